From an optimization exercise on the open Yosys and OpenROAD flow, aimed at small area, a short achievable clock period and few clock cycles per item; shortcuts taken in it are not production practice. At most, simulation tests tie the RTL to the original design; equivalence was not proved. Runs are listed by start time; runs that overlapped did not see each other's results, and the first one shown may already differ from the original design. Not every run is shown, and edits may drop behaviour that the tests do not exercise. The RTL of runs 4 to 9, 11 to 16, 20 and 21 was laid out without a check of its function.

==> design/flow/design.v <==
module rcg_modmul (
    input  wire        clk,
    input  wire        rst,
    input  wire        start,
    input  wire [13:0] a,
    input  wire [13:0] b,
    input  wire [13:0] m,
    output reg         done,
    output reg  [13:0] r
);
    reg        running;
    reg [13:0] a_q;
    reg [13:0] b_q;
    reg [3:0]  cnt;
    reg [14:0] dbl;
    reg [14:0] dbl_red;
    reg [14:0] sum;
    reg [14:0] sum_red;
    always @(*) begin
        dbl     = {r, 1'b0};
        dbl_red = (dbl >= {1'b0, m}) ? dbl - {1'b0, m} : dbl;
        sum     = b_q[13] ? dbl_red + {1'b0, a_q} : dbl_red;
        sum_red = (sum >= {1'b0, m}) ? sum - {1'b0, m} : sum;
    end
    always @(posedge clk) begin
        if (rst) begin
            running <= 1'b0;
            done    <= 1'b0;
            cnt     <= 4'd0;
        end else begin
            done <= 1'b0;
            if (start) begin
                running <= 1'b1;
                a_q     <= a;
                b_q     <= b;
                r       <= 14'd0;
                cnt     <= 4'd0;
            end else if (running) begin
                r   <= sum_red[13:0];
                b_q <= {b_q[12:0], 1'b0};
                cnt <= cnt + 4'd1;
                if (cnt == 4'd13) begin
                    running <= 1'b0;
                    done    <= 1'b1;
                end
            end
        end
    end
endmodule
module ranging_code_gen (
    input  wire        clk,
    input  wire        rst,
    input  wire        cmd_valid,
    output wire        cmd_ready,
    input  wire [1:0]  cmd_mode,    
    input  wire [13:0] cmd_arg,     
    input  wire [13:0] cmd_p,       
    input  wire [13:0] cmd_len,     
    output reg         chip_valid,
    output reg         chip
);
    localparam [1:0] MODE_B1I  = 2'd0;
    localparam [1:0] MODE_B3I  = 2'd1;
    localparam [1:0] MODE_MAIN = 2'd2;
    localparam [1:0] MODE_SUB  = 2'd3;
    localparam [13:0] N_MAIN = 14'd10243;
    localparam [13:0] N_SUB  = 14'd3607;
    localparam [12:0] E_MAIN = 13'd5121;    
    localparam [12:0] E_SUB  = 13'd1803;    
    localparam [3:0] S_IDLE   = 4'd0;
    localparam [3:0] S_GOLD   = 4'd1;
    localparam [3:0] S_REDUCE = 4'd2;
    localparam [3:0] S_SETK   = 4'd3;
    localparam [3:0] S_SETKW  = 4'd4;
    localparam [3:0] S_LEG    = 4'd5;
    localparam [3:0] S_MMWAIT = 4'd6;
    localparam [3:0] S_LEGEND = 4'd7;
    reg [3:0]  state;
    reg [1:0]  mode;
    reg [13:0] remaining;
    reg [12:0] g1;
    reg [12:0] g2;
    reg [10:0] mask;
    reg [12:0] g1_cnt;     
    reg [13:0] modn;
    reg [12:0] expo;
    reg [3:0]  ebit;       
    reg [13:0] wr;
    reg [13:0] pr;
    reg [13:0] k;
    reg [13:0] kw;
    reg [13:0] x;          
    reg [13:0] acc;
    reg        mul_phase;  
    reg        second;     
    reg        leg0;
    reg        mm_start;
    reg [13:0] mm_a;
    reg [13:0] mm_b;
    wire       mm_done;
    wire [13:0] mm_r;
    rcg_modmul u_mm (
        .clk   (clk),
        .rst   (rst),
        .start (mm_start),
        .a     (mm_a),
        .b     (mm_b),
        .m     (modn),
        .done  (mm_done),
        .r     (mm_r)
    );
    assign cmd_ready = (state == S_IDLE);
    wire        b1i_g1_out = g1[10];
    wire        b1i_g1_fb  = ^(g1[10:0] & 11'b11111000001);
    wire        b1i_g2_fb  = ^(g2[10:0] & 11'b10110011111);
    wire        b1i_sel    = ^(g2[10:0] & mask);
    wire        b3i_g1_out = g1[12];
    wire        b3i_g2_out = g2[12];
    wire        b3i_g1_fb  = ^(g1 & 13'b1000000001101);
    wire        b3i_g2_fb  = ^(g2 & 13'b1101101110001);
    wire        b3i_reload = (g1_cnt == 13'd8190);
    wire [12:0] b3i_g1_cur = b3i_reload ? 13'h1FFF : g1;
    wire        b3i_g1_bit = b3i_g1_cur[12];
    wire        b3i_g1_nfb = ^(b3i_g1_cur & 13'b1000000001101);
    wire [14:0] k_plus_w = {1'b0, k} + {1'b0, wr};
    always @(posedge clk) begin
        if (rst) begin
            state      <= S_IDLE;
            chip_valid <= 1'b0;
            chip       <= 1'b0;
            mm_start   <= 1'b0;
        end else begin
            chip_valid <= 1'b0;
            mm_start   <= 1'b0;
            case (state)
                S_IDLE: begin
                    if (cmd_valid) begin
                        mode      <= cmd_mode;
                        remaining <= cmd_len;
                        case (cmd_mode)
                            MODE_B1I: begin
                                g1   <= 13'b0001010101010;
                                g2   <= 13'b0001010101010;
                                mask <= cmd_arg[10:0];
                            end
                            MODE_B3I: begin
                                g1     <= 13'h1FFF;
                                g2     <= cmd_arg[12:0];
                                g1_cnt <= 13'd0;
                            end
                            MODE_MAIN: begin
                                modn <= N_MAIN;
                                expo <= E_MAIN;
                            end
                            default: begin
                                modn <= N_SUB;
                                expo <= E_SUB;
                            end
                        endcase
                        wr <= cmd_arg;
                        pr <= cmd_p;
                        if (cmd_len != 14'd0)
                            state <= cmd_mode[1] ? S_REDUCE : S_GOLD;
                    end
                end
                S_GOLD: begin
                    chip_valid <= 1'b1;
                    if (mode == MODE_B1I) begin
                        chip <= b1i_g1_out ^ b1i_sel;
                        g1   <= {2'b00, g1[9:0], b1i_g1_fb};
                        g2   <= {2'b00, g2[9:0], b1i_g2_fb};
                    end else begin
                        chip   <= b3i_g1_bit ^ b3i_g2_out;
                        g1     <= {b3i_g1_cur[11:0], b3i_g1_nfb};
                        g2     <= {g2[11:0], b3i_g2_fb};
                        g1_cnt <= b3i_reload ? 13'd1 : g1_cnt + 13'd1;
                    end
                    remaining <= remaining - 14'd1;
                    if (remaining == 14'd1)
                        state <= S_IDLE;
                end
                S_REDUCE: begin
                    if (wr >= modn)
                        wr <= wr - modn;
                    else if (pr >= modn)
                        pr <= pr - modn;
                    else
                        state <= S_SETK;
                end
                S_SETK: begin
                    k     <= (pr == 14'd0) ? modn - 14'd1 : pr - 14'd1;
                    state <= S_SETKW;
                end
                S_SETKW: begin
                    kw     <= (k_plus_w >= {1'b0, modn}) ? k_plus_w[13:0] - modn : k_plus_w[13:0];
                    x      <= k;
                    second <= 1'b0;
                    state  <= S_LEG;
                end
                S_LEG: begin
                    if (x == 14'd0) begin
                        acc   <= 14'd0;
                        state <= S_LEGEND;
                    end else begin
                        acc       <= x;
                        ebit      <= (mode == MODE_MAIN) ? 4'd11 : 4'd9;
                        mul_phase <= 1'b0;
                        mm_a      <= x;
                        mm_b      <= x;
                        mm_start  <= 1'b1;
                        state     <= S_MMWAIT;
                    end
                end
                S_MMWAIT: begin
                    if (mm_done) begin
                        acc <= mm_r;
                        if (!mul_phase && expo[ebit]) begin
                            mul_phase <= 1'b1;
                            mm_a      <= mm_r;
                            mm_b      <= x;
                            mm_start  <= 1'b1;
                        end else if (ebit == 4'd0) begin
                            state <= S_LEGEND;
                        end else begin
                            ebit      <= ebit - 4'd1;
                            mul_phase <= 1'b0;
                            mm_a      <= mm_r;
                            mm_b      <= mm_r;
                            mm_start  <= 1'b1;
                        end
                    end
                end
                S_LEGEND: begin
                    if (!second) begin
                        leg0   <= (acc == 14'd1);
                        x      <= kw;
                        second <= 1'b1;
                        state  <= S_LEG;
                    end else begin
                        chip_valid <= 1'b1;
                        chip       <= leg0 ^ (acc == 14'd1);
                        k          <= (k == modn - 14'd1) ? 14'd0 : k + 14'd1;
                        kw         <= (kw == modn - 14'd1) ? 14'd0 : kw + 14'd1;
                        x          <= (k == modn - 14'd1) ? 14'd0 : k + 14'd1;
                        second     <= 1'b0;
                        remaining  <= remaining - 14'd1;
                        state      <= (remaining == 14'd1) ? S_IDLE : S_LEG;
                    end
                end
                default: state <= S_IDLE;
            endcase
        end
    end
endmodule
==> design/flow/run.sh <==
#!/bin/bash
# synth_recipe.tcl (not shown) runs the flow's synth.tcl, then flattens the netlist and writes it again
# the make line also repeats each setting of config.mk as NAME=value (left out here)
make -C /OpenROAD-flow-scripts/flow DESIGN_CONFIG=/design/flow/config.mk WORK_HOME=/design/flow/orfs CLKGATE_MAP_FILE= SYNTH_SCRIPT=/design/flow/synth_recipe.tcl finish
==> design/flow/config.mk <==
export PLATFORM = sky130hd
export DESIGN_NAME = ranging_code_gen
export DESIGN_NICKNAME = ranging_code_gen
export VERILOG_FILES = /design/flow/design.v
export SDC_FILE = /design/flow/constraint.sdc
export NUM_CORES = 4
export LEC_CHECK = 0
export CAP_MARGIN = 20
export CORE_MARGIN = 2
export CORE_UTILIZATION = 40
export SLEW_MARGIN = 20
==> design/flow/constraint.sdc <==
create_clock -name core_clock -period 8.0 [get_ports {clk}]
set_input_delay 1.6000 -clock core_clock [delete_from_list [all_inputs] [get_ports {clk}]]
set_output_delay 1.6000 -clock core_clock [all_outputs]
set_load 0.01 [all_outputs]
==> results of run 1 <==
[kinds of logic (layout without fill, tap and decap cells)]
family	count (synthesis)	count (layout)	share of synthesized area, %
simple gates	567	567	17.61
compound gates	318	318	13.38
flops	241	241	47.15
xor+xnor	155	155	8.994
buf+inv	105	166	2.760
fa+ha+maj	72	72	6.068
mux	57	57	4.037
[cell usage after synthesis, types with 5 or more instances]
library cell and number:
dfxtp_1 12, o21ai_0 92, a211oi_1 14, or4_1 10
mux2i_1 26, nor3b_1 5, o22ai_1 19, nand2b_1 12
a21o_1 9, or2_2 9, nor2b_1 12, o211ai_1 6
o21ai_1 8, xnor2_1 90, a21oi_1 71, inv_1 44
nand3b_1 5, edfxtp_1 229, nor2_1 140, o31ai_1 18
buf_1 8, nor3_1 50, xor2_1 65, ha_1 70
nand4_1 13, or3_1 9, and2_1 15, clkbuf_1 47
nand2_1 198, o21a_1 19, a31oi_1 12, nand3_1 41
and3_1 12, mux2_2 30, nor4_1 21
[metrics by stage]
step / util [%] / hold slack [ns] / std cells
detailed placement: 43.20 / 0.4045 / 2033
global route: 46.01 / 0.4286 / 2087
global placement: 43.18 / 0.4014 / 2033
CTS: 45.97 / 0.4168 / 2087
floorplan: - / 0.4003 / 1515
finish: 46.01 / 0.4174 / 2087
[path summary, 6_finish.rpt]
path / to / slack [ns] / startpoint / depth (start not counted)
setup reg to reg: u_mm.r[9] / 1.78 / expo[9] / 25
hold reg to reg: u_mm.a_q[10] / 0.42 / mm_a[10] / 0
setup / recovery: u_mm.r[9] / 1.78 / expo[9] / 25
hold / removal: u_mm.a_q[10] / 0.42 / mm_a[10] / 0
[sequential cells by signal (all words and copies together) (netlist names), 13 cells and up]
| register | cells |
|---|---|
| u_mm.b_q | 14 |
| pr | 14 |
| acc | 14 |
| g1_cnt | 13 |
| mm_a | 14 |
| u_mm.r | 14 |
| g1 | 13 |
| wr | 14 |
| kw | 14 |
| k | 14 |
| remaining | 14 |
| u_mm.a_q | 14 |
| g2 | 13 |
| x | 14 |
| mm_b | 14 |
[cell type report]
type | instances | area (um^2) | area share [%]
clock buffer | 42 | 834.6 | 4.850
clock inverter | 12 | 201.4 | 1.171
inverter | 45 | 168.9 | 0.9817
multi-input combinational | 1169 | 7620 | 44.28
sequential | 241 | 7117 | 41.36
tap | 511 | 639.4 | 3.716
timing repair buffer | 67 | 625.6 | 3.636
[metal layers]
layer	share of wire [%]	track usage (%)	routed length (um)	vias to the layer above
met5	0	0	0	-
met4	2.5	6.015	954	0
met3	4.3	2.265	1647	61
met2	48	33.39	18380	280
met1	45	26.25	17130	5444
li1	-	-	-	5640
==> key figures, run 1 <==
Critical path
  – CP top delay family: compound AO/OA/AOI/OAI gates
  – CP required: a little over 8 ns
  – Startpoint types: flip-flop
  – CP peak stage delay: 0.48 ns
  – CP Capture Type: flip-flop
  – CP Class: reg2reg
  – Crit path arrival time: 6.51 ns
  – Crit path buffers/inverters: 2
  – Max FO, Critical Path: 17
  – Slowest stage cell on the critical path: edfxtp_1

Placed design
  – Post-DP HPWL: between 20 and 30 mm
  – Final GP Congestion: between 0.8 and 0.9
  – Pre-CTS WS: 1.820 ns
  – Port buffer count: a little under 50
  – Placed inst area: 16160 um^2

Global routing
  – GRT Util Overall: 19.65%
  – Congestion Overflow GR: 0
  – Initial antenna violation count: 0
  – Global-route wire length before repair: 61.00 mm
  – Largest net degree at the start of global routing: 48
  – Vias in the first global route: about 11000

Min path
  – Worst Hold Class: reg2reg

Synth
  – Cell Area, Synth: around 15000 um^2
  – Synth area leaders: edfxtp_1, ha_1, xnor2_1
  – Ys async rst share: 0%
  – Post-synthesis register bit count: 241
  – Ys flop type: edfxtp_1
  – Count of unique library cells instantiated by Yosys: a little under 80
  – Share of the synthesized area in the top cell type: 45.56%
  – Synth Instances: 1515
  – Yosys warnings: 2
  – Number of synthesized flops with an enable pin: 229
  – Avg Cell Area, Syn: 9.963 um^2
  – Seq/Total Area, Yosys: between 40% and 50%
  – Synth area leader: edfxtp_1

STA
  – Setup ws final: ~1.8 ns
  – Headroom to the max-slew limit: 40.37%
  – Final Max Tran Viols: 0
  – Clock Skews: 0.01390 ns
  – RSZ-0062 raised after global routing: false
  – F_max: 160.7 MHz
  – Finish-stage setup viols: 0
  – Fin. Hold Viols: 0
  – Worst-margin pin slew: slightly below 0.9 ns
  – Setup TNS: 0 ns
  – Fin crit period: 6.221 ns
  – Fin crit share: between 70% and 80%

Die
  – Number of cell rows: 71
  – Starting density of the core: about two fifths
  – Io pins: 50
  – Die width: between 150 and 200 um
  – Die Area: around 39000 um^2
  – Core area: roughly 37000 um^2
  – Die Y: 198.3 um

Route
  – Aggregate routed wire length: ~38 mm
  – Avg WL per Cell: approximately 18 um
  – Antenna Nets Post-Route: 0
  – Vias per cell: roughly 5.5
  – Via Count: between 10000 and 15000
  – Violation count after the first detailed-route iteration: slightly below 700
  – Drt first pass iters: 5
  – # DRC: 0

Clocking
  – CTS H-tree lvls: 1
  – Clock transition at path regs: roughly 0.060 ns
  – Total CTS buffers: 29
  – CTS tree: done
  – Hold-fix buffers, CTS: 0
  – Root Driver: clkbuf_16
  – CTS resizes: 0
  – Longest Clk Path Bufs: 3
  – Post-CTS Setup Bufs: 0
  – Clk latency of the worst-skew pair: around 0.56 ns
  – TritonCTS Sinks: between 200 and 250

Status
  – Status: no timing/DRC/antenna violations

Finish
  – Number of fill cells: between 3000 and 4000
  – Most frequent cells in the layout: edfxtp_1, nand2_1, nor2_1
  – Layout Nets: 1672
  – Antenna fix cells: 0
  – Share of cells above drive strength 1: 7.805%
  – Commonest non-fill, non-tap cell in the layout: edfxtp_1
  – Area grow syn2layout: 13.99%
  – Final instance area: about 17000 um^2

Job
  – Max-Cap Viols: 0
Testbench counts, summed over its fixed seeds: cycles 977,560, chips 14,062.
Power of run 1 is not shown: the default activity estimate is doubtful for this run.
==> run 2, diff against run 1 <==
==> design/flow/design.v (replaced) <==
module rcg_legrom (
    input  wire [12:0] a,
    output reg         q
);
    always @(*) begin
        case (a)
            13'd0: q = 1'b1;
            13'd4: q = 1'b1;
            13'd5: q = 1'b1;
            13'd6: q = 1'b1;
            13'd7: q = 1'b1;
            13'd8: q = 1'b1;
            13'd9: q = 1'b1;
            13'd10: q = 1'b1;
            13'd12: q = 1'b1;
            13'd14: q = 1'b1;
            13'd15: q = 1'b1;
            13'd17: q = 1'b1;
            13'd23: q = 1'b1;
            13'd24: q = 1'b1;
            13'd30: q = 1'b1;
            13'd34: q = 1'b1;
            13'd36: q = 1'b1;
            13'd40: q = 1'b1;
            13'd41: q = 1'b1;
            13'd44: q = 1'b1;
            13'd49: q = 1'b1;
            13'd53: q = 1'b1;
            13'd54: q = 1'b1;
            13'd55: q = 1'b1;
            13'd57: q = 1'b1;
            13'd58: q = 1'b1;
            13'd60: q = 1'b1;
            13'd61: q = 1'b1;
            13'd63: q = 1'b1;
            13'd64: q = 1'b1;
            13'd67: q = 1'b1;
            13'd68: q = 1'b1;
            13'd71: q = 1'b1;
            13'd75: q = 1'b1;
            13'd76: q = 1'b1;
            13'd79: q = 1'b1;
            13'd80: q = 1'b1;
            13'd81: q = 1'b1;
            13'd82: q = 1'b1;
            13'd84: q = 1'b1;
            13'd85: q = 1'b1;
            13'd86: q = 1'b1;
            13'd88: q = 1'b1;
            13'd89: q = 1'b1;
            13'd92: q = 1'b1;
            13'd93: q = 1'b1;
            13'd94: q = 1'b1;
            13'd96: q = 1'b1;
            13'd97: q = 1'b1;
            13'd98: q = 1'b1;
            13'd100: q = 1'b1;
            13'd102: q = 1'b1;
            13'd104: q = 1'b1;
            13'd105: q = 1'b1;
            13'd106: q = 1'b1;
            13'd107: q = 1'b1;
            13'd110: q = 1'b1;
            13'd111: q = 1'b1;
            13'd112: q = 1'b1;
            13'd114: q = 1'b1;
            13'd115: q = 1'b1;
            13'd116: q = 1'b1;
            13'd118: q = 1'b1;
            13'd119: q = 1'b1;
            13'd120: q = 1'b1;
            13'd123: q = 1'b1;
            13'd125: q = 1'b1;
            13'd127: q = 1'b1;
            13'd129: q = 1'b1;
            13'd130: q = 1'b1;
            13'd132: q = 1'b1;
            13'd134: q = 1'b1;
            13'd135: q = 1'b1;
            13'd136: q = 1'b1;
            13'd137: q = 1'b1;
            13'd139: q = 1'b1;
            13'd141: q = 1'b1;
            13'd142: q = 1'b1;
            13'd143: q = 1'b1;
            13'd144: q = 1'b1;
            13'd145: q = 1'b1;
            13'd147: q = 1'b1;
            13'd150: q = 1'b1;
            13'd151: q = 1'b1;
            13'd154: q = 1'b1;
            13'd155: q = 1'b1;
            13'd157: q = 1'b1;
            13'd158: q = 1'b1;
            13'd159: q = 1'b1;
            13'd161: q = 1'b1;
            13'd162: q = 1'b1;
            13'd167: q = 1'b1;
            13'd169: q = 1'b1;
            13'd170: q = 1'b1;
            13'd173: q = 1'b1;
            13'd174: q = 1'b1;
            13'd177: q = 1'b1;
            13'd178: q = 1'b1;
            13'd180: q = 1'b1;
            13'd183: q = 1'b1;
            13'd185: q = 1'b1;
            13'd187: q = 1'b1;
            13'd188: q = 1'b1;
            13'd189: q = 1'b1;
            13'd191: q = 1'b1;
            13'd192: q = 1'b1;
            13'd194: q = 1'b1;
            13'd196: q = 1'b1;
            13'd197: q = 1'b1;
            13'd198: q = 1'b1;
            13'd199: q = 1'b1;
            13'd200: q = 1'b1;
            13'd201: q = 1'b1;
            13'd204: q = 1'b1;
            13'd206: q = 1'b1;
            13'd208: q = 1'b1;
            13'd210: q = 1'b1;
            13'd211: q = 1'b1;
            13'd212: q = 1'b1;
            13'd217: q = 1'b1;
            13'd220: q = 1'b1;
            13'd221: q = 1'b1;
            13'd223: q = 1'b1;
            13'd227: q = 1'b1;
            13'd228: q = 1'b1;
            13'd232: q = 1'b1;
            13'd234: q = 1'b1;
            13'd235: q = 1'b1;
            13'd237: q = 1'b1;
            13'd242: q = 1'b1;
            13'd245: q = 1'b1;
            13'd246: q = 1'b1;
            13'd248: q = 1'b1;
            13'd250: q = 1'b1;
            13'd252: q = 1'b1;
            13'd257: q = 1'b1;
            13'd258: q = 1'b1;
            13'd261: q = 1'b1;
            13'd262: q = 1'b1;
            13'd263: q = 1'b1;
            13'd264: q = 1'b1;
            13'd269: q = 1'b1;
            13'd270: q = 1'b1;
            13'd271: q = 1'b1;
            13'd273: q = 1'b1;
            13'd274: q = 1'b1;
            13'd275: q = 1'b1;
            13'd276: q = 1'b1;
            13'd281: q = 1'b1;
            13'd282: q = 1'b1;
            13'd284: q = 1'b1;
            13'd286: q = 1'b1;
            13'd294: q = 1'b1;
            13'd296: q = 1'b1;
            13'd297: q = 1'b1;
            13'd298: q = 1'b1;
            13'd300: q = 1'b1;
            13'd303: q = 1'b1;
            13'd304: q = 1'b1;
            13'd305: q = 1'b1;
            13'd310: q = 1'b1;
            13'd312: q = 1'b1;
            13'd315: q = 1'b1;
            13'd318: q = 1'b1;
            13'd320: q = 1'b1;
            13'd323: q = 1'b1;
            13'd325: q = 1'b1;
            13'd326: q = 1'b1;
            13'd327: q = 1'b1;
            13'd328: q = 1'b1;
            13'd329: q = 1'b1;
            13'd332: q = 1'b1;
            13'd335: q = 1'b1;
            13'd336: q = 1'b1;
            13'd338: q = 1'b1;
            13'd339: q = 1'b1;
            13'd340: q = 1'b1;
            13'd347: q = 1'b1;
            13'd350: q = 1'b1;
            13'd352: q = 1'b1;
            13'd353: q = 1'b1;
            13'd360: q = 1'b1;
            13'd362: q = 1'b1;
            13'd363: q = 1'b1;
            13'd364: q = 1'b1;
            13'd366: q = 1'b1;
            13'd367: q = 1'b1;
            13'd371: q = 1'b1;
            13'd372: q = 1'b1;
            13'd373: q = 1'b1;
            13'd375: q = 1'b1;
            13'd378: q = 1'b1;
            13'd379: q = 1'b1;
            13'd384: q = 1'b1;
            13'd385: q = 1'b1;
            13'd387: q = 1'b1;
            13'd392: q = 1'b1;
            13'd393: q = 1'b1;
            13'd394: q = 1'b1;
            13'd395: q = 1'b1;
            13'd396: q = 1'b1;
            13'd398: q = 1'b1;
            13'd399: q = 1'b1;
            13'd400: q = 1'b1;
            13'd401: q = 1'b1;
            13'd411: q = 1'b1;
            13'd413: q = 1'b1;
            13'd414: q = 1'b1;
            13'd415: q = 1'b1;
            13'd416: q = 1'b1;
            13'd417: q = 1'b1;
            13'd420: q = 1'b1;
            13'd421: q = 1'b1;
            13'd425: q = 1'b1;
            13'd428: q = 1'b1;
            13'd429: q = 1'b1;
            13'd431: q = 1'b1;
            13'd437: q = 1'b1;
            13'd438: q = 1'b1;
            13'd439: q = 1'b1;
            13'd440: q = 1'b1;
            13'd441: q = 1'b1;
            13'd445: q = 1'b1;
            13'd446: q = 1'b1;
            13'd448: q = 1'b1;
            13'd449: q = 1'b1;
            13'd452: q = 1'b1;
            13'd455: q = 1'b1;
            13'd456: q = 1'b1;
            13'd457: q = 1'b1;
            13'd458: q = 1'b1;
            13'd460: q = 1'b1;
            13'd465: q = 1'b1;
            13'd468: q = 1'b1;
            13'd469: q = 1'b1;
            13'd471: q = 1'b1;
            13'd473: q = 1'b1;
            13'd474: q = 1'b1;
            13'd476: q = 1'b1;
            13'd477: q = 1'b1;
            13'd480: q = 1'b1;
            13'd481: q = 1'b1;
            13'd485: q = 1'b1;
            13'd486: q = 1'b1;
            13'd488: q = 1'b1;
            13'd489: q = 1'b1;
            13'd490: q = 1'b1;
            13'd493: q = 1'b1;
            13'd494: q = 1'b1;
            13'd495: q = 1'b1;
            13'd496: q = 1'b1;
            13'd497: q = 1'b1;
            13'd499: q = 1'b1;
            13'd505: q = 1'b1;
            13'd506: q = 1'b1;
            13'd507: q = 1'b1;
            13'd509: q = 1'b1;
            13'd510: q = 1'b1;
            13'd514: q = 1'b1;
            13'd517: q = 1'b1;
            13'd518: q = 1'b1;
            13'd521: q = 1'b1;
            13'd524: q = 1'b1;
            13'd526: q = 1'b1;
            13'd529: q = 1'b1;
            13'd530: q = 1'b1;
            13'd534: q = 1'b1;
            13'd538: q = 1'b1;
            13'd539: q = 1'b1;
            13'd542: q = 1'b1;
            13'd544: q = 1'b1;
            13'd547: q = 1'b1;
            13'd548: q = 1'b1;
            13'd549: q = 1'b1;
            13'd551: q = 1'b1;
            13'd553: q = 1'b1;
            13'd559: q = 1'b1;
            13'd561: q = 1'b1;
            13'd567: q = 1'b1;
            13'd571: q = 1'b1;
            13'd575: q = 1'b1;
            13'd576: q = 1'b1;
            13'd578: q = 1'b1;
            13'd579: q = 1'b1;
            13'd580: q = 1'b1;
            13'd581: q = 1'b1;
            13'd584: q = 1'b1;
            13'd585: q = 1'b1;
            13'd586: q = 1'b1;
            13'd587: q = 1'b1;
            13'd588: q = 1'b1;
            13'd593: q = 1'b1;
            13'd599: q = 1'b1;
            13'd606: q = 1'b1;
            13'd607: q = 1'b1;
            13'd609: q = 1'b1;
            13'd610: q = 1'b1;
            13'd612: q = 1'b1;
            13'd615: q = 1'b1;
            13'd616: q = 1'b1;
            13'd618: q = 1'b1;
            13'd620: q = 1'b1;
            13'd622: q = 1'b1;
            13'd624: q = 1'b1;
            13'd628: q = 1'b1;
            13'd629: q = 1'b1;
            13'd632: q = 1'b1;
            13'd633: q = 1'b1;
            13'd639: q = 1'b1;
            13'd640: q = 1'b1;
            13'd642: q = 1'b1;
            13'd643: q = 1'b1;
            13'd645: q = 1'b1;
            13'd646: q = 1'b1;
            13'd648: q = 1'b1;
            13'd649: q = 1'b1;
            13'd651: q = 1'b1;
            13'd655: q = 1'b1;
            13'd657: q = 1'b1;
            13'd658: q = 1'b1;
            13'd663: q = 1'b1;
            13'd665: q = 1'b1;
            13'd667: q = 1'b1;
            13'd668: q = 1'b1;
            13'd673: q = 1'b1;
            13'd676: q = 1'b1;
            13'd678: q = 1'b1;
            13'd679: q = 1'b1;
            13'd680: q = 1'b1;
            13'd681: q = 1'b1;
            13'd683: q = 1'b1;
            13'd684: q = 1'b1;
            13'd686: q = 1'b1;
            13'd688: q = 1'b1;
            13'd690: q = 1'b1;
            13'd691: q = 1'b1;
            13'd692: q = 1'b1;
            13'd693: q = 1'b1;
            13'd694: q = 1'b1;
            13'd695: q = 1'b1;
            13'd696: q = 1'b1;
            13'd698: q = 1'b1;
            13'd700: q = 1'b1;
            13'd702: q = 1'b1;
            13'd705: q = 1'b1;
            13'd708: q = 1'b1;
            13'd709: q = 1'b1;
            13'd710: q = 1'b1;
            13'd711: q = 1'b1;
            13'd714: q = 1'b1;
            13'd715: q = 1'b1;
            13'd718: q = 1'b1;
            13'd719: q = 1'b1;
            13'd721: q = 1'b1;
            13'd723: q = 1'b1;
            13'd724: q = 1'b1;
            13'd725: q = 1'b1;
            13'd728: q = 1'b1;
            13'd730: q = 1'b1;
            13'd732: q = 1'b1;
            13'd733: q = 1'b1;
            13'd741: q = 1'b1;
            13'd742: q = 1'b1;
            13'd743: q = 1'b1;
            13'd744: q = 1'b1;
            13'd747: q = 1'b1;
            13'd748: q = 1'b1;
            13'd753: q = 1'b1;
            13'd754: q = 1'b1;
            13'd756: q = 1'b1;
            13'd758: q = 1'b1;
            13'd759: q = 1'b1;
            13'd760: q = 1'b1;
            13'd761: q = 1'b1;
            13'd762: q = 1'b1;
            13'd763: q = 1'b1;
            13'd765: q = 1'b1;
            13'd766: q = 1'b1;
            13'd767: q = 1'b1;
            13'd769: q = 1'b1;
            13'd770: q = 1'b1;
            13'd771: q = 1'b1;
            13'd776: q = 1'b1;
            13'd778: q = 1'b1;
            13'd779: q = 1'b1;
            13'd781: q = 1'b1;
            13'd782: q = 1'b1;
            13'd785: q = 1'b1;
            13'd786: q = 1'b1;
            13'd788: q = 1'b1;
            13'd794: q = 1'b1;
            13'd795: q = 1'b1;
            13'd796: q = 1'b1;
            13'd798: q = 1'b1;
            13'd799: q = 1'b1;
            13'd802: q = 1'b1;
            13'd805: q = 1'b1;
            13'd813: q = 1'b1;
            13'd816: q = 1'b1;
            13'd817: q = 1'b1;
            13'd822: q = 1'b1;
            13'd825: q = 1'b1;
            13'd827: q = 1'b1;
            13'd830: q = 1'b1;
            13'd832: q = 1'b1;
            13'd835: q = 1'b1;
            13'd838: q = 1'b1;
            13'd840: q = 1'b1;
            13'd841: q = 1'b1;
            13'd842: q = 1'b1;
            13'd845: q = 1'b1;
            13'd846: q = 1'b1;
            13'd850: q = 1'b1;
            13'd854: q = 1'b1;
            13'd856: q = 1'b1;
            13'd857: q = 1'b1;
            13'd860: q = 1'b1;
            13'd862: q = 1'b1;
            13'd865: q = 1'b1;
            13'd868: q = 1'b1;
            13'd871: q = 1'b1;
            13'd873: q = 1'b1;
            13'd874: q = 1'b1;
            13'd876: q = 1'b1;
            13'd877: q = 1'b1;
            13'd879: q = 1'b1;
            13'd880: q = 1'b1;
            13'd881: q = 1'b1;
            13'd882: q = 1'b1;
            13'd884: q = 1'b1;
            13'd885: q = 1'b1;
            13'd886: q = 1'b1;
            13'd890: q = 1'b1;
            13'd891: q = 1'b1;
            13'd894: q = 1'b1;
            13'd896: q = 1'b1;
            13'd897: q = 1'b1;
            13'd898: q = 1'b1;
            13'd899: q = 1'b1;
            13'd900: q = 1'b1;
            13'd904: q = 1'b1;
            13'd907: q = 1'b1;
            13'd908: q = 1'b1;
            13'd909: q = 1'b1;
            13'd911: q = 1'b1;
            13'd912: q = 1'b1;
            13'd915: q = 1'b1;
            13'd919: q = 1'b1;
            13'd920: q = 1'b1;
            13'd922: q = 1'b1;
            13'd924: q = 1'b1;
            13'd925: q = 1'b1;
            13'd926: q = 1'b1;
            13'd928: q = 1'b1;
            13'd929: q = 1'b1;
            13'd932: q = 1'b1;
            13'd934: q = 1'b1;
            13'd936: q = 1'b1;
            13'd938: q = 1'b1;
            13'd940: q = 1'b1;
            13'd943: q = 1'b1;
            13'd945: q = 1'b1;
            13'd949: q = 1'b1;
            13'd950: q = 1'b1;
            13'd951: q = 1'b1;
            13'd952: q = 1'b1;
            13'd953: q = 1'b1;
            13'd958: q = 1'b1;
            13'd964: q = 1'b1;
            13'd967: q = 1'b1;
            13'd969: q = 1'b1;
            13'd973: q = 1'b1;
            13'd974: q = 1'b1;
            13'd977: q = 1'b1;
            13'd980: q = 1'b1;
            13'd981: q = 1'b1;
            13'd983: q = 1'b1;
            13'd984: q = 1'b1;
            13'd991: q = 1'b1;
            13'd994: q = 1'b1;
            13'd996: q = 1'b1;
            13'd1000: q = 1'b1;
            13'd1003: q = 1'b1;
            13'd1005: q = 1'b1;
            13'd1008: q = 1'b1;
            13'd1012: q = 1'b1;
            13'd1016: q = 1'b1;
            13'd1017: q = 1'b1;
            13'd1024: q = 1'b1;
            13'd1025: q = 1'b1;
            13'd1026: q = 1'b1;
            13'd1027: q = 1'b1;
            13'd1028: q = 1'b1;
            13'd1030: q = 1'b1;
            13'd1031: q = 1'b1;
            13'd1033: q = 1'b1;
            13'd1035: q = 1'b1;
            13'd1036: q = 1'b1;
            13'd1037: q = 1'b1;
            13'd1039: q = 1'b1;
            13'd1040: q = 1'b1;
            13'd1041: q = 1'b1;
            13'd1043: q = 1'b1;
            13'd1045: q = 1'b1;
            13'd1046: q = 1'b1;
            13'd1047: q = 1'b1;
            13'd1048: q = 1'b1;
            13'd1049: q = 1'b1;
            13'd1054: q = 1'b1;
            13'd1056: q = 1'b1;
            13'd1058: q = 1'b1;
            13'd1059: q = 1'b1;
            13'd1061: q = 1'b1;
            13'd1063: q = 1'b1;
            13'd1064: q = 1'b1;
            13'd1065: q = 1'b1;
            13'd1066: q = 1'b1;
            13'd1067: q = 1'b1;
            13'd1068: q = 1'b1;
            13'd1069: q = 1'b1;
            13'd1070: q = 1'b1;
            13'd1072: q = 1'b1;
            13'd1074: q = 1'b1;
            13'd1075: q = 1'b1;
            13'd1076: q = 1'b1;
            13'd1077: q = 1'b1;
            13'd1078: q = 1'b1;
            13'd1079: q = 1'b1;
            13'd1082: q = 1'b1;
            13'd1083: q = 1'b1;
            13'd1084: q = 1'b1;
            13'd1086: q = 1'b1;
            13'd1091: q = 1'b1;
            13'd1092: q = 1'b1;
            13'd1095: q = 1'b1;
            13'd1096: q = 1'b1;
            13'd1097: q = 1'b1;
            13'd1098: q = 1'b1;
            13'd1103: q = 1'b1;
            13'd1104: q = 1'b1;
            13'd1105: q = 1'b1;
            13'd1108: q = 1'b1;
            13'd1111: q = 1'b1;
            13'd1112: q = 1'b1;
            13'd1115: q = 1'b1;
            13'd1118: q = 1'b1;
            13'd1121: q = 1'b1;
            13'd1122: q = 1'b1;
            13'd1123: q = 1'b1;
            13'd1124: q = 1'b1;
            13'd1125: q = 1'b1;
            13'd1127: q = 1'b1;
            13'd1129: q = 1'b1;
            13'd1131: q = 1'b1;
            13'd1132: q = 1'b1;
            13'd1134: q = 1'b1;
            13'd1139: q = 1'b1;
            13'd1141: q = 1'b1;
            13'd1144: q = 1'b1;
            13'd1146: q = 1'b1;
            13'd1147: q = 1'b1;
            13'd1148: q = 1'b1;
            13'd1149: q = 1'b1;
            13'd1150: q = 1'b1;
            13'd1151: q = 1'b1;
            13'd1152: q = 1'b1;
            13'd1154: q = 1'b1;
            13'd1157: q = 1'b1;
            13'd1158: q = 1'b1;
            13'd1159: q = 1'b1;
            13'd1160: q = 1'b1;
            13'd1161: q = 1'b1;
            13'd1163: q = 1'b1;
            13'd1164: q = 1'b1;
            13'd1165: q = 1'b1;
            13'd1167: q = 1'b1;
            13'd1168: q = 1'b1;
            13'd1169: q = 1'b1;
            13'd1171: q = 1'b1;
            13'd1173: q = 1'b1;
            13'd1174: q = 1'b1;
            13'd1175: q = 1'b1;
            13'd1178: q = 1'b1;
            13'd1179: q = 1'b1;
            13'd1182: q = 1'b1;
            13'd1184: q = 1'b1;
            13'd1190: q = 1'b1;
            13'd1191: q = 1'b1;
            13'd1192: q = 1'b1;
            13'd1194: q = 1'b1;
            13'd1197: q = 1'b1;
            13'd1200: q = 1'b1;
            13'd1202: q = 1'b1;
            13'd1203: q = 1'b1;
            13'd1205: q = 1'b1;
            13'd1206: q = 1'b1;
            13'd1207: q = 1'b1;
            13'd1208: q = 1'b1;
            13'd1209: q = 1'b1;
            13'd1210: q = 1'b1;
            13'd1213: q = 1'b1;
            13'd1215: q = 1'b1;
            13'd1216: q = 1'b1;
            13'd1217: q = 1'b1;
            13'd1218: q = 1'b1;
            13'd1219: q = 1'b1;
            13'd1220: q = 1'b1;
            13'd1222: q = 1'b1;
            13'd1225: q = 1'b1;
            13'd1226: q = 1'b1;
            13'd1228: q = 1'b1;
            13'd1229: q = 1'b1;
            13'd1231: q = 1'b1;
            13'd1235: q = 1'b1;
            13'd1236: q = 1'b1;
            13'd1237: q = 1'b1;
            13'd1239: q = 1'b1;
            13'd1247: q = 1'b1;
            13'd1254: q = 1'b1;
            13'd1255: q = 1'b1;
            13'd1256: q = 1'b1;
            13'd1257: q = 1'b1;
            13'd1258: q = 1'b1;
            13'd1259: q = 1'b1;
            13'd1265: q = 1'b1;
            13'd1267: q = 1'b1;
            13'd1268: q = 1'b1;
            13'd1269: q = 1'b1;
            13'd1270: q = 1'b1;
            13'd1271: q = 1'b1;
            13'd1272: q = 1'b1;
            13'd1273: q = 1'b1;
            13'd1275: q = 1'b1;
            13'd1277: q = 1'b1;
            13'd1279: q = 1'b1;
            13'd1280: q = 1'b1;
            13'd1281: q = 1'b1;
            13'd1282: q = 1'b1;
            13'd1283: q = 1'b1;
            13'd1286: q = 1'b1;
            13'd1289: q = 1'b1;
            13'd1290: q = 1'b1;
            13'd1291: q = 1'b1;
            13'd1295: q = 1'b1;
            13'd1296: q = 1'b1;
            13'd1297: q = 1'b1;
            13'd1299: q = 1'b1;
            13'd1300: q = 1'b1;
            13'd1301: q = 1'b1;
            13'd1302: q = 1'b1;
            13'd1303: q = 1'b1;
            13'd1304: q = 1'b1;
            13'd1305: q = 1'b1;
            13'd1306: q = 1'b1;
            13'd1308: q = 1'b1;
            13'd1309: q = 1'b1;
            13'd1310: q = 1'b1;
            13'd1313: q = 1'b1;
            13'd1314: q = 1'b1;
            13'd1316: q = 1'b1;
            13'd1325: q = 1'b1;
            13'd1327: q = 1'b1;
            13'd1328: q = 1'b1;
            13'd1329: q = 1'b1;
            13'd1330: q = 1'b1;
            13'd1331: q = 1'b1;
            13'd1332: q = 1'b1;
            13'd1333: q = 1'b1;
            13'd1335: q = 1'b1;
            13'd1337: q = 1'b1;
            13'd1338: q = 1'b1;
            13'd1342: q = 1'b1;
            13'd1343: q = 1'b1;
            13'd1346: q = 1'b1;
            13'd1349: q = 1'b1;
            13'd1351: q = 1'b1;
            13'd1354: q = 1'b1;
            13'd1355: q = 1'b1;
            13'd1356: q = 1'b1;
            13'd1358: q = 1'b1;
            13'd1360: q = 1'b1;
            13'd1362: q = 1'b1;
            13'd1363: q = 1'b1;
            13'd1364: q = 1'b1;
            13'd1365: q = 1'b1;
            13'd1368: q = 1'b1;
            13'd1370: q = 1'b1;
            13'd1371: q = 1'b1;
            13'd1373: q = 1'b1;
            13'd1376: q = 1'b1;
            13'd1378: q = 1'b1;
            13'd1379: q = 1'b1;
            13'd1380: q = 1'b1;
            13'd1384: q = 1'b1;
            13'd1385: q = 1'b1;
            13'd1387: q = 1'b1;
            13'd1390: q = 1'b1;
            13'd1392: q = 1'b1;
            13'd1393: q = 1'b1;
            13'd1394: q = 1'b1;
            13'd1395: q = 1'b1;
            13'd1397: q = 1'b1;
            13'd1399: q = 1'b1;
            13'd1400: q = 1'b1;
            13'd1402: q = 1'b1;
            13'd1404: q = 1'b1;
            13'd1411: q = 1'b1;
            13'd1416: q = 1'b1;
            13'd1417: q = 1'b1;
            13'd1424: q = 1'b1;
            13'd1425: q = 1'b1;
            13'd1426: q = 1'b1;
            13'd1427: q = 1'b1;
            13'd1433: q = 1'b1;
            13'd1434: q = 1'b1;
            13'd1435: q = 1'b1;
            13'd1436: q = 1'b1;
            13'd1437: q = 1'b1;
            13'd1438: q = 1'b1;
            13'd1440: q = 1'b1;
            13'd1442: q = 1'b1;
            13'd1447: q = 1'b1;
            13'd1449: q = 1'b1;
            13'd1450: q = 1'b1;
            13'd1451: q = 1'b1;
            13'd1452: q = 1'b1;
            13'd1453: q = 1'b1;
            13'd1454: q = 1'b1;
            13'd1455: q = 1'b1;
            13'd1457: q = 1'b1;
            13'd1461: q = 1'b1;
            13'd1462: q = 1'b1;
            13'd1463: q = 1'b1;
            13'd1466: q = 1'b1;
            13'd1467: q = 1'b1;
            13'd1469: q = 1'b1;
            13'd1470: q = 1'b1;
            13'd1474: q = 1'b1;
            13'd1477: q = 1'b1;
            13'd1479: q = 1'b1;
            13'd1484: q = 1'b1;
            13'd1488: q = 1'b1;
            13'd1490: q = 1'b1;
            13'd1494: q = 1'b1;
            13'd1495: q = 1'b1;
            13'd1497: q = 1'b1;
            13'd1499: q = 1'b1;
            13'd1500: q = 1'b1;
            13'd1501: q = 1'b1;
            13'd1504: q = 1'b1;
            13'd1505: q = 1'b1;
            13'd1506: q = 1'b1;
            13'd1507: q = 1'b1;
            13'd1508: q = 1'b1;
            13'd1510: q = 1'b1;
            13'd1511: q = 1'b1;
            13'd1512: q = 1'b1;
            13'd1513: q = 1'b1;
            13'd1514: q = 1'b1;
            13'd1515: q = 1'b1;
            13'd1518: q = 1'b1;
            13'd1521: q = 1'b1;
            13'd1525: q = 1'b1;
            13'd1526: q = 1'b1;
            13'd1529: q = 1'b1;
            13'd1530: q = 1'b1;
            13'd1532: q = 1'b1;
            13'd1533: q = 1'b1;
            13'd1534: q = 1'b1;
            13'd1536: q = 1'b1;
            13'd1537: q = 1'b1;
            13'd1539: q = 1'b1;
            13'd1540: q = 1'b1;
            13'd1542: q = 1'b1;
            13'd1544: q = 1'b1;
            13'd1546: q = 1'b1;
            13'd1547: q = 1'b1;
            13'd1548: q = 1'b1;
            13'd1549: q = 1'b1;
            13'd1551: q = 1'b1;
            13'd1553: q = 1'b1;
            13'd1554: q = 1'b1;
            13'd1556: q = 1'b1;
            13'd1557: q = 1'b1;
            13'd1558: q = 1'b1;
            13'd1561: q = 1'b1;
            13'd1563: q = 1'b1;
            13'd1566: q = 1'b1;
            13'd1567: q = 1'b1;
            13'd1568: q = 1'b1;
            13'd1570: q = 1'b1;
            13'd1571: q = 1'b1;
            13'd1572: q = 1'b1;
            13'd1576: q = 1'b1;
            13'd1578: q = 1'b1;
            13'd1580: q = 1'b1;
            13'd1582: q = 1'b1;
            13'd1584: q = 1'b1;
            13'd1585: q = 1'b1;
            13'd1587: q = 1'b1;
            13'd1589: q = 1'b1;
            13'd1594: q = 1'b1;
            13'd1597: q = 1'b1;
            13'd1598: q = 1'b1;
            13'd1600: q = 1'b1;
            13'd1604: q = 1'b1;
            13'd1605: q = 1'b1;
            13'd1606: q = 1'b1;
            13'd1607: q = 1'b1;
            13'd1609: q = 1'b1;
            13'd1612: q = 1'b1;
            13'd1613: q = 1'b1;
            13'd1619: q = 1'b1;
            13'd1620: q = 1'b1;
            13'd1621: q = 1'b1;
            13'd1622: q = 1'b1;
            13'd1624: q = 1'b1;
            13'd1625: q = 1'b1;
            13'd1626: q = 1'b1;
            13'd1628: q = 1'b1;
            13'd1630: q = 1'b1;
            13'd1631: q = 1'b1;
            13'd1634: q = 1'b1;
            13'd1636: q = 1'b1;
            13'd1639: q = 1'b1;
            13'd1640: q = 1'b1;
            13'd1643: q = 1'b1;
            13'd1651: q = 1'b1;
            13'd1652: q = 1'b1;
            13'd1655: q = 1'b1;
            13'd1656: q = 1'b1;
            13'd1657: q = 1'b1;
            13'd1658: q = 1'b1;
            13'd1663: q = 1'b1;
            13'd1664: q = 1'b1;
            13'd1665: q = 1'b1;
            13'd1666: q = 1'b1;
            13'd1667: q = 1'b1;
            13'd1669: q = 1'b1;
            13'd1672: q = 1'b1;
            13'd1673: q = 1'b1;
            13'd1674: q = 1'b1;
            13'd1675: q = 1'b1;
            13'd1676: q = 1'b1;
            13'd1680: q = 1'b1;
            13'd1681: q = 1'b1;
            13'd1683: q = 1'b1;
            13'd1685: q = 1'b1;
            13'd1686: q = 1'b1;
            13'd1687: q = 1'b1;
            13'd1689: q = 1'b1;
            13'd1690: q = 1'b1;
            13'd1693: q = 1'b1;
            13'd1694: q = 1'b1;
            13'd1696: q = 1'b1;
            13'd1698: q = 1'b1;
            13'd1699: q = 1'b1;
            13'd1700: q = 1'b1;
            13'd1704: q = 1'b1;
            13'd1705: q = 1'b1;
            13'd1706: q = 1'b1;
            13'd1707: q = 1'b1;
            13'd1708: q = 1'b1;
            13'd1710: q = 1'b1;
            13'd1711: q = 1'b1;
            13'd1712: q = 1'b1;
            13'd1713: q = 1'b1;
            13'd1715: q = 1'b1;
            13'd1717: q = 1'b1;
            13'd1720: q = 1'b1;
            13'd1722: q = 1'b1;
            13'd1723: q = 1'b1;
            13'd1724: q = 1'b1;
            13'd1727: q = 1'b1;
            13'd1728: q = 1'b1;
            13'd1731: q = 1'b1;
            13'd1732: q = 1'b1;
            13'd1734: q = 1'b1;
            13'd1740: q = 1'b1;
            13'd1742: q = 1'b1;
            13'd1743: q = 1'b1;
            13'd1745: q = 1'b1;
            13'd1746: q = 1'b1;
            13'd1747: q = 1'b1;
            13'd1748: q = 1'b1;
            13'd1749: q = 1'b1;
            13'd1750: q = 1'b1;
            13'd1754: q = 1'b1;
            13'd1757: q = 1'b1;
            13'd1758: q = 1'b1;
            13'd1760: q = 1'b1;
            13'd1761: q = 1'b1;
            13'd1763: q = 1'b1;
            13'd1768: q = 1'b1;
            13'd1769: q = 1'b1;
            13'd1770: q = 1'b1;
            13'd1771: q = 1'b1;
            13'd1772: q = 1'b1;
            13'd1774: q = 1'b1;
            13'd1775: q = 1'b1;
            13'd1776: q = 1'b1;
            13'd1777: q = 1'b1;
            13'd1781: q = 1'b1;
            13'd1782: q = 1'b1;
            13'd1783: q = 1'b1;
            13'd1786: q = 1'b1;
            13'd1787: q = 1'b1;
            13'd1788: q = 1'b1;
            13'd1789: q = 1'b1;
            13'd1790: q = 1'b1;
            13'd1792: q = 1'b1;
            13'd1793: q = 1'b1;
            13'd1794: q = 1'b1;
            13'd1795: q = 1'b1;
            13'd1797: q = 1'b1;
            13'd1801: q = 1'b1;
            13'd1803: q = 1'b1;
            13'd1804: q = 1'b1;
            13'd1805: q = 1'b1;
            13'd1806: q = 1'b1;
            13'd1807: q = 1'b1;
            13'd1808: q = 1'b1;
            13'd1810: q = 1'b1;
            13'd1813: q = 1'b1;
            13'd1815: q = 1'b1;
            13'd1816: q = 1'b1;
            13'd1818: q = 1'b1;
            13'd1823: q = 1'b1;
            13'd1825: q = 1'b1;
            13'd1827: q = 1'b1;
            13'd1829: q = 1'b1;
            13'd1833: q = 1'b1;
            13'd1834: q = 1'b1;
            13'd1835: q = 1'b1;
            13'd1839: q = 1'b1;
            13'd1840: q = 1'b1;
            13'd1841: q = 1'b1;
            13'd1842: q = 1'b1;
            13'd1843: q = 1'b1;
            13'd1847: q = 1'b1;
            13'd1848: q = 1'b1;
            13'd1852: q = 1'b1;
            13'd1858: q = 1'b1;
            13'd1859: q = 1'b1;
            13'd1860: q = 1'b1;
            13'd1863: q = 1'b1;
            13'd1864: q = 1'b1;
            13'd1865: q = 1'b1;
            13'd1868: q = 1'b1;
            13'd1870: q = 1'b1;
            13'd1871: q = 1'b1;
            13'd1872: q = 1'b1;
            13'd1875: q = 1'b1;
            13'd1876: q = 1'b1;
            13'd1878: q = 1'b1;
            13'd1879: q = 1'b1;
            13'd1880: q = 1'b1;
            13'd1881: q = 1'b1;
            13'd1882: q = 1'b1;
            13'd1883: q = 1'b1;
            13'd1887: q = 1'b1;
            13'd1889: q = 1'b1;
            13'd1891: q = 1'b1;
            13'd1894: q = 1'b1;
            13'd1895: q = 1'b1;
            13'd1896: q = 1'b1;
            13'd1902: q = 1'b1;
            13'd1903: q = 1'b1;
            13'd1905: q = 1'b1;
            13'd1906: q = 1'b1;
            13'd1907: q = 1'b1;
            13'd1908: q = 1'b1;
            13'd1909: q = 1'b1;
            13'd1910: q = 1'b1;
            13'd1912: q = 1'b1;
            13'd1915: q = 1'b1;
            13'd1917: q = 1'b1;
            13'd1919: q = 1'b1;
            13'd1920: q = 1'b1;
            13'd1924: q = 1'b1;
            13'd1925: q = 1'b1;
            13'd1926: q = 1'b1;
            13'd1931: q = 1'b1;
            13'd1932: q = 1'b1;
            13'd1933: q = 1'b1;
            13'd1942: q = 1'b1;
            13'd1946: q = 1'b1;
            13'd1947: q = 1'b1;
            13'd1949: q = 1'b1;
            13'd1950: q = 1'b1;
            13'd1951: q = 1'b1;
            13'd1952: q = 1'b1;
            13'd1955: q = 1'b1;
            13'd1956: q = 1'b1;
            13'd1957: q = 1'b1;
            13'd1959: q = 1'b1;
            13'd1960: q = 1'b1;
            13'd1963: q = 1'b1;
            13'd1964: q = 1'b1;
            13'd1965: q = 1'b1;
            13'd1968: q = 1'b1;
            13'd1969: q = 1'b1;
            13'd1971: q = 1'b1;
            13'd1973: q = 1'b1;
            13'd1976: q = 1'b1;
            13'd1978: q = 1'b1;
            13'd1980: q = 1'b1;
            13'd1981: q = 1'b1;
            13'd1983: q = 1'b1;
            13'd1984: q = 1'b1;
            13'd1985: q = 1'b1;
            13'd1986: q = 1'b1;
            13'd1987: q = 1'b1;
            13'd1988: q = 1'b1;
            13'd1993: q = 1'b1;
            13'd1994: q = 1'b1;
            13'd1998: q = 1'b1;
            13'd1999: q = 1'b1;
            13'd2001: q = 1'b1;
            13'd2004: q = 1'b1;
            13'd2006: q = 1'b1;
            13'd2008: q = 1'b1;
            13'd2011: q = 1'b1;
            13'd2012: q = 1'b1;
            13'd2014: q = 1'b1;
            13'd2017: q = 1'b1;
            13'd2018: q = 1'b1;
            13'd2019: q = 1'b1;
            13'd2021: q = 1'b1;
            13'd2022: q = 1'b1;
            13'd2023: q = 1'b1;
            13'd2024: q = 1'b1;
            13'd2025: q = 1'b1;
            13'd2026: q = 1'b1;
            13'd2027: q = 1'b1;
            13'd2028: q = 1'b1;
            13'd2031: q = 1'b1;
            13'd2032: q = 1'b1;
            13'd2033: q = 1'b1;
            13'd2036: q = 1'b1;
            13'd2037: q = 1'b1;
            13'd2040: q = 1'b1;
            13'd2042: q = 1'b1;
            13'd2045: q = 1'b1;
            13'd2046: q = 1'b1;
            13'd2047: q = 1'b1;
            13'd2048: q = 1'b1;
            13'd2052: q = 1'b1;
            13'd2054: q = 1'b1;
            13'd2056: q = 1'b1;
            13'd2060: q = 1'b1;
            13'd2062: q = 1'b1;
            13'd2063: q = 1'b1;
            13'd2068: q = 1'b1;
            13'd2070: q = 1'b1;
            13'd2073: q = 1'b1;
            13'd2078: q = 1'b1;
            13'd2081: q = 1'b1;
            13'd2084: q = 1'b1;
            13'd2085: q = 1'b1;
            13'd2090: q = 1'b1;
            13'd2091: q = 1'b1;
            13'd2092: q = 1'b1;
            13'd2093: q = 1'b1;
            13'd2094: q = 1'b1;
            13'd2096: q = 1'b1;
            13'd2097: q = 1'b1;
            13'd2098: q = 1'b1;
            13'd2099: q = 1'b1;
            13'd2100: q = 1'b1;
            13'd2104: q = 1'b1;
            13'd2106: q = 1'b1;
            13'd2108: q = 1'b1;
            13'd2110: q = 1'b1;
            13'd2111: q = 1'b1;
            13'd2112: q = 1'b1;
            13'd2113: q = 1'b1;
            13'd2115: q = 1'b1;
            13'd2117: q = 1'b1;
            13'd2118: q = 1'b1;
            13'd2119: q = 1'b1;
            13'd2120: q = 1'b1;
            13'd2122: q = 1'b1;
            13'd2123: q = 1'b1;
            13'd2126: q = 1'b1;
            13'd2129: q = 1'b1;
            13'd2130: q = 1'b1;
            13'd2132: q = 1'b1;
            13'd2133: q = 1'b1;
            13'd2135: q = 1'b1;
            13'd2137: q = 1'b1;
            13'd2139: q = 1'b1;
            13'd2140: q = 1'b1;
            13'd2141: q = 1'b1;
            13'd2144: q = 1'b1;
            13'd2145: q = 1'b1;
            13'd2149: q = 1'b1;
            13'd2152: q = 1'b1;
            13'd2159: q = 1'b1;
            13'd2161: q = 1'b1;
            13'd2162: q = 1'b1;
            13'd2163: q = 1'b1;
            13'd2166: q = 1'b1;
            13'd2167: q = 1'b1;
            13'd2169: q = 1'b1;
            13'd2171: q = 1'b1;
            13'd2172: q = 1'b1;
            13'd2175: q = 1'b1;
            13'd2177: q = 1'b1;
            13'd2179: q = 1'b1;
            13'd2180: q = 1'b1;
            13'd2181: q = 1'b1;
            13'd2182: q = 1'b1;
            13'd2183: q = 1'b1;
            13'd2186: q = 1'b1;
            13'd2188: q = 1'b1;
            13'd2189: q = 1'b1;
            13'd2194: q = 1'b1;
            13'd2195: q = 1'b1;
            13'd2196: q = 1'b1;
            13'd2198: q = 1'b1;
            13'd2201: q = 1'b1;
            13'd2203: q = 1'b1;
            13'd2205: q = 1'b1;
            13'd2206: q = 1'b1;
            13'd2209: q = 1'b1;
            13'd2210: q = 1'b1;
            13'd2211: q = 1'b1;
            13'd2212: q = 1'b1;
            13'd2213: q = 1'b1;
            13'd2214: q = 1'b1;
            13'd2215: q = 1'b1;
            13'd2216: q = 1'b1;
            13'd2217: q = 1'b1;
            13'd2218: q = 1'b1;
            13'd2220: q = 1'b1;
            13'd2221: q = 1'b1;
            13'd2222: q = 1'b1;
            13'd2226: q = 1'b1;
            13'd2231: q = 1'b1;
            13'd2236: q = 1'b1;
            13'd2237: q = 1'b1;
            13'd2239: q = 1'b1;
            13'd2240: q = 1'b1;
            13'd2244: q = 1'b1;
            13'd2246: q = 1'b1;
            13'd2248: q = 1'b1;
            13'd2249: q = 1'b1;
            13'd2250: q = 1'b1;
            13'd2251: q = 1'b1;
            13'd2252: q = 1'b1;
            13'd2254: q = 1'b1;
            13'd2255: q = 1'b1;
            13'd2257: q = 1'b1;
            13'd2266: q = 1'b1;
            13'd2267: q = 1'b1;
            13'd2268: q = 1'b1;
            13'd2270: q = 1'b1;
            13'd2271: q = 1'b1;
            13'd2272: q = 1'b1;
            13'd2286: q = 1'b1;
            13'd2288: q = 1'b1;
            13'd2289: q = 1'b1;
            13'd2291: q = 1'b1;
            13'd2293: q = 1'b1;
            13'd2295: q = 1'b1;
            13'd2297: q = 1'b1;
            13'd2298: q = 1'b1;
            13'd2301: q = 1'b1;
            13'd2303: q = 1'b1;
            13'd2305: q = 1'b1;
            13'd2307: q = 1'b1;
            13'd2312: q = 1'b1;
            13'd2313: q = 1'b1;
            13'd2315: q = 1'b1;
            13'd2316: q = 1'b1;
            13'd2317: q = 1'b1;
            13'd2320: q = 1'b1;
            13'd2322: q = 1'b1;
            13'd2323: q = 1'b1;
            13'd2326: q = 1'b1;
            13'd2330: q = 1'b1;
            13'd2331: q = 1'b1;
            13'd2332: q = 1'b1;
            13'd2334: q = 1'b1;
            13'd2336: q = 1'b1;
            13'd2337: q = 1'b1;
            13'd2340: q = 1'b1;
            13'd2341: q = 1'b1;
            13'd2346: q = 1'b1;
            13'd2350: q = 1'b1;
            13'd2352: q = 1'b1;
            13'd2353: q = 1'b1;
            13'd2360: q = 1'b1;
            13'd2361: q = 1'b1;
            13'd2362: q = 1'b1;
            13'd2363: q = 1'b1;
            13'd2364: q = 1'b1;
            13'd2368: q = 1'b1;
            13'd2371: q = 1'b1;
            13'd2374: q = 1'b1;
            13'd2377: q = 1'b1;
            13'd2378: q = 1'b1;
            13'd2379: q = 1'b1;
            13'd2380: q = 1'b1;
            13'd2384: q = 1'b1;
            13'd2385: q = 1'b1;
            13'd2390: q = 1'b1;
            13'd2391: q = 1'b1;
            13'd2392: q = 1'b1;
            13'd2394: q = 1'b1;
            13'd2396: q = 1'b1;
            13'd2397: q = 1'b1;
            13'd2400: q = 1'b1;
            13'd2401: q = 1'b1;
            13'd2404: q = 1'b1;
            13'd2405: q = 1'b1;
            13'd2408: q = 1'b1;
            13'd2410: q = 1'b1;
            13'd2411: q = 1'b1;
            13'd2412: q = 1'b1;
            13'd2413: q = 1'b1;
            13'd2417: q = 1'b1;
            13'd2418: q = 1'b1;
            13'd2419: q = 1'b1;
            13'd2422: q = 1'b1;
            13'd2423: q = 1'b1;
            13'd2425: q = 1'b1;
            13'd2428: q = 1'b1;
            13'd2429: q = 1'b1;
            13'd2431: q = 1'b1;
            13'd2434: q = 1'b1;
            13'd2435: q = 1'b1;
            13'd2436: q = 1'b1;
            13'd2437: q = 1'b1;
            13'd2439: q = 1'b1;
            13'd2443: q = 1'b1;
            13'd2444: q = 1'b1;
            13'd2446: q = 1'b1;
            13'd2450: q = 1'b1;
            13'd2454: q = 1'b1;
            13'd2455: q = 1'b1;
            13'd2456: q = 1'b1;
            13'd2457: q = 1'b1;
            13'd2458: q = 1'b1;
            13'd2460: q = 1'b1;
            13'd2461: q = 1'b1;
            13'd2462: q = 1'b1;
            13'd2463: q = 1'b1;
            13'd2464: q = 1'b1;
            13'd2466: q = 1'b1;
            13'd2470: q = 1'b1;
            13'd2471: q = 1'b1;
            13'd2473: q = 1'b1;
            13'd2475: q = 1'b1;
            13'd2479: q = 1'b1;
            13'd2481: q = 1'b1;
            13'd2483: q = 1'b1;
            13'd2485: q = 1'b1;
            13'd2488: q = 1'b1;
            13'd2489: q = 1'b1;
            13'd2492: q = 1'b1;
            13'd2493: q = 1'b1;
            13'd2494: q = 1'b1;
            13'd2495: q = 1'b1;
            13'd2500: q = 1'b1;
            13'd2501: q = 1'b1;
            13'd2502: q = 1'b1;
            13'd2503: q = 1'b1;
            13'd2504: q = 1'b1;
            13'd2505: q = 1'b1;
            13'd2507: q = 1'b1;
            13'd2508: q = 1'b1;
            13'd2509: q = 1'b1;
            13'd2510: q = 1'b1;
            13'd2511: q = 1'b1;
            13'd2512: q = 1'b1;
            13'd2513: q = 1'b1;
            13'd2514: q = 1'b1;
            13'd2516: q = 1'b1;
            13'd2517: q = 1'b1;
            13'd2518: q = 1'b1;
            13'd2519: q = 1'b1;
            13'd2520: q = 1'b1;
            13'd2522: q = 1'b1;
            13'd2526: q = 1'b1;
            13'd2528: q = 1'b1;
            13'd2530: q = 1'b1;
            13'd2531: q = 1'b1;
            13'd2533: q = 1'b1;
            13'd2538: q = 1'b1;
            13'd2540: q = 1'b1;
            13'd2542: q = 1'b1;
            13'd2543: q = 1'b1;
            13'd2545: q = 1'b1;
            13'd2548: q = 1'b1;
            13'd2553: q = 1'b1;
            13'd2554: q = 1'b1;
            13'd2555: q = 1'b1;
            13'd2556: q = 1'b1;
            13'd2557: q = 1'b1;
            13'd2558: q = 1'b1;
            13'd2560: q = 1'b1;
            13'd4096: q = 1'b1;
            13'd4100: q = 1'b1;
            13'd4101: q = 1'b1;
            13'd4103: q = 1'b1;
            13'd4106: q = 1'b1;
            13'd4107: q = 1'b1;
            13'd4108: q = 1'b1;
            13'd4111: q = 1'b1;
            13'd4113: q = 1'b1;
            13'd4115: q = 1'b1;
            13'd4116: q = 1'b1;
            13'd4119: q = 1'b1;
            13'd4120: q = 1'b1;
            13'd4121: q = 1'b1;
            13'd4124: q = 1'b1;
            13'd4125: q = 1'b1;
            13'd4128: q = 1'b1;
            13'd4136: q = 1'b1;
            13'd4138: q = 1'b1;
            13'd4139: q = 1'b1;
            13'd4140: q = 1'b1;
            13'd4141: q = 1'b1;
            13'd4143: q = 1'b1;
            13'd4144: q = 1'b1;
            13'd4145: q = 1'b1;
            13'd4151: q = 1'b1;
            13'd4152: q = 1'b1;
            13'd4155: q = 1'b1;
            13'd4156: q = 1'b1;
            13'd4159: q = 1'b1;
            13'd4160: q = 1'b1;
            13'd4161: q = 1'b1;
            13'd4162: q = 1'b1;
            13'd4163: q = 1'b1;
            13'd4165: q = 1'b1;
            13'd4168: q = 1'b1;
            13'd4170: q = 1'b1;
            13'd4171: q = 1'b1;
            13'd4174: q = 1'b1;
            13'd4175: q = 1'b1;
            13'd4178: q = 1'b1;
            13'd4180: q = 1'b1;
            13'd4186: q = 1'b1;
            13'd4187: q = 1'b1;
            13'd4188: q = 1'b1;
            13'd4190: q = 1'b1;
            13'd4194: q = 1'b1;
            13'd4196: q = 1'b1;
            13'd4197: q = 1'b1;
            13'd4199: q = 1'b1;
            13'd4202: q = 1'b1;
            13'd4203: q = 1'b1;
            13'd4205: q = 1'b1;
            13'd4206: q = 1'b1;
            13'd4208: q = 1'b1;
            13'd4209: q = 1'b1;
            13'd4210: q = 1'b1;
            13'd4211: q = 1'b1;
            13'd4212: q = 1'b1;
            13'd4214: q = 1'b1;
            13'd4216: q = 1'b1;
            13'd4219: q = 1'b1;
            13'd4220: q = 1'b1;
            13'd4222: q = 1'b1;
            13'd4224: q = 1'b1;
            13'd4225: q = 1'b1;
            13'd4227: q = 1'b1;
            13'd4228: q = 1'b1;
            13'd4231: q = 1'b1;
            13'd4233: q = 1'b1;
            13'd4235: q = 1'b1;
            13'd4240: q = 1'b1;
            13'd4242: q = 1'b1;
            13'd4246: q = 1'b1;
            13'd4247: q = 1'b1;
            13'd4248: q = 1'b1;
            13'd4249: q = 1'b1;
            13'd4250: q = 1'b1;
            13'd4251: q = 1'b1;
            13'd4253: q = 1'b1;
            13'd4256: q = 1'b1;
            13'd4257: q = 1'b1;
            13'd4259: q = 1'b1;
            13'd4263: q = 1'b1;
            13'd4264: q = 1'b1;
            13'd4266: q = 1'b1;
            13'd4268: q = 1'b1;
            13'd4271: q = 1'b1;
            13'd4273: q = 1'b1;
            13'd4276: q = 1'b1;
            13'd4278: q = 1'b1;
            13'd4279: q = 1'b1;
            13'd4280: q = 1'b1;
            13'd4281: q = 1'b1;
            13'd4282: q = 1'b1;
            13'd4283: q = 1'b1;
            13'd4284: q = 1'b1;
            13'd4287: q = 1'b1;
            13'd4288: q = 1'b1;
            13'd4290: q = 1'b1;
            13'd4293: q = 1'b1;
            13'd4294: q = 1'b1;
            13'd4296: q = 1'b1;
            13'd4301: q = 1'b1;
            13'd4303: q = 1'b1;
            13'd4305: q = 1'b1;
            13'd4306: q = 1'b1;
            13'd4307: q = 1'b1;
            13'd4309: q = 1'b1;
            13'd4310: q = 1'b1;
            13'd4312: q = 1'b1;
            13'd4316: q = 1'b1;
            13'd4317: q = 1'b1;
            13'd4321: q = 1'b1;
            13'd4324: q = 1'b1;
            13'd4325: q = 1'b1;
            13'd4326: q = 1'b1;
            13'd4327: q = 1'b1;
            13'd4328: q = 1'b1;
            13'd4329: q = 1'b1;
            13'd4330: q = 1'b1;
            13'd4335: q = 1'b1;
            13'd4336: q = 1'b1;
            13'd4337: q = 1'b1;
            13'd4339: q = 1'b1;
            13'd4340: q = 1'b1;
            13'd4341: q = 1'b1;
            13'd4342: q = 1'b1;
            13'd4344: q = 1'b1;
            13'd4345: q = 1'b1;
            13'd4346: q = 1'b1;
            13'd4348: q = 1'b1;
            13'd4350: q = 1'b1;
            13'd4351: q = 1'b1;
            13'd4352: q = 1'b1;
            13'd4353: q = 1'b1;
            13'd4354: q = 1'b1;
            13'd4355: q = 1'b1;
            13'd4356: q = 1'b1;
            13'd4357: q = 1'b1;
            13'd4358: q = 1'b1;
            13'd4360: q = 1'b1;
            13'd4361: q = 1'b1;
            13'd4363: q = 1'b1;
            13'd4364: q = 1'b1;
            13'd4365: q = 1'b1;
            13'd4366: q = 1'b1;
            13'd4368: q = 1'b1;
            13'd4371: q = 1'b1;
            13'd4372: q = 1'b1;
            13'd4374: q = 1'b1;
            13'd4375: q = 1'b1;
            13'd4376: q = 1'b1;
            13'd4377: q = 1'b1;
            13'd4381: q = 1'b1;
            13'd4382: q = 1'b1;
            13'd4383: q = 1'b1;
            13'd4384: q = 1'b1;
            13'd4385: q = 1'b1;
            13'd4386: q = 1'b1;
            13'd4388: q = 1'b1;
            13'd4389: q = 1'b1;
            13'd4392: q = 1'b1;
            13'd4394: q = 1'b1;
            13'd4396: q = 1'b1;
            13'd4402: q = 1'b1;
            13'd4403: q = 1'b1;
            13'd4405: q = 1'b1;
            13'd4408: q = 1'b1;
            13'd4409: q = 1'b1;
            13'd4410: q = 1'b1;
            13'd4411: q = 1'b1;
            13'd4412: q = 1'b1;
            13'd4416: q = 1'b1;
            13'd4417: q = 1'b1;
            13'd4420: q = 1'b1;
            13'd4421: q = 1'b1;
            13'd4425: q = 1'b1;
            13'd4426: q = 1'b1;
            13'd4430: q = 1'b1;
            13'd4432: q = 1'b1;
            13'd4434: q = 1'b1;
            13'd4438: q = 1'b1;
            13'd4440: q = 1'b1;
            13'd4446: q = 1'b1;
            13'd4447: q = 1'b1;
            13'd4448: q = 1'b1;
            13'd4449: q = 1'b1;
            13'd4450: q = 1'b1;
            13'd4452: q = 1'b1;
            13'd4453: q = 1'b1;
            13'd4454: q = 1'b1;
            13'd4456: q = 1'b1;
            13'd4459: q = 1'b1;
            13'd4460: q = 1'b1;
            13'd4461: q = 1'b1;
            13'd4462: q = 1'b1;
            13'd4463: q = 1'b1;
            13'd4467: q = 1'b1;
            13'd4470: q = 1'b1;
            13'd4471: q = 1'b1;
            13'd4472: q = 1'b1;
            13'd4477: q = 1'b1;
            13'd4478: q = 1'b1;
            13'd4483: q = 1'b1;
            13'd4487: q = 1'b1;
            13'd4492: q = 1'b1;
            13'd4496: q = 1'b1;
            13'd4498: q = 1'b1;
            13'd4499: q = 1'b1;
            13'd4501: q = 1'b1;
            13'd4503: q = 1'b1;
            13'd4504: q = 1'b1;
            13'd4505: q = 1'b1;
            13'd4509: q = 1'b1;
            13'd4510: q = 1'b1;
            13'd4511: q = 1'b1;
            13'd4513: q = 1'b1;
            13'd4515: q = 1'b1;
            13'd4516: q = 1'b1;
            13'd4517: q = 1'b1;
            13'd4520: q = 1'b1;
            13'd4522: q = 1'b1;
            13'd4523: q = 1'b1;
            13'd4524: q = 1'b1;
            13'd4525: q = 1'b1;
            13'd4526: q = 1'b1;
            13'd4527: q = 1'b1;
            13'd4528: q = 1'b1;
            13'd4531: q = 1'b1;
            13'd4532: q = 1'b1;
            13'd4533: q = 1'b1;
            13'd4536: q = 1'b1;
            13'd4537: q = 1'b1;
            13'd4538: q = 1'b1;
            13'd4541: q = 1'b1;
            13'd4543: q = 1'b1;
            13'd4544: q = 1'b1;
            13'd4546: q = 1'b1;
            13'd4549: q = 1'b1;
            13'd4557: q = 1'b1;
            13'd4563: q = 1'b1;
            13'd4565: q = 1'b1;
            13'd4566: q = 1'b1;
            13'd4567: q = 1'b1;
            13'd4569: q = 1'b1;
            13'd4570: q = 1'b1;
            13'd4571: q = 1'b1;
            13'd4573: q = 1'b1;
            13'd4574: q = 1'b1;
            13'd4575: q = 1'b1;
            13'd4576: q = 1'b1;
            13'd4578: q = 1'b1;
            13'd4583: q = 1'b1;
            13'd4584: q = 1'b1;
            13'd4585: q = 1'b1;
            13'd4589: q = 1'b1;
            13'd4592: q = 1'b1;
            13'd4593: q = 1'b1;
            13'd4595: q = 1'b1;
            13'd4596: q = 1'b1;
            13'd4599: q = 1'b1;
            13'd4600: q = 1'b1;
            13'd4604: q = 1'b1;
            13'd4605: q = 1'b1;
            13'd4608: q = 1'b1;
            13'd4609: q = 1'b1;
            13'd4610: q = 1'b1;
            13'd4611: q = 1'b1;
            13'd4612: q = 1'b1;
            13'd4614: q = 1'b1;
            13'd4616: q = 1'b1;
            13'd4618: q = 1'b1;
            13'd4619: q = 1'b1;
            13'd4621: q = 1'b1;
            13'd4623: q = 1'b1;
            13'd4625: q = 1'b1;
            13'd4629: q = 1'b1;
            13'd4630: q = 1'b1;
            13'd4631: q = 1'b1;
            13'd4632: q = 1'b1;
            13'd4634: q = 1'b1;
            13'd4635: q = 1'b1;
            13'd4636: q = 1'b1;
            13'd4638: q = 1'b1;
            13'd4640: q = 1'b1;
            13'd4642: q = 1'b1;
            13'd4647: q = 1'b1;
            13'd4650: q = 1'b1;
            13'd4653: q = 1'b1;
            13'd4654: q = 1'b1;
            13'd4657: q = 1'b1;
            13'd4659: q = 1'b1;
            13'd4664: q = 1'b1;
            13'd4665: q = 1'b1;
            13'd4666: q = 1'b1;
            13'd4667: q = 1'b1;
            13'd4675: q = 1'b1;
            13'd4676: q = 1'b1;
            13'd4677: q = 1'b1;
            13'd4680: q = 1'b1;
            13'd4681: q = 1'b1;
            13'd4682: q = 1'b1;
            13'd4683: q = 1'b1;
            13'd4685: q = 1'b1;
            13'd4686: q = 1'b1;
            13'd4689: q = 1'b1;
            13'd4693: q = 1'b1;
            13'd4694: q = 1'b1;
            13'd4696: q = 1'b1;
            13'd4699: q = 1'b1;
            13'd4700: q = 1'b1;
            13'd4701: q = 1'b1;
            13'd4703: q = 1'b1;
            13'd4706: q = 1'b1;
            13'd4708: q = 1'b1;
            13'd4709: q = 1'b1;
            13'd4710: q = 1'b1;
            13'd4711: q = 1'b1;
            13'd4714: q = 1'b1;
            13'd4715: q = 1'b1;
            13'd4716: q = 1'b1;
            13'd4717: q = 1'b1;
            13'd4719: q = 1'b1;
            13'd4721: q = 1'b1;
            13'd4722: q = 1'b1;
            13'd4723: q = 1'b1;
            13'd4731: q = 1'b1;
            13'd4732: q = 1'b1;
            13'd4733: q = 1'b1;
            13'd4734: q = 1'b1;
            13'd4735: q = 1'b1;
            13'd4742: q = 1'b1;
            13'd4744: q = 1'b1;
            13'd4746: q = 1'b1;
            13'd4748: q = 1'b1;
            13'd4750: q = 1'b1;
            13'd4751: q = 1'b1;
            13'd4752: q = 1'b1;
            13'd4754: q = 1'b1;
            13'd4755: q = 1'b1;
            13'd4759: q = 1'b1;
            13'd4761: q = 1'b1;
            13'd4763: q = 1'b1;
            13'd4764: q = 1'b1;
            13'd4765: q = 1'b1;
            13'd4766: q = 1'b1;
            13'd4767: q = 1'b1;
            13'd4768: q = 1'b1;
            13'd4769: q = 1'b1;
            13'd4770: q = 1'b1;
            13'd4771: q = 1'b1;
            13'd4774: q = 1'b1;
            13'd4775: q = 1'b1;
            13'd4778: q = 1'b1;
            13'd4780: q = 1'b1;
            13'd4786: q = 1'b1;
            13'd4788: q = 1'b1;
            13'd4789: q = 1'b1;
            13'd4791: q = 1'b1;
            13'd4792: q = 1'b1;
            13'd4794: q = 1'b1;
            13'd4795: q = 1'b1;
            13'd4798: q = 1'b1;
            13'd4800: q = 1'b1;
            13'd4801: q = 1'b1;
            13'd4802: q = 1'b1;
            13'd4803: q = 1'b1;
            13'd4804: q = 1'b1;
            13'd4805: q = 1'b1;
            13'd4807: q = 1'b1;
            13'd4808: q = 1'b1;
            13'd4811: q = 1'b1;
            13'd4812: q = 1'b1;
            13'd4813: q = 1'b1;
            13'd4816: q = 1'b1;
            13'd4823: q = 1'b1;
            13'd4824: q = 1'b1;
            13'd4827: q = 1'b1;
            13'd4831: q = 1'b1;
            13'd4833: q = 1'b1;
            13'd4834: q = 1'b1;
            13'd4836: q = 1'b1;
            13'd4838: q = 1'b1;
            13'd4842: q = 1'b1;
            13'd4843: q = 1'b1;
            13'd4845: q = 1'b1;
            13'd4846: q = 1'b1;
            13'd4850: q = 1'b1;
            13'd4855: q = 1'b1;
            13'd4856: q = 1'b1;
            13'd4860: q = 1'b1;
            13'd4864: q = 1'b1;
            13'd4876: q = 1'b1;
            13'd4878: q = 1'b1;
            13'd4879: q = 1'b1;
            13'd4884: q = 1'b1;
            13'd4885: q = 1'b1;
            13'd4886: q = 1'b1;
            13'd4888: q = 1'b1;
            13'd4891: q = 1'b1;
            13'd4893: q = 1'b1;
            13'd4894: q = 1'b1;
            13'd4895: q = 1'b1;
            13'd4896: q = 1'b1;
            13'd4899: q = 1'b1;
            13'd4902: q = 1'b1;
            13'd4908: q = 1'b1;
            13'd4909: q = 1'b1;
            13'd4910: q = 1'b1;
            13'd4914: q = 1'b1;
            13'd4915: q = 1'b1;
            13'd4916: q = 1'b1;
            13'd4918: q = 1'b1;
            13'd4919: q = 1'b1;
            13'd4923: q = 1'b1;
            13'd4926: q = 1'b1;
            13'd4927: q = 1'b1;
            13'd4928: q = 1'b1;
            13'd4929: q = 1'b1;
            13'd4930: q = 1'b1;
            13'd4932: q = 1'b1;
            13'd4936: q = 1'b1;
            13'd4943: q = 1'b1;
            13'd4945: q = 1'b1;
            13'd4946: q = 1'b1;
            13'd4949: q = 1'b1;
            13'd4953: q = 1'b1;
            13'd4954: q = 1'b1;
            13'd4957: q = 1'b1;
            13'd4959: q = 1'b1;
            13'd4962: q = 1'b1;
            13'd4963: q = 1'b1;
            13'd4966: q = 1'b1;
            13'd4968: q = 1'b1;
            13'd4970: q = 1'b1;
            13'd4971: q = 1'b1;
            13'd4972: q = 1'b1;
            13'd4974: q = 1'b1;
            13'd4978: q = 1'b1;
            13'd4979: q = 1'b1;
            13'd4980: q = 1'b1;
            13'd4982: q = 1'b1;
            13'd4984: q = 1'b1;
            13'd4986: q = 1'b1;
            13'd4988: q = 1'b1;
            13'd4989: q = 1'b1;
            13'd4990: q = 1'b1;
            13'd4993: q = 1'b1;
            13'd4994: q = 1'b1;
            13'd4996: q = 1'b1;
            default: q = 1'b0;
        endcase
    end
endmodule
module ranging_code_gen (
    input  wire        clk,
    input  wire        rst,
    input  wire        cmd_valid,
    output wire        cmd_ready,
    input  wire [1:0]  cmd_mode,    
    input  wire [13:0] cmd_arg,     
    input  wire [13:0] cmd_p,       
    input  wire [13:0] cmd_len,     
    output reg         chip_valid,
    output reg         chip
);
    localparam [15:0] N_M = 16'd10243;
    localparam [15:0] N_S = 16'd3607;
    localparam [12:0] H_M = 13'd5121;    
    localparam [12:0] H_S = 13'd1803;
    reg        st_gold;
    reg        st_wset;
    reg        st_wrun;
    reg [1:0]  mode;
    reg [13:0] rem;
    reg [12:0] g1;
    reg [12:0] g2;
    reg [10:0] mask;
    reg [15:0] x;
    reg [15:0] y;
    reg [3:0]  sc;
    reg        ph;
    reg [11:0] l_idx;
    reg        l_sg;
    reg        l_z;
    reg        l_ph;
    reg        l_valid;
    reg        leg_a;
    wire sub = mode[0];
    wire idle   = ~(st_gold | st_wset | st_wrun);
    wire emit_w = st_wrun & l_valid & l_ph;
    wire emit   = st_gold | emit_w;
    wire last   = emit & (rem == 14'd1);
    assign cmd_ready = idle | last;
    wire acc = cmd_valid & cmd_ready;
    wire g1_fb = sub ? ^(g1 & 13'b1000000001101) : ^(g1[10:0] & 11'b11111000001);
    wire g2_fb = sub ? ^(g2 & 13'b1101101110001) : ^(g2[10:0] & 11'b10110011111);
    wire g1_rl = sub & (g1 == 13'h07FF);      
    wire gold_chip = sub ? (g1[12] ^ g2[12]) : (g1[10] ^ (^(g2[10:0] & mask)));
    wire [12:0] hh = sub ? H_S : H_M;
    wire [15:0] nn = sub ? N_S : N_M;
    wire [12:0] v  = x[12:0];
    wire        vs = x[15];
    wire        v_z = (v == 13'd0);
    wire        v_h = (v == hh);
    reg  [15:0] red_c;
    always @(*) begin
        case (sc[2:1])
            2'd1:    red_c = sub ? 16'd28856 : 16'd40972;    
            2'd2:    red_c = sub ? 16'd14428 : 16'd20486;    
            2'd3:    red_c = sub ? 16'd7214  : 16'd10243;    
            default: red_c = nn;                             
        endcase
    end
    wire op_init = st_wset & (sc == 4'd0);
    wire op_addy = st_wset & (sc == 4'd1);
    wire op_fold = st_wset & sc[3] & sc[1];                
    wire op_red  = st_wset & ~op_init & ~op_addy & ~op_fold;
    wire w_dec   = vs & ~v_z;
    wire w_hold  = ~vs & v_h;
    reg  [15:0] ad_a;
    reg  [15:0] ad_b;
    reg         ad_c;
    always @(*) begin
        ad_a = x;
        ad_b = 16'd0;
        ad_c = 1'b0;
        if (op_init) begin
            ad_b = nn - 16'd1;
        end else if (op_addy) begin
            ad_b = y;
        end else if (op_fold) begin
            ad_a = ~x;
            ad_b = nn;
            ad_c = 1'b1;
        end else if (op_red) begin
            ad_b = ~red_c;
            ad_c = 1'b1;
        end else begin
            ad_a = {3'b000, v};
            ad_b = w_hold ? 16'd0 : (w_dec ? 16'hFFFF : 16'd1);
        end
    end
    wire [16:0] ad_s = {1'b0, ad_a} + {1'b0, ad_b} + {16'd0, ad_c};
    reg [15:0] y_nx;
    always @(*) begin
        if (op_init | op_addy)
            y_nx = ad_s[15:0];
        else if (op_red)
            y_nx = ad_s[16] ? ad_s[15:0] : x;
        else if (op_fold)
            y_nx = (x[13:0] > {1'b0, hh}) ? {1'b1, 2'b00, ad_s[12:0]} : x;
        else
            y_nx = {(w_dec | w_hold), 2'b00, ad_s[12:0]};
    end
    wire        s8 = (v[7:0] == 8'd0);
    wire [12:0] a1 = s8 ? {8'd0, v[12:8]} : v;
    wire        s4 = (a1[3:0] == 4'd0);
    wire [12:0] a2 = s4 ? {4'd0, a1[12:4]} : a1;
    wire        s2 = (a2[1:0] == 2'd0);
    wire [12:0] a3 = s2 ? {2'd0, a2[12:2]} : a2;
    wire        s1 = ~a3[0];
    wire [12:0] a4 = s1 ? {1'd0, a3[12:1]} : a3;
    wire rom_q;
    rcg_legrom u_rom (.a({sub, l_idx}), .q(rom_q));
    wire leg = ~l_z & (rom_q ^ l_sg);
    always @(posedge clk) begin
        if (rst) begin
            st_gold    <= 1'b0;
            st_wset    <= 1'b0;
            st_wrun    <= 1'b0;
            chip_valid <= 1'b0;
            l_valid    <= 1'b0;
        end else begin
            chip_valid <= emit;
            l_valid    <= st_wrun & ~last;
            if (acc) begin
                st_gold <= ~cmd_mode[1] & (cmd_len != 14'd0);
                st_wset <= cmd_mode[1] & (cmd_len != 14'd0);
                st_wrun <= 1'b0;
            end else if (last) begin
                st_gold <= 1'b0;
                st_wrun <= 1'b0;
            end else if (st_wset & (sc == 4'd11)) begin
                st_wset <= 1'b0;
                st_wrun <= 1'b1;
            end
        end
    end
    always @(posedge clk) begin
        chip <= st_gold ? gold_chip : (leg_a ^ leg);
        if (emit)
            rem <= rem - 14'd1;
        if (st_gold) begin
            g1 <= g1_rl ? 13'h1FFF : {g1[11:0], g1_fb};
            g2 <= {g2[11:0], g2_fb};
        end
        sc <= sc + 4'd1;
        ph <= st_wrun & ~ph;
        if (st_wset | st_wrun) begin
            x <= y;
            y <= y_nx;
        end
        l_idx <= a4[12:1];
        l_sg  <= vs ^ (~sub & s1);
        l_z   <= v_z;
        l_ph  <= ph;
        if (~l_ph)
            leg_a <= leg;
        if (cmd_ready) begin
            mode <= cmd_mode;
            rem  <= cmd_len;
            g1   <= cmd_mode[0] ? 13'h1FFF : 13'b0001010101010;
            g2   <= cmd_mode[0] ? cmd_arg[12:0] : 13'b0001010101010;
            mask <= cmd_arg[10:0];
            x    <= {2'b00, cmd_p};
            y    <= {2'b00, cmd_arg};
            sc   <= 4'd0;
        end
    end
endmodule
==> key figures, run 2 <==
Status
  – Status: aborted with a tool error
  – Fail Step: synthesis
  – Error: ERROR: TCL interpreter returned an error: Source files actually used in the design:

Synth
  – Yosys warnings: 2
Testbench counts for the RTL of run 2, summed over its fixed seeds: cycles 16,758, chips 14,062.
==> run 3, diff against run 2 <==
--- a/design/flow/config.mk
+++ b/design/flow/config.mk
@@ -9,3 +9,4 @@
 export CORE_MARGIN = 2
 export CORE_UTILIZATION = 40
 export SLEW_MARGIN = 20
+export SYNTH_MEMORY_MAX_BITS = 16384
==> key figures, run 3 <==
Status
  – Status: no timing/DRC/antenna violations

Finish
  – Number of fill cells: 3166
  – Area of the multi-input gates: 8588 um^2
  – Layout Nets: 1671
  – Antenna fix cells: 0
  – Top Registers: x (16), y (16), rem (14)
  – Commonest non-fill, non-tap cell in the layout: nand2_1
  – Sequential cell area: about 3000 um^2
  – Most frequent cells in the layout: nand2_1, nor2_1, a21oi_1
  – Area grow syn2layout: 7.119%
  – Share of cells above drive strength 1: approximately 6.9%

Die
  – Die Area: about 33000 um^2
  – Io pins: 50
  – Die Y: around 180 um
  – Starting density of the core: between 40% and 50%
  – Die width: between 150 and 200 um
  – Core area: a little over 30000 um^2
  – Number of cell rows: 64

Clocking
  – CTS tree: done
  – CTS resizes: 0
  – Longest Clk Path Bufs: 2
  – CTS H-tree lvls: 3
  – Root Driver: clkbuf_16
  – Total CTS buffers: 9
  – Hold-fix buffers, CTS: 0
  – TritonCTS Sinks: approximately 110
  – Clock transition at path regs: ~0.09 ns
  – Clk latency of the worst-skew pair: about 0.36 ns
  – Post-CTS Setup Bufs: 0

Synth
  – Synth Instances: 1609
  – Post-synth top cells: nand2_1, nor2_1, a21oi_1, o21ai_0, edfxtp_1
  – Yosys warnings: 2
  – Cell Area, Synth: between 10000 and 15000 um^2
  – Number of synthesized flops with an enable pin: 81
  – Ys async rst share: 0%
  – Most common cell in the netlist: nand2_1
  – Post-synthesis register bit count: roughly 110
  – Count of unique library cells instantiated by Yosys: 84
  – Avg Cell Area, Syn: between 7 and 8 um^2
  – Ys flop type: edfxtp_1
  – Synth area leaders: edfxtp_1, ha_1, nand2_1
  – Synth area leader: edfxtp_1
  – Share of the synthesized area in the top cell type: slightly below 20%
  – Seq/Total Area, Yosys: between 20 and 25%

Global routing
  – Vias in the first global route: approximately 13000
  – Met2 Usage GRT: 53.85%
  – Initial antenna violation count: 0
  – GRT Util Overall: 33.81%
  – GR Layer Usage met3: between 7 and 8%
  – Global-route wire length before repair: 83.84 mm
  – Largest net degree at the start of global routing: 67
  – M1 GR Usage: a little over two fifths
  – GRT busiest layer: met2
  – Congestion Overflow GR: 0

Route
  – Vias per cell: slightly below 7
  – Aggregate routed wire length: between 50 and 60 mm
  – Drt first pass iters: 8
  – Antenna Nets Post-Route: 0
  – Via Count: about 14000
  – Violation count after the first detailed-route iteration: ~2200
  – Avg WL per Cell: between 20 and 30 um
  – # DRC: 0

STA
  – Worst-margin pin slew: 1.009 ns
  – RSZ-0062 raised after global routing: false
  – F_max: approximately 160 MHz
  – Headroom to the max-slew limit: 31.91%
  – Setup TNS: 0 ns
  – Fin crit period: ~6.4 ns
  – Fin. Hold Viols: 0
  – Clock Skews: 0.01560 ns
  – Final Max Tran Viols: 0
  – Fin crit share: 79.67%
  – Finish-stage setup viols: 0

Critical path
  – Max FO, Critical Path: 24
  – CP Capture Type: flip-flop
  – CP Class: reg2reg
  – CP required: slightly above 8 ns
  – CP peak stage delay: around 0.9 ns
  – Crit path arrival time: around 6.6 ns
  – Startpoint types: flip-flop
  – CP Cell Sequence: inv_1 > ha_1 > nand4b_1 > nor2_1 > nand3_1 > o21ai_0 > o311a_1 > a21oi_1 > fa_1 > fa_1 > a21oi_2 > o21bai_1 > a2111o_1 > a311o_1 > a2111oi_4 > o31ai_1 > or2_2 > nand2_1 > o21bai_1 > o31ai_1
  – Slowest stage cell on the critical path: edfxtp_1
  – Crit path buffers/inverters: 1
  – CP top delay family: compound AO/OA/AOI/OAI gates

Placed design
  – Final GP Congestion: approximately 1.1
  – Port buffer count: 49
  – Post-DP HPWL: roughly 39 mm

Job
  – Max-Cap Viols: 0

Min path
  – Worst Hold Class: reg2reg
==> run 3: logic make-up (layout without fill, tap and decap cells) <==
kind of cell,Yosys count,in the layout,synth area share [%]
adders and majority gates,70,70,7.370
DFF,111,111,24.34
xor gates and xnor gates,77,77,5.412
muxes,40,40,4.367
AOI/OAI and AO/OA,530,530,29.42
and+or+nand+nor,585,585,22.25
buffers and inverters,196,147,6.847
==> run 3: final cells by class <==
type	instances	share of cell area (%)
clock inverters	7	0.5249
clock buffers	9	1.687
inverters	48	1.350
repair buffers	83	5.586
well taps	396	3.712
multi-input cells	1302	64.34
flip-flops and latches	111	22.80
==> run 3: worst reg2reg max path, stage by stage, from the launching register on <==
cell,delay [ns]
edfxtp_1,0.89
inv_1,0.39
ha_1,0.42
nand4b_1,0.10
nor2_1,0.12
nand3_1,0.13
o21ai_0,0.21
o311a_1,0.18
a21oi_1,0.08
fa_1,0.45
fa_1,0.43
a21oi_2,0.14
o21bai_1,0.12
a2111o_1,0.45
a311o_1,0.38
a2111oi_4,0.42
o31ai_1,0.19
or2_2,0.40
nand2_1,0.38
o21bai_1,0.14
o31ai_1,0.20
==> run 3: final timing paths <==
check | start | to | slack [ns] | cells past startpoint
worst min register to register | ph | l_ph | 0.35 | 0
worst min-delay path | ph | l_ph | 0.35 | 0
worst max-delay path | mode[0] | y[3] | 1.63 | 20
worst max register to register | mode[0] | y[3] | 1.63 | 20
==> run 3: stage by stage <==
stage	cell area, um^2	hold slack [ns]	cells	util, %	worst slack [ns]
final	13350	0.3503	1956	43.53	1.626
after global routing	13350	0.3634	1956	43.53	1.115
after CTS	13350	0.3581	1956	43.52	1.671
after global placement	13050	0.3341	1940	42.55	1.816
after floorplan	12460	0.3314	1609	-	2.570
after detailed placement	13050	0.3382	1940	42.55	1.689
==> run 3: routing by layer <==
| metal | part of all wire (%) | vias to the layer above |
|---|---|---|
| met2 | 44 | 1033 |
| met5 | 0 | - |
| met3 | 11 | 250 |
| met1 | 38 | 6371 |
| li1 | - | 5893 |
| met4 | 7.3 | 0 |
Power of run 3 is not shown: the default activity estimate is doubtful for this run.
==> run 4, diff against run 3 <==
==> design/flow/design.v (replaced) <==
module rcg_legrom(a, q);
  input [12:0] a;
  wire [12:0] a;
  output q;
  wire q;
  wire _0000_;
  wire _0001_;
  wire _0002_;
  wire _0003_;
  wire _0004_;
  wire _0005_;
  wire _0006_;
  wire _0007_;
  wire _0008_;
  wire _0009_;
  wire _0010_;
  wire _0011_;
  wire _0012_;
  wire _0013_;
  wire _0014_;
  wire _0015_;
  wire _0016_;
  wire _0017_;
  wire _0018_;
  wire _0019_;
  wire _0020_;
  wire _0021_;
  wire _0022_;
  wire _0023_;
  wire _0024_;
  wire _0025_;
  wire _0026_;
  wire _0027_;
  wire _0028_;
  wire _0029_;
  wire _0030_;
  wire _0031_;
  wire _0032_;
  wire _0033_;
  wire _0034_;
  wire _0035_;
  wire _0036_;
  wire _0037_;
  wire _0038_;
  wire _0039_;
  wire _0040_;
  wire _0041_;
  wire _0042_;
  wire _0043_;
  wire _0044_;
  wire _0045_;
  wire _0046_;
  wire _0047_;
  wire _0048_;
  wire _0049_;
  wire _0050_;
  wire _0051_;
  wire _0052_;
  wire _0053_;
  wire _0054_;
  wire _0055_;
  wire _0056_;
  wire _0057_;
  wire _0058_;
  wire _0059_;
  wire _0060_;
  wire _0061_;
  wire _0062_;
  wire _0063_;
  wire _0064_;
  wire _0065_;
  wire _0066_;
  wire _0067_;
  wire _0068_;
  wire _0069_;
  wire _0070_;
  wire _0071_;
  wire _0072_;
  wire _0073_;
  wire _0074_;
  wire _0075_;
  wire _0076_;
  wire _0077_;
  wire _0078_;
  wire _0079_;
  wire _0080_;
  wire _0081_;
  wire _0082_;
  wire _0083_;
  wire _0084_;
  wire _0085_;
  wire _0086_;
  wire _0087_;
  wire _0088_;
  wire _0089_;
  wire _0090_;
  wire _0091_;
  wire _0092_;
  wire _0093_;
  wire _0094_;
  wire _0095_;
  wire _0096_;
  wire _0097_;
  wire _0098_;
  wire _0099_;
  wire _0100_;
  wire _0101_;
  wire _0102_;
  wire _0103_;
  wire _0104_;
  wire _0105_;
  wire _0106_;
  wire _0107_;
  wire _0108_;
  wire _0109_;
  wire _0110_;
  wire _0111_;
  wire _0112_;
  wire _0113_;
  wire _0114_;
  wire _0115_;
  wire _0116_;
  wire _0117_;
  wire _0118_;
  wire _0119_;
  wire _0120_;
  wire _0121_;
  wire _0122_;
  wire _0123_;
  wire _0124_;
  wire _0125_;
  wire _0126_;
  wire _0127_;
  wire _0128_;
  wire _0129_;
  wire _0130_;
  wire _0131_;
  wire _0132_;
  wire _0133_;
  wire _0134_;
  wire _0135_;
  wire _0136_;
  wire _0137_;
  wire _0138_;
  wire _0139_;
  wire _0140_;
  wire _0141_;
  wire _0142_;
  wire _0143_;
  wire _0144_;
  wire _0145_;
  wire _0146_;
  wire _0147_;
  wire _0148_;
  wire _0149_;
  wire _0150_;
  wire _0151_;
  wire _0152_;
  wire _0153_;
  wire _0154_;
  wire _0155_;
  wire _0156_;
  wire _0157_;
  wire _0158_;
  wire _0159_;
  wire _0160_;
  wire _0161_;
  wire _0162_;
  wire _0163_;
  wire _0164_;
  wire _0165_;
  wire _0166_;
  wire _0167_;
  wire _0168_;
  wire _0169_;
  wire _0170_;
  wire _0171_;
  wire _0172_;
  wire _0173_;
  wire _0174_;
  wire _0175_;
  wire _0176_;
  wire _0177_;
  wire _0178_;
  wire _0179_;
  wire _0180_;
  wire _0181_;
  wire _0182_;
  wire _0183_;
  wire _0184_;
  wire _0185_;
  wire _0186_;
  wire _0187_;
  wire _0188_;
  wire _0189_;
  wire _0190_;
  wire _0191_;
  wire _0192_;
  wire _0193_;
  wire _0194_;
  wire _0195_;
  wire _0196_;
  wire _0197_;
  wire _0198_;
  wire _0199_;
  wire _0200_;
  wire _0201_;
  wire _0202_;
  wire _0203_;
  wire _0204_;
  wire _0205_;
  wire _0206_;
  wire _0207_;
  wire _0208_;
  wire _0209_;
  wire _0210_;
  wire _0211_;
  wire _0212_;
  wire _0213_;
  wire _0214_;
  wire _0215_;
  wire _0216_;
  wire _0217_;
  wire _0218_;
  wire _0219_;
  wire _0220_;
  wire _0221_;
  wire _0222_;
  wire _0223_;
  wire _0224_;
  wire _0225_;
  wire _0226_;
  wire _0227_;
  wire _0228_;
  wire _0229_;
  wire _0230_;
  wire _0231_;
  wire _0232_;
  wire _0233_;
  wire _0234_;
  wire _0235_;
  wire _0236_;
  wire _0237_;
  wire _0238_;
  wire _0239_;
  wire _0240_;
  wire _0241_;
  wire _0242_;
  wire _0243_;
  wire _0244_;
  wire _0245_;
  wire _0246_;
  wire _0247_;
  wire _0248_;
  wire _0249_;
  wire _0250_;
  wire _0251_;
  wire _0252_;
  wire _0253_;
  wire _0254_;
  wire _0255_;
  wire _0256_;
  wire _0257_;
  wire _0258_;
  wire _0259_;
  wire _0260_;
  wire _0261_;
  wire _0262_;
  wire _0263_;
  wire _0264_;
  wire _0265_;
  wire _0266_;
  wire _0267_;
  wire _0268_;
  wire _0269_;
  wire _0270_;
  wire _0271_;
  wire _0272_;
  wire _0273_;
  wire _0274_;
  wire _0275_;
  wire _0276_;
  wire _0277_;
  wire _0278_;
  wire _0279_;
  wire _0280_;
  wire _0281_;
  wire _0282_;
  wire _0283_;
  wire _0284_;
  wire _0285_;
  wire _0286_;
  wire _0287_;
  wire _0288_;
  wire _0289_;
  wire _0290_;
  wire _0291_;
  wire _0292_;
  wire _0293_;
  wire _0294_;
  wire _0295_;
  wire _0296_;
  wire _0297_;
  wire _0298_;
  wire _0299_;
  wire _0300_;
  wire _0301_;
  wire _0302_;
  wire _0303_;
  wire _0304_;
  wire _0305_;
  wire _0306_;
  wire _0307_;
  wire _0308_;
  wire _0309_;
  wire _0310_;
  wire _0311_;
  wire _0312_;
  wire _0313_;
  wire _0314_;
  wire _0315_;
  wire _0316_;
  wire _0317_;
  wire _0318_;
  wire _0319_;
  wire _0320_;
  wire _0321_;
  wire _0322_;
  wire _0323_;
  wire _0324_;
  wire _0325_;
  wire _0326_;
  wire _0327_;
  wire _0328_;
  wire _0329_;
  wire _0330_;
  wire _0331_;
  wire _0332_;
  wire _0333_;
  wire _0334_;
  wire _0335_;
  wire _0336_;
  wire _0337_;
  wire _0338_;
  wire _0339_;
  wire _0340_;
  wire _0341_;
  wire _0342_;
  wire _0343_;
  wire _0344_;
  wire _0345_;
  wire _0346_;
  wire _0347_;
  wire _0348_;
  wire _0349_;
  wire _0350_;
  wire _0351_;
  wire _0352_;
  wire _0353_;
  wire _0354_;
  wire _0355_;
  wire _0356_;
  wire _0357_;
  wire _0358_;
  wire _0359_;
  wire _0360_;
  wire _0361_;
  wire _0362_;
  wire _0363_;
  wire _0364_;
  wire _0365_;
  wire _0366_;
  wire _0367_;
  wire _0368_;
  wire _0369_;
  wire _0370_;
  wire _0371_;
  wire _0372_;
  wire _0373_;
  wire _0374_;
  wire _0375_;
  wire _0376_;
  wire _0377_;
  wire _0378_;
  wire _0379_;
  wire _0380_;
  wire _0381_;
  wire _0382_;
  wire _0383_;
  wire _0384_;
  wire _0385_;
  wire _0386_;
  wire _0387_;
  wire _0388_;
  wire _0389_;
  wire _0390_;
  wire _0391_;
  wire _0392_;
  wire _0393_;
  wire _0394_;
  wire _0395_;
  wire _0396_;
  wire _0397_;
  wire _0398_;
  wire _0399_;
  wire _0400_;
  wire _0401_;
  wire _0402_;
  wire _0403_;
  wire _0404_;
  wire _0405_;
  wire _0406_;
  wire _0407_;
  wire _0408_;
  wire _0409_;
  wire _0410_;
  wire _0411_;
  wire _0412_;
  wire _0413_;
  wire _0414_;
  wire _0415_;
  wire _0416_;
  wire _0417_;
  wire _0418_;
  wire _0419_;
  wire _0420_;
  wire _0421_;
  wire _0422_;
  wire _0423_;
  wire _0424_;
  wire _0425_;
  wire _0426_;
  wire _0427_;
  wire _0428_;
  wire _0429_;
  wire _0430_;
  wire _0431_;
  wire _0432_;
  wire _0433_;
  wire _0434_;
  wire _0435_;
  wire _0436_;
  wire _0437_;
  wire _0438_;
  wire _0439_;
  wire _0440_;
  wire _0441_;
  wire _0442_;
  wire _0443_;
  wire _0444_;
  wire _0445_;
  wire _0446_;
  wire _0447_;
  wire _0448_;
  wire _0449_;
  wire _0450_;
  wire _0451_;
  wire _0452_;
  wire _0453_;
  wire _0454_;
  wire _0455_;
  wire _0456_;
  wire _0457_;
  wire _0458_;
  wire _0459_;
  wire _0460_;
  wire _0461_;
  wire _0462_;
  wire _0463_;
  wire _0464_;
  wire _0465_;
  wire _0466_;
  wire _0467_;
  wire _0468_;
  wire _0469_;
  wire _0470_;
  wire _0471_;
  wire _0472_;
  wire _0473_;
  wire _0474_;
  wire _0475_;
  wire _0476_;
  wire _0477_;
  wire _0478_;
  wire _0479_;
  wire _0480_;
  wire _0481_;
  wire _0482_;
  wire _0483_;
  wire _0484_;
  wire _0485_;
  wire _0486_;
  wire _0487_;
  wire _0488_;
  wire _0489_;
  wire _0490_;
  wire _0491_;
  wire _0492_;
  wire _0493_;
  wire _0494_;
  wire _0495_;
  wire _0496_;
  wire _0497_;
  wire _0498_;
  wire _0499_;
  wire _0500_;
  wire _0501_;
  wire _0502_;
  wire _0503_;
  wire _0504_;
  wire _0505_;
  wire _0506_;
  wire _0507_;
  wire _0508_;
  wire _0509_;
  wire _0510_;
  wire _0511_;
  wire _0512_;
  wire _0513_;
  wire _0514_;
  wire _0515_;
  wire _0516_;
  wire _0517_;
  wire _0518_;
  wire _0519_;
  wire _0520_;
  wire _0521_;
  wire _0522_;
  wire _0523_;
  wire _0524_;
  wire _0525_;
  wire _0526_;
  wire _0527_;
  wire _0528_;
  wire _0529_;
  wire _0530_;
  wire _0531_;
  wire _0532_;
  wire _0533_;
  wire _0534_;
  wire _0535_;
  wire _0536_;
  wire _0537_;
  wire _0538_;
  wire _0539_;
  wire _0540_;
  wire _0541_;
  wire _0542_;
  wire _0543_;
  wire _0544_;
  wire _0545_;
  wire _0546_;
  wire _0547_;
  wire _0548_;
  wire _0549_;
  wire _0550_;
  wire _0551_;
  wire _0552_;
  wire _0553_;
  wire _0554_;
  wire _0555_;
  wire _0556_;
  wire _0557_;
  wire _0558_;
  wire _0559_;
  wire _0560_;
  wire _0561_;
  wire _0562_;
  wire _0563_;
  wire _0564_;
  wire _0565_;
  wire _0566_;
  wire _0567_;
  wire _0568_;
  wire _0569_;
  wire _0570_;
  wire _0571_;
  wire _0572_;
  wire _0573_;
  wire _0574_;
  wire _0575_;
  wire _0576_;
  wire _0577_;
  wire _0578_;
  wire _0579_;
  wire _0580_;
  wire _0581_;
  wire _0582_;
  wire _0583_;
  wire _0584_;
  wire _0585_;
  wire _0586_;
  wire _0587_;
  wire _0588_;
  wire _0589_;
  wire _0590_;
  wire _0591_;
  wire _0592_;
  wire _0593_;
  wire _0594_;
  wire _0595_;
  wire _0596_;
  wire _0597_;
  wire _0598_;
  wire _0599_;
  wire _0600_;
  wire _0601_;
  wire _0602_;
  wire _0603_;
  wire _0604_;
  wire _0605_;
  wire _0606_;
  wire _0607_;
  wire _0608_;
  wire _0609_;
  wire _0610_;
  wire _0611_;
  wire _0612_;
  wire _0613_;
  wire _0614_;
  wire _0615_;
  wire _0616_;
  wire _0617_;
  wire _0618_;
  wire _0619_;
  wire _0620_;
  wire _0621_;
  wire _0622_;
  wire _0623_;
  wire _0624_;
  wire _0625_;
  wire _0626_;
  wire _0627_;
  wire _0628_;
  wire _0629_;
  wire _0630_;
  wire _0631_;
  wire _0632_;
  wire _0633_;
  wire _0634_;
  wire _0635_;
  wire _0636_;
  wire _0637_;
  wire _0638_;
  wire _0639_;
  wire _0640_;
  wire _0641_;
  wire _0642_;
  wire _0643_;
  wire _0644_;
  wire _0645_;
  wire _0646_;
  wire _0647_;
  wire _0648_;
  wire _0649_;
  wire _0650_;
  wire _0651_;
  wire _0652_;
  wire _0653_;
  wire _0654_;
  wire _0655_;
  wire _0656_;
  wire _0657_;
  wire _0658_;
  wire _0659_;
  wire _0660_;
  wire _0661_;
  wire _0662_;
  wire _0663_;
  wire _0664_;
  wire _0665_;
  wire _0666_;
  wire _0667_;
  wire _0668_;
  wire _0669_;
  wire _0670_;
  wire _0671_;
  wire _0672_;
  wire _0673_;
  wire _0674_;
  wire _0675_;
  wire _0676_;
  wire _0677_;
  wire _0678_;
  wire _0679_;
  wire _0680_;
  wire _0681_;
  wire _0682_;
  wire _0683_;
  wire _0684_;
  wire _0685_;
  wire _0686_;
  wire _0687_;
  wire _0688_;
  wire _0689_;
  wire _0690_;
  wire _0691_;
  wire _0692_;
  wire _0693_;
  wire _0694_;
  wire _0695_;
  wire _0696_;
  wire _0697_;
  wire _0698_;
  wire _0699_;
  wire _0700_;
  wire _0701_;
  wire _0702_;
  wire _0703_;
  wire _0704_;
  wire _0705_;
  wire _0706_;
  wire _0707_;
  wire _0708_;
  wire _0709_;
  wire _0710_;
  wire _0711_;
  wire _0712_;
  wire _0713_;
  wire _0714_;
  wire _0715_;
  wire _0716_;
  wire _0717_;
  wire _0718_;
  wire _0719_;
  wire _0720_;
  wire _0721_;
  wire _0722_;
  wire _0723_;
  wire _0724_;
  wire _0725_;
  wire _0726_;
  wire _0727_;
  wire _0728_;
  wire _0729_;
  wire _0730_;
  wire _0731_;
  wire _0732_;
  wire _0733_;
  wire _0734_;
  wire _0735_;
  wire _0736_;
  wire _0737_;
  wire _0738_;
  wire _0739_;
  wire _0740_;
  wire _0741_;
  wire _0742_;
  wire _0743_;
  wire _0744_;
  wire _0745_;
  wire _0746_;
  wire _0747_;
  wire _0748_;
  wire _0749_;
  wire _0750_;
  wire _0751_;
  wire _0752_;
  wire _0753_;
  wire _0754_;
  wire _0755_;
  wire _0756_;
  wire _0757_;
  wire _0758_;
  wire _0759_;
  wire _0760_;
  wire _0761_;
  wire _0762_;
  wire _0763_;
  wire _0764_;
  wire _0765_;
  wire _0766_;
  wire _0767_;
  wire _0768_;
  wire _0769_;
  wire _0770_;
  wire _0771_;
  wire _0772_;
  wire _0773_;
  wire _0774_;
  wire _0775_;
  wire _0776_;
  wire _0777_;
  wire _0778_;
  wire _0779_;
  wire _0780_;
  wire _0781_;
  wire _0782_;
  wire _0783_;
  wire _0784_;
  wire _0785_;
  wire _0786_;
  wire _0787_;
  wire _0788_;
  wire _0789_;
  wire _0790_;
  wire _0791_;
  wire _0792_;
  wire _0793_;
  wire _0794_;
  wire _0795_;
  wire _0796_;
  wire _0797_;
  wire _0798_;
  wire _0799_;
  wire _0800_;
  wire _0801_;
  wire _0802_;
  wire _0803_;
  wire _0804_;
  wire _0805_;
  wire _0806_;
  wire _0807_;
  wire _0808_;
  wire _0809_;
  wire _0810_;
  wire _0811_;
  wire _0812_;
  wire _0813_;
  wire _0814_;
  wire _0815_;
  wire _0816_;
  wire _0817_;
  wire _0818_;
  wire _0819_;
  wire _0820_;
  wire _0821_;
  wire _0822_;
  wire _0823_;
  wire _0824_;
  wire _0825_;
  wire _0826_;
  wire _0827_;
  wire _0828_;
  wire _0829_;
  wire _0830_;
  wire _0831_;
  wire _0832_;
  wire _0833_;
  wire _0834_;
  wire _0835_;
  wire _0836_;
  wire _0837_;
  wire _0838_;
  wire _0839_;
  wire _0840_;
  wire _0841_;
  wire _0842_;
  wire _0843_;
  wire _0844_;
  wire _0845_;
  wire _0846_;
  wire _0847_;
  wire _0848_;
  wire _0849_;
  wire _0850_;
  wire _0851_;
  wire _0852_;
  wire _0853_;
  wire _0854_;
  wire _0855_;
  wire _0856_;
  wire _0857_;
  wire _0858_;
  wire _0859_;
  wire _0860_;
  wire _0861_;
  wire _0862_;
  wire _0863_;
  wire _0864_;
  wire _0865_;
  wire _0866_;
  wire _0867_;
  wire _0868_;
  wire _0869_;
  wire _0870_;
  wire _0871_;
  wire _0872_;
  wire _0873_;
  wire _0874_;
  wire _0875_;
  wire _0876_;
  wire _0877_;
  wire _0878_;
  wire _0879_;
  wire _0880_;
  wire _0881_;
  wire _0882_;
  wire _0883_;
  wire _0884_;
  wire _0885_;
  wire _0886_;
  wire _0887_;
  wire _0888_;
  wire _0889_;
  wire _0890_;
  wire _0891_;
  wire _0892_;
  wire _0893_;
  wire _0894_;
  wire _0895_;
  wire _0896_;
  wire _0897_;
  wire _0898_;
  wire _0899_;
  wire _0900_;
  wire _0901_;
  wire _0902_;
  wire _0903_;
  wire _0904_;
  wire _0905_;
  wire _0906_;
  wire _0907_;
  wire _0908_;
  wire _0909_;
  wire _0910_;
  wire _0911_;
  wire _0912_;
  wire _0913_;
  wire _0914_;
  wire _0915_;
  wire _0916_;
  wire _0917_;
  wire _0918_;
  wire _0919_;
  wire _0920_;
  wire _0921_;
  wire _0922_;
  wire _0923_;
  wire _0924_;
  wire _0925_;
  wire _0926_;
  wire _0927_;
  wire _0928_;
  wire _0929_;
  wire _0930_;
  wire _0931_;
  wire _0932_;
  wire _0933_;
  wire _0934_;
  wire _0935_;
  wire _0936_;
  wire _0937_;
  wire _0938_;
  wire _0939_;
  wire _0940_;
  wire _0941_;
  wire _0942_;
  wire _0943_;
  wire _0944_;
  wire _0945_;
  wire _0946_;
  wire _0947_;
  wire _0948_;
  wire _0949_;
  wire _0950_;
  wire _0951_;
  wire _0952_;
  wire _0953_;
  wire _0954_;
  wire _0955_;
  wire _0956_;
  wire _0957_;
  wire _0958_;
  wire _0959_;
  wire _0960_;
  wire _0961_;
  wire _0962_;
  wire _0963_;
  wire _0964_;
  wire _0965_;
  wire _0966_;
  wire _0967_;
  wire _0968_;
  wire _0969_;
  wire _0970_;
  wire _0971_;
  wire _0972_;
  wire _0973_;
  wire _0974_;
  wire _0975_;
  wire _0976_;
  wire _0977_;
  wire _0978_;
  wire _0979_;
  wire _0980_;
  wire _0981_;
  wire _0982_;
  wire _0983_;
  wire _0984_;
  wire _0985_;
  wire _0986_;
  wire _0987_;
  wire _0988_;
  wire _0989_;
  wire _0990_;
  wire _0991_;
  wire _0992_;
  wire _0993_;
  wire _0994_;
  wire _0995_;
  wire _0996_;
  wire _0997_;
  wire _0998_;
  wire _0999_;
  wire _1000_;
  wire _1001_;
  wire _1002_;
  wire _1003_;
  wire _1004_;
  wire _1005_;
  wire _1006_;
  wire _1007_;
  wire _1008_;
  wire _1009_;
  wire _1010_;
  wire _1011_;
  wire _1012_;
  wire _1013_;
  wire _1014_;
  wire _1015_;
  wire _1016_;
  wire _1017_;
  wire _1018_;
  wire _1019_;
  wire _1020_;
  wire _1021_;
  wire _1022_;
  wire _1023_;
  wire _1024_;
  wire _1025_;
  wire _1026_;
  wire _1027_;
  wire _1028_;
  wire _1029_;
  wire _1030_;
  wire _1031_;
  wire _1032_;
  wire _1033_;
  wire _1034_;
  wire _1035_;
  wire _1036_;
  wire _1037_;
  wire _1038_;
  wire _1039_;
  wire _1040_;
  wire _1041_;
  wire _1042_;
  wire _1043_;
  wire _1044_;
  wire _1045_;
  wire _1046_;
  wire _1047_;
  wire _1048_;
  wire _1049_;
  wire _1050_;
  wire _1051_;
  wire _1052_;
  wire _1053_;
  wire _1054_;
  wire _1055_;
  wire _1056_;
  wire _1057_;
  wire _1058_;
  wire _1059_;
  wire _1060_;
  wire _1061_;
  wire _1062_;
  wire _1063_;
  wire _1064_;
  wire _1065_;
  wire _1066_;
  wire _1067_;
  wire _1068_;
  wire _1069_;
  wire _1070_;
  wire _1071_;
  wire _1072_;
  assign _0138_ = ~a[8];
  assign _0149_ = a[5] | ~(a[4]);
  assign _0160_ = ~_0149_;
  assign _0171_ = a[1] | ~(a[2]);
  assign _0182_ = ~a[1];
  assign _0193_ = a[0] & ~(a[2]);
  assign _0204_ = a[2] | ~(a[0]);
  assign _0215_ = a[2] & ~(a[0]);
  assign _0226_ = _0204_ & ~(_0215_);
  assign _0237_ = _0182_ ? _0193_ : _0226_;
  assign _0248_ = _0171_ & ~(_0237_);
  assign _0259_ = a[0] & a[2];
  assign _0270_ = _0259_ | a[3];
  assign _0281_ = ~_0270_;
  assign _0292_ = _0281_ & ~(_0248_);
  assign _0303_ = _0182_ & ~(_0215_);
  assign _0314_ = a[3] & ~(_0303_);
  assign _0325_ = ~(_0314_ | _0292_);
  assign _0336_ = _0160_ & ~(_0325_);
  assign _0347_ = ~a[4];
  assign _0358_ = a[2] & ~(a[1]);
  assign _0369_ = a[2] | ~(a[1]);
  assign _0380_ = _0369_ & ~(_0358_);
  assign _0391_ = _0380_ & ~(_0270_);
  assign _0402_ = _0391_ | _0347_;
  assign _0413_ = _0215_ | _0193_;
  assign _0424_ = ~a[3];
  assign _0435_ = _0358_ | _0424_;
  assign _0446_ = _0435_ | ~(_0413_);
  assign _0457_ = _0402_ | ~(_0446_);
  assign _0468_ = ~a[5];
  assign _0479_ = a[2] | a[3];
  assign _0490_ = a[0] | ~(a[1]);
  assign _0501_ = _0490_ | _0479_;
  assign _0512_ = ~(a[0] & a[2]);
  assign _0523_ = _0182_ & ~(_0512_);
  assign _0534_ = _0523_ | a[4];
  assign _0545_ = _0501_ & ~(_0534_);
  assign _0556_ = _0545_ | _0468_;
  assign _0567_ = _0457_ & ~(_0556_);
  assign _0578_ = ~(a[5] | a[4]);
  assign _0589_ = ~_0578_;
  assign _0600_ = a[1] & ~(a[2]);
  assign _0611_ = _0193_ | a[3];
  assign _0622_ = _0611_ | _0600_;
  assign _0633_ = _0622_ & ~(_0589_);
  assign _0644_ = a[1] ? _0259_ : _0413_;
  assign _0655_ = _0644_ & ~(_0424_);
  assign _0666_ = _0633_ & ~(_0655_);
  assign _0677_ = _0666_ | a[6];
  assign _0688_ = _0677_ | _0567_;
  assign _0699_ = _0688_ | _0336_;
  assign _0710_ = ~(_0435_ | _0237_);
  assign _0721_ = _0644_ | a[3];
  assign _0732_ = _0721_ & ~(_0710_);
  assign _0743_ = _0347_ & ~(_0732_);
  assign _0754_ = a[0] & a[1];
  assign _0765_ = _0754_ | a[3];
  assign _0776_ = a[1] & a[3];
  assign _0787_ = _0776_ | _0347_;
  assign _0798_ = a[4] & ~(_0512_);
  assign _0809_ = _0787_ & ~(_0798_);
  assign _0820_ = _0765_ & ~(_0809_);
  assign _0831_ = _0820_ | _0468_;
  assign _0842_ = _0831_ | _0743_;
  assign _0853_ = _0424_ & ~(_0248_);
  assign _0864_ = a[0] & ~(a[1]);
  assign _0875_ = ~_0864_;
  assign _0886_ = a[0] | a[2];
  assign _0897_ = _0886_ & ~(_0424_);
  assign _0908_ = ~(_0897_ & _0490_);
  assign _0919_ = _0875_ & ~(_0908_);
  assign _0930_ = _0578_ & ~(_0919_);
  assign _0941_ = _0930_ & ~(_0853_);
  assign _0952_ = ~a[6];
  assign _0963_ = _0424_ & ~(_0193_);
  assign _0974_ = _0259_ | _0424_;
  assign _0985_ = _0369_ & ~(_0974_);
  assign _0996_ = _0985_ | _0963_;
  assign _1007_ = a[1] & ~(a[0]);
  assign _1018_ = _1007_ | a[3];
  assign _1029_ = ~(_0160_ & _1018_);
  assign _1040_ = _0996_ & ~(_1029_);
  assign _1051_ = _1040_ | _0952_;
  assign _1062_ = _1051_ | _0941_;
  assign _0000_ = _0842_ & ~(_1062_);
  assign _0011_ = _0699_ & ~(_0000_);
  assign _0022_ = _0011_ | a[7];
  assign _0033_ = _0358_ | ~(_0369_);
  assign _0044_ = a[0] | a[3];
  assign _0055_ = _0033_ & ~(_0044_);
  assign _0066_ = _0055_ | a[4];
  assign _0077_ = _0182_ & ~(_0204_);
  assign _0088_ = a[3] & ~(_1007_);
  assign _0097_ = _0088_ & ~(_0077_);
  assign _0098_ = ~a[2];
  assign _0099_ = ~(_1007_ | _0864_);
  assign _0100_ = _0099_ & ~(_0098_);
  assign _0101_ = _0097_ & ~(_0100_);
  assign _0102_ = _0101_ | _0066_;
  assign _0103_ = a[3] & ~(a[2]);
  assign _0104_ = _0103_ & ~(a[1]);
  assign _0105_ = a[4] & ~(_0104_);
  assign _0106_ = _0182_ & ~(_0044_);
  assign _0107_ = _0105_ & ~(_0106_);
  assign _0108_ = _0102_ & ~(_0107_);
  assign _0109_ = a[5] & ~(_0108_);
  assign _0110_ = ~(_0479_ | _0864_);
  assign _0111_ = ~(_0110_ | _1018_);
  assign _0112_ = a[1] ? _0512_ : _0886_;
  assign _0113_ = a[3] & ~(_0112_);
  assign _0114_ = _0160_ & ~(_0113_);
  assign _0115_ = _0114_ & ~(_0111_);
  assign _0116_ = _0182_ ? a[0] : _0215_;
  assign _0117_ = ~(_0116_ & a[3]);
  assign _0118_ = _0864_ | a[3];
  assign _0119_ = a[2] & ~(_1007_);
  assign _0120_ = _0119_ & ~(_0118_);
  assign _0121_ = _0120_ | _0589_;
  assign _0122_ = _0117_ & ~(_0121_);
  assign _0123_ = _0122_ | _0952_;
  assign _0124_ = _0123_ | _0115_;
  assign _0125_ = _0124_ | _0109_;
  assign _0126_ = ~a[7];
  assign _0127_ = a[0] | a[1];
  assign _0128_ = a[3] | ~(a[2]);
  assign _0129_ = _0127_ & ~(_0128_);
  assign _0130_ = _0129_ | _0347_;
  assign _0131_ = _0864_ & ~(_0479_);
  assign _0132_ = ~(_0131_ | _0130_);
  assign _0133_ = _0974_ | _0033_;
  assign _0134_ = _0133_ & _0132_;
  assign _0135_ = _0193_ | _0424_;
  assign _0136_ = _0116_ | _0135_;
  assign _0137_ = _0106_ | a[4];
  assign _0139_ = _0137_ | _0391_;
  assign _0140_ = _0136_ & ~(_0139_);
  assign _0141_ = _0140_ | _0468_;
  assign _0142_ = _0141_ | _0134_;
  assign _0143_ = _0886_ & ~(_0435_);
  assign _0144_ = _0143_ | _0347_;
  assign _0145_ = _0182_ & ~(_0886_);
  assign _0146_ = ~(_0145_ | _0765_);
  assign _0147_ = _0146_ | _0144_;
  assign _0148_ = a[3] & ~(a[0]);
  assign _0150_ = a[4] & ~(_0148_);
  assign _0151_ = ~(_0150_ & _0147_);
  assign _0152_ = ~(_0479_ & _0347_);
  assign _0153_ = ~(_0106_ | _0152_);
  assign _0154_ = _0153_ & ~(_0097_);
  assign _0155_ = _0154_ | a[5];
  assign _0156_ = _0151_ & ~(_0155_);
  assign _0157_ = _0142_ & ~(_0156_);
  assign _0158_ = _0952_ & ~(_0157_);
  assign _0159_ = _0158_ | _0126_;
  assign _0161_ = _0125_ & ~(_0159_);
  assign _0162_ = _0022_ & ~(_0161_);
  assign _0163_ = _0162_ | _0138_;
  assign _0164_ = ~a[9];
  assign _0165_ = _0853_ & ~(_0523_);
  assign _0166_ = _0148_ | a[4];
  assign _0167_ = _0166_ | _0165_;
  assign _0168_ = _0215_ | _0424_;
  assign _0169_ = _0380_ & ~(_0168_);
  assign _0170_ = ~(a[1] | a[3]);
  assign _0172_ = _0170_ & ~(_0193_);
  assign _0173_ = _0172_ | _0347_;
  assign _0174_ = ~(_0173_ | _0169_);
  assign _0175_ = _0167_ & ~(_0174_);
  assign _0176_ = _0175_ | _0468_;
  assign _0177_ = ~(_0172_ | _0110_);
  assign _0178_ = a[2] & a[1];
  assign _0179_ = _0178_ | _0424_;
  assign _0180_ = _0179_ | _0259_;
  assign _0181_ = ~(_0180_ & _0578_);
  assign _0183_ = _0177_ & ~(_0181_);
  assign _0184_ = a[0] & ~(a[3]);
  assign _0185_ = ~_0184_;
  assign _0186_ = _0380_ & ~(_0185_);
  assign _0187_ = ~(_0178_ & a[3]);
  assign _0188_ = _0187_ & ~(_0149_);
  assign _0189_ = _0188_ & ~(_0186_);
  assign _0190_ = _0189_ | _0952_;
  assign _0191_ = _0190_ | _0183_;
  assign _0192_ = _0176_ & ~(_0191_);
  assign _0194_ = _0754_ | _0424_;
  assign _0195_ = _0194_ | _0226_;
  assign _0196_ = _0099_ | _0611_;
  assign _0197_ = ~(_0196_ & _0347_);
  assign _0198_ = _0195_ & ~(_0197_);
  assign _0199_ = ~(_0270_ | _0099_);
  assign _0200_ = ~(_0809_ | _0199_);
  assign _0201_ = _0200_ | a[5];
  assign _0202_ = _0201_ | _0198_;
  assign _0203_ = _0186_ | _0347_;
  assign _0205_ = ~(a[0] & a[3]);
  assign _0206_ = a[1] & ~(_0205_);
  assign _0207_ = _0206_ | _0203_;
  assign _0208_ = _1018_ | _0077_;
  assign _0209_ = _0380_ & ~(_0205_);
  assign _0210_ = _0209_ | a[4];
  assign _0211_ = _0208_ & ~(_0210_);
  assign _0212_ = _0211_ | _0468_;
  assign _0213_ = _0207_ & ~(_0212_);
  assign _0214_ = _0202_ & ~(_0213_);
  assign _0216_ = _0952_ & ~(_0214_);
  assign _0217_ = _0216_ | a[7];
  assign _0218_ = _0217_ | _0192_;
  assign _0219_ = _0237_ & ~(a[3]);
  assign _0220_ = _0413_ & ~(_0179_);
  assign _0221_ = _0220_ | _0347_;
  assign _0222_ = _0221_ | _0219_;
  assign _0223_ = _0490_ & ~(_0435_);
  assign _0224_ = _0223_ | a[4];
  assign _0225_ = _0721_ & ~(_0224_);
  assign _0227_ = _0222_ & ~(_0225_);
  assign _0228_ = _0952_ & ~(_0227_);
  assign _0229_ = a[3] & ~(a[1]);
  assign _0230_ = _0347_ & ~(_0110_);
  assign _0231_ = _0230_ & ~(_0229_);
  assign _0232_ = _0611_ | _0358_;
  assign _0233_ = _0232_ & ~(_0144_);
  assign _0234_ = _0233_ | _0231_;
  assign _0235_ = a[6] & ~(_0234_);
  assign _0236_ = _0235_ | a[5];
  assign _0238_ = _0236_ | _0228_;
  assign _0239_ = ~(_0864_ | _0128_);
  assign _0240_ = ~(_0239_ | _0199_);
  assign _0241_ = _0171_ | a[0];
  assign _0242_ = _0241_ & ~(_0424_);
  assign _0243_ = _0242_ | _0347_;
  assign _0244_ = _0240_ & ~(_0243_);
  assign _0245_ = _0179_ | ~(_0099_);
  assign _0246_ = _0129_ | a[4];
  assign _0247_ = _0245_ & ~(_0246_);
  assign _0249_ = _0247_ | _0952_;
  assign _0250_ = _0249_ | _0244_;
  assign _0251_ = _0104_ | a[4];
  assign _0252_ = _0118_ ? _0413_ : a[2];
  assign _0253_ = _0252_ | _0251_;
  assign _0254_ = ~(a[2] | a[1]);
  assign _0255_ = _0254_ | a[3];
  assign _0256_ = ~(_0255_ & a[4]);
  assign _0257_ = a[0] & ~(_0256_);
  assign _0258_ = _0257_ | a[6];
  assign _0260_ = _0253_ & ~(_0258_);
  assign _0261_ = _0250_ & ~(_0260_);
  assign _0262_ = a[5] & ~(_0261_);
  assign _0263_ = _0262_ | _0126_;
  assign _0264_ = _0238_ & ~(_0263_);
  assign _0265_ = _0218_ & ~(_0264_);
  assign _0266_ = _0138_ & ~(_0265_);
  assign _0267_ = _0266_ | _0164_;
  assign _0268_ = _0267_ | ~(_0163_);
  assign _0269_ = ~a[10];
  assign _0271_ = ~a[0];
  assign _0272_ = _0271_ & ~(_0380_);
  assign _0273_ = a[3] & ~(_0272_);
  assign _0274_ = _0273_ | a[4];
  assign _0275_ = _0240_ & ~(_0274_);
  assign _0276_ = ~(a[0] | a[1]);
  assign _0277_ = a[2] & ~(_0276_);
  assign _0278_ = _0277_ & ~(_0194_);
  assign _0279_ = _0278_ | _0787_;
  assign _0280_ = _0424_ & ~(_0272_);
  assign _0282_ = ~(_0280_ & _0171_);
  assign _0283_ = _0282_ & ~(_0279_);
  assign _0284_ = _0283_ | _0275_;
  assign _0285_ = _0468_ & ~(_0284_);
  assign _0286_ = _0952_ & ~(_0285_);
  assign _0287_ = ~(_0908_ & a[4]);
  assign _0288_ = _0287_ | _0165_;
  assign _0289_ = a[3] & ~(_0099_);
  assign _0290_ = _0347_ & ~(_0289_);
  assign _0291_ = _0290_ & ~(_0219_);
  assign _0293_ = _0291_ | _0468_;
  assign _0294_ = _0288_ & ~(_0293_);
  assign _0295_ = _0286_ & ~(_0294_);
  assign _0296_ = _0347_ & ~(_0996_);
  assign _0297_ = ~_0178_;
  assign _0298_ = _0297_ & ~(_0118_);
  assign _0299_ = a[1] & ~(_0259_);
  assign _0300_ = _0897_ & ~(_0299_);
  assign _0301_ = a[4] & ~(_0300_);
  assign _0302_ = _0301_ & ~(_0298_);
  assign _0304_ = _0302_ | a[5];
  assign _0305_ = _0304_ | _0296_;
  assign _0306_ = _0644_ | _0179_;
  assign _0307_ = _0118_ | _0178_;
  assign _0308_ = _0886_ & ~(_0307_);
  assign _0309_ = _0347_ & ~(_0308_);
  assign _0310_ = ~(_0309_ & _0306_);
  assign _0311_ = _0148_ & ~(_0178_);
  assign _0312_ = a[4] & ~(_0311_);
  assign _0313_ = _0312_ & _0196_;
  assign _0315_ = _0313_ | _0468_;
  assign _0316_ = _0310_ & ~(_0315_);
  assign _0317_ = _0316_ | _0952_;
  assign _0318_ = _0305_ & ~(_0317_);
  assign _0319_ = _0318_ | _0126_;
  assign _0320_ = _0319_ | _0295_;
  assign _0321_ = _0248_ | _0424_;
  assign _0322_ = ~(_0321_ & _0132_);
  assign _0323_ = ~(_0229_ & _0512_);
  assign _0324_ = _0323_ & ~(_0066_);
  assign _0326_ = _0324_ | _0468_;
  assign _0327_ = _0322_ & ~(_0326_);
  assign _0328_ = ~_0148_;
  assign _0329_ = _0328_ | _0033_;
  assign _0330_ = _0329_ & ~(_0203_);
  assign _0331_ = _0523_ | _0424_;
  assign _0332_ = _0776_ & ~(_0204_);
  assign _0333_ = _0332_ | _0331_;
  assign _0334_ = _0333_ & _0633_;
  assign _0335_ = _0334_ | _0330_;
  assign _0337_ = _0468_ & ~(_0335_);
  assign _0338_ = _0337_ | _0327_;
  assign _0339_ = _0338_ | a[6];
  assign _0340_ = _0413_ & ~(a[1]);
  assign _0341_ = _0088_ & ~(_0340_);
  assign _0342_ = _0341_ | _0347_;
  assign _0343_ = _0118_ & ~(_0342_);
  assign _0344_ = _0044_ & ~(_0254_);
  assign _0345_ = _0776_ | a[4];
  assign _0346_ = _0344_ & ~(_0345_);
  assign _0348_ = _0346_ | _0343_;
  assign _0349_ = _0348_ | _0468_;
  assign _0350_ = ~_0754_;
  assign _0351_ = a[3] & ~(_0369_);
  assign _0352_ = a[4] & ~(_0351_);
  assign _0353_ = ~(_0352_ & _0350_);
  assign _0354_ = _0099_ & ~(_0251_);
  assign _0355_ = _0353_ & ~(_0354_);
  assign _0356_ = _0468_ & ~(_0355_);
  assign _0357_ = _0356_ | _0952_;
  assign _0359_ = _0349_ & ~(_0357_);
  assign _0360_ = _0359_ | a[7];
  assign _0361_ = _0339_ & ~(_0360_);
  assign _0362_ = _0361_ | a[8];
  assign _0363_ = _0320_ & ~(_0362_);
  assign _0364_ = _0644_ | _0276_;
  assign _0365_ = _0364_ & ~(a[3]);
  assign _0366_ = _0194_ | _0277_;
  assign _0367_ = _0365_ | ~(_0366_);
  assign _0368_ = ~(_0367_ & _0578_);
  assign _0370_ = a[1] & ~(_0215_);
  assign _0371_ = _0135_ & _0370_;
  assign _0372_ = _0241_ & ~(_0371_);
  assign _0373_ = _0372_ | a[4];
  assign _0374_ = _0289_ | _0347_;
  assign _0375_ = _0490_ & ~(_0479_);
  assign _0376_ = _0204_ & ~(_0375_);
  assign _0377_ = _0376_ & ~(_0374_);
  assign _0378_ = _0377_ | _0468_;
  assign _0379_ = _0373_ & ~(_0378_);
  assign _0381_ = a[6] & ~(_0379_);
  assign _0382_ = _0179_ | _0248_;
  assign _0383_ = _0382_ & ~(_0111_);
  assign _0384_ = _0383_ | _0149_;
  assign _0385_ = ~(_0384_ & _0381_);
  assign _0386_ = _0368_ & ~(_0385_);
  assign _0387_ = ~_0278_;
  assign _0388_ = _0104_ | _0130_;
  assign _0389_ = _0387_ & ~(_0388_);
  assign _0390_ = _0170_ | a[4];
  assign _0392_ = ~(_0390_ | _0300_);
  assign _0393_ = _0392_ | _0468_;
  assign _0394_ = _0393_ | _0389_;
  assign _0395_ = _0331_ & ~(_0375_);
  assign _0396_ = _0578_ & ~(_0395_);
  assign _0397_ = _0256_ | a[5];
  assign _0398_ = _0366_ & ~(_0397_);
  assign _0399_ = _0398_ | a[6];
  assign _0400_ = _0399_ | _0396_;
  assign _0401_ = _0394_ & ~(_0400_);
  assign _0403_ = _0401_ | _0126_;
  assign _0404_ = _0403_ | _0386_;
  assign _0405_ = _0710_ | _0402_;
  assign _0406_ = _0178_ & ~(_0044_);
  assign _0407_ = _0406_ | _0251_;
  assign _0408_ = _0136_ & ~(_0407_);
  assign _0409_ = _0408_ | _0468_;
  assign _0410_ = _0405_ & ~(_0409_);
  assign _0411_ = _0276_ & ~(_0479_);
  assign _0412_ = _0411_ | _0130_;
  assign _0414_ = _0412_ | _0341_;
  assign _0415_ = _0099_ | a[3];
  assign _0416_ = _0127_ ? a[2] : _0103_;
  assign _0417_ = _0415_ & ~(_0416_);
  assign _0418_ = _0347_ & ~(_0417_);
  assign _0419_ = _0414_ & ~(_0418_);
  assign _0420_ = _0468_ & ~(_0419_);
  assign _0421_ = _0420_ | a[6];
  assign _0422_ = _0421_ | _0410_;
  assign _0423_ = a[3] & ~(_0276_);
  assign _0425_ = _0423_ & ~(_0644_);
  assign _0426_ = _0425_ | _0589_;
  assign _0427_ = _0426_ | _0292_;
  assign _0428_ = _0864_ | _0424_;
  assign _0429_ = ~_0428_;
  assign _0430_ = _0152_ & _0390_;
  assign _0431_ = _0430_ | _0429_;
  assign _0432_ = _0255_ | _1007_;
  assign _0433_ = _0432_ & _0352_;
  assign _0434_ = _0433_ | _0468_;
  assign _0436_ = _0431_ & ~(_0434_);
  assign _0437_ = a[1] ? a[2] : a[0];
  assign _0438_ = _0148_ | ~(_0437_);
  assign _0439_ = _0149_ | _0311_;
  assign _0440_ = _0438_ & ~(_0439_);
  assign _0441_ = _0440_ | _0952_;
  assign _0442_ = _0441_ | _0436_;
  assign _0443_ = _0427_ & ~(_0442_);
  assign _0444_ = _0443_ | a[7];
  assign _0445_ = _0422_ & ~(_0444_);
  assign _0447_ = _0445_ | _0138_;
  assign _0448_ = _0404_ & ~(_0447_);
  assign _0449_ = _0448_ | a[9];
  assign _0450_ = _0449_ | _0363_;
  assign _0451_ = ~(_0450_ & _0269_);
  assign _0452_ = _0268_ & ~(_0451_);
  assign _0453_ = _0135_ & ~(_0292_);
  assign _0454_ = _0453_ | _0166_;
  assign _0455_ = a[4] & ~(_0406_);
  assign _0456_ = _0204_ ? _0229_ : _0776_;
  assign _0458_ = _0455_ & ~(_0456_);
  assign _0459_ = _0454_ & ~(_0458_);
  assign _0460_ = _0459_ | _0468_;
  assign _0461_ = _1018_ | _0098_;
  assign _0462_ = _0135_ | _0370_;
  assign _0463_ = ~(_0462_ & _0578_);
  assign _0464_ = _0461_ & ~(_0463_);
  assign _0465_ = _0206_ | _0149_;
  assign _0466_ = _0501_ & ~(_0465_);
  assign _0467_ = _0466_ | a[6];
  assign _0469_ = _0467_ | _0464_;
  assign _0470_ = _0460_ & ~(_0469_);
  assign _0471_ = _0177_ & _0306_;
  assign _0472_ = _0471_ | _0149_;
  assign _0473_ = _0512_ | _0182_;
  assign _0474_ = _0271_ & ~(_0369_);
  assign _0475_ = _0474_ | _0435_;
  assign _0476_ = _0473_ & ~(_0475_);
  assign _0477_ = _0298_ | a[4];
  assign _0478_ = _0477_ | _0476_;
  assign _0480_ = _0424_ & ~(_0215_);
  assign _0481_ = _0312_ & ~(_0480_);
  assign _0482_ = _0481_ | _0468_;
  assign _0483_ = _0478_ & ~(_0482_);
  assign _0484_ = _0474_ | _0270_;
  assign _0485_ = _0484_ & ~(_0589_);
  assign _0486_ = _0369_ & ~(_0168_);
  assign _0487_ = _0485_ & ~(_0486_);
  assign _0488_ = _0487_ | _0952_;
  assign _0489_ = _0488_ | _0483_;
  assign _0491_ = _0472_ & ~(_0489_);
  assign _0492_ = _0491_ | a[7];
  assign _0493_ = _0492_ | _0470_;
  assign _0494_ = _0204_ & ~(_0358_);
  assign _0495_ = _0424_ & ~(_0494_);
  assign _0496_ = a[4] & ~(_0495_);
  assign _0497_ = _0204_ & ~(_0435_);
  assign _0498_ = _0496_ & ~(_0497_);
  assign _0499_ = _0242_ | a[4];
  assign _0500_ = _0484_ & ~(_0499_);
  assign _0502_ = _0500_ | _0952_;
  assign _0503_ = _0502_ | _0498_;
  assign _0504_ = _0754_ & ~(_0479_);
  assign _0505_ = _0504_ | _0251_;
  assign _0506_ = _0479_ & ~(_0347_);
  assign _0507_ = _0112_ & ~(_0424_);
  assign _0508_ = _0506_ & ~(_0507_);
  assign _0509_ = _0505_ & ~(_0508_);
  assign _0510_ = _0952_ & ~(_0509_);
  assign _0511_ = _0503_ & ~(_0510_);
  assign _0513_ = _0511_ | a[5];
  assign _0514_ = ~_0229_;
  assign _0515_ = ~_0886_;
  assign _0516_ = ~(_0112_ & _0424_);
  assign _0517_ = _0515_ ? _0514_ : _0516_;
  assign _0518_ = _0347_ & ~(_0517_);
  assign _0519_ = _0132_ & ~(_0425_);
  assign _0520_ = _0519_ | a[6];
  assign _0521_ = _0520_ | _0518_;
  assign _0522_ = _0776_ & ~(a[0]);
  assign _0524_ = _0886_ & _0229_;
  assign _0525_ = _0524_ | _0347_;
  assign _0526_ = _0525_ | _0522_;
  assign _0527_ = _0526_ | _0116_;
  assign _0528_ = a[1] & ~(a[3]);
  assign _0529_ = _0528_ | a[4];
  assign _0530_ = _0529_ | ~(_0270_);
  assign _0531_ = _0119_ & ~(_0530_);
  assign _0532_ = _0531_ | _0952_;
  assign _0533_ = _0527_ & ~(_0532_);
  assign _0535_ = _0533_ | _0468_;
  assign _0536_ = _0521_ & ~(_0535_);
  assign _0537_ = _0536_ | _0126_;
  assign _0538_ = _0513_ & ~(_0537_);
  assign _0539_ = _0538_ | _0138_;
  assign _0540_ = _0493_ & ~(_0539_);
  assign _0541_ = a[0] ? _0098_ : _0358_;
  assign _0542_ = _0541_ | _0522_;
  assign _0543_ = _0220_ | a[4];
  assign _0544_ = _0542_ & ~(_0543_);
  assign _0546_ = ~(_0809_ | _0280_);
  assign _0547_ = _0546_ | a[5];
  assign _0548_ = _0547_ | _0544_;
  assign _0549_ = _0110_ | _0130_;
  assign _0550_ = _0204_ | _0182_;
  assign _0551_ = _0550_ & ~(_0168_);
  assign _0552_ = _0551_ | _0549_;
  assign _0553_ = _0413_ | _0424_;
  assign _0554_ = _0553_ | _0178_;
  assign _0555_ = _0528_ & ~(_0098_);
  assign _0557_ = _0145_ | a[4];
  assign _0558_ = _0557_ | _0555_;
  assign _0559_ = _0554_ & ~(_0558_);
  assign _0560_ = _0559_ | _0468_;
  assign _0561_ = _0552_ & ~(_0560_);
  assign _0562_ = _0561_ | a[6];
  assign _0563_ = _0548_ & ~(_0562_);
  assign _0564_ = ~(_0270_ & _0347_);
  assign _0565_ = _0321_ & ~(_0564_);
  assign _0566_ = a[4] & ~(_0259_);
  assign _0568_ = _0787_ & ~(_0566_);
  assign _0569_ = _0432_ & ~(_0568_);
  assign _0570_ = _0569_ | a[5];
  assign _0571_ = _0570_ | _0565_;
  assign _0572_ = _0128_ & ~(_0103_);
  assign _0573_ = _0572_ | _0390_;
  assign _0574_ = _0254_ | ~(_0148_);
  assign _0575_ = _0424_ & ~(_0886_);
  assign _0576_ = _0575_ | _0347_;
  assign _0577_ = _0574_ & ~(_0576_);
  assign _0579_ = _0573_ & ~(_0577_);
  assign _0580_ = a[5] & ~(_0579_);
  assign _0581_ = _0580_ | _0952_;
  assign _0582_ = _0571_ & ~(_0581_);
  assign _0583_ = _0582_ | _0126_;
  assign _0584_ = _0583_ | _0563_;
  assign _0585_ = _0710_ | _0149_;
  assign _0586_ = _0585_ | _0365_;
  assign _0587_ = _0754_ ? a[2] : _0103_;
  assign _0588_ = ~(_0587_ | _0308_);
  assign _0590_ = _0588_ & ~(_0589_);
  assign _0591_ = _0411_ | a[4];
  assign _0592_ = _0406_ | ~(_0553_);
  assign _0593_ = _0592_ | _0591_;
  assign _0594_ = _0875_ & ~(_0611_);
  assign _0595_ = _0077_ | _0347_;
  assign _0596_ = ~(_0595_ | _0594_);
  assign _0597_ = _0596_ | _0468_;
  assign _0598_ = _0593_ & ~(_0597_);
  assign _0599_ = _0598_ | _0590_;
  assign _0601_ = _0586_ & ~(_0599_);
  assign _0602_ = _0601_ | _0952_;
  assign _0603_ = _0280_ | _0347_;
  assign _0604_ = _0133_ & ~(_0603_);
  assign _0605_ = _0908_ & ~(_0530_);
  assign _0606_ = _0605_ | a[5];
  assign _0607_ = _0606_ | _0604_;
  assign _0608_ = _0413_ & ~(_0765_);
  assign _0609_ = _0187_ & ~(_0608_);
  assign _0610_ = _0609_ | _0166_;
  assign _0612_ = _0215_ | _0600_;
  assign _0613_ = a[4] & ~(_0963_);
  assign _0614_ = _0613_ & ~(_0612_);
  assign _0615_ = _0614_ | _0468_;
  assign _0616_ = _0610_ & ~(_0615_);
  assign _0617_ = _0616_ | a[6];
  assign _0618_ = _0607_ & ~(_0617_);
  assign _0619_ = _0618_ | a[7];
  assign _0620_ = _0602_ & ~(_0619_);
  assign _0621_ = _0620_ | a[8];
  assign _0623_ = _0584_ & ~(_0621_);
  assign _0624_ = _0623_ | a[9];
  assign _0625_ = _0624_ | _0540_;
  assign _0626_ = _0406_ | _0279_;
  assign _0627_ = _0044_ | _0600_;
  assign _0628_ = _0358_ | a[4];
  assign _0629_ = _0628_ | _0332_;
  assign _0630_ = _0627_ & ~(_0629_);
  assign _0631_ = _0626_ & ~(_0630_);
  assign _0632_ = _0631_ | a[5];
  assign _0634_ = _0127_ & ~(_0333_);
  assign _0635_ = _0634_ | a[4];
  assign _0636_ = _0635_ | _0199_;
  assign _0637_ = _0303_ | _0611_;
  assign _0638_ = ~(_0637_ & a[4]);
  assign _0639_ = _0446_ & ~(_0638_);
  assign _0640_ = _0639_ | _0468_;
  assign _0641_ = _0636_ & ~(_0640_);
  assign _0642_ = _0632_ & ~(_0641_);
  assign _0643_ = _0642_ | a[6];
  assign _0645_ = _0153_ & ~(_0634_);
  assign _0646_ = _0098_ & ~(_0099_);
  assign _0647_ = ~(_0646_ | _0974_);
  assign _0648_ = a[4] & ~(_0608_);
  assign _0649_ = _0648_ & ~(_0647_);
  assign _0650_ = _0649_ | a[5];
  assign _0651_ = _0650_ | _0645_;
  assign _0652_ = _0221_ | _0528_;
  assign _0653_ = ~(_0137_ | _0278_);
  assign _0654_ = _0652_ & ~(_0653_);
  assign _0656_ = a[5] & ~(_0654_);
  assign _0657_ = _0656_ | _0952_;
  assign _0658_ = _0651_ & ~(_0657_);
  assign _0659_ = _0658_ | _0126_;
  assign _0660_ = _0643_ & ~(_0659_);
  assign _0661_ = ~_0391_;
  assign _0662_ = _0523_ | a[5];
  assign _0663_ = _0662_ | _0351_;
  assign _0664_ = _0661_ & ~(_0663_);
  assign _0665_ = _0204_ & ~(_0229_);
  assign _0667_ = _0665_ | _0897_;
  assign _0668_ = _0178_ | a[4];
  assign _0669_ = _0667_ & ~(_0668_);
  assign _0670_ = _0589_ & ~(_0669_);
  assign _0671_ = _0670_ | _0664_;
  assign _0672_ = _0435_ | _0215_;
  assign _0673_ = ~(_0474_ | _0118_);
  assign _0674_ = _0673_ | _0149_;
  assign _0675_ = _0672_ & ~(_0674_);
  assign _0676_ = _0516_ & ~(_0468_);
  assign _0678_ = _0676_ & ~(_0342_);
  assign _0679_ = _0678_ | _0675_;
  assign _0680_ = _0671_ & ~(_0679_);
  assign _0681_ = _0680_ | _0952_;
  assign _0682_ = _0462_ & ~(a[4]);
  assign _0683_ = _0682_ & ~(_0594_);
  assign _0684_ = _0424_ & ~(_0171_);
  assign _0685_ = a[2] & ~(_0490_);
  assign _0686_ = _0685_ | _0684_;
  assign _0687_ = a[4] & ~(_0423_);
  assign _0689_ = _0687_ & ~(_0686_);
  assign _0690_ = _0689_ | _0468_;
  assign _0691_ = _0690_ | _0683_;
  assign _0692_ = _0864_ & ~(a[3]);
  assign _0693_ = _0692_ | _0152_;
  assign _0694_ = _0468_ & ~(_0897_);
  assign _0695_ = _0694_ & ~(_0693_);
  assign _0696_ = ~(_0524_ | _0413_);
  assign _0697_ = _0160_ & ~(_0696_);
  assign _0698_ = _0697_ | _0695_;
  assign _0700_ = _0691_ & ~(_0698_);
  assign _0701_ = _0952_ & ~(_0700_);
  assign _0702_ = _0701_ | a[7];
  assign _0703_ = _0681_ & ~(_0702_);
  assign _0704_ = _0703_ | _0138_;
  assign _0705_ = _0704_ | _0660_;
  assign _0706_ = _0117_ & ~(_0638_);
  assign _0707_ = _0331_ & ~(_0298_);
  assign _0708_ = _0347_ & ~(_0707_);
  assign _0709_ = _0708_ | a[6];
  assign _0711_ = _0709_ | _0706_;
  assign _0712_ = _0033_ & ~(_0270_);
  assign _0713_ = _0169_ | _0347_;
  assign _0714_ = _0713_ | _0712_;
  assign _0715_ = _0347_ & ~(_0395_);
  assign _0716_ = _0715_ | _0952_;
  assign _0717_ = _0714_ & ~(_0716_);
  assign _0718_ = _0711_ & ~(_0717_);
  assign _0719_ = a[5] & ~(_0718_);
  assign _0720_ = _0374_ | _0280_;
  assign _0722_ = _0180_ & ~(_0693_);
  assign _0723_ = _0720_ & ~(_0722_);
  assign _0724_ = _0428_ | _0098_;
  assign _0725_ = ~(_0646_ | _0270_);
  assign _0726_ = _0724_ & ~(_0725_);
  assign _0727_ = _0347_ & ~(_0726_);
  assign _0728_ = _0112_ & ~(_0221_);
  assign _0729_ = _0728_ | _0727_;
  assign _0730_ = _0952_ ? _0723_ : _0729_;
  assign _0731_ = _0468_ & ~(_0730_);
  assign _0733_ = _0731_ | _0126_;
  assign _0734_ = _0733_ | _0719_;
  assign _0735_ = _0088_ & ~(_0523_);
  assign _0736_ = _0637_ & ~(_0735_);
  assign _0737_ = _0736_ | _0347_;
  assign _0738_ = _0307_ & ~(_0166_);
  assign _0739_ = _0737_ & ~(_0738_);
  assign _0740_ = a[5] & ~(_0739_);
  assign _0741_ = _0468_ & ~(_0147_);
  assign _0742_ = a[3] & ~(_0077_);
  assign _0744_ = _0742_ & ~(_0685_);
  assign _0745_ = _0485_ & ~(_0744_);
  assign _0746_ = _0745_ | a[6];
  assign _0747_ = _0746_ | _0741_;
  assign _0748_ = _0747_ | _0740_;
  assign _0749_ = a[4] & ~(_0588_);
  assign _0750_ = _0099_ & ~(_0572_);
  assign _0751_ = _0501_ & ~(_0750_);
  assign _0752_ = _0347_ & ~(_0751_);
  assign _0753_ = _0752_ | _0468_;
  assign _0755_ = _0753_ | _0749_;
  assign _0756_ = _0033_ ? _0205_ : _0185_;
  assign _0757_ = ~(_0756_ & _0044_);
  assign _0758_ = _0149_ | _0215_;
  assign _0759_ = _0757_ & ~(_0758_);
  assign _0760_ = _0633_ & ~(_0524_);
  assign _0761_ = _0760_ | _0952_;
  assign _0762_ = _0761_ | _0759_;
  assign _0763_ = _0755_ & ~(_0762_);
  assign _0764_ = _0748_ & ~(_0763_);
  assign _0766_ = _0126_ & ~(_0764_);
  assign _0767_ = _0766_ | a[8];
  assign _0768_ = _0734_ & ~(_0767_);
  assign _0769_ = _0768_ | _0164_;
  assign _0770_ = _0705_ & ~(_0769_);
  assign _0771_ = _0770_ | _0269_;
  assign _0772_ = _0625_ & ~(_0771_);
  assign _0773_ = _0772_ | a[12];
  assign _0774_ = _0773_ | _0452_;
  assign _0775_ = _0100_ | _0611_;
  assign _0777_ = _0775_ & ~(_0787_);
  assign _0778_ = _0270_ | _0276_;
  assign _0779_ = _0278_ | _0251_;
  assign _0780_ = _0778_ & ~(_0779_);
  assign _0781_ = _0780_ | _0777_;
  assign _0782_ = _0468_ & ~(_0781_);
  assign _0783_ = _0380_ | a[3];
  assign _0784_ = a[1] ? _0271_ : _0423_;
  assign _0785_ = _0783_ & ~(_0784_);
  assign _0786_ = _0785_ | _0347_;
  assign _0788_ = ~(_0744_ | _0591_);
  assign _0789_ = _0786_ & ~(_0788_);
  assign _0790_ = a[5] & ~(_0789_);
  assign _0791_ = _0790_ | a[6];
  assign _0792_ = _0791_ | _0782_;
  assign _0793_ = ~(_0603_ | _0486_);
  assign _0794_ = _0347_ & ~(_0239_);
  assign _0795_ = _0794_ & ~(_0524_);
  assign _0796_ = _0795_ | a[5];
  assign _0797_ = _0796_ | _0793_;
  assign _0799_ = _0119_ & ~(_0428_);
  assign _0800_ = _0799_ | _0251_;
  assign _0801_ = _0406_ | _0375_;
  assign _0802_ = _0801_ | _0800_;
  assign _0803_ = _0103_ & ~(_0754_);
  assign _0804_ = ~(_0803_ & _0127_);
  assign _0805_ = _0804_ & _0566_;
  assign _0806_ = _0805_ | _0468_;
  assign _0807_ = _0802_ & ~(_0806_);
  assign _0808_ = _0807_ | _0952_;
  assign _0810_ = _0797_ & ~(_0808_);
  assign _0811_ = _0810_ | a[7];
  assign _0812_ = _0792_ & ~(_0811_);
  assign _0813_ = _0135_ & ~(_0197_);
  assign _0814_ = _0724_ & _0496_;
  assign _0815_ = _0814_ | _0813_;
  assign _0816_ = _0468_ & ~(_0815_);
  assign _0817_ = _0116_ & _0344_;
  assign _0818_ = ~(_0817_ | _0110_);
  assign _0819_ = _0818_ | _0347_;
  assign _0821_ = _0754_ & ~(a[3]);
  assign _0822_ = _0821_ | _0430_;
  assign _0823_ = _0136_ & ~(_0822_);
  assign _0824_ = _0819_ & ~(_0823_);
  assign _0825_ = a[5] & ~(_0824_);
  assign _0826_ = _0825_ | a[6];
  assign _0827_ = _0826_ | _0816_;
  assign _0828_ = a[1] & ~(_0413_);
  assign _0829_ = _0424_ & ~(_0828_);
  assign _0830_ = _0333_ & ~(_0829_);
  assign _0832_ = a[4] & ~(_0830_);
  assign _0833_ = a[3] & ~(_0587_);
  assign _0834_ = _0230_ & ~(_0833_);
  assign _0835_ = _0834_ | _0468_;
  assign _0836_ = _0835_ | _0832_;
  assign _0837_ = _0821_ | a[4];
  assign _0838_ = _0837_ | _0542_;
  assign _0839_ = _0254_ & ~(_0205_);
  assign _0840_ = _0839_ | _0787_;
  assign _0841_ = ~(_0099_ & _0963_);
  assign _0843_ = _0841_ & ~(_0840_);
  assign _0844_ = _0843_ | a[5];
  assign _0845_ = _0838_ & ~(_0844_);
  assign _0846_ = _0845_ | _0952_;
  assign _0847_ = _0836_ & ~(_0846_);
  assign _0848_ = _0847_ | _0126_;
  assign _0849_ = _0827_ & ~(_0848_);
  assign _0850_ = _0849_ | a[8];
  assign _0851_ = _0850_ | _0812_;
  assign _0852_ = _0271_ & ~(_0358_);
  assign _0854_ = ~(_0852_ | _0776_);
  assign _0855_ = _0352_ & ~(_0854_);
  assign _0856_ = ~_0529_;
  assign _0857_ = _0856_ & ~(_0097_);
  assign _0858_ = _0857_ | a[5];
  assign _0859_ = _0858_ | _0855_;
  assign _0860_ = _0182_ ? a[3] : _0168_;
  assign _0861_ = _0576_ | ~(_0860_);
  assign _0862_ = _0861_ | _0340_;
  assign _0863_ = _0804_ & ~(_0837_);
  assign _0865_ = _0863_ | _0468_;
  assign _0866_ = _0862_ & ~(_0865_);
  assign _0867_ = _0866_ | _0952_;
  assign _0868_ = _0859_ & ~(_0867_);
  assign _0869_ = _0103_ | ~(_0312_);
  assign _0870_ = _0480_ & ~(_0380_);
  assign _0871_ = _0870_ | _0869_;
  assign _0872_ = _0886_ & ~(_0276_);
  assign _0873_ = _0872_ & ~(_0390_);
  assign _0874_ = _0871_ & ~(_0873_);
  assign _0876_ = _0874_ | _0468_;
  assign _0877_ = ~(_0303_ | _0179_);
  assign _0878_ = ~(_0692_ | _0474_);
  assign _0879_ = _0878_ & ~(_0877_);
  assign _0880_ = _0160_ & ~(_0879_);
  assign _0881_ = ~(_0578_ & _0479_);
  assign _0882_ = _0828_ & ~(_0881_);
  assign _0883_ = _0882_ | a[6];
  assign _0884_ = _0883_ | _0880_;
  assign _0885_ = _0876_ & ~(_0884_);
  assign _0887_ = _0885_ | a[7];
  assign _0888_ = _0887_ | _0868_;
  assign _0889_ = _0886_ & ~(_0516_);
  assign _0890_ = _0889_ | a[4];
  assign _0891_ = _0890_ | _0314_;
  assign _0892_ = _0196_ & ~(_0840_);
  assign _0893_ = _0892_ | _0468_;
  assign _0894_ = _0891_ & ~(_0893_);
  assign _0895_ = _0575_ | _0534_;
  assign _0896_ = _0821_ | _0129_;
  assign _0898_ = _0687_ & ~(_0896_);
  assign _0899_ = _0895_ & ~(_0898_);
  assign _0900_ = _0468_ & ~(_0899_);
  assign _0901_ = _0900_ | _0952_;
  assign _0902_ = _0901_ | _0894_;
  assign _0903_ = _0648_ & ~(_0877_);
  assign _0904_ = _0765_ & ~(_0499_);
  assign _0905_ = _0904_ | a[5];
  assign _0906_ = _0905_ | _0903_;
  assign _0907_ = _0413_ & ~(_0428_);
  assign _0909_ = _0555_ | _0347_;
  assign _0910_ = _0909_ | _0907_;
  assign _0911_ = _0910_ | _0199_;
  assign _0912_ = _0839_ | a[4];
  assign _0913_ = _0232_ & ~(_0912_);
  assign _0914_ = _0913_ | _0468_;
  assign _0915_ = _0911_ & ~(_0914_);
  assign _0916_ = _0915_ | a[6];
  assign _0917_ = _0906_ & ~(_0916_);
  assign _0918_ = _0917_ | _0126_;
  assign _0920_ = _0902_ & ~(_0918_);
  assign _0921_ = _0920_ | _0138_;
  assign _0922_ = _0888_ & ~(_0921_);
  assign _0923_ = _0851_ & ~(_0922_);
  assign _0924_ = _0164_ & ~(_0923_);
  assign _0925_ = ~(_0890_ | _0735_);
  assign _0926_ = _0098_ & ~(_0576_);
  assign _0927_ = _0926_ | _0468_;
  assign _0928_ = _0927_ | _0925_;
  assign _0929_ = _0298_ | _0347_;
  assign _0931_ = _0369_ & ~(_0205_);
  assign _0932_ = _0931_ | _0929_;
  assign _0933_ = _0424_ & ~(_0512_);
  assign _0934_ = _0933_ | a[4];
  assign _0935_ = _0195_ & ~(_0934_);
  assign _0936_ = _0935_ | a[5];
  assign _0937_ = _0932_ & ~(_0936_);
  assign _0938_ = _0937_ | a[6];
  assign _0939_ = _0928_ & ~(_0938_);
  assign _0940_ = _0375_ | a[4];
  assign _0942_ = _0133_ & ~(_0940_);
  assign _0943_ = _0803_ | _0347_;
  assign _0944_ = _0622_ & ~(_0943_);
  assign _0945_ = _0944_ | _0468_;
  assign _0946_ = _0945_ | _0942_;
  assign _0947_ = _0432_ & ~(_0242_);
  assign _0948_ = _0473_ & ~(_0947_);
  assign _0949_ = _0578_ & ~(_0948_);
  assign _0950_ = _0692_ | a[5];
  assign _0951_ = _0950_ | _0097_;
  assign _0953_ = _0455_ & ~(_0951_);
  assign _0954_ = _0953_ | _0952_;
  assign _0955_ = _0954_ | _0949_;
  assign _0956_ = _0946_ & ~(_0955_);
  assign _0957_ = _0956_ | a[7];
  assign _0958_ = _0957_ | _0939_;
  assign _0959_ = _0685_ | _0635_;
  assign _0960_ = _0516_ & ~(_0526_);
  assign _0961_ = _0960_ | a[5];
  assign _0962_ = _0959_ & ~(_0961_);
  assign _0964_ = ~_1018_;
  assign _0965_ = _0964_ & ~(_0340_);
  assign _0966_ = _0965_ | _0800_;
  assign _0967_ = _0687_ & ~(_0829_);
  assign _0968_ = _0967_ | _0468_;
  assign _0969_ = _0966_ & ~(_0968_);
  assign _0970_ = _0969_ | _0952_;
  assign _0971_ = _0970_ | _0962_;
  assign _0972_ = ~(_0274_ | _0684_);
  assign _0973_ = _0301_ & ~(_0801_);
  assign _0975_ = _0973_ | _0468_;
  assign _0976_ = _0975_ | _0972_;
  assign _0977_ = _0897_ | _0754_;
  assign _0978_ = _0977_ | _0576_;
  assign _0979_ = _0184_ | ~(_0178_);
  assign _0980_ = _0979_ & ~(_0166_);
  assign _0981_ = _0978_ & ~(_0980_);
  assign _0982_ = _0468_ & ~(_0981_);
  assign _0983_ = _0982_ | a[6];
  assign _0984_ = _0976_ & ~(_0983_);
  assign _0986_ = _0984_ | _0126_;
  assign _0987_ = _0971_ & ~(_0986_);
  assign _0988_ = _0958_ & ~(_0987_);
  assign _0989_ = _0988_ | a[8];
  assign _0990_ = _0853_ | a[4];
  assign _0991_ = _0990_ | ~(_0672_);
  assign _0992_ = _0312_ & ~(_0303_);
  assign _0993_ = _0992_ | _0468_;
  assign _0994_ = _0991_ & ~(_0993_);
  assign _0995_ = _0160_ & ~(_0686_);
  assign _0997_ = _0995_ & ~(_0341_);
  assign _0998_ = _0411_ | _0589_;
  assign _0999_ = _0724_ & ~(_0998_);
  assign _1000_ = _0999_ | a[6];
  assign _1001_ = _1000_ | _0997_;
  assign _1002_ = _1001_ | _0994_;
  assign _1003_ = a[4] & ~(_0647_);
  assign _1004_ = _1003_ & ~(_0673_);
  assign _1005_ = ~(_0837_ | _0129_);
  assign _1006_ = _1005_ & ~(_0507_);
  assign _1008_ = _1006_ | a[5];
  assign _1009_ = _1008_ | _1004_;
  assign _1010_ = _0424_ & ~(_0612_);
  assign _1011_ = _0595_ | _0206_;
  assign _1012_ = _1011_ | _1010_;
  assign _1013_ = _0328_ & ~(_0299_);
  assign _1014_ = _0347_ & ~(_1013_);
  assign _1015_ = _1014_ | _0468_;
  assign _1016_ = _1012_ & ~(_1015_);
  assign _1017_ = _1016_ | _0952_;
  assign _1019_ = _1009_ & ~(_1017_);
  assign _1020_ = _1002_ & ~(_1019_);
  assign _1021_ = _1020_ | a[7];
  assign _1022_ = ~(_0578_ & _0952_);
  assign _1023_ = _1022_ | _0126_;
  assign _1024_ = _0292_ & ~(_1023_);
  assign _1025_ = _1024_ | _0138_;
  assign _1026_ = _1021_ & ~(_1025_);
  assign _1027_ = _1026_ | _0164_;
  assign _1028_ = _0989_ & ~(_1027_);
  assign _1030_ = _1028_ | _0924_;
  assign _1031_ = a[10] | ~(a[12]);
  assign _1032_ = _1030_ & ~(_1031_);
  assign _1033_ = _1032_ | ~(_0774_);
  assign _1034_ = _1033_ & ~(a[11]);
  assign _1035_ = _0112_ & ~(_0549_);
  assign _1036_ = _0665_ | _0168_;
  assign _1037_ = _0077_ | ~(_0794_);
  assign _1038_ = _1036_ & ~(_1037_);
  assign _1039_ = _1038_ | _0468_;
  assign _1041_ = _1039_ | _1035_;
  assign _1042_ = _0504_ | _0287_;
  assign _1043_ = ~(_0152_ | _0474_);
  assign _1044_ = _1043_ | a[5];
  assign _1045_ = _1042_ & ~(_1044_);
  assign _1046_ = _1045_ | _0952_;
  assign _1047_ = _1041_ & ~(_1046_);
  assign _1048_ = _0229_ & ~(_0193_);
  assign _1049_ = ~(_1048_ | _0166_);
  assign _1050_ = _1049_ & ~(_0495_);
  assign _1052_ = _0352_ & ~(_0594_);
  assign _1053_ = _1052_ | _0468_;
  assign _1054_ = _1053_ | _1050_;
  assign _1055_ = ~(_0551_ | _0391_);
  assign _1056_ = _0578_ & ~(_1055_);
  assign _1057_ = _0182_ ? a[3] : _0204_;
  assign _1058_ = _0160_ & ~(_1057_);
  assign _1059_ = _1058_ | a[6];
  assign _1060_ = _1059_ | _1056_;
  assign _1061_ = _1054_ & ~(_1060_);
  assign _1063_ = _1061_ | _0126_;
  assign _1064_ = _1063_ | _1047_;
  assign _1065_ = _0276_ | a[2];
  assign _1066_ = ~(_0242_ & _1065_);
  assign _1067_ = _1066_ & ~(_0990_);
  assign _1068_ = _0783_ & ~(_0144_);
  assign _1069_ = _1068_ | a[5];
  assign _1070_ = _1069_ | _1067_;
  assign _1071_ = ~(_0119_ | _0428_);
  assign _1072_ = _1071_ | _0173_;
  assign _0001_ = _0897_ & ~(_0033_);
  assign _0002_ = _0856_ & ~(_0001_);
  assign _0003_ = _0002_ | _0468_;
  assign _0004_ = _1072_ & ~(_0003_);
  assign _0005_ = _0004_ | _0952_;
  assign _0006_ = _0005_ | ~(_1070_);
  assign _0007_ = _0522_ | _0390_;
  assign _0008_ = ~(_0869_ | _0254_);
  assign _0009_ = _0007_ & ~(_0008_);
  assign _0010_ = _0009_ | _0468_;
  assign _0012_ = ~(_0486_ | _0111_);
  assign _0013_ = _0160_ & ~(_0012_);
  assign _0014_ = _0665_ & ~(_0589_);
  assign _0015_ = _0014_ | a[6];
  assign _0016_ = _0015_ | _0013_;
  assign _0017_ = _0010_ & ~(_0016_);
  assign _0018_ = _0017_ | a[7];
  assign _0019_ = _0006_ & ~(_0018_);
  assign _0020_ = _1064_ & ~(_0019_);
  assign _0021_ = _0020_ | _0138_;
  assign _0023_ = _0575_ | _0529_;
  assign _0024_ = _0023_ | _0169_;
  assign _0025_ = _0205_ | _0178_;
  assign _0026_ = _0025_ & ~(_0130_);
  assign _0027_ = _0026_ | _0468_;
  assign _0028_ = _0024_ & ~(_0027_);
  assign _0029_ = _0480_ | _0347_;
  assign _0030_ = _0744_ | _0029_;
  assign _0031_ = _1065_ & ~(_0184_);
  assign _0032_ = _0031_ & ~(_0534_);
  assign _0034_ = _0032_ | a[5];
  assign _0035_ = _0030_ & ~(_0034_);
  assign _0036_ = _0035_ | _0028_;
  assign _0037_ = _0952_ & ~(_0036_);
  assign _0038_ = _0886_ & ~(_0179_);
  assign _0039_ = _0038_ | _0149_;
  assign _0040_ = _0039_ | _0853_;
  assign _0041_ = ~(_0100_ | _0135_);
  assign _0042_ = _0041_ | _0173_;
  assign _0043_ = _0529_ | _0239_;
  assign _0045_ = _0043_ | _0507_;
  assign _0046_ = ~(_0045_ & a[5]);
  assign _0047_ = _0042_ & ~(_0046_);
  assign _0048_ = ~(_0300_ | _0055_);
  assign _0049_ = _0578_ & ~(_0048_);
  assign _0050_ = _0049_ | _0952_;
  assign _0051_ = _0050_ | _0047_;
  assign _0052_ = _0040_ & ~(_0051_);
  assign _0053_ = _0052_ | a[7];
  assign _0054_ = _0053_ | _0037_;
  assign _0056_ = _0591_ | _0206_;
  assign _0057_ = a[3] & ~(_0119_);
  assign _0058_ = a[4] & ~(_0057_);
  assign _0059_ = _0058_ & ~(_0829_);
  assign _0060_ = _0056_ & ~(_0059_);
  assign _0061_ = _0060_ | _0468_;
  assign _0062_ = _1010_ | _0149_;
  assign _0063_ = _0136_ & ~(_0062_);
  assign _0064_ = _0575_ | _0589_;
  assign _0065_ = _0475_ & ~(_0064_);
  assign _0067_ = _0065_ | _0063_;
  assign _0068_ = _0061_ & ~(_0067_);
  assign _0069_ = _0068_ | a[6];
  assign _0070_ = ~(_0254_ | _0044_);
  assign _0071_ = _1003_ & ~(_0070_);
  assign _0072_ = _0529_ | _0103_;
  assign _0073_ = _0852_ & ~(_0072_);
  assign _0074_ = _0073_ | _0468_;
  assign _0075_ = _0074_ | _0071_;
  assign _0076_ = _0160_ & ~(_0131_);
  assign _0078_ = _0076_ & ~(_0314_);
  assign _0079_ = _0271_ & ~(_0600_);
  assign _0080_ = _0079_ | _0589_;
  assign _0081_ = _0435_ & ~(_0080_);
  assign _0082_ = _0081_ | _0078_;
  assign _0083_ = _0082_ | _0952_;
  assign _0084_ = _0075_ & ~(_0083_);
  assign _0085_ = _0084_ | _0126_;
  assign _0086_ = _0069_ & ~(_0085_);
  assign _0087_ = _0054_ & ~(_0086_);
  assign _0089_ = _0138_ & ~(_0087_);
  assign _0090_ = _0411_ & ~(_1022_);
  assign _0091_ = a[9] & ~(_0090_);
  assign _0092_ = a[10] | ~(a[11]);
  assign _0093_ = _0092_ | a[12];
  assign _0094_ = _0093_ | _0091_;
  assign _0095_ = _0094_ | _0089_;
  assign _0096_ = _0021_ & ~(_0095_);
  assign q = _0096_ | _1034_;
endmodule
module ranging_code_gen (
    input  wire        clk,
    input  wire        rst,
    input  wire        cmd_valid,
    output wire        cmd_ready,
    input  wire [1:0]  cmd_mode,    
    input  wire [13:0] cmd_arg,     
    input  wire [13:0] cmd_p,       
    input  wire [13:0] cmd_len,     
    output reg         chip_valid,
    output reg         chip
);
    localparam [15:0] N_M = 16'd10243;
    localparam [15:0] N_S = 16'd3607;
    localparam [12:0] H_M = 13'd5121;    
    localparam [12:0] H_S = 13'd1803;
    reg        st_gold;
    reg        st_wset;
    reg        st_wrun;
    reg [1:0]  mode;
    reg [13:0] rem;
    reg [15:0] x;
    reg [15:0] y;
    reg [3:0]  sc;
    reg [11:0] l_idx;
    reg        l_sg;
    reg        l_z;
    reg        l_ph;
    reg        leg_a;
    wire sub = mode[0];
    wire idle   = ~(st_gold | st_wset | st_wrun);
    wire emit   = st_gold | (st_wrun & l_ph);
    wire last   = emit & (rem == 14'd1);
    assign cmd_ready = idle | last;
    wire acc = cmd_valid & cmd_ready;
    wire [12:0] g1 = x[12:0];
    wire [12:0] g2 = y[12:0];
    wire g1_fb = sub ? ^(g1 & 13'b1000000001101) : ^(g1[10:0] & 11'b11111000001);
    wire g2_fb = sub ? ^(g2 & 13'b1101101110001) : ^(g2[10:0] & 11'b10110011111);
    wire g1_rl = sub & (g1 == 13'h07FF);      
    wire gold_chip = sub ? (g1[12] ^ g2[12]) : (g1[10] ^ (^(g2[10:0] & l_idx[10:0])));
    wire [12:0] hh = sub ? H_S : H_M;
    wire [15:0] nn = sub ? N_S : N_M;
    wire [12:0] v  = x[12:0];
    wire        vs = x[15];
    wire        v_z = (v == 13'd0);
    wire        v_h = (v == hh);
    reg  [15:0] red_c;
    always @(*) begin
        case (sc[2:1])
            2'd1:    red_c = sub ? 16'd28856 : 16'd40972;    
            2'd2:    red_c = sub ? 16'd14428 : 16'd20486;    
            2'd3:    red_c = sub ? 16'd7214  : 16'd10243;    
            default: red_c = nn;                             
        endcase
    end
    wire op_init = st_wset & (sc == 4'd0);
    wire op_addy = st_wset & (sc == 4'd1);
    wire op_fold = st_wset & sc[3] & sc[1];                
    wire op_red  = st_wset & ~op_init & ~op_addy & ~op_fold;
    wire w_dec   = vs & ~v_z;
    wire w_hold  = ~vs & v_h;
    reg  [15:0] ad_a;
    reg  [15:0] ad_b;
    reg         ad_c;
    always @(*) begin
        ad_a = x;
        ad_b = 16'd0;
        ad_c = 1'b0;
        if (op_init) begin
            ad_b = nn - 16'd1;
        end else if (op_addy) begin
            ad_b = y;
        end else if (op_fold) begin
            ad_a = ~x;
            ad_b = nn;
            ad_c = 1'b1;
        end else if (op_red) begin
            ad_b = ~red_c;
            ad_c = 1'b1;
        end else begin
            ad_a = {3'b000, v};
            ad_b = w_hold ? 16'd0 : (w_dec ? 16'hFFFF : 16'd1);
        end
    end
    wire [16:0] ad_s = {1'b0, ad_a} + {1'b0, ad_b} + {16'd0, ad_c};
    reg [15:0] y_nx;
    always @(*) begin
        if (op_init | op_addy)
            y_nx = ad_s[15:0];
        else if (op_red)
            y_nx = ad_s[16] ? ad_s[15:0] : x;
        else if (op_fold)
            y_nx = (x[13:0] > {1'b0, hh}) ? {1'b1, 2'b00, ad_s[12:0]} : x;
        else
            y_nx = {(w_dec | w_hold), 2'b00, ad_s[12:0]};
    end
    wire        s8 = (v[7:0] == 8'd0);
    wire [12:0] a1 = s8 ? {8'd0, v[12:8]} : v;
    wire        s4 = (a1[3:0] == 4'd0);
    wire [12:0] a2 = s4 ? {4'd0, a1[12:4]} : a1;
    wire        s2 = (a2[1:0] == 2'd0);
    wire [12:0] a3 = s2 ? {2'd0, a2[12:2]} : a2;
    wire        s1 = ~a3[0];
    wire [12:0] a4 = s1 ? {1'd0, a3[12:1]} : a3;
    wire rom_q;
    rcg_legrom u_rom (.a({sub, l_idx}), .q(rom_q));
    wire leg = ~l_z & (rom_q ^ l_sg);
    always @(posedge clk) begin
        if (rst) begin
            st_gold    <= 1'b0;
            st_wset    <= 1'b0;
            st_wrun    <= 1'b0;
            chip_valid <= 1'b0;
        end else begin
            chip_valid <= emit;
            if (acc) begin
                st_gold <= ~cmd_mode[1] & (cmd_len != 14'd0);
                st_wset <= cmd_mode[1] & (cmd_len != 14'd0);
                st_wrun <= 1'b0;
            end else if (last) begin
                st_gold <= 1'b0;
                st_wrun <= 1'b0;
            end else if (st_wset & (sc == 4'd11)) begin
                st_wset <= 1'b0;
                st_wrun <= 1'b1;
            end
        end
    end
    always @(posedge clk) begin
        chip <= st_gold ? gold_chip : (leg_a ^ leg);
        if (emit)
            rem <= rem - 14'd1;
        sc <= sc + 4'd1;
        if (st_gold) begin
            x <= {3'b000, g1_rl ? 13'h1FFF : {g1[11:0], g1_fb}};
            y <= {3'b000, g2[11:0], g2_fb};
        end else if (st_wset | st_wrun) begin
            x <= y;
            y <= y_nx;
        end
        if (~st_gold) begin
            l_idx <= a4[12:1];
        end
        l_sg  <= vs ^ (~sub & s1);
        l_z   <= v_z;
        l_ph  <= st_wrun & sc[0];
        if (~l_ph)
            leg_a <= leg;
        if (cmd_ready) begin
            mode  <= cmd_mode;
            rem   <= cmd_len;
            x     <= cmd_mode[1] ? {2'b00, cmd_p} : (cmd_mode[0] ? 16'h1FFF : 16'h02AA);
            y     <= (cmd_mode == 2'd0) ? 16'h02AA : {2'b00, cmd_arg};
            l_idx <= {1'b0, cmd_arg[10:0]};
            sc    <= 4'd0;
        end
    end
endmodule
--- a/design/flow/config.mk
+++ b/design/flow/config.mk
@@ -7,6 +7,6 @@
 export LEC_CHECK = 0
 export CAP_MARGIN = 20
 export CORE_MARGIN = 2
-export CORE_UTILIZATION = 40
+export CORE_UTILIZATION = 60
+export SETUP_SLACK_MARGIN = 5
 export SLEW_MARGIN = 20
-export SYNTH_MEMORY_MAX_BITS = 16384
==> key figures, run 4 <==
Synth
  – Yosys warnings: 1
  – Number of synthesized flops with an enable pin: 59
  – Post-synthesis register bit count: between 70 and 80
  – Synth area leader: edfxtp_1
  – Most common cell in the netlist: nand2_1
  – Largest family of logic cells by synthesized area: compound AO/OA/AOI/OAI gates
  – Ys async rst share: 0%
  – Compound-Gate Fraction of Synth Area: approximately 33%
  – Xor/xnor share of the synthesized area: a little under 6%
  – Post-synth top cells: nand2_1, nor2_1, a21oi_1, o21ai_0, clkbuf_1
  – Multiplexer area fraction after synthesis: approximately 2.4%
  – Share of the synthesized area in the top cell type: 16.42%
  – Count of unique library cells instantiated by Yosys: 102
  – Adder-cell share of the synthesized area: 6.054%
  – Synth area leaders: edfxtp_1, ha_1, nand2_1
  – Avg Cell Area, Syn: around 7.3 um^2
  – Ys flop type: edfxtp_1
  – Cell Area, Synth: approximately 11000 um^2
  – Synth Instances: roughly 1500
  – Simple-Gate Fraction of Synth Area: 26.24%
  – Seq/Total Area, Yosys: 18.83%

Clocking
  – CTS H-tree lvls: 3
  – Longest Clk Path Bufs: 2
  – Root Driver: clkbuf_16
  – Total CTS buffers: 9
  – TritonCTS Sinks: between 70 and 80

Die
  – Starting density of the core: slightly above 60%
  – Io pins: 50
  – Number of cell rows: 49
  – Die width: about 140 um
  – Die Y: 138.1 um

Placed design
  – Final GP Congestion: around 1.2
  – Post-DP HPWL: around 34 mm
  – Port buffer count: a little under 50

Global routing
  – GRT Util Overall: approximately 65%
  – Congestion Overflow GR: 2
  – Largest net degree at the start of global routing: 71

Status
  – Status: aborted with a tool error
  – Fail Step: global routing
  – Error: [ERROR GRT-0232] Routing congestion too high. Check the congestion heatmap in the GUI.
==> run 4: cell types whose count changed after synthesis, sizes merged, moves of 12 or more <==
cell	delta
a31oi	-14
buf	-19
ha	-14
dfxtp	-17
o211ai	+21
a311oi	-12
nand2	-45
nand3	+13
o21ai	+15
edfxtp	-22
==> run 4: logic make-up after synthesis <==
kind of cell | Yosys count
AND/OR/NAND/NOR | 564
flip-flops | 72
adder cells (fa/ha/maj) | 51
other | 1
multiplexers | 23
buffers and inverters | 177
AO/OA/AOI/OAI | 528
XOR/XNOR | 72
==> run 4: timing repair <==
item                       4_1_cts
setup endpoints to repair       56
pin swaps                       46
hold buffers                     0
setup buffers                   77
resized for setup              139
cloned                          10
==> run 4: routing by layer <==
metal  track usage (%)  GRT overflow
met5             10.78             0
met4             62.14             1
met3             44.99             0
met2             86.22             1
met1             65.52             0
==> run 4: worst min-delay path by stage <==
| stage | startpoint | to | cells past startpoint |
|---|---|---|---|
| after floorplan | l_idx[11] | l_idx[11] | 2 |
| after global placement | sc[0] | sc[0] | 1 |
| after detailed placement | sc[0] | sc[0] | 1 |
| after CTS | sc[0] | sc[0] | 1 |
==> run 4: stage by stage <==
stage	instances	setup slack (ns)	instance area (um^2)	hold WS (ns)	utilization, %
detailed placement	1683	2.851	11380	0.4998	64.02
CTS	1786	3.485	13130	0.5130	73.83
floorplan	1519	3.594	11140	0.4474	-
global placement	1683	2.982	11380	0.4966	64.02
==> run 5, diff against run 4 <==
--- a/design/flow/design.v
+++ b/design/flow/design.v
@@ -2172,6 +2172,7 @@
     reg        st_wrun;
     reg [1:0]  mode;
     reg [13:0] rem;
+    reg        rem1;        
     reg [15:0] x;
     reg [15:0] y;
     reg [3:0]  sc;
@@ -2183,7 +2184,7 @@
     wire sub = mode[0];
     wire idle   = ~(st_gold | st_wset | st_wrun);
     wire emit   = st_gold | (st_wrun & l_ph);
-    wire last   = emit & (rem == 14'd1);
+    wire last   = emit & rem1;
     assign cmd_ready = idle | last;
     wire acc = cmd_valid & cmd_ready;
     wire [12:0] g1 = x[12:0];
@@ -2197,7 +2198,8 @@
     wire [12:0] v  = x[12:0];
     wire        vs = x[15];
     wire        v_z = (v == 13'd0);
-    wire        v_h = (v == hh);
+    reg         fz;
+    reg         fh;
     reg  [15:0] red_c;
     always @(*) begin
         case (sc[2:1])
@@ -2211,32 +2213,24 @@
     wire op_addy = st_wset & (sc == 4'd1);
     wire op_fold = st_wset & sc[3] & sc[1];                
     wire op_red  = st_wset & ~op_init & ~op_addy & ~op_fold;
-    wire w_dec   = vs & ~v_z;
-    wire w_hold  = ~vs & v_h;
-    reg  [15:0] ad_a;
+    wire w_hold = ~vs & fh;
+    wire w_dec  = vs & ~fz;
     reg  [15:0] ad_b;
-    reg         ad_c;
     always @(*) begin
-        ad_a = x;
-        ad_b = 16'd0;
-        ad_c = 1'b0;
-        if (op_init) begin
+        if (op_init)
             ad_b = nn - 16'd1;
-        end else if (op_addy) begin
+        else if (op_addy)
             ad_b = y;
-        end else if (op_fold) begin
-            ad_a = ~x;
+        else if (op_fold)
             ad_b = nn;
-            ad_c = 1'b1;
-        end else if (op_red) begin
+        else if (op_red)
             ad_b = ~red_c;
-            ad_c = 1'b1;
-        end else begin
-            ad_a = {3'b000, v};
+        else
             ad_b = w_hold ? 16'd0 : (w_dec ? 16'hFFFF : 16'd1);
-        end
     end
-    wire [16:0] ad_s = {1'b0, ad_a} + {1'b0, ad_b} + {16'd0, ad_c};
+    wire        ad_c = op_fold | op_red;
+    wire [16:0] ad_s = {1'b0, x ^ {16{op_fold}}} + {1'b0, ad_b} + {16'd0, ad_c};
+    wire [15:0] w_nx = {(w_dec | w_hold), 2'b00, ad_s[12:0]};
     reg [15:0] y_nx;
     always @(*) begin
         if (op_init | op_addy)
@@ -2246,7 +2240,7 @@
         else if (op_fold)
             y_nx = (x[13:0] > {1'b0, hh}) ? {1'b1, 2'b00, ad_s[12:0]} : x;
         else
-            y_nx = {(w_dec | w_hold), 2'b00, ad_s[12:0]};
+            y_nx = w_nx;
     end
     wire        s8 = (v[7:0] == 8'd0);
     wire [12:0] a1 = s8 ? {8'd0, v[12:8]} : v;
@@ -2282,8 +2276,10 @@
     end
     always @(posedge clk) begin
         chip <= st_gold ? gold_chip : (leg_a ^ leg);
-        if (emit)
-            rem <= rem - 14'd1;
+        if (emit) begin
+            rem  <= rem - 14'd1;
+            rem1 <= (rem == 14'd2);
+        end
         sc <= sc + 4'd1;
         if (st_gold) begin
             x <= {3'b000, g1_rl ? 13'h1FFF : {g1[11:0], g1_fb}};
@@ -2295,6 +2291,8 @@
         if (~st_gold) begin
             l_idx <= a4[12:1];
         end
+        fz    <= (y[12:0] == 13'd0);
+        fh    <= (y[12:0] == hh);
         l_sg  <= vs ^ (~sub & s1);
         l_z   <= v_z;
         l_ph  <= st_wrun & sc[0];
@@ -2303,6 +2301,7 @@
         if (cmd_ready) begin
             mode  <= cmd_mode;
             rem   <= cmd_len;
+            rem1  <= (cmd_len == 14'd1);
             x     <= cmd_mode[1] ? {2'b00, cmd_p} : (cmd_mode[0] ? 16'h1FFF : 16'h02AA);
             y     <= (cmd_mode == 2'd0) ? 16'h02AA : {2'b00, cmd_arg};
             l_idx <= {1'b0, cmd_arg[10:0]};
--- a/design/flow/config.mk
+++ b/design/flow/config.mk
@@ -5,8 +5,9 @@
 export SDC_FILE = /design/flow/constraint.sdc
 export NUM_CORES = 4
 export LEC_CHECK = 0
+export ABC_AREA = 1
 export CAP_MARGIN = 20
 export CORE_MARGIN = 2
-export CORE_UTILIZATION = 60
-export SETUP_SLACK_MARGIN = 5
+export CORE_UTILIZATION = 50
+export SETUP_SLACK_MARGIN = 4
 export SLEW_MARGIN = 20
==> key figures, run 5 <==
Route
  – Violation count after the first detailed-route iteration: about 2300
  – Avg WL per Cell: between 20 and 25 um
  – # DRC: 0
  – Antenna Nets Post-Route: 0
  – Drt first pass iters: 9
  – Via Count: 13720
  – Aggregate routed wire length: 51.42 mm
  – Vias per cell: roughly 6.6

Die
  – Core area: ~20000 um^2
  – Die Area: ~22000 um^2
  – Number of cell rows: 52
  – Die width: approximately 150 um
  – Starting density of the core: 51.22%
  – Io pins: 50
  – Die Y: approximately 150 um

Critical path
  – Max FO, Critical Path: 8
  – Crit Reg-Reg Endpoint: y[4]
  – CP required: between 8 and 9 ns
  – Slowest stage cell on the critical path: dfxtp_4
  – CP Capture Type: flip-flop
  – Reg2Reg Depth: 23
  – R2r setup slk: 3.70 ns
  – RR Startpoint: sc[1]
  – CP peak stage delay: roughly 0.40 ns
  – Crit path arrival time: about 4.4 ns
  – Startpoint types: flip-flop
  – CP Class: reg2reg
  – CP Cell Sequence: inv_8 > ha_4 > o21ai_2 > nand2_2 > nor2_4 > clkinvlp_4 > buf_6 > o31ai_2 > a21oi_1 > o21a_1 > ha_1 > nand2_1 > nor3_2 > a21oi_1 > nand2_2 > nor2_1 > inv_1 > nand2_4 > clkinvlp_4 > nand2_2 > o211ai_1 > o211ai_1 > o211ai_1

Clocking
  – CTS H-tree lvls: 3
  – Clock transition at path regs: around 0.070 ns
  – CTS tree: done
  – TritonCTS Sinks: 75
  – Longest Clk Path Bufs: 2
  – Clk latency of the worst-skew pair: ~0.36 ns
  – Root Driver: clkbuf_16
  – Hold-fix buffers, CTS: 0
  – Total CTS buffers: 9

Global routing
  – Largest net degree at the start of global routing: 67
  – Global-route wire length before repair: about 75 mm
  – Initial antenna violation count: 0
  – Vias in the first global route: 12530
  – Congestion Overflow GR: 0
  – GRT Util Overall: 45.26%

Placed design
  – Port buffer count: 49
  – Pre-CTS WS: 3.267 ns
  – Post-DP HPWL: 37.50 mm
  – Final GP Congestion: 1.118

Min path
  – Hold Crit Depth: 1
  – HP Start: l_ph
  – Worst hold endpoint: leg_a
  – Worst Hold Class: reg2reg

Synth
  – Cell Area, Synth: between 10000 and 15000 um^2
  – Avg Cell Area, Syn: approximately 6 um^2
  – Share of the synthesized area in the top cell type: 18.16%
  – Yosys warnings: 1
  – Synth area leaders: nand2_1, edfxtp_1, nand3_1
  – Synth area leader: nand2_1
  – Post-synth top cells: nand2_1, nand3_1, inv_1, nor2_1, a21oi_1
  – Synth Instances: 1730
  – Post-synthesis register bit count: 75
  – Number of synthesized flops with an enable pin: 60
  – Count of unique library cells instantiated by Yosys: between 50 and 60
  – Ys flop type: edfxtp_1
  – Seq/Total Area, Yosys: 20.22%
  – Ys async rst share: 0%
  – Most common cell in the netlist: nand2_1

Finish
  – Commonest non-fill, non-tap cell in the layout: nand2_1
  – Antenna fix cells: 0
  – Area grow syn2layout: 17.08%
  – Most frequent cells in the layout: nand2_1, nand3_1, inv_1
  – Share of cells above drive strength 1: 10.01%
  – Layout Nets: between 1500 and 2000
  – Final Util: ~60%
  – Top Registers: x (16), y (16), rem (14)

STA
  – Setup ws final: 3.702 ns
  – Final Max Tran Viols: 0
  – Clock Skews: 0.01880 ns
  – Headroom to the max-slew limit: between 20% and 30%
  – Fin crit period: between 4 and 5 ns
  – Fin. Hold Viols: 0
  – RSZ-0062 raised after global routing: true
  – Finish-stage setup viols: 0
  – Setup TNS: 0 ns
  – F_max: ~230 MHz
  – Fin crit share: between 50% and 60%
  – Worst-margin pin slew: ~1.1 ns

Job
  – Max-Cap Viols: 0

Status
  – Status: no timing/DRC/antenna violations
run 5: stage by stage:
step,instance area [um^2],hold WS (ns),instances
floorplan,10530,0.4205,1761
global placement,11140,0.4604,2017
detailed placement,11140,0.4643,2017
CTS,11660,0.4540,2048
global route,12170,0.5133,2078
finish,12170,0.4837,2078
run 5: cell type report:
cell class                 count  area, um^2
fill                        1987        8127
multi-input combinational   1427        7686
sequential                    75        2110
timing repair buffer         114        1022
inverter                     175       695.7
tap                          270       337.8
clock buffer                   9       225.2
clock inverter                 7       88.84
timing repair inverter         1       7.507
run 5: worst max path at each step:
| stage | from | end | cells past startpoint |
|---|---|---|---|
| finish | sc[1] | y[4] | 23 |
| global route | sc[1] | y[2] | 24 |
| CTS | sc[0] | y[5] | 26 |
| detailed placement | sc[1] | y[3] | 26 |
| global placement | sc[1] | y[4] | 26 |
| floorplan | sc[1] | y[5] | 27 |
run 5: logic make-up (layout without fill, tap and decap cells):
| kind of cell | after synthesis | count (layout) | synth area share, % |
|---|---|---|---|
| multiplexers | 2 | 2 | 0.1925 |
| AND/OR/NAND/NOR | 936 | 936 | 37.99 |
| flip-flops | 75 | 75 | 20.22 |
| other | 1 | 32 | 0.03607 |
| buffers and inverters | 259 | 306 | 10.01 |
| adder cells (fa/ha/maj) | 58 | 58 | 7.124 |
| XOR/XNOR | 62 | 62 | 5.223 |
| AO/OA/AOI/OAI | 337 | 337 | 19.21 |
run 5: timing repair:
item,in CTS,in global routing
setup buffers,14,29
pin swaps,13,33
endpoints found under the setup margin,18,19
gates cloned,1,1
resized for setup,34,84
run 5: critical path, delay by kind of cell (launching register included):
kind	cells	cell delay, ns
buffers and inverters	5	0.77
adder cells (fa/ha/maj)	2	0.53
AO/OA/AOI/OAI	8	1.33
AND/OR/NAND/NOR	8	0.95
flip-flops	1	0.40
run 5: routing by layer:
metal  track usage, %  part of all wire (%)  wire (um)  up-vias
met3            18.90                    18       9398      287
met2            62.55                    39      19950     1349
met1            61.34                    37      19000     6142
met4            20.00                   5.8       3001        2
li1                 -                     -          -     5940
met5                0                  0.13         69        -
Power of run 5 is not shown: the default activity estimate is doubtful for this run.
==> run 6, diff against run 5 <==
--- a/design/flow/design.v
+++ b/design/flow/design.v
@@ -2163,8 +2163,8 @@
     output reg         chip_valid,
     output reg         chip
 );
-    localparam [15:0] N_M = 16'd10243;
-    localparam [15:0] N_S = 16'd3607;
+    localparam [14:0] N_M = 15'd10243;
+    localparam [14:0] N_S = 15'd3607;
     localparam [12:0] H_M = 13'd5121;    
     localparam [12:0] H_S = 13'd1803;
     reg        st_gold;
@@ -2173,8 +2173,8 @@
     reg [1:0]  mode;
     reg [13:0] rem;
     reg        rem1;        
-    reg [15:0] x;
-    reg [15:0] y;
+    reg [14:0] x;
+    reg [14:0] y;
     reg [3:0]  sc;
     reg [11:0] l_idx;
     reg        l_sg;
@@ -2194,31 +2194,31 @@
     wire g1_rl = sub & (g1 == 13'h07FF);      
     wire gold_chip = sub ? (g1[12] ^ g2[12]) : (g1[10] ^ (^(g2[10:0] & l_idx[10:0])));
     wire [12:0] hh = sub ? H_S : H_M;
-    wire [15:0] nn = sub ? N_S : N_M;
+    wire [14:0] nn = sub ? N_S : N_M;
     wire [12:0] v  = x[12:0];
-    wire        vs = x[15];
+    wire        vs = x[14];
     wire        v_z = (v == 13'd0);
     reg         fz;
     reg         fh;
-    reg  [15:0] red_c;
+    reg  [14:0] red_c;
     always @(*) begin
-        case (sc[2:1])
-            2'd1:    red_c = sub ? 16'd28856 : 16'd40972;    
-            2'd2:    red_c = sub ? 16'd14428 : 16'd20486;    
-            2'd3:    red_c = sub ? 16'd7214  : 16'd10243;    
-            default: red_c = nn;                             
+        case (sc)
+            4'd1, 4'd2: red_c = sub ? 15'd14428 : 15'd20486;    
+            4'd3, 4'd4: red_c = sub ? 15'd7214  : 15'd10243;    
+            4'd10:      red_c = 15'h7FFF;                       
+            default:    red_c = nn;
         endcase
     end
     wire op_init = st_wset & (sc == 4'd0);
-    wire op_addy = st_wset & (sc == 4'd1);
-    wire op_fold = st_wset & sc[3] & sc[1];                
+    wire op_addy = st_wset & (sc == 4'd7);
+    wire op_fold = st_wset & sc[3] & ~sc[2] & (sc[1] ~^ sc[0]);    
     wire op_red  = st_wset & ~op_init & ~op_addy & ~op_fold;
     wire w_hold = ~vs & fh;
     wire w_dec  = vs & ~fz;
-    reg  [15:0] ad_b;
+    reg  [14:0] ad_b;
     always @(*) begin
         if (op_init)
-            ad_b = nn - 16'd1;
+            ad_b = nn - 15'd1;
         else if (op_addy)
             ad_b = y;
         else if (op_fold)
@@ -2226,19 +2226,19 @@
         else if (op_red)
             ad_b = ~red_c;
         else
-            ad_b = w_hold ? 16'd0 : (w_dec ? 16'hFFFF : 16'd1);
+            ad_b = w_hold ? 15'd0 : (w_dec ? 15'h7FFF : 15'd1);
     end
     wire        ad_c = op_fold | op_red;
-    wire [16:0] ad_s = {1'b0, x ^ {16{op_fold}}} + {1'b0, ad_b} + {16'd0, ad_c};
-    wire [15:0] w_nx = {(w_dec | w_hold), 2'b00, ad_s[12:0]};
-    reg [15:0] y_nx;
+    wire [15:0] ad_s = {1'b0, x ^ {15{op_fold}}} + {1'b0, ad_b} + {15'd0, ad_c};
+    wire [14:0] w_nx = {(w_dec | w_hold), 1'b0, ad_s[12:0]};
+    reg [14:0] y_nx;
     always @(*) begin
         if (op_init | op_addy)
-            y_nx = ad_s[15:0];
+            y_nx = ad_s[14:0];
         else if (op_red)
-            y_nx = ad_s[16] ? ad_s[15:0] : x;
+            y_nx = ad_s[15] ? ad_s[14:0] : x;
         else if (op_fold)
-            y_nx = (x[13:0] > {1'b0, hh}) ? {1'b1, 2'b00, ad_s[12:0]} : x;
+            y_nx = (x[13:0] > {1'b0, hh}) ? {1'b1, 1'b0, ad_s[12:0]} : x;
         else
             y_nx = w_nx;
     end
@@ -2282,8 +2282,8 @@
         end
         sc <= sc + 4'd1;
         if (st_gold) begin
-            x <= {3'b000, g1_rl ? 13'h1FFF : {g1[11:0], g1_fb}};
-            y <= {3'b000, g2[11:0], g2_fb};
+            x <= {2'b00, g1_rl ? 13'h1FFF : {g1[11:0], g1_fb}};
+            y <= {2'b00, g2[11:0], g2_fb};
         end else if (st_wset | st_wrun) begin
             x <= y;
             y <= y_nx;
@@ -2302,8 +2302,8 @@
             mode  <= cmd_mode;
             rem   <= cmd_len;
             rem1  <= (cmd_len == 14'd1);
-            x     <= cmd_mode[1] ? {2'b00, cmd_p} : (cmd_mode[0] ? 16'h1FFF : 16'h02AA);
-            y     <= (cmd_mode == 2'd0) ? 16'h02AA : {2'b00, cmd_arg};
+            x     <= cmd_mode[1] ? {1'b0, cmd_p} : (cmd_mode[0] ? 15'h1FFF : 15'h02AA);
+            y     <= (cmd_mode == 2'd0) ? 15'h02AA : {1'b0, cmd_arg};
             l_idx <= {1'b0, cmd_arg[10:0]};
             sc    <= 4'd0;
         end
--- a/design/flow/config.mk
+++ b/design/flow/config.mk
@@ -7,7 +7,10 @@
 export LEC_CHECK = 0
 export ABC_AREA = 1
 export CAP_MARGIN = 20
+export CELL_PAD_IN_SITES_DETAIL_PLACEMENT = 1
+export CELL_PAD_IN_SITES_GLOBAL_PLACEMENT = 1
 export CORE_MARGIN = 2
-export CORE_UTILIZATION = 50
+export CORE_UTILIZATION = 35
+export PLACE_DENSITY = 0.45
 export SETUP_SLACK_MARGIN = 4
 export SLEW_MARGIN = 20
==> key figures, run 6 <==
Status
  – Status: no timing/DRC/antenna violations

STA
  – Hold WS: 0.4630 ns
  – Setup TNS: 0 ns
  – Fin. Hold Viols: 0
  – Worst-margin pin slew: between 1 and 1.5 ns
  – Headroom to the max-slew limit: between 20 and 30%
  – F_max: about 260 MHz
  – Fin crit period: a little under 4 ns
  – RSZ-0062 raised after global routing: true
  – Fin crit share: roughly half
  – Finish-stage setup viols: 0
  – Final Max Tran Viols: 0
  – Clock Skews: roughly 0.013 ns

Synth
  – Post-synthesis register bit count: 73
  – Count of unique library cells instantiated by Yosys: 60
  – Simple-Gate Fraction of Synth Area: between 30% and 40%
  – Compound-Gate Fraction of Synth Area: a little under a fifth
  – Avg Cell Area, Syn: between 5 and 6 um^2
  – Xor/xnor share of the synthesized area: around 5.3%
  – Adder-cell share of the synthesized area: under 10%
  – Yosys warnings: 1
  – Post-synth top cells: nand2_1, nand3_1, nor2_1, inv_1, a21oi_1
  – Ys flop type: edfxtp_1
  – Most common cell in the netlist: nand2_1
  – Ys async rst share: 0%
  – Share of the synthesized area in the top cell type: roughly a fifth
  – Number of synthesized flops with an enable pin: 58
  – Seq/Total Area, Yosys: slightly below 20%
  – Multiplexer area fraction after synthesis: less than 1%
  – Synth area leaders: nand2_1, edfxtp_1, nand3_1
  – Largest family of logic cells by synthesized area: simple AND/OR/NAND/NOR gates
  – Cell Area, Synth: slightly above 10000 um^2
  – Synth Instances: between 1500 and 2000
  – Synth area leader: nand2_1

Critical path
  – CP Cell Sequence: inv_2 > buf_4 > ha_2 > nand2_1 > nand2_1 > nand2_1 > nand3_1 > nand2_1 > nand2_1 > nand3_1 > nand3_1 > nand2_1 > nand2_1 > nand3_1 > nand2_1 > nand3_1 > nand2_1 > nand2_1 > nand3_1 > nand2_1 > nand3_1 > nand2_1
  – Crit path arrival time: 4.13 ns
  – Slowest stage cell on the critical path: edfxtp_1
  – CP Capture Type: flip-flop
  – Startpoint types: flip-flop
  – CP peak stage delay: slightly above 0.6 ns
  – CP most frequent cell: nand2_1
  – Max FO, Critical Path: 37
  – CP required: a little over 8 ns
  – CP Class: reg2reg

Placed design
  – Final GP Congestion: 1.055
  – Port buffer count: between 40 and 50
  – Post-DP HPWL: between 40 and 50 mm

Finish
  – Antenna fix cells: 0
  – Layout Nets: 1894
  – Top Registers: x (15), y (15), rem (14)
  – Most frequent cells in the layout: nand2_1, nand3_1, nor2_1
  – Share of cells above drive strength 1: between 8 and 9%
  – Area grow syn2layout: 16.40%
  – Commonest non-fill, non-tap cell in the layout: nand2_1

Clocking
  – CTS tree: done
  – Clk latency of the worst-skew pair: around 0.35 ns
  – Longest Clk Path Bufs: 2
  – CTS H-tree lvls: 3
  – Total CTS buffers: 9
  – Root Driver: clkbuf_16
  – Clock transition at path regs: around 0.070 ns
  – TritonCTS Sinks: 73

Die
  – Die Y: 175.6 um
  – Core area: 28860 um^2
  – Starting density of the core: around 36%
  – Die width: 175.6 um
  – Die Area: around 31000 um^2
  – Io pins: 50
  – Number of cell rows: between 60 and 70

Route
  – # DRC: 0
  – Drt first pass iters: 5
  – Aggregate routed wire length: between 50 and 60 mm
  – Via Count: 13490
  – Antenna Nets Post-Route: 0
  – Vias per cell: 6.189
  – Violation count after the first detailed-route iteration: roughly 1900
  – Avg WL per Cell: about 27 um

Global routing
  – Congestion Overflow GR: 0
  – Vias in the first global route: approximately 13000
  – Initial antenna violation count: 0
  – GRT Util Overall: 36.98%
  – Global-route wire length before repair: about 85 mm
  – Largest net degree at the start of global routing: 53

Job
  – Max-Cap Viols: 0

Min path
  – Worst Hold Class: reg2reg
==> run 6: cell count changes in the layout (fill, tap and decap cells not counted), moves of 8 or more <==
cell	before	now
nor3_1	8	16
nor2_1	138	151
buf_4	54	42
nand2_1	489	504
ha_1	52	43
inv_1	155	139
o211ai_1	46	30
==> run 6: path summary, 6_finish.rpt <==
kind            start     to  slack [ns]  cells after the start
max          l_idx[3]   chip        4.08                     22
min             sc[0]  sc[0]        0.46                      1
max reg2reg  l_idx[3]   chip        4.08                     22
min reg2reg     sc[0]  sc[0]        0.46                      1
==> run 6: layer usage <==
metal / wire, um / vias up / track usage [%]
met1: 25840 / 6501 / 52.82
met2: 22760 / 879 / 51.30
met3: 6773 / 190 / 10.61
met4: 2823 / 0 / 15.94
li1: - / 5922 / -
met5: 0 / - / 0
==> run 6: critical path: cells and delay by family (launching register included) <==
family | cells | cell delay [ns]
and+or+nand+nor | 19 | 2.03
DFF | 1 | 0.62
adders and majority gates | 1 | 0.56
buffers and inverters | 2 | 0.55
==> run 6: logic make-up after synthesis <==
logic type | after synthesis
flops | 73
compound gates | 333
buf+inv | 249
other cells | 1
simple gates | 961
fa+ha+maj | 55
xor+xnor | 62
mux | 3
==> run 6: per-stage QoR <==
stage               util (%)  worst slack, ns  cells  instance area, um^2
global placement       38.67            3.211   2132                11160
CTS                    40.28            3.969   2159                11620
detailed placement     38.67            3.043   2132                11160
global route           41.58            3.900   2180                12000
floorplan                  -            4.047   1766                10440
finish                 41.58            4.079   2180                12000
==> run 6: layout make-up <==
class	instances	area [um^2]
multi-input combinational	1444	7631
sequential	73	2056
clock buffer	10	229.0
clock inverter	5	23.77
fill	3925	16860
timing repair inverter	1	5.005
tap	384	480.5
timing repair buffer	100	929.6
inverter	163	643.1
==> run 6: what timing repair did <==
item / 4_1_cts / 5_1_grt
cloned: 0 / 2
setup buffers: 12 / 19
gates resized for setup: 41 / 70
pin swaps: 3 / 19
hold buffers: 0 / 0
endpoints found under the setup margin: 18 / 21
Power of run 6 is not shown: the default activity estimate is doubtful for this run.
==> run 7, diff against run 6 <==
--- a/design/flow/design.v
+++ b/design/flow/design.v
@@ -2170,7 +2170,7 @@
     reg        st_gold;
     reg        st_wset;
     reg        st_wrun;
-    reg [1:0]  mode;
+    reg        sub;         
     reg [13:0] rem;
     reg        rem1;        
     reg [14:0] x;
@@ -2181,7 +2181,6 @@
     reg        l_z;
     reg        l_ph;
     reg        leg_a;
-    wire sub = mode[0];
     wire idle   = ~(st_gold | st_wset | st_wrun);
     wire emit   = st_gold | (st_wrun & l_ph);
     wire last   = emit & rem1;
@@ -2229,18 +2228,49 @@
             ad_b = w_hold ? 15'd0 : (w_dec ? 15'h7FFF : 15'd1);
     end
     wire        ad_c = op_fold | op_red;
-    wire [15:0] ad_s = {1'b0, x ^ {15{op_fold}}} + {1'b0, ad_b} + {15'd0, ad_c};
-    wire [14:0] w_nx = {(w_dec | w_hold), 1'b0, ad_s[12:0]};
-    reg [14:0] y_nx;
+    wire [14:0] ad_a = x ^ {15{op_fold}};
+    reg  [15:0] pg;
+    reg  [15:0] pp;
+    reg  [15:0] ad_s;
+    integer     i;
+    integer     d;
     always @(*) begin
-        if (op_init | op_addy)
-            y_nx = ad_s[14:0];
-        else if (op_red)
-            y_nx = ad_s[15] ? ad_s[14:0] : x;
-        else if (op_fold)
-            y_nx = (x[13:0] > {1'b0, hh}) ? {1'b1, 1'b0, ad_s[12:0]} : x;
-        else
-            y_nx = w_nx;
+        pg = {ad_a & ad_b, ad_c};
+        pp = {ad_a ^ ad_b, 1'b0};
+        for (d = 0; d < 4; d = d + 1)
+            for (i = 0; i < 16; i = i + 1)
+                if (((i + 1) % (2 << d)) == 0) begin
+                    pg[i] = pg[i] | (pp[i] & pg[i - (1 << d)]);
+                    pp[i] = pp[i] & pp[i - (1 << d)];
+                end
+        for (d = 2; d >= 0; d = d - 1)
+            for (i = 0; i < 16; i = i + 1)
+                if (((i + 1) % (2 << d)) == (1 << d) && i >= (2 << d)) begin
+                    pg[i] = pg[i] | (pp[i] & pg[i - (1 << d)]);
+                    pp[i] = pp[i] & pp[i - (1 << d)];
+                end
+        ad_s = {pg[15], (ad_a ^ ad_b) ^ pg[14:0]};
+    end
+    reg         x_gt_h;
+    integer     j;
+    always @(*) begin
+        x_gt_h = 1'b0;
+        for (j = 0; j < 13; j = j + 1)
+            x_gt_h = hh[j] ? (x[j] & x_gt_h) : (x[j] | x_gt_h);
+        x_gt_h = x[13] | x_gt_h;
+    end
+    wire        keep_x = (op_red & ~ad_s[15]) | (op_fold & ~x_gt_h);
+    wire        y_top  = st_wset ? (op_fold | ad_s[14]) : (w_dec | w_hold);
+    wire [14:0] y_nx   = keep_x ? x : {y_top, ad_s[13:0]};
+    reg  [13:0] rem_dec;
+    reg         rem_b;
+    integer     n;
+    always @(*) begin
+        rem_b = 1'b1;
+        for (n = 0; n < 14; n = n + 1) begin
+            rem_dec[n] = rem[n] ^ rem_b;
+            rem_b      = rem_b & ~rem[n];
+        end
     end
     wire        s8 = (v[7:0] == 8'd0);
     wire [12:0] a1 = s8 ? {8'd0, v[12:8]} : v;
@@ -2277,14 +2307,14 @@
     always @(posedge clk) begin
         chip <= st_gold ? gold_chip : (leg_a ^ leg);
         if (emit) begin
-            rem  <= rem - 14'd1;
+            rem  <= rem_dec;
             rem1 <= (rem == 14'd2);
         end
         sc <= sc + 4'd1;
         if (st_gold) begin
-            x <= {2'b00, g1_rl ? 13'h1FFF : {g1[11:0], g1_fb}};
-            y <= {2'b00, g2[11:0], g2_fb};
-        end else if (st_wset | st_wrun) begin
+            x <= {y[14:13], g1_rl ? 13'h1FFF : {g1[11:0], g1_fb}};
+            y <= {y_nx[14:13], g2[11:0], g2_fb};
+        end else begin
             x <= y;
             y <= y_nx;
         end
@@ -2296,10 +2326,9 @@
         l_sg  <= vs ^ (~sub & s1);
         l_z   <= v_z;
         l_ph  <= st_wrun & sc[0];
-        if (~l_ph)
-            leg_a <= leg;
+        leg_a <= leg;           
         if (cmd_ready) begin
-            mode  <= cmd_mode;
+            sub   <= cmd_mode[0];
             rem   <= cmd_len;
             rem1  <= (cmd_len == 14'd1);
             x     <= cmd_mode[1] ? {1'b0, cmd_p} : (cmd_mode[0] ? 15'h1FFF : 15'h02AA);
==> key figures, run 7 <==
Global routing
  – Global-route wire length before repair: around 81 mm
  – M1 GR Usage: 53.39%
  – GR Layer Usage met3: 11.76%
  – Congestion Overflow GR: 0
  – GRT Util Overall: a little under two fifths
  – Vias in the first global route: roughly 12000
  – Largest net degree at the start of global routing: ~60
  – Initial antenna violation count: 2
  – GRT busiest layer: met2
  – Met2 Usage GRT: between 50% and 60%

STA
  – Fin crit period: about 4.3 ns
  – Setup TNS: 0 ns
  – Worst-margin pin slew: roughly 0.89 ns
  – Finish-stage setup viols: 0
  – Fin crit share: about 54%
  – RSZ-0062 raised after global routing: true
  – Final Max Tran Viols: 0
  – Fin. Hold Viols: 0
  – F_max: around 230 MHz
  – Clock Skews: approximately 0.018 ns
  – Setup ws final: about 3.7 ns
  – Headroom to the max-slew limit: between 40% and 50%

Finish
  – Area grow syn2layout: 18.24%
  – Share of cells above drive strength 1: around 12%
  – Area of the multi-input gates: ~7500 um^2
  – Final Util: 42.07%
  – Final cell count without fillers: 2098
  – Sequential cell area: 1748 um^2
  – Number of fill cells: about 3700
  – Commonest non-fill, non-tap cell in the layout: nand2_1
  – Most frequent cells in the layout: nand2_1, nand3_1, inv_1
  – Top Registers: x (15), y (15), rem (14)
  – Layout Nets: between 1500 and 2000
  – Antenna fix cells: 0

Clocking
  – Clock transition at path regs: 0.07 ns
  – TritonCTS Sinks: 73
  – CTS tree: done
  – Longest Clk Path Bufs: 2
  – Clk latency of the worst-skew pair: about 0.37 ns
  – Hold-fix buffers, CTS: 0
  – Root Driver: clkbuf_16
  – CTS H-tree lvls: 3
  – Total CTS buffers: 9

Status
  – Status: no timing/DRC/antenna violations

Critical path
  – Startpoint types: flip-flop
  – CP Class: reg2reg
  – CP Capture Type: flip-flop
  – CP peak stage delay: approximately 0.38 ns
  – Max FO, Critical Path: 7
  – CP required: between 8 and 9 ns
  – Crit path arrival time: between 4 and 5 ns
  – Slowest stage cell on the critical path: dfxtp_4

Placed design
  – Port buffer count: 49
  – Final GP Congestion: 1.057
  – Pre-CTS WS: about 3.0 ns
  – Placed Instances: 2028
  – Post-DP HPWL: just over 40 mm

Synth
  – Number of synthesized flops with an enable pin: 27
  – Multiplexer area fraction after synthesis: less than 1%
  – Share of the synthesized area in the top cell type: 17.42%
  – Synth area leaders: nand2_1, nand3_1, dfxtp_1
  – Largest family of logic cells by synthesized area: simple AND/OR/NAND/NOR gates
  – Adder-cell share of the synthesized area: ~8.7%
  – Synth Instances: ~1700
  – Avg Cell Area, Syn: roughly 5.9 um^2
  – Cell Area, Synth: 9911 um^2
  – Ys flop type: dfxtp_1
  – Most common cell in the netlist: nand2_1
  – Ys async rst share: 0%
  – Yosys warnings: 1
  – Simple-Gate Fraction of Synth Area: 40.05%
  – Xor/xnor share of the synthesized area: ~4.3%
  – Post-synth top cells: nand2_1, nand3_1, inv_1, nor2_1, a21oi_1
  – Synth area leader: nand2_1
  – Count of unique library cells instantiated by Yosys: between 50 and 60
  – Post-synthesis register bit count: 73
  – Compound-Gate Fraction of Synth Area: between 10% and 20%
  – Seq/Total Area, Yosys: around 17%

Die
  – Core area: between 20000 and 30000 um^2
  – Number of cell rows: slightly above 60
  – Die width: roughly 170 um
  – Die Area: between 20000 and 30000 um^2
  – Die Y: roughly 170 um
  – Io pins: 50
  – Starting density of the core: 35.58%

Route
  – Antenna Nets Post-Route: 0
  – Drt first pass iters: 6
  – Avg WL per Cell: ~27 um
  – Via Count: about 13000
  – Aggregate routed wire length: about 57 mm
  – Violation count after the first detailed-route iteration: 1570
  – # DRC: 0
  – Vias per cell: a little over 6

Job
  – Max-Cap Viols: 0

Min path
  – Worst Hold Class: reg2reg
## run 7: path summary, 6_finish.rpt
path,startpoint,to,slack (ns),depth (start not counted)
hold / removal,y[14],x[14],0.45,2
hold reg to reg,y[14],x[14],0.45,2
setup / recovery,sc[0],y[14],3.69,29
setup reg to reg,sc[0],y[14],3.69,29
## run 7: what timing repair did
action / in CTS / in global routing
gates resized for setup: 53 / 72
setup endpoints to repair: 18 / 18
setup buffers: 26 / 24
pin swaps: 22 / 35
cloned: 2 / 2
## run 7: cell families (layout without fill, tap and decap cells)
kind of cell    after synthesis  in the layout
buf+inv                     252            295
simple gates                915            917
mux                           3              3
compound gates              319            319
xor+xnor                     49             49
flops                        73             73
fa+ha+maj                    64             64
## run 7: routing by layer
layer	routed length, um	share of wire, %	vias to the layer above
li1	-	-	5693
met1	24900	44	6185
met2	23210	41	829
met3	6717	12	174
met4	2161	3.8	2
met5	12	0.021	-
## run 7: worst max-delay path: cells and delay by family (launching register included)
| kind | cells | cell delay [ns] |
|---|---|---|
| flops | 1 | 0.38 |
| fa+ha+maj | 3 | 0.88 |
| buf+inv | 5 | 0.39 |
| simple gates | 12 | 1.23 |
| compound gates | 9 | 1.36 |
## run 7: area by class of cell
class / count / area share [%]
well taps: 378 / 4.036
clock inverters: 6 / 0.3523
flip-flops and latches: 73 / 14.92
inverters: 161 / 5.531
clock buffers: 10 / 1.954
multi-input cells: 1352 / 63.78
repair buffers: 118 / 9.428
## run 7: stage by stage
step / hold slack (ns) / area, um^2
global placement: 0.4574 / 10570
global route: 0.4580 / 11720
CTS: 0.4578 / 11280
detailed placement: 0.4604 / 10570
floorplan: 0.4084 / 9925
finish: 0.4532 / 11720
Power of run 7 is not shown: the default activity estimate is doubtful for this run.
==> run 8, diff against run 7 <==
--- a/design/flow/design.v
+++ b/design/flow/design.v
@@ -2176,6 +2176,12 @@
     reg [14:0] x;
     reg [14:0] y;
     reg [3:0]  sc;
+    reg        d_init;
+    reg        d_addy;
+    reg        d_fold;
+    reg        d_c1;
+    reg        d_c2;
+    reg        d_pass;
     reg [11:0] l_idx;
     reg        l_sg;
     reg        l_z;
@@ -2201,17 +2207,19 @@
     reg         fh;
     reg  [14:0] red_c;
     always @(*) begin
-        case (sc)
-            4'd1, 4'd2: red_c = sub ? 15'd14428 : 15'd20486;    
-            4'd3, 4'd4: red_c = sub ? 15'd7214  : 15'd10243;    
-            4'd10:      red_c = 15'h7FFF;                       
-            default:    red_c = nn;
-        endcase
-    end
-    wire op_init = st_wset & (sc == 4'd0);
-    wire op_addy = st_wset & (sc == 4'd7);
-    wire op_fold = st_wset & sc[3] & ~sc[2] & (sc[1] ~^ sc[0]);    
-    wire op_red  = st_wset & ~op_init & ~op_addy & ~op_fold;
+        if (d_c1)
+            red_c = sub ? 15'd14428 : 15'd20486;    
+        else if (d_c2)
+            red_c = sub ? 15'd7214  : 15'd10243;    
+        else if (d_pass)
+            red_c = 15'h7FFF;                       
+        else
+            red_c = nn;
+    end
+    wire op_init = st_wset & d_init;
+    wire op_addy = st_wset & d_addy;
+    wire op_fold = st_wset & d_fold;
+    wire op_red  = st_wset & ~d_init & ~d_addy & ~d_fold;
     wire w_hold = ~vs & fh;
     wire w_dec  = vs & ~fz;
     reg  [14:0] ad_b;
@@ -2262,6 +2270,7 @@
     wire        keep_x = (op_red & ~ad_s[15]) | (op_fold & ~x_gt_h);
     wire        y_top  = st_wset ? (op_fold | ad_s[14]) : (w_dec | w_hold);
     wire [14:0] y_nx   = keep_x ? x : {y_top, ad_s[13:0]};
+    wire [3:0] sc_nx = cmd_ready ? 4'd0 : sc + 4'd1;
     reg  [13:0] rem_dec;
     reg         rem_b;
     integer     n;
@@ -2310,7 +2319,13 @@
             rem  <= rem_dec;
             rem1 <= (rem == 14'd2);
         end
-        sc <= sc + 4'd1;
+        sc     <= sc_nx;
+        d_init <= (sc_nx == 4'd0);
+        d_addy <= (sc_nx == 4'd7);
+        d_fold <= (sc_nx == 4'd8) | (sc_nx == 4'd11);
+        d_c1   <= (sc_nx == 4'd1) | (sc_nx == 4'd2);
+        d_c2   <= (sc_nx == 4'd3) | (sc_nx == 4'd4);
+        d_pass <= (sc_nx == 4'd10);
         if (st_gold) begin
             x <= {y[14:13], g1_rl ? 13'h1FFF : {g1[11:0], g1_fb}};
             y <= {y_nx[14:13], g2[11:0], g2_fb};
@@ -2334,7 +2349,6 @@
             x     <= cmd_mode[1] ? {1'b0, cmd_p} : (cmd_mode[0] ? 15'h1FFF : 15'h02AA);
             y     <= (cmd_mode == 2'd0) ? 15'h02AA : {1'b0, cmd_arg};
             l_idx <= {1'b0, cmd_arg[10:0]};
-            sc    <= 4'd0;
         end
     end
 endmodule
==> key figures, run 8 <==
STA
  – Setup TNS: 0 ns
  – Fin crit share: between 50% and 60%
  – F_max: roughly 250 MHz
  – Headroom to the max-slew limit: 37.20%
  – Final Max Tran Viols: 0
  – Clock Skews: a little over 0.009 ns
  – Worst-margin pin slew: approximately 0.94 ns
  – Finish-stage setup viols: 0
  – Fin. Hold Viols: 0
  – Fin crit period: 4.027 ns
  – RSZ-0062 raised after global routing: true

Synth
  – Adder-cell share of the synthesized area: a little under a tenth
  – Simple-Gate Fraction of Synth Area: roughly two fifths
  – Count of unique library cells instantiated by Yosys: 53
  – Synth area leader: nand2_1
  – Seq/Total Area, Yosys: 19.01%
  – Multiplexer area fraction after synthesis: 0.4110%
  – Share of the synthesized area in the top cell type: between 10% and 20%
  – Post-synth top cells: nand2_1, nand3_1, inv_1, nor2_1, a21oi_1
  – Compound-Gate Fraction of Synth Area: between 10% and 20%
  – Synth Instances: between 1500 and 2000
  – Cell Area, Synth: between 9000 and 10000 um^2
  – Largest family of logic cells by synthesized area: simple AND/OR/NAND/NOR gates
  – Ys async rst share: 0%
  – Ys flop type: dfxtp_1
  – Yosys warnings: 1
  – Most common cell in the netlist: nand2_1
  – Number of synthesized flops with an enable pin: 27
  – Xor/xnor share of the synthesized area: about 4.5%
  – Post-synthesis register bit count: between 70 and 80
  – Avg Cell Area, Syn: around 6 um^2
  – Synth area leaders: nand2_1, nand3_1, dfxtp_1

Die
  – Starting density of the core: a little over a third
  – Die Area: roughly 29000 um^2
  – Die width: ~170 um
  – Core area: about 28000 um^2
  – Number of cell rows: 61
  – Io pins: 50
  – Die Y: 170.8 um

Global routing
  – Initial antenna violation count: 2
  – Vias in the first global route: 12530
  – Global-route wire length before repair: roughly 84 mm
  – GRT Util Overall: 39.80%
  – Largest net degree at the start of global routing: 51
  – Congestion Overflow GR: 0

Route
  – Violation count after the first detailed-route iteration: ~1500
  – Vias per cell: just over 6
  – Via Count: between 10000 and 15000
  – Drt first pass iters: 7
  – Avg WL per Cell: between 20 and 30 um
  – Antenna Nets Post-Route: 0
  – # DRC: 0
  – Aggregate routed wire length: about 57 mm

Critical path
  – CP Class: reg2reg
  – CP Capture Type: flip-flop
  – CP required: around 8.3 ns
  – Crit path arrival time: ~4.3 ns
  – Startpoint types: flip-flop
  – Max FO, Critical Path: 34

Min path
  – Worst Hold Class: reg2reg

Clocking
  – CTS H-tree lvls: 3
  – TritonCTS Sinks: between 70 and 80
  – CTS tree: done
  – Longest Clk Path Bufs: 2
  – Clk latency of the worst-skew pair: roughly 0.36 ns
  – Root Driver: clkbuf_16
  – Total CTS buffers: 9
  – Clock transition at path regs: roughly 0.070 ns

Finish
  – Number of fill cells: 3679
  – Area grow syn2layout: 12.28%
  – Commonest non-fill, non-tap cell in the layout: nand2_1
  – Share of cells above drive strength 1: 5.875%
  – Top Registers: x (15), y (15), rem (14)
  – Layout Nets: 1742
  – Most frequent cells in the layout: nand2_1, nand3_1, inv_1

Placed design
  – Port buffer count: 49
  – Post-DP HPWL: 42.56 mm
  – Final GP Congestion: 1.021

Status
  – Status: no timing/DRC/antenna violations

Job
  – Max-Cap Viols: 0
run 8: cell types whose count changed after synthesis, sizes merged, moves of 5 or more:
cell / delta
o211ai: +19
a311oi: +5
a211oi: +10
buf: -7
o21ai: -32
a22o: -7
nor2: -15
nor3: +6
nand2: +6
a21oi: -14
nand3: -25
dfxtp: +6
run 8: final timing paths:
| path | from | endpoint | slack [ns] | depth (start not counted) |
|---|---|---|---|---|
| hold / removal | st_wrun | l_ph | 0.48 | 2 |
| hold reg to reg | st_wrun | l_ph | 0.48 | 2 |
| setup reg to reg | l_idx[3] | chip | 3.97 | 22 |
| setup / recovery | l_idx[3] | chip | 3.97 | 22 |
run 8: cell families (layout without fill, tap and decap cells):
kind of cell	after synthesis	count (layout)
DFF	79	79
xor gates and xnor gates	50	50
AOI/OAI and AO/OA	300	300
and+or+nand+nor	880	880
other	0	1
buffers and inverters	243	255
adders and majority gates	66	66
muxes	4	4
run 8: cell type report:
| type | count | area, um^2 | share of cell area, % |
|---|---|---|---|
| Multi-Input combinational cell | 1300 | 6977 | 63.78 |
| Sequential cell | 79 | 1856 | 16.96 |
| Timing Repair Buffer | 77 | 704.4 | 6.440 |
| Inverter | 162 | 620.6 | 5.674 |
| Tap cell | 378 | 473.0 | 4.324 |
| Clock buffer | 9 | 225.2 | 2.059 |
| Clock inverter | 7 | 80.08 | 0.7321 |
| Antenna cell | 1 | 2.502 | 0.02288 |
run 8: stage by stage:
step | area, um^2 | hold slack [ns] | worst slack [ns] | util, % | std cells
final | 10940 | 0.4775 | 3.973 | 39.59 | 2013
after global routing | 10940 | 0.5077 | 3.878 | 39.58 | 2012
after CTS | 10870 | 0.4824 | 4.035 | 39.35 | 2011
after detailed placement | 10450 | 0.4731 | 3.137 | 37.81 | 1987
after global placement | 10450 | 0.4541 | 3.315 | 37.81 | 1987
after floorplan | 9742 | 0.4165 | 4.391 | - | 1622
run 8: timing repair:
item / in CTS / in global routing
pin swaps: 2 / 5
resized for setup: 19 / 20
hold buffers: 0 / 0
setup buffers: 8 / 1
setup endpoints to repair: 17 / 20
run 8: worst max-delay path: stages (launching register included):
cell,delay (ns)
edfxtp_1,0.82
inv_1,0.09
buf_4,0.31
nor2_1,0.49
nand2_1,0.23
nand2_1,0.14
nor2_1,0.05
nor2_1,0.46
nand2_1,0.20
nand2_1,0.10
nand3_1,0.07
nand3_1,0.13
nand3_1,0.11
nand3_1,0.10
nand2_1,0.05
nor2_1,0.08
nand2_1,0.07
nand2_1,0.06
nand2_1,0.07
nand3_1,0.09
nand2_1,0.05
nand3_1,0.07
nand2_1,0.05
run 8: metal layers:
metal  track usage, %  wire length [um]
met1            43.93             20790
met2            65.23             26210
met3            9.623              4779
met4            32.35              5491
met5                0                11
Power of run 8 is not shown: the default activity estimate is doubtful for this run.
## Run 9: large edit since run 8, in outline
design/flow/design.v: 2354 -> 2491 lines; modules unchanged: 1
  rcg_legrom: edited, 2153 -> 2290 lines, shown in part
==> module rcg_legrom as of run 9, first 82 of 2290 lines <==
module rcg_legrom (
    input  wire [12:0] a,
    output wire        q
);
    wire n_new_n100;
    wire n_new_n1000;
    wire n_new_n1001;
    wire n_new_n1002;
    wire n_new_n1003;
    wire n_new_n1004;
    wire n_new_n1005;
    wire n_new_n1006;
    wire n_new_n1007;
    wire n_new_n1008;
    wire n_new_n1009;
    wire n_new_n101;
    wire n_new_n1010;
    wire n_new_n1011;
    wire n_new_n1012;
    wire n_new_n1013;
    wire n_new_n1014;
    wire n_new_n1015;
    wire n_new_n1016;
    wire n_new_n1017;
    wire n_new_n1018;
    wire n_new_n1019;
    wire n_new_n102;
    wire n_new_n1020;
    wire n_new_n1021;
    wire n_new_n1022;
    wire n_new_n1023;
    wire n_new_n1024;
    wire n_new_n1025;
    wire n_new_n1026;
    wire n_new_n1027;
    wire n_new_n1028;
    wire n_new_n1029;
    wire n_new_n103;
    wire n_new_n1030;
    wire n_new_n1031;
    wire n_new_n1032;
    wire n_new_n1033;
    wire n_new_n1034;
    wire n_new_n1035;
    wire n_new_n1036;
    wire n_new_n1037;
    wire n_new_n1038;
    wire n_new_n1039;
    wire n_new_n104;
    wire n_new_n1040;
    wire n_new_n1041;
    wire n_new_n1042;
    wire n_new_n1043;
    wire n_new_n1044;
    wire n_new_n1045;
    wire n_new_n1046;
    wire n_new_n1047;
    wire n_new_n1048;
    wire n_new_n1049;
    wire n_new_n105;
    wire n_new_n1050;
    wire n_new_n1051;
    wire n_new_n1052;
    wire n_new_n1053;
    wire n_new_n1054;
    wire n_new_n1055;
    wire n_new_n1056;
    wire n_new_n1057;
    wire n_new_n1058;
    wire n_new_n1059;
    wire n_new_n106;
    wire n_new_n1060;
    wire n_new_n1061;
    wire n_new_n1062;
    wire n_new_n1063;
    wire n_new_n1064;
    wire n_new_n1065;
    wire n_new_n1066;
    wire n_new_n1067;
    wire n_new_n1068;
    wire n_new_n1069;
    wire n_new_n107;
==> key figures, run 9 <==
Die
  – Io pins: 50
  – Number of cell rows: 61
  – Die Y: approximately 170 um
  – Starting density of the core: between 30 and 40%
  – Core area: about 28000 um^2
  – Die Area: 29480 um^2
  – Die width: 171.7 um

Synth
  – Ys async rst share: 0%
  – Cell Area, Synth: about 9800 um^2
  – Simple-Gate Fraction of Synth Area: between 30% and 40%
  – Avg Cell Area, Syn: about 5.9 um^2
  – Ys flop type: dfxtp_1
  – Synth area leaders: nand2_1, nand3_1, dfxtp_1
  – Multiplexer area fraction after synthesis: less than 1%
  – Post-synth top cells: nand2_1, nand3_1, nor2_1, inv_1, a21oi_1
  – Largest family of logic cells by synthesized area: simple AND/OR/NAND/NOR gates
  – Most common cell in the netlist: nand2_1
  – Seq/Total Area, Yosys: approximately a fifth
  – Compound-Gate Fraction of Synth Area: a little under a fifth
  – Synth Instances: between 1500 and 2000
  – Share of the synthesized area in the top cell type: 17.62%
  – Number of synthesized flops with an enable pin: 27
  – Xor/xnor share of the synthesized area: 4.182%
  – Count of unique library cells instantiated by Yosys: 53
  – Post-synthesis register bit count: a little under 80
  – Adder-cell share of the synthesized area: 8.618%
  – Synth area leader: nand2_1
  – Yosys warnings: 1

Finish
  – Share of cells above drive strength 1: 7.647%
  – Top Registers: x (15), y (15), rem (14)
  – Most frequent cells in the layout: nand2_1, nand3_1, nor2_1
  – Commonest non-fill, non-tap cell in the layout: nand2_1
  – Area grow syn2layout: 14.85%
  – Layout Nets: 1805

STA
  – Headroom to the max-slew limit: between 10% and 20%
  – F_max: ~260 MHz
  – Final Max Tran Viols: 0
  – Clock Skews: about 0.0092 ns
  – Worst-margin pin slew: between 1 and 1.5 ns
  – RSZ-0062 raised after global routing: true
  – Finish-stage setup viols: 0
  – Fin crit period: just under 4 ns
  – Setup TNS: 0 ns
  – Fin. Hold Viols: 0
  – Fin crit share: 48.52%

Clocking
  – Clk latency of the worst-skew pair: approximately 0.36 ns
  – Root Driver: clkbuf_16
  – Longest Clk Path Bufs: 2
  – CTS H-tree lvls: 3
  – Clock transition at path regs: ~0.070 ns
  – TritonCTS Sinks: 79
  – CTS tree: done
  – Total CTS buffers: 9
  – Hold-fix buffers, CTS: 0

Placed design
  – Post-DP HPWL: between 40 and 50 mm
  – Port buffer count: between 40 and 50
  – Final GP Congestion: 1.091

Route
  – Antenna Nets Post-Route: 0
  – Aggregate routed wire length: 60.50 mm
  – Vias per cell: 6.174
  – Drt first pass iters: 6
  – Avg WL per Cell: slightly below 30 um
  – Via Count: roughly 13000
  – # DRC: 0
  – Violation count after the first detailed-route iteration: approximately 1800

Global routing
  – Vias in the first global route: ~13000
  – GRT Util Overall: a little over 40%
  – Global-route wire length before repair: around 87 mm
  – Initial antenna violation count: 11
  – Congestion Overflow GR: 0
  – Largest net degree at the start of global routing: between 90 and 100

Critical path
  – Max FO, Critical Path: 20
  – R2r setup slk: just over 4 ns
  – CP required: 8.25 ns
  – CP Class: reg2reg
  – CP Capture Type: flip-flop
  – Startpoint types: flip-flop
  – Crit path arrival time: a little over 4 ns

Job
  – Max-Cap Viols: 0

Status
  – Status: no timing/DRC/antenna violations

Min path
  – Worst Hold Class: reg2reg
==> run 9: metrics by stage <==
step	instance area, um^2	utilization (%)	worst slack, ns	cells	hold WS [ns]
final	11300	40.80	4.118	2083	0.4532
after floorplan	9843	-	4.387	1676	0.4084
after detailed placement	10570	38.16	3.149	2037	0.4559
after CTS	10970	39.59	4.032	2055	0.4652
after global placement	10570	38.16	3.326	2037	0.4535
after global routing	11290	40.77	3.904	2079	0.4921
==> run 9: what timing repair did <==
action	4_1_cts	5_1_grt
setup endpoints to repair	16	17
gates resized for setup	14	40
pin swaps	1	14
setup buffers	2	22
gates cloned	0	1
==> run 9: layout make-up <==
class,count,area (um^2)
flip-flops and latches,79,1853
clock buffers,10,250.2
fillers,3742,16400
diodes,5,12.51
inverters,155,614.3
repair buffers,92,833.3
multi-input cells,1358,7181
well taps,378,473.0
clock inverters,6,87.58
==> run 9: critical path, stage by stage, from the launching register on <==
cell and delay [ns]:
edfxtp_1 0.35, buf_4 0.26, ha_1 0.42, nor2_1 0.68
nand3_1 0.45, o211ai_1 0.46, nand3_1 0.17, nand3_1 0.11
nand3_1 0.12, nand3_1 0.14, nand2_1 0.07, nand3_1 0.10
nand3_1 0.12, nand3_1 0.12, nand2_1 0.06, nand3_1 0.07
nand2_1 0.06
==> run 9: worst paths after layout <==
path | startpoint | to | depth (start not counted)
worst max-delay path | l_idx[0] | chip | 16
worst min-delay path | y[14] | x[14] | 2
worst max register to register | l_idx[0] | chip | 16
worst min register to register | y[14] | x[14] | 2
==> run 9: logic make-up (layout without fill, tap and decap cells) <==
logic type,Yosys count,in the layout
AOI/OAI and AO/OA,327,327
xor gates and xnor gates,47,47
adders and majority gates,63,63
buffers and inverters,240,263
DFF,79,79
muxes,4,4
other,0,5
and+or+nand+nor,916,917
==> run 9: layer usage <==
layer	wire [um]	track usage, %
met1	21210	44.48
met5	64	0
met4	6586	36.33
met3	5785	14.08
met2	26850	65.57
Power of run 9 is not shown: the default activity estimate is doubtful for this run.
==> run 10, diff against run 9 <==
==> design/flow/design.v (replaced) <==
module rcg_legrom(a, q);
  input [12:0] a;
  wire [12:0] a;
  output q;
  wire q;
  wire _0000_;
  wire _0001_;
  wire _0002_;
  wire _0003_;
  wire _0004_;
  wire _0005_;
  wire _0006_;
  wire _0007_;
  wire _0008_;
  wire _0009_;
  wire _0010_;
  wire _0011_;
  wire _0012_;
  wire _0013_;
  wire _0014_;
  wire _0015_;
  wire _0016_;
  wire _0017_;
  wire _0018_;
  wire _0019_;
  wire _0020_;
  wire _0021_;
  wire _0022_;
  wire _0023_;
  wire _0024_;
  wire _0025_;
  wire _0026_;
  wire _0027_;
  wire _0028_;
  wire _0029_;
  wire _0030_;
  wire _0031_;
  wire _0032_;
  wire _0033_;
  wire _0034_;
  wire _0035_;
  wire _0036_;
  wire _0037_;
  wire _0038_;
  wire _0039_;
  wire _0040_;
  wire _0041_;
  wire _0042_;
  wire _0043_;
  wire _0044_;
  wire _0045_;
  wire _0046_;
  wire _0047_;
  wire _0048_;
  wire _0049_;
  wire _0050_;
  wire _0051_;
  wire _0052_;
  wire _0053_;
  wire _0054_;
  wire _0055_;
  wire _0056_;
  wire _0057_;
  wire _0058_;
  wire _0059_;
  wire _0060_;
  wire _0061_;
  wire _0062_;
  wire _0063_;
  wire _0064_;
  wire _0065_;
  wire _0066_;
  wire _0067_;
  wire _0068_;
  wire _0069_;
  wire _0070_;
  wire _0071_;
  wire _0072_;
  wire _0073_;
  wire _0074_;
  wire _0075_;
  wire _0076_;
  wire _0077_;
  wire _0078_;
  wire _0079_;
  wire _0080_;
  wire _0081_;
  wire _0082_;
  wire _0083_;
  wire _0084_;
  wire _0085_;
  wire _0086_;
  wire _0087_;
  wire _0088_;
  wire _0089_;
  wire _0090_;
  wire _0091_;
  wire _0092_;
  wire _0093_;
  wire _0094_;
  wire _0095_;
  wire _0096_;
  wire _0097_;
  wire _0098_;
  wire _0099_;
  wire _0100_;
  wire _0101_;
  wire _0102_;
  wire _0103_;
  wire _0104_;
  wire _0105_;
  wire _0106_;
  wire _0107_;
  wire _0108_;
  wire _0109_;
  wire _0110_;
  wire _0111_;
  wire _0112_;
  wire _0113_;
  wire _0114_;
  wire _0115_;
  wire _0116_;
  wire _0117_;
  wire _0118_;
  wire _0119_;
  wire _0120_;
  wire _0121_;
  wire _0122_;
  wire _0123_;
  wire _0124_;
  wire _0125_;
  wire _0126_;
  wire _0127_;
  wire _0128_;
  wire _0129_;
  wire _0130_;
  wire _0131_;
  wire _0132_;
  wire _0133_;
  wire _0134_;
  wire _0135_;
  wire _0136_;
  wire _0137_;
  wire _0138_;
  wire _0139_;
  wire _0140_;
  wire _0141_;
  wire _0142_;
  wire _0143_;
  wire _0144_;
  wire _0145_;
  wire _0146_;
  wire _0147_;
  wire _0148_;
  wire _0149_;
  wire _0150_;
  wire _0151_;
  wire _0152_;
  wire _0153_;
  wire _0154_;
  wire _0155_;
  wire _0156_;
  wire _0157_;
  wire _0158_;
  wire _0159_;
  wire _0160_;
  wire _0161_;
  wire _0162_;
  wire _0163_;
  wire _0164_;
  wire _0165_;
  wire _0166_;
  wire _0167_;
  wire _0168_;
  wire _0169_;
  wire _0170_;
  wire _0171_;
  wire _0172_;
  wire _0173_;
  wire _0174_;
  wire _0175_;
  wire _0176_;
  wire _0177_;
  wire _0178_;
  wire _0179_;
  wire _0180_;
  wire _0181_;
  wire _0182_;
  wire _0183_;
  wire _0184_;
  wire _0185_;
  wire _0186_;
  wire _0187_;
  wire _0188_;
  wire _0189_;
  wire _0190_;
  wire _0191_;
  wire _0192_;
  wire _0193_;
  wire _0194_;
  wire _0195_;
  wire _0196_;
  wire _0197_;
  wire _0198_;
  wire _0199_;
  wire _0200_;
  wire _0201_;
  wire _0202_;
  wire _0203_;
  wire _0204_;
  wire _0205_;
  wire _0206_;
  wire _0207_;
  wire _0208_;
  wire _0209_;
  wire _0210_;
  wire _0211_;
  wire _0212_;
  wire _0213_;
  wire _0214_;
  wire _0215_;
  wire _0216_;
  wire _0217_;
  wire _0218_;
  wire _0219_;
  wire _0220_;
  wire _0221_;
  wire _0222_;
  wire _0223_;
  wire _0224_;
  wire _0225_;
  wire _0226_;
  wire _0227_;
  wire _0228_;
  wire _0229_;
  wire _0230_;
  wire _0231_;
  wire _0232_;
  wire _0233_;
  wire _0234_;
  wire _0235_;
  wire _0236_;
  wire _0237_;
  wire _0238_;
  wire _0239_;
  wire _0240_;
  wire _0241_;
  wire _0242_;
  wire _0243_;
  wire _0244_;
  wire _0245_;
  wire _0246_;
  wire _0247_;
  wire _0248_;
  wire _0249_;
  wire _0250_;
  wire _0251_;
  wire _0252_;
  wire _0253_;
  wire _0254_;
  wire _0255_;
  wire _0256_;
  wire _0257_;
  wire _0258_;
  wire _0259_;
  wire _0260_;
  wire _0261_;
  wire _0262_;
  wire _0263_;
  wire _0264_;
  wire _0265_;
  wire _0266_;
  wire _0267_;
  wire _0268_;
  wire _0269_;
  wire _0270_;
  wire _0271_;
  wire _0272_;
  wire _0273_;
  wire _0274_;
  wire _0275_;
  wire _0276_;
  wire _0277_;
  wire _0278_;
  wire _0279_;
  wire _0280_;
  wire _0281_;
  wire _0282_;
  wire _0283_;
  wire _0284_;
  wire _0285_;
  wire _0286_;
  wire _0287_;
  wire _0288_;
  wire _0289_;
  wire _0290_;
  wire _0291_;
  wire _0292_;
  wire _0293_;
  wire _0294_;
  wire _0295_;
  wire _0296_;
  wire _0297_;
  wire _0298_;
  wire _0299_;
  wire _0300_;
  wire _0301_;
  wire _0302_;
  wire _0303_;
  wire _0304_;
  wire _0305_;
  wire _0306_;
  wire _0307_;
  wire _0308_;
  wire _0309_;
  wire _0310_;
  wire _0311_;
  wire _0312_;
  wire _0313_;
  wire _0314_;
  wire _0315_;
  wire _0316_;
  wire _0317_;
  wire _0318_;
  wire _0319_;
  wire _0320_;
  wire _0321_;
  wire _0322_;
  wire _0323_;
  wire _0324_;
  wire _0325_;
  wire _0326_;
  wire _0327_;
  wire _0328_;
  wire _0329_;
  wire _0330_;
  wire _0331_;
  wire _0332_;
  wire _0333_;
  wire _0334_;
  wire _0335_;
  wire _0336_;
  wire _0337_;
  wire _0338_;
  wire _0339_;
  wire _0340_;
  wire _0341_;
  wire _0342_;
  wire _0343_;
  wire _0344_;
  wire _0345_;
  wire _0346_;
  wire _0347_;
  wire _0348_;
  wire _0349_;
  wire _0350_;
  wire _0351_;
  wire _0352_;
  wire _0353_;
  wire _0354_;
  wire _0355_;
  wire _0356_;
  wire _0357_;
  wire _0358_;
  wire _0359_;
  wire _0360_;
  wire _0361_;
  wire _0362_;
  wire _0363_;
  wire _0364_;
  wire _0365_;
  wire _0366_;
  wire _0367_;
  wire _0368_;
  wire _0369_;
  wire _0370_;
  wire _0371_;
  wire _0372_;
  wire _0373_;
  wire _0374_;
  wire _0375_;
  wire _0376_;
  wire _0377_;
  wire _0378_;
  wire _0379_;
  wire _0380_;
  wire _0381_;
  wire _0382_;
  wire _0383_;
  wire _0384_;
  wire _0385_;
  wire _0386_;
  wire _0387_;
  wire _0388_;
  wire _0389_;
  wire _0390_;
  wire _0391_;
  wire _0392_;
  wire _0393_;
  wire _0394_;
  wire _0395_;
  wire _0396_;
  wire _0397_;
  wire _0398_;
  wire _0399_;
  wire _0400_;
  wire _0401_;
  wire _0402_;
  wire _0403_;
  wire _0404_;
  wire _0405_;
  wire _0406_;
  wire _0407_;
  wire _0408_;
  wire _0409_;
  wire _0410_;
  wire _0411_;
  wire _0412_;
  wire _0413_;
  wire _0414_;
  wire _0415_;
  wire _0416_;
  wire _0417_;
  wire _0418_;
  wire _0419_;
  wire _0420_;
  wire _0421_;
  wire _0422_;
  wire _0423_;
  wire _0424_;
  wire _0425_;
  wire _0426_;
  wire _0427_;
  wire _0428_;
  wire _0429_;
  wire _0430_;
  wire _0431_;
  wire _0432_;
  wire _0433_;
  wire _0434_;
  wire _0435_;
  wire _0436_;
  wire _0437_;
  wire _0438_;
  wire _0439_;
  wire _0440_;
  wire _0441_;
  wire _0442_;
  wire _0443_;
  wire _0444_;
  wire _0445_;
  wire _0446_;
  wire _0447_;
  wire _0448_;
  wire _0449_;
  wire _0450_;
  wire _0451_;
  wire _0452_;
  wire _0453_;
  wire _0454_;
  wire _0455_;
  wire _0456_;
  wire _0457_;
  wire _0458_;
  wire _0459_;
  wire _0460_;
  wire _0461_;
  wire _0462_;
  wire _0463_;
  wire _0464_;
  wire _0465_;
  wire _0466_;
  wire _0467_;
  wire _0468_;
  wire _0469_;
  wire _0470_;
  wire _0471_;
  wire _0472_;
  wire _0473_;
  wire _0474_;
  wire _0475_;
  wire _0476_;
  wire _0477_;
  wire _0478_;
  wire _0479_;
  wire _0480_;
  wire _0481_;
  wire _0482_;
  wire _0483_;
  wire _0484_;
  wire _0485_;
  wire _0486_;
  wire _0487_;
  wire _0488_;
  wire _0489_;
  wire _0490_;
  wire _0491_;
  wire _0492_;
  wire _0493_;
  wire _0494_;
  wire _0495_;
  wire _0496_;
  wire _0497_;
  wire _0498_;
  wire _0499_;
  wire _0500_;
  wire _0501_;
  wire _0502_;
  wire _0503_;
  wire _0504_;
  wire _0505_;
  wire _0506_;
  wire _0507_;
  wire _0508_;
  wire _0509_;
  wire _0510_;
  wire _0511_;
  wire _0512_;
  wire _0513_;
  wire _0514_;
  wire _0515_;
  wire _0516_;
  wire _0517_;
  wire _0518_;
  wire _0519_;
  wire _0520_;
  wire _0521_;
  wire _0522_;
  wire _0523_;
  wire _0524_;
  wire _0525_;
  wire _0526_;
  wire _0527_;
  wire _0528_;
  wire _0529_;
  wire _0530_;
  wire _0531_;
  wire _0532_;
  wire _0533_;
  wire _0534_;
  wire _0535_;
  wire _0536_;
  wire _0537_;
  wire _0538_;
  wire _0539_;
  wire _0540_;
  wire _0541_;
  wire _0542_;
  wire _0543_;
  wire _0544_;
  wire _0545_;
  wire _0546_;
  wire _0547_;
  wire _0548_;
  wire _0549_;
  wire _0550_;
  wire _0551_;
  wire _0552_;
  wire _0553_;
  wire _0554_;
  wire _0555_;
  wire _0556_;
  wire _0557_;
  wire _0558_;
  wire _0559_;
  wire _0560_;
  wire _0561_;
  wire _0562_;
  wire _0563_;
  wire _0564_;
  wire _0565_;
  wire _0566_;
  wire _0567_;
  wire _0568_;
  wire _0569_;
  wire _0570_;
  wire _0571_;
  wire _0572_;
  wire _0573_;
  wire _0574_;
  wire _0575_;
  wire _0576_;
  wire _0577_;
  wire _0578_;
  wire _0579_;
  wire _0580_;
  wire _0581_;
  wire _0582_;
  wire _0583_;
  wire _0584_;
  wire _0585_;
  wire _0586_;
  wire _0587_;
  wire _0588_;
  wire _0589_;
  wire _0590_;
  wire _0591_;
  wire _0592_;
  wire _0593_;
  wire _0594_;
  wire _0595_;
  wire _0596_;
  wire _0597_;
  wire _0598_;
  wire _0599_;
  wire _0600_;
  wire _0601_;
  wire _0602_;
  wire _0603_;
  wire _0604_;
  wire _0605_;
  wire _0606_;
  wire _0607_;
  wire _0608_;
  wire _0609_;
  wire _0610_;
  wire _0611_;
  wire _0612_;
  wire _0613_;
  wire _0614_;
  wire _0615_;
  wire _0616_;
  wire _0617_;
  wire _0618_;
  wire _0619_;
  wire _0620_;
  wire _0621_;
  wire _0622_;
  wire _0623_;
  wire _0624_;
  wire _0625_;
  wire _0626_;
  wire _0627_;
  wire _0628_;
  wire _0629_;
  wire _0630_;
  wire _0631_;
  wire _0632_;
  wire _0633_;
  wire _0634_;
  wire _0635_;
  wire _0636_;
  wire _0637_;
  wire _0638_;
  wire _0639_;
  wire _0640_;
  wire _0641_;
  wire _0642_;
  wire _0643_;
  wire _0644_;
  wire _0645_;
  wire _0646_;
  wire _0647_;
  wire _0648_;
  wire _0649_;
  wire _0650_;
  wire _0651_;
  wire _0652_;
  wire _0653_;
  wire _0654_;
  wire _0655_;
  wire _0656_;
  wire _0657_;
  wire _0658_;
  wire _0659_;
  wire _0660_;
  wire _0661_;
  wire _0662_;
  wire _0663_;
  wire _0664_;
  wire _0665_;
  wire _0666_;
  wire _0667_;
  wire _0668_;
  wire _0669_;
  wire _0670_;
  wire _0671_;
  wire _0672_;
  wire _0673_;
  wire _0674_;
  wire _0675_;
  wire _0676_;
  wire _0677_;
  wire _0678_;
  wire _0679_;
  wire _0680_;
  wire _0681_;
  wire _0682_;
  wire _0683_;
  wire _0684_;
  wire _0685_;
  wire _0686_;
  wire _0687_;
  wire _0688_;
  wire _0689_;
  wire _0690_;
  wire _0691_;
  wire _0692_;
  wire _0693_;
  wire _0694_;
  wire _0695_;
  wire _0696_;
  wire _0697_;
  wire _0698_;
  wire _0699_;
  wire _0700_;
  wire _0701_;
  wire _0702_;
  wire _0703_;
  wire _0704_;
  wire _0705_;
  wire _0706_;
  wire _0707_;
  wire _0708_;
  wire _0709_;
  wire _0710_;
  wire _0711_;
  wire _0712_;
  wire _0713_;
  wire _0714_;
  wire _0715_;
  wire _0716_;
  wire _0717_;
  wire _0718_;
  wire _0719_;
  wire _0720_;
  wire _0721_;
  wire _0722_;
  wire _0723_;
  wire _0724_;
  wire _0725_;
  wire _0726_;
  wire _0727_;
  wire _0728_;
  wire _0729_;
  wire _0730_;
  wire _0731_;
  wire _0732_;
  wire _0733_;
  wire _0734_;
  wire _0735_;
  wire _0736_;
  wire _0737_;
  wire _0738_;
  wire _0739_;
  wire _0740_;
  wire _0741_;
  wire _0742_;
  wire _0743_;
  wire _0744_;
  wire _0745_;
  wire _0746_;
  wire _0747_;
  wire _0748_;
  wire _0749_;
  wire _0750_;
  wire _0751_;
  wire _0752_;
  wire _0753_;
  wire _0754_;
  wire _0755_;
  wire _0756_;
  wire _0757_;
  wire _0758_;
  wire _0759_;
  wire _0760_;
  wire _0761_;
  wire _0762_;
  wire _0763_;
  wire _0764_;
  wire _0765_;
  wire _0766_;
  wire _0767_;
  wire _0768_;
  wire _0769_;
  wire _0770_;
  wire _0771_;
  wire _0772_;
  wire _0773_;
  wire _0774_;
  wire _0775_;
  wire _0776_;
  wire _0777_;
  wire _0778_;
  wire _0779_;
  wire _0780_;
  wire _0781_;
  wire _0782_;
  wire _0783_;
  wire _0784_;
  wire _0785_;
  wire _0786_;
  wire _0787_;
  wire _0788_;
  wire _0789_;
  wire _0790_;
  wire _0791_;
  wire _0792_;
  wire _0793_;
  wire _0794_;
  wire _0795_;
  wire _0796_;
  wire _0797_;
  wire _0798_;
  wire _0799_;
  wire _0800_;
  wire _0801_;
  wire _0802_;
  wire _0803_;
  wire _0804_;
  wire _0805_;
  wire _0806_;
  wire _0807_;
  wire _0808_;
  wire _0809_;
  wire _0810_;
  wire _0811_;
  wire _0812_;
  wire _0813_;
  wire _0814_;
  wire _0815_;
  wire _0816_;
  wire _0817_;
  wire _0818_;
  wire _0819_;
  wire _0820_;
  wire _0821_;
  wire _0822_;
  wire _0823_;
  wire _0824_;
  wire _0825_;
  wire _0826_;
  wire _0827_;
  wire _0828_;
  wire _0829_;
  wire _0830_;
  wire _0831_;
  wire _0832_;
  wire _0833_;
  wire _0834_;
  wire _0835_;
  wire _0836_;
  wire _0837_;
  wire _0838_;
  wire _0839_;
  wire _0840_;
  wire _0841_;
  wire _0842_;
  wire _0843_;
  wire _0844_;
  wire _0845_;
  wire _0846_;
  wire _0847_;
  wire _0848_;
  wire _0849_;
  wire _0850_;
  wire _0851_;
  wire _0852_;
  wire _0853_;
  wire _0854_;
  wire _0855_;
  wire _0856_;
  wire _0857_;
  wire _0858_;
  wire _0859_;
  wire _0860_;
  wire _0861_;
  wire _0862_;
  wire _0863_;
  wire _0864_;
  wire _0865_;
  wire _0866_;
  wire _0867_;
  wire _0868_;
  wire _0869_;
  wire _0870_;
  wire _0871_;
  wire _0872_;
  wire _0873_;
  wire _0874_;
  wire _0875_;
  wire _0876_;
  wire _0877_;
  wire _0878_;
  wire _0879_;
  wire _0880_;
  wire _0881_;
  wire _0882_;
  wire _0883_;
  wire _0884_;
  wire _0885_;
  wire _0886_;
  wire _0887_;
  wire _0888_;
  wire _0889_;
  wire _0890_;
  wire _0891_;
  wire _0892_;
  wire _0893_;
  wire _0894_;
  wire _0895_;
  wire _0896_;
  wire _0897_;
  wire _0898_;
  wire _0899_;
  wire _0900_;
  wire _0901_;
  wire _0902_;
  wire _0903_;
  wire _0904_;
  wire _0905_;
  wire _0906_;
  wire _0907_;
  wire _0908_;
  wire _0909_;
  wire _0910_;
  wire _0911_;
  wire _0912_;
  wire _0913_;
  wire _0914_;
  wire _0915_;
  wire _0916_;
  wire _0917_;
  wire _0918_;
  wire _0919_;
  wire _0920_;
  wire _0921_;
  wire _0922_;
  wire _0923_;
  wire _0924_;
  wire _0925_;
  wire _0926_;
  wire _0927_;
  wire _0928_;
  wire _0929_;
  wire _0930_;
  wire _0931_;
  wire _0932_;
  wire _0933_;
  wire _0934_;
  wire _0935_;
  wire _0936_;
  wire _0937_;
  wire _0938_;
  wire _0939_;
  wire _0940_;
  wire _0941_;
  wire _0942_;
  wire _0943_;
  wire _0944_;
  wire _0945_;
  wire _0946_;
  wire _0947_;
  wire _0948_;
  wire _0949_;
  wire _0950_;
  wire _0951_;
  wire _0952_;
  wire _0953_;
  wire _0954_;
  wire _0955_;
  wire _0956_;
  wire _0957_;
  wire _0958_;
  wire _0959_;
  wire _0960_;
  wire _0961_;
  wire _0962_;
  wire _0963_;
  wire _0964_;
  wire _0965_;
  wire _0966_;
  wire _0967_;
  wire _0968_;
  wire _0969_;
  wire _0970_;
  wire _0971_;
  wire _0972_;
  wire _0973_;
  wire _0974_;
  wire _0975_;
  wire _0976_;
  wire _0977_;
  wire _0978_;
  wire _0979_;
  wire _0980_;
  wire _0981_;
  wire _0982_;
  wire _0983_;
  wire _0984_;
  wire _0985_;
  wire _0986_;
  wire _0987_;
  wire _0988_;
  wire _0989_;
  wire _0990_;
  wire _0991_;
  wire _0992_;
  wire _0993_;
  wire _0994_;
  wire _0995_;
  wire _0996_;
  wire _0997_;
  wire _0998_;
  wire _0999_;
  wire _1000_;
  wire _1001_;
  wire _1002_;
  wire _1003_;
  wire _1004_;
  wire _1005_;
  wire _1006_;
  wire _1007_;
  wire _1008_;
  wire _1009_;
  wire _1010_;
  wire _1011_;
  wire _1012_;
  wire _1013_;
  wire _1014_;
  wire _1015_;
  wire _1016_;
  wire _1017_;
  wire _1018_;
  wire _1019_;
  wire _1020_;
  wire _1021_;
  wire _1022_;
  wire _1023_;
  wire _1024_;
  wire _1025_;
  wire _1026_;
  wire _1027_;
  wire _1028_;
  wire _1029_;
  wire _1030_;
  wire _1031_;
  wire _1032_;
  wire _1033_;
  wire _1034_;
  wire _1035_;
  wire _1036_;
  wire _1037_;
  wire _1038_;
  wire _1039_;
  wire _1040_;
  wire _1041_;
  wire _1042_;
  wire _1043_;
  wire _1044_;
  wire _1045_;
  wire _1046_;
  wire _1047_;
  wire _1048_;
  wire _1049_;
  wire _1050_;
  wire _1051_;
  wire _1052_;
  wire _1053_;
  wire _1054_;
  wire _1055_;
  wire _1056_;
  wire _1057_;
  wire _1058_;
  wire _1059_;
  wire _1060_;
  wire _1061_;
  wire _1062_;
  wire _1063_;
  wire _1064_;
  wire _1065_;
  wire _1066_;
  wire _1067_;
  wire _1068_;
  wire _1069_;
  wire _1070_;
  wire _1071_;
  wire _1072_;
  assign _0138_ = ~a[8];
  assign _0149_ = a[5] | ~(a[4]);
  assign _0160_ = ~_0149_;
  assign _0171_ = a[1] | ~(a[2]);
  assign _0182_ = ~a[1];
  assign _0193_ = a[0] & ~(a[2]);
  assign _0204_ = a[2] | ~(a[0]);
  assign _0215_ = a[2] & ~(a[0]);
  assign _0226_ = _0204_ & ~(_0215_);
  assign _0237_ = _0182_ ? _0193_ : _0226_;
  assign _0248_ = _0171_ & ~(_0237_);
  assign _0259_ = a[0] & a[2];
  assign _0270_ = _0259_ | a[3];
  assign _0281_ = ~_0270_;
  assign _0292_ = _0281_ & ~(_0248_);
  assign _0303_ = _0182_ & ~(_0215_);
  assign _0314_ = a[3] & ~(_0303_);
  assign _0325_ = ~(_0314_ | _0292_);
  assign _0336_ = _0160_ & ~(_0325_);
  assign _0347_ = ~a[4];
  assign _0358_ = a[2] & ~(a[1]);
  assign _0369_ = a[2] | ~(a[1]);
  assign _0380_ = _0369_ & ~(_0358_);
  assign _0391_ = _0380_ & ~(_0270_);
  assign _0402_ = _0391_ | _0347_;
  assign _0413_ = _0215_ | _0193_;
  assign _0424_ = ~a[3];
  assign _0435_ = _0358_ | _0424_;
  assign _0446_ = _0435_ | ~(_0413_);
  assign _0457_ = _0402_ | ~(_0446_);
  assign _0468_ = ~a[5];
  assign _0479_ = a[2] | a[3];
  assign _0490_ = a[0] | ~(a[1]);
  assign _0501_ = _0490_ | _0479_;
  assign _0512_ = ~(a[0] & a[2]);
  assign _0523_ = _0182_ & ~(_0512_);
  assign _0534_ = _0523_ | a[4];
  assign _0545_ = _0501_ & ~(_0534_);
  assign _0556_ = _0545_ | _0468_;
  assign _0567_ = _0457_ & ~(_0556_);
  assign _0578_ = ~(a[5] | a[4]);
  assign _0589_ = ~_0578_;
  assign _0600_ = a[1] & ~(a[2]);
  assign _0611_ = _0193_ | a[3];
  assign _0622_ = _0611_ | _0600_;
  assign _0633_ = _0622_ & ~(_0589_);
  assign _0644_ = a[1] ? _0259_ : _0413_;
  assign _0655_ = _0644_ & ~(_0424_);
  assign _0666_ = _0633_ & ~(_0655_);
  assign _0677_ = _0666_ | a[6];
  assign _0688_ = _0677_ | _0567_;
  assign _0699_ = _0688_ | _0336_;
  assign _0710_ = ~(_0435_ | _0237_);
  assign _0721_ = _0644_ | a[3];
  assign _0732_ = _0721_ & ~(_0710_);
  assign _0743_ = _0347_ & ~(_0732_);
  assign _0754_ = a[0] & a[1];
  assign _0765_ = _0754_ | a[3];
  assign _0776_ = a[1] & a[3];
  assign _0787_ = _0776_ | _0347_;
  assign _0798_ = a[4] & ~(_0512_);
  assign _0809_ = _0787_ & ~(_0798_);
  assign _0820_ = _0765_ & ~(_0809_);
  assign _0831_ = _0820_ | _0468_;
  assign _0842_ = _0831_ | _0743_;
  assign _0853_ = _0424_ & ~(_0248_);
  assign _0864_ = a[0] & ~(a[1]);
  assign _0875_ = ~_0864_;
  assign _0886_ = a[0] | a[2];
  assign _0897_ = _0886_ & ~(_0424_);
  assign _0908_ = ~(_0897_ & _0490_);
  assign _0919_ = _0875_ & ~(_0908_);
  assign _0930_ = _0578_ & ~(_0919_);
  assign _0941_ = _0930_ & ~(_0853_);
  assign _0952_ = ~a[6];
  assign _0963_ = _0424_ & ~(_0193_);
  assign _0974_ = _0259_ | _0424_;
  assign _0985_ = _0369_ & ~(_0974_);
  assign _0996_ = _0985_ | _0963_;
  assign _1007_ = a[1] & ~(a[0]);
  assign _1018_ = _1007_ | a[3];
  assign _1029_ = ~(_0160_ & _1018_);
  assign _1040_ = _0996_ & ~(_1029_);
  assign _1051_ = _1040_ | _0952_;
  assign _1062_ = _1051_ | _0941_;
  assign _0000_ = _0842_ & ~(_1062_);
  assign _0011_ = _0699_ & ~(_0000_);
  assign _0022_ = _0011_ | a[7];
  assign _0033_ = _0358_ | ~(_0369_);
  assign _0044_ = a[0] | a[3];
  assign _0055_ = _0033_ & ~(_0044_);
  assign _0066_ = _0055_ | a[4];
  assign _0077_ = _0182_ & ~(_0204_);
  assign _0088_ = a[3] & ~(_1007_);
  assign _0097_ = _0088_ & ~(_0077_);
  assign _0098_ = ~a[2];
  assign _0099_ = ~(_1007_ | _0864_);
  assign _0100_ = _0099_ & ~(_0098_);
  assign _0101_ = _0097_ & ~(_0100_);
  assign _0102_ = _0101_ | _0066_;
  assign _0103_ = a[3] & ~(a[2]);
  assign _0104_ = _0103_ & ~(a[1]);
  assign _0105_ = a[4] & ~(_0104_);
  assign _0106_ = _0182_ & ~(_0044_);
  assign _0107_ = _0105_ & ~(_0106_);
  assign _0108_ = _0102_ & ~(_0107_);
  assign _0109_ = a[5] & ~(_0108_);
  assign _0110_ = ~(_0479_ | _0864_);
  assign _0111_ = ~(_0110_ | _1018_);
  assign _0112_ = a[1] ? _0512_ : _0886_;
  assign _0113_ = a[3] & ~(_0112_);
  assign _0114_ = _0160_ & ~(_0113_);
  assign _0115_ = _0114_ & ~(_0111_);
  assign _0116_ = _0182_ ? a[0] : _0215_;
  assign _0117_ = ~(_0116_ & a[3]);
  assign _0118_ = _0864_ | a[3];
  assign _0119_ = a[2] & ~(_1007_);
  assign _0120_ = _0119_ & ~(_0118_);
  assign _0121_ = _0120_ | _0589_;
  assign _0122_ = _0117_ & ~(_0121_);
  assign _0123_ = _0122_ | _0952_;
  assign _0124_ = _0123_ | _0115_;
  assign _0125_ = _0124_ | _0109_;
  assign _0126_ = ~a[7];
  assign _0127_ = a[0] | a[1];
  assign _0128_ = a[3] | ~(a[2]);
  assign _0129_ = _0127_ & ~(_0128_);
  assign _0130_ = _0129_ | _0347_;
  assign _0131_ = _0864_ & ~(_0479_);
  assign _0132_ = ~(_0131_ | _0130_);
  assign _0133_ = _0974_ | _0033_;
  assign _0134_ = _0133_ & _0132_;
  assign _0135_ = _0193_ | _0424_;
  assign _0136_ = _0116_ | _0135_;
  assign _0137_ = _0106_ | a[4];
  assign _0139_ = _0137_ | _0391_;
  assign _0140_ = _0136_ & ~(_0139_);
  assign _0141_ = _0140_ | _0468_;
  assign _0142_ = _0141_ | _0134_;
  assign _0143_ = _0886_ & ~(_0435_);
  assign _0144_ = _0143_ | _0347_;
  assign _0145_ = _0182_ & ~(_0886_);
  assign _0146_ = ~(_0145_ | _0765_);
  assign _0147_ = _0146_ | _0144_;
  assign _0148_ = a[3] & ~(a[0]);
  assign _0150_ = a[4] & ~(_0148_);
  assign _0151_ = ~(_0150_ & _0147_);
  assign _0152_ = ~(_0479_ & _0347_);
  assign _0153_ = ~(_0106_ | _0152_);
  assign _0154_ = _0153_ & ~(_0097_);
  assign _0155_ = _0154_ | a[5];
  assign _0156_ = _0151_ & ~(_0155_);
  assign _0157_ = _0142_ & ~(_0156_);
  assign _0158_ = _0952_ & ~(_0157_);
  assign _0159_ = _0158_ | _0126_;
  assign _0161_ = _0125_ & ~(_0159_);
  assign _0162_ = _0022_ & ~(_0161_);
  assign _0163_ = _0162_ | _0138_;
  assign _0164_ = ~a[9];
  assign _0165_ = _0853_ & ~(_0523_);
  assign _0166_ = _0148_ | a[4];
  assign _0167_ = _0166_ | _0165_;
  assign _0168_ = _0215_ | _0424_;
  assign _0169_ = _0380_ & ~(_0168_);
  assign _0170_ = ~(a[1] | a[3]);
  assign _0172_ = _0170_ & ~(_0193_);
  assign _0173_ = _0172_ | _0347_;
  assign _0174_ = ~(_0173_ | _0169_);
  assign _0175_ = _0167_ & ~(_0174_);
  assign _0176_ = _0175_ | _0468_;
  assign _0177_ = ~(_0172_ | _0110_);
  assign _0178_ = a[2] & a[1];
  assign _0179_ = _0178_ | _0424_;
  assign _0180_ = _0179_ | _0259_;
  assign _0181_ = ~(_0180_ & _0578_);
  assign _0183_ = _0177_ & ~(_0181_);
  assign _0184_ = a[0] & ~(a[3]);
  assign _0185_ = ~_0184_;
  assign _0186_ = _0380_ & ~(_0185_);
  assign _0187_ = ~(_0178_ & a[3]);
  assign _0188_ = _0187_ & ~(_0149_);
  assign _0189_ = _0188_ & ~(_0186_);
  assign _0190_ = _0189_ | _0952_;
  assign _0191_ = _0190_ | _0183_;
  assign _0192_ = _0176_ & ~(_0191_);
  assign _0194_ = _0754_ | _0424_;
  assign _0195_ = _0194_ | _0226_;
  assign _0196_ = _0099_ | _0611_;
  assign _0197_ = ~(_0196_ & _0347_);
  assign _0198_ = _0195_ & ~(_0197_);
  assign _0199_ = ~(_0270_ | _0099_);
  assign _0200_ = ~(_0809_ | _0199_);
  assign _0201_ = _0200_ | a[5];
  assign _0202_ = _0201_ | _0198_;
  assign _0203_ = _0186_ | _0347_;
  assign _0205_ = ~(a[0] & a[3]);
  assign _0206_ = a[1] & ~(_0205_);
  assign _0207_ = _0206_ | _0203_;
  assign _0208_ = _1018_ | _0077_;
  assign _0209_ = _0380_ & ~(_0205_);
  assign _0210_ = _0209_ | a[4];
  assign _0211_ = _0208_ & ~(_0210_);
  assign _0212_ = _0211_ | _0468_;
  assign _0213_ = _0207_ & ~(_0212_);
  assign _0214_ = _0202_ & ~(_0213_);
  assign _0216_ = _0952_ & ~(_0214_);
  assign _0217_ = _0216_ | a[7];
  assign _0218_ = _0217_ | _0192_;
  assign _0219_ = _0237_ & ~(a[3]);
  assign _0220_ = _0413_ & ~(_0179_);
  assign _0221_ = _0220_ | _0347_;
  assign _0222_ = _0221_ | _0219_;
  assign _0223_ = _0490_ & ~(_0435_);
  assign _0224_ = _0223_ | a[4];
  assign _0225_ = _0721_ & ~(_0224_);
  assign _0227_ = _0222_ & ~(_0225_);
  assign _0228_ = _0952_ & ~(_0227_);
  assign _0229_ = a[3] & ~(a[1]);
  assign _0230_ = _0347_ & ~(_0110_);
  assign _0231_ = _0230_ & ~(_0229_);
  assign _0232_ = _0611_ | _0358_;
  assign _0233_ = _0232_ & ~(_0144_);
  assign _0234_ = _0233_ | _0231_;
  assign _0235_ = a[6] & ~(_0234_);
  assign _0236_ = _0235_ | a[5];
  assign _0238_ = _0236_ | _0228_;
  assign _0239_ = ~(_0864_ | _0128_);
  assign _0240_ = ~(_0239_ | _0199_);
  assign _0241_ = _0171_ | a[0];
  assign _0242_ = _0241_ & ~(_0424_);
  assign _0243_ = _0242_ | _0347_;
  assign _0244_ = _0240_ & ~(_0243_);
  assign _0245_ = _0179_ | ~(_0099_);
  assign _0246_ = _0129_ | a[4];
  assign _0247_ = _0245_ & ~(_0246_);
  assign _0249_ = _0247_ | _0952_;
  assign _0250_ = _0249_ | _0244_;
  assign _0251_ = _0104_ | a[4];
  assign _0252_ = _0118_ ? _0413_ : a[2];
  assign _0253_ = _0252_ | _0251_;
  assign _0254_ = ~(a[2] | a[1]);
  assign _0255_ = _0254_ | a[3];
  assign _0256_ = ~(_0255_ & a[4]);
  assign _0257_ = a[0] & ~(_0256_);
  assign _0258_ = _0257_ | a[6];
  assign _0260_ = _0253_ & ~(_0258_);
  assign _0261_ = _0250_ & ~(_0260_);
  assign _0262_ = a[5] & ~(_0261_);
  assign _0263_ = _0262_ | _0126_;
  assign _0264_ = _0238_ & ~(_0263_);
  assign _0265_ = _0218_ & ~(_0264_);
  assign _0266_ = _0138_ & ~(_0265_);
  assign _0267_ = _0266_ | _0164_;
  assign _0268_ = _0267_ | ~(_0163_);
  assign _0269_ = ~a[10];
  assign _0271_ = ~a[0];
  assign _0272_ = _0271_ & ~(_0380_);
  assign _0273_ = a[3] & ~(_0272_);
  assign _0274_ = _0273_ | a[4];
  assign _0275_ = _0240_ & ~(_0274_);
  assign _0276_ = ~(a[0] | a[1]);
  assign _0277_ = a[2] & ~(_0276_);
  assign _0278_ = _0277_ & ~(_0194_);
  assign _0279_ = _0278_ | _0787_;
  assign _0280_ = _0424_ & ~(_0272_);
  assign _0282_ = ~(_0280_ & _0171_);
  assign _0283_ = _0282_ & ~(_0279_);
  assign _0284_ = _0283_ | _0275_;
  assign _0285_ = _0468_ & ~(_0284_);
  assign _0286_ = _0952_ & ~(_0285_);
  assign _0287_ = ~(_0908_ & a[4]);
  assign _0288_ = _0287_ | _0165_;
  assign _0289_ = a[3] & ~(_0099_);
  assign _0290_ = _0347_ & ~(_0289_);
  assign _0291_ = _0290_ & ~(_0219_);
  assign _0293_ = _0291_ | _0468_;
  assign _0294_ = _0288_ & ~(_0293_);
  assign _0295_ = _0286_ & ~(_0294_);
  assign _0296_ = _0347_ & ~(_0996_);
  assign _0297_ = ~_0178_;
  assign _0298_ = _0297_ & ~(_0118_);
  assign _0299_ = a[1] & ~(_0259_);
  assign _0300_ = _0897_ & ~(_0299_);
  assign _0301_ = a[4] & ~(_0300_);
  assign _0302_ = _0301_ & ~(_0298_);
  assign _0304_ = _0302_ | a[5];
  assign _0305_ = _0304_ | _0296_;
  assign _0306_ = _0644_ | _0179_;
  assign _0307_ = _0118_ | _0178_;
  assign _0308_ = _0886_ & ~(_0307_);
  assign _0309_ = _0347_ & ~(_0308_);
  assign _0310_ = ~(_0309_ & _0306_);
  assign _0311_ = _0148_ & ~(_0178_);
  assign _0312_ = a[4] & ~(_0311_);
  assign _0313_ = _0312_ & _0196_;
  assign _0315_ = _0313_ | _0468_;
  assign _0316_ = _0310_ & ~(_0315_);
  assign _0317_ = _0316_ | _0952_;
  assign _0318_ = _0305_ & ~(_0317_);
  assign _0319_ = _0318_ | _0126_;
  assign _0320_ = _0319_ | _0295_;
  assign _0321_ = _0248_ | _0424_;
  assign _0322_ = ~(_0321_ & _0132_);
  assign _0323_ = ~(_0229_ & _0512_);
  assign _0324_ = _0323_ & ~(_0066_);
  assign _0326_ = _0324_ | _0468_;
  assign _0327_ = _0322_ & ~(_0326_);
  assign _0328_ = ~_0148_;
  assign _0329_ = _0328_ | _0033_;
  assign _0330_ = _0329_ & ~(_0203_);
  assign _0331_ = _0523_ | _0424_;
  assign _0332_ = _0776_ & ~(_0204_);
  assign _0333_ = _0332_ | _0331_;
  assign _0334_ = _0333_ & _0633_;
  assign _0335_ = _0334_ | _0330_;
  assign _0337_ = _0468_ & ~(_0335_);
  assign _0338_ = _0337_ | _0327_;
  assign _0339_ = _0338_ | a[6];
  assign _0340_ = _0413_ & ~(a[1]);
  assign _0341_ = _0088_ & ~(_0340_);
  assign _0342_ = _0341_ | _0347_;
  assign _0343_ = _0118_ & ~(_0342_);
  assign _0344_ = _0044_ & ~(_0254_);
  assign _0345_ = _0776_ | a[4];
  assign _0346_ = _0344_ & ~(_0345_);
  assign _0348_ = _0346_ | _0343_;
  assign _0349_ = _0348_ | _0468_;
  assign _0350_ = ~_0754_;
  assign _0351_ = a[3] & ~(_0369_);
  assign _0352_ = a[4] & ~(_0351_);
  assign _0353_ = ~(_0352_ & _0350_);
  assign _0354_ = _0099_ & ~(_0251_);
  assign _0355_ = _0353_ & ~(_0354_);
  assign _0356_ = _0468_ & ~(_0355_);
  assign _0357_ = _0356_ | _0952_;
  assign _0359_ = _0349_ & ~(_0357_);
  assign _0360_ = _0359_ | a[7];
  assign _0361_ = _0339_ & ~(_0360_);
  assign _0362_ = _0361_ | a[8];
  assign _0363_ = _0320_ & ~(_0362_);
  assign _0364_ = _0644_ | _0276_;
  assign _0365_ = _0364_ & ~(a[3]);
  assign _0366_ = _0194_ | _0277_;
  assign _0367_ = _0365_ | ~(_0366_);
  assign _0368_ = ~(_0367_ & _0578_);
  assign _0370_ = a[1] & ~(_0215_);
  assign _0371_ = _0135_ & _0370_;
  assign _0372_ = _0241_ & ~(_0371_);
  assign _0373_ = _0372_ | a[4];
  assign _0374_ = _0289_ | _0347_;
  assign _0375_ = _0490_ & ~(_0479_);
  assign _0376_ = _0204_ & ~(_0375_);
  assign _0377_ = _0376_ & ~(_0374_);
  assign _0378_ = _0377_ | _0468_;
  assign _0379_ = _0373_ & ~(_0378_);
  assign _0381_ = a[6] & ~(_0379_);
  assign _0382_ = _0179_ | _0248_;
  assign _0383_ = _0382_ & ~(_0111_);
  assign _0384_ = _0383_ | _0149_;
  assign _0385_ = ~(_0384_ & _0381_);
  assign _0386_ = _0368_ & ~(_0385_);
  assign _0387_ = ~_0278_;
  assign _0388_ = _0104_ | _0130_;
  assign _0389_ = _0387_ & ~(_0388_);
  assign _0390_ = _0170_ | a[4];
  assign _0392_ = ~(_0390_ | _0300_);
  assign _0393_ = _0392_ | _0468_;
  assign _0394_ = _0393_ | _0389_;
  assign _0395_ = _0331_ & ~(_0375_);
  assign _0396_ = _0578_ & ~(_0395_);
  assign _0397_ = _0256_ | a[5];
  assign _0398_ = _0366_ & ~(_0397_);
  assign _0399_ = _0398_ | a[6];
  assign _0400_ = _0399_ | _0396_;
  assign _0401_ = _0394_ & ~(_0400_);
  assign _0403_ = _0401_ | _0126_;
  assign _0404_ = _0403_ | _0386_;
  assign _0405_ = _0710_ | _0402_;
  assign _0406_ = _0178_ & ~(_0044_);
  assign _0407_ = _0406_ | _0251_;
  assign _0408_ = _0136_ & ~(_0407_);
  assign _0409_ = _0408_ | _0468_;
  assign _0410_ = _0405_ & ~(_0409_);
  assign _0411_ = _0276_ & ~(_0479_);
  assign _0412_ = _0411_ | _0130_;
  assign _0414_ = _0412_ | _0341_;
  assign _0415_ = _0099_ | a[3];
  assign _0416_ = _0127_ ? a[2] : _0103_;
  assign _0417_ = _0415_ & ~(_0416_);
  assign _0418_ = _0347_ & ~(_0417_);
  assign _0419_ = _0414_ & ~(_0418_);
  assign _0420_ = _0468_ & ~(_0419_);
  assign _0421_ = _0420_ | a[6];
  assign _0422_ = _0421_ | _0410_;
  assign _0423_ = a[3] & ~(_0276_);
  assign _0425_ = _0423_ & ~(_0644_);
  assign _0426_ = _0425_ | _0589_;
  assign _0427_ = _0426_ | _0292_;
  assign _0428_ = _0864_ | _0424_;
  assign _0429_ = ~_0428_;
  assign _0430_ = _0152_ & _0390_;
  assign _0431_ = _0430_ | _0429_;
  assign _0432_ = _0255_ | _1007_;
  assign _0433_ = _0432_ & _0352_;
  assign _0434_ = _0433_ | _0468_;
  assign _0436_ = _0431_ & ~(_0434_);
  assign _0437_ = a[1] ? a[2] : a[0];
  assign _0438_ = _0148_ | ~(_0437_);
  assign _0439_ = _0149_ | _0311_;
  assign _0440_ = _0438_ & ~(_0439_);
  assign _0441_ = _0440_ | _0952_;
  assign _0442_ = _0441_ | _0436_;
  assign _0443_ = _0427_ & ~(_0442_);
  assign _0444_ = _0443_ | a[7];
  assign _0445_ = _0422_ & ~(_0444_);
  assign _0447_ = _0445_ | _0138_;
  assign _0448_ = _0404_ & ~(_0447_);
  assign _0449_ = _0448_ | a[9];
  assign _0450_ = _0449_ | _0363_;
  assign _0451_ = ~(_0450_ & _0269_);
  assign _0452_ = _0268_ & ~(_0451_);
  assign _0453_ = _0135_ & ~(_0292_);
  assign _0454_ = _0453_ | _0166_;
  assign _0455_ = a[4] & ~(_0406_);
  assign _0456_ = _0204_ ? _0229_ : _0776_;
  assign _0458_ = _0455_ & ~(_0456_);
  assign _0459_ = _0454_ & ~(_0458_);
  assign _0460_ = _0459_ | _0468_;
  assign _0461_ = _1018_ | _0098_;
  assign _0462_ = _0135_ | _0370_;
  assign _0463_ = ~(_0462_ & _0578_);
  assign _0464_ = _0461_ & ~(_0463_);
  assign _0465_ = _0206_ | _0149_;
  assign _0466_ = _0501_ & ~(_0465_);
  assign _0467_ = _0466_ | a[6];
  assign _0469_ = _0467_ | _0464_;
  assign _0470_ = _0460_ & ~(_0469_);
  assign _0471_ = _0177_ & _0306_;
  assign _0472_ = _0471_ | _0149_;
  assign _0473_ = _0512_ | _0182_;
  assign _0474_ = _0271_ & ~(_0369_);
  assign _0475_ = _0474_ | _0435_;
  assign _0476_ = _0473_ & ~(_0475_);
  assign _0477_ = _0298_ | a[4];
  assign _0478_ = _0477_ | _0476_;
  assign _0480_ = _0424_ & ~(_0215_);
  assign _0481_ = _0312_ & ~(_0480_);
  assign _0482_ = _0481_ | _0468_;
  assign _0483_ = _0478_ & ~(_0482_);
  assign _0484_ = _0474_ | _0270_;
  assign _0485_ = _0484_ & ~(_0589_);
  assign _0486_ = _0369_ & ~(_0168_);
  assign _0487_ = _0485_ & ~(_0486_);
  assign _0488_ = _0487_ | _0952_;
  assign _0489_ = _0488_ | _0483_;
  assign _0491_ = _0472_ & ~(_0489_);
  assign _0492_ = _0491_ | a[7];
  assign _0493_ = _0492_ | _0470_;
  assign _0494_ = _0204_ & ~(_0358_);
  assign _0495_ = _0424_ & ~(_0494_);
  assign _0496_ = a[4] & ~(_0495_);
  assign _0497_ = _0204_ & ~(_0435_);
  assign _0498_ = _0496_ & ~(_0497_);
  assign _0499_ = _0242_ | a[4];
  assign _0500_ = _0484_ & ~(_0499_);
  assign _0502_ = _0500_ | _0952_;
  assign _0503_ = _0502_ | _0498_;
  assign _0504_ = _0754_ & ~(_0479_);
  assign _0505_ = _0504_ | _0251_;
  assign _0506_ = _0479_ & ~(_0347_);
  assign _0507_ = _0112_ & ~(_0424_);
  assign _0508_ = _0506_ & ~(_0507_);
  assign _0509_ = _0505_ & ~(_0508_);
  assign _0510_ = _0952_ & ~(_0509_);
  assign _0511_ = _0503_ & ~(_0510_);
  assign _0513_ = _0511_ | a[5];
  assign _0514_ = ~_0229_;
  assign _0515_ = ~_0886_;
  assign _0516_ = ~(_0112_ & _0424_);
  assign _0517_ = _0515_ ? _0514_ : _0516_;
  assign _0518_ = _0347_ & ~(_0517_);
  assign _0519_ = _0132_ & ~(_0425_);
  assign _0520_ = _0519_ | a[6];
  assign _0521_ = _0520_ | _0518_;
  assign _0522_ = _0776_ & ~(a[0]);
  assign _0524_ = _0886_ & _0229_;
  assign _0525_ = _0524_ | _0347_;
  assign _0526_ = _0525_ | _0522_;
  assign _0527_ = _0526_ | _0116_;
  assign _0528_ = a[1] & ~(a[3]);
  assign _0529_ = _0528_ | a[4];
  assign _0530_ = _0529_ | ~(_0270_);
  assign _0531_ = _0119_ & ~(_0530_);
  assign _0532_ = _0531_ | _0952_;
  assign _0533_ = _0527_ & ~(_0532_);
  assign _0535_ = _0533_ | _0468_;
  assign _0536_ = _0521_ & ~(_0535_);
  assign _0537_ = _0536_ | _0126_;
  assign _0538_ = _0513_ & ~(_0537_);
  assign _0539_ = _0538_ | _0138_;
  assign _0540_ = _0493_ & ~(_0539_);
  assign _0541_ = a[0] ? _0098_ : _0358_;
  assign _0542_ = _0541_ | _0522_;
  assign _0543_ = _0220_ | a[4];
  assign _0544_ = _0542_ & ~(_0543_);
  assign _0546_ = ~(_0809_ | _0280_);
  assign _0547_ = _0546_ | a[5];
  assign _0548_ = _0547_ | _0544_;
  assign _0549_ = _0110_ | _0130_;
  assign _0550_ = _0204_ | _0182_;
  assign _0551_ = _0550_ & ~(_0168_);
  assign _0552_ = _0551_ | _0549_;
  assign _0553_ = _0413_ | _0424_;
  assign _0554_ = _0553_ | _0178_;
  assign _0555_ = _0528_ & ~(_0098_);
  assign _0557_ = _0145_ | a[4];
  assign _0558_ = _0557_ | _0555_;
  assign _0559_ = _0554_ & ~(_0558_);
  assign _0560_ = _0559_ | _0468_;
  assign _0561_ = _0552_ & ~(_0560_);
  assign _0562_ = _0561_ | a[6];
  assign _0563_ = _0548_ & ~(_0562_);
  assign _0564_ = ~(_0270_ & _0347_);
  assign _0565_ = _0321_ & ~(_0564_);
  assign _0566_ = a[4] & ~(_0259_);
  assign _0568_ = _0787_ & ~(_0566_);
  assign _0569_ = _0432_ & ~(_0568_);
  assign _0570_ = _0569_ | a[5];
  assign _0571_ = _0570_ | _0565_;
  assign _0572_ = _0128_ & ~(_0103_);
  assign _0573_ = _0572_ | _0390_;
  assign _0574_ = _0254_ | ~(_0148_);
  assign _0575_ = _0424_ & ~(_0886_);
  assign _0576_ = _0575_ | _0347_;
  assign _0577_ = _0574_ & ~(_0576_);
  assign _0579_ = _0573_ & ~(_0577_);
  assign _0580_ = a[5] & ~(_0579_);
  assign _0581_ = _0580_ | _0952_;
  assign _0582_ = _0571_ & ~(_0581_);
  assign _0583_ = _0582_ | _0126_;
  assign _0584_ = _0583_ | _0563_;
  assign _0585_ = _0710_ | _0149_;
  assign _0586_ = _0585_ | _0365_;
  assign _0587_ = _0754_ ? a[2] : _0103_;
  assign _0588_ = ~(_0587_ | _0308_);
  assign _0590_ = _0588_ & ~(_0589_);
  assign _0591_ = _0411_ | a[4];
  assign _0592_ = _0406_ | ~(_0553_);
  assign _0593_ = _0592_ | _0591_;
  assign _0594_ = _0875_ & ~(_0611_);
  assign _0595_ = _0077_ | _0347_;
  assign _0596_ = ~(_0595_ | _0594_);
  assign _0597_ = _0596_ | _0468_;
  assign _0598_ = _0593_ & ~(_0597_);
  assign _0599_ = _0598_ | _0590_;
  assign _0601_ = _0586_ & ~(_0599_);
  assign _0602_ = _0601_ | _0952_;
  assign _0603_ = _0280_ | _0347_;
  assign _0604_ = _0133_ & ~(_0603_);
  assign _0605_ = _0908_ & ~(_0530_);
  assign _0606_ = _0605_ | a[5];
  assign _0607_ = _0606_ | _0604_;
  assign _0608_ = _0413_ & ~(_0765_);
  assign _0609_ = _0187_ & ~(_0608_);
  assign _0610_ = _0609_ | _0166_;
  assign _0612_ = _0215_ | _0600_;
  assign _0613_ = a[4] & ~(_0963_);
  assign _0614_ = _0613_ & ~(_0612_);
  assign _0615_ = _0614_ | _0468_;
  assign _0616_ = _0610_ & ~(_0615_);
  assign _0617_ = _0616_ | a[6];
  assign _0618_ = _0607_ & ~(_0617_);
  assign _0619_ = _0618_ | a[7];
  assign _0620_ = _0602_ & ~(_0619_);
  assign _0621_ = _0620_ | a[8];
  assign _0623_ = _0584_ & ~(_0621_);
  assign _0624_ = _0623_ | a[9];
  assign _0625_ = _0624_ | _0540_;
  assign _0626_ = _0406_ | _0279_;
  assign _0627_ = _0044_ | _0600_;
  assign _0628_ = _0358_ | a[4];
  assign _0629_ = _0628_ | _0332_;
  assign _0630_ = _0627_ & ~(_0629_);
  assign _0631_ = _0626_ & ~(_0630_);
  assign _0632_ = _0631_ | a[5];
  assign _0634_ = _0127_ & ~(_0333_);
  assign _0635_ = _0634_ | a[4];
  assign _0636_ = _0635_ | _0199_;
  assign _0637_ = _0303_ | _0611_;
  assign _0638_ = ~(_0637_ & a[4]);
  assign _0639_ = _0446_ & ~(_0638_);
  assign _0640_ = _0639_ | _0468_;
  assign _0641_ = _0636_ & ~(_0640_);
  assign _0642_ = _0632_ & ~(_0641_);
  assign _0643_ = _0642_ | a[6];
  assign _0645_ = _0153_ & ~(_0634_);
  assign _0646_ = _0098_ & ~(_0099_);
  assign _0647_ = ~(_0646_ | _0974_);
  assign _0648_ = a[4] & ~(_0608_);
  assign _0649_ = _0648_ & ~(_0647_);
  assign _0650_ = _0649_ | a[5];
  assign _0651_ = _0650_ | _0645_;
  assign _0652_ = _0221_ | _0528_;
  assign _0653_ = ~(_0137_ | _0278_);
  assign _0654_ = _0652_ & ~(_0653_);
  assign _0656_ = a[5] & ~(_0654_);
  assign _0657_ = _0656_ | _0952_;
  assign _0658_ = _0651_ & ~(_0657_);
  assign _0659_ = _0658_ | _0126_;
  assign _0660_ = _0643_ & ~(_0659_);
  assign _0661_ = ~_0391_;
  assign _0662_ = _0523_ | a[5];
  assign _0663_ = _0662_ | _0351_;
  assign _0664_ = _0661_ & ~(_0663_);
  assign _0665_ = _0204_ & ~(_0229_);
  assign _0667_ = _0665_ | _0897_;
  assign _0668_ = _0178_ | a[4];
  assign _0669_ = _0667_ & ~(_0668_);
  assign _0670_ = _0589_ & ~(_0669_);
  assign _0671_ = _0670_ | _0664_;
  assign _0672_ = _0435_ | _0215_;
  assign _0673_ = ~(_0474_ | _0118_);
  assign _0674_ = _0673_ | _0149_;
  assign _0675_ = _0672_ & ~(_0674_);
  assign _0676_ = _0516_ & ~(_0468_);
  assign _0678_ = _0676_ & ~(_0342_);
  assign _0679_ = _0678_ | _0675_;
  assign _0680_ = _0671_ & ~(_0679_);
  assign _0681_ = _0680_ | _0952_;
  assign _0682_ = _0462_ & ~(a[4]);
  assign _0683_ = _0682_ & ~(_0594_);
  assign _0684_ = _0424_ & ~(_0171_);
  assign _0685_ = a[2] & ~(_0490_);
  assign _0686_ = _0685_ | _0684_;
  assign _0687_ = a[4] & ~(_0423_);
  assign _0689_ = _0687_ & ~(_0686_);
  assign _0690_ = _0689_ | _0468_;
  assign _0691_ = _0690_ | _0683_;
  assign _0692_ = _0864_ & ~(a[3]);
  assign _0693_ = _0692_ | _0152_;
  assign _0694_ = _0468_ & ~(_0897_);
  assign _0695_ = _0694_ & ~(_0693_);
  assign _0696_ = ~(_0524_ | _0413_);
  assign _0697_ = _0160_ & ~(_0696_);
  assign _0698_ = _0697_ | _0695_;
  assign _0700_ = _0691_ & ~(_0698_);
  assign _0701_ = _0952_ & ~(_0700_);
  assign _0702_ = _0701_ | a[7];
  assign _0703_ = _0681_ & ~(_0702_);
  assign _0704_ = _0703_ | _0138_;
  assign _0705_ = _0704_ | _0660_;
  assign _0706_ = _0117_ & ~(_0638_);
  assign _0707_ = _0331_ & ~(_0298_);
  assign _0708_ = _0347_ & ~(_0707_);
  assign _0709_ = _0708_ | a[6];
  assign _0711_ = _0709_ | _0706_;
  assign _0712_ = _0033_ & ~(_0270_);
  assign _0713_ = _0169_ | _0347_;
  assign _0714_ = _0713_ | _0712_;
  assign _0715_ = _0347_ & ~(_0395_);
  assign _0716_ = _0715_ | _0952_;
  assign _0717_ = _0714_ & ~(_0716_);
  assign _0718_ = _0711_ & ~(_0717_);
  assign _0719_ = a[5] & ~(_0718_);
  assign _0720_ = _0374_ | _0280_;
  assign _0722_ = _0180_ & ~(_0693_);
  assign _0723_ = _0720_ & ~(_0722_);
  assign _0724_ = _0428_ | _0098_;
  assign _0725_ = ~(_0646_ | _0270_);
  assign _0726_ = _0724_ & ~(_0725_);
  assign _0727_ = _0347_ & ~(_0726_);
  assign _0728_ = _0112_ & ~(_0221_);
  assign _0729_ = _0728_ | _0727_;
  assign _0730_ = _0952_ ? _0723_ : _0729_;
  assign _0731_ = _0468_ & ~(_0730_);
  assign _0733_ = _0731_ | _0126_;
  assign _0734_ = _0733_ | _0719_;
  assign _0735_ = _0088_ & ~(_0523_);
  assign _0736_ = _0637_ & ~(_0735_);
  assign _0737_ = _0736_ | _0347_;
  assign _0738_ = _0307_ & ~(_0166_);
  assign _0739_ = _0737_ & ~(_0738_);
  assign _0740_ = a[5] & ~(_0739_);
  assign _0741_ = _0468_ & ~(_0147_);
  assign _0742_ = a[3] & ~(_0077_);
  assign _0744_ = _0742_ & ~(_0685_);
  assign _0745_ = _0485_ & ~(_0744_);
  assign _0746_ = _0745_ | a[6];
  assign _0747_ = _0746_ | _0741_;
  assign _0748_ = _0747_ | _0740_;
  assign _0749_ = a[4] & ~(_0588_);
  assign _0750_ = _0099_ & ~(_0572_);
  assign _0751_ = _0501_ & ~(_0750_);
  assign _0752_ = _0347_ & ~(_0751_);
  assign _0753_ = _0752_ | _0468_;
  assign _0755_ = _0753_ | _0749_;
  assign _0756_ = _0033_ ? _0205_ : _0185_;
  assign _0757_ = ~(_0756_ & _0044_);
  assign _0758_ = _0149_ | _0215_;
  assign _0759_ = _0757_ & ~(_0758_);
  assign _0760_ = _0633_ & ~(_0524_);
  assign _0761_ = _0760_ | _0952_;
  assign _0762_ = _0761_ | _0759_;
  assign _0763_ = _0755_ & ~(_0762_);
  assign _0764_ = _0748_ & ~(_0763_);
  assign _0766_ = _0126_ & ~(_0764_);
  assign _0767_ = _0766_ | a[8];
  assign _0768_ = _0734_ & ~(_0767_);
  assign _0769_ = _0768_ | _0164_;
  assign _0770_ = _0705_ & ~(_0769_);
  assign _0771_ = _0770_ | _0269_;
  assign _0772_ = _0625_ & ~(_0771_);
  assign _0773_ = _0772_ | a[12];
  assign _0774_ = _0773_ | _0452_;
  assign _0775_ = _0100_ | _0611_;
  assign _0777_ = _0775_ & ~(_0787_);
  assign _0778_ = _0270_ | _0276_;
  assign _0779_ = _0278_ | _0251_;
  assign _0780_ = _0778_ & ~(_0779_);
  assign _0781_ = _0780_ | _0777_;
  assign _0782_ = _0468_ & ~(_0781_);
  assign _0783_ = _0380_ | a[3];
  assign _0784_ = a[1] ? _0271_ : _0423_;
  assign _0785_ = _0783_ & ~(_0784_);
  assign _0786_ = _0785_ | _0347_;
  assign _0788_ = ~(_0744_ | _0591_);
  assign _0789_ = _0786_ & ~(_0788_);
  assign _0790_ = a[5] & ~(_0789_);
  assign _0791_ = _0790_ | a[6];
  assign _0792_ = _0791_ | _0782_;
  assign _0793_ = ~(_0603_ | _0486_);
  assign _0794_ = _0347_ & ~(_0239_);
  assign _0795_ = _0794_ & ~(_0524_);
  assign _0796_ = _0795_ | a[5];
  assign _0797_ = _0796_ | _0793_;
  assign _0799_ = _0119_ & ~(_0428_);
  assign _0800_ = _0799_ | _0251_;
  assign _0801_ = _0406_ | _0375_;
  assign _0802_ = _0801_ | _0800_;
  assign _0803_ = _0103_ & ~(_0754_);
  assign _0804_ = ~(_0803_ & _0127_);
  assign _0805_ = _0804_ & _0566_;
  assign _0806_ = _0805_ | _0468_;
  assign _0807_ = _0802_ & ~(_0806_);
  assign _0808_ = _0807_ | _0952_;
  assign _0810_ = _0797_ & ~(_0808_);
  assign _0811_ = _0810_ | a[7];
  assign _0812_ = _0792_ & ~(_0811_);
  assign _0813_ = _0135_ & ~(_0197_);
  assign _0814_ = _0724_ & _0496_;
  assign _0815_ = _0814_ | _0813_;
  assign _0816_ = _0468_ & ~(_0815_);
  assign _0817_ = _0116_ & _0344_;
  assign _0818_ = ~(_0817_ | _0110_);
  assign _0819_ = _0818_ | _0347_;
  assign _0821_ = _0754_ & ~(a[3]);
  assign _0822_ = _0821_ | _0430_;
  assign _0823_ = _0136_ & ~(_0822_);
  assign _0824_ = _0819_ & ~(_0823_);
  assign _0825_ = a[5] & ~(_0824_);
  assign _0826_ = _0825_ | a[6];
  assign _0827_ = _0826_ | _0816_;
  assign _0828_ = a[1] & ~(_0413_);
  assign _0829_ = _0424_ & ~(_0828_);
  assign _0830_ = _0333_ & ~(_0829_);
  assign _0832_ = a[4] & ~(_0830_);
  assign _0833_ = a[3] & ~(_0587_);
  assign _0834_ = _0230_ & ~(_0833_);
  assign _0835_ = _0834_ | _0468_;
  assign _0836_ = _0835_ | _0832_;
  assign _0837_ = _0821_ | a[4];
  assign _0838_ = _0837_ | _0542_;
  assign _0839_ = _0254_ & ~(_0205_);
  assign _0840_ = _0839_ | _0787_;
  assign _0841_ = ~(_0099_ & _0963_);
  assign _0843_ = _0841_ & ~(_0840_);
  assign _0844_ = _0843_ | a[5];
  assign _0845_ = _0838_ & ~(_0844_);
  assign _0846_ = _0845_ | _0952_;
  assign _0847_ = _0836_ & ~(_0846_);
  assign _0848_ = _0847_ | _0126_;
  assign _0849_ = _0827_ & ~(_0848_);
  assign _0850_ = _0849_ | a[8];
  assign _0851_ = _0850_ | _0812_;
  assign _0852_ = _0271_ & ~(_0358_);
  assign _0854_ = ~(_0852_ | _0776_);
  assign _0855_ = _0352_ & ~(_0854_);
  assign _0856_ = ~_0529_;
  assign _0857_ = _0856_ & ~(_0097_);
  assign _0858_ = _0857_ | a[5];
  assign _0859_ = _0858_ | _0855_;
  assign _0860_ = _0182_ ? a[3] : _0168_;
  assign _0861_ = _0576_ | ~(_0860_);
  assign _0862_ = _0861_ | _0340_;
  assign _0863_ = _0804_ & ~(_0837_);
  assign _0865_ = _0863_ | _0468_;
  assign _0866_ = _0862_ & ~(_0865_);
  assign _0867_ = _0866_ | _0952_;
  assign _0868_ = _0859_ & ~(_0867_);
  assign _0869_ = _0103_ | ~(_0312_);
  assign _0870_ = _0480_ & ~(_0380_);
  assign _0871_ = _0870_ | _0869_;
  assign _0872_ = _0886_ & ~(_0276_);
  assign _0873_ = _0872_ & ~(_0390_);
  assign _0874_ = _0871_ & ~(_0873_);
  assign _0876_ = _0874_ | _0468_;
  assign _0877_ = ~(_0303_ | _0179_);
  assign _0878_ = ~(_0692_ | _0474_);
  assign _0879_ = _0878_ & ~(_0877_);
  assign _0880_ = _0160_ & ~(_0879_);
  assign _0881_ = ~(_0578_ & _0479_);
  assign _0882_ = _0828_ & ~(_0881_);
  assign _0883_ = _0882_ | a[6];
  assign _0884_ = _0883_ | _0880_;
  assign _0885_ = _0876_ & ~(_0884_);
  assign _0887_ = _0885_ | a[7];
  assign _0888_ = _0887_ | _0868_;
  assign _0889_ = _0886_ & ~(_0516_);
  assign _0890_ = _0889_ | a[4];
  assign _0891_ = _0890_ | _0314_;
  assign _0892_ = _0196_ & ~(_0840_);
  assign _0893_ = _0892_ | _0468_;
  assign _0894_ = _0891_ & ~(_0893_);
  assign _0895_ = _0575_ | _0534_;
  assign _0896_ = _0821_ | _0129_;
  assign _0898_ = _0687_ & ~(_0896_);
  assign _0899_ = _0895_ & ~(_0898_);
  assign _0900_ = _0468_ & ~(_0899_);
  assign _0901_ = _0900_ | _0952_;
  assign _0902_ = _0901_ | _0894_;
  assign _0903_ = _0648_ & ~(_0877_);
  assign _0904_ = _0765_ & ~(_0499_);
  assign _0905_ = _0904_ | a[5];
  assign _0906_ = _0905_ | _0903_;
  assign _0907_ = _0413_ & ~(_0428_);
  assign _0909_ = _0555_ | _0347_;
  assign _0910_ = _0909_ | _0907_;
  assign _0911_ = _0910_ | _0199_;
  assign _0912_ = _0839_ | a[4];
  assign _0913_ = _0232_ & ~(_0912_);
  assign _0914_ = _0913_ | _0468_;
  assign _0915_ = _0911_ & ~(_0914_);
  assign _0916_ = _0915_ | a[6];
  assign _0917_ = _0906_ & ~(_0916_);
  assign _0918_ = _0917_ | _0126_;
  assign _0920_ = _0902_ & ~(_0918_);
  assign _0921_ = _0920_ | _0138_;
  assign _0922_ = _0888_ & ~(_0921_);
  assign _0923_ = _0851_ & ~(_0922_);
  assign _0924_ = _0164_ & ~(_0923_);
  assign _0925_ = ~(_0890_ | _0735_);
  assign _0926_ = _0098_ & ~(_0576_);
  assign _0927_ = _0926_ | _0468_;
  assign _0928_ = _0927_ | _0925_;
  assign _0929_ = _0298_ | _0347_;
  assign _0931_ = _0369_ & ~(_0205_);
  assign _0932_ = _0931_ | _0929_;
  assign _0933_ = _0424_ & ~(_0512_);
  assign _0934_ = _0933_ | a[4];
  assign _0935_ = _0195_ & ~(_0934_);
  assign _0936_ = _0935_ | a[5];
  assign _0937_ = _0932_ & ~(_0936_);
  assign _0938_ = _0937_ | a[6];
  assign _0939_ = _0928_ & ~(_0938_);
  assign _0940_ = _0375_ | a[4];
  assign _0942_ = _0133_ & ~(_0940_);
  assign _0943_ = _0803_ | _0347_;
  assign _0944_ = _0622_ & ~(_0943_);
  assign _0945_ = _0944_ | _0468_;
  assign _0946_ = _0945_ | _0942_;
  assign _0947_ = _0432_ & ~(_0242_);
  assign _0948_ = _0473_ & ~(_0947_);
  assign _0949_ = _0578_ & ~(_0948_);
  assign _0950_ = _0692_ | a[5];
  assign _0951_ = _0950_ | _0097_;
  assign _0953_ = _0455_ & ~(_0951_);
  assign _0954_ = _0953_ | _0952_;
  assign _0955_ = _0954_ | _0949_;
  assign _0956_ = _0946_ & ~(_0955_);
  assign _0957_ = _0956_ | a[7];
  assign _0958_ = _0957_ | _0939_;
  assign _0959_ = _0685_ | _0635_;
  assign _0960_ = _0516_ & ~(_0526_);
  assign _0961_ = _0960_ | a[5];
  assign _0962_ = _0959_ & ~(_0961_);
  assign _0964_ = ~_1018_;
  assign _0965_ = _0964_ & ~(_0340_);
  assign _0966_ = _0965_ | _0800_;
  assign _0967_ = _0687_ & ~(_0829_);
  assign _0968_ = _0967_ | _0468_;
  assign _0969_ = _0966_ & ~(_0968_);
  assign _0970_ = _0969_ | _0952_;
  assign _0971_ = _0970_ | _0962_;
  assign _0972_ = ~(_0274_ | _0684_);
  assign _0973_ = _0301_ & ~(_0801_);
  assign _0975_ = _0973_ | _0468_;
  assign _0976_ = _0975_ | _0972_;
  assign _0977_ = _0897_ | _0754_;
  assign _0978_ = _0977_ | _0576_;
  assign _0979_ = _0184_ | ~(_0178_);
  assign _0980_ = _0979_ & ~(_0166_);
  assign _0981_ = _0978_ & ~(_0980_);
  assign _0982_ = _0468_ & ~(_0981_);
  assign _0983_ = _0982_ | a[6];
  assign _0984_ = _0976_ & ~(_0983_);
  assign _0986_ = _0984_ | _0126_;
  assign _0987_ = _0971_ & ~(_0986_);
  assign _0988_ = _0958_ & ~(_0987_);
  assign _0989_ = _0988_ | a[8];
  assign _0990_ = _0853_ | a[4];
  assign _0991_ = _0990_ | ~(_0672_);
  assign _0992_ = _0312_ & ~(_0303_);
  assign _0993_ = _0992_ | _0468_;
  assign _0994_ = _0991_ & ~(_0993_);
  assign _0995_ = _0160_ & ~(_0686_);
  assign _0997_ = _0995_ & ~(_0341_);
  assign _0998_ = _0411_ | _0589_;
  assign _0999_ = _0724_ & ~(_0998_);
  assign _1000_ = _0999_ | a[6];
  assign _1001_ = _1000_ | _0997_;
  assign _1002_ = _1001_ | _0994_;
  assign _1003_ = a[4] & ~(_0647_);
  assign _1004_ = _1003_ & ~(_0673_);
  assign _1005_ = ~(_0837_ | _0129_);
  assign _1006_ = _1005_ & ~(_0507_);
  assign _1008_ = _1006_ | a[5];
  assign _1009_ = _1008_ | _1004_;
  assign _1010_ = _0424_ & ~(_0612_);
  assign _1011_ = _0595_ | _0206_;
  assign _1012_ = _1011_ | _1010_;
  assign _1013_ = _0328_ & ~(_0299_);
  assign _1014_ = _0347_ & ~(_1013_);
  assign _1015_ = _1014_ | _0468_;
  assign _1016_ = _1012_ & ~(_1015_);
  assign _1017_ = _1016_ | _0952_;
  assign _1019_ = _1009_ & ~(_1017_);
  assign _1020_ = _1002_ & ~(_1019_);
  assign _1021_ = _1020_ | a[7];
  assign _1022_ = ~(_0578_ & _0952_);
  assign _1023_ = _1022_ | _0126_;
  assign _1024_ = _0292_ & ~(_1023_);
  assign _1025_ = _1024_ | _0138_;
  assign _1026_ = _1021_ & ~(_1025_);
  assign _1027_ = _1026_ | _0164_;
  assign _1028_ = _0989_ & ~(_1027_);
  assign _1030_ = _1028_ | _0924_;
  assign _1031_ = a[10] | ~(a[12]);
  assign _1032_ = _1030_ & ~(_1031_);
  assign _1033_ = _1032_ | ~(_0774_);
  assign _1034_ = _1033_ & ~(a[11]);
  assign _1035_ = _0112_ & ~(_0549_);
  assign _1036_ = _0665_ | _0168_;
  assign _1037_ = _0077_ | ~(_0794_);
  assign _1038_ = _1036_ & ~(_1037_);
  assign _1039_ = _1038_ | _0468_;
  assign _1041_ = _1039_ | _1035_;
  assign _1042_ = _0504_ | _0287_;
  assign _1043_ = ~(_0152_ | _0474_);
  assign _1044_ = _1043_ | a[5];
  assign _1045_ = _1042_ & ~(_1044_);
  assign _1046_ = _1045_ | _0952_;
  assign _1047_ = _1041_ & ~(_1046_);
  assign _1048_ = _0229_ & ~(_0193_);
  assign _1049_ = ~(_1048_ | _0166_);
  assign _1050_ = _1049_ & ~(_0495_);
  assign _1052_ = _0352_ & ~(_0594_);
  assign _1053_ = _1052_ | _0468_;
  assign _1054_ = _1053_ | _1050_;
  assign _1055_ = ~(_0551_ | _0391_);
  assign _1056_ = _0578_ & ~(_1055_);
  assign _1057_ = _0182_ ? a[3] : _0204_;
  assign _1058_ = _0160_ & ~(_1057_);
  assign _1059_ = _1058_ | a[6];
  assign _1060_ = _1059_ | _1056_;
  assign _1061_ = _1054_ & ~(_1060_);
  assign _1063_ = _1061_ | _0126_;
  assign _1064_ = _1063_ | _1047_;
  assign _1065_ = _0276_ | a[2];
  assign _1066_ = ~(_0242_ & _1065_);
  assign _1067_ = _1066_ & ~(_0990_);
  assign _1068_ = _0783_ & ~(_0144_);
  assign _1069_ = _1068_ | a[5];
  assign _1070_ = _1069_ | _1067_;
  assign _1071_ = ~(_0119_ | _0428_);
  assign _1072_ = _1071_ | _0173_;
  assign _0001_ = _0897_ & ~(_0033_);
  assign _0002_ = _0856_ & ~(_0001_);
  assign _0003_ = _0002_ | _0468_;
  assign _0004_ = _1072_ & ~(_0003_);
  assign _0005_ = _0004_ | _0952_;
  assign _0006_ = _0005_ | ~(_1070_);
  assign _0007_ = _0522_ | _0390_;
  assign _0008_ = ~(_0869_ | _0254_);
  assign _0009_ = _0007_ & ~(_0008_);
  assign _0010_ = _0009_ | _0468_;
  assign _0012_ = ~(_0486_ | _0111_);
  assign _0013_ = _0160_ & ~(_0012_);
  assign _0014_ = _0665_ & ~(_0589_);
  assign _0015_ = _0014_ | a[6];
  assign _0016_ = _0015_ | _0013_;
  assign _0017_ = _0010_ & ~(_0016_);
  assign _0018_ = _0017_ | a[7];
  assign _0019_ = _0006_ & ~(_0018_);
  assign _0020_ = _1064_ & ~(_0019_);
  assign _0021_ = _0020_ | _0138_;
  assign _0023_ = _0575_ | _0529_;
  assign _0024_ = _0023_ | _0169_;
  assign _0025_ = _0205_ | _0178_;
  assign _0026_ = _0025_ & ~(_0130_);
  assign _0027_ = _0026_ | _0468_;
  assign _0028_ = _0024_ & ~(_0027_);
  assign _0029_ = _0480_ | _0347_;
  assign _0030_ = _0744_ | _0029_;
  assign _0031_ = _1065_ & ~(_0184_);
  assign _0032_ = _0031_ & ~(_0534_);
  assign _0034_ = _0032_ | a[5];
  assign _0035_ = _0030_ & ~(_0034_);
  assign _0036_ = _0035_ | _0028_;
  assign _0037_ = _0952_ & ~(_0036_);
  assign _0038_ = _0886_ & ~(_0179_);
  assign _0039_ = _0038_ | _0149_;
  assign _0040_ = _0039_ | _0853_;
  assign _0041_ = ~(_0100_ | _0135_);
  assign _0042_ = _0041_ | _0173_;
  assign _0043_ = _0529_ | _0239_;
  assign _0045_ = _0043_ | _0507_;
  assign _0046_ = ~(_0045_ & a[5]);
  assign _0047_ = _0042_ & ~(_0046_);
  assign _0048_ = ~(_0300_ | _0055_);
  assign _0049_ = _0578_ & ~(_0048_);
  assign _0050_ = _0049_ | _0952_;
  assign _0051_ = _0050_ | _0047_;
  assign _0052_ = _0040_ & ~(_0051_);
  assign _0053_ = _0052_ | a[7];
  assign _0054_ = _0053_ | _0037_;
  assign _0056_ = _0591_ | _0206_;
  assign _0057_ = a[3] & ~(_0119_);
  assign _0058_ = a[4] & ~(_0057_);
  assign _0059_ = _0058_ & ~(_0829_);
  assign _0060_ = _0056_ & ~(_0059_);
  assign _0061_ = _0060_ | _0468_;
  assign _0062_ = _1010_ | _0149_;
  assign _0063_ = _0136_ & ~(_0062_);
  assign _0064_ = _0575_ | _0589_;
  assign _0065_ = _0475_ & ~(_0064_);
  assign _0067_ = _0065_ | _0063_;
  assign _0068_ = _0061_ & ~(_0067_);
  assign _0069_ = _0068_ | a[6];
  assign _0070_ = ~(_0254_ | _0044_);
  assign _0071_ = _1003_ & ~(_0070_);
  assign _0072_ = _0529_ | _0103_;
  assign _0073_ = _0852_ & ~(_0072_);
  assign _0074_ = _0073_ | _0468_;
  assign _0075_ = _0074_ | _0071_;
  assign _0076_ = _0160_ & ~(_0131_);
  assign _0078_ = _0076_ & ~(_0314_);
  assign _0079_ = _0271_ & ~(_0600_);
  assign _0080_ = _0079_ | _0589_;
  assign _0081_ = _0435_ & ~(_0080_);
  assign _0082_ = _0081_ | _0078_;
  assign _0083_ = _0082_ | _0952_;
  assign _0084_ = _0075_ & ~(_0083_);
  assign _0085_ = _0084_ | _0126_;
  assign _0086_ = _0069_ & ~(_0085_);
  assign _0087_ = _0054_ & ~(_0086_);
  assign _0089_ = _0138_ & ~(_0087_);
  assign _0090_ = _0411_ & ~(_1022_);
  assign _0091_ = a[9] & ~(_0090_);
  assign _0092_ = a[10] | ~(a[11]);
  assign _0093_ = _0092_ | a[12];
  assign _0094_ = _0093_ | _0091_;
  assign _0095_ = _0094_ | _0089_;
  assign _0096_ = _0021_ & ~(_0095_);
  assign q = _0096_ | _1034_;
endmodule
module ranging_code_gen (
    input  wire        clk,
    input  wire        rst,
    input  wire        cmd_valid,
    output wire        cmd_ready,
    input  wire [1:0]  cmd_mode,    
    input  wire [13:0] cmd_arg,     
    input  wire [13:0] cmd_p,       
    input  wire [13:0] cmd_len,     
    output reg         chip_valid,
    output reg         chip
);
    localparam [14:0] N_M = 15'd10243;
    localparam [14:0] N_S = 15'd3607;
    localparam [12:0] H_M = 13'd5121;    
    localparam [12:0] H_S = 13'd1803;
    reg        st_gold;
    reg        st_wset;
    reg        st_wrun;
    reg        sub;         
    reg [13:0] rem;
    reg        rem1;        
    reg [14:0] x;
    reg [14:0] y;
    reg [3:0]  sc;
    reg        d_init;
    reg        d_addy;
    reg        d_fold;
    reg        d_c1;
    reg        d_c2;
    reg        d_pass;
    reg [11:0] l_idx;
    reg        l_sg;
    reg        leg_q;       
    reg        leg_ph;
    reg        leg_a;
    wire idle   = ~(st_gold | st_wset | st_wrun);
    wire emit   = st_gold | (st_wrun & leg_ph);
    wire last   = emit & rem1;
    assign cmd_ready = idle | last;
    wire acc = cmd_valid & cmd_ready;
    wire [12:0] g1 = x[12:0];
    wire [12:0] g2 = y[12:0];
    wire g1_fb = sub ? ^(g1 & 13'b1000000001101) : ^(g1[10:0] & 11'b11111000001);
    wire g2_fb = sub ? ^(g2 & 13'b1101101110001) : ^(g2[10:0] & 11'b10110011111);
    wire g1_rl = sub & (g1 == 13'h07FF);      
    wire gold_chip = sub ? (g1[12] ^ g2[12]) : (g1[10] ^ (^(g2[10:0] & l_idx[10:0])));
    wire [12:0] hh = sub ? H_S : H_M;
    wire [14:0] nn = sub ? N_S : N_M;
    wire [12:0] v  = x[12:0];
    wire        vs = x[14];
    reg         fz;
    reg         fh;
    reg  [14:0] red_c;
    always @(*) begin
        if (d_c1)
            red_c = sub ? 15'd14428 : 15'd20486;    
        else if (d_c2)
            red_c = sub ? 15'd7214  : 15'd10243;    
        else if (d_pass)
            red_c = 15'h7FFF;                       
        else
            red_c = nn;
    end
    wire op_init = st_wset & d_init;
    wire op_addy = st_wset & d_addy;
    wire op_fold = st_wset & d_fold;
    wire op_red  = st_wset & ~d_init & ~d_addy & ~d_fold;
    wire w_hold = ~vs & fh;
    wire w_dec  = vs & ~fz;
    reg  [14:0] ad_b;
    always @(*) begin
        if (op_init)
            ad_b = nn - 15'd1;
        else if (op_addy)
            ad_b = y;
        else if (op_fold)
            ad_b = nn;
        else if (op_red)
            ad_b = ~red_c;
        else
            ad_b = w_hold ? 15'd0 : (w_dec ? 15'h7FFF : 15'd1);
    end
    wire        ad_c = op_fold | op_red;
    wire [14:0] ad_a = x ^ {15{op_fold}};
    reg  [15:0] pg;
    reg  [15:0] pp;
    reg  [15:0] ad_s;
    integer     i;
    integer     d;
    always @(*) begin
        pg = {ad_a & ad_b, ad_c};
        pp = {ad_a ^ ad_b, 1'b0};
        for (d = 0; d < 4; d = d + 1)
            for (i = 0; i < 16; i = i + 1)
                if (((i + 1) % (2 << d)) == 0) begin
                    pg[i] = pg[i] | (pp[i] & pg[i - (1 << d)]);
                    pp[i] = pp[i] & pp[i - (1 << d)];
                end
        for (d = 2; d >= 0; d = d - 1)
            for (i = 0; i < 16; i = i + 1)
                if (((i + 1) % (2 << d)) == (1 << d) && i >= (2 << d)) begin
                    pg[i] = pg[i] | (pp[i] & pg[i - (1 << d)]);
                    pp[i] = pp[i] & pp[i - (1 << d)];
                end
        ad_s = {pg[15], (ad_a ^ ad_b) ^ pg[14:0]};
    end
    reg         x_gt_h;
    integer     j;
    always @(*) begin
        x_gt_h = 1'b0;
        for (j = 0; j < 13; j = j + 1)
            x_gt_h = hh[j] ? (x[j] & x_gt_h) : (x[j] | x_gt_h);
        x_gt_h = x[13] | x_gt_h;
    end
    wire        keep_x = (op_red & ~ad_s[15]) | (op_fold & ~x_gt_h);
    wire        y_top  = st_wset ? (op_fold | ad_s[14]) : (w_dec | w_hold);
    wire [14:0] y_nx   = keep_x ? x : {y_top, ad_s[13:0]};
    wire [3:0] sc_nx = cmd_ready ? 4'd0 : sc + 4'd1;
    reg  [13:0] rem_dec;
    reg         rem_b;
    integer     n;
    always @(*) begin
        rem_b = 1'b1;
        for (n = 0; n < 14; n = n + 1) begin
            rem_dec[n] = rem[n] ^ rem_b;
            rem_b      = rem_b & ~rem[n];
        end
    end
    wire [12:0] yv = y[12:0];
    wire        s8 = (yv[7:0] == 8'd0);
    wire [12:0] a1 = s8 ? {8'd0, yv[12:8]} : yv;
    wire        s4 = (a1[3:0] == 4'd0);
    wire [12:0] a2 = s4 ? {4'd0, a1[12:4]} : a1;
    wire        s2 = (a2[1:0] == 2'd0);
    wire [12:0] a3 = s2 ? {2'd0, a2[12:2]} : a2;
    wire        s1 = ~a3[0];
    wire [12:0] a4 = s1 ? {1'd0, a3[12:1]} : a3;
    wire rom_q;
    rcg_legrom u_rom (.a({sub, l_idx}), .q(rom_q));
    wire leg = ~fz & (rom_q ^ l_sg);
    always @(posedge clk) begin
        if (rst) begin
            st_gold    <= 1'b0;
            st_wset    <= 1'b0;
            st_wrun    <= 1'b0;
            chip_valid <= 1'b0;
        end else begin
            chip_valid <= emit;
            if (acc) begin
                st_gold <= ~cmd_mode[1] & (cmd_len != 14'd0);
                st_wset <= cmd_mode[1] & (cmd_len != 14'd0);
                st_wrun <= 1'b0;
            end else if (last) begin
                st_gold <= 1'b0;
                st_wrun <= 1'b0;
            end else if (st_wset & (sc == 4'd11)) begin
                st_wset <= 1'b0;
                st_wrun <= 1'b1;
            end
        end
    end
    always @(posedge clk) begin
        chip <= st_gold ? gold_chip : (leg_a ^ leg_q);
        if (emit) begin
            rem  <= rem_dec;
            rem1 <= (rem == 14'd2);
        end
        sc     <= sc_nx;
        d_init <= (sc_nx == 4'd0);
        d_addy <= (sc_nx == 4'd7);
        d_fold <= (sc_nx == 4'd8) | (sc_nx == 4'd11);
        d_c1   <= (sc_nx == 4'd1) | (sc_nx == 4'd2);
        d_c2   <= (sc_nx == 4'd3) | (sc_nx == 4'd4);
        d_pass <= (sc_nx == 4'd10);
        if (st_gold) begin
            x <= {y[14:13], g1_rl ? 13'h1FFF : {g1[11:0], g1_fb}};
            y <= {y_nx[14:13], g2[11:0], g2_fb};
        end else begin
            x <= y;
            y <= y_nx;
        end
        if (~st_gold) begin
            l_idx <= a4[12:1];
        end
        fz    <= (y[12:0] == 13'd0);
        fh    <= (y[12:0] == hh);
        l_sg  <= y[14] ^ (~sub & s1);
        leg_q  <= leg;
        leg_ph <= st_wrun & sc[0];
        leg_a  <= leg_q;        
        if (cmd_ready) begin
            sub   <= cmd_mode[0];
            rem   <= cmd_len;
            rem1  <= (cmd_len == 14'd1);
            x     <= cmd_mode[1] ? {1'b0, cmd_p} : (cmd_mode[0] ? 15'h1FFF : 15'h02AA);
            y     <= (cmd_mode == 2'd0) ? 15'h02AA : {1'b0, cmd_arg};
            l_idx <= {1'b0, cmd_arg[10:0]};
        end
    end
endmodule
==> key figures, run 10 <==
Route
  – Antenna Nets Post-Route: 0
  – Violation count after the first detailed-route iteration: roughly 1400
  – # DRC: 0
  – Vias per cell: around 6.3
  – Drt first pass iters: 5
  – Via Count: between 10000 and 15000
  – Avg WL per Cell: between 20 and 30 um
  – Aggregate routed wire length: about 57 mm

Critical path
  – Max FO, Critical Path: 19
  – CP Capture Type: flip-flop
  – CP Class: reg2reg
  – Crit path arrival time: 4.21 ns
  – CP required: between 8 and 9 ns
  – Startpoint types: flip-flop

STA
  – Headroom to the max-slew limit: around 28%
  – Clock Skews: roughly 0.01 ns
  – Fin crit period: 3.971 ns
  – Fin crit share: between 40% and 50%
  – Setup TNS: 0 ns
  – Worst-margin pin slew: between 1 and 1.5 ns
  – F_max: approximately 250 MHz
  – Final Max Tran Viols: 0
  – Finish-stage setup viols: 0
  – Fin. Hold Viols: 0
  – RSZ-0062 raised after global routing: false

Synth
  – Post-synth top cells: nand2_1, nand3_1, inv_1, nor2_1, a21oi_1
  – Share of the synthesized area in the top cell type: between 15 and 20%
  – Most common cell in the netlist: nand2_1
  – Synth area leader: nand2_1
  – Post-synthesis register bit count: 79
  – Ys flop type: dfxtp_1
  – Ys async rst share: 0%
  – Seq/Total Area, Yosys: 19.19%
  – Synth area leaders: nand2_1, nand3_1, dfxtp_1
  – Number of synthesized flops with an enable pin: 27
  – Yosys warnings: 1
  – Count of unique library cells instantiated by Yosys: between 60 and 70
  – Synth Instances: 1608
  – Cell Area, Synth: a little under 10000 um^2
  – Avg Cell Area, Syn: ~6.0 um^2

Die
  – Io pins: 50
  – Die Y: 170.0 um
  – Die Area: a little under 30000 um^2
  – Core area: between 20000 and 30000 um^2
  – Die width: 170.0 um
  – Starting density of the core: 35.70%
  – Number of cell rows: 60

Clocking
  – CTS tree: done
  – CTS H-tree lvls: 3
  – Total CTS buffers: 9
  – Clock transition at path regs: about 0.06 ns
  – Root Driver: clkbuf_16
  – Longest Clk Path Bufs: 2
  – TritonCTS Sinks: 79
  – Clk latency of the worst-skew pair: around 0.35 ns
  – Hold-fix buffers, CTS: 0

Finish
  – Area grow syn2layout: 13.19%
  – Commonest non-fill, non-tap cell in the layout: nand2_1
  – Share of cells above drive strength 1: 7.579%
  – Layout Nets: ~1700
  – Top Registers: x (15), y (15), rem (14)
  – Most frequent cells in the layout: nand2_1, nand3_1, nor2_1

Global routing
  – GRT Util Overall: 39.56%
  – Congestion Overflow GR: 0
  – Largest net degree at the start of global routing: 76
  – Vias in the first global route: ~12000
  – Global-route wire length before repair: slightly above 80 mm
  – Initial antenna violation count: 2

Placed design
  – Post-DP HPWL: 41.85 mm
  – Port buffer count: about 50
  – Final GP Congestion: between 1 and 1.5

Status
  – Status: no timing/DRC/antenna violations

Job
  – Max-Cap Viols: 0

Min path
  – Worst Hold Class: reg2reg
==> run 10: changes by cell type after synthesis, moves of 6 or more <==
cell and change:
nand4_1 -13, a21oi_1 -26, nor2_2 +6, nor2_1 -36
a221oi_1 +10, o21ai_0 -26, nand3_1 +15, clkbuf_1 +9
nand2_1 -12, o211ai_1 -6
==> run 10: path summary, 6_finish.rpt <==
path | slack [ns] | cells after the start | end | from
hold / removal | 0.37 | 0 | leg_a | leg_q
setup reg to reg | 4.03 | 16 | leg_q | l_idx[2]
setup / recovery | 4.03 | 16 | leg_q | l_idx[2]
hold reg to reg | 0.37 | 0 | leg_a | leg_q
==> run 10: cell type report <==
type | count | area (um^2)
clock buffer | 9 | 225.2
sequential | 79 | 1856
fill | 3665 | 16100
inverter | 149 | 590.6
multi-input combinational | 1294 | 6984
tap | 341 | 426.7
antenna | 1 | 2.502
clock inverter | 7 | 72.57
timing repair buffer | 85 | 764.5
==> run 10: logic make-up (layout without fill, tap and decap cells) <==
family / count (synthesis) / in the layout / share of synthesized area, %
buf+inv: 236 / 250 / 9.907
simple gates: 877 / 878 / 38.52
fa+ha+maj: 60 / 60 / 8.402
flops: 79 / 79 / 19.19
mux: 4 / 4 / 0.4150
other cells: 0 / 1 / 0
xor+xnor: 50 / 50 / 4.538
compound gates: 302 / 302 / 19.02
==> run 10: per-stage QoR <==
| stage | cell area (um^2) | instances | hold WS [ns] | utilization [%] | worst slack [ns] |
|---|---|---|---|---|---|
| final | 10920 | 1965 | 0.3694 | 40.41 | 4.029 |
| after global routing | 10920 | 1964 | 0.3845 | 40.40 | 3.936 |
| after CTS | 10670 | 1949 | 0.3693 | 39.47 | 4.003 |
| after detailed placement | 10320 | 1930 | 0.3611 | 38.17 | 3.405 |
| after global placement | 10320 | 1930 | 0.3553 | 38.17 | 3.578 |
| after floorplan | 9649 | 1608 | 0.3501 | - | 4.471 |
==> run 10: timing repair <==
item                                   CTS  global route
endpoints found under the hold margin    0             0
pin swaps                                1            15
cloned                                   0             1
gates resized for setup                 11            38
setup buffers                            3            14
setup endpoints to repair               16            16
==> run 10: critical path: stages (launching register included) <==
cell	delay, ns
edfxtp_1	0.32
buf_4	0.32
clkinvlp_4	0.26
ha_1	0.49
inv_1	0.26
nand2_1	0.23
nor3_1	0.09
nor3_2	0.68
o21ai_0	0.22
nand3_1	0.15
nand3_1	0.25
nand3_1	0.16
nand3_1	0.09
nand2_1	0.07
nand2_1	0.06
a21oi_1	0.13
nor2_1	0.07
==> run 10: metal layers <==
layer	GRT usage, %	share of wire [%]	up-vias	wire, um
met5	0	0.021	-	12
met4	33.67	11	2	6086
met3	9.419	8.9	290	5091
met2	63.15	44	765	25440
met1	44.50	36	5891	20760
li1	-	-	5454	-
Testbench counts for the RTL of run 10, summed over its fixed seeds: cycles 16,758, chips 14,062.
Power of run 10 is not shown: the default activity estimate is doubtful for this run.
==> run 11, diff against run 10 <==
--- a/design/flow/design.v
+++ b/design/flow/design.v
@@ -2170,6 +2170,7 @@
     reg        st_gold;
     reg        st_wset;
     reg        st_wrun;
+    reg        ready_q;     
     reg        sub;         
     reg [13:0] rem;
     reg        rem1;        
@@ -2182,16 +2183,26 @@
     reg        d_c1;
     reg        d_c2;
     reg        d_pass;
+    reg        d_end;
+    reg        fz;          
+    reg        wd;          
+    reg        wh;          
     reg [11:0] l_idx;
     reg        l_sg;
     reg        leg_q;       
-    reg        leg_ph;
-    reg        leg_a;
-    wire idle   = ~(st_gold | st_wset | st_wrun);
-    wire emit   = st_gold | (st_wrun & leg_ph);
-    wire last   = emit & rem1;
-    assign cmd_ready = idle | last;
-    wire acc = cmd_valid & cmd_ready;
+    reg        leg_ph;      
+    reg        leg_a;       
+    wire emit = st_gold | (st_wrun & leg_ph);
+    wire last = emit & rem1;
+    assign cmd_ready = ready_q;
+    wire acc  = cmd_valid & ready_q;
+    wire len_nz  = (cmd_len != 14'd0);
+    wire gold_nx = acc ? (~cmd_mode[1] & len_nz) : (st_gold & ~last);
+    wire wset_nx = acc ? (cmd_mode[1] & len_nz) : (st_wset & ~d_end);
+    wire wrun_nx = acc ? 1'b0 : ((st_wrun & ~last) | (st_wset & d_end));
+    wire lph_nx  = st_wrun & sc[0];
+    wire rem1_nx = ready_q ? (cmd_len == 14'd1) : (emit ? (rem == 14'd2) : rem1);
+    wire rdy_nx  = ~(gold_nx | wset_nx | wrun_nx) | ((gold_nx | (wrun_nx & lph_nx)) & rem1_nx);
     wire [12:0] g1 = x[12:0];
     wire [12:0] g2 = y[12:0];
     wire g1_fb = sub ? ^(g1 & 13'b1000000001101) : ^(g1[10:0] & 11'b11111000001);
@@ -2200,10 +2211,6 @@
     wire gold_chip = sub ? (g1[12] ^ g2[12]) : (g1[10] ^ (^(g2[10:0] & l_idx[10:0])));
     wire [12:0] hh = sub ? H_S : H_M;
     wire [14:0] nn = sub ? N_S : N_M;
-    wire [12:0] v  = x[12:0];
-    wire        vs = x[14];
-    reg         fz;
-    reg         fh;
     reg  [14:0] red_c;
     always @(*) begin
         if (d_c1)
@@ -2215,27 +2222,23 @@
         else
             red_c = nn;
     end
-    wire op_init = st_wset & d_init;
-    wire op_addy = st_wset & d_addy;
     wire op_fold = st_wset & d_fold;
     wire op_red  = st_wset & ~d_init & ~d_addy & ~d_fold;
-    wire w_hold = ~vs & fh;
-    wire w_dec  = vs & ~fz;
-    reg  [14:0] ad_b;
+    reg  [14:0] b_set;
     always @(*) begin
-        if (op_init)
-            ad_b = nn - 15'd1;
-        else if (op_addy)
-            ad_b = y;
-        else if (op_fold)
-            ad_b = nn;
-        else if (op_red)
-            ad_b = ~red_c;
+        if (d_init)
+            b_set = nn - 15'd1;
+        else if (d_addy)
+            b_set = y;
+        else if (d_fold)
+            b_set = nn;
         else
-            ad_b = w_hold ? 15'd0 : (w_dec ? 15'h7FFF : 15'd1);
+            b_set = ~red_c;
     end
-    wire        ad_c = op_fold | op_red;
-    wire [14:0] ad_a = x ^ {15{op_fold}};
+    wire [14:0] b_walk = {{14{wd}}, ~wh};
+    wire [14:0] ad_b   = st_wset ? b_set : b_walk;
+    wire        ad_c   = op_fold | op_red;
+    wire [14:0] ad_a   = x ^ {15{op_fold}};
     reg  [15:0] pg;
     reg  [15:0] pp;
     reg  [15:0] ad_s;
@@ -2267,9 +2270,9 @@
         x_gt_h = x[13] | x_gt_h;
     end
     wire        keep_x = (op_red & ~ad_s[15]) | (op_fold & ~x_gt_h);
-    wire        y_top  = st_wset ? (op_fold | ad_s[14]) : (w_dec | w_hold);
+    wire        y_top  = st_wset ? (d_fold | ad_s[14]) : (wd | wh);
     wire [14:0] y_nx   = keep_x ? x : {y_top, ad_s[13:0]};
-    wire [3:0] sc_nx = cmd_ready ? 4'd0 : sc + 4'd1;
+    wire [3:0] sc_nx = ready_q ? 4'd0 : sc + 4'd1;
     reg  [13:0] rem_dec;
     reg         rem_b;
     integer     n;
@@ -2280,15 +2283,17 @@
             rem_b      = rem_b & ~rem[n];
         end
     end
-    wire [12:0] yv = y[12:0];
-    wire        s8 = (yv[7:0] == 8'd0);
-    wire [12:0] a1 = s8 ? {8'd0, yv[12:8]} : yv;
-    wire        s4 = (a1[3:0] == 4'd0);
-    wire [12:0] a2 = s4 ? {4'd0, a1[12:4]} : a1;
-    wire        s2 = (a2[1:0] == 2'd0);
-    wire [12:0] a3 = s2 ? {2'd0, a2[12:2]} : a2;
-    wire        s1 = ~a3[0];
-    wire [12:0] a4 = s1 ? {1'd0, a3[12:1]} : a3;
+    wire [12:0] yv  = y[12:0];
+    wire        z4  = (yv[3:0] == 4'd0);
+    wire        z8  = (yv[7:0] == 8'd0);
+    wire        z12 = (yv[11:0] == 12'd0);
+    wire [12:0] sb  = z12 ? {12'd0, yv[12]} :
+                      z8  ? {8'd0, yv[12:8]} :
+                      z4  ? {4'd0, yv[12:4]} : yv;
+    wire [12:0] sm  = sb[0] ? sb :
+                      sb[1] ? {1'd0, sb[12:1]} :
+                      sb[2] ? {2'd0, sb[12:2]} : {3'd0, sb[12:3]};
+    wire        t_odd = ~sb[0] & (sb[1] | ~sb[2]);    
     wire rom_q;
     rcg_legrom u_rom (.a({sub, l_idx}), .q(rom_q));
     wire leg = ~fz & (rom_q ^ l_sg);
@@ -2297,28 +2302,21 @@
             st_gold    <= 1'b0;
             st_wset    <= 1'b0;
             st_wrun    <= 1'b0;
+            ready_q    <= 1'b1;
             chip_valid <= 1'b0;
         end else begin
+            st_gold    <= gold_nx;
+            st_wset    <= wset_nx;
+            st_wrun    <= wrun_nx;
+            ready_q    <= rdy_nx;
             chip_valid <= emit;
-            if (acc) begin
-                st_gold <= ~cmd_mode[1] & (cmd_len != 14'd0);
-                st_wset <= cmd_mode[1] & (cmd_len != 14'd0);
-                st_wrun <= 1'b0;
-            end else if (last) begin
-                st_gold <= 1'b0;
-                st_wrun <= 1'b0;
-            end else if (st_wset & (sc == 4'd11)) begin
-                st_wset <= 1'b0;
-                st_wrun <= 1'b1;
-            end
         end
     end
     always @(posedge clk) begin
         chip <= st_gold ? gold_chip : (leg_a ^ leg_q);
-        if (emit) begin
-            rem  <= rem_dec;
-            rem1 <= (rem == 14'd2);
-        end
+        rem1 <= rem1_nx;
+        if (emit)
+            rem <= rem_dec;
         sc     <= sc_nx;
         d_init <= (sc_nx == 4'd0);
         d_addy <= (sc_nx == 4'd7);
@@ -2326,6 +2324,7 @@
         d_c1   <= (sc_nx == 4'd1) | (sc_nx == 4'd2);
         d_c2   <= (sc_nx == 4'd3) | (sc_nx == 4'd4);
         d_pass <= (sc_nx == 4'd10);
+        d_end  <= (sc_nx == 4'd11);
         if (st_gold) begin
             x <= {y[14:13], g1_rl ? 13'h1FFF : {g1[11:0], g1_fb}};
             y <= {y_nx[14:13], g2[11:0], g2_fb};
@@ -2334,18 +2333,18 @@
             y <= y_nx;
         end
         if (~st_gold) begin
-            l_idx <= a4[12:1];
+            l_idx <= sm[12:1];
         end
-        fz    <= (y[12:0] == 13'd0);
-        fh    <= (y[12:0] == hh);
-        l_sg  <= y[14] ^ (~sub & s1);
+        fz     <= (yv == 13'd0);
+        wd     <= y[14] & (yv != 13'd0);
+        wh     <= ~y[14] & (yv == hh);
+        l_sg   <= y[14] ^ (~sub & t_odd);
         leg_q  <= leg;
-        leg_ph <= st_wrun & sc[0];
-        leg_a  <= leg_q;        
-        if (cmd_ready) begin
+        leg_ph <= lph_nx;
+        leg_a  <= leg_q;
+        if (ready_q) begin
             sub   <= cmd_mode[0];
             rem   <= cmd_len;
-            rem1  <= (cmd_len == 14'd1);
             x     <= cmd_mode[1] ? {1'b0, cmd_p} : (cmd_mode[0] ? 15'h1FFF : 15'h02AA);
             y     <= (cmd_mode == 2'd0) ? 15'h02AA : {1'b0, cmd_arg};
             l_idx <= {1'b0, cmd_arg[10:0]};
--- a/design/flow/config.mk
+++ b/design/flow/config.mk
@@ -12,5 +12,5 @@
 export CORE_MARGIN = 2
 export CORE_UTILIZATION = 35
 export PLACE_DENSITY = 0.45
-export SETUP_SLACK_MARGIN = 4
+export SETUP_SLACK_MARGIN = 4.5
 export SLEW_MARGIN = 20
==> key figures, run 11 <==
STA
  – Setup TNS: 0 ns
  – Final Max Tran Viols: 0
  – RSZ-0062 raised after global routing: false
  – F_max: roughly 290 MHz
  – Clock Skews: 0.01543 ns
  – Finish-stage setup viols: 0
  – Headroom to the max-slew limit: around two fifths
  – Worst-margin pin slew: about 0.9 ns
  – Fin crit share: between 40% and 50%
  – Fin. Hold Viols: 0
  – Fin crit period: around 3.5 ns

Finish
  – Share of cells above drive strength 1: under 10%
  – Final Util: roughly two fifths
  – Most frequent cells in the layout: nand2_1, nand3_1, inv_1
  – Top Registers: x (15), y (15), rem (14)
  – Area grow syn2layout: 16.46%
  – Layout Nets: between 1500 and 2000
  – Antenna fix cells: 0
  – Commonest non-fill, non-tap cell in the layout: nand2_1

Route
  – Vias per cell: roughly 6
  – Via Count: around 13000
  – Drt first pass iters: 5
  – Violation count after the first detailed-route iteration: 1358
  – # DRC: 0
  – Aggregate routed wire length: between 50 and 60 mm
  – Antenna Nets Post-Route: 0
  – Avg WL per Cell: around 28 um

Critical path
  – CP Capture Type: flip-flop
  – Slowest stage cell on the critical path: clkinv_2
  – Crit path arrival time: 3.75 ns
  – CP Cell Sequence: buf_4 > clkinv_2 > a21oi_1 > o21ai_0 > o311ai_2 > a21oi_1 > nand2_1 > nand2_1 > nand2_1 > nand4_1 > a21oi_1 > nor2_1
  – Worst path depth: 12
  – CP peak stage delay: 0.72 ns
  – Startpoint types: flip-flop
  – CP Class: reg2reg
  – CP top delay family: compound AO/OA/AOI/OAI gates
  – Max FO, Critical Path: approximately 40
  – CP required: 8.25 ns
  – Reg2Reg Depth: 12
  – Crit path buffers/inverters: 2

Synth
  – Seq/Total Area, Yosys: around 19%
  – Ys async rst share: 0%
  – Synth Instances: 1644
  – Cell Area, Synth: 9791 um^2
  – Share of the synthesized area in the top cell type: 17.37%
  – Ys flop type: dfxtp_1
  – Yosys warnings: 1
  – Synth area leader: nand2_1
  – Count of unique library cells instantiated by Yosys: 52
  – Post-synth top cells: nand2_1, nand3_1, inv_1, nor2_1, o21ai_0
  – Most common cell in the netlist: nand2_1
  – Number of synthesized flops with an enable pin: 26
  – Post-synthesis register bit count: 82
  – Avg Cell Area, Syn: 5.955 um^2
  – Synth area leaders: nand2_1, dfxtp_1, nand3_1

Clocking
  – Root Driver: clkbuf_16
  – Longest Clk Path Bufs: 2
  – TritonCTS Sinks: 82
  – CTS H-tree lvls: 3
  – Clock transition at path regs: roughly 0.070 ns
  – Total CTS buffers: 9
  – Clk latency of the worst-skew pair: around 0.35 ns
  – CTS tree: done

Die
  – Core area: 27630 um^2
  – Starting density of the core: roughly 35%
  – Io pins: 50
  – Die Area: around 29000 um^2
  – Die Y: approximately 170 um
  – Number of cell rows: 61
  – Die width: ~170 um

Global routing
  – Vias in the first global route: 12500
  – Largest net degree at the start of global routing: 54
  – Initial antenna violation count: 4
  – Global-route wire length before repair: 84.04 mm
  – Congestion Overflow GR: 0
  – GRT Util Overall: slightly below 40%

Min path
  – Worst Hold Class: reg2reg
  – Hold Crit Depth: 0

Job
  – Max-Cap Viols: 0

Status
  – Status: no timing/DRC/antenna violations

Placed design
  – Final GP Congestion: around 1.1
  – Port buffer count: a little under 50
  – Post-DP HPWL: roughly 43 mm
-- run 11: cell count changes after synthesis, moves of 7 or more --
cell      previous run  this run
inv_1              138       160
o211ai_1            18        26
clkbuf_1            44        37
nor3_1              21        13
o21ai_0             91       121
a221oi_1            12         0
buf_4                1        11
o221ai_1             1        13
nand3_1            238       217
-- run 11: what timing repair did --
item                                    in CTS  in global routing
gates resized for setup                     40                 75
gates cloned                                 0                  1
endpoints found under the setup margin      17                 20
pin swaps                                    4                 13
setup buffers                               12                  9
hold buffers                                 0                  0
-- run 11: layout make-up --
type                            count  area (um^2)
Tap cell                          378        473.0
Clock inverter                      7        81.33
Timing Repair Buffer               86        820.8
Multi-Input combinational cell   1310         7206
Timing Repair inverter              1        7.507
Inverter                          171        670.6
Clock buffer                        9        225.2
Fill cell                        3764        16230
Sequential cell                    82         1918
-- run 11: layer usage --
layer  up-vias  GRT usage [%]  wire length, um
li1       5564              -                -
met1      5948          45.58            21410
met2       767          63.46            25860
met3       272          9.319             5312
met4         4          31.87             5635
met5         -              0               25
-- run 11: final timing paths --
| kind | endpoint | from | slack [ns] |
|---|---|---|---|
| setup / recovery | leg_q | l_idx[4] | 4.49 |
| setup reg to reg | leg_q | l_idx[4] | 4.49 |
| hold reg to reg | leg_a | leg_q | 0.39 |
| hold / removal | leg_a | leg_q | 0.39 |
-- run 11: metrics by stage --
| step | area, um^2 | hold slack, ns | worst slack, ns | instances |
|---|---|---|---|---|
| 2_1_floorplan | 9791 | 0.3501 | 4.556 | 1644 |
| 3_3_place_gp | 10500 | 0.3873 | 3.766 | 2006 |
| 3_5_place_dp | 10500 | 0.3924 | 3.559 | 2006 |
| 4_1_cts | 11030 | 0.3958 | 4.509 | 2034 |
| 5_1_grt | 11400 | 0.3947 | 4.444 | 2044 |
| 6_report | 11400 | 0.3939 | 4.495 | 2044 |
-- run 11: kinds of logic (layout without fill, tap and decap cells) --
logic type / Yosys count / in the layout / synth area share, %
and+or+nand+nor: 868 / 868 / 37.78
AOI/OAI and AO/OA: 330 / 330 / 19.35
buffers and inverters: 252 / 274 / 10.40
DFF: 82 / 82 / 19.42
adders and majority gates: 63 / 63 / 8.664
xor gates and xnor gates: 49 / 49 / 4.383
Power of run 11 is not shown: the default activity estimate is doubtful for this run.
==> run 12: too many edits to list; what changed since run 11 <==
design/flow/design.v: 2353 -> 2490 lines; modules unchanged: 1
  rcg_legrom: edited, 2153 -> 2290 lines, shown in part
==> module rcg_legrom as of run 12, first 82 of 2290 lines <==
module rcg_legrom (
    input  wire [12:0] a,
    output wire        q
);
    wire n_new_n100;
    wire n_new_n1000;
    wire n_new_n1001;
    wire n_new_n1002;
    wire n_new_n1003;
    wire n_new_n1004;
    wire n_new_n1005;
    wire n_new_n1006;
    wire n_new_n1007;
    wire n_new_n1008;
    wire n_new_n1009;
    wire n_new_n101;
    wire n_new_n1010;
    wire n_new_n1011;
    wire n_new_n1012;
    wire n_new_n1013;
    wire n_new_n1014;
    wire n_new_n1015;
    wire n_new_n1016;
    wire n_new_n1017;
    wire n_new_n1018;
    wire n_new_n1019;
    wire n_new_n102;
    wire n_new_n1020;
    wire n_new_n1021;
    wire n_new_n1022;
    wire n_new_n1023;
    wire n_new_n1024;
    wire n_new_n1025;
    wire n_new_n1026;
    wire n_new_n1027;
    wire n_new_n1028;
    wire n_new_n1029;
    wire n_new_n103;
    wire n_new_n1030;
    wire n_new_n1031;
    wire n_new_n1032;
    wire n_new_n1033;
    wire n_new_n1034;
    wire n_new_n1035;
    wire n_new_n1036;
    wire n_new_n1037;
    wire n_new_n1038;
    wire n_new_n1039;
    wire n_new_n104;
    wire n_new_n1040;
    wire n_new_n1041;
    wire n_new_n1042;
    wire n_new_n1043;
    wire n_new_n1044;
    wire n_new_n1045;
    wire n_new_n1046;
    wire n_new_n1047;
    wire n_new_n1048;
    wire n_new_n1049;
    wire n_new_n105;
    wire n_new_n1050;
    wire n_new_n1051;
    wire n_new_n1052;
    wire n_new_n1053;
    wire n_new_n1054;
    wire n_new_n1055;
    wire n_new_n1056;
    wire n_new_n1057;
    wire n_new_n1058;
    wire n_new_n1059;
    wire n_new_n106;
    wire n_new_n1060;
    wire n_new_n1061;
    wire n_new_n1062;
    wire n_new_n1063;
    wire n_new_n1064;
    wire n_new_n1065;
    wire n_new_n1066;
    wire n_new_n1067;
    wire n_new_n1068;
    wire n_new_n1069;
    wire n_new_n107;
==> key figures, run 12 <==
Die
  – Io pins: 50
  – Die width: about 170 um
  – Die Y: roughly 170 um
  – Core area: roughly 28000 um^2
  – Die Area: 29930 um^2
  – Number of cell rows: a little over 60
  – Starting density of the core: a little over a third

Finish
  – Layout Nets: approximately 1800
  – Number of fill cells: between 3000 and 4000
  – Top Registers: x (15), y (15), rem (14)
  – Area grow syn2layout: 15.30%
  – Most frequent cells in the layout: nand2_1, nand3_1, nor2_1
  – Share of cells above drive strength 1: 8.908%
  – Sequential cell area: 1913 um^2
  – Commonest non-fill, non-tap cell in the layout: nand2_1
  – Area of the multi-input gates: around 7200 um^2

Clocking
  – Total CTS buffers: 9
  – Longest Clk Path Bufs: 2
  – TritonCTS Sinks: 82
  – Root Driver: clkbuf_16
  – Hold-fix buffers, CTS: 0
  – Clk latency of the worst-skew pair: around 0.36 ns
  – CTS H-tree lvls: 3
  – CTS tree: done
  – Clock transition at path regs: 0.07 ns

Synth
  – Synth area leader: nand2_1
  – Seq/Total Area, Yosys: 19.03%
  – Avg Cell Area, Syn: 5.870 um^2
  – Share of the synthesized area in the top cell type: between 10% and 20%
  – Post-synth top cells: nand2_1, nand3_1, nor2_1, inv_1, o21ai_0
  – Yosys warnings: 1
  – Ys flop type: dfxtp_1
  – Count of unique library cells instantiated by Yosys: 50
  – Post-synthesis register bit count: around 80
  – Synth Instances: between 1500 and 2000
  – Number of synthesized flops with an enable pin: 26
  – Synth area leaders: nand2_1, nand3_1, dfxtp_1
  – Ys async rst share: 0%
  – Most common cell in the netlist: nand2_1
  – Cell Area, Synth: roughly 10000 um^2

STA
  – Headroom to the max-slew limit: 45.52%
  – Fin crit share: between 40% and 50%
  – Clock Skews: 0.008619 ns
  – Final Max Tran Viols: 0
  – Setup TNS: 0 ns
  – Fin. Hold Viols: 0
  – Fin crit period: about 3.6 ns
  – RSZ-0062 raised after global routing: true
  – F_max: approximately 280 MHz
  – Worst-margin pin slew: 0.8087 ns
  – Hold WS: 0.3736 ns
  – Finish-stage setup viols: 0

Route
  – Avg WL per Cell: between 20 and 30 um
  – Met3 WL post-DR: 6.575 mm
  – Via Count: 13370
  – Violation count after the first detailed-route iteration: 1683
  – Aggregate routed wire length: 62.51 mm
  – Met2 wire length: approximately 28 mm
  – WL met1: between 20 and 25 mm
  – # DRC: 0
  – Max Used Layer: met5
  – Drt first pass iters: 7
  – Vias per cell: between 6 and 7
  – Antenna Nets Post-Route: 0

Global routing
  – Largest net degree at the start of global routing: 60
  – Initial antenna violation count: 4
  – GRT Util Overall: approximately two fifths
  – Global-route wire length before repair: 89.74 mm
  – Vias in the first global route: approximately 13000
  – Congestion Overflow GR: 0

Job
  – Max-Cap Viols: 0

Critical path
  – Max FO, Critical Path: 26
  – Crit path arrival time: just under 4 ns
  – CP Class: reg2reg
  – CP Capture Type: flip-flop
  – RR Startpoint: l_idx[1]
  – R2r setup slk: about 4.4 ns
  – Startpoint types: flip-flop
  – Crit Reg-Reg Endpoint: leg_q
  – CP required: around 8.3 ns
  – Reg2Reg Depth: 17

Min path
  – HP Start: leg_q
  – Worst hold endpoint: leg_a
  – Worst Hold Class: reg2reg
  – Hold Crit Depth: 0

Status
  – Status: no timing/DRC/antenna violations

Placed design
  – Port buffer count: between 40 and 50
  – Post-DP HPWL: roughly 45 mm
  – Final GP Congestion: approximately 1.1
==> run 12: critical path: stages, from the launching register on <==
cell and delay, ns:
edfxtp_1 0.32, buf_4 0.38, ha_1 0.71, inv_1 0.37, nand2_1 0.44, nand2_1 0.11, inv_1 0.08, a21oi_1 0.06
nand3_1 0.25, nand3_1 0.15, nand3_1 0.11, nand2_1 0.07, nand2_1 0.08, nand3_1 0.09, inv_1 0.08, nor2_1 0.04
nor2_1 0.08, nor2_1 0.05
==> run 12: per-stage QoR <==
stage | util [%] | cell area [um^2] | std cells | setup WS, ns
2_1_floorplan | - | 9996 | 1703 | 4.594
3_3_place_gp | 38.24 | 10680 | 2065 | 4.152
3_5_place_dp | 38.24 | 10680 | 2065 | 3.922
4_1_cts | 39.74 | 11100 | 2088 | 4.461
5_1_grt | 41.25 | 11520 | 2118 | 4.320
6_report | 41.26 | 11520 | 2119 | 4.390
==> run 12: layer usage <==
layer | GRT usage (%) | vias up
met5 | 0 | -
met4 | 32.56 | 6
met3 | 10.88 | 355
met2 | 64.50 | 920
met1 | 45.50 | 6335
li1 | - | 5758
==> run 12: layout make-up <==
cell class	instances	area share, %
Inverter	175	5.873
Sequential cell	82	16.60
Clock buffer	9	1.954
Clock inverter	7	0.7274
Multi-Input combinational cell	1361	62.31
Antenna cell	1	0.02171
Tap cell	378	4.104
Timing Repair Buffer	106	8.414
==> run 12: kinds of logic (layout without fill, tap and decap cells) <==
kind of cell	count (synthesis)	in the layout	share of synthesized area, %
xor+xnor	49	49	4.293
compound gates	315	315	17.91
buf+inv	261	297	10.96
simple gates	936	937	39.69
fa+ha+maj	60	60	8.111
other cells	0	1	0
flops	82	82	19.03
==> run 12: worst max path at each step <==
stage	startpoint	to	slack [ns]	depth (start not counted)
after floorplan	st_wset	y[14]	4.59	21
final	l_idx[1]	leg_q	4.39	17
after detailed placement	st_wset	y[14]	3.92	21
after global placement	sub	y[14]	4.15	23
after CTS	sub	y[14]	4.46	23
after global routing	sub	y[14]	4.32	23
==> run 12: what timing repair did <==
| item | 4_1_cts | 5_1_grt |
|---|---|---|
| setup buffers | 7 | 27 |
| gates resized for setup | 22 | 50 |
| pin swaps | 0 | 11 |
| endpoints found under the setup margin | 16 | 21 |
| cloned | 0 | 3 |
Power of run 12 is not shown: the default activity estimate is doubtful for this run.
==> run 13, diff against run 12 <==
==> design/flow/design.v: back to that of run 11 <==
--- a/design/flow/config.mk
+++ b/design/flow/config.mk
@@ -12,5 +12,5 @@
 export CORE_MARGIN = 2
 export CORE_UTILIZATION = 35
 export PLACE_DENSITY = 0.45
-export SETUP_SLACK_MARGIN = 4.5
+export SETUP_SLACK_MARGIN = 5
 export SLEW_MARGIN = 20
==> key figures, run 13 <==
Finish
  – Layout Nets: between 1500 and 2000
  – Share of cells above drive strength 1: approximately 16%
  – Commonest non-fill, non-tap cell in the layout: nand2_1
  – Top Registers: x (15), y (15), rem (14)
  – Most frequent cells in the layout: nand2_1, nand3_1, inv_1
  – Area grow syn2layout: 24.37%
  – Number of fill cells: approximately 3700

Min path
  – Hold Crit Depth: 0
  – Worst Hold Class: reg2reg

Synth
  – Post-synth top cells: nand2_1, nand3_1, inv_1, nor2_1, o21ai_0
  – Ys async rst share: 0%
  – Count of unique library cells instantiated by Yosys: 52
  – Cell Area, Synth: 9791 um^2
  – Post-synthesis register bit count: 82
  – Synth area leaders: nand2_1, dfxtp_1, nand3_1
  – Number of synthesized flops with an enable pin: 26
  – Yosys warnings: 1
  – Share of the synthesized area in the top cell type: between 15 and 20%
  – Synth area leader: nand2_1
  – Seq/Total Area, Yosys: between 10% and 20%
  – Synth Instances: between 1500 and 2000
  – Avg Cell Area, Syn: ~6.0 um^2
  – Most common cell in the netlist: nand2_1
  – Ys flop type: dfxtp_1

Route
  – # DRC: 0
  – Avg WL per Cell: 29.70 um
  – Drt first pass iters: 6
  – Aggregate routed wire length: a little over 60 mm
  – Via Count: around 13000
  – Antenna Nets Post-Route: 0
  – Vias per cell: about 6.3
  – Violation count after the first detailed-route iteration: around 1800

Die
  – Die Y: around 170 um
  – Core area: approximately 28000 um^2
  – Die Area: 29330 um^2
  – Number of cell rows: a little over 60
  – Starting density of the core: between 30% and 40%
  – Die width: 171.3 um
  – Io pins: 50

Global routing
  – Largest net degree at the start of global routing: just under 60
  – Vias in the first global route: about 13000
  – Congestion Overflow GR: 0
  – Global-route wire length before repair: ~90 mm
  – GRT Util Overall: 42.59%
  – Initial antenna violation count: 8

Clocking
  – Clk latency of the worst-skew pair: 0.35 ns
  – Root Driver: clkbuf_16
  – TritonCTS Sinks: between 80 and 90
  – CTS tree: done
  – Hold-fix buffers, CTS: 0
  – CTS H-tree lvls: 3
  – Clock transition at path regs: ~0.07 ns
  – Total CTS buffers: 9
  – Longest Clk Path Bufs: 2

STA
  – Fin crit share: between 40% and 50%
  – Final Max Tran Viols: 0
  – RSZ-0062 raised after global routing: true
  – Headroom to the max-slew limit: 14.54%
  – Finish-stage setup viols: 0
  – Worst-margin pin slew: about 1.3 ns
  – F_max: about 290 MHz
  – Setup TNS: 0 ns
  – Clock Skews: around 0.015 ns
  – Fin crit period: approximately 3.4 ns
  – Fin. Hold Viols: 0

Status
  – Status: no timing/DRC/antenna violations

Critical path
  – CP Capture Type: flip-flop
  – Reg2Reg Depth: 19
  – CP required: 8.24 ns
  – Startpoint types: flip-flop
  – Crit path arrival time: 3.64 ns
  – Max FO, Critical Path: 21
  – CP Class: reg2reg

Placed design
  – Port buffer count: between 40 and 50
  – Final GP Congestion: 1.041
  – Post-DP HPWL: ~43 mm

Job
  – Max-Cap Viols: 0
run 13: critical path, cell delays in order (launching register included):
cell and delay, ns:
edfxtp_1 0.45, buf_12 0.23, ha_4 0.32, inv_1 0.15, nand2_1 0.16, nand2_1 0.20
nand2_1 0.41, nand3_1 0.13, nand2_1 0.09, nand2_1 0.05, nand3_1 0.11, nand3_1 0.28
nand3_1 0.22, nand3_1 0.08, nand3_1 0.08, nand2_1 0.05, nand2_1 0.07, nand3_1 0.07
nand2_1 0.06, nor2_1 0.03
run 13: metal layers:
layer / track usage, % / vias to the layer above / share of wire [%]
met5: 0 / - / 0.10
met4: 35.37 / 10 / 10
met3: 15.46 / 342 / 11
met2: 65.50 / 903 / 44
met1: 47.02 / 6239 / 36
li1: - / 5639 / -
run 13: repair_timing:
action / CTS / global route
setup endpoints to repair: 35 / 24
gates cloned: 4 / 2
pin swaps: 20 / 32
setup buffers: 36 / 20
hold endpoints to repair: 0 / 0
resized for setup: 149 / 80
run 13: logic make-up after synthesis:
kind of cell / share of synthesized area (%)
AOI/OAI and AO/OA: 19.35
xor gates and xnor gates: 4.383
adders and majority gates: 8.664
buffers and inverters: 10.40
DFF: 19.42
and+or+nand+nor: 37.78
run 13: final timing paths:
path | from | to | slack (ns)
hold reg to reg | leg_q | leg_a | 0.39
hold / removal | leg_q | leg_a | 0.39
setup reg to reg | l_idx[2] | leg_q | 4.60
setup / recovery | l_idx[2] | leg_q | 4.60
run 13: layout make-up:
| cell class | instances | area (um^2) | share of cell area (%) |
|---|---|---|---|
| Antenna cell | 3 | 7.507 | 0.06165 |
| Timing Repair inverter | 1 | 8.758 | 0.07193 |
| Multi-Input combinational cell | 1314 | 7533 | 61.87 |
| Timing Repair Buffer | 121 | 1215 | 9.977 |
| Clock inverter | 7 | 81.33 | 0.6679 |
| Inverter | 171 | 710.7 | 5.836 |
| Sequential cell | 82 | 1922 | 15.78 |
| Tap cell | 378 | 473.0 | 3.884 |
| Clock buffer | 9 | 225.2 | 1.850 |
run 13: stage by stage:
stage / cells / cell area [um^2] / setup slack (ns) / utilization [%] / hold slack, ns
finish: 2086 / 12180 / 4.605 / 44.07 / 0.3859
global route: 2083 / 12170 / 4.521 / 44.04 / 0.3940
CTS: 2061 / 11670 / 4.758 / 42.25 / 0.3932
detailed placement: 2005 / 10510 / 3.954 / 38.04 / 0.3865
global placement: 2005 / 10510 / 4.115 / 38.04 / 0.3820
floorplan: 1644 / 9832 / 4.946 / - / 0.3501
Power of run 13 is not shown: the default activity estimate is doubtful for this run.
==> run 14, diff against run 13 <==
--- a/design/flow/design.v
+++ b/design/flow/design.v
@@ -2269,9 +2269,13 @@
             x_gt_h = hh[j] ? (x[j] & x_gt_h) : (x[j] | x_gt_h);
         x_gt_h = x[13] | x_gt_h;
     end
-    wire        keep_x = (op_red & ~ad_s[15]) | (op_fold & ~x_gt_h);
-    wire        y_top  = st_wset ? (d_fold | ad_s[14]) : (wd | wh);
-    wire [14:0] y_nx   = keep_x ? x : {y_top, ad_s[13:0]};
+    wire        keep_x  = (op_red & ~ad_s[15]) | (op_fold & ~x_gt_h);
+    wire        y_top   = st_wset ? (d_fold | ad_s[14]) : (wd | wh);
+    wire [14:0] y_load  = (cmd_mode == 2'd0) ? 15'h02AA : {1'b0, cmd_arg};
+    wire [14:0] y_gold  = {y[14:13], g2[11:0], g2_fb};
+    wire [14:0] y_other = ready_q ? y_load : (st_gold ? y_gold : x);
+    wire        use_sum = ~ready_q & ~st_gold & ~keep_x;
+    wire [14:0] y_d     = use_sum ? {y_top, ad_s[13:0]} : y_other;
     wire [3:0] sc_nx = ready_q ? 4'd0 : sc + 4'd1;
     reg  [13:0] rem_dec;
     reg         rem_b;
@@ -2325,13 +2329,11 @@
         d_c2   <= (sc_nx == 4'd3) | (sc_nx == 4'd4);
         d_pass <= (sc_nx == 4'd10);
         d_end  <= (sc_nx == 4'd11);
-        if (st_gold) begin
+        y <= y_d;
+        if (st_gold)
             x <= {y[14:13], g1_rl ? 13'h1FFF : {g1[11:0], g1_fb}};
-            y <= {y_nx[14:13], g2[11:0], g2_fb};
-        end else begin
+        else
             x <= y;
-            y <= y_nx;
-        end
         if (~st_gold) begin
             l_idx <= sm[12:1];
         end
@@ -2346,7 +2348,6 @@
             sub   <= cmd_mode[0];
             rem   <= cmd_len;
             x     <= cmd_mode[1] ? {1'b0, cmd_p} : (cmd_mode[0] ? 15'h1FFF : 15'h02AA);
-            y     <= (cmd_mode == 2'd0) ? 15'h02AA : {1'b0, cmd_arg};
             l_idx <= {1'b0, cmd_arg[10:0]};
         end
     end
==> key figures, run 14 <==
Status
  – Status: no timing/DRC/antenna violations

Global routing
  – Global-route wire length before repair: 89.69 mm
  – Largest net degree at the start of global routing: 64
  – Congestion Overflow GR: 0
  – Initial antenna violation count: 12
  – GRT Util Overall: between 40% and 50%
  – Vias in the first global route: 13050

Synth
  – Synth Instances: 1653
  – Share of the synthesized area in the top cell type: 16.86%
  – Post-synthesis register bit count: slightly above 80
  – Number of synthesized flops with an enable pin: 28
  – Synth area leaders: nand2_1, dfxtp_1, nand3_1
  – Post-synth top cells: nand2_1, nand3_1, inv_1, o21ai_0, nor2_1
  – Synth area leader: nand2_1
  – Avg Cell Area, Syn: between 6 and 7 um^2
  – Ys async rst share: 0%
  – Adder-cell share of the synthesized area: 8.541%
  – Count of unique library cells instantiated by Yosys: 55
  – Seq/Total Area, Yosys: between 10% and 20%
  – Yosys warnings: 1
  – Multiplexer area fraction after synthesis: 0%
  – Simple-Gate Fraction of Synth Area: 37.52%
  – Largest family of logic cells by synthesized area: simple AND/OR/NAND/NOR gates
  – Cell Area, Synth: slightly below 10000 um^2
  – Ys flop type: dfxtp_1
  – Compound-Gate Fraction of Synth Area: between 15 and 20%
  – Most common cell in the netlist: nand2_1
  – Xor/xnor share of the synthesized area: 4.233%

Route
  – Antenna Nets Post-Route: 0
  – Vias per cell: around 6.3
  – Violation count after the first detailed-route iteration: around 1300
  – Via Count: ~13000
  – Avg WL per Cell: between 20 and 30 um
  – Aggregate routed wire length: roughly 63 mm
  – Drt first pass iters: 5
  – # DRC: 0

STA
  – F_max: 286.0 MHz
  – Headroom to the max-slew limit: between 30% and 40%
  – Finish-stage setup viols: 0
  – Worst-margin pin slew: 0.9530 ns
  – Setup TNS: 0 ns
  – Fin crit period: between 3 and 4 ns
  – Fin. Hold Viols: 0
  – RSZ-0062 raised after global routing: true
  – Clock Skews: 0.006958 ns
  – Final Max Tran Viols: 0
  – Fin crit share: around 44%

Finish
  – Final instance area: around 12000 um^2
  – Layout Nets: ~1800
  – Final cell count without fillers: around 2100
  – Share of cells above drive strength 1: around 15%
  – Number of fill cells: about 3700
  – Most frequent cells in the layout: nand2_1, nand3_1, inv_1
  – Area grow syn2layout: 23.23%
  – Commonest non-fill, non-tap cell in the layout: nand2_1
  – Top Registers: x (15), y (15), rem (14)

Critical path
  – CP Capture Type: flip-flop
  – Startpoint types: flip-flop
  – CP Class: reg2reg
  – Max FO, Critical Path: 24
  – CP required: 8.25 ns
  – Crit path arrival time: between 3 and 4 ns

Die
  – Die Y: 172.5 um
  – Die width: between 150 and 200 um
  – Core area: 27860 um^2
  – Number of cell rows: just over 60
  – Io pins: 50
  – Starting density of the core: a little over a third
  – Die Area: between 20000 and 30000 um^2

Placed design
  – Post-DP HPWL: 42.66 mm
  – Placed inst area: 10650 um^2
  – Final GP Congestion: approximately 1.0
  – Port buffer count: 49
  – Placed Instances: 2017

Clocking
  – Clk latency of the worst-skew pair: between 0.3 and 0.4 ns
  – TritonCTS Sinks: slightly above 80
  – Clock transition at path regs: 0.07 ns
  – Total CTS buffers: 9
  – Hold-fix buffers, CTS: 0
  – Longest Clk Path Bufs: 2
  – CTS H-tree lvls: 3
  – CTS tree: done
  – Root Driver: clkbuf_16

Min path
  – Worst Hold Class: reg2reg

Job
  – Max-Cap Viols: 0
==> run 14: changes by cell type in the layout (fill, tap and decap cells not counted), sizes merged, moves of 5 or more <==
| cell | delta |
|---|---|
| o22ai | +5 |
| nand2 | -7 |
| clkinvlp | -5 |
| clkinv | +6 |
| a21oi | -7 |
| a31oi | -5 |
| o21ai | +34 |
| inv | -5 |
==> run 14: through the flow <==
| stage | hold slack (ns) | setup slack [ns] | utilization, % |
|---|---|---|---|
| after CTS | 0.3820 | 4.631 | 42.01 |
| after floorplan | 0.3501 | 4.785 | - |
| after detailed placement | 0.3704 | 3.972 | 38.22 |
| after global routing | 0.3878 | 4.311 | 43.92 |
| final | 0.3815 | 4.503 | 43.93 |
| after global placement | 0.3732 | 4.105 | 38.22 |
==> run 14: final timing paths <==
path                               start    end  slack, ns  cells after the start
worst min-delay path               leg_q  leg_a       0.38                      0
worst max-delay path            l_idx[3]  leg_q       4.50                     19
worst max register to register  l_idx[3]  leg_q       4.50                     19
worst min register to register     leg_q  leg_a       0.38                      0
==> run 14: timing repair <==
action,4_1_cts,5_1_grt
setup endpoints to repair,29,38
pin swaps,28,25
setup buffers,31,27
cloned,3,1
gates resized for setup,134,78
==> run 14: kinds of logic after synthesis <==
| group | count (synthesis) |
|---|---|
| AOI/OAI and AO/OA | 345 |
| xor gates and xnor gates | 48 |
| adders and majority gates | 63 |
| buffers and inverters | 251 |
| DFF | 82 |
| and+or+nand+nor | 864 |
==> run 14: worst max-delay path, stage by stage, from the launching register on <==
cell and delay (ns):
edfxtp_1 0.36, buf_8 0.28, buf_8 0.30, nand2_1 0.20, inv_1 0.13, nand2_1 0.31, nand3_1 0.43, nand3_1 0.12
nand3_1 0.15, nand2_1 0.07, nand2_1 0.06, nand2_1 0.27, nand2_1 0.15, nand2_1 0.06, nand2_1 0.05, nand3_1 0.07
nand2_1 0.06, nand3_1 0.09, a21oi_1 0.15, nor2_1 0.06
==> run 14: cell type report <==
cell class	instances	area (um^2)	share of cell area [%]
clock buffer	11	264.0	2.157
sequential	82	1937	15.83
clock inverter	4	48.80	0.3987
inverter	171	703.2	5.745
tap	378	473.0	3.864
multi-input combinational	1322	7577	61.91
antenna	2	5.005	0.04089
timing repair buffer	126	1231	10.06
==> run 14: metal layers <==
| layer | track usage, % | vias to the layer above | share of wire [%] |
|---|---|---|---|
| met1 | 45.73 | 6225 | 35 |
| met5 | 0 | - | 0.25 |
| met4 | 34.75 | 22 | 10 |
| met3 | 18.86 | 359 | 12 |
| met2 | 64.70 | 808 | 42 |
| li1 | - | 5688 | - |
Power of run 14 is not shown: the default activity estimate is doubtful for this run.
==> run 15, diff against run 14 <==
==> design/flow/flow/run.sh (new file) <==
#!/bin/bash
# The standard layout (standard.sh), with the port buffers that global placement
# inserts on every input and output made plain buffers (buf_2) instead of the
# default delay-buffer cell.
set -euo pipefail
export BUFFER_PORTS_ARGS="-buffer_cell sky130_fd_sc_hd__buf_2"
bash standard.sh > standard.log 2>&1
==> design/flow/standard.sh (new file) <==
#!/bin/bash
# synth_recipe.tcl (not shown) runs the flow's synth.tcl, then flattens the netlist and writes it again
# the make line also repeats each setting of config.mk as NAME=value (left out here)
make -C /OpenROAD-flow-scripts/flow DESIGN_CONFIG=/design/flow/config.mk WORK_HOME=/design/flow/orfs CLKGATE_MAP_FILE= SYNTH_SCRIPT=/design/flow/synth_recipe.tcl "${@:-finish}"
--- a/design/flow/config.mk
+++ b/design/flow/config.mk
@@ -12,5 +12,5 @@
 export CORE_MARGIN = 2
 export CORE_UTILIZATION = 35
 export PLACE_DENSITY = 0.45
-export SETUP_SLACK_MARGIN = 5
+export SETUP_SLACK_MARGIN = 4.5
 export SLEW_MARGIN = 20
removed: design/flow/run.sh
==> key figures, run 15 <==
Die
  – Die Area: 29740 um^2
  – Core area: 27860 um^2
  – Die width: between 150 and 200 um
  – Starting density of the core: between 30% and 40%
  – Io pins: 50
  – Number of cell rows: 61
  – Die Y: between 150 and 200 um

STA
  – RSZ-0062 raised after global routing: true
  – Setup TNS: 0 ns
  – Finish-stage setup viols: 0
  – Final Max Tran Viols: 0
  – Worst-margin pin slew: between 0.9 and 1 ns
  – Fin crit share: between 40% and 50%
  – F_max: ~290 MHz
  – Fin crit period: around 3.5 ns
  – Headroom to the max-slew limit: between 30% and 40%
  – Clock Skews: about 0.0057 ns
  – Fin. Hold Viols: 0

Critical path
  – Crit path buffers/inverters: 1
  – CP required: a little over 8 ns
  – CP Capture Type: flip-flop
  – Worst setup endpoint: leg_q
  – Max FO, Critical Path: 21
  – Worst path depth: 17
  – Startpoint types: flip-flop
  – R2r setup slk: 4.51 ns
  – Slowest stage cell on the critical path: ha_1
  – CP top delay family: simple AND/OR/NAND/NOR gates
  – CP startpoint: l_idx[2]
  – Crit Reg-Reg Endpoint: leg_q
  – RR Startpoint: l_idx[2]
  – Reg2Reg Depth: 17
  – Crit path arrival time: 3.74 ns
  – CP peak stage delay: 0.62 ns
  – CP Cell Sequence: buf_4 > ha_1 > nor2_4 > nand2_1 > nand4_1 > nand2_1 > nand2_1 > nand2_1 > nand3_1 > nand3_1 > nand3_1 > nand3_1 > nand2_1 > nand3_1 > nand3_1 > nand2_1 > nor2_1
  – CP Class: reg2reg

Placed design
  – Placed inst area: between 10000 and 15000 um^2
  – Final GP Congestion: a little over 1
  – Port buffer count: a little under 50
  – Post-DP HPWL: 43.41 mm

Global routing
  – Largest net degree at the start of global routing: between 50 and 60
  – GRT Util Overall: roughly two fifths
  – Initial antenna violation count: 4
  – Vias in the first global route: between 10000 and 15000
  – Congestion Overflow GR: 0
  – Global-route wire length before repair: approximately 85 mm

Synth
  – Seq/Total Area, Yosys: between 15 and 20%
  – Adder-cell share of the synthesized area: under 10%
  – Xor/xnor share of the synthesized area: approximately 4.2%
  – Synth Instances: between 1500 and 2000
  – Synth area leaders: nand2_1, dfxtp_1, nand3_1
  – Synth area leader: nand2_1
  – Post-synthesis register bit count: 82
  – Simple-Gate Fraction of Synth Area: a little under two fifths
  – Cell Area, Synth: 9932 um^2
  – Share of the synthesized area in the top cell type: roughly 17%
  – Post-synth top cells: nand2_1, nand3_1, inv_1, o21ai_0, nor2_1
  – Multiplexer area fraction after synthesis: 0%
  – Compound-Gate Fraction of Synth Area: about a fifth
  – Most common cell in the netlist: nand2_1
  – Yosys warnings: 1
  – Largest family of logic cells by synthesized area: simple AND/OR/NAND/NOR gates
  – Ys flop type: dfxtp_1
  – Number of synthesized flops with an enable pin: 28
  – Ys async rst share: 0%
  – Avg Cell Area, Syn: 6.008 um^2
  – Count of unique library cells instantiated by Yosys: 55

Clocking
  – Clock transition at path regs: about 0.060 ns
  – Total CTS buffers: 9
  – Root Driver: clkbuf_16
  – TritonCTS Sinks: between 80 and 90
  – CTS H-tree lvls: 3
  – Hold-fix buffers, CTS: 0
  – Longest Clk Path Bufs: 2
  – CTS tree: done
  – Clk latency of the worst-skew pair: 0.35 ns

Finish
  – Commonest non-fill, non-tap cell in the layout: nand2_1
  – Final instance area: between 10000 and 15000 um^2
  – Top Registers: x (15), y (15), rem (14)
  – Share of cells above drive strength 1: 12.61%
  – Most frequent cells in the layout: nand2_1, nand3_1, inv_1
  – Number of fill cells: between 3000 and 4000
  – Area grow syn2layout: 14.26%
  – Layout Nets: 1794

Min path
  – Worst Hold Class: reg2reg

Route
  – Antenna Nets Post-Route: 0
  – Via Count: ~13000
  – Avg WL per Cell: between 20 and 30 um
  – Violation count after the first detailed-route iteration: approximately 1400
  – Aggregate routed wire length: just under 60 mm
  – # DRC: 0
  – Drt first pass iters: 5
  – Vias per cell: 6.170

Status
  – Status: no timing/DRC/antenna violations

Job
  – Max-Cap Viols: 0
## run 15: cell count changes in the layout (fill, tap and decap cells not counted), sizes merged
cell           delta
clkinv            -1
nand3             -2
clkdlybuf4s50    -46
bufinv            +1
diode             -1
buf              +23
dlymetal6s2s      -3
clkbuf            +2
bufbuf            -1
## run 15: through the flow
step / instances / hold slack [ns] / utilization [%] / worst slack [ns]
floorplan: 1653 / 0.3501 / - / 4.600
global placement: 2016 / 0.3548 / 37.17 / 3.921
detailed placement: 2016 / 0.3591 / 37.17 / 3.653
CTS: 2037 / 0.3668 / 38.94 / 4.503
global route: 2067 / 0.3703 / 40.73 / 4.350
finish: 2068 / 0.3689 / 40.74 / 4.509
## run 15: final cells by class
cell class | count | area (um^2) | area share [%]
multi-input cells | 1320 | 7237 | 63.77
clock buffers | 12 | 267.8 | 2.359
diodes | 1 | 2.502 | 0.02205
well taps | 378 | 473.0 | 4.168
clock inverters | 4 | 46.29 | 0.4079
repair buffers | 100 | 690.7 | 6.086
inverters | 171 | 696.9 | 6.141
flip-flops and latches | 82 | 1934 | 17.05
## run 15: repair_timing
| action | CTS | global route |
|---|---|---|
| pin swaps | 4 | 21 |
| gates cloned | 0 | 1 |
| endpoints found under the setup margin | 16 | 16 |
| setup buffers | 5 | 29 |
| gates resized for setup | 39 | 63 |
## run 15: worst min path at each step
stage / start / end / slack, ns / cells after the start
floorplan: leg_q / leg_a / 0.35 / 0
global placement: leg_q / leg_a / 0.35 / 0
CTS: leg_q / leg_a / 0.37 / 0
finish: leg_q / leg_a / 0.37 / 0
detailed placement: leg_q / leg_a / 0.36 / 0
global route: leg_q / leg_a / 0.37 / 0
## run 15: cells by family (layout without fill, tap and decap cells)
| logic type | after synthesis | in the layout |
|---|---|---|
| adders and majority gates | 63 | 63 |
| AOI/OAI and AO/OA | 345 | 345 |
| other | 0 | 1 |
| DFF | 82 | 82 |
| and+or+nand+nor | 864 | 864 |
| buffers and inverters | 251 | 287 |
| xor gates and xnor gates | 48 | 48 |
## run 15: worst register-to-register path, stage by stage, from the launching register on
cell,delay [ns]
edfxtp_1,0.39
buf_4,0.37
ha_1,0.63
nor2_4,0.18
nand2_1,0.41
nand4_1,0.18
nand2_1,0.10
nand2_1,0.16
nand2_1,0.12
nand3_1,0.16
nand3_1,0.18
nand3_1,0.09
nand3_1,0.09
nand2_1,0.07
nand3_1,0.10
nand3_1,0.07
nand2_1,0.06
nor2_1,0.03
## run 15: layer usage
metal	wire length (um)	share of wire (%)	up-vias	global-route usage, %
met1	21480	36	6107	43.60
met2	26680	45	734	63.23
li1	-	-	5622	-
met5	60	0.10	-	0
met3	5135	8.6	288	10.99
met4	6238	10	8	37.12
Power of run 15 is not shown: the default activity estimate is doubtful for this run.
==> run 16, diff against run 15 <==
--- a/design/flow/design.v
+++ b/design/flow/design.v
@@ -2187,6 +2187,7 @@
     reg        fz;          
     reg        wd;          
     reg        wh;          
+    reg [10:0] mask;        
     reg [11:0] l_idx;
     reg        l_sg;
     reg        leg_q;       
@@ -2208,7 +2209,7 @@
     wire g1_fb = sub ? ^(g1 & 13'b1000000001101) : ^(g1[10:0] & 11'b11111000001);
     wire g2_fb = sub ? ^(g2 & 13'b1101101110001) : ^(g2[10:0] & 11'b10110011111);
     wire g1_rl = sub & (g1 == 13'h07FF);      
-    wire gold_chip = sub ? (g1[12] ^ g2[12]) : (g1[10] ^ (^(g2[10:0] & l_idx[10:0])));
+    wire gold_chip = sub ? (g1[12] ^ g2[12]) : (g1[10] ^ (^(g2[10:0] & mask)));
     wire [12:0] hh = sub ? H_S : H_M;
     wire [14:0] nn = sub ? N_S : N_M;
     reg  [14:0] red_c;
@@ -2334,9 +2335,7 @@
             x <= {y[14:13], g1_rl ? 13'h1FFF : {g1[11:0], g1_fb}};
         else
             x <= y;
-        if (~st_gold) begin
-            l_idx <= sm[12:1];
-        end
+        l_idx  <= sm[12:1];
         fz     <= (yv == 13'd0);
         wd     <= y[14] & (yv != 13'd0);
         wh     <= ~y[14] & (yv == hh);
@@ -2348,7 +2347,7 @@
             sub   <= cmd_mode[0];
             rem   <= cmd_len;
             x     <= cmd_mode[1] ? {1'b0, cmd_p} : (cmd_mode[0] ? 15'h1FFF : 15'h02AA);
-            l_idx <= {1'b0, cmd_arg[10:0]};
+            mask  <= cmd_arg[10:0];
         end
     end
 endmodule
==> key figures, run 16 <==
STA
  – Fin. Hold Viols: 0
  – Clock Skews: around 0.014 ns
  – Worst-margin pin slew: a little under 0.9 ns
  – Setup TNS: 0 ns
  – RSZ-0062 raised after global routing: true
  – Fin crit period: about 3.6 ns
  – Final Max Tran Viols: 0
  – Fin crit share: between 40 and 50%
  – F_max: 275.0 MHz
  – Finish-stage setup viols: 0
  – Headroom to the max-slew limit: a little over two fifths
  – Setup ws final: 4.363 ns

Global routing
  – M1 GR Usage: approximately half
  – Vias in the first global route: 12180
  – GRT Util Overall: a little under two fifths
  – Met2 Usage GRT: a little over half
  – Global-route wire length before repair: about 81 mm
  – Initial antenna violation count: 1
  – GRT busiest layer: met2
  – Congestion Overflow GR: 0
  – Largest net degree at the start of global routing: 48
  – GR Layer Usage met3: 11.07%

Placed design
  – Pre-CTS WS: 3.739 ns
  – Final GP Congestion: 1.109
  – Post-DP HPWL: between 40 and 50 mm
  – Port buffer count: 49

Finish
  – Commonest non-fill, non-tap cell in the layout: nand2_1
  – Area grow syn2layout: 12.26%
  – Top Registers: x (15), y (15), rem (14)
  – Share of cells above drive strength 1: between 10 and 15%
  – Most frequent cells in the layout: nand2_1, nand3_1, inv_1
  – Antenna fix cells: 0
  – Final Util: approximately two fifths
  – Layout Nets: 1738

Synth
  – Avg Cell Area, Syn: slightly above 6 um^2
  – Cell Area, Synth: approximately 9800 um^2
  – Synth Instances: roughly 1600
  – Xor/xnor share of the synthesized area: 4.385%
  – Most common cell in the netlist: nand2_1
  – Yosys warnings: 1
  – Post-synthesis register bit count: 93
  – Post-synth top cells: nand2_1, nand3_1, inv_1, nor2_1, o21ai_0
  – Synth area leaders: nand2_1, dfxtp_1, nand3_1
  – Multiplexer area fraction after synthesis: 0%
  – Simple-Gate Fraction of Synth Area: ~37%
  – Number of synthesized flops with an enable pin: 28
  – Largest family of logic cells by synthesized area: simple AND/OR/NAND/NOR gates
  – Adder-cell share of the synthesized area: between 8 and 9%
  – Ys flop type: dfxtp_1
  – Share of the synthesized area in the top cell type: between 15 and 20%
  – Seq/Total Area, Yosys: between 20% and 30%
  – Compound-Gate Fraction of Synth Area: a little under a fifth
  – Count of unique library cells instantiated by Yosys: 52
  – Ys async rst share: 0%
  – Synth area leader: nand2_1

Job
  – Max-Cap Viols: 0

Critical path
  – CP Capture Type: flip-flop
  – CP required: just over 8 ns
  – Max FO, Critical Path: 20
  – R2r setup slk: roughly 4.4 ns
  – Reg2Reg Depth: 14
  – CP Class: reg2reg
  – Crit path arrival time: between 3 and 4 ns
  – RR Startpoint: l_idx[2]
  – Startpoint types: flip-flop
  – Crit Reg-Reg Endpoint: leg_q

Die
  – Die Area: between 20000 and 30000 um^2
  – Io pins: 50
  – Die Y: between 150 and 200 um
  – Starting density of the core: 35.42%
  – Core area: 27630 um^2
  – Number of cell rows: between 60 and 70
  – Die width: ~170 um

Clocking
  – Hold-fix buffers, CTS: 0
  – Longest Clk Path Bufs: 2
  – Root Driver: clkbuf_16
  – Clk latency of the worst-skew pair: between 0.3 and 0.4 ns
  – Clock transition at path regs: around 0.08 ns
  – CTS H-tree lvls: 3
  – TritonCTS Sinks: 93
  – CTS tree: done
  – Total CTS buffers: 9

Route
  – Via Count: roughly 12000
  – Violation count after the first detailed-route iteration: 1669
  – # DRC: 0
  – Avg WL per Cell: around 27 um
  – Aggregate routed wire length: roughly 55 mm
  – Drt first pass iters: 8
  – Vias per cell: 6.199
  – Antenna Nets Post-Route: 0

Min path
  – HP Start: leg_q
  – Worst hold endpoint: leg_a
  – Hold Crit Depth: 0
  – Worst Hold Class: reg2reg

Status
  – Status: no timing/DRC/antenna violations
## run 16: how the worst max path moves through the flow
stage | from | end | cells after the start
global route | l_idx[5] | leg_q | 18
floorplan | d_fold | y[14] | 15
CTS | l_idx[0] | leg_q | 16
detailed placement | st_wset | y[14] | 16
global placement | st_wset | y[14] | 16
finish | l_idx[2] | leg_q | 14
## run 16: cells by family after synthesis
kind of cell,after synthesis
buffers and inverters,236
adders and majority gates,63
DFF,93
and+or+nand+nor,845
xor gates and xnor gates,49
AOI/OAI and AO/OA,316
## run 16: through the flow
step	hold slack, ns	std cells	instance area [um^2]
CTS	0.4119	1998	10770
global route	0.4177	2011	10990
global placement	0.3834	1970	10290
floorplan	0.3501	1602	9788
finish	0.3977	2011	10990
detailed placement	0.3898	1970	10290
## run 16: what timing repair did
action,in CTS,in global routing
cloned,0,1
setup buffers,12,12
endpoints found under the setup margin,16,19
gates resized for setup,27,39
pin swaps,4,22
## run 16: critical path, cell delays in order (launching register included)
cell	delay (ns)
dfxtp_1	0.30
buf_4	0.24
inv_1	0.35
ha_1	0.54
nand2_1	0.36
a21oi_1	0.34
a21oi_1	0.12
a21oi_1	0.42
o21ai_0	0.32
nand2_1	0.14
nand2_1	0.06
o211ai_1	0.14
nand3_1	0.11
nand2_1	0.06
nor2_1	0.03
## run 16: layout make-up
| class | count | area (um^2) |
|---|---|---|
| Clock buffer | 9 | 225.2 |
| Tap cell | 378 | 473.0 |
| Fill cell | 3779 | 16640 |
| Timing Repair Buffer | 90 | 576.8 |
| Clock inverter | 7 | 61.31 |
| Inverter | 160 | 609.3 |
| Sequential cell | 93 | 2156 |
| Multi-Input combinational cell | 1274 | 6885 |
## run 16: layer usage
layer	part of all wire, %	vias up
li1	-	5471
met1	41	6007
met2	41	765
met3	12	224
met4	6.4	0
met5	0	-
Power of run 16 is not shown: the default activity estimate is doubtful for this run.
==> run 17, diff against run 16 <==
--- a/design/flow/design.v
+++ b/design/flow/design.v
@@ -2190,7 +2190,9 @@
     reg [10:0] mask;        
     reg [11:0] l_idx;
     reg        l_sg;
-    reg        leg_q;       
+    reg        rom_r;       
+    reg        sg_r;        
+    reg        fz_r;
     reg        leg_ph;      
     reg        leg_a;       
     wire emit = st_gold | (st_wrun & leg_ph);
@@ -2250,15 +2252,9 @@
         pp = {ad_a ^ ad_b, 1'b0};
         for (d = 0; d < 4; d = d + 1)
             for (i = 0; i < 16; i = i + 1)
-                if (((i + 1) % (2 << d)) == 0) begin
-                    pg[i] = pg[i] | (pp[i] & pg[i - (1 << d)]);
-                    pp[i] = pp[i] & pp[i - (1 << d)];
-                end
-        for (d = 2; d >= 0; d = d - 1)
-            for (i = 0; i < 16; i = i + 1)
-                if (((i + 1) % (2 << d)) == (1 << d) && i >= (2 << d)) begin
-                    pg[i] = pg[i] | (pp[i] & pg[i - (1 << d)]);
-                    pp[i] = pp[i] & pp[i - (1 << d)];
+                if ((i >> d) & 1) begin
+                    pg[i] = pg[i] | (pp[i] & pg[((i >> (d + 1)) << (d + 1)) + (1 << d) - 1]);
+                    pp[i] = pp[i] & pp[((i >> (d + 1)) << (d + 1)) + (1 << d) - 1];
                 end
         ad_s = {pg[15], (ad_a ^ ad_b) ^ pg[14:0]};
     end
@@ -2273,7 +2269,7 @@
     wire        keep_x  = (op_red & ~ad_s[15]) | (op_fold & ~x_gt_h);
     wire        y_top   = st_wset ? (d_fold | ad_s[14]) : (wd | wh);
     wire [14:0] y_load  = (cmd_mode == 2'd0) ? 15'h02AA : {1'b0, cmd_arg};
-    wire [14:0] y_gold  = {y[14:13], g2[11:0], g2_fb};
+    wire [14:0] y_gold  = {x[14:13], g2[11:0], g2_fb};
     wire [14:0] y_other = ready_q ? y_load : (st_gold ? y_gold : x);
     wire        use_sum = ~ready_q & ~st_gold & ~keep_x;
     wire [14:0] y_d     = use_sum ? {y_top, ad_s[13:0]} : y_other;
@@ -2301,7 +2297,7 @@
     wire        t_odd = ~sb[0] & (sb[1] | ~sb[2]);    
     wire rom_q;
     rcg_legrom u_rom (.a({sub, l_idx}), .q(rom_q));
-    wire leg = ~fz & (rom_q ^ l_sg);
+    wire leg_q = ~fz_r & (rom_r ^ sg_r);   
     always @(posedge clk) begin
         if (rst) begin
             st_gold    <= 1'b0;
@@ -2340,7 +2336,9 @@
         wd     <= y[14] & (yv != 13'd0);
         wh     <= ~y[14] & (yv == hh);
         l_sg   <= y[14] ^ (~sub & t_odd);
-        leg_q  <= leg;
+        rom_r  <= rom_q;
+        sg_r   <= l_sg;
+        fz_r   <= fz;
         leg_ph <= lph_nx;
         leg_a  <= leg_q;
         if (ready_q) begin
==> key figures, run 17 <==
Critical path
  – CP Cell Sequence: buf_4 > inv_6 > ha_1 > inv_1 > nand3_1 > nand3_1 > nand3_1 > nand2_1 > nand2_1 > nand2_1 > nand3_1 > a21oi_1 > nor2_1 > nor2_1 > nor2_1 > nand3_1 > nand2_1
  – CP Capture Type: flip-flop
  – CP Class: reg2reg
  – CP required: 8.25 ns
  – Crit path buffers/inverters: 3
  – Max FO, Critical Path: 25
  – CP peak stage delay: a little under 0.4 ns
  – Crit path arrival time: roughly 3.7 ns
  – CP top delay family: simple AND/OR/NAND/NOR gates
  – CP most frequent cell: nand3_1
  – Startpoint types: flip-flop
  – Slowest stage cell on the critical path: ha_1

Synth
  – Avg Cell Area, Syn: between 5 and 6 um^2
  – Cell Area, Synth: about 10000 um^2
  – Count of unique library cells instantiated by Yosys: 50
  – Ys flop type: dfxtp_1
  – Number of synthesized flops with an enable pin: 26
  – Post-synthesis register bit count: 95
  – Seq/Total Area, Yosys: 21.56%
  – Synth area leader: nand2_1
  – Share of the synthesized area in the top cell type: 19.24%
  – Yosys warnings: 1
  – Ys async rst share: 0%
  – Post-synth top cells: nand2_1, nand3_1, nor2_1, inv_1, o21ai_0
  – Synth area leaders: nand2_1, dfxtp_1, nand3_1
  – Most common cell in the netlist: nand2_1
  – Synth Instances: 1693

STA
  – Fin. Hold Viols: 0
  – Final Max Tran Viols: 0
  – Setup TNS: 0 ns
  – F_max: 287.3 MHz
  – Worst-margin pin slew: 0.9302 ns
  – Clock Skews: around 0.018 ns
  – Fin crit share: a little over two fifths
  – Fin crit period: between 3 and 4 ns
  – Headroom to the max-slew limit: between 30% and 40%
  – RSZ-0062 raised after global routing: false
  – Finish-stage setup viols: 0

Finish
  – Layout Nets: roughly 1800
  – Most frequent cells in the layout: nand2_1, nand3_1, nor2_1
  – Antenna fix cells: 0
  – Commonest non-fill, non-tap cell in the layout: nand2_1
  – Number of fill cells: slightly below 4000
  – Top Registers: x (15), y (15), rem (14)
  – Area grow syn2layout: 9.258%
  – Share of cells above drive strength 1: 7.814%

Die
  – Starting density of the core: between 30% and 40%
  – Die Y: 173.3 um
  – Core area: 28010 um^2
  – Die Area: between 30000 and 40000 um^2
  – Number of cell rows: 61
  – Io pins: 50
  – Die width: 173.3 um

Placed design
  – Port buffer count: 49
  – Final GP Congestion: about 1.0
  – Post-DP HPWL: between 30 and 40 mm

Status
  – Status: no timing/DRC/antenna violations

Clocking
  – Longest Clk Path Bufs: 2
  – Root Driver: clkbuf_16
  – TritonCTS Sinks: 95
  – Clock transition at path regs: 0.07 ns
  – CTS H-tree lvls: 3
  – CTS tree: done
  – Total CTS buffers: 9
  – Clk latency of the worst-skew pair: ~0.37 ns

Global routing
  – Vias in the first global route: roughly 12000
  – Largest net degree at the start of global routing: 70
  – Global-route wire length before repair: between 70 and 80 mm
  – Initial antenna violation count: 1
  – GRT Util Overall: about a third
  – Congestion Overflow GR: 0

Min path
  – Worst Hold Class: reg2reg

Route
  – WL met1: around 23 mm
  – Vias per cell: between 6 and 7
  – Drt first pass iters: 6
  – Aggregate routed wire length: 52.71 mm
  – # DRC: 0
  – Avg WL per Cell: between 20 and 30 um
  – Met2 wire length: 21.65 mm
  – Met3 WL post-DR: between 5 and 6 mm
  – Max Used Layer: met5
  – Antenna Nets Post-Route: 0
  – Violation count after the first detailed-route iteration: ~1400
  – Via Count: around 13000

Job
  – Max-Cap Viols: 0
[run 17: path summary, 6_finish.rpt]
path                  from  cells past startpoint  slack, ns     to
hold reg to reg       l_sg                      0       0.33   sg_r
setup reg to reg  l_idx[1]                     17       4.52  rom_r
hold / removal        l_sg                      0       0.33   sg_r
setup / recovery  l_idx[1]                     17       4.52  rom_r
[run 17: final cells by class]
class	count	area (um^2)	share of cell area [%]
clock buffers	10	239.0	2.181
repair buffers	71	410.4	3.746
inverters	150	584.3	5.333
well taps	378	473.0	4.317
clock inverters	6	67.56	0.6166
flip-flops and latches	95	2167	19.78
multi-input cells	1370	7015	64.03
[run 17: stage by stage]
| stage | worst slack [ns] | instances | instance area [um^2] | util (%) | hold slack (ns) |
|---|---|---|---|---|---|
| after floorplan | 5.033 | 1693 | 10030 | - | 0.3096 |
| after global placement | 3.966 | 2055 | 10500 | 37.50 | 0.3126 |
| after detailed placement | 3.742 | 2055 | 10500 | 37.50 | 0.3135 |
| after CTS | 4.516 | 2073 | 10840 | 38.71 | 0.3301 |
| after global routing | 4.504 | 2080 | 10960 | 39.12 | 0.3489 |
| final | 4.519 | 2080 | 10960 | 39.12 | 0.3293 |
[run 17: layer usage]
metal / global-route usage [%] / up-vias
li1: - / 5646
met1: 47.91 / 5959
met2: 50.38 / 750
met3: 9.101 / 172
met4: 14.44 / 2
met5: 0 / -
[run 17: cell families (layout without fill, tap and decap cells)]
logic type	Yosys count	after routing	share of synthesized area [%]
simple gates	949	951	39.73
compound gates	310	310	17.47
buf+inv	230	237	9.220
flops	95	95	21.56
fa+ha+maj	59	59	7.661
xor+xnor	50	50	4.367
[run 17: timing repair]
item / 4_1_cts / 5_1_grt
pin swaps: 0 / 1
hold buffers: 0 / 0
resized for setup: 4 / 16
setup buffers: 2 / 5
cloned: 0 / 2
setup endpoints to repair: 15 / 16
Testbench counts for the RTL of run 17, summed over its fixed seeds: cycles 16,758, chips 14,062.
Power of run 17 is not shown: the default activity estimate is doubtful for this run.
==> run 18, diff against run 17 <==
--- a/design/flow/design.v
+++ b/design/flow/design.v
@@ -2187,12 +2187,9 @@
     reg        fz;          
     reg        wd;          
     reg        wh;          
-    reg [10:0] mask;        
     reg [11:0] l_idx;
     reg        l_sg;
-    reg        rom_r;       
-    reg        sg_r;        
-    reg        fz_r;
+    reg        leg_q;       
     reg        leg_ph;      
     reg        leg_a;       
     wire emit = st_gold | (st_wrun & leg_ph);
@@ -2211,7 +2208,7 @@
     wire g1_fb = sub ? ^(g1 & 13'b1000000001101) : ^(g1[10:0] & 11'b11111000001);
     wire g2_fb = sub ? ^(g2 & 13'b1101101110001) : ^(g2[10:0] & 11'b10110011111);
     wire g1_rl = sub & (g1 == 13'h07FF);      
-    wire gold_chip = sub ? (g1[12] ^ g2[12]) : (g1[10] ^ (^(g2[10:0] & mask)));
+    wire gold_chip = sub ? (g1[12] ^ g2[12]) : (g1[10] ^ (^(g2[10:0] & l_idx[10:0])));
     wire [12:0] hh = sub ? H_S : H_M;
     wire [14:0] nn = sub ? N_S : N_M;
     reg  [14:0] red_c;
@@ -2252,9 +2249,15 @@
         pp = {ad_a ^ ad_b, 1'b0};
         for (d = 0; d < 4; d = d + 1)
             for (i = 0; i < 16; i = i + 1)
-                if ((i >> d) & 1) begin
-                    pg[i] = pg[i] | (pp[i] & pg[((i >> (d + 1)) << (d + 1)) + (1 << d) - 1]);
-                    pp[i] = pp[i] & pp[((i >> (d + 1)) << (d + 1)) + (1 << d) - 1];
+                if (((i + 1) % (2 << d)) == 0) begin
+                    pg[i] = pg[i] | (pp[i] & pg[i - (1 << d)]);
+                    pp[i] = pp[i] & pp[i - (1 << d)];
+                end
+        for (d = 2; d >= 0; d = d - 1)
+            for (i = 0; i < 16; i = i + 1)
+                if (((i + 1) % (2 << d)) == (1 << d) && i >= (2 << d)) begin
+                    pg[i] = pg[i] | (pp[i] & pg[i - (1 << d)]);
+                    pp[i] = pp[i] & pp[i - (1 << d)];
                 end
         ad_s = {pg[15], (ad_a ^ ad_b) ^ pg[14:0]};
     end
@@ -2297,7 +2300,7 @@
     wire        t_odd = ~sb[0] & (sb[1] | ~sb[2]);    
     wire rom_q;
     rcg_legrom u_rom (.a({sub, l_idx}), .q(rom_q));
-    wire leg_q = ~fz_r & (rom_r ^ sg_r);   
+    wire leg = ~fz & (rom_q ^ l_sg);
     always @(posedge clk) begin
         if (rst) begin
             st_gold    <= 1'b0;
@@ -2331,21 +2334,21 @@
             x <= {y[14:13], g1_rl ? 13'h1FFF : {g1[11:0], g1_fb}};
         else
             x <= y;
-        l_idx  <= sm[12:1];
+        if (~st_gold) begin
+            l_idx <= sm[12:1];
+        end
         fz     <= (yv == 13'd0);
         wd     <= y[14] & (yv != 13'd0);
         wh     <= ~y[14] & (yv == hh);
         l_sg   <= y[14] ^ (~sub & t_odd);
-        rom_r  <= rom_q;
-        sg_r   <= l_sg;
-        fz_r   <= fz;
+        leg_q  <= leg;
         leg_ph <= lph_nx;
         leg_a  <= leg_q;
         if (ready_q) begin
             sub   <= cmd_mode[0];
             rem   <= cmd_len;
             x     <= cmd_mode[1] ? {1'b0, cmd_p} : (cmd_mode[0] ? 15'h1FFF : 15'h02AA);
-            mask  <= cmd_arg[10:0];
+            l_idx <= {1'b0, cmd_arg[10:0]};
         end
     end
 endmodule
--- a/design/flow/config.mk
+++ b/design/flow/config.mk
@@ -11,6 +11,7 @@
 export CELL_PAD_IN_SITES_GLOBAL_PLACEMENT = 1
 export CORE_MARGIN = 2
 export CORE_UTILIZATION = 35
+export CTS_BUF_LIST = sky130_fd_sc_hd__clkbuf_8
 export PLACE_DENSITY = 0.45
 export SETUP_SLACK_MARGIN = 4.5
 export SLEW_MARGIN = 20
==> key figures, run 18 <==
Synth
  – Ys async rst share: 0%
  – Ys flop type: dfxtp_1
  – Number of synthesized flops with an enable pin: 26
  – Synth area leaders: nand2_1, dfxtp_1, nand3_1
  – Synth area leader: nand2_1
  – Yosys warnings: 1
  – Most common cell in the netlist: nand2_1
  – Seq/Total Area, Yosys: between 10% and 20%
  – Synth Instances: around 1600
  – Avg Cell Area, Syn: 6.020 um^2
  – Post-synthesis register bit count: about 80
  – Cell Area, Synth: a little under 10000 um^2
  – Count of unique library cells instantiated by Yosys: 54
  – Post-synth top cells: nand2_1, nand3_1, inv_1, nor2_1, o21ai_0
  – Share of the synthesized area in the top cell type: between 15 and 20%

Clocking
  – Clk latency of the worst-skew pair: 0.40 ns
  – Longest Clk Path Bufs: 2
  – CTS H-tree lvls: 3
  – CTS tree: done
  – Clock transition at path regs: approximately 0.1 ns
  – TritonCTS Sinks: approximately 80
  – Root Driver: clkbuf_8
  – Total CTS buffers: 9

Global routing
  – Congestion Overflow GR: 0
  – M1 GR Usage: a little over two fifths
  – GRT Util Overall: just over 40%
  – Largest net degree at the start of global routing: between 50 and 60
  – GR Layer Usage met3: 12.26%
  – Global-route wire length before repair: about 86 mm
  – Vias in the first global route: approximately 13000
  – GRT busiest layer: met2
  – Met2 Usage GRT: approximately 67%
  – Initial antenna violation count: 8

Finish
  – Commonest non-fill, non-tap cell in the layout: nand2_1
  – Top Registers: x (15), y (15), rem (14)
  – Share of cells above drive strength 1: a little under an eighth
  – Final instance area: 11000 um^2
  – Area grow syn2layout: 11.69%
  – Layout Nets: 1772
  – Most frequent cells in the layout: nand2_1, nand3_1, inv_1

STA
  – Headroom to the max-slew limit: a little under two fifths
  – F_max: roughly 280 MHz
  – Worst-margin pin slew: around 0.9 ns
  – Finish-stage setup viols: 0
  – Fin crit period: around 3.5 ns
  – Fin. Hold Viols: 0
  – RSZ-0062 raised after global routing: true
  – Final Max Tran Viols: 0
  – Setup TNS: 0 ns
  – Clock Skews: 0.01267 ns
  – Setup ws final: ~4.5 ns
  – Fin crit share: ~44%

Critical path
  – Max FO, Critical Path: 23
  – CP required: around 8.3 ns
  – CP startpoint: l_idx[2]
  – CP most frequent cell: nand3_1
  – Reg2Reg Depth: 18
  – Worst setup endpoint: leg_q
  – CP Capture Type: flip-flop
  – R2r setup slk: about 4.5 ns
  – Crit path arrival time: approximately 3.9 ns
  – Slowest stage cell on the critical path: nand3_1
  – CP Cell Sequence: buf_6 > clkinvlp_4 > buf_4 > ha_1 > nor2_4 > nand2_1 > nand3_1 > nand3_1 > nand3_1 > nand2_1 > nand3_1 > nand3_1 > nand3_1 > nand3_1 > nand3_1 > nand3_1 > nand2_1 > nor2_1
  – CP Class: reg2reg
  – Crit Reg-Reg Endpoint: leg_q
  – CP peak stage delay: 0.42 ns
  – Startpoint types: flip-flop
  – RR Startpoint: l_idx[2]

Route
  – Antenna Nets Post-Route: 0
  – Avg WL per Cell: around 29 um
  – Via Count: roughly 13000
  – Aggregate routed wire length: roughly 59 mm
  – Vias per cell: roughly 6.2
  – Violation count after the first detailed-route iteration: roughly 1300
  – Drt first pass iters: 5
  – # DRC: 0

Die
  – Core area: 27780 um^2
  – Starting density of the core: 35.45%
  – Io pins: 50
  – Number of cell rows: 61
  – Die width: 171.8 um
  – Die Y: around 170 um
  – Die Area: roughly 29000 um^2

Placed design
  – Pre-CTS WS: about 3.7 ns
  – Port buffer count: slightly below 50
  – Placed inst area: 10310 um^2
  – Final GP Congestion: about 1.0
  – Post-DP HPWL: 43.40 mm

Min path
  – Worst Hold Class: reg2reg

Status
  – Status: no timing/DRC/antenna violations

Job
  – Max-Cap Viols: 0
==> run 18: cell types whose count changed in the layout (fill, tap and decap cells not counted), sizes merged, moves of 4 or more <==
cell,previous run,this run
o221ai,6,17
diode,0,4
o21ai,137,133
nand2,521,439
nand3,216,225
buf,71,89
nor2,172,155
o21bai,4,0
inv,146,163
fa,4,8
nor3,9,19
a21oi,99,95
o22ai,7,17
dfxtp,69,56
==> run 18: logic make-up after synthesis <==
kind of cell / after synthesis / synth area share, %
buffers and inverters: 245 / 10.49
flip-flops: 82 / 19.31
AO/OA/AOI/OAI: 331 / 19.54
AND/OR/NAND/NOR: 867 / 37.78
XOR/XNOR: 48 / 4.268
adder cells (fa/ha/maj): 63 / 8.613
==> run 18: area by class of cell <==
type	instances	area (um^2)
Inverter	167	640.6
Clock buffer	9	123.9
Tap cell	378	473.0
Antenna cell	4	10.01
Clock inverter	7	70.07
Sequential cell	82	1911
Fill cell	3774	16780
Multi-Input combinational cell	1310	7159
Timing Repair Buffer	92	613.1
==> run 18: worst min-delay path by stage <==
| stage | slack [ns] | cells after the start | from | endpoint |
|---|---|---|---|---|
| 6_report | 0.38 | 0 | leg_q | leg_a |
| 5_1_grt | 0.39 | 0 | leg_q | leg_a |
| 4_1_cts | 0.38 | 0 | leg_q | leg_a |
| 3_5_place_dp | 0.36 | 0 | leg_q | leg_a |
| 3_3_place_gp | 0.36 | 0 | leg_q | leg_a |
| 2_1_floorplan | 0.35 | 0 | leg_q | leg_a |
==> run 18: critical path: cells and delay by family, from the launching register on <==
kind	cells	cell delay (ns)
DFF	1	0.35
adders and majority gates	1	0.28
buffers and inverters	3	0.70
and+or+nand+nor	14	2.10
==> run 18: metrics by stage <==
step	utilization (%)	hold WS, ns	std cells
after floorplan	-	0.3501	1636
after global placement	37.10	0.3584	2004
after detailed placement	37.10	0.3639	2004
after CTS	38.39	0.3771	2030
after global routing	39.56	0.3917	2045
final	39.60	0.3759	2049
==> run 18: timing repair <==
| action | CTS | global route |
|---|---|---|
| gates resized for setup | 21 | 59 |
| hold buffers | 0 | 0 |
| pin swaps | 5 | 14 |
| endpoints found under the setup margin | 16 | 21 |
| cloned | 0 | 2 |
| setup buffers | 10 | 13 |
| hold endpoints to repair | 0 | 0 |
==> run 18: routing by layer <==
metal / wire [um] / vias to the layer above
met5: 57 / -
met4: 5688 / 8
met3: 4878 / 284
met2: 27250 / 687
met1: 21410 / 6079
li1: - / 5593
Testbench counts for the RTL of run 18, summed over its fixed seeds: cycles 16,758, chips 14,062.
Power of run 18 is not shown: the default activity estimate is doubtful for this run.
==> run 19, diff against run 18 <==
==> design/flow/design.v: back to that of run 17 <==
==> key figures, run 19 <==
Die
  – Die Area: ~30000 um^2
  – Io pins: 50
  – Die Y: between 150 and 200 um
  – Number of cell rows: just over 60
  – Core area: about 28000 um^2
  – Starting density of the core: roughly 36%
  – Die width: between 150 and 200 um

Placed design
  – Final GP Congestion: 1.043
  – Pre-CTS WS: 3.742 ns
  – Post-DP HPWL: 39.56 mm
  – Port buffer count: a little under 50

STA
  – F_max: around 290 MHz
  – Clock Skews: 0.02922 ns
  – Final Max Tran Viols: 0
  – Finish-stage setup viols: 0
  – RSZ-0062 raised after global routing: false
  – Headroom to the max-slew limit: around 35%
  – Fin crit period: between 3 and 4 ns
  – Worst-margin pin slew: slightly below 1 ns
  – Fin crit share: between 40% and 50%
  – Setup TNS: 0 ns
  – Setup ws final: around 4.5 ns
  – Fin. Hold Viols: 0

Route
  – Vias per cell: about 6.0
  – Via Count: roughly 12000
  – # DRC: 0
  – Aggregate routed wire length: roughly 53 mm
  – Antenna Nets Post-Route: 0
  – Avg WL per Cell: ~25 um
  – Violation count after the first detailed-route iteration: ~1600
  – Drt first pass iters: 6

Finish
  – Most frequent cells in the layout: nand2_1, nand3_1, nor2_1
  – Antenna fix cells: 0
  – Area of the multi-input gates: 7020 um^2
  – Number of fill cells: approximately 3900
  – Sequential cell area: around 2200 um^2
  – Layout Nets: between 1500 and 2000
  – Commonest non-fill, non-tap cell in the layout: nand2_1
  – Share of cells above drive strength 1: 7.873%
  – Area grow syn2layout: 8.272%
  – Top Registers: x (15), y (15), rem (14)

Critical path
  – CP most frequent cell: nand3_1
  – Crit Reg-Reg Endpoint: rom_r
  – Worst path depth: 15
  – Startpoint types: flip-flop
  – Slowest stage cell on the critical path: nor2_1
  – CP Class: reg2reg
  – R2r setup slk: around 4.5 ns
  – CP top delay family: simple AND/OR/NAND/NOR gates
  – Crit path buffers/inverters: 2
  – RR Startpoint: l_idx[2]
  – CP Cell Sequence: buf_4 > inv_1 > ha_2 > nor2_1 > nand3_1 > nand3_1 > nand3_1 > nand3_1 > nand3_1 > nand3_1 > nand2_1 > nand2_1 > nand2_1 > nand3_1 > nand2_1
  – CP Capture Type: flip-flop
  – CP required: approximately 8.3 ns
  – Max FO, Critical Path: 22
  – CP startpoint: l_idx[2]
  – Crit path arrival time: ~3.8 ns
  – Reg2Reg Depth: 15
  – CP peak stage delay: a little over 0.5 ns
  – Worst setup endpoint: rom_r

Clocking
  – Root Driver: clkbuf_8
  – Clock transition at path regs: roughly 0.10 ns
  – CTS H-tree lvls: 3
  – CTS tree: done
  – Total CTS buffers: 9
  – Clk latency of the worst-skew pair: 0.41 ns
  – Hold-fix buffers, CTS: 0
  – TritonCTS Sinks: 95
  – Longest Clk Path Bufs: 2

Job
  – Max-Cap Viols: 0

Global routing
  – GRT Util Overall: around a third
  – Vias in the first global route: around 12000
  – Largest net degree at the start of global routing: 70
  – Initial antenna violation count: 0
  – Global-route wire length before repair: a little under 80 mm
  – Congestion Overflow GR: 0

Synth
  – Yosys warnings: 1
  – Cell Area, Synth: between 10000 and 15000 um^2
  – Share of the synthesized area in the top cell type: 19.24%
  – Synth area leaders: nand2_1, dfxtp_1, nand3_1
  – Ys async rst share: 0%
  – Synth Instances: between 1500 and 2000
  – Synth area leader: nand2_1
  – Number of synthesized flops with an enable pin: 26
  – Post-synth top cells: nand2_1, nand3_1, nor2_1, inv_1, o21ai_0
  – Count of unique library cells instantiated by Yosys: 50
  – Avg Cell Area, Syn: about 6 um^2
  – Most common cell in the netlist: nand2_1
  – Seq/Total Area, Yosys: 21.56%
  – Post-synthesis register bit count: 95
  – Ys flop type: dfxtp_1

Min path
  – HP Start: l_sg
  – Worst Hold Class: reg2reg

Status
  – Status: no timing/DRC/antenna violations
[run 19: cell count changes in the layout (fill, tap and decap cells not counted), moves of 11 or more]
cell      change
dfxtp_1      +14
inv_1        -13
buf_4        -14
o221ai_1     -11
nand2_1      +92
nor2_1       +28
[run 19: cells by family after synthesis]
group	synth area share, %
AO/OA/AOI/OAI	17.47
XOR/XNOR	4.367
adder cells (fa/ha/maj)	7.661
buffers and inverters	9.220
flip-flops	21.56
AND/OR/NAND/NOR	39.73
[run 19: worst min-delay path by stage]
stage | depth (start not counted) | endpoint
after floorplan | 0 | fz_r
after global placement | 0 | sg_r
after detailed placement | 0 | sg_r
after CTS | 0 | sg_r
after global routing | 0 | fz_r
final | 0 | sg_r
[run 19: cell type report]
| type | instances | area share (%) |
|---|---|---|
| multi-input cells | 1370 | 64.66 |
| flip-flops and latches | 95 | 19.96 |
| inverters | 150 | 5.358 |
| well taps | 378 | 4.356 |
| repair buffers | 71 | 3.780 |
| clock buffers | 10 | 1.268 |
| clock inverters | 6 | 0.6223 |
[run 19: repair_timing]
item                                   CTS  global route
setup endpoints to repair               15            16
pin swaps                                0             1
endpoints found under the hold margin    0             0
setup buffers                            2             5
gates resized for setup                  4            16
cloned                                   0             2
[run 19: routing by layer]
| layer | vias up | GRT usage, % | part of all wire (%) |
|---|---|---|---|
| met3 | 144 | 8.333 | 11 |
| li1 | 5644 | - | - |
| met4 | 0 | 13.45 | 4.1 |
| met1 | 5937 | 48.31 | 43 |
| met5 | - | 0 | 0 |
| met2 | 731 | 50.93 | 42 |
[run 19: through the flow]
step,util (%),hold slack (ns),cell area [um^2],cells
global route,38.76,0.3544,10860,2080
detailed placement,37.50,0.3135,10500,2055
finish,38.76,0.3368,10860,2080
floorplan,-,0.3096,10030,1693
CTS,38.35,0.3377,10740,2073
global placement,37.50,0.3126,10500,2055
Testbench counts for the RTL of run 19, summed over its fixed seeds: cycles 16,758, chips 14,062.
Power of run 19 is not shown: the default activity estimate is doubtful for this run.
==> run 20, diff against run 19 <==
--- a/design/flow/design.v
+++ b/design/flow/design.v
@@ -2183,6 +2183,7 @@
     reg        d_c1;
     reg        d_c2;
     reg        d_pass;
+    reg        d_rn;
     reg        d_end;
     reg        fz;          
     reg        wd;          
@@ -2214,32 +2215,18 @@
     wire gold_chip = sub ? (g1[12] ^ g2[12]) : (g1[10] ^ (^(g2[10:0] & mask)));
     wire [12:0] hh = sub ? H_S : H_M;
     wire [14:0] nn = sub ? N_S : N_M;
-    reg  [14:0] red_c;
-    always @(*) begin
-        if (d_c1)
-            red_c = sub ? 15'd14428 : 15'd20486;    
-        else if (d_c2)
-            red_c = sub ? 15'd7214  : 15'd10243;    
-        else if (d_pass)
-            red_c = 15'h7FFF;                       
-        else
-            red_c = nn;
-    end
-    wire op_fold = st_wset & d_fold;
-    wire op_red  = st_wset & ~d_init & ~d_addy & ~d_fold;
-    reg  [14:0] b_set;
-    always @(*) begin
-        if (d_init)
-            b_set = nn - 15'd1;
-        else if (d_addy)
-            b_set = y;
-        else if (d_fold)
-            b_set = nn;
-        else
-            b_set = ~red_c;
-    end
+    wire op_fold = d_fold;
+    wire op_red  = d_c1 | d_c2 | d_pass | d_rn;
+    wire [14:0] c1    = sub ? 15'd14428 : 15'd20486;
+    wire [14:0] c2    = sub ? 15'd7214  : 15'd10243;
+    wire [14:0] b_set = ({15{d_init}} & (nn - 15'd1)) |
+                        ({15{d_addy}} & y) |
+                        ({15{d_fold}} & nn) |
+                        ({15{d_c1}}   & ~c1) |
+                        ({15{d_c2}}   & ~c2) |
+                        ({15{d_rn}}   & ~nn);
     wire [14:0] b_walk = {{14{wd}}, ~wh};
-    wire [14:0] ad_b   = st_wset ? b_set : b_walk;
+    wire [14:0] ad_b   = b_set | (b_walk & {15{st_wrun}});
     wire        ad_c   = op_fold | op_red;
     wire [14:0] ad_a   = x ^ {15{op_fold}};
     reg  [15:0] pg;
@@ -2252,7 +2239,7 @@
         pp = {ad_a ^ ad_b, 1'b0};
         for (d = 0; d < 4; d = d + 1)
             for (i = 0; i < 16; i = i + 1)
-                if ((i >> d) & 1) begin
+                if (((i >> d) & 1) == 1) begin
                     pg[i] = pg[i] | (pp[i] & pg[((i >> (d + 1)) << (d + 1)) + (1 << d) - 1]);
                     pp[i] = pp[i] & pp[((i >> (d + 1)) << (d + 1)) + (1 << d) - 1];
                 end
@@ -2278,10 +2265,9 @@
     reg         rem_b;
     integer     n;
     always @(*) begin
-        rem_b = 1'b1;
         for (n = 0; n < 14; n = n + 1) begin
+            rem_b      = ((rem & ((14'd1 << n) - 14'd1)) == 14'd0);    
             rem_dec[n] = rem[n] ^ rem_b;
-            rem_b      = rem_b & ~rem[n];
         end
     end
     wire [12:0] yv  = y[12:0];
@@ -2319,13 +2305,14 @@
         if (emit)
             rem <= rem_dec;
         sc     <= sc_nx;
-        d_init <= (sc_nx == 4'd0);
-        d_addy <= (sc_nx == 4'd7);
-        d_fold <= (sc_nx == 4'd8) | (sc_nx == 4'd11);
-        d_c1   <= (sc_nx == 4'd1) | (sc_nx == 4'd2);
-        d_c2   <= (sc_nx == 4'd3) | (sc_nx == 4'd4);
-        d_pass <= (sc_nx == 4'd10);
-        d_end  <= (sc_nx == 4'd11);
+        d_init <= wset_nx & (sc_nx == 4'd0);
+        d_addy <= wset_nx & (sc_nx == 4'd7);
+        d_fold <= wset_nx & ((sc_nx == 4'd8) | (sc_nx == 4'd11));
+        d_c1   <= wset_nx & ((sc_nx == 4'd1) | (sc_nx == 4'd2));
+        d_c2   <= wset_nx & ((sc_nx == 4'd3) | (sc_nx == 4'd4));
+        d_pass <= wset_nx & (sc_nx == 4'd10);
+        d_rn   <= wset_nx & ((sc_nx == 4'd5) | (sc_nx == 4'd6) | (sc_nx == 4'd9));
+        d_end  <= wset_nx & (sc_nx == 4'd11);
         y <= y_d;
         if (st_gold)
             x <= {y[14:13], g1_rl ? 13'h1FFF : {g1[11:0], g1_fb}};
--- a/design/flow/config.mk
+++ b/design/flow/config.mk
@@ -11,7 +11,6 @@
 export CELL_PAD_IN_SITES_GLOBAL_PLACEMENT = 1
 export CORE_MARGIN = 2
 export CORE_UTILIZATION = 35
-export CTS_BUF_LIST = sky130_fd_sc_hd__clkbuf_8
 export PLACE_DENSITY = 0.45
-export SETUP_SLACK_MARGIN = 4.5
+export SETUP_SLACK_MARGIN = 4.8
 export SLEW_MARGIN = 20
==> key figures, run 20 <==
Die
  – Io pins: 50
  – Number of cell rows: 61
  – Die width: about 170 um
  – Core area: roughly 28000 um^2
  – Starting density of the core: between 30 and 40%
  – Die Area: roughly 30000 um^2
  – Die Y: 173.1 um

Route
  – Aggregate routed wire length: 54.62 mm
  – Antenna Nets Post-Route: 0
  – # DRC: 0
  – Drt first pass iters: 5
  – Vias per cell: 6.053
  – Violation count after the first detailed-route iteration: ~1500
  – Avg WL per Cell: 26.20 um
  – Via Count: between 10000 and 15000

Synth
  – Synth area leaders: nand2_1, dfxtp_1, nand3_1
  – Cell Area, Synth: around 10000 um^2
  – Yosys warnings: 1
  – Avg Cell Area, Syn: 6.015 um^2
  – Synth area leader: nand2_1
  – Post-synthesis register bit count: between 90 and 100
  – Ys flop type: dfxtp_1
  – Post-synth top cells: nand2_1, nand3_1, inv_1, nor2_1, o21ai_0
  – Count of unique library cells instantiated by Yosys: 56
  – Number of synthesized flops with an enable pin: 26
  – Ys async rst share: 0%
  – Synth Instances: approximately 1700
  – Share of the synthesized area in the top cell type: ~18%
  – Most common cell in the netlist: nand2_1
  – Seq/Total Area, Yosys: a little over a fifth

Min path
  – Worst Hold Class: reg2reg
  – HP Start: fz

STA
  – Fin crit period: 3.208 ns
  – Finish-stage setup viols: 0
  – F_max: around 310 MHz
  – Fin crit share: 40.10%
  – Hold WS: around 0.33 ns
  – Fin. Hold Viols: 0
  – Clock Skews: 0.02226 ns
  – Worst-margin pin slew: 0.9841 ns
  – Final Max Tran Viols: 0
  – Setup TNS: 0 ns
  – RSZ-0062 raised after global routing: true
  – Headroom to the max-slew limit: about 34%

Placed design
  – Placed Instances: 2030
  – Post-DP HPWL: between 30 and 40 mm
  – Placed inst area: 10450 um^2
  – Port buffer count: slightly below 50
  – Final GP Congestion: around 1

Finish
  – Number of fill cells: 3808
  – Area grow syn2layout: 14.38%
  – Share of cells above drive strength 1: a little over an eighth
  – Final cell count without fillers: approximately 2100
  – Most frequent cells in the layout: nand2_1, nand3_1, inv_1
  – Final instance area: 11450 um^2
  – Layout Nets: approximately 1800
  – Top Registers: x (15), y (15), rem (14)
  – Commonest non-fill, non-tap cell in the layout: nand2_1

Clocking
  – CTS tree: done
  – CTS H-tree lvls: 3
  – TritonCTS Sinks: 96
  – Hold-fix buffers, CTS: 0
  – Root Driver: clkbuf_16
  – Longest Clk Path Bufs: 2
  – Clock transition at path regs: roughly 0.08 ns
  – Total CTS buffers: 9
  – Clk latency of the worst-skew pair: around 0.36 ns

Critical path
  – CP Class: reg2reg
  – CP startpoint: l_idx[0]
  – Startpoint types: flip-flop
  – CP required: between 8 and 9 ns
  – RR Startpoint: l_idx[0]
  – Max FO, Critical Path: 19
  – CP Capture Type: flip-flop
  – Crit path arrival time: about 3.4 ns

Global routing
  – GRT Util Overall: a little over a third
  – Vias in the first global route: roughly 12000
  – Congestion Overflow GR: 0
  – Initial antenna violation count: 1
  – Global-route wire length before repair: between 80 and 90 mm
  – Largest net degree at the start of global routing: 64

Status
  – Status: no timing/DRC/antenna violations

Job
  – Max-Cap Viols: 0
[run 20: metrics by stage]
stage	setup slack (ns)	util (%)
3_5_place_dp	3.830	37.42
2_1_floorplan	5.081	-
5_1_grt	4.729	40.96
6_report	4.792	40.98
3_3_place_gp	3.986	37.42
4_1_cts	4.811	39.43
[run 20: area by class of cell]
type	count	area, um^2	area share [%]
inverter	163	645.6	5.640
clock inverter	5	80.08	0.6995
tap	378	473.0	4.132
clock buffer	11	244.0	2.131
antenna	2	5.005	0.04372
sequential	96	2192	19.15
multi-input combinational	1331	7099	62.02
timing repair buffer	99	708.2	6.186
[run 20: path summary, 6_finish.rpt]
check               end  slack [ns]  depth (start not counted)
setup / recovery  rom_r        4.79                         17
hold / removal     fz_r        0.33                          0
setup reg to reg  rom_r        4.79                         17
hold reg to reg    fz_r        0.33                          0
[run 20: repair_timing]
| item | CTS | global route |
|---|---|---|
| pin swaps | 1 | 9 |
| endpoints found under the setup margin | 23 | 26 |
| setup buffers | 10 | 25 |
| gates resized for setup | 34 | 63 |
| gates cloned | 2 | 0 |
[run 20: critical path: stages (launching register included)]
cell	delay, ns
dfxtp_1	0.33
buf_12	0.17
inv_1	0.09
buf_6	0.24
ha_4	0.19
clkinvlp_4	0.20
nand2_1	0.21
nand2_2	0.16
nor3_1	0.31
o21ai_0	0.22
nand3_1	0.15
nand3_1	0.18
nand3_1	0.16
nand3_1	0.10
nand3_1	0.11
nand2_1	0.06
nand2_1	0.06
nand2_1	0.10
[run 20: kinds of logic after synthesis]
group | synth area share, %
AOI/OAI and AO/OA | 17.69
xor gates and xnor gates | 4.813
adders and majority gates | 6.676
buffers and inverters | 10.03
DFF | 21.80
and+or+nand+nor | 38.99
[run 20: layer usage]
metal / share of wire (%) / vias to the layer above / GRT usage (%)
met4: 5.6 / 0 / 16.81
met3: 11 / 198 / 10.71
met5: 0 / - / 0
met2: 39 / 737 / 49.00
li1: - / 5594 / -
met1: 43 / 6091 / 49.86
Power of run 20 is not shown: the default activity estimate is doubtful for this run.
==> run 21, diff against run 20 <==
--- a/design/flow/config.mk
+++ b/design/flow/config.mk
@@ -12,5 +12,5 @@
 export CORE_MARGIN = 2
 export CORE_UTILIZATION = 35
 export PLACE_DENSITY = 0.45
-export SETUP_SLACK_MARGIN = 4.8
+export SETUP_SLACK_MARGIN = 5
 export SLEW_MARGIN = 20
==> key figures, run 21 <==
Route
  – Via Count: between 10000 and 15000
  – Aggregate routed wire length: 54.65 mm
  – Violation count after the first detailed-route iteration: between 1500 and 2000
  – Antenna Nets Post-Route: 0
  – # DRC: 0
  – Drt first pass iters: 6
  – Avg WL per Cell: 26.20 um
  – Vias per cell: between 6 and 7

Finish
  – Layout Nets: 1799
  – Share of cells above drive strength 1: 15.12%
  – Commonest non-fill, non-tap cell in the layout: nand2_1
  – Area grow syn2layout: 16.54%
  – Top Registers: x (15), y (15), rem (14)
  – Most frequent cells in the layout: nand2_1, nand3_1, inv_1
  – Final Util: a little over two fifths
  – Number of fill cells: between 3000 and 4000

STA
  – Worst-margin pin slew: slightly below 1 ns
  – F_max: ~330 MHz
  – Fin crit period: 3.015 ns
  – Finish-stage setup viols: 0
  – Setup TNS: 0 ns
  – Final Max Tran Viols: 0
  – Hold WS: roughly 0.32 ns
  – Clock Skews: about 0.02 ns
  – Fin crit share: 37.69%
  – Fin. Hold Viols: 0
  – RSZ-0062 raised after global routing: true
  – Headroom to the max-slew limit: roughly 35%

Min path
  – Worst Hold Class: reg2reg

Global routing
  – GR Layer Usage met3: approximately 10%
  – Congestion Overflow GR: 0
  – Met2 Usage GRT: between 40% and 50%
  – Initial antenna violation count: 1
  – GRT Util Overall: a little over a third
  – Global-route wire length before repair: a little over 80 mm
  – Vias in the first global route: between 10000 and 15000
  – Largest net degree at the start of global routing: 64
  – GRT busiest layer: met1
  – M1 GR Usage: approximately half

Critical path
  – Startpoint types: flip-flop
  – CP required: approximately 8.2 ns
  – CP peak stage delay: 0.45 ns
  – CP top delay family: simple AND/OR/NAND/NOR gates
  – CP Class: reg2reg
  – Max FO, Critical Path: just under 50
  – Crit path buffers/inverters: 2
  – Slowest stage cell on the critical path: dfxtp_2
  – CP Cell Sequence: buf_12 > ha_2 > inv_1 > nor2_2 > nand2_1 > a21oi_1 > nand2_1 > nand3_1 > nand3_1 > nand3_1 > nand3_1 > nand3_1 > nand2_1 > nand2_1 > nand2_1
  – Crit path arrival time: approximately 3.2 ns
  – CP Capture Type: flip-flop

Synth
  – Ys flop type: dfxtp_1
  – Count of unique library cells instantiated by Yosys: 56
  – Number of synthesized flops with an enable pin: 26
  – Post-synthesis register bit count: 96
  – Most common cell in the netlist: nand2_1
  – Share of the synthesized area in the top cell type: roughly 18%
  – Synth Instances: ~1700
  – Ys async rst share: 0%
  – Synth area leader: nand2_1
  – Yosys warnings: 1
  – Synth area leaders: nand2_1, dfxtp_1, nand3_1
  – Avg Cell Area, Syn: around 6.0 um^2
  – Cell Area, Synth: ~10000 um^2
  – Post-synth top cells: nand2_1, nand3_1, inv_1, nor2_1, o21ai_0
  – Seq/Total Area, Yosys: 21.80%

Clocking
  – Root Driver: clkbuf_16
  – Clk latency of the worst-skew pair: roughly 0.36 ns
  – CTS H-tree lvls: 3
  – Longest Clk Path Bufs: 2
  – CTS tree: done
  – TritonCTS Sinks: 96
  – Clock transition at path regs: around 0.08 ns
  – Total CTS buffers: 9

Job
  – Max-Cap Viols: 0

Placed design
  – Final GP Congestion: 1.018
  – Post-DP HPWL: about 40 mm
  – Port buffer count: 49

Die
  – Number of cell rows: between 60 and 70
  – Starting density of the core: a little over a third
  – Die width: around 170 um
  – Io pins: 50
  – Core area: ~28000 um^2
  – Die Area: ~30000 um^2
  – Die Y: about 170 um

Status
  – Status: no timing/DRC/antenna violations
[run 21: layer usage]
| metal | up-vias | share of wire [%] | wire [um] |
|---|---|---|---|
| met5 | - | 0 | 0 |
| met4 | 0 | 5.5 | 2981 |
| met3 | 198 | 12 | 6572 |
| met2 | 789 | 39 | 21510 |
| met1 | 6114 | 43 | 23590 |
| li1 | 5606 | - | - |
[run 21: path summary, 6_finish.rpt]
check	from	end	slack, ns	cells after the start
hold reg to reg	fz	fz_r	0.32	0
setup reg to reg	l_idx[3]	rom_r	4.98	15
setup / recovery	l_idx[3]	rom_r	4.98	15
hold / removal	fz	fz_r	0.32	0
[run 21: worst register-to-register path: stages, from the launching register on]
cell,delay [ns]
dfxtp_2,0.45
buf_12,0.31
ha_2,0.40
inv_1,0.10
nor2_2,0.28
nand2_1,0.13
a21oi_1,0.20
nand2_1,0.09
nand3_1,0.12
nand3_1,0.19
nand3_1,0.18
nand3_1,0.10
nand3_1,0.11
nand2_1,0.06
nand2_1,0.06
nand2_1,0.09
[run 21: cells by family after synthesis]
family,count (synthesis),share of synthesized area (%)
and+or+nand+nor,916,38.99
AOI/OAI and AO/OA,307,17.69
buffers and inverters,239,10.03
adders and majority gates,51,6.676
xor gates and xnor gates,55,4.813
DFF,96,21.80
[run 21: stage by stage]
stage	worst slack (ns)	instance area (um^2)	std cells
finish	4.985	11660	2086
global route	4.882	11660	2084
CTS	5.007	11310	2068
detailed placement	3.830	10450	2030
global placement	3.986	10450	2030
floorplan	5.081	10010	1664
[run 21: cell type report]
type                    instances  area [um^2]  area share (%)
inverters                     163        659.4           5.653
diodes                          2        5.005         0.04291
well taps                     378        473.0           4.055
clock buffers                  11        244.0           2.092
clock inverters                 5        80.08          0.6865
flip-flops and latches         96         2193           18.80
multi-input cells            1331         7256           62.21
repair buffers                100        753.2           6.458
[run 21: repair_timing]
action / 4_1_cts / 5_1_grt
pin swaps: 7 / 12
setup buffers: 20 / 16
cloned: 2 / 0
hold buffers: 0 / 0
resized for setup: 88 / 64
endpoints found under the setup margin: 31 / 29
Power of run 21 is not shown: the default activity estimate is doubtful for this run.
==> run 22, diff against run 21 <==
==> design/flow/design.v: back to that of run 17 <==
--- a/design/flow/config.mk
+++ b/design/flow/config.mk
@@ -11,6 +11,7 @@
 export CELL_PAD_IN_SITES_GLOBAL_PLACEMENT = 1
 export CORE_MARGIN = 2
 export CORE_UTILIZATION = 35
+export CTS_BUF_LIST = sky130_fd_sc_hd__clkbuf_8
 export PLACE_DENSITY = 0.45
-export SETUP_SLACK_MARGIN = 5
+export SETUP_SLACK_MARGIN = 4.8
 export SLEW_MARGIN = 20
==> key figures, run 22 <==
Critical path
  – R2r setup slk: roughly 4.8 ns
  – Max FO, Critical Path: 22
  – RR Startpoint: l_idx[2]
  – Slowest stage cell on the critical path: dfxtp_1
  – Worst setup endpoint: rom_r
  – Crit Reg-Reg Endpoint: rom_r
  – CP peak stage delay: roughly 0.37 ns
  – CP Cell Sequence: buf_12 > clkinvlp_4 > buf_4 > ha_1 > buf_4 > clkinv_2 > nand2_1 > nand3_1 > nand3_1 > nand3_1 > nand2_1 > nand2_1 > a21oi_1 > nor2_1 > nor2_1 > nor2_1 > nand3_1 > nand2_1
  – CP Class: reg2reg
  – CP required: 8.29 ns
  – Startpoint types: flip-flop
  – CP startpoint: l_idx[2]
  – Crit path arrival time: ~3.5 ns
  – Reg2Reg Depth: 18
  – CP Capture Type: flip-flop

Synth
  – Post-synthesis register bit count: 95
  – Synth area leader: nand2_1
  – Seq/Total Area, Yosys: between 20% and 30%
  – Post-synth top cells: nand2_1, nand3_1, nor2_1, inv_1, o21ai_0
  – Cell Area, Synth: 10030 um^2
  – Ys async rst share: 0%
  – Share of the synthesized area in the top cell type: roughly a fifth
  – Count of unique library cells instantiated by Yosys: 50
  – Yosys warnings: 1
  – Synth Instances: 1693
  – Number of synthesized flops with an enable pin: 26
  – Synth area leaders: nand2_1, dfxtp_1, nand3_1
  – Ys flop type: dfxtp_1
  – Avg Cell Area, Syn: 5.923 um^2
  – Most common cell in the netlist: nand2_1

Clocking
  – TritonCTS Sinks: 95
  – Total CTS buffers: 9
  – Root Driver: clkbuf_8
  – Clk latency of the worst-skew pair: ~0.41 ns
  – CTS H-tree lvls: 3
  – Clock transition at path regs: roughly 0.10 ns
  – Longest Clk Path Bufs: 2
  – Hold-fix buffers, CTS: 0
  – CTS tree: done

Route
  – Antenna Nets Post-Route: 0
  – Avg WL per Cell: 25.26 um
  – Drt first pass iters: 6
  – Via Count: ~13000
  – Vias per cell: 6.022
  – # DRC: 0
  – Violation count after the first detailed-route iteration: between 1000 and 1500
  – Aggregate routed wire length: between 50 and 60 mm

Finish
  – Final Util: about two fifths
  – Top Registers: x (15), y (15), rem (14)
  – Final cell count without fillers: between 2000 and 2500
  – Most frequent cells in the layout: nand2_1, nand3_1, nor2_1
  – Layout Nets: around 1800
  – Area grow syn2layout: 10.27%
  – Commonest non-fill, non-tap cell in the layout: nand2_1
  – Share of cells above drive strength 1: under 10%
  – Antenna fix cells: 0

STA
  – Setup TNS: 0 ns
  – Final Max Tran Viols: 0
  – Fin. Hold Viols: 0
  – Clock Skews: 0.03006 ns
  – Headroom to the max-slew limit: 31.35%
  – Worst-margin pin slew: just over 1 ns
  – Fin crit share: 39.53%
  – RSZ-0062 raised after global routing: true
  – Setup ws final: between 4 and 5 ns
  – Finish-stage setup viols: 0
  – Fin crit period: about 3.2 ns
  – F_max: 316.2 MHz

Global routing
  – GRT Util Overall: about 35%
  – Congestion Overflow GR: 0
  – Largest net degree at the start of global routing: 70
  – Vias in the first global route: 12400
  – Initial antenna violation count: 0
  – Global-route wire length before repair: 78.78 mm

Placed design
  – Port buffer count: 49
  – Placed Instances: about 2000
  – Pre-CTS WS: 3.742 ns
  – Post-DP HPWL: 39.56 mm
  – Final GP Congestion: roughly 1.0

Status
  – Status: no timing/DRC/antenna violations

Job
  – Max-Cap Viols: 0

Die
  – Io pins: 50
  – Number of cell rows: 61
  – Die Area: 30020 um^2
  – Die Y: between 150 and 200 um
  – Core area: 28010 um^2
  – Starting density of the core: between 30 and 40%
  – Die width: ~170 um

Min path
  – Worst Hold Class: reg2reg
==> run 22: kinds of logic (layout without fill, tap and decap cells) <==
family,after synthesis,in the layout,share of synthesized area (%)
xor+xnor,50,50,4.367
simple gates,949,951,39.73
flops,95,95,21.56
fa+ha+maj,59,59,7.661
buf+inv,230,249,9.220
compound gates,310,310,17.47
==> run 22: what timing repair did <==
action                     in CTS  in global routing
cloned                          0                  2
setup endpoints to repair      16                 20
resized for setup              19                 35
hold endpoints to repair        0                  0
setup buffers                   9                 10
pin swaps                       0                  3
==> run 22: stage by stage <==
step                hold slack, ns  instance area, um^2
floorplan                   0.3096                10030
global placement            0.3126                10500
detailed placement          0.3135                10500
CTS                         0.3377                10850
global route                0.3544                11060
finish                      0.3367                11060
==> run 22: critical path: cells and delay by family, from the launching register on <==
family,cells,cell delay (ns)
compound gates,1,0.16
fa+ha+maj,1,0.26
buf+inv,5,1.02
flops,1,0.37
simple gates,11,1.22
==> run 22: worst min-delay path by stage <==
stage,startpoint,end,slack [ns],cells past startpoint
after floorplan,fz,fz_r,0.31,0
final,l_sg,sg_r,0.34,0
after CTS,l_sg,sg_r,0.34,0
after detailed placement,l_sg,sg_r,0.31,0
after global placement,l_sg,sg_r,0.31,0
after global routing,fz,fz_r,0.35,0
==> run 22: area by class of cell <==
class / instances / area (um^2)
multi-input combinational: 1370 / 7092
clock inverter: 6 / 67.56
tap: 378 / 473.0
clock buffer: 10 / 137.6
timing repair buffer: 83 / 529.3
inverter: 150 / 589.3
sequential: 95 / 2170
fill: 3903 / 16950
==> run 22: routing by layer <==
metal | wire, um | track usage [%] | vias up
met5 | 0 | 0 | -
met4 | 2234 | 13.28 | 0
met3 | 5407 | 8.333 | 151
met2 | 22200 | 51.05 | 706
met1 | 23010 | 48.51 | 6080
li1 | - | - | 5662
Testbench counts for the RTL of run 22, summed over its fixed seeds: cycles 16,758, chips 14,062.
Power of run 22 is not shown: the default activity estimate is doubtful for this run.
## Run 23: large edit since run 22, in outline
design/flow/design.v: 2351 -> 2475 lines; modules unchanged: 0
  rcg_legrom: edited, 2153 -> 2290 lines, shown in part
  ranging_code_gen: edited, 198 -> 185 lines, not shown
==> module rcg_legrom as of run 23, first 82 of 2290 lines <==
module rcg_legrom (
    input  wire [12:0] a,
    output wire        q
);
    wire n_new_n100;
    wire n_new_n1000;
    wire n_new_n1001;
    wire n_new_n1002;
    wire n_new_n1003;
    wire n_new_n1004;
    wire n_new_n1005;
    wire n_new_n1006;
    wire n_new_n1007;
    wire n_new_n1008;
    wire n_new_n1009;
    wire n_new_n101;
    wire n_new_n1010;
    wire n_new_n1011;
    wire n_new_n1012;
    wire n_new_n1013;
    wire n_new_n1014;
    wire n_new_n1015;
    wire n_new_n1016;
    wire n_new_n1017;
    wire n_new_n1018;
    wire n_new_n1019;
    wire n_new_n102;
    wire n_new_n1020;
    wire n_new_n1021;
    wire n_new_n1022;
    wire n_new_n1023;
    wire n_new_n1024;
    wire n_new_n1025;
    wire n_new_n1026;
    wire n_new_n1027;
    wire n_new_n1028;
    wire n_new_n1029;
    wire n_new_n103;
    wire n_new_n1030;
    wire n_new_n1031;
    wire n_new_n1032;
    wire n_new_n1033;
    wire n_new_n1034;
    wire n_new_n1035;
    wire n_new_n1036;
    wire n_new_n1037;
    wire n_new_n1038;
    wire n_new_n1039;
    wire n_new_n104;
    wire n_new_n1040;
    wire n_new_n1041;
    wire n_new_n1042;
    wire n_new_n1043;
    wire n_new_n1044;
    wire n_new_n1045;
    wire n_new_n1046;
    wire n_new_n1047;
    wire n_new_n1048;
    wire n_new_n1049;
    wire n_new_n105;
    wire n_new_n1050;
    wire n_new_n1051;
    wire n_new_n1052;
    wire n_new_n1053;
    wire n_new_n1054;
    wire n_new_n1055;
    wire n_new_n1056;
    wire n_new_n1057;
    wire n_new_n1058;
    wire n_new_n1059;
    wire n_new_n106;
    wire n_new_n1060;
    wire n_new_n1061;
    wire n_new_n1062;
    wire n_new_n1063;
    wire n_new_n1064;
    wire n_new_n1065;
    wire n_new_n1066;
    wire n_new_n1067;
    wire n_new_n1068;
    wire n_new_n1069;
    wire n_new_n107;
--- a/design/flow/config.mk
+++ b/design/flow/config.mk
@@ -13,5 +13,6 @@
 export CORE_UTILIZATION = 35
 export CTS_BUF_LIST = sky130_fd_sc_hd__clkbuf_8
 export PLACE_DENSITY = 0.45
-export SETUP_SLACK_MARGIN = 4.8
+export SETUP_SLACK_MARGIN = 5
 export SLEW_MARGIN = 20
+export TNS_END_PERCENT = 5
==> key figures, run 23 <==
Synth
  – Post-synthesis register bit count: between 90 and 100
  – Number of synthesized flops with an enable pin: 26
  – Largest family of logic cells by synthesized area: simple AND/OR/NAND/NOR gates
  – Post-synth top cells: nand2_1, nand3_1, nor2_1, inv_1, o21ai_0
  – Seq/Total Area, Yosys: between 20% and 30%
  – Synth Instances: approximately 1700
  – Synth area leaders: nand2_1, dfxtp_1, nand3_1
  – Adder-cell share of the synthesized area: under 10%
  – Avg Cell Area, Syn: slightly below 6 um^2
  – Most common cell in the netlist: nand2_1
  – Multiplexer area fraction after synthesis: 0%
  – Count of unique library cells instantiated by Yosys: 55
  – Compound-Gate Fraction of Synth Area: about 17%
  – Yosys warnings: 1
  – Cell Area, Synth: a little over 10000 um^2
  – Xor/xnor share of the synthesized area: approximately 4.5%
  – Ys async rst share: 0%
  – Simple-Gate Fraction of Synth Area: slightly above 40%
  – Ys flop type: dfxtp_1
  – Share of the synthesized area in the top cell type: 18.32%
  – Synth area leader: nand2_1

Die
  – Die Y: approximately 170 um
  – Starting density of the core: roughly a third
  – Die Area: 30170 um^2
  – Core area: between 20000 and 30000 um^2
  – Io pins: 50
  – Die width: between 150 and 200 um
  – Number of cell rows: 62

Global routing
  – Congestion Overflow GR: 0
  – Initial antenna violation count: 0
  – Largest net degree at the start of global routing: 47
  – Vias in the first global route: approximately 13000
  – GRT Util Overall: a little under two fifths
  – Global-route wire length before repair: around 84 mm

STA
  – Setup TNS: 0 ns
  – Final Max Tran Viols: 0
  – Fin crit period: ~3.1 ns
  – F_max: roughly 320 MHz
  – Headroom to the max-slew limit: slightly above 30%
  – Fin crit share: a little under 40%
  – Finish-stage setup viols: 0
  – RSZ-0062 raised after global routing: true
  – Fin. Hold Viols: 0
  – Worst-margin pin slew: about 1.0 ns
  – Clock Skews: roughly 0.023 ns

Route
  – Drt first pass iters: 7
  – Violation count after the first detailed-route iteration: about 1700
  – Via Count: roughly 13000
  – Vias per cell: 6.127
  – Avg WL per Cell: about 27 um
  – # DRC: 0
  – Aggregate routed wire length: 57.72 mm
  – Antenna Nets Post-Route: 0

Critical path
  – CP top delay family: simple AND/OR/NAND/NOR gates
  – Startpoint types: flip-flop
  – CP required: roughly 8.3 ns
  – CP Cell Sequence: buf_4 > clkinvlp_4 > ha_2 > inv_1 > nand2_1 > nand2_1 > nand2_1 > nand2_1 > nor2_1 > nand2_1 > nand3_1 > nand3_1 > nand2_1 > nand4_1 > nand2_1 > inv_1 > nand2_1
  – Max FO, Critical Path: 16
  – CP peak stage delay: roughly 0.36 ns
  – RR Startpoint: l_idx[0]
  – CP most frequent cell: nand2_1
  – Crit path buffers/inverters: 4
  – CP Class: reg2reg
  – Slowest stage cell on the critical path: ha_2
  – Crit Reg-Reg Endpoint: rom_r
  – R2r setup slk: a little under 5 ns
  – CP Capture Type: flip-flop
  – Crit path arrival time: roughly 3.4 ns
  – Reg2Reg Depth: 17

Clocking
  – Clk latency of the worst-skew pair: 0.41 ns
  – Total CTS buffers: 9
  – CTS tree: done
  – Root Driver: clkbuf_8
  – TritonCTS Sinks: 96
  – Hold-fix buffers, CTS: 0
  – Clock transition at path regs: around 0.10 ns
  – CTS H-tree lvls: 3
  – Longest Clk Path Bufs: 2

Finish
  – Final cell count without fillers: 2111
  – Layout Nets: between 1500 and 2000
  – Top Registers: x (15), y (15), rem (14)
  – Commonest non-fill, non-tap cell in the layout: nand2_1
  – Antenna fix cells: 0
  – Area grow syn2layout: 10.34%
  – Share of cells above drive strength 1: under 10%
  – Number of fill cells: about 4000
  – Most frequent cells in the layout: nand2_1, nand3_1, nor2_1

Status
  – Status: no timing/DRC/antenna violations

Placed design
  – Port buffer count: a little under 50
  – Placed Instances: approximately 2100
  – Post-DP HPWL: about 43 mm
  – Final GP Congestion: about 1.1

Min path
  – HP Start: fz
  – Hold Crit Depth: 0
  – Worst Hold Class: reg2reg
  – Worst hold endpoint: fz_r

Job
  – Max-Cap Viols: 0
## run 23: how the worst max path moves through the flow
stage	start	slack (ns)	end	depth (start not counted)
after floorplan	sub	5.24	y[2]	17
after global placement	sub	4.12	y[13]	14
after detailed placement	sub	3.94	y[13]	14
after CTS	d_fold	4.89	y[13]	14
after global routing	sub	4.86	y[8]	13
final	l_idx[0]	4.88	rom_r	17
## run 23: final cells by class
type | instances | area, um^2 | area share [%]
inverters | 160 | 625.6 | 5.625
clock buffers | 9 | 123.9 | 1.114
repair buffers | 79 | 501.7 | 4.511
flip-flops and latches | 96 | 2193 | 19.72
well taps | 384 | 480.5 | 4.320
clock inverters | 7 | 78.83 | 0.7087
multi-input cells | 1376 | 7118 | 64.00
## run 23: logic make-up (layout without fill, tap and decap cells)
family                     Yosys count  after routing
buffers and inverters              239            255
AOI/OAI and AO/OA                  298            298
adders and majority gates           47             47
xor gates and xnor gates            52             52
and+or+nand+nor                    976            979
DFF                                 96             96
## run 23: through the flow
stage,cell area (um^2),hold WS (ns),worst slack [ns],utilization (%)
floorplan,10080,0.3096,5.238,-
global placement,10510,0.3111,4.117,36.80
detailed placement,10510,0.3135,3.943,36.80
CTS,10850,0.3379,4.888,38.02
global route,11120,0.3457,4.860,38.96
finish,11120,0.3376,4.883,38.96
## run 23: routing by layer
metal  track usage (%)  up-vias  part of all wire, %
met5                 0        -                    0
met4             18.73        0                  5.6
met3             8.882      205                   11
met2             54.90      832                   41
met1             51.92     6200                   42
li1                  -     5698                    -
## run 23: what timing repair did
action / 4_1_cts / 5_1_grt
endpoints found under the setup margin: 27 / 23
gates cloned: 0 / 3
pin swaps: 0 / 4
setup buffers: 7 / 11
resized for setup: 24 / 36
Testbench counts for the RTL of run 23, summed over its fixed seeds: cycles 16,758, chips 14,062.
Power of run 23 is not shown: the default activity estimate is doubtful for this run.
==> run 24, diff against run 23 <==
--- a/design/flow/config.mk
+++ b/design/flow/config.mk
@@ -12,7 +12,7 @@
 export CORE_MARGIN = 2
 export CORE_UTILIZATION = 35
 export CTS_BUF_LIST = sky130_fd_sc_hd__clkbuf_8
+export CTS_CLUSTER_DIAMETER = 50
 export PLACE_DENSITY = 0.45
 export SETUP_SLACK_MARGIN = 5
 export SLEW_MARGIN = 20
-export TNS_END_PERCENT = 5
==> key figures, run 24 <==
Placed design
  – Post-DP HPWL: ~43 mm
  – Final GP Congestion: roughly 1.1
  – Port buffer count: 49
  – Pre-CTS WS: between 3 and 4 ns
  – Placed inst area: 10510 um^2

Global routing
  – GRT Util Overall: between 30% and 40%
  – Vias in the first global route: roughly 13000
  – Congestion Overflow GR: 0
  – Initial antenna violation count: 1
  – Global-route wire length before repair: 84.97 mm
  – Largest net degree at the start of global routing: between 40 and 50

Clocking
  – Clock transition at path regs: 0.10 ns
  – Clk latency of the worst-skew pair: approximately 0.40 ns
  – Root Driver: clkbuf_8
  – CTS H-tree lvls: 3
  – TritonCTS Sinks: 96
  – CTS tree: done
  – Longest Clk Path Bufs: 2
  – Total CTS buffers: 9

Route
  – Avg WL per Cell: 27.36 um
  – Vias per cell: between 6 and 7
  – # DRC: 0
  – Antenna Nets Post-Route: 0
  – Via Count: about 13000
  – Drt first pass iters: 5
  – Violation count after the first detailed-route iteration: ~1700
  – Aggregate routed wire length: 57.95 mm

Die
  – Die Y: 173.7 um
  – Die width: approximately 170 um
  – Starting density of the core: about a third
  – Number of cell rows: 62
  – Io pins: 50
  – Core area: ~29000 um^2
  – Die Area: 30170 um^2

STA
  – Clock Skews: 0.02447 ns
  – Final Max Tran Viols: 0
  – Finish-stage setup viols: 0
  – RSZ-0062 raised after global routing: false
  – Setup ws final: 4.999 ns
  – Fin crit share: ~38%
  – Fin. Hold Viols: 0
  – Worst-margin pin slew: 1.054 ns
  – Fin crit period: between 3 and 4 ns
  – F_max: between 300 and 400 MHz
  – Headroom to the max-slew limit: between 20% and 30%
  – Setup TNS: 0 ns

Synth
  – Avg Cell Area, Syn: between 5 and 6 um^2
  – Yosys warnings: 1
  – Post-synth top cells: nand2_1, nand3_1, nor2_1, inv_1, o21ai_0
  – Number of synthesized flops with an enable pin: 26
  – Ys async rst share: 0%
  – Most common cell in the netlist: nand2_1
  – Synth area leader: nand2_1
  – Share of the synthesized area in the top cell type: a little under a fifth
  – Cell Area, Synth: 10080 um^2
  – Ys flop type: dfxtp_1
  – Synth area leaders: nand2_1, dfxtp_1, nand3_1
  – Synth Instances: roughly 1700
  – Seq/Total Area, Yosys: a little over a fifth
  – Count of unique library cells instantiated by Yosys: 55
  – Post-synthesis register bit count: 96

Finish
  – Commonest non-fill, non-tap cell in the layout: nand2_1
  – Number of fill cells: around 4000
  – Top Registers: x (15), y (15), rem (14)
  – Most frequent cells in the layout: nand2_1, nand3_1, nor2_1
  – Layout Nets: about 1800
  – Area grow syn2layout: 12.52%
  – Final instance area: between 10000 and 15000 um^2
  – Final Util: about two fifths
  – Share of cells above drive strength 1: 11.77%

Critical path
  – CP Class: reg2reg
  – Crit path buffers/inverters: 2
  – Startpoint types: flip-flop
  – Slowest stage cell on the critical path: edfxtp_1
  – CP most frequent cell: nand2_2
  – CP required: between 8 and 9 ns
  – Max FO, Critical Path: 8
  – CP top delay family: simple AND/OR/NAND/NOR gates
  – CP peak stage delay: ~0.54 ns
  – Crit path arrival time: 3.29 ns
  – Crit Reg-Reg Endpoint: y[13]
  – R2r setup slk: about 5 ns
  – Reg2Reg Depth: 17
  – CP Cell Sequence: nor2_2 > a21oi_2 > inv_1 > nor2_2 > o2111ai_2 > ha_1 > nand2_1 > inv_1 > a21boi_4 > o21ai_4 > nand3_2 > nand2_2 > nand2_2 > nand2_4 > nand3_4 > nand2_2 > o21ai_2
  – RR Startpoint: sub
  – CP Capture Type: flip-flop

Min path
  – HP Start: fz
  – Hold Crit Depth: 0
  – Worst hold endpoint: fz_r
  – Worst Hold Class: reg2reg

Job
  – Max-Cap Viols: 0

Status
  – Status: no timing/DRC/antenna violations
run 24: cell counts after synthesis:
Identical to the previous run, type by type.
run 24: timing repair:
action,4_1_cts,5_1_grt
resized for setup,36,70
hold buffers,0,0
endpoints found under the setup margin,27,22
cloned,2,1
setup buffers,10,14
pin swaps,1,17
run 24: metrics by stage:
stage / hold slack (ns) / cells
after global placement: 0.3111 / 2074
after global routing: 0.3449 / 2117
after CTS: 0.3379 / 2102
after floorplan: 0.3096 / 1708
after detailed placement: 0.3135 / 2074
final: 0.3368 / 2118
run 24: area by class of cell:
cell class / count / area, um^2 / share of cell area [%]
antenna: 1 / 2.502 / 0.02206
clock buffer: 9 / 123.9 / 1.092
clock inverter: 7 / 78.83 / 0.6950
inverter: 160 / 631.9 / 5.571
multi-input combinational: 1376 / 7253 / 63.95
sequential: 96 / 2198 / 19.38
tap: 384 / 480.5 / 4.236
timing repair buffer: 85 / 573.1 / 5.052
run 24: logic make-up after synthesis:
| group | Yosys count | synth area share, % |
|---|---|---|
| xor gates and xnor gates | 52 | 4.518 |
| AOI/OAI and AO/OA | 298 | 16.65 |
| buffers and inverters | 239 | 9.881 |
| and+or+nand+nor | 976 | 41.17 |
| DFF | 96 | 21.65 |
| adders and majority gates | 47 | 6.132 |
run 24: routing by layer:
layer / GRT usage [%] / vias to the layer above / share of wire [%]
met1: 51.96 / 6166 / 42
met3: 8.728 / 216 / 11
met5: 0 / - / 0.13
met2: 56.00 / 835 / 41
li1: - / 5720 / -
met4: 19.01 / 2 / 6.1
run 24: worst max-delay path by stage:
stage	startpoint	endpoint	slack [ns]	cells after the start
floorplan	sub	y[2]	5.24	17
global placement	sub	y[13]	4.12	14
detailed placement	sub	y[13]	3.94	14
CTS	sub	y[13]	5.01	15
global route	sub	y[0]	4.84	17
finish	sub	y[13]	5.00	17
Power of run 24 is not shown: the default activity estimate is doubtful for this run.
==> run 25, diff against run 24 <==
--- a/design/flow/config.mk
+++ b/design/flow/config.mk
@@ -12,7 +12,6 @@
 export CORE_MARGIN = 2
 export CORE_UTILIZATION = 35
 export CTS_BUF_LIST = sky130_fd_sc_hd__clkbuf_8
-export CTS_CLUSTER_DIAMETER = 50
 export PLACE_DENSITY = 0.45
 export SETUP_SLACK_MARGIN = 5
 export SLEW_MARGIN = 20
==> key figures, run 25 <==
Status
  – Status: no timing/DRC/antenna violations

Synth
  – Ys flop type: dfxtp_1
  – Seq/Total Area, Yosys: between 20% and 30%
  – Post-synth top cells: nand2_1, nand3_1, nor2_1, inv_1, o21ai_0
  – Synth Instances: 1708
  – Synth area leaders: nand2_1, dfxtp_1, nand3_1
  – Yosys warnings: 1
  – Ys async rst share: 0%
  – Cell Area, Synth: between 10000 and 15000 um^2
  – Number of synthesized flops with an enable pin: 26
  – Avg Cell Area, Syn: a little under 6 um^2
  – Post-synthesis register bit count: 96
  – Most common cell in the netlist: nand2_1
  – Share of the synthesized area in the top cell type: between 10% and 20%
  – Count of unique library cells instantiated by Yosys: 55
  – Synth area leader: nand2_1

Die
  – Number of cell rows: 62
  – Core area: approximately 29000 um^2
  – Io pins: 50
  – Die Area: 30170 um^2
  – Starting density of the core: 35.31%
  – Die width: about 170 um
  – Die Y: between 150 and 200 um

Clocking
  – Total CTS buffers: 9
  – CTS tree: done
  – Longest Clk Path Bufs: 2
  – TritonCTS Sinks: 96
  – Root Driver: clkbuf_8
  – Clk latency of the worst-skew pair: 0.40 ns
  – Clock transition at path regs: 0.10 ns
  – CTS H-tree lvls: 3
  – Hold-fix buffers, CTS: 0

STA
  – Setup TNS: 0 ns
  – RSZ-0062 raised after global routing: false
  – Finish-stage setup viols: 0
  – Fin crit share: roughly 38%
  – Fin crit period: around 3 ns
  – Fin. Hold Viols: 0
  – Worst-margin pin slew: roughly 1.1 ns
  – Clock Skews: 0.02447 ns
  – Headroom to the max-slew limit: between 20 and 30%
  – F_max: between 300 and 400 MHz
  – Final Max Tran Viols: 0

Finish
  – Share of cells above drive strength 1: 11.77%
  – Layout Nets: 1822
  – Area grow syn2layout: 12.52%
  – Commonest non-fill, non-tap cell in the layout: nand2_1
  – Most frequent cells in the layout: nand2_1, nand3_1, nor2_1
  – Top Registers: x (15), y (15), rem (14)
  – Number of fill cells: 3986

Route
  – Aggregate routed wire length: slightly below 60 mm
  – Antenna Nets Post-Route: 0
  – Drt first pass iters: 5
  – Avg WL per Cell: about 27 um
  – Via Count: about 13000
  – # DRC: 0
  – Violation count after the first detailed-route iteration: 1722
  – Vias per cell: approximately 6

Min path
  – Hold Crit Depth: 0
  – HP Start: fz
  – Worst hold endpoint: fz_r
  – Worst Hold Class: reg2reg

Global routing
  – Initial antenna violation count: 1
  – Global-route wire length before repair: ~85 mm
  – Largest net degree at the start of global routing: 47
  – Vias in the first global route: 12830
  – Congestion Overflow GR: 0
  – GRT Util Overall: between 30% and 40%

Critical path
  – Crit path buffers/inverters: 2
  – Startpoint types: flip-flop
  – CP required: 8.28 ns
  – CP Cell Sequence: nor2_2 > a21oi_2 > inv_1 > nor2_2 > o2111ai_2 > ha_1 > nand2_1 > inv_1 > a21boi_4 > o21ai_4 > nand3_2 > nand2_2 > nand2_2 > nand2_4 > nand3_4 > nand2_2 > o21ai_2
  – CP Capture Type: flip-flop
  – Worst path depth: 17
  – Crit path arrival time: around 3.3 ns
  – Max FO, Critical Path: 8
  – CP Class: reg2reg
  – Reg2Reg Depth: 17
  – CP most frequent cell: nand2_2
  – Crit Reg-Reg Endpoint: y[13]
  – R2r setup slk: between 4 and 5 ns
  – RR Startpoint: sub
  – CP top delay family: simple AND/OR/NAND/NOR gates
  – CP peak stage delay: between 0.5 and 0.6 ns
  – Slowest stage cell on the critical path: edfxtp_1

Placed design
  – Final GP Congestion: around 1.1
  – Post-DP HPWL: between 40 and 50 mm
  – Port buffer count: 49

Job
  – Max-Cap Viols: 0
run 25: repair_timing:
| action | CTS | global route |
|---|---|---|
| resized for setup | 36 | 70 |
| setup buffers | 10 | 14 |
| setup endpoints to repair | 27 | 22 |
| pin swaps | 1 | 17 |
| gates cloned | 2 | 1 |
run 25: layout make-up:
type | instances | area, um^2 | area share [%]
Antenna cell | 1 | 2.502 | 0.02206
Multi-Input combinational cell | 1376 | 7253 | 63.95
Clock buffer | 9 | 123.9 | 1.092
Inverter | 160 | 631.9 | 5.571
Sequential cell | 96 | 2198 | 19.38
Tap cell | 384 | 480.5 | 4.236
Clock inverter | 7 | 78.83 | 0.6950
Timing Repair Buffer | 85 | 573.1 | 5.052
run 25: how the worst max path moves through the flow:
stage | from | end | slack, ns
2_1_floorplan | sub | y[2] | 5.24
3_3_place_gp | sub | y[13] | 4.12
3_5_place_dp | sub | y[13] | 3.94
4_1_cts | sub | y[13] | 5.01
5_1_grt | sub | y[0] | 4.84
6_report | sub | y[13] | 5.00
run 25: worst register-to-register path: cells and delay by family, from the launching register on:
kind	cells	cell delay, ns
AOI/OAI and AO/OA	5	0.72
adders and majority gates	1	0.37
buffers and inverters	2	0.18
DFF	1	0.54
and+or+nand+nor	9	1.08
run 25: logic make-up (layout without fill, tap and decap cells):
| family | Yosys count | count (layout) | share of synthesized area (%) |
|---|---|---|---|
| and+or+nand+nor | 976 | 979 | 41.17 |
| DFF | 96 | 96 | 21.65 |
| xor gates and xnor gates | 52 | 52 | 4.518 |
| buffers and inverters | 239 | 261 | 9.881 |
| AOI/OAI and AO/OA | 298 | 298 | 16.65 |
| adders and majority gates | 47 | 47 | 6.132 |
| other | 0 | 1 | 0 |
run 25: stage by stage:
step / cells / hold WS (ns) / setup slack (ns) / cell area (um^2) / utilization [%]
global route: 2117 / 0.3449 / 4.844 / 11340 / 39.72
floorplan: 1708 / 0.3096 / 5.238 / 10080 / -
finish: 2118 / 0.3368 / 4.999 / 11340 / 39.73
CTS: 2102 / 0.3379 / 5.005 / 10930 / 38.29
global placement: 2074 / 0.3111 / 4.117 / 10510 / 36.80
detailed placement: 2074 / 0.3135 / 3.943 / 10510 / 36.80
run 25: routing by layer:
| metal | vias up | share of wire (%) | track usage, % |
|---|---|---|---|
| li1 | 5720 | - | - |
| met2 | 835 | 41 | 56.00 |
| met4 | 2 | 6.1 | 19.01 |
| met5 | - | 0.13 | 0 |
| met3 | 216 | 11 | 8.728 |
| met1 | 6166 | 42 | 51.96 |
Power of run 25 is not shown: the default activity estimate is doubtful for this run.
==> run 26, diff against run 25 <==
--- a/design/flow/config.mk
+++ b/design/flow/config.mk
@@ -12,6 +12,6 @@
 export CORE_MARGIN = 2
 export CORE_UTILIZATION = 35
 export CTS_BUF_LIST = sky130_fd_sc_hd__clkbuf_8
-export PLACE_DENSITY = 0.45
+export PLACE_DENSITY = 0.52
 export SETUP_SLACK_MARGIN = 5
 export SLEW_MARGIN = 20
==> key figures, run 26 <==
STA
  – F_max: approximately 330 MHz
  – Final Max Tran Viols: 0
  – Headroom to the max-slew limit: ~30%
  – Setup ws final: between 4 and 5 ns
  – Setup TNS: 0 ns
  – Fin crit period: 3.001 ns
  – Fin crit share: 37.51%
  – Clock Skews: 0.02447 ns
  – Finish-stage setup viols: 0
  – Worst-margin pin slew: roughly 1.1 ns
  – Fin. Hold Viols: 0
  – RSZ-0062 raised after global routing: false

Synth
  – Ys flop type: dfxtp_1
  – Count of unique library cells instantiated by Yosys: 55
  – Share of the synthesized area in the top cell type: between 15 and 20%
  – Cell Area, Synth: 10080 um^2
  – Avg Cell Area, Syn: about 5.9 um^2
  – Synth area leaders: nand2_1, dfxtp_1, nand3_1
  – Synth area leader: nand2_1
  – Most common cell in the netlist: nand2_1
  – Post-synthesis register bit count: between 90 and 100
  – Seq/Total Area, Yosys: around 22%
  – Post-synth top cells: nand2_1, nand3_1, nor2_1, inv_1, o21ai_0
  – Yosys warnings: 1
  – Synth Instances: roughly 1700
  – Number of synthesized flops with an enable pin: 26
  – Ys async rst share: 0%

Die
  – Number of cell rows: 62
  – Die Y: roughly 170 um
  – Starting density of the core: 35.31%
  – Die Area: slightly above 30000 um^2
  – Core area: between 20000 and 30000 um^2
  – Io pins: 50
  – Die width: about 170 um

Min path
  – Worst Hold Class: reg2reg

Finish
  – Share of cells above drive strength 1: 11.77%
  – Area grow syn2layout: 12.52%
  – Area of the multi-input gates: about 7300 um^2
  – Sequential cell area: 2198 um^2
  – Layout Nets: 1822
  – Number of fill cells: 3986
  – Final instance area: between 10000 and 15000 um^2
  – Top Registers: x (15), y (15), rem (14)
  – Most frequent cells in the layout: nand2_1, nand3_1, nor2_1
  – Commonest non-fill, non-tap cell in the layout: nand2_1

Placed design
  – Pre-CTS WS: a little under 4 ns
  – Final GP Congestion: approximately 1.1
  – Post-DP HPWL: around 43 mm
  – Port buffer count: a little under 50
  – Placed inst area: 10510 um^2

Critical path
  – CP Class: reg2reg
  – R2r setup slk: between 4 and 5 ns
  – CP required: between 8 and 9 ns
  – Crit path arrival time: about 3.3 ns
  – Reg2Reg Depth: 17
  – Worst setup endpoint: y[13]
  – RR Startpoint: sub
  – CP Capture Type: flip-flop
  – Startpoint types: flip-flop
  – Crit Reg-Reg Endpoint: y[13]
  – CP startpoint: sub
  – Max FO, Critical Path: 8

Global routing
  – Initial antenna violation count: 1
  – Congestion Overflow GR: 0
  – Largest net degree at the start of global routing: 47
  – GRT Util Overall: about two fifths
  – Global-route wire length before repair: between 80 and 90 mm
  – Vias in the first global route: 12830

Clocking
  – TritonCTS Sinks: 96
  – Total CTS buffers: 9
  – CTS H-tree lvls: 3
  – Clk latency of the worst-skew pair: approximately 0.40 ns
  – CTS tree: done
  – Clock transition at path regs: approximately 0.10 ns
  – Root Driver: clkbuf_8
  – Longest Clk Path Bufs: 2

Route
  – Vias per cell: between 6 and 7
  – Drt first pass iters: 5
  – # DRC: 0
  – Antenna Nets Post-Route: 0
  – Violation count after the first detailed-route iteration: around 1700
  – Avg WL per Cell: 27.36 um
  – Via Count: 12940
  – Aggregate routed wire length: a little under 60 mm

Job
  – Max-Cap Viols: 0

Status
  – Status: no timing/DRC/antenna violations
run 26: cell counts in the layout (fill, tap and decap cells not counted):
Identical to the previous run, type by type.
run 26: worst min-delay path by stage:
| stage | start | slack (ns) | depth (start not counted) | end |
|---|---|---|---|---|
| finish | fz | 0.34 | 0 | fz_r |
| global placement | fz | 0.31 | 0 | fz_r |
| CTS | fz | 0.34 | 0 | fz_r |
| floorplan | fz | 0.31 | 0 | fz_r |
| global route | l_sg | 0.34 | 0 | sg_r |
| detailed placement | fz | 0.31 | 0 | fz_r |
run 26: layout make-up:
cell class | count | share of cell area [%]
multi-input cells | 1376 | 63.95
flip-flops and latches | 96 | 19.38
inverters | 160 | 5.571
repair buffers | 85 | 5.052
well taps | 384 | 4.236
clock buffers | 9 | 1.092
clock inverters | 7 | 0.6950
diodes | 1 | 0.02206
run 26: cell families after synthesis:
group | Yosys count | synth area share, %
and+or+nand+nor | 976 | 41.17
AOI/OAI and AO/OA | 298 | 16.65
buffers and inverters | 239 | 9.881
DFF | 96 | 21.65
xor gates and xnor gates | 52 | 4.518
adders and majority gates | 47 | 6.132
run 26: layer usage:
layer	vias to the layer above	wire length (um)	track usage, %
met3	216	6140	8.728
met2	835	23820	56.00
li1	5720	-	-
met1	6166	24360	51.96
met4	2	3552	19.01
met5	-	74	0
run 26: stage by stage:
step           hold slack, ns  utilization, %  instances
6_report               0.3368           39.73       2118
5_1_grt                0.3449           39.72       2117
4_1_cts                0.3379           38.29       2102
3_5_place_dp           0.3135           36.80       2074
3_3_place_gp           0.3111           36.80       2074
2_1_floorplan          0.3096               -       1708
run 26: critical path, stage by stage (launching register included):
cell,delay (ns)
edfxtp_1,0.54
nor2_2,0.09
a21oi_2,0.19
inv_1,0.09
nor2_2,0.15
o2111ai_2,0.12
ha_1,0.37
nand2_1,0.07
inv_1,0.09
a21boi_4,0.08
o21ai_4,0.27
nand3_2,0.14
nand2_2,0.09
nand2_2,0.06
nand2_4,0.14
nand3_4,0.18
nand2_2,0.15
o21ai_2,0.06
run 26: timing repair:
item / CTS / global route
pin swaps: 1 / 17
setup buffers: 10 / 14
endpoints found under the setup margin: 27 / 22
resized for setup: 36 / 70
endpoints found under the hold margin: 0 / 0
cloned: 2 / 1
hold buffers: 0 / 0
Power of run 26 is not shown: the default activity estimate is doubtful for this run.
==> run 27, diff against run 26 <==
--- a/design/flow/config.mk
+++ b/design/flow/config.mk
@@ -11,7 +11,6 @@
 export CELL_PAD_IN_SITES_GLOBAL_PLACEMENT = 1
 export CORE_MARGIN = 2
 export CORE_UTILIZATION = 35
-export CTS_BUF_LIST = sky130_fd_sc_hd__clkbuf_8
-export PLACE_DENSITY = 0.52
+export PLACE_DENSITY = 0.45
 export SETUP_SLACK_MARGIN = 5
 export SLEW_MARGIN = 20
==> key figures, run 27 <==
Status
  – Status: no timing/DRC/antenna violations

Synth
  – Seq/Total Area, Yosys: between 20% and 30%
  – Yosys warnings: 1
  – Synth Instances: between 1500 and 2000
  – Synth area leader: nand2_1
  – Share of the synthesized area in the top cell type: 18.32%
  – Ys flop type: dfxtp_1
  – Ys async rst share: 0%
  – Count of unique library cells instantiated by Yosys: 55
  – Post-synthesis register bit count: 96
  – Cell Area, Synth: between 10000 and 15000 um^2
  – Post-synth top cells: nand2_1, nand3_1, nor2_1, inv_1, o21ai_0
  – Synth area leaders: nand2_1, dfxtp_1, nand3_1
  – Most common cell in the netlist: nand2_1
  – Avg Cell Area, Syn: slightly below 6 um^2
  – Number of synthesized flops with an enable pin: 26

STA
  – Clock Skews: about 0.017 ns
  – Fin. Hold Viols: 0
  – Final Max Tran Viols: 0
  – Finish-stage setup viols: 0
  – RSZ-0062 raised after global routing: true
  – Fin crit share: ~38%
  – Fin crit period: 3.037 ns
  – F_max: ~330 MHz
  – Setup TNS: 0 ns
  – Worst-margin pin slew: between 1 and 1.5 ns
  – Headroom to the max-slew limit: ~29%

Clocking
  – Hold-fix buffers, CTS: 0
  – Root Driver: clkbuf_16
  – TritonCTS Sinks: 96
  – Longest Clk Path Bufs: 2
  – Total CTS buffers: 9
  – CTS tree: done
  – Clock transition at path regs: approximately 0.070 ns
  – Clk latency of the worst-skew pair: ~0.38 ns
  – CTS H-tree lvls: 3

Global routing
  – Vias in the first global route: 12870
  – Largest net degree at the start of global routing: 47
  – Global-route wire length before repair: ~85 mm
  – GRT Util Overall: 38.24%
  – Congestion Overflow GR: 0
  – Initial antenna violation count: 1

Route
  – Drt first pass iters: 5
  – Vias per cell: between 6 and 7
  – Via Count: about 13000
  – Antenna Nets Post-Route: 0
  – Avg WL per Cell: 27.47 um
  – # DRC: 0
  – Violation count after the first detailed-route iteration: approximately 1700
  – Aggregate routed wire length: 58.19 mm

Critical path
  – CP Class: reg2reg
  – Crit path buffers/inverters: 4
  – Startpoint types: flip-flop
  – Slowest stage cell on the critical path: ha_4
  – CP Cell Sequence: buf_6 > inv_6 > ha_4 > inv_1 > nand2_2 > nand2_1 > nand3_1 > nand2_1 > nor2_1 > nand2_1 > nand2_1 > nand3_1 > nand2_1 > inv_1 > nand3_1 > nand3_1 > nand2_1
  – CP top delay family: simple AND/OR/NAND/NOR gates
  – Crit path arrival time: between 3 and 4 ns
  – CP startpoint: l_idx[1]
  – CP peak stage delay: approximately 0.32 ns
  – CP Capture Type: flip-flop
  – RR Startpoint: l_idx[1]
  – Max FO, Critical Path: 22
  – CP required: about 8.3 ns
  – CP most frequent cell: nand2_1

Die
  – Die Y: around 170 um
  – Number of cell rows: between 60 and 70
  – Io pins: 50
  – Die width: 173.7 um
  – Die Area: roughly 30000 um^2
  – Starting density of the core: a little over a third
  – Core area: roughly 29000 um^2

Min path
  – Worst Hold Class: reg2reg
  – HP Start: l_sg

Finish
  – Commonest non-fill, non-tap cell in the layout: nand2_1
  – Number of fill cells: between 3000 and 4000
  – Area grow syn2layout: 13.03%
  – Share of cells above drive strength 1: a little under an eighth
  – Final instance area: 11390 um^2
  – Sequential cell area: ~2200 um^2
  – Layout Nets: 1822
  – Area of the multi-input gates: between 7000 and 8000 um^2
  – Top Registers: x (15), y (15), rem (14)
  – Most frequent cells in the layout: nand2_1, nand3_1, nor2_1
  – Final cell count without fillers: around 2100

Job
  – Max-Cap Viols: 0

Placed design
  – Port buffer count: a little under 50
  – Placed inst area: between 10000 and 15000 um^2
  – Placed Instances: 2074
  – Final GP Congestion: between 1 and 1.5
  – Post-DP HPWL: about 43 mm
## run 27: cell types whose count changed in the layout (fill, tap and decap cells not counted), moves of 2 or more
cell	change
nand2_1	+3
buf_6	-3
clkbuf_16	+9
buf_4	+2
clkbuf_8	-9
nand2_2	-3
a21oi_1	+2
## run 27: layout make-up
type,instances,share of cell area [%]
Multi-Input combinational cell,1376,63.26
Sequential cell,96,19.30
Inverter,160,5.546
Timing Repair Buffer,85,4.997
Tap cell,384,4.217
Clock buffer,9,1.977
Clock inverter,7,0.6919
Antenna cell,1,0.02196
## run 27: cell families (layout without fill, tap and decap cells)
| logic type | Yosys count | count (layout) | synth area share [%] |
|---|---|---|---|
| compound gates | 298 | 298 | 16.65 |
| fa+ha+maj | 47 | 47 | 6.132 |
| simple gates | 976 | 979 | 41.17 |
| flops | 96 | 96 | 21.65 |
| xor+xnor | 52 | 52 | 4.518 |
| other cells | 0 | 1 | 0 |
| buf+inv | 239 | 261 | 9.881 |
## run 27: per-stage QoR
step	utilization, %	hold WS, ns	setup slack [ns]
after floorplan	-	0.3096	5.238
final	39.91	0.3305	4.963
after detailed placement	36.80	0.3135	3.943
after global routing	39.90	0.3371	4.916
after CTS	38.64	0.3307	5.039
after global placement	36.80	0.3111	4.117
## run 27: path summary, 6_finish.rpt
kind,to,slack (ns),cells past startpoint
min reg2reg,sg_r,0.33,0
max,rom_r,4.96,17
min,sg_r,0.33,0
max reg2reg,rom_r,4.96,17
## run 27: repair_timing
item / 4_1_cts / 5_1_grt
endpoints found under the setup margin: 27 / 23
pin swaps: 1 / 15
resized for setup: 38 / 59
endpoints found under the hold margin: 0 / 0
setup buffers: 9 / 15
gates cloned: 2 / 1
## run 27: per-layer routing
layer,part of all wire [%],track usage (%)
met4,6.1,20.13
met2,41,56.20
met3,11,8.838
met1,41,51.99
met5,0,0
Power of run 27 is not shown: the default activity estimate is doubtful for this run.

## re-timing with driven ports
The flow's constraints put no driver on any port. The routed layouts listed below were extracted and timed again, unchanged, in two steps. Step 1 sets driving cells, clkbuf_16 on the clock port and buf_2 on the other inputs (assumed; they add their load-dependent delay and slew). Step 2 moves the port delays by t, midway between the first and last clock arrival at a register: inputs arrive t later, outputs are due t later. That takes back most of the time a late clock gives input paths. Slacks: no drivers / after step 1 / after step 2; pairs: no drivers / after step 1.
run | t, ns | setup WS [ns] | hold WS [ns] | slew at the worst register clock pin (ns)
run 1 | 0.609 | 1.779 / 1.779 / 1.779 | 0.417 / 0.417 / 0.417 | 0.07 / 0.07
run 3 | 0.399 | 1.626 / 1.626 / 1.626 | 0.350 / 0.350 / 0.350 | 0.09 / 0.09
run 5 | 0.405 | 3.702 / 3.702 / 3.702 | 0.484 / 0.484 / 0.484 | 0.08 / 0.08
run 6 | 0.398 | 4.079 / 4.046 / 3.984 | 0.463 / 0.463 / 0.463 | 0.07 / 0.07
run 7 | 0.409 | 3.686 / 3.686 / 3.686 | 0.453 / 0.453 / 0.453 | 0.07 / 0.07
run 8 | 0.393 | 3.973 / 3.973 / 3.916 | 0.477 / 0.477 / 0.477 | 0.07 / 0.07
run 9 | 0.400 | 4.118 / 4.118 / 4.118 | 0.453 / 0.453 / 0.453 | 0.07 / 0.07
run 10 | 0.388 | 4.029 / 4.029 / 4.029 | 0.369 / 0.369 / 0.369 | 0.07 / 0.07
run 11 | 0.392 | 4.495 / 4.495 / 4.495 | 0.394 / 0.394 / 0.394 | 0.07 / 0.07
run 12 | 0.399 | 4.390 / 4.390 / 4.390 | 0.374 / 0.374 / 0.374 | 0.07 / 0.07
run 13 | 0.392 | 4.605 / 4.605 / 4.605 | 0.386 / 0.386 / 0.386 | 0.08 / 0.08
run 14 | 0.398 | 4.503 / 4.503 / 4.503 | 0.382 / 0.382 / 0.382 | 0.07 / 0.07
run 15 | 0.400 | 4.509 / 4.509 / 4.509 | 0.369 / 0.369 / 0.369 | 0.06 / 0.06
run 16 | 0.414 | 4.363 / 4.363 / 4.363 | 0.398 / 0.398 / 0.398 | 0.08 / 0.08
run 17 | 0.407 | 4.519 / 4.519 / 4.519 | 0.329 / 0.329 / 0.329 | 0.08 / 0.08
run 18 | 0.431 | 4.454 / 4.454 / 4.454 | 0.376 / 0.376 / 0.376 | 0.10 / 0.10
run 19 | 0.444 | 4.509 / 4.509 / 4.509 | 0.337 / 0.337 / 0.337 | 0.12 / 0.12
run 20 | 0.402 | 4.792 / 4.792 / 4.607 | 0.327 / 0.327 / 0.327 | 0.08 / 0.08
run 21 | 0.401 | 4.985 / 4.985 / 4.755 | 0.324 / 0.324 / 0.324 | 0.08 / 0.08
run 22 | 0.439 | 4.838 / 4.838 / 4.822 | 0.337 / 0.337 / 0.337 | 0.12 / 0.12
run 23 | 0.444 | 4.883 / 4.883 / 4.682 | 0.338 / 0.338 / 0.338 | 0.12 / 0.12
run 24 | 0.439 | 4.999 / 4.999 / 4.647 | 0.337 / 0.337 / 0.337 | 0.12 / 0.12
run 25 | 0.439 | 4.999 / 4.999 / 4.647 | 0.337 / 0.337 / 0.337 | 0.12 / 0.12
run 26 | 0.439 | 4.999 / 4.999 / 4.647 | 0.337 / 0.337 / 0.337 | 0.12 / 0.12
run 27 | 0.421 | 4.963 / 4.963 / 4.836 | 0.330 / 0.330 / 0.330 | 0.08 / 0.08
After both steps every run listed still meets setup and hold.
